Source: an optimization exercise on an open RTL-to-GDS flow (aim: small area, a short achievable clock period and few clock cycles per item). Production flows keep margins and buffers that such runs may drop.
Where RTL was checked, it was by simulation tests only, not by an equivalence proof against the original.
Runs are listed by start time; runs that overlapped did not see each other's results, and the first one shown may already differ from the original design.
The series may have gaps, and a smaller design here may also do less where the tests do not look.
Function not checked in runs 2 to 7, 9 and 10: the RTL went through the layout flow alone.
The clock port is modelled as an ideal driver; clocking choices that lean on that would not hold on a real chip.

$ cat flow/run.sh
#!/bin/bash
# synth_recipe.tcl (not shown) runs the flow's synth.tcl, then flattens the netlist and writes it again
# the make line also repeats each setting of config.mk as NAME=value (left out here)
make -C /OpenROAD-flow-scripts/flow DESIGN_CONFIG=/design/flow/config.mk WORK_HOME=/design/flow/orfs CLKGATE_MAP_FILE= SYNTH_SCRIPT=/design/flow/synth_recipe.tcl finish
$ cat flow/config.mk
export PLATFORM = sky130hd
export DESIGN_NAME = hdu_top
export DESIGN_NICKNAME = hdu_top
export VERILOG_FILES = /design/flow/design.v
export SDC_FILE = /design/flow/constraint.sdc
export NUM_CORES = 4
export LEC_CHECK = 0
export CAP_MARGIN = 20
export CORE_MARGIN = 2
export CORE_UTILIZATION = 40
export SLEW_MARGIN = 20
$ cat flow/constraint.sdc
create_clock -name core_clock -period 44.0 [get_ports {clk}]
set_input_delay 8.8000 -clock core_clock [delete_from_list [all_inputs] [get_ports {clk}]]
set_output_delay 8.8000 -clock core_clock [all_outputs]
set_load 0.01 [all_outputs]
$ cat flow/design.v
module hdu_popcount32 (
    input  wire [31:0] v,
    output reg  [5:0]  count
);
    integer i;
    always @* begin
        count = 6'd0;
        for (i = 0; i < 32; i = i + 1)
            count = count + {5'd0, v[i]};
    end
endmodule
module hdu_top (
    input  wire        clk,
    input  wire        rst,         
    input  wire        in_valid,
    output wire        in_ready,
    input  wire [31:0] in_cmd,
    input  wire [31:0] in_opa,
    input  wire [31:0] in_opb,
    output reg         out_valid,
    output wire [31:0] out_result,
    output wire [31:0] out_status
);
    localparam [3:0] OP_HD  = 4'h1;
    localparam [3:0] OP_CFG = 4'h2;
    localparam [3:0] OP_ENC = 4'h3;
    localparam [3:0] OP_DEC = 4'h4;
    localparam [3:0] C_ILLEGAL   = 4'd1;
    localparam [3:0] C_BAD_MOD   = 4'd2;
    localparam [3:0] C_BAD_THR   = 4'd3;
    localparam [3:0] C_NOT_CFG   = 4'd4;
    localparam [3:0] C_SYM_RANGE = 4'd5;
    reg        cfg_valid;
    reg        cfg_mod;
    reg [5:0]  cfg_thresh;
    reg [31:0] result;
    reg        hit;
    reg        fault;
    reg [3:0]  cause;
    assign in_ready   = 1'b1;
    assign out_result = result;
    assign out_status = {fault, 11'd0, cause, 2'd0, cfg_thresh, 5'd0,
                         cfg_mod, cfg_valid, hit};
    function [31:0] chip_of;
        input       m;
        input [3:0] i;
        begin
            if (!m) begin
                chip_of = i[0] ? 32'h00007650 : 32'h000009af;
            end else begin
                case (i)
                    4'h0: chip_of = 32'h6077ae6c;
                    4'h1: chip_of = 32'h4e077ae6;
                    4'h2: chip_of = 32'h6ce077ae;
                    4'h3: chip_of = 32'h66ce077a;
                    4'h4: chip_of = 32'h2e6ce077;
                    4'h5: chip_of = 32'h7ae6ce07;
                    4'h6: chip_of = 32'h77ae6ce0;
                    4'h7: chip_of = 32'h077ae6ce;
                    4'h8: chip_of = 32'h1f885193;
                    4'h9: chip_of = 32'h31f88519;
                    4'ha: chip_of = 32'h131f8851;
                    4'hb: chip_of = 32'h1931f885;
                    4'hc: chip_of = 32'h51931f88;
                    4'hd: chip_of = 32'h051931f8;
                    4'he: chip_of = 32'h0851931f;
                    default: chip_of = 32'h78851931;
                endcase
            end
        end
    endfunction
    wire [5:0] hd_dist;
    hdu_popcount32 u_hd_pop (.v(in_opa ^ in_opb), .count(hd_dist));
    wire [5:0] ent_d [0:15];
    genvar g;
    generate
        for (g = 0; g < 16; g = g + 1) begin : g_dist
            hdu_popcount32 u_pop (.v(in_opa ^ chip_of(cfg_mod, g)),
                                  .count(ent_d[g]));
        end
    endgenerate
    reg [5:0] best_d;
    reg [3:0] best_i;
    integer k;
    always @* begin
        best_d = ent_d[0];
        best_i = 4'd0;
        for (k = 1; k < 16; k = k + 1) begin
            if ((cfg_mod || k < 2) && ent_d[k] < best_d) begin
                best_d = ent_d[k];
                best_i = k;
            end
        end
    end
    wire       dec_hit = (best_d <= cfg_thresh);
    wire [3:0] op      = in_cmd[3:0];
    wire       rsv_ok  = (in_cmd[31:4] == 28'd0);
    wire       is_hd   = rsv_ok && op == OP_HD;
    wire       is_cfg  = rsv_ok && op == OP_CFG;
    wire       is_enc  = rsv_ok && op == OP_ENC;
    wire       is_dec  = rsv_ok && op == OP_DEC;
    wire       cfg_mod_ok = (in_opa <= 32'd1);
    wire [31:0] cps       = in_opa[0] ? 32'd32 : 32'd15;
    wire       cfg_thr_ok = (in_opb <= cps);
    wire [31:0] nsym      = cfg_mod ? 32'd16 : 32'd2;
    wire       enc_sym_ok = (in_opa < nsym);
    always @(posedge clk) begin
        if (rst) begin
            cfg_valid  <= 1'b0;
            cfg_mod    <= 1'b0;
            cfg_thresh <= 6'd0;
            result     <= 32'd0;
            hit        <= 1'b0;
            fault      <= 1'b0;
            cause      <= 4'd0;
            out_valid  <= 1'b0;
        end else begin
            out_valid <= in_valid;
            if (in_valid && !fault) begin
                if (is_hd) begin
                    result <= {26'd0, hd_dist};
                    hit    <= 1'b0;
                end else if (is_cfg) begin
                    if (!cfg_mod_ok) begin
                        fault <= 1'b1;
                        cause <= C_BAD_MOD;
                    end else if (!cfg_thr_ok) begin
                        fault <= 1'b1;
                        cause <= C_BAD_THR;
                    end else begin
                        cfg_valid  <= 1'b1;
                        cfg_mod    <= in_opa[0];
                        cfg_thresh <= in_opb[5:0];
                        result     <= 32'd0;
                        hit        <= 1'b0;
                    end
                end else if (is_enc) begin
                    if (!cfg_valid) begin
                        fault <= 1'b1;
                        cause <= C_NOT_CFG;
                    end else if (!enc_sym_ok) begin
                        fault <= 1'b1;
                        cause <= C_SYM_RANGE;
                    end else begin
                        result <= chip_of(cfg_mod, in_opa[3:0]);
                        hit    <= 1'b0;
                    end
                end else if (is_dec) begin
                    if (!cfg_valid) begin
                        fault <= 1'b1;
                        cause <= C_NOT_CFG;
                    end else if (dec_hit) begin
                        result <= {28'd0, best_i};
                        hit    <= 1'b1;
                    end else begin
                        result <= 32'd0;
                        hit    <= 1'b0;
                    end
                end else begin
                    fault <= 1'b1;
                    cause <= C_ILLEGAL;
                end
            end
        end
    end
endmodule
==> notes.md, run 1 <==
worst hold path class reg -> reg; Crit path required time 44200 ps; Tmin final 41710 ps; synthesis-stage register bit count 45; initial antenna violation count 0; Crit. Startpoint in_opa[0]; mapped cell area 0.0209 mm2; Root Driver clkbuf_16; final setup vio count 0; internal reg-to-reg setup slack 10180 ps; Total GRT Usage 25.3%; non-filler cells, final 3119; final hold vios 0; Synth top area share 38.9%; Yosys top cell by area fa_1; most frequent cells after synthesis inv_1, fa_1, ha_1; Max Clock Freq 24.0 MHz; Via Count 17094; row count 83; top cells by area, synth fa_1, ha_1, inv_1; ys flop type dfxtp_1; GRT Residual Overflow 0; Hold Buf Count CTS 0; placed insts 3107; Crit Path Max Fanout 20; R2R depth 141; WL final 67500 um; Sum Neg Setup Slack 0 ps; Post-synth ARST share 0%; residual DRC count 0; drt initial violations 1400; Core ar. 0.0515 mm2; final core utilization 45.4%; H-tree levels 2; PortBufs 143; multi-input logic area 0.0179 mm2; HPWL Detailed 56400 um; max-cap viol count 0; worst relative slew slack 12.9%; Slew @ Worst Pin 1300 ps; top-count cell post-synth inv_1; Gate Count Post-Synth 2288; Final WS setup 2290 ps; TritonCTS Buffers 5; yosys warns 2; status complete, no violations; Syn-to-layout area delta 12.0%; vias in the first global route 17599; Initial Util 40.6%; FF/Latch Area 905 um2; layout cell share with drive strength beyond 1 5.74%; clock tree buffer depth 2; final period utilization 94.8%; Crit path arrival time 41910 ps; critical path's slowest cell fa_1; Die Ht 233 um; sequential fraction of the synthesis area 4.31%; Post-synth EDFFs 0; crit path capture result[2]$_SDFFE_PP0P_; via/cell ratio 5.48; r2r endpoint result[2]$_SDFFE_PP0P_; nature of the critical path startpoint input pin; CTS tree built; Synth Area per Inst 9.13 um2; ANT nets after route 0; clock sinks 45; diode count 0; Filler cells 4996; critical path class in -> reg; pre-CTS setup slack 996 ps; RSZ-0062 raised after global routing no; wire length per cell 21.6 um; Clk pin slew, worst setup/hold paths 60 ps; Yosys cell types 107; reg-to-reg startpoint cfg_mod$_SDFFE_PP0P_; first drt pass iteration count 5; fin nets 3129; first-pass GRT wire length 104000 um; CP Capture Type register; RD Place Congestion 0.956; Crit path largest cell delay 560 ps; Slew Limit Fails 0; Skew-Pair Late Insertion Delay 290 ps; Max Clock Skew 6.11 ps; Die ar. 0.0541 mm2; Die X 233 um; IO Pins 165; largest net degree at the start of global routing 46
==> critical path, delay by kind of cell <==
family | cells | cell delay [ps]
muxes | 5 | 1530
AOI/OAI and AO/OA | 65 | 13870
xor gates and xnor gates | 2 | 650
and+or+nand+nor | 32 | 5500
adders and majority gates | 29 | 10070
buffers and inverters | 9 | 1450
==> flip-flops by register name, indices dropped and copies added (netlist names) <==
register	flops
out_valid	1
cfg_thresh	6
cfg_mod	1
fault	1
cause	3
hit	1
result	31
cfg_valid	1
==> per-layer routing <==
layer,global-route usage (%),vias up,share of wire [%]
met1,35.2,8604,44
met5,0,-,0
met4,5.06,0,2.3
li1,-,7733,-
met2,41.2,650,47
met3,4.64,107,7.6
==> cell usage in the layout, fill, tap and decap left out, drive strengths merged, types with 22 or more instances in the layout <==
cell type	n
xnor2	72
fa	406
nor2	116
nand2	115
nand2b	48
inv	466
mux2i	27
a21oi	125
clkdlybuf4s50	142
xor2	76
nand3	31
nor2b	43
nor3	22
buf	52
ha	186
o21ai	91
nor4	23
dfxtp	45
a21o	27
==> area by class of cell <==
class,count,area share [%]
clock buffer,8,0.583
inverter,468,7.50
multi-input combinational,1723,76.7
sequential,45,3.86
tap,680,3.63
timing repair buffer,195,7.76
==> stage by stage <==
stage | cell area (um2) | hold WS, ps
3_3_place_gp | 23200 | 444
4_1_cts | 23400 | 453
2_1_floorplan | 21000 | 437
5_1_grt | 23400 | 470
3_5_place_dp | 23200 | 446
6_report | 23400 | 453
==> cells by family after synthesis <==
family / share of synthesized area [%]
and+or+nand+nor: 11.3
xor gates and xnor gates: 6.28
AOI/OAI and AO/OA: 14.8
other: 0.0359
DFF: 4.31
adders and majority gates: 50.4
buffers and inverters: 10.3
muxes: 2.51
==> worst min path at each step <==
stage,startpoint,slack (ps),cells after the start,to
after floorplan,hit$_SDFFE_PP0P_,440,2,hit$_SDFFE_PP0P_
after global placement,result[24]$_SDFFE_PP0P_,440,2,result[24]$_SDFFE_PP0P_
after detailed placement,result[16]$_SDFFE_PP0P_,450,2,result[16]$_SDFFE_PP0P_
after CTS,result[17]$_SDFFE_PP0P_,450,2,result[17]$_SDFFE_PP0P_
after global routing,result[29]$_SDFFE_PP0P_,470,2,result[29]$_SDFFE_PP0P_
final,result[17]$_SDFFE_PP0P_,450,2,result[17]$_SDFFE_PP0P_
==> timing repair <==
action,CTS,global route
resized for setup,0,9
endpoints found under the setup margin,0,5
setup buffers,0,4
Testbench counts, summed over its fixed seeds: cycles 16,008, items 16,000.
Power of run 1 is left out: the tool's default activity adds up to more than one toggle a clock period on the data nets, which glitch-free logic cannot reach.
==> run 2: changes to the inputs <==
==> flow/design.v (replaced) <==
module hdu_popcount32 (
    input  wire [31:0] v,
    output wire [5:0]  count
);
    wire pc_1 = v[0] ^ v[1] ^ v[2];
    wire pc_2 = (v[0] & v[1]) | (v[2] & (v[0] ^ v[1]));
    wire pc_3 = v[3] ^ v[4] ^ v[5];
    wire pc_4 = (v[3] & v[4]) | (v[5] & (v[3] ^ v[4]));
    wire pc_5 = v[6] ^ v[7] ^ v[8];
    wire pc_6 = (v[6] & v[7]) | (v[8] & (v[6] ^ v[7]));
    wire pc_7 = v[9] ^ v[10] ^ v[11];
    wire pc_8 = (v[9] & v[10]) | (v[11] & (v[9] ^ v[10]));
    wire pc_9 = v[12] ^ v[13] ^ v[14];
    wire pc_10 = (v[12] & v[13]) | (v[14] & (v[12] ^ v[13]));
    wire pc_11 = v[15] ^ v[16] ^ v[17];
    wire pc_12 = (v[15] & v[16]) | (v[17] & (v[15] ^ v[16]));
    wire pc_13 = v[18] ^ v[19] ^ v[20];
    wire pc_14 = (v[18] & v[19]) | (v[20] & (v[18] ^ v[19]));
    wire pc_15 = v[21] ^ v[22] ^ v[23];
    wire pc_16 = (v[21] & v[22]) | (v[23] & (v[21] ^ v[22]));
    wire pc_17 = v[24] ^ v[25] ^ v[26];
    wire pc_18 = (v[24] & v[25]) | (v[26] & (v[24] ^ v[25]));
    wire pc_19 = v[27] ^ v[28] ^ v[29];
    wire pc_20 = (v[27] & v[28]) | (v[29] & (v[27] ^ v[28]));
    wire pc_21 = v[30] ^ v[31] ^ pc_1;
    wire pc_22 = (v[30] & v[31]) | (pc_1 & (v[30] ^ v[31]));
    wire pc_23 = pc_3 ^ pc_5 ^ pc_7;
    wire pc_24 = (pc_3 & pc_5) | (pc_7 & (pc_3 ^ pc_5));
    wire pc_25 = pc_9 ^ pc_11 ^ pc_13;
    wire pc_26 = (pc_9 & pc_11) | (pc_13 & (pc_9 ^ pc_11));
    wire pc_27 = pc_15 ^ pc_17 ^ pc_19;
    wire pc_28 = (pc_15 & pc_17) | (pc_19 & (pc_15 ^ pc_17));
    wire pc_29 = pc_21 ^ pc_23 ^ pc_25;
    wire pc_30 = (pc_21 & pc_23) | (pc_25 & (pc_21 ^ pc_23));
    wire pc_31 = pc_27 ^ pc_29;
    wire pc_32 = pc_27 & pc_29;
    wire pc_33 = pc_2 ^ pc_4 ^ pc_6;
    wire pc_34 = (pc_2 & pc_4) | (pc_6 & (pc_2 ^ pc_4));
    wire pc_35 = pc_8 ^ pc_10 ^ pc_12;
    wire pc_36 = (pc_8 & pc_10) | (pc_12 & (pc_8 ^ pc_10));
    wire pc_37 = pc_14 ^ pc_16 ^ pc_18;
    wire pc_38 = (pc_14 & pc_16) | (pc_18 & (pc_14 ^ pc_16));
    wire pc_39 = pc_20 ^ pc_22 ^ pc_24;
    wire pc_40 = (pc_20 & pc_22) | (pc_24 & (pc_20 ^ pc_22));
    wire pc_41 = pc_26 ^ pc_28 ^ pc_30;
    wire pc_42 = (pc_26 & pc_28) | (pc_30 & (pc_26 ^ pc_28));
    wire pc_43 = pc_32 ^ pc_33 ^ pc_35;
    wire pc_44 = (pc_32 & pc_33) | (pc_35 & (pc_32 ^ pc_33));
    wire pc_45 = pc_37 ^ pc_39 ^ pc_41;
    wire pc_46 = (pc_37 & pc_39) | (pc_41 & (pc_37 ^ pc_39));
    wire pc_47 = pc_43 ^ pc_45;
    wire pc_48 = pc_43 & pc_45;
    wire pc_49 = pc_34 ^ pc_36 ^ pc_38;
    wire pc_50 = (pc_34 & pc_36) | (pc_38 & (pc_34 ^ pc_36));
    wire pc_51 = pc_40 ^ pc_42 ^ pc_44;
    wire pc_52 = (pc_40 & pc_42) | (pc_44 & (pc_40 ^ pc_42));
    wire pc_53 = pc_46 ^ pc_48 ^ pc_49;
    wire pc_54 = (pc_46 & pc_48) | (pc_49 & (pc_46 ^ pc_48));
    wire pc_55 = pc_51 ^ pc_53;
    wire pc_56 = pc_51 & pc_53;
    wire pc_57 = pc_50 ^ pc_52 ^ pc_54;
    wire pc_58 = (pc_50 & pc_52) | (pc_54 & (pc_50 ^ pc_52));
    wire pc_59 = pc_56 ^ pc_57;
    wire pc_60 = pc_56 & pc_57;
    wire pc_61 = pc_58 ^ pc_60;
    wire pc_62 = pc_58 & pc_60;
    assign count = {pc_62, pc_61, pc_59, pc_55, pc_47, pc_31};
endmodule
module hdu_top (
    input  wire        clk,
    input  wire        rst,         
    input  wire        in_valid,
    output wire        in_ready,
    input  wire [31:0] in_cmd,
    input  wire [31:0] in_opa,
    input  wire [31:0] in_opb,
    output reg         out_valid,
    output wire [31:0] out_result,
    output wire [31:0] out_status
);
    localparam [2:0] OP_HD  = 3'd1;
    localparam [2:0] OP_CFG = 3'd2;
    localparam [2:0] OP_ENC = 3'd3;
    localparam [2:0] OP_DEC = 3'd4;
    localparam [2:0] C_ILLEGAL   = 3'd1;
    localparam [2:0] C_BAD_MOD   = 3'd2;
    localparam [2:0] C_BAD_THR   = 3'd3;
    localparam [2:0] C_NOT_CFG   = 3'd4;
    localparam [2:0] C_SYM_RANGE = 3'd5;
    assign in_ready = 1'b1;
    reg        s1_valid;
    reg        s1_ok;           
    reg [2:0]  s1_op;           
    reg [31:0] s1_x;            
    reg [5:0]  s1_b;            
    reg        s1_bz;           
    wire hd_sel = (in_cmd[3:0] == 4'd1);
    always @(posedge clk) begin
        if (rst) s1_valid <= 1'b0;
        else     s1_valid <= in_valid;
        s1_ok <= (in_cmd[31:3] == 29'd0);
        s1_op <= in_cmd[2:0];
        s1_x  <= in_opa ^ (in_opb & {32{hd_sel}});
        s1_b  <= in_opb[5:0];
        s1_bz <= (in_opb[31:6] == 26'd0);
    end
    reg        cfg_valid;
    reg        cfg_mod;
    reg [5:0]  cfg_thresh;
    reg [30:0] result;
    reg        hit;
    reg        fault;
    reg [2:0]  cause;
    assign out_result = {1'b0, result};
    assign out_status = {fault, 12'd0, cause, 2'd0, cfg_thresh, 5'd0,
                         cfg_mod, cfg_valid, hit};
    wire [31:0] c = s1_x;
    wire [5:0]  wc;             
    hdu_popcount32 u_w (.v(c), .count(wc));
    wire t0_1 = c[0] ^ c[1] ^ c[4];
    wire t0_2 = (c[0] & c[1]) | (c[4] & (c[0] ^ c[1]));
    wire t0_3 = c[7] ^ c[8] ^ c[12];
    wire t0_4 = (c[7] & c[8]) | (c[12] & (c[7] ^ c[8]));
    wire t0_5 = c[14] ^ c[19] ^ c[23];
    wire t0_6 = (c[14] & c[19]) | (c[23] & (c[14] ^ c[19]));
    wire t0_7 = c[24] ^ c[25] ^ c[26];
    wire t0_8 = (c[24] & c[25]) | (c[26] & (c[24] ^ c[25]));
    wire t0_9 = c[27] ^ c[28] ^ t0_1;
    wire t0_10 = (c[27] & c[28]) | (t0_1 & (c[27] ^ c[28]));
    wire t0_11 = t0_3 ^ t0_5 ^ t0_7;
    wire t0_12 = (t0_3 & t0_5) | (t0_7 & (t0_3 ^ t0_5));
    wire t0_13 = t0_9 ^ t0_11;
    wire t0_14 = t0_9 & t0_11;
    wire t0_15 = t0_2 ^ t0_4 ^ t0_6;
    wire t0_16 = (t0_2 & t0_4) | (t0_6 & (t0_2 ^ t0_4));
    wire t0_17 = t0_8 ^ t0_10 ^ t0_12;
    wire t0_18 = (t0_8 & t0_10) | (t0_12 & (t0_8 ^ t0_10));
    wire t0_19 = t0_14 ^ t0_15 ^ t0_17;
    wire t0_20 = (t0_14 & t0_15) | (t0_17 & (t0_14 ^ t0_15));
    wire t0_21 = t0_16 ^ t0_18 ^ t0_20;
    wire t0_22 = (t0_16 & t0_18) | (t0_20 & (t0_16 ^ t0_18));
    wire [3:0] t0 = {t0_22, t0_21, t0_19, t0_13};
    wire t1_1 = c[0] ^ c[3] ^ c[4];
    wire t1_2 = (c[0] & c[3]) | (c[4] & (c[0] ^ c[3]));
    wire t1_3 = c[8] ^ c[10] ^ c[15];
    wire t1_4 = (c[8] & c[10]) | (c[15] & (c[8] ^ c[10]));
    wire t1_5 = c[19] ^ c[20] ^ c[21];
    wire t1_6 = (c[19] & c[20]) | (c[21] & (c[19] ^ c[20]));
    wire t1_7 = c[22] ^ c[23] ^ c[24];
    wire t1_8 = (c[22] & c[23]) | (c[24] & (c[22] ^ c[23]));
    wire t1_9 = c[28] ^ c[29] ^ t1_1;
    wire t1_10 = (c[28] & c[29]) | (t1_1 & (c[28] ^ c[29]));
    wire t1_11 = t1_3 ^ t1_5 ^ t1_7;
    wire t1_12 = (t1_3 & t1_5) | (t1_7 & (t1_3 ^ t1_5));
    wire t1_13 = t1_9 ^ t1_11;
    wire t1_14 = t1_9 & t1_11;
    wire t1_15 = t1_2 ^ t1_4 ^ t1_6;
    wire t1_16 = (t1_2 & t1_4) | (t1_6 & (t1_2 ^ t1_4));
    wire t1_17 = t1_8 ^ t1_10 ^ t1_12;
    wire t1_18 = (t1_8 & t1_10) | (t1_12 & (t1_8 ^ t1_10));
    wire t1_19 = t1_14 ^ t1_15 ^ t1_17;
    wire t1_20 = (t1_14 & t1_15) | (t1_17 & (t1_14 ^ t1_15));
    wire t1_21 = t1_16 ^ t1_18 ^ t1_20;
    wire t1_22 = (t1_16 & t1_18) | (t1_20 & (t1_16 ^ t1_18));
    wire [3:0] t1 = {t1_22, t1_21, t1_19, t1_13};
    wire t2_1 = c[0] ^ c[4] ^ c[6];
    wire t2_2 = (c[0] & c[4]) | (c[6] & (c[0] ^ c[4]));
    wire t2_3 = c[11] ^ c[15] ^ c[16];
    wire t2_4 = (c[11] & c[15]) | (c[16] & (c[11] ^ c[15]));
    wire t2_5 = c[17] ^ c[18] ^ c[19];
    wire t2_6 = (c[17] & c[18]) | (c[19] & (c[17] ^ c[18]));
    wire t2_7 = c[20] ^ c[24] ^ c[25];
    wire t2_8 = (c[20] & c[24]) | (c[25] & (c[20] ^ c[24]));
    wire t2_9 = c[28] ^ t2_1 ^ t2_3;
    wire t2_10 = (c[28] & t2_1) | (t2_3 & (c[28] ^ t2_1));
    wire t2_11 = t2_5 ^ t2_7 ^ t2_9;
    wire t2_12 = (t2_5 & t2_7) | (t2_9 & (t2_5 ^ t2_7));
    wire t2_13 = t2_2 ^ t2_4 ^ t2_6;
    wire t2_14 = (t2_2 & t2_4) | (t2_6 & (t2_2 ^ t2_4));
    wire t2_15 = t2_8 ^ t2_10 ^ t2_12;
    wire t2_16 = (t2_8 & t2_10) | (t2_12 & (t2_8 ^ t2_10));
    wire t2_17 = t2_13 ^ t2_15;
    wire t2_18 = t2_13 & t2_15;
    wire t2_19 = t2_14 ^ t2_16 ^ t2_18;
    wire t2_20 = (t2_14 & t2_16) | (t2_18 & (t2_14 ^ t2_16));
    wire [3:0] t2 = {t2_20, t2_19, t2_17, t2_11};
    wire t3_1 = c[0] ^ c[2] ^ c[7];
    wire t3_2 = (c[0] & c[2]) | (c[7] & (c[0] ^ c[2]));
    wire t3_3 = c[11] ^ c[12] ^ c[13];
    wire t3_4 = (c[11] & c[12]) | (c[13] & (c[11] ^ c[12]));
    wire t3_5 = c[14] ^ c[15] ^ c[16];
    wire t3_6 = (c[14] & c[15]) | (c[16] & (c[14] ^ c[15]));
    wire t3_7 = c[20] ^ c[21] ^ c[24];
    wire t3_8 = (c[20] & c[21]) | (c[24] & (c[20] ^ c[21]));
    wire t3_9 = c[27] ^ c[28] ^ t3_1;
    wire t3_10 = (c[27] & c[28]) | (t3_1 & (c[27] ^ c[28]));
    wire t3_11 = t3_3 ^ t3_5 ^ t3_7;
    wire t3_12 = (t3_3 & t3_5) | (t3_7 & (t3_3 ^ t3_5));
    wire t3_13 = t3_9 ^ t3_11;
    wire t3_14 = t3_9 & t3_11;
    wire t3_15 = t3_2 ^ t3_4 ^ t3_6;
    wire t3_16 = (t3_2 & t3_4) | (t3_6 & (t3_2 ^ t3_4));
    wire t3_17 = t3_8 ^ t3_10 ^ t3_12;
    wire t3_18 = (t3_8 & t3_10) | (t3_12 & (t3_8 ^ t3_10));
    wire t3_19 = t3_14 ^ t3_15 ^ t3_17;
    wire t3_20 = (t3_14 & t3_15) | (t3_17 & (t3_14 ^ t3_15));
    wire t3_21 = t3_16 ^ t3_18 ^ t3_20;
    wire t3_22 = (t3_16 & t3_18) | (t3_20 & (t3_16 ^ t3_18));
    wire [3:0] t3 = {t3_22, t3_21, t3_19, t3_13};
    wire t4_1 = c[3] ^ c[7] ^ c[8];
    wire t4_2 = (c[3] & c[7]) | (c[8] & (c[3] ^ c[7]));
    wire t4_3 = c[9] ^ c[10] ^ c[11];
    wire t4_4 = (c[9] & c[10]) | (c[11] & (c[9] ^ c[10]));
    wire t4_5 = c[12] ^ c[16] ^ c[17];
    wire t4_6 = (c[12] & c[16]) | (c[17] & (c[12] ^ c[16]));
    wire t4_7 = c[20] ^ c[23] ^ c[24];
    wire t4_8 = (c[20] & c[23]) | (c[24] & (c[20] ^ c[23]));
    wire t4_9 = c[28] ^ c[30] ^ t4_1;
    wire t4_10 = (c[28] & c[30]) | (t4_1 & (c[28] ^ c[30]));
    wire t4_11 = t4_3 ^ t4_5 ^ t4_7;
    wire t4_12 = (t4_3 & t4_5) | (t4_7 & (t4_3 ^ t4_5));
    wire t4_13 = t4_9 ^ t4_11;
    wire t4_14 = t4_9 & t4_11;
    wire t4_15 = t4_2 ^ t4_4 ^ t4_6;
    wire t4_16 = (t4_2 & t4_4) | (t4_6 & (t4_2 ^ t4_4));
    wire t4_17 = t4_8 ^ t4_10 ^ t4_12;
    wire t4_18 = (t4_8 & t4_10) | (t4_12 & (t4_8 ^ t4_10));
    wire t4_19 = t4_14 ^ t4_15 ^ t4_17;
    wire t4_20 = (t4_14 & t4_15) | (t4_17 & (t4_14 ^ t4_15));
    wire t4_21 = t4_16 ^ t4_18 ^ t4_20;
    wire t4_22 = (t4_16 & t4_18) | (t4_20 & (t4_16 ^ t4_18));
    wire [3:0] t4 = {t4_22, t4_21, t4_19, t4_13};
    wire t5_1 = c[3] ^ c[4] ^ c[5];
    wire t5_2 = (c[3] & c[4]) | (c[5] & (c[3] ^ c[4]));
    wire t5_3 = c[6] ^ c[7] ^ c[8];
    wire t5_4 = (c[6] & c[7]) | (c[8] & (c[6] ^ c[7]));
    wire t5_5 = c[12] ^ c[13] ^ c[16];
    wire t5_6 = (c[12] & c[13]) | (c[16] & (c[12] ^ c[13]));
    wire t5_7 = c[19] ^ c[20] ^ c[24];
    wire t5_8 = (c[19] & c[20]) | (c[24] & (c[19] ^ c[20]));
    wire t5_9 = c[26] ^ t5_1 ^ t5_3;
    wire t5_10 = (c[26] & t5_1) | (t5_3 & (c[26] ^ t5_1));
    wire t5_11 = t5_5 ^ t5_7 ^ t5_9;
    wire t5_12 = (t5_5 & t5_7) | (t5_9 & (t5_5 ^ t5_7));
    wire t5_13 = t5_2 ^ t5_4 ^ t5_6;
    wire t5_14 = (t5_2 & t5_4) | (t5_6 & (t5_2 ^ t5_4));
    wire t5_15 = t5_8 ^ t5_10 ^ t5_12;
    wire t5_16 = (t5_8 & t5_10) | (t5_12 & (t5_8 ^ t5_10));
    wire t5_17 = t5_13 ^ t5_15;
    wire t5_18 = t5_13 & t5_15;
    wire t5_19 = t5_14 ^ t5_16 ^ t5_18;
    wire t5_20 = (t5_14 & t5_16) | (t5_18 & (t5_14 ^ t5_16));
    wire [3:0] t5 = {t5_20, t5_19, t5_17, t5_11};
    wire t6_1 = c[0] ^ c[1] ^ c[2];
    wire t6_2 = (c[0] & c[1]) | (c[2] & (c[0] ^ c[1]));
    wire t6_3 = c[3] ^ c[4] ^ c[8];
    wire t6_4 = (c[3] & c[4]) | (c[8] & (c[3] ^ c[4]));
    wire t6_5 = c[9] ^ c[12] ^ c[15];
    wire t6_6 = (c[9] & c[12]) | (c[15] & (c[9] ^ c[12]));
    wire t6_7 = c[16] ^ c[20] ^ c[22];
    wire t6_8 = (c[16] & c[20]) | (c[22] & (c[16] ^ c[20]));
    wire t6_9 = c[27] ^ t6_1 ^ t6_3;
    wire t6_10 = (c[27] & t6_1) | (t6_3 & (c[27] ^ t6_1));
    wire t6_11 = t6_5 ^ t6_7 ^ t6_9;
    wire t6_12 = (t6_5 & t6_7) | (t6_9 & (t6_5 ^ t6_7));
    wire t6_13 = t6_2 ^ t6_4 ^ t6_6;
    wire t6_14 = (t6_2 & t6_4) | (t6_6 & (t6_2 ^ t6_4));
    wire t6_15 = t6_8 ^ t6_10 ^ t6_12;
    wire t6_16 = (t6_8 & t6_10) | (t6_12 & (t6_8 ^ t6_10));
    wire t6_17 = t6_13 ^ t6_15;
    wire t6_18 = t6_13 & t6_15;
    wire t6_19 = t6_14 ^ t6_16 ^ t6_18;
    wire t6_20 = (t6_14 & t6_16) | (t6_18 & (t6_14 ^ t6_16));
    wire [3:0] t6 = {t6_20, t6_19, t6_17, t6_11};
    wire t7_1 = c[0] ^ c[4] ^ c[5];
    wire t7_2 = (c[0] & c[4]) | (c[5] & (c[0] ^ c[4]));
    wire t7_3 = c[8] ^ c[11] ^ c[12];
    wire t7_4 = (c[8] & c[11]) | (c[12] & (c[8] ^ c[11]));
    wire t7_5 = c[16] ^ c[18] ^ c[23];
    wire t7_6 = (c[16] & c[18]) | (c[23] & (c[16] ^ c[18]));
    wire t7_7 = c[27] ^ c[28] ^ c[29];
    wire t7_8 = (c[27] & c[28]) | (c[29] & (c[27] ^ c[28]));
    wire t7_9 = c[30] ^ t7_1 ^ t7_3;
    wire t7_10 = (c[30] & t7_1) | (t7_3 & (c[30] ^ t7_1));
    wire t7_11 = t7_5 ^ t7_7 ^ t7_9;
    wire t7_12 = (t7_5 & t7_7) | (t7_9 & (t7_5 ^ t7_7));
    wire t7_13 = t7_2 ^ t7_4 ^ t7_6;
    wire t7_14 = (t7_2 & t7_4) | (t7_6 & (t7_2 ^ t7_4));
    wire t7_15 = t7_8 ^ t7_10 ^ t7_12;
    wire t7_16 = (t7_8 & t7_10) | (t7_12 & (t7_8 ^ t7_10));
    wire t7_17 = t7_13 ^ t7_15;
    wire t7_18 = t7_13 & t7_15;
    wire t7_19 = t7_14 ^ t7_16 ^ t7_18;
    wire t7_20 = (t7_14 & t7_16) | (t7_18 & (t7_14 ^ t7_16));
    wire [3:0] t7 = {t7_20, t7_19, t7_17, t7_11};
    wire b0_1 = c[0] ^ c[1] ^ c[2];
    wire b0_2 = (c[0] & c[1]) | (c[2] & (c[0] ^ c[1]));
    wire b0_3 = c[3] ^ c[5] ^ c[7];
    wire b0_4 = (c[3] & c[5]) | (c[7] & (c[3] ^ c[5]));
    wire b0_5 = c[8] ^ c[11] ^ b0_1;
    wire b0_6 = (c[8] & c[11]) | (b0_1 & (c[8] ^ c[11]));
    wire b0_7 = b0_3 ^ b0_5;
    wire b0_8 = b0_3 & b0_5;
    wire b0_9 = b0_2 ^ b0_4 ^ b0_6;
    wire b0_10 = (b0_2 & b0_4) | (b0_6 & (b0_2 ^ b0_4));
    wire b0_11 = b0_8 ^ b0_9;
    wire b0_12 = b0_8 & b0_9;
    wire b0_13 = b0_10 ^ b0_12;
    wire b0_14 = b0_10 & b0_12;
    wire [3:0] bp0 = {b0_14, b0_13, b0_11, b0_7};
    wire b1_1 = c[4] ^ c[6] ^ c[9];
    wire b1_2 = (c[4] & c[6]) | (c[9] & (c[4] ^ c[6]));
    wire b1_3 = c[10] ^ c[12] ^ c[13];
    wire b1_4 = (c[10] & c[12]) | (c[13] & (c[10] ^ c[12]));
    wire b1_5 = c[14] ^ b1_1 ^ b1_3;
    wire b1_6 = (c[14] & b1_1) | (b1_3 & (c[14] ^ b1_1));
    wire b1_7 = b1_2 ^ b1_4 ^ b1_6;
    wire b1_8 = (b1_2 & b1_4) | (b1_6 & (b1_2 ^ b1_4));
    wire [3:0] bp1 = {1'b0, b1_8, b1_7, b1_5};
    wire [7:0] tb0 = {t7[0], t6[0], t5[0], t4[0], t3[0], t2[0], t1[0], t0[0]};
    wire [7:0] tb1 = {t7[1], t6[1], t5[1], t4[1], t3[1], t2[1], t1[1], t0[1]};
    wire [7:0] tb2 = {t7[2], t6[2], t5[2], t4[2], t3[2], t2[2], t1[2], t0[2]};
    wire [7:0] tb3 = {t7[3], t6[3], t5[3], t4[3], t3[3], t2[3], t1[3], t0[3]};
    localparam [7:0] VLSB = 8'b11100100;
    wire [4:0] vmax, vmin;
    wire [7:0] cx4 = 8'hff, cn4 = 8'hff;
    assign vmax[4] = |(cx4 & tb3);
    wire [7:0] cx3 = cx4 & (tb3 | {8{~vmax[4]}});
    assign vmin[4] = ~|(cn4 & ~tb3);
    wire [7:0] cn3 = cn4 & (~tb3 | {8{vmin[4]}});
    assign vmax[3] = |(cx3 & tb2);
    wire [7:0] cx2 = cx3 & (tb2 | {8{~vmax[3]}});
    assign vmin[3] = ~|(cn3 & ~tb2);
    wire [7:0] cn2 = cn3 & (~tb2 | {8{vmin[3]}});
    assign vmax[2] = |(cx2 & tb1);
    wire [7:0] cx1 = cx2 & (tb1 | {8{~vmax[2]}});
    assign vmin[2] = ~|(cn2 & ~tb1);
    wire [7:0] cn1 = cn2 & (~tb1 | {8{vmin[2]}});
    assign vmax[1] = |(cx1 & tb0);
    wire [7:0] cx0 = cx1 & (tb0 | {8{~vmax[1]}});
    assign vmin[1] = ~|(cn1 & ~tb0);
    wire [7:0] cn0 = cn1 & (~tb0 | {8{vmin[1]}});
    assign vmax[0] = |(cx0 & VLSB);
    wire [7:0] cxf = cx0 & (VLSB | {8{~vmax[0]}});
    assign vmin[0] = ~|(cn0 & ~VLSB);
    wire [7:0] cnf = cn0 & (~VLSB | {8{vmin[0]}});
    function [2:0] first1;
        input [7:0] m;
        begin
            casez (m)
                8'b???????1: first1 = 3'd0;
                8'b??????10: first1 = 3'd1;
                8'b?????100: first1 = 3'd2;
                8'b????1000: first1 = 3'd3;
                8'b???10000: first1 = 3'd4;
                8'b??100000: first1 = 3'd5;
                8'b?1000000: first1 = 3'd6;
                default:     first1 = 3'd7;
            endcase
        end
    endfunction
    wire [2:0] kmax = first1(cxf);
    wire [2:0] kmin = first1(cnf);
    wire       bsel = (bp0 <= bp1);
    wire [4:0] vb   = bsel ? {bp1, 1'b1} : {bp0, 1'b0};
    wire [5:0] d_hi = wc + (cfg_mod ? 6'd14 : 6'd8) - {1'b0, cfg_mod ? vmax : vb};
    wire [5:0] d_lo = 6'd17 + {4'd0, c[31], 1'b0} + {1'b0, vmin} - wc;
    wire       lo_w = cfg_mod && (d_lo <= d_hi);
    wire [5:0] best_d = lo_w ? d_lo : d_hi;
    wire [3:0] best_i = !cfg_mod ? {3'd0, bsel} : lo_w ? {1'b0, kmin} : {1'b1, kmax};
    wire       dec_hit = (best_d <= cfg_thresh);
    function [30:0] chip_of;
        input       m;
        input [3:0] i;
        begin
            if (!m) begin
                chip_of = i[0] ? 31'h00007650 : 31'h000009af;
            end else begin
                case (i)
                    4'h0: chip_of = 31'h6077ae6c;
                    4'h1: chip_of = 31'h4e077ae6;
                    4'h2: chip_of = 31'h6ce077ae;
                    4'h3: chip_of = 31'h66ce077a;
                    4'h4: chip_of = 31'h2e6ce077;
                    4'h5: chip_of = 31'h7ae6ce07;
                    4'h6: chip_of = 31'h77ae6ce0;
                    4'h7: chip_of = 31'h077ae6ce;
                    4'h8: chip_of = 31'h1f885193;
                    4'h9: chip_of = 31'h31f88519;
                    4'ha: chip_of = 31'h131f8851;
                    4'hb: chip_of = 31'h1931f885;
                    4'hc: chip_of = 31'h51931f88;
                    4'hd: chip_of = 31'h051931f8;
                    4'he: chip_of = 31'h0851931f;
                    default: chip_of = 31'h78851931;
                endcase
            end
        end
    endfunction
    wire is_hd  = s1_ok && s1_op == OP_HD;
    wire is_cfg = s1_ok && s1_op == OP_CFG;
    wire is_enc = s1_ok && s1_op == OP_ENC;
    wire is_dec = s1_ok && s1_op == OP_DEC;
    wire z4 = (c[31:4] == 28'd0);
    wire z1 = z4 && (c[3:1] == 3'd0);
    wire cfg_mod_ok = z1;
    wire cfg_thr_ok = s1_bz && (c[0] ? (!s1_b[5] || s1_b[4:0] == 5'd0)
                                     : (s1_b[5:4] == 2'd0));
    wire enc_sym_ok = cfg_mod ? z4 : z1;
    always @(posedge clk) begin
        if (rst) begin
            cfg_valid  <= 1'b0;
            cfg_mod    <= 1'b0;
            cfg_thresh <= 6'd0;
            result     <= 31'd0;
            hit        <= 1'b0;
            fault      <= 1'b0;
            cause      <= 3'd0;
            out_valid  <= 1'b0;
        end else begin
            out_valid <= s1_valid;
            if (s1_valid && !fault) begin
                if (is_hd) begin
                    result <= {25'd0, wc};
                    hit    <= 1'b0;
                end else if (is_cfg) begin
                    if (!cfg_mod_ok) begin
                        fault <= 1'b1;
                        cause <= C_BAD_MOD;
                    end else if (!cfg_thr_ok) begin
                        fault <= 1'b1;
                        cause <= C_BAD_THR;
                    end else begin
                        cfg_valid  <= 1'b1;
                        cfg_mod    <= c[0];
                        cfg_thresh <= s1_b;
                        result     <= 31'd0;
                        hit        <= 1'b0;
                    end
                end else if (is_enc) begin
                    if (!cfg_valid) begin
                        fault <= 1'b1;
                        cause <= C_NOT_CFG;
                    end else if (!enc_sym_ok) begin
                        fault <= 1'b1;
                        cause <= C_SYM_RANGE;
                    end else begin
                        result <= chip_of(cfg_mod, c[3:0]);
                        hit    <= 1'b0;
                    end
                end else if (is_dec) begin
                    if (!cfg_valid) begin
                        fault <= 1'b1;
                        cause <= C_NOT_CFG;
                    end else if (dec_hit) begin
                        result <= {27'd0, best_i};
                        hit    <= 1'b1;
                    end else begin
                        result <= 31'd0;
                        hit    <= 1'b0;
                    end
                end else begin
                    fault <= 1'b1;
                    cause <= C_ILLEGAL;
                end
            end
        end
    end
endmodule
==> run 2 against run 1 <==
Maximum frequency grew to 3.4 times the previous value. Largest cell class unchanged. Setup slack better by 29000 ps. Critical path depth fell by 90. Still clean on timing, DRC and antenna. Core utilization rose by 3.9 points. Die area down 50%. Register-to-register slack better by 22000 ps.
==> notes.md, run 2 <==
Yosys cell types 77; Initial Util 40.7%; Synth Area per Inst 8.65 um2; PortBufs 143; most frequent CP cell inv_1; wire length per cell 18.1 um; Die ar. 0.0269 mm2; ys flop type dfxtp_1; Core ar. 0.0252 mm2; Max Clock Skew 14.1 ps; Syn-to-layout area delta 21.2%; post-CTS setup repair buffer count 0; Die X 164 um; top cells by area, synth dfxtp_1, fa_1, ha_1; Resize count post-CTS 0; layout cell share with drive strength beyond 1 5.00%; sequential fraction of the synthesis area 23.4%; Crit Path Max Fanout 15; initial antenna violation count 0; main combinational cell family by area after synthesis adder cells; commonest non-fill, non-tap cell in the layout inv_1; max-cap viol count 0; Clk pin slew, worst setup/hold paths 60 ps; post-synthesis adder-cell area fraction 28.8%; post-synthesis simple-gate area fraction 16.2%; status complete, no violations; fin nets 1580; fraction of synthesized area in multiplexers 0.0976%; worst relative slew slack 34.2%; IO Pins 165; RSZ-0062 raised after global routing no; Crit path largest cell delay 710 ps; WL final 29900 um; Synth top area share 23.4%; Gate Count Post-Synth 1186; clock sinks 120; most frequent cells after synthesis inv_1, dfxtp_1, fa_1; Die Ht 164 um; Tmin final 12210 ps; RD Place Congestion 0.932; final hold vios 0; worst hold path class reg -> reg; critical path class reg -> reg; Crit. Startpoint s1_x[0]$_DFF_P_; Max Clock Freq 81.9 MHz; synthesis-stage register bit count 120; commonest cells after routing, fill and taps aside inv_1, clkdlybuf4s50_1, dfxtp_1; first-pass GRT wire length 48600 um; drt initial violations 742; Post-synth ARST share 0%; final setup vio count 0; TritonCTS Buffers 17; Post-synth EDFFs 0; nature of the critical path startpoint register; top-count cell post-synth inv_1; GRT Residual Overflow 0; Crit path arrival time 12540 ps; Total GRT Usage 23.3%; first drt pass iteration count 5; Slew @ Worst Pin 980 ps; yosys warns 1; largest net degree at the start of global routing 47; Skew-Pair Late Insertion Delay 420 ps; CTS tree built; CP Capture Type register; vias in the first global route 8870; Filler cells 2447; diode count 0; Yosys top cell by area dfxtp_1; Compound-Gate Fraction of Synth Area 16.4%; HP Start result[28]$_SDFFE_PP0P_; critical path's slowest cell o41ai_1; HPWL Detailed 24300 um; Root Driver clkbuf_16; reg-to-reg startpoint s1_x[0]$_DFF_P_; cell family with most CP delay adder cells; final period utilization 27.8%; Crit path required time 44330 ps; mapped cell area 0.0103 mm2; Slew Limit Fails 0; row count 58; residual DRC count 0; via/cell ratio 5.23; Via Count 8628; Hold Buf Count CTS 0; xor/xnor cell area share of the yosys netlist 4.61%; Sum Neg Setup Slack 0 ps; CP Buf/Inv Count 8; H-tree levels 4; ANT nets after route 0; clock tree buffer depth 2
==> run 2: cell count changes after synthesis, moves of 35 or more <==
cell / before / now
nand2b_1: 48 / 13
inv_1: 466 / 182
o21ai_0: 80 / 34
a21oi_1: 123 / 88
dfxtp_1: 45 / 120
xor2_1: 74 / 6
fa_1: 406 / 108
nor2_1: 116 / 81
ha_1: 186 / 63
==> run 2: worst register-to-register path: cells and delay by family, from the launching register on <==
| kind | cells | cell delay [ps] |
|---|---|---|
| adder cells (fa/ha/maj) | 11 | 4490 |
| AND/OR/NAND/NOR | 12 | 2110 |
| buffers and inverters | 8 | 930 |
| AO/OA/AOI/OAI | 21 | 4150 |
| flip-flops | 1 | 420 |
==> run 2: cells by family (layout without fill, tap and decap cells) <==
logic type / after synthesis / in the layout
AND/OR/NAND/NOR: 338 / 338
multiplexers: 1 / 1
adder cells (fa/ha/maj): 171 / 171
buffers and inverters: 251 / 367
XOR/XNOR: 54 / 54
flip-flops: 120 / 120
other: 2 / 21
AO/OA/AOI/OAI: 249 / 249
==> run 2: per-stage QoR <==
| stage | setup slack, ps | area (um2) | instances | hold WS (ps) | util (%) |
|---|---|---|---|---|---|
| after floorplan | 32890 | 10300 | 1205 | 433 | - |
| after global placement | 31730 | 11900 | 1621 | 438 | 47.2 |
| after detailed placement | 31790 | 11900 | 1621 | 444 | 47.2 |
| after CTS | 31960 | 12400 | 1651 | 452 | 49.4 |
| after global routing | 31110 | 12400 | 1651 | 477 | 49.4 |
| final | 31790 | 12400 | 1651 | 449 | 49.4 |
==> run 2: metal layers <==
layer	vias to the layer above	global-route usage [%]	share of wire [%]
met2	260	38.0	47
met3	41	3.79	4.9
met4	0	6.74	1.8
met5	-	0	0
li1	4163	-	-
met1	4164	31.9	46
==> run 2: layout make-up <==
class	count	area [um2]	share of cell area, %
Multi-Input combinational cell	834	6880	55.4
Inverter	184	691	5.56
Timing Repair Buffer	153	1510	12.1
Tap cell	330	413	3.32
Clock buffer	19	433	3.48
Clock inverter	11	103	0.825
Sequential cell	120	2400	19.3
==> run 2: final timing paths <==
path,to,slack (ps),cells after the start
worst min register to register,result[28]$_SDFFE_PP0P_,450,2
worst max-delay path,result[0]$_SDFFE_PP0P_,31790,52
worst max register to register,result[0]$_SDFFE_PP0P_,31790,52
worst min-delay path,result[28]$_SDFFE_PP0P_,450,2
Power of run 2 is left out for the same reason.
==> run 3: changes to the inputs <==
--- a/flow/design.v
+++ b/flow/design.v
@@ -369,34 +369,70 @@
     wire [5:0] best_d = lo_w ? d_lo : d_hi;
     wire [3:0] best_i = !cfg_mod ? {3'd0, bsel} : lo_w ? {1'b0, kmin} : {1'b1, kmax};
     wire       dec_hit = (best_d <= cfg_thresh);
-    function [30:0] chip_of;
-        input       m;
-        input [3:0] i;
-        begin
-            if (!m) begin
-                chip_of = i[0] ? 31'h00007650 : 31'h000009af;
-            end else begin
-                case (i)
-                    4'h0: chip_of = 31'h6077ae6c;
-                    4'h1: chip_of = 31'h4e077ae6;
-                    4'h2: chip_of = 31'h6ce077ae;
-                    4'h3: chip_of = 31'h66ce077a;
-                    4'h4: chip_of = 31'h2e6ce077;
-                    4'h5: chip_of = 31'h7ae6ce07;
-                    4'h6: chip_of = 31'h77ae6ce0;
-                    4'h7: chip_of = 31'h077ae6ce;
-                    4'h8: chip_of = 31'h1f885193;
-                    4'h9: chip_of = 31'h31f88519;
-                    4'ha: chip_of = 31'h131f8851;
-                    4'hb: chip_of = 31'h1931f885;
-                    4'hc: chip_of = 31'h51931f88;
-                    4'hd: chip_of = 31'h051931f8;
-                    4'he: chip_of = 31'h0851931f;
-                    default: chip_of = 31'h78851931;
-                endcase
-            end
-        end
-    endfunction
+    wire [4:0]  enc_i = {cfg_mod, c[3:0]};
+    wire [30:0] enc_chip;
+    localparam [31:0] CT0 = 32'hcf305555;
+    assign enc_chip[0] = CT0[enc_i];
+    localparam [31:0] CT1 = 32'h41be5555;
+    assign enc_chip[1] = CT1[enc_i];
+    localparam [31:0] CT2 = 32'h48b75555;
+    assign enc_chip[2] = CT2[enc_i];
+    localparam [31:0] CT3 = 32'h728d5555;
+    assign enc_chip[3] = CT3[enc_i];
+    localparam [31:0] CT4 = 32'he718aaaa;
+    assign enc_chip[4] = CT4[enc_i];
+    localparam [31:0] CT5 = 32'ha05f5555;
+    assign enc_chip[5] = CT5[enc_i];
+    localparam [31:0] CT6 = 32'h24dbaaaa;
+    assign enc_chip[6] = CT6[enc_i];
+    localparam [31:0] CT7 = 32'h39c65555;
+    assign enc_chip[7] = CT7[enc_i];
+    localparam [31:0] CT8 = 32'hf30c5555;
+    assign enc_chip[8] = CT8[enc_i];
+    localparam [31:0] CT9 = 32'h50afaaaa;
+    assign enc_chip[9] = CT9[enc_i];
+    localparam [31:0] CT10 = 32'h12edaaaa;
+    assign enc_chip[10] = CT10[enc_i];
+    localparam [31:0] CT11 = 32'h9c635555;
+    assign enc_chip[11] = CT11[enc_i];
+    localparam [31:0] CT12 = 32'hf906aaaa;
+    assign enc_chip[12] = CT12[enc_i];
+    localparam [31:0] CT13 = 32'h28d7aaaa;
+    assign enc_chip[13] = CT13[enc_i];
+    localparam [31:0] CT14 = 32'h09f6aaaa;
+    assign enc_chip[14] = CT14[enc_i];
+    localparam [31:0] CT15 = 32'h4eb10000;
+    assign enc_chip[15] = CT15[enc_i];
+    localparam [31:0] CT16 = 32'hfc030000;
+    assign enc_chip[16] = CT16[enc_i];
+    localparam [31:0] CT17 = 32'h14eb0000;
+    assign enc_chip[17] = CT17[enc_i];
+    localparam [31:0] CT18 = 32'h847b0000;
+    assign enc_chip[18] = CT18[enc_i];
+    localparam [31:0] CT19 = 32'h27d80000;
+    assign enc_chip[19] = CT19[enc_i];
+    localparam [31:0] CT20 = 32'h7e810000;
+    assign enc_chip[20] = CT20[enc_i];
+    localparam [31:0] CT21 = 32'h0af50000;
+    assign enc_chip[21] = CT21[enc_i];
+    localparam [31:0] CT22 = 32'h42bd0000;
+    assign enc_chip[22] = CT22[enc_i];
+    localparam [31:0] CT23 = 32'h936c0000;
+    assign enc_chip[23] = CT23[enc_i];
+    localparam [31:0] CT24 = 32'h3fc00000;
+    assign enc_chip[24] = CT24[enc_i];
+    localparam [31:0] CT25 = 32'h05fa0000;
+    assign enc_chip[25] = CT25[enc_i];
+    localparam [31:0] CT26 = 32'h21de0000;
+    assign enc_chip[26] = CT26[enc_i];
+    localparam [31:0] CT27 = 32'hc9360000;
+    assign enc_chip[27] = CT27[enc_i];
+    localparam [31:0] CT28 = 32'h9f600000;
+    assign enc_chip[28] = CT28[enc_i];
+    localparam [31:0] CT29 = 32'h827d0000;
+    assign enc_chip[29] = CT29[enc_i];
+    localparam [31:0] CT30 = 32'h906f0000;
+    assign enc_chip[30] = CT30[enc_i];
     wire is_hd  = s1_ok && s1_op == OP_HD;
     wire is_cfg = s1_ok && s1_op == OP_CFG;
     wire is_enc = s1_ok && s1_op == OP_ENC;
@@ -445,7 +481,7 @@
                         fault <= 1'b1;
                         cause <= C_SYM_RANGE;
                     end else begin
-                        result <= chip_of(cfg_mod, c[3:0]);
+                        result <= enc_chip;
                         hit    <= 1'b0;
                     end
                 end else if (is_dec) begin
--- a/flow/config.mk
+++ b/flow/config.mk
@@ -5,6 +5,7 @@
 export SDC_FILE = /design/flow/constraint.sdc
 export NUM_CORES = 4
 export LEC_CHECK = 0
+export ABC_CLOCK_PERIOD_IN_PS = 9000
 export CAP_MARGIN = 20
 export CORE_MARGIN = 2
 export CORE_UTILIZATION = 40
==> run 3 against run 2 <==
Global-route usage fell by 1.8 points. Synthesized cell count is 3.2% lower. Clock-buffer cell count shrank 10. Cell area is 7.1% lower. Critical path depth decreased by 7. Sequential share of layout area shrank 3.9 points. Clock skew decreased by 1.2 ps. Via count decreased by 5.3%. Routed wire length is 9.5% lower. Setup slack lost 1000 ps. Register-to-register slack got worse by 1000 ps.
==> notes.md, run 3 <==
status complete, no violations; Syn-to-layout area delta 19.5%; Root Driver clkbuf_16; nature of the critical path startpoint register; mapped cell area 0.00967 mm2; Tmin final 13240 ps; worst hold path class reg -> reg; internal reg-to-reg setup slack 30760 ps; final hold vios 0; layout cell share with drive strength beyond 1 3.27%; r2r endpoint result[3]$_SDFFE_PP0P_; Via Count 8172; commonest cells after routing, fill and taps aside inv_1, clkdlybuf4s50_1, fa_1; Crit path required time 44230 ps; most flop-heavy register s1_x; biggest regs s1_x: 32 flops, result: 31 flops; Core ar. 0.0236 mm2; Slew @ Worst Pin 1030 ps; HPWL Detailed 22500 um; GRT Residual Overflow 0; residual DRC count 0; first-pass GRT wire length 43600 um; top cells by area, synth fa_1, dfxtp_1, ha_1; met3 WL 1530 um; Crit path arrival time 13470 ps; first drt pass iteration count 5; clock sinks 89; Total GRT Usage 21.5%; Post-synth ARST share 0%; reg-to-reg startpoint s1_x[0]$_DFF_P_; TritonCTS Buffers 9; Resize count post-CTS 0; Sum Neg Setup Slack 0 ps; Die Ht 159 um; yosys warns 1; final setup vio count 0; clock tree buffer depth 2; Crit. Startpoint s1_x[0]$_DFF_P_; Clk pin slew, worst setup/hold paths 80 ps; Skew-Pair Late Insertion Delay 360 ps; CP Capture Type register; Gate Count Post-Synth 1148; critical path class reg -> reg; Post-synth EDFFs 0; top-count cell post-synth inv_1; commonest non-fill, non-tap cell in the layout inv_1; diode count 0; Yosys cell types 71; vias in the first global route 8235; H-tree levels 3; Die ar. 0.0254 mm2; max reg flops 32; Max Clock Freq 75.5 MHz; initial antenna violation count 0; row count 56; final period utilization 30.1%; met1 wire length 12700 um; largest net degree at the start of global routing 66; uppermost layer routed met4; Slew Limit Fails 0; drt initial violations 610; critical path's slowest cell nor3_1; CTS tree built; wire length per cell 17.2 um; synthesis-stage register bit count 89; max-cap viol count 0; crit path capture result[3]$_SDFFE_PP0P_; PortBufs 143; ys flop type dfxtp_1; worst relative slew slack 30.6%; R2R depth 45; Die X 159 um; Synth top area share 22.4%; Hold Buf Count CTS 0; Initial Util 40.9%; Crit path largest cell delay 850 ps; Max Clock Skew 12.8 ps; fin nets 1526; met2 wire length 12200 um; WL final 27100 um; Crit Path Max Fanout 15; via/cell ratio 5.20; RD Place Congestion 0.899; IO Pins 165; most frequent CP cell fa_1; RSZ-0062 raised after global routing no; Synth Area per Inst 8.42 um2; post-CTS setup repair buffer count 0; sequential fraction of the synthesis area 18.4%; most frequent cells after synthesis inv_1, fa_1, nor2_1; ANT nets after route 0; Yosys top cell by area fa_1
-- run 3: cell count changes in the layout (fill, tap and decap cells not counted), sizes merged, moves of 6 or more --
cell / before / now
ha: 63 / 70
a22oi: 10 / 4
nor2: 84 / 91
a31oi: 15 / 6
a211oi: 8 / 18
dfxtp: 120 / 89
mux2i: 1 / 12
nand2: 97 / 85
o2111a: 0 / 6
clkbuf: 19 / 9
nand3: 32 / 14
-- run 3: area by class of cell --
type | instances | area, um2
flip-flops and latches | 89 | 1780
clock inverters | 7 | 81.3
repair buffers | 150 | 1480
multi-input cells | 823 | 6920
fillers | 2263 | 12100
clock buffers | 9 | 225
well taps | 319 | 399
inverters | 176 | 661
-- run 3: layer usage --
| layer | vias to the layer above | global-route usage (%) |
|---|---|---|
| met5 | - | 0 |
| met4 | 0 | 6.90 |
| met3 | 34 | 3.36 |
| met2 | 304 | 34.8 |
| met1 | 3853 | 29.5 |
| li1 | 3981 | - |
-- run 3: metrics by stage --
stage | setup slack (ps) | utilization (%) | hold WS (ps) | instances | instance area, um2
2_1_floorplan | 32590 | - | 439 | 1167 | 9740
5_1_grt | 29520 | 48.9 | 488 | 1573 | 11600
3_5_place_dp | 30820 | 47.5 | 452 | 1557 | 11200
6_report | 30760 | 48.9 | 462 | 1573 | 11600
4_1_cts | 30800 | 48.8 | 469 | 1573 | 11500
3_3_place_gp | 31140 | 47.5 | 446 | 1557 | 11200
-- run 3: worst max-delay path: cells and delay by family, from the launching register on --
kind / cells / cell delay (ps)
AO/OA/AOI/OAI: 15 / 3190
XOR/XNOR: 1 / 180
adder cells (fa/ha/maj): 11 / 4560
buffers and inverters: 4 / 650
flip-flops: 1 / 690
multiplexers: 1 / 390
AND/OR/NAND/NOR: 13 / 3490
-- run 3: cell families after synthesis --
group	share of synthesized area [%]
AOI/OAI and AO/OA	17.5
xor gates and xnor gates	4.53
adders and majority gates	31.4
buffers and inverters	11.2
DFF	18.4
muxes	1.48
other	0.0777
and+or+nand+nor	15.4
-- run 3: worst min path at each step --
stage                                 end                  start  cells past startpoint  slack (ps)
floorplan            out_valid$_SDFF_PP0_    s1_valid$_SDFF_PP0_                      1         440
global placement    cause[2]$_SDFFE_PP0P_  cause[2]$_SDFFE_PP0P_                      2         450
detailed placement  cause[2]$_SDFFE_PP0P_  cause[2]$_SDFFE_PP0P_                      2         450
CTS                 cause[2]$_SDFFE_PP0P_  cause[2]$_SDFFE_PP0P_                      2         470
global route        cause[2]$_SDFFE_PP0P_  cause[2]$_SDFFE_PP0P_                      2         490
finish              cause[2]$_SDFFE_PP0P_  cause[2]$_SDFFE_PP0P_                      2         460
Power of run 3 is left out for the same reason.
==> run 4: changes to the inputs <==
--- a/flow/design.v
+++ b/flow/design.v
@@ -363,12 +363,18 @@
     wire [2:0] kmin = first1(cnf);
     wire       bsel = (bp0 <= bp1);
     wire [4:0] vb   = bsel ? {bp1, 1'b1} : {bp0, 1'b0};
-    wire [5:0] d_hi = wc + (cfg_mod ? 6'd14 : 6'd8) - {1'b0, cfg_mod ? vmax : vb};
-    wire [5:0] d_lo = 6'd17 + {4'd0, c[31], 1'b0} + {1'b0, vmin} - wc;
-    wire       lo_w = cfg_mod && (d_lo <= d_hi);
-    wire [5:0] best_d = lo_w ? d_lo : d_hi;
-    wire [3:0] best_i = !cfg_mod ? {3'd0, bsel} : lo_w ? {1'b0, kmin} : {1'b1, kmax};
-    wire       dec_hit = (best_d <= cfg_thresh);
+    wire [4:0] vsel = cfg_mod ? vmax : vb;
+    wire signed [7:0] k_hi = $signed({2'b00, wc}) + (cfg_mod ? 8'sd14 : 8'sd8)
+                             - $signed({2'b00, cfg_thresh});
+    wire signed [7:0] j_lo = $signed({2'b00, cfg_thresh}) + $signed({2'b00, wc})
+                             - 8'sd17 - $signed({6'd0, c[31], 1'b0});
+    wire       hit_hi = k_hi <= $signed({3'b000, vsel});
+    wire       hit_lo = cfg_mod && ($signed({3'b000, vmin}) <= j_lo);
+    wire [6:0] lo_sum = {2'b00, vmin} + {2'b00, vmax} + 7'd3 + {5'd0, c[31], 1'b0};
+    wire       lo_w   = lo_sum <= {wc, 1'b0};
+    wire       use_lo = hit_lo && lo_w;
+    wire       dec_hit = hit_hi || hit_lo;
+    wire [3:0] best_i = !cfg_mod ? {3'd0, bsel} : use_lo ? {1'b0, kmin} : {1'b1, kmax};
     wire [4:0]  enc_i = {cfg_mod, c[3:0]};
     wire [30:0] enc_chip;
     localparam [31:0] CT0 = 32'hcf305555;
==> flow/flow/run.sh (new file) <==
#!/bin/bash
# The standard layout (standard.sh), with three changes to how the layout
# is made (constraints untouched):
#  - synthesis runs Yosys's synth with -noabc, so the full adders written in
#    the RTL reach extract_fa without the polarity changes abc -fast makes;
#  - ports are buffered with sky130_fd_sc_hd__buf_1;
#  - repair_timing over-fixes setup by the margin in flow/margin.txt.
set -o pipefail
export SETUP_SLACK_MARGIN=$(cat flow/margin.txt)
export BUFFER_PORTS_ARGS="-buffer_cell sky130_fd_sc_hd__buf_1"
bash standard.sh SYNTH_ARGS=-noabc finish > standard.log 2>&1
==> flow/flow/margin.txt (new file) <==
34
==> flow/standard.sh (new file) <==
#!/bin/bash
# synth_recipe.tcl (not shown) runs the flow's synth.tcl, then flattens the netlist and writes it again
# the make line also repeats each setting of config.mk as NAME=value (left out here)
make -C /OpenROAD-flow-scripts/flow DESIGN_CONFIG=/design/flow/config.mk WORK_HOME=/design/flow/orfs CLKGATE_MAP_FILE= SYNTH_SCRIPT=/design/flow/synth_recipe.tcl "${@:-finish}"
removed: flow/run.sh
==> run 4 against run 3 <==
Cell count increased by 2.4%. Clock skew grew 7.2 ps. Largest cell class unchanged. Die area rose by 4.7%. Register-to-register slack better by 3600 ps. Critical endpoint is now out_status[9]. Core utilization fell by 2.2 points. Synthesized area is 4.9% higher. Worst hold slack better by 5.3 ps. Maximum frequency increased by 34%. Clock-buffer cell count grew 2.
==> notes.md, run 4 <==
placed insts 1565; via/cell ratio 5.58; yosys warns 1; Synth top area share 22.1%; R2R depth 38; residual DRC count 0; final hold vios 0; Slew @ Worst Pin 780 ps; CTS tree built; PortBufs 143; largest net degree at the start of global routing 67; Skew-Pair Late Insertion Delay 360 ps; ANT nets after route 0; Crit path largest cell delay 530 ps; clock tree buffer depth 2; Initial Util 40.5%; mapped cell area 0.0101 mm2; critical path's slowest cell dfxtp_1; CP Buf/Inv Count 1; first drt pass iteration count 5; IO Pins 165; commonest cells after routing, fill and taps aside buf_1, fa_1, nand2_1; Die ar. 0.0266 mm2; initial antenna violation count 0; Gate Count Post-Synth 1148; Syn-to-layout area delta 15.4%; Die Ht 163 um; diode count 0; GRT Residual Overflow 0; wire length per cell 18.6 um; r2r endpoint result[1]$_SDFFE_PP0P_; Synth Area per Inst 8.83 um2; clock sinks 89; Slew Limit Fails 0; final period utilization 22.4%; CP Capture Type primary output; H-tree levels 3; crit-path cells buf_1; RSZ-0062 raised after global routing no; Post-synth ARST share 0%; row count 58; nature of the critical path startpoint register; drt initial violations 749; status complete, no violations; Crit Path Max Fanout 4; reg-to-reg startpoint s1_x[0]$_DFF_P_; Core ar. 0.0250 mm2; max-cap viol count 0; commonest non-fill, non-tap cell in the layout buf_1; Die X 163 um; internal reg-to-reg setup slack 34360 ps; final setup vio count 0; first-pass GRT wire length 45900 um; Yosys top cell by area fa_1; Via Count 8987; Crit path required time 35200 ps; top cells by area, synth fa_1, dfxtp_1, ha_1; Clk pin slew, worst setup/hold paths 60 ps; Hold Buf Count CTS 0; vias in the first global route 8578; TritonCTS Buffers 9; RD Place Congestion 0.899; Max Clock Freq 101 MHz; Yosys cell types 94; final core utilization 46.7%; worst hold path class reg -> reg; ys flop type dfxtp_1; Tmin final 9870 ps; sequential fraction of the synthesis area 17.6%; fin nets 1563; top-count cell post-synth fa_1; Min-Delay Endpoint cause[1]$_SDFFE_PP0P_; critical path class reg -> out; HPWL Detailed 23000 um; Sum Neg Setup Slack 0 ps; non-filler cells, final 1610; Root Driver clkbuf_16; biggest regs s1_x: 32 flops, result: 31 flops; Crit path arrival time 1070 ps; Post-synth EDFFs 0; Max Clock Skew 20.0 ps; most frequent cells after synthesis fa_1, nand2_1, dfxtp_1, inv_1, a21oi_1; cell family with most CP delay flip-flops; worst relative slew slack 47.6%; HP Start cause[1]$_SDFFE_PP0P_; most flop-heavy register s1_x; synthesis-stage register bit count 89; max reg flops 32; WL final 30000 um; layout cell share with drive strength beyond 1 11.2%; Total GRT Usage 22.0%; number of cells on the worst hold path 2
run 4: changes by cell type after synthesis, moves of 8 or more:
cell / previous run / this run
buf_1: 1 / 10
clkbuf_1: 39 / 29
inv_1: 176 / 89
mux2i_1: 12 / 3
nor2_1: 91 / 81
nor3_1: 29 / 37
o31ai_1: 10 / 1
or2_2: 1 / 9
run 4: per-stage QoR:
step / hold WS, ps / area, um2 / setup WS, ps
detailed placement: 454 / 10800 / 33230
floorplan: 430 / 10200 / 34010
CTS: 472 / 11100 / 34010
finish: 468 / 11700 / 34130
global placement: 452 / 10800 / 33370
global route: 484 / 11700 / 33960
run 4: area by class of cell:
class,instances,area [um2]
Fill cell,2406,13300
Inverter,92,345
Tap cell,330,413
Multi-Input combinational cell,906,7980
Timing Repair Buffer,177,855
Sequential cell,89,1800
Clock buffer,11,243
Clock inverter,5,62.6
run 4: logic make-up after synthesis:
| logic type | synth area share [%] |
|---|---|
| xor gates and xnor gates | 5.18 |
| AOI/OAI and AO/OA | 20.7 |
| other | 0.0741 |
| adders and majority gates | 31.6 |
| buffers and inverters | 7.77 |
| DFF | 17.6 |
| muxes | 0.296 |
| and+or+nand+nor | 16.8 |
run 4: repair_timing:
action / CTS / global route
gates resized for setup: 16 / 63
pin swaps: 1 / 22
gates cloned: 0 / 2
setup buffers: 1 / 26
setup endpoints to repair: 4 / 4
run 4: worst max-delay path by stage:
stage | start | end | cells after the start
3_5_place_dp | s1_x[1]$_DFF_P_ | result[1]$_SDFFE_PP0P_ | 36
6_report | cfg_thresh[1]$_SDFFE_PP0P_ | out_status[9] | 1
3_3_place_gp | s1_x[1]$_DFF_P_ | result[1]$_SDFFE_PP0P_ | 36
2_1_floorplan | in_cmd[3] | s1_x[10]$_DFF_P_ | 4
5_1_grt | s1_x[0]$_DFF_P_ | result[1]$_SDFFE_PP0P_ | 40
4_1_cts | s1_x[0]$_DFF_P_ | result[0]$_SDFFE_PP0P_ | 37
run 4: per-layer routing:
metal  vias up  part of all wire, %  GRT usage, %
met2       379                   46          36.1
met5         -                    0             0
li1       4245                    -             -
met1      4301                   45          30.2
met4         0                  2.5          6.44
met3        62                  6.6          3.15
Power of run 4 is left out for the same reason.
==> run 5: changes to the inputs <==
==> flow/flow/margin.txt (replaced) <==
33.5
==> run 5 against run 4 <==
Clock-buffer cell count unchanged. Clock skew fell by 1.5 ps. Register-to-register slack worse by 340 ps. Setup slack got worse by 110 ps. Via count down 1.8%. Maximum frequency fell by 1.1%. Synthesized area is the same. Critical path type is now reg -> reg. Cell area fell by 4.0%. Worst hold slack is essentially flat. Still clean.
==> notes.md, run 5 <==
row count 58; r2r endpoint result[0]$_SDFFE_PP0P_; Crit path required time 44230 ps; Via Count 8828; clock sinks 89; final hold vios 0; GRT Residual Overflow 0; critical path class reg -> reg; wire length per cell 18.4 um; ys flop type dfxtp_1; most flop-heavy register s1_x; multi-input logic area 0.00774 mm2; Skew-Pair Late Insertion Delay 360 ps; Gate Count Post-Synth 1148; first drt pass iteration count 5; nature of the critical path startpoint register; Crit path largest cell delay 640 ps; worst hold path class reg -> reg; Post-synth EDFFs 0; diode count 0; WL final 29200 um; Crit Path Max Fanout 11; Post-synth ARST share 0%; Synth Area per Inst 8.83 um2; synthesis-stage register bit count 89; RD Place Congestion 0.899; Yosys top cell by area fa_1; Max Clock Freq 100 MHz; Initial Util 40.5%; Total GRT Usage 22.0%; RSZ-0062 raised after global routing no; Filler cells 2447; ANT nets after route 0; via/cell ratio 5.57; Slew @ Worst Pin 851 ps; CTS tree built; initial antenna violation count 0; Synth top area share 22.1%; Yosys cell types 94; sequential fraction of the synthesis area 17.6%; Crit. Startpoint s1_x[7]$_DFF_P_; Clk pin slew, worst setup/hold paths 80 ps; reg-to-reg startpoint s1_x[7]$_DFF_P_; status complete, no violations; internal reg-to-reg setup slack 34020 ps; critical path's slowest cell dfxtp_1; R2R depth 36; biggest regs s1_x: 32 flops, result: 31 flops; Die Ht 163 um; clock tree buffer depth 2; Die ar. 0.0266 mm2; most frequent CP cell fa_1; Die X 163 um; layout cell share with drive strength beyond 1 7.25%; Hold WS 468 ps; H-tree levels 3; fin nets 1538; Syn-to-layout area delta 10.7%; final setup vio count 0; first-pass GRT wire length 45900 um; worst relative slew slack 43.1%; final period utilization 22.7%; commonest non-fill, non-tap cell in the layout buf_1; Slew Limit Fails 0; TritonCTS Buffers 9; Hold Buf Count CTS 0; top cells by area, synth fa_1, dfxtp_1, ha_1; HPWL Detailed 23000 um; Max Clock Skew 18.5 ps; IO Pins 165; max reg flops 32; residual DRC count 0; Core ar. 0.0250 mm2; FF/Latch Area 0.00179 mm2; Sum Neg Setup Slack 0 ps; CP Capture Type register; crit path capture result[0]$_SDFFE_PP0P_; drt initial violations 701; top-count cell post-synth fa_1; largest net degree at the start of global routing 67; most frequent cells after synthesis fa_1, nand2_1, dfxtp_1, inv_1, a21oi_1; max-cap viol count 0; Tmin final 9980 ps; commonest cells after routing, fill and taps aside buf_1, fa_1, nand2_1; vias in the first global route 8595; Root Driver clkbuf_16; mapped cell area 0.0101 mm2; Crit path arrival time 10210 ps; PortBufs 143; yosys warns 1
==> run 5: cell counts after synthesis <==
Identical to the previous run, type by type.
==> run 5: worst min path at each step <==
stage,cells after the start,startpoint,slack [ps],end
2_1_floorplan,1,s1_valid$_SDFF_PP0_,430,out_valid$_SDFF_PP0_
3_3_place_gp,2,fault$_SDFFE_PP0P_,450,fault$_SDFFE_PP0P_
3_5_place_dp,2,cause[1]$_SDFFE_PP0P_,450,cause[1]$_SDFFE_PP0P_
4_1_cts,2,cause[1]$_SDFFE_PP0P_,470,cause[1]$_SDFFE_PP0P_
5_1_grt,1,s1_valid$_SDFF_PP0_,480,out_valid$_SDFF_PP0_
6_report,2,cause[1]$_SDFFE_PP0P_,470,cause[1]$_SDFFE_PP0P_
==> run 5: metal layers <==
layer / GRT usage (%) / share of wire, % / vias to the layer above / wire (um)
met5: 0 / 0 / - / 0
met4: 6.52 / 2.1 / 0 / 602
met3: 3.15 / 5.9 / 47 / 1730
met2: 36.0 / 46 / 354 / 13500
met1: 30.2 / 46 / 4230 / 13400
li1: - / - / 4197 / -
==> run 5: critical path, delay by kind of cell (launching register included) <==
| kind | cells | cell delay, ps |
|---|---|---|
| adders and majority gates | 10 | 3930 |
| AOI/OAI and AO/OA | 14 | 3270 |
| DFF | 1 | 640 |
| buffers and inverters | 5 | 610 |
| and+or+nand+nor | 6 | 1250 |
| xor gates and xnor gates | 1 | 160 |
==> run 5: cell type report <==
| type | instances | share of cell area (%) |
|---|---|---|
| repair buffers | 153 | 5.56 |
| well taps | 330 | 3.68 |
| flip-flops and latches | 89 | 16.0 |
| multi-input cells | 905 | 69.0 |
| clock buffers | 11 | 2.16 |
| clock inverters | 5 | 0.557 |
| inverters | 92 | 3.08 |
==> run 5: what timing repair did <==
item | CTS | global route
endpoints found under the setup margin | 3 | 4
pin swaps | 1 | 2
hold endpoints to repair | 0 | 0
gates resized for setup | 5 | 27
setup buffers | 0 | 4
==> run 5: kinds of logic (layout without fill, tap and decap cells) <==
group                      count (synthesis)  after routing  synth area share, %
other                                      2             21               0.0741
buffers and inverters                    173            261                 7.77
muxes                                      3              3                0.296
xor gates and xnor gates                  60             60                 5.18
DFF                                       89             89                 17.6
adders and majority gates                189            189                 31.6
AOI/OAI and AO/OA                        293            293                 20.7
and+or+nand+nor                          339            339                 16.8
==> run 5: stage by stage <==
stage | std cells | util, % | setup slack (ps) | cell area, um2
floorplan | 1167 | - | 34010 | 10200
global placement | 1565 | 43.1 | 33370 | 10800
detailed placement | 1565 | 43.1 | 33230 | 10800
CTS | 1581 | 44.3 | 33610 | 11100
global route | 1585 | 44.8 | 33510 | 11200
finish | 1585 | 44.8 | 34020 | 11200
Power of run 5 is left out for the same reason.
==> run 6: changes to the inputs <==
--- a/flow/design.v
+++ b/flow/design.v
@@ -107,11 +107,14 @@
     reg        cfg_valid;
     reg        cfg_mod;
     reg [5:0]  cfg_thresh;
-    reg [30:0] result;
+    reg [5:0]  result;          
+    reg        res_enc;         
     reg        hit;
     reg        fault;
     reg [2:0]  cause;
-    assign out_result = {1'b0, result};
+    wire [30:0] out_chip;
+    assign out_result = {1'b0, out_chip[30:6] & {25{res_enc}},
+                         res_enc ? out_chip[5:0] : result};
     assign out_status = {fault, 12'd0, cause, 2'd0, cfg_thresh, 5'd0,
                          cfg_mod, cfg_valid, hit};
     wire [31:0] c = s1_x;
@@ -375,70 +378,69 @@
     wire       use_lo = hit_lo && lo_w;
     wire       dec_hit = hit_hi || hit_lo;
     wire [3:0] best_i = !cfg_mod ? {3'd0, bsel} : use_lo ? {1'b0, kmin} : {1'b1, kmax};
-    wire [4:0]  enc_i = {cfg_mod, c[3:0]};
-    wire [30:0] enc_chip;
+    wire [4:0]  enc_i = {cfg_mod, result[3:0]};
     localparam [31:0] CT0 = 32'hcf305555;
-    assign enc_chip[0] = CT0[enc_i];
+    assign out_chip[0] = CT0[enc_i];
     localparam [31:0] CT1 = 32'h41be5555;
-    assign enc_chip[1] = CT1[enc_i];
+    assign out_chip[1] = CT1[enc_i];
     localparam [31:0] CT2 = 32'h48b75555;
-    assign enc_chip[2] = CT2[enc_i];
+    assign out_chip[2] = CT2[enc_i];
     localparam [31:0] CT3 = 32'h728d5555;
-    assign enc_chip[3] = CT3[enc_i];
+    assign out_chip[3] = CT3[enc_i];
     localparam [31:0] CT4 = 32'he718aaaa;
-    assign enc_chip[4] = CT4[enc_i];
+    assign out_chip[4] = CT4[enc_i];
     localparam [31:0] CT5 = 32'ha05f5555;
-    assign enc_chip[5] = CT5[enc_i];
+    assign out_chip[5] = CT5[enc_i];
     localparam [31:0] CT6 = 32'h24dbaaaa;
-    assign enc_chip[6] = CT6[enc_i];
+    assign out_chip[6] = CT6[enc_i];
     localparam [31:0] CT7 = 32'h39c65555;
-    assign enc_chip[7] = CT7[enc_i];
+    assign out_chip[7] = CT7[enc_i];
     localparam [31:0] CT8 = 32'hf30c5555;
-    assign enc_chip[8] = CT8[enc_i];
+    assign out_chip[8] = CT8[enc_i];
     localparam [31:0] CT9 = 32'h50afaaaa;
-    assign enc_chip[9] = CT9[enc_i];
+    assign out_chip[9] = CT9[enc_i];
     localparam [31:0] CT10 = 32'h12edaaaa;
-    assign enc_chip[10] = CT10[enc_i];
+    assign out_chip[10] = CT10[enc_i];
     localparam [31:0] CT11 = 32'h9c635555;
-    assign enc_chip[11] = CT11[enc_i];
+    assign out_chip[11] = CT11[enc_i];
     localparam [31:0] CT12 = 32'hf906aaaa;
-    assign enc_chip[12] = CT12[enc_i];
+    assign out_chip[12] = CT12[enc_i];
     localparam [31:0] CT13 = 32'h28d7aaaa;
-    assign enc_chip[13] = CT13[enc_i];
+    assign out_chip[13] = CT13[enc_i];
     localparam [31:0] CT14 = 32'h09f6aaaa;
-    assign enc_chip[14] = CT14[enc_i];
+    assign out_chip[14] = CT14[enc_i];
     localparam [31:0] CT15 = 32'h4eb10000;
-    assign enc_chip[15] = CT15[enc_i];
+    assign out_chip[15] = CT15[enc_i];
     localparam [31:0] CT16 = 32'hfc030000;
-    assign enc_chip[16] = CT16[enc_i];
+    assign out_chip[16] = CT16[enc_i];
     localparam [31:0] CT17 = 32'h14eb0000;
-    assign enc_chip[17] = CT17[enc_i];
+    assign out_chip[17] = CT17[enc_i];
     localparam [31:0] CT18 = 32'h847b0000;
-    assign enc_chip[18] = CT18[enc_i];
+    assign out_chip[18] = CT18[enc_i];
     localparam [31:0] CT19 = 32'h27d80000;
-    assign enc_chip[19] = CT19[enc_i];
+    assign out_chip[19] = CT19[enc_i];
     localparam [31:0] CT20 = 32'h7e810000;
-    assign enc_chip[20] = CT20[enc_i];
+    assign out_chip[20] = CT20[enc_i];
     localparam [31:0] CT21 = 32'h0af50000;
-    assign enc_chip[21] = CT21[enc_i];
+    assign out_chip[21] = CT21[enc_i];
     localparam [31:0] CT22 = 32'h42bd0000;
-    assign enc_chip[22] = CT22[enc_i];
+    assign out_chip[22] = CT22[enc_i];
     localparam [31:0] CT23 = 32'h936c0000;
-    assign enc_chip[23] = CT23[enc_i];
+    assign out_chip[23] = CT23[enc_i];
     localparam [31:0] CT24 = 32'h3fc00000;
-    assign enc_chip[24] = CT24[enc_i];
+    assign out_chip[24] = CT24[enc_i];
     localparam [31:0] CT25 = 32'h05fa0000;
-    assign enc_chip[25] = CT25[enc_i];
+    assign out_chip[25] = CT25[enc_i];
     localparam [31:0] CT26 = 32'h21de0000;
-    assign enc_chip[26] = CT26[enc_i];
+    assign out_chip[26] = CT26[enc_i];
     localparam [31:0] CT27 = 32'hc9360000;
-    assign enc_chip[27] = CT27[enc_i];
+    assign out_chip[27] = CT27[enc_i];
     localparam [31:0] CT28 = 32'h9f600000;
-    assign enc_chip[28] = CT28[enc_i];
+    assign out_chip[28] = CT28[enc_i];
     localparam [31:0] CT29 = 32'h827d0000;
-    assign enc_chip[29] = CT29[enc_i];
+    assign out_chip[29] = CT29[enc_i];
     localparam [31:0] CT30 = 32'h906f0000;
-    assign enc_chip[30] = CT30[enc_i];
+    assign out_chip[30] = CT30[enc_i];
     wire is_hd  = s1_ok && s1_op == OP_HD;
     wire is_cfg = s1_ok && s1_op == OP_CFG;
     wire is_enc = s1_ok && s1_op == OP_ENC;
@@ -454,7 +456,8 @@
             cfg_valid  <= 1'b0;
             cfg_mod    <= 1'b0;
             cfg_thresh <= 6'd0;
-            result     <= 31'd0;
+            result     <= 6'd0;
+            res_enc    <= 1'b0;
             hit        <= 1'b0;
             fault      <= 1'b0;
             cause      <= 3'd0;
@@ -463,8 +466,9 @@
             out_valid <= s1_valid;
             if (s1_valid && !fault) begin
                 if (is_hd) begin
-                    result <= {25'd0, wc};
-                    hit    <= 1'b0;
+                    result  <= wc;
+                    res_enc <= 1'b0;
+                    hit     <= 1'b0;
                 end else if (is_cfg) begin
                     if (!cfg_mod_ok) begin
                         fault <= 1'b1;
@@ -476,7 +480,8 @@
                         cfg_valid  <= 1'b1;
                         cfg_mod    <= c[0];
                         cfg_thresh <= s1_b;
-                        result     <= 31'd0;
+                        result     <= 6'd0;
+                        res_enc    <= 1'b0;
                         hit        <= 1'b0;
                     end
                 end else if (is_enc) begin
@@ -487,19 +492,22 @@
                         fault <= 1'b1;
                         cause <= C_SYM_RANGE;
                     end else begin
-                        result <= enc_chip;
-                        hit    <= 1'b0;
+                        result  <= {2'd0, c[3:0]};
+                        res_enc <= 1'b1;
+                        hit     <= 1'b0;
                     end
                 end else if (is_dec) begin
                     if (!cfg_valid) begin
                         fault <= 1'b1;
                         cause <= C_NOT_CFG;
                     end else if (dec_hit) begin
-                        result <= {27'd0, best_i};
-                        hit    <= 1'b1;
+                        result  <= {2'd0, best_i};
+                        res_enc <= 1'b0;
+                        hit     <= 1'b1;
                     end else begin
-                        result <= 31'd0;
-                        hit    <= 1'b0;
+                        result  <= 6'd0;
+                        res_enc <= 1'b0;
+                        hit     <= 1'b0;
                     end
                 end else begin
                     fault <= 1'b1;
==> flow/flow/margin.txt (replaced) <==
34
--- a/flow/config.mk
+++ b/flow/config.mk
@@ -5,6 +5,7 @@
 export SDC_FILE = /design/flow/constraint.sdc
 export NUM_CORES = 4
 export LEC_CHECK = 0
+export ABC_AREA = 1
 export ABC_CLOCK_PERIOD_IN_PS = 9000
 export CAP_MARGIN = 20
 export CORE_MARGIN = 2
==> run 6 against run 5 <==
Die area decreased by 12%. Clock skew decreased by 2.7 ps. Register-to-register slack improved by 670 ps. Synthesized cell count increased by 0.26%. Sequential share of layout area decreased by 3.6 points. Core utilization increased by 4.7 points. Setup slack got worse by 560 ps. Clock-buffer cell count decreased by 2. Critical path depth decreased by 27. Maximum frequency decreased by 5.3%. Cell area decreased by 3.7%. Cell count increased by 2.0%.
==> notes.md, run 6 <==
internal reg-to-reg setup slack 34690 ps; most frequent cells after synthesis nand2_1, inv_1, fa_1; largest net degree at the start of global routing 33; mapped cell area 0.00889 mm2; Total GRT Usage 21.7%; worst relative slew slack 32.3%; vias in the first global route 7960; via/cell ratio 5.02; TritonCTS Buffers 9; Initial Util 40.7%; Yosys cell types 48; PortBufs 143; RD Place Congestion 0.882; final hold vios 0; final setup vio count 0; layout cell share with drive strength beyond 1 18.4%; Post-synth ARST share 0%; clock tree buffer depth 2; Post-synth EDFFs 0; Die ar. 0.0234 mm2; Via Count 8123; Clk pin slew, worst setup/hold paths 60 ps; critical path class reg -> out; Slew @ Worst Pin 1010 ps; ys flop type dfxtp_1; row count 54; Die Ht 153 um; max reg flops 32; Crit path largest cell delay 390 ps; Filler cells 2092; fin nets 1621; nature of the critical path startpoint register; CTS tree built; yosys warns 1; Core ar. 0.0218 mm2; final period utilization 24.0%; commonest non-fill, non-tap cell in the layout nand2_1; cell family with most CP delay compound AO/OA/AOI/OAI gates; RSZ-0062 raised after global routing yes; Die X 153 um; wire length per cell 15.8 um; Sum Neg Setup Slack 0 ps; most flop-heavy register s1_x; Root Driver clkbuf_16; Crit Path Max Fanout 5; FF/Latch Area 0.00134 mm2; ANT nets after route 0; status complete, no violations; Yosys top cell by area fa_1; WL final 25500 um; sequential fraction of the synthesis area 14.6%; H-tree levels 3; CP Capture Type primary output; Synth Area per Inst 7.72 um2; Tmin final 10540 ps; crit-path cells buf_8, nand2_2, nor2_2, inv_2, nand2_2, a21oi_1, o21ai_1, a22oi_1, buf_2; Gate Count Post-Synth 1151; drt initial violations 652; Skew-Pair Late Insertion Delay 340 ps; Crit path required time 35200 ps; Crit path arrival time 1740 ps; IO Pins 165; clock sinks 65; Slew Limit Fails 0; GRT Residual Overflow 0; worst hold path class reg -> reg; first drt pass iteration count 5; Max Clock Skew 15.8 ps; top-count cell post-synth nand2_1; commonest cells after routing, fill and taps aside nand2_1, inv_1, buf_1; Syn-to-layout area delta 21.6%; top cells by area, synth fa_1, dfxtp_1, ha_1; diode count 0; first-pass GRT wire length 40800 um; HPWL Detailed 20200 um; multi-input logic area 0.00700 mm2; residual DRC count 0; critical path's slowest cell dfxtp_4; Max Clock Freq 94.9 MHz; most frequent CP cell nand2_2; synthesis-stage register bit count 65; CP Buf/Inv Count 3; Synth top area share 25.2%; initial antenna violation count 0; max-cap viol count 0
run 6: worst reg2reg max path: cells and delay by family, from the launching register on:
family | cells | cell delay, ps
buf+inv | 4 | 360
simple gates | 30 | 3400
xor+xnor | 1 | 120
flops | 1 | 420
fa+ha+maj | 11 | 4110
compound gates | 7 | 830
run 6: area by class of cell:
cell class                 count  share of cell area [%]
sequential                    65                    12.4
timing repair inverter         4                   0.278
clock buffer                   9                    2.08
multi-input combinational    877                    64.7
inverter                     180                    6.53
clock inverter                 7                   0.718
tap                          280                    3.24
timing repair buffer         195                    10.0
run 6: path summary, 6_finish.rpt:
path                            end              startpoint  cells after the start
min            out_valid$_SDFF_PP0_     s1_valid$_SDFF_PP0_                      2
max                   out_result[2]  result[2]$_SDFFE_PP0P_                      9
min reg2reg    out_valid$_SDFF_PP0_     s1_valid$_SDFF_PP0_                      2
max reg2reg  result[0]$_SDFFE_PP0P_         s1_x[0]$_DFF_P_                     53
run 6: cell families after synthesis:
family	Yosys count	share of synthesized area [%]
AND/OR/NAND/NOR	477	24.5
other	2	0.0845
flip-flops	65	14.6
adder cells (fa/ha/maj)	190	36.2
AO/OA/AOI/OAI	144	9.26
buffers and inverters	228	10.9
XOR/XNOR	45	4.43
run 6: per-stage QoR:
step                util, %  setup WS (ps)  area [um2]  hold slack (ps)  std cells
floorplan                 -          33910        9040              417       1170
global placement       44.1          32860        9610              436       1547
detailed placement     44.1          32790        9610              438       1547
CTS                    48.2          33500       10500              449       1599
global route           49.5          33390       10800              485       1617
finish                 49.5          33460       10800              446       1617
run 6: per-layer routing:
metal,routed length (um),vias up,part of all wire (%),GRT usage (%)
li1,-,3987,-,-
met4,670,0,2.6,7.19
met5,0,-,0,0
met2,12000,343,47,36.3
met3,1700,62,6.7,3.49
met1,11100,3731,44,28.7
run 6: what timing repair did:
action,4_1_cts,5_1_grt
pin swaps,21,20
gates resized for setup,130,54
gates cloned,5,1
endpoints found under the setup margin,32,37
setup buffers,31,17
hold buffers,0,0
Power of run 6 is left out for the same reason.
==> run 7: changes to the inputs <==
==> flow/flow/margin.txt (replaced) <==
34.5
==> run 7 against run 6 <==
Critical path depth decreased by 2. Register-to-register slack better by 520 ps. First-iteration DRC count shrank 27%. Routed wire length fell by 0.36%. Still clean on timing, DRC and antenna. Worst hold slack lost 0.62 ps. Clock skew shrank 3.3 ps. Clock-buffer cell count did not move. Via count about the same. Maximum frequency rose by 0.36%. Cell count grew 0.43%.
==> notes.md, run 7 <==
status complete, no violations; Crit path largest cell delay 480 ps; r2r endpoint result[0]$_SDFFE_PP0P_; TritonCTS Buffers 9; Initial Util 40.7%; clock sinks 65; Die ar. 0.0234 mm2; Min-Delay Endpoint out_valid$_SDFF_PP0_; placed insts 1546; main combinational cell family by area after synthesis adder cells; Skew-Pair Late Insertion Delay 330 ps; H-tree levels 3; Crit path arrival time 1700 ps; R2R depth 54; Tmin final 10500 ps; Root Driver clkbuf_16; Die X 153 um; ys flop type dfxtp_1; max reg flops 32; nature of the critical path startpoint register; top cells by area, synth fa_1, dfxtp_1, ha_1; Post-synth EDFFs 0; Compound-Gate Fraction of Synth Area 9.26%; Max Clock Skew 12.5 ps; RD Place Congestion 0.864; post-synthesis simple-gate area fraction 24.5%; Via Count 8115; HP Start s1_valid$_SDFF_PP0_; GRT Residual Overflow 0; Yosys cell types 48; final period utilization 23.9%; Synth top area share 25.2%; Crit Path Max Fanout 8; commonest non-fill, non-tap cell in the layout nand2_1; layout cell share with drive strength beyond 1 26.1%; Slew Limit Fails 0; critical path's slowest cell dfxtp_4; most flop-heavy register s1_x; fin nets 1628; most frequent cells after synthesis nand2_1, inv_1, fa_1; Slew @ Worst Pin 774 ps; Total GRT Usage 21.2%; first drt pass iteration count 5; Sum Neg Setup Slack 0 ps; PortBufs 143; Gate Count Post-Synth 1151; number of cells on the worst hold path 2; initial antenna violation count 0; wire length per cell 15.6 um; critical path class reg -> out; first-pass GRT wire length 40200 um; Post-synth ARST share 0%; sequential fraction of the synthesis area 14.6%; residual DRC count 0; reg-to-reg startpoint s1_x[3]$_DFF_P_; crit-path cells nor2_4, nand2_1, nand2_1, xor2_1, o21ai_1, o21ai_1, buf_2; final hold vios 0; mapped cell area 0.00889 mm2; drt initial violations 475; vias in the first global route 8008; worst hold path class reg -> reg; yosys warns 1; WL final 25400 um; Synth Area per Inst 7.72 um2; ANT nets after route 0; top-count cell post-synth nand2_1; Yosys top cell by area fa_1; IO Pins 165; worst relative slew slack 47.9%; Syn-to-layout area delta 29.6%; commonest cells after routing, fill and taps aside nand2_1, inv_1, fa_1; row count 54; max-cap viol count 0; largest net degree at the start of global routing 23; RSZ-0062 raised after global routing yes; final setup vio count 0; Max Clock Freq 95.2 MHz; fraction of synthesized area in multiplexers 0%; Hold Buf Count CTS 0; Core ar. 0.0218 mm2; CP Capture Type primary output; synthesis-stage register bit count 65; Crit path required time 35200 ps; Clk pin slew, worst setup/hold paths 60 ps; diode count 0; HPWL Detailed 19800 um; clock tree buffer depth 2; Die Ht 153 um; post-synthesis adder-cell area fraction 36.2%; CTS tree built; via/cell ratio 5.00; non-filler cells, final 1624; internal reg-to-reg setup slack 35210 ps; xor/xnor cell area share of the yosys netlist 4.43%
-- run 7: cell counts after synthesis --
Identical to the previous run, type by type.
-- run 7: logic make-up after synthesis --
logic type	count (synthesis)
buffers and inverters	228
other	2
DFF	65
adders and majority gates	190
AOI/OAI and AO/OA	144
and+or+nand+nor	477
xor gates and xnor gates	45
-- run 7: worst max-delay path by stage --
stage	to	start	cells past startpoint	slack [ps]
finish	out_result[4]	result[1]$_SDFFE_PP0P_	7	33500
global route	out_result[6]	result[1]$_SDFFE_PP0P_	10	33390
CTS	out_result[6]	result[1]$_SDFFE_PP0P_	10	33470
detailed placement	out_result[23]	result[2]$_SDFFE_PP0P_	11	33180
global placement	out_result[23]	result[2]$_SDFFE_PP0P_	11	33220
floorplan	out_result[23]	result[0]$_SDFFE_PP0P_	12	33930
-- run 7: layout make-up --
class	count	area (um2)
Inverter	180	708
Fill cell	1984	10300
Tap cell	280	350
Timing Repair Buffer	205	1330
Multi-Input combinational cell	878	7450
Clock buffer	9	225
Sequential cell	65	1380
Clock inverter	7	77.6
-- run 7: what timing repair did --
| item | CTS | global route |
|---|---|---|
| endpoints found under the setup margin | 84 | 82 |
| gates resized for setup | 147 | 143 |
| setup buffers | 36 | 21 |
| cloned | 3 | 2 |
| endpoints found under the hold margin | 0 | 0 |
| pin swaps | 14 | 30 |
-- run 7: metal layers --
metal	wire (um)	track usage, %	up-vias
li1	-	-	4001
met1	11300	28.3	3852
met2	12600	36.9	226
met3	993	2.24	36
met4	510	5.60	0
met5	0	0	-
-- run 7: stage by stage --
step                      hold WS [ps]  setup slack (ps)  utilization [%]  cell area, um2
after global placement             430             33220             44.8            9770
after detailed placement           434             33180             44.8            9770
after global routing               468             33390             52.8           11500
final                              445             33500             52.8           11500
after CTS                          444             33470             49.7           10800
after floorplan                    417             33930                -            9310
-- run 7: worst max-delay path, delay by kind of cell (launching register included) --
kind | cells | cell delay (ps)
simple gates | 3 | 290
flops | 1 | 480
compound gates | 2 | 300
xor+xnor | 1 | 140
buf+inv | 1 | 150
Power of run 7 is left out for the same reason.
==> run 8: changes to the inputs <==
--- a/flow/design.v
+++ b/flow/design.v
@@ -107,14 +107,11 @@
     reg        cfg_valid;
     reg        cfg_mod;
     reg [5:0]  cfg_thresh;
-    reg [5:0]  result;          
-    reg        res_enc;         
+    reg [30:0] result;
     reg        hit;
     reg        fault;
     reg [2:0]  cause;
-    wire [30:0] out_chip;
-    assign out_result = {1'b0, out_chip[30:6] & {25{res_enc}},
-                         res_enc ? out_chip[5:0] : result};
+    assign out_result = {1'b0, result};
     assign out_status = {fault, 12'd0, cause, 2'd0, cfg_thresh, 5'd0,
                          cfg_mod, cfg_valid, hit};
     wire [31:0] c = s1_x;
@@ -367,80 +364,81 @@
     wire       bsel = (bp0 <= bp1);
     wire [4:0] vb   = bsel ? {bp1, 1'b1} : {bp0, 1'b0};
     wire [4:0] vsel = cfg_mod ? vmax : vb;
-    wire signed [7:0] k_hi = $signed({2'b00, wc}) + (cfg_mod ? 8'sd14 : 8'sd8)
-                             - $signed({2'b00, cfg_thresh});
-    wire signed [7:0] j_lo = $signed({2'b00, cfg_thresh}) + $signed({2'b00, wc})
-                             - 8'sd17 - $signed({6'd0, c[31], 1'b0});
-    wire       hit_hi = k_hi <= $signed({3'b000, vsel});
-    wire       hit_lo = cfg_mod && ($signed({3'b000, vmin}) <= j_lo);
+    wire [6:0] hi_l = {1'b0, wc} + (cfg_mod ? 7'd14 : 7'd8);
+    wire [6:0] hi_r = {1'b0, cfg_thresh} + {2'b00, vsel};
+    wire [6:0] lo_l = {2'b00, vmin} + 7'd17 + {5'd0, c[31], 1'b0};
+    wire [6:0] lo_r = {1'b0, cfg_thresh} + {1'b0, wc};
+    wire       hit_hi = hi_l <= hi_r;
+    wire       hit_lo = cfg_mod && (lo_l <= lo_r);
     wire [6:0] lo_sum = {2'b00, vmin} + {2'b00, vmax} + 7'd3 + {5'd0, c[31], 1'b0};
     wire       lo_w   = lo_sum <= {wc, 1'b0};
     wire       use_lo = hit_lo && lo_w;
     wire       dec_hit = hit_hi || hit_lo;
     wire [3:0] best_i = !cfg_mod ? {3'd0, bsel} : use_lo ? {1'b0, kmin} : {1'b1, kmax};
-    wire [4:0]  enc_i = {cfg_mod, result[3:0]};
+    wire [4:0]  enc_i = {cfg_mod, c[3:0]};
+    wire [30:0] enc_chip;
     localparam [31:0] CT0 = 32'hcf305555;
-    assign out_chip[0] = CT0[enc_i];
+    assign enc_chip[0] = CT0[enc_i];
     localparam [31:0] CT1 = 32'h41be5555;
-    assign out_chip[1] = CT1[enc_i];
+    assign enc_chip[1] = CT1[enc_i];
     localparam [31:0] CT2 = 32'h48b75555;
-    assign out_chip[2] = CT2[enc_i];
+    assign enc_chip[2] = CT2[enc_i];
     localparam [31:0] CT3 = 32'h728d5555;
-    assign out_chip[3] = CT3[enc_i];
+    assign enc_chip[3] = CT3[enc_i];
     localparam [31:0] CT4 = 32'he718aaaa;
-    assign out_chip[4] = CT4[enc_i];
+    assign enc_chip[4] = CT4[enc_i];
     localparam [31:0] CT5 = 32'ha05f5555;
-    assign out_chip[5] = CT5[enc_i];
+    assign enc_chip[5] = CT5[enc_i];
     localparam [31:0] CT6 = 32'h24dbaaaa;
-    assign out_chip[6] = CT6[enc_i];
+    assign enc_chip[6] = CT6[enc_i];
     localparam [31:0] CT7 = 32'h39c65555;
-    assign out_chip[7] = CT7[enc_i];
+    assign enc_chip[7] = CT7[enc_i];
     localparam [31:0] CT8 = 32'hf30c5555;
-    assign out_chip[8] = CT8[enc_i];
+    assign enc_chip[8] = CT8[enc_i];
     localparam [31:0] CT9 = 32'h50afaaaa;
-    assign out_chip[9] = CT9[enc_i];
+    assign enc_chip[9] = CT9[enc_i];
     localparam [31:0] CT10 = 32'h12edaaaa;
-    assign out_chip[10] = CT10[enc_i];
+    assign enc_chip[10] = CT10[enc_i];
     localparam [31:0] CT11 = 32'h9c635555;
-    assign out_chip[11] = CT11[enc_i];
+    assign enc_chip[11] = CT11[enc_i];
     localparam [31:0] CT12 = 32'hf906aaaa;
-    assign out_chip[12] = CT12[enc_i];
+    assign enc_chip[12] = CT12[enc_i];
     localparam [31:0] CT13 = 32'h28d7aaaa;
-    assign out_chip[13] = CT13[enc_i];
+    assign enc_chip[13] = CT13[enc_i];
     localparam [31:0] CT14 = 32'h09f6aaaa;
-    assign out_chip[14] = CT14[enc_i];
+    assign enc_chip[14] = CT14[enc_i];
     localparam [31:0] CT15 = 32'h4eb10000;
-    assign out_chip[15] = CT15[enc_i];
+    assign enc_chip[15] = CT15[enc_i];
     localparam [31:0] CT16 = 32'hfc030000;
-    assign out_chip[16] = CT16[enc_i];
+    assign enc_chip[16] = CT16[enc_i];
     localparam [31:0] CT17 = 32'h14eb0000;
-    assign out_chip[17] = CT17[enc_i];
+    assign enc_chip[17] = CT17[enc_i];
     localparam [31:0] CT18 = 32'h847b0000;
-    assign out_chip[18] = CT18[enc_i];
+    assign enc_chip[18] = CT18[enc_i];
     localparam [31:0] CT19 = 32'h27d80000;
-    assign out_chip[19] = CT19[enc_i];
+    assign enc_chip[19] = CT19[enc_i];
     localparam [31:0] CT20 = 32'h7e810000;
-    assign out_chip[20] = CT20[enc_i];
+    assign enc_chip[20] = CT20[enc_i];
     localparam [31:0] CT21 = 32'h0af50000;
-    assign out_chip[21] = CT21[enc_i];
+    assign enc_chip[21] = CT21[enc_i];
     localparam [31:0] CT22 = 32'h42bd0000;
-    assign out_chip[22] = CT22[enc_i];
+    assign enc_chip[22] = CT22[enc_i];
     localparam [31:0] CT23 = 32'h936c0000;
-    assign out_chip[23] = CT23[enc_i];
+    assign enc_chip[23] = CT23[enc_i];
     localparam [31:0] CT24 = 32'h3fc00000;
-    assign out_chip[24] = CT24[enc_i];
+    assign enc_chip[24] = CT24[enc_i];
     localparam [31:0] CT25 = 32'h05fa0000;
-    assign out_chip[25] = CT25[enc_i];
+    assign enc_chip[25] = CT25[enc_i];
     localparam [31:0] CT26 = 32'h21de0000;
-    assign out_chip[26] = CT26[enc_i];
+    assign enc_chip[26] = CT26[enc_i];
     localparam [31:0] CT27 = 32'hc9360000;
-    assign out_chip[27] = CT27[enc_i];
+    assign enc_chip[27] = CT27[enc_i];
     localparam [31:0] CT28 = 32'h9f600000;
-    assign out_chip[28] = CT28[enc_i];
+    assign enc_chip[28] = CT28[enc_i];
     localparam [31:0] CT29 = 32'h827d0000;
-    assign out_chip[29] = CT29[enc_i];
+    assign enc_chip[29] = CT29[enc_i];
     localparam [31:0] CT30 = 32'h906f0000;
-    assign out_chip[30] = CT30[enc_i];
+    assign enc_chip[30] = CT30[enc_i];
     wire is_hd  = s1_ok && s1_op == OP_HD;
     wire is_cfg = s1_ok && s1_op == OP_CFG;
     wire is_enc = s1_ok && s1_op == OP_ENC;
@@ -456,8 +454,7 @@
             cfg_valid  <= 1'b0;
             cfg_mod    <= 1'b0;
             cfg_thresh <= 6'd0;
-            result     <= 6'd0;
-            res_enc    <= 1'b0;
+            result     <= 31'd0;
             hit        <= 1'b0;
             fault      <= 1'b0;
             cause      <= 3'd0;
@@ -466,9 +463,8 @@
             out_valid <= s1_valid;
             if (s1_valid && !fault) begin
                 if (is_hd) begin
-                    result  <= wc;
-                    res_enc <= 1'b0;
-                    hit     <= 1'b0;
+                    result <= {25'd0, wc};
+                    hit    <= 1'b0;
                 end else if (is_cfg) begin
                     if (!cfg_mod_ok) begin
                         fault <= 1'b1;
@@ -480,8 +476,7 @@
                         cfg_valid  <= 1'b1;
                         cfg_mod    <= c[0];
                         cfg_thresh <= s1_b;
-                        result     <= 6'd0;
-                        res_enc    <= 1'b0;
+                        result     <= 31'd0;
                         hit        <= 1'b0;
                     end
                 end else if (is_enc) begin
@@ -492,22 +487,19 @@
                         fault <= 1'b1;
                         cause <= C_SYM_RANGE;
                     end else begin
-                        result  <= {2'd0, c[3:0]};
-                        res_enc <= 1'b1;
-                        hit     <= 1'b0;
+                        result <= enc_chip;
+                        hit    <= 1'b0;
                     end
                 end else if (is_dec) begin
                     if (!cfg_valid) begin
                         fault <= 1'b1;
                         cause <= C_NOT_CFG;
                     end else if (dec_hit) begin
-                        result  <= {2'd0, best_i};
-                        res_enc <= 1'b0;
-                        hit     <= 1'b1;
+                        result <= {27'd0, best_i};
+                        hit    <= 1'b1;
                     end else begin
-                        result  <= 6'd0;
-                        res_enc <= 1'b0;
-                        hit     <= 1'b0;
+                        result <= 31'd0;
+                        hit    <= 1'b0;
                     end
                 end else begin
                     fault <= 1'b1;
==> flow/flow/margin.txt (replaced) <==
34
--- a/flow/config.mk
+++ b/flow/config.mk
@@ -5,7 +5,6 @@
 export SDC_FILE = /design/flow/constraint.sdc
 export NUM_CORES = 4
 export LEC_CHECK = 0
-export ABC_AREA = 1
 export ABC_CLOCK_PERIOD_IN_PS = 9000
 export CAP_MARGIN = 20
 export CORE_MARGIN = 2
==> run 8 against run 7 <==
Still clean on timing, DRC and antenna. Synthesized cell count fell by 4.0%. Setup slack improved by 630 ps. Global-route usage rose by 1.0 points. Critical path type unchanged. Critical endpoint is now out_status[8].
==> notes.md, run 8 <==
Die ar. 0.0260 mm2; HPWL Detailed 23000 um; commonest cells after routing, fill and taps aside buf_1, fa_1, nand2_1; H-tree levels 3; Filler cells 2315; most frequent cells after synthesis fa_1, dfxtp_1, nand2_1; Crit path required time 35200 ps; row count 57; ANT nets after route 0; final core utilization 46.9%; diode count 0; drt initial violations 845; Core ar. 0.0243 mm2; RSZ-0062 raised after global routing yes; ys flop type dfxtp_1; Crit path largest cell delay 520 ps; Crit path arrival time 1080 ps; yosys warns 1; Die X 161 um; Synth Area per Inst 8.96 um2; PortBufs 143; Post-synth EDFFs 0; max reg flops 32; cell family with most CP delay flip-flops; RD Place Congestion 0.974; top-count cell post-synth fa_1; Skew-Pair Late Insertion Delay 360 ps; wire length per cell 18.9 um; biggest regs s1_x: 32 flops, result: 31 flops; CP Capture Type primary output; Synth top area share 22.0%; critical path's slowest cell dfxtp_1; Gate Count Post-Synth 1105; synthesis-stage register bit count 89; fin nets 1520; Via Count 8781; nature of the critical path startpoint register; via/cell ratio 5.60; Slew Limit Fails 0; critical path class reg -> out; sequential fraction of the synthesis area 18.0%; Max Clock Freq 101 MHz; final period utilization 22.5%; residual DRC count 0; WL final 29600 um; Slew @ Worst Pin 869 ps; Die Ht 161 um; crit-path cells buf_1; Yosys top cell by area fa_1; Root Driver clkbuf_16; internal reg-to-reg setup slack 34230 ps; worst relative slew slack 40.6%; max-cap viol count 0; initial antenna violation count 0; Syn-to-layout area delta 15.2%; Max Clock Skew 10.8 ps; final hold vios 0; mapped cell area 0.00990 mm2; CTS tree built; final setup vio count 0; layout cell share with drive strength beyond 1 10.9%; GRT Residual Overflow 0; clock tree buffer depth 2; top cells by area, synth fa_1, dfxtp_1, ha_1; first drt pass iteration count 5; IO Pins 165; Clk pin slew, worst setup/hold paths 70 ps; vias in the first global route 8491; Yosys cell types 86; Total GRT Usage 22.3%; TritonCTS Buffers 9; commonest non-fill, non-tap cell in the layout buf_1; status complete, no violations; CP Buf/Inv Count 1; Crit Path Max Fanout 4; Initial Util 40.7%; worst hold path class reg -> reg; largest net degree at the start of global routing 67; Tmin final 9880 ps; clock sinks 89; first-pass GRT wire length 45600 um; most flop-heavy register s1_x; Post-synth ARST share 0%; Sum Neg Setup Slack 0 ps
## run 8: cell type report
type                    count  area, um2  area share [%]
repair buffers            185        931            8.16
multi-input cells         880       7680            67.4
well taps                 324        405            3.56
flip-flops and latches     89       1810            15.8
clock inverters             5       62.6           0.549
inverters                  74        278            2.44
clock buffers              10        239            2.10
## run 8: what timing repair did
action	CTS	global route
hold buffers	0	0
gates resized for setup	18	51
pin swaps	0	23
setup buffers	0	33
endpoints found under the setup margin	4	5
gates cloned	0	4
## run 8: through the flow
| stage | instance area (um2) | worst slack [ps] | std cells | hold WS (ps) |
|---|---|---|---|---|
| finish | 11400 | 34120 | 1567 | 463 |
| global placement | 10500 | 33700 | 1515 | 445 |
| global route | 11400 | 33880 | 1567 | 495 |
| detailed placement | 10500 | 33490 | 1515 | 458 |
| CTS | 10800 | 34000 | 1530 | 475 |
| floorplan | 9970 | 34010 | 1124 | 430 |
## run 8: path summary, 6_finish.rpt
check | from | to | depth (start not counted)
worst max-delay path | cfg_thresh[0]$_SDFFE_PP0P_ | out_status[8] | 1
worst min-delay path | cause[0]$_SDFFE_PP0P_ | cause[0]$_SDFFE_PP0P_ | 2
worst max register to register | s1_x[0]$_DFF_P_ | result[1]$_SDFFE_PP0P_ | 41
worst min register to register | cause[0]$_SDFFE_PP0P_ | cause[0]$_SDFFE_PP0P_ | 2
## run 8: metal layers
metal | vias up | track usage (%) | wire [um] | part of all wire (%)
met5 | - | 0 | 0 | 0
met4 | 0 | 6.25 | 766 | 2.6
met3 | 62 | 2.95 | 2250 | 7.6
met2 | 450 | 36.2 | 13600 | 46
met1 | 4159 | 31.2 | 13000 | 44
li1 | 4110 | - | - | -
## run 8: kinds of logic (layout without fill, tap and decap cells)
logic type               count (synthesis)  count (layout)  share of synthesized area, %
AND/OR/NAND/NOR                        321             321                          16.5
AO/OA/AOI/OAI                          276             277                          19.5
adder cells (fa/ha/maj)                182             182                          31.3
buffers and inverters                  156             274                          7.59
flip-flops                              89              89                          18.0
XOR/XNOR                                70              70                          6.19
multiplexers                             9               9                         0.910
other                                    2              21                        0.0759
Testbench counts for the RTL of run 8, summed over its fixed seeds: cycles 16,016, items 16,000.
Power of run 8 is left out for the same reason.
==> run 9: changes to the inputs <==
==> flow/design.v (replaced) <==
module hdu_popcount32 (
    input  wire [31:0] v,
    output wire [5:0]  w,
    output wire [31:0] t,
    output wire [3:0]  a,
    output wire [3:0]  b
);
    wire f1_s = v[23] ^ v[28] ^ v[8];
    wire f1_c = (v[23] & v[28]) | (v[23] & v[8]) | (v[28] & v[8]);
    wire f2_s = v[19] ^ v[24] ^ v[4];
    wire f2_c = (v[19] & v[24]) | (v[19] & v[4]) | (v[24] & v[4]);
    wire f3_s = v[12] ^ v[16] ^ v[20];
    wire f3_c = (v[12] & v[16]) | (v[12] & v[20]) | (v[16] & v[20]);
    wire f4_s = v[3] ^ v[5] ^ v[7];
    wire f4_c = (v[3] & v[5]) | (v[3] & v[7]) | (v[5] & v[7]);
    wire f5_s = v[15] ^ v[27] ^ v[2];
    wire f5_c = (v[15] & v[27]) | (v[15] & v[2]) | (v[27] & v[2]);
    wire f6_s = v[0] ^ v[11] ^ v[18];
    wire f6_c = (v[0] & v[11]) | (v[0] & v[18]) | (v[11] & v[18]);
    wire f7_s = v[21] ^ v[22] ^ v[29];
    wire f7_c = (v[21] & v[22]) | (v[21] & v[29]) | (v[22] & v[29]);
    wire f8_s = v[1] ^ v[25] ^ v[26];
    wire f8_c = (v[1] & v[25]) | (v[1] & v[26]) | (v[25] & v[26]);
    wire f9_s = v[17] ^ v[30] ^ v[9];
    wire f9_c = (v[17] & v[30]) | (v[17] & v[9]) | (v[30] & v[9]);
    wire f10_s = v[13] ^ v[14] ^ v[6];
    wire f10_c = (v[13] & v[14]) | (v[13] & v[6]) | (v[14] & v[6]);
    wire f11_s = v[11] ^ v[24] ^ v[7];
    wire f11_c = (v[11] & v[24]) | (v[11] & v[7]) | (v[24] & v[7]);
    wire f12_s = v[0] ^ v[1] ^ v[8];
    wire f12_c = (v[0] & v[1]) | (v[0] & v[8]) | (v[1] & v[8]);
    wire f13_s = f3_s ^ f9_s ^ v[10];
    wire f13_c = (f3_s & f9_s) | (f3_s & v[10]) | (f9_s & v[10]);
    wire f14_s = f2_s ^ v[15] ^ v[20];
    wire f14_c = (f2_s & v[15]) | (f2_s & v[20]) | (v[15] & v[20]);
    wire f15_s = f1_s ^ v[12] ^ v[27];
    wire f15_c = (f1_s & v[12]) | (f1_s & v[27]) | (v[12] & v[27]);
    wire f16_s = f2_c ^ f3_c ^ f4_c;
    wire f16_c = (f2_c & f3_c) | (f2_c & f4_c) | (f3_c & f4_c);
    wire f17_s = f13_c ^ f1_c ^ f9_c;
    wire f17_c = (f13_c & f1_c) | (f13_c & f9_c) | (f1_c & f9_c);
    wire f18_s = v[31] ^ f1_s ^ f2_s;
    wire f18_c = (v[31] & f1_s) | (v[31] & f2_s) | (f1_s & f2_s);
    wire f19_s = f4_s ^ f5_s ^ f6_s;
    wire f19_c = (f4_s & f5_s) | (f4_s & f6_s) | (f5_s & f6_s);
    wire f20_s = f7_s ^ f8_s ^ f10_s;
    wire f20_c = (f7_s & f8_s) | (f7_s & f10_s) | (f8_s & f10_s);
    wire f21_s = f13_s ^ f18_s ^ f19_s;
    wire f21_c = (f13_s & f18_s) | (f13_s & f19_s) | (f18_s & f19_s);
    wire h22_s = f20_s ^ f21_s;
    wire h22_c = f20_s & f21_s;
    wire f23_s = f5_c ^ f6_c ^ f7_c;
    wire f23_c = (f5_c & f6_c) | (f5_c & f7_c) | (f6_c & f7_c);
    wire f24_s = f8_c ^ f10_c ^ f16_s;
    wire f24_c = (f8_c & f10_c) | (f8_c & f16_s) | (f10_c & f16_s);
    wire f25_s = f17_s ^ f18_c ^ f19_c;
    wire f25_c = (f17_s & f18_c) | (f17_s & f19_c) | (f18_c & f19_c);
    wire f26_s = f20_c ^ f21_c ^ h22_c;
    wire f26_c = (f20_c & f21_c) | (f20_c & h22_c) | (f21_c & h22_c);
    wire f27_s = f23_s ^ f24_s ^ f25_s;
    wire f27_c = (f23_s & f24_s) | (f23_s & f25_s) | (f24_s & f25_s);
    wire h28_s = f26_s ^ f27_s;
    wire h28_c = f26_s & f27_s;
    wire f29_s = f16_c ^ f17_c ^ f23_c;
    wire f29_c = (f16_c & f17_c) | (f16_c & f23_c) | (f17_c & f23_c);
    wire f30_s = f24_c ^ f25_c ^ f26_c;
    wire f30_c = (f24_c & f25_c) | (f24_c & f26_c) | (f25_c & f26_c);
    wire f31_s = f27_c ^ h28_c ^ f29_s;
    wire f31_c = (f27_c & h28_c) | (f27_c & f29_s) | (h28_c & f29_s);
    wire h32_s = f30_s ^ f31_s;
    wire h32_c = f30_s & f31_s;
    wire f33_s = f29_c ^ f30_c ^ f31_c;
    wire f33_c = (f29_c & f30_c) | (f29_c & f31_c) | (f30_c & f31_c);
    wire h34_s = h32_c ^ f33_s;
    wire h34_c = h32_c & f33_s;
    wire h35_s = f33_c ^ h34_c;
    wire h35_c = f33_c & h34_c;
    wire f36_s = v[0] ^ v[7] ^ v[14];
    wire f36_c = (v[0] & v[7]) | (v[0] & v[14]) | (v[7] & v[14]);
    wire f37_s = f2_s ^ f8_s ^ f15_s;
    wire f37_c = (f2_s & f8_s) | (f2_s & f15_s) | (f8_s & f15_s);
    wire h38_s = f36_s ^ f37_s;
    wire h38_c = f36_s & f37_s;
    wire f39_s = f1_c ^ f2_c ^ f8_c;
    wire f39_c = (f1_c & f2_c) | (f1_c & f8_c) | (f2_c & f8_c);
    wire f40_s = f15_c ^ f36_c ^ f37_c;
    wire f40_c = (f15_c & f36_c) | (f15_c & f37_c) | (f36_c & f37_c);
    wire f41_s = h38_c ^ f39_s ^ f40_s;
    wire f41_c = (h38_c & f39_s) | (h38_c & f40_s) | (f39_s & f40_s);
    wire f42_s = f39_c ^ f40_c ^ f41_c;
    wire f42_c = (f39_c & f40_c) | (f39_c & f41_c) | (f40_c & f41_c);
    wire f43_s = v[0] ^ v[3] ^ v[10];
    wire f43_c = (v[0] & v[3]) | (v[0] & v[10]) | (v[3] & v[10]);
    wire f44_s = f1_s ^ f7_s ^ f14_s;
    wire f44_c = (f1_s & f7_s) | (f1_s & f14_s) | (f7_s & f14_s);
    wire h45_s = f43_s ^ f44_s;
    wire h45_c = f43_s & f44_s;
    wire f46_s = f1_c ^ f2_c ^ f7_c;
    wire f46_c = (f1_c & f2_c) | (f1_c & f7_c) | (f2_c & f7_c);
    wire f47_s = f14_c ^ f43_c ^ f44_c;
    wire f47_c = (f14_c & f43_c) | (f14_c & f44_c) | (f43_c & f44_c);
    wire f48_s = h45_c ^ f46_s ^ f47_s;
    wire f48_c = (h45_c & f46_s) | (h45_c & f47_s) | (f46_s & f47_s);
    wire f49_s = f46_c ^ f47_c ^ f48_c;
    wire f49_c = (f46_c & f47_c) | (f46_c & f48_c) | (f47_c & f48_c);
    wire f50_s = v[6] ^ v[16] ^ v[17];
    wire f50_c = (v[6] & v[16]) | (v[6] & v[17]) | (v[16] & v[17]);
    wire f51_s = v[25] ^ v[28] ^ f6_s;
    wire f51_c = (v[25] & v[28]) | (v[25] & f6_s) | (v[28] & f6_s);
    wire f52_s = f14_s ^ f50_s ^ f51_s;
    wire f52_c = (f14_s & f50_s) | (f14_s & f51_s) | (f50_s & f51_s);
    wire f53_s = f2_c ^ f6_c ^ f14_c;
    wire f53_c = (f2_c & f6_c) | (f2_c & f14_c) | (f6_c & f14_c);
    wire f54_s = f50_c ^ f51_c ^ f52_c;
    wire f54_c = (f50_c & f51_c) | (f50_c & f52_c) | (f51_c & f52_c);
    wire h55_s = f53_s ^ f54_s;
    wire h55_c = f53_s & f54_s;
    wire f56_s = f53_c ^ f54_c ^ h55_c;
    wire f56_c = (f53_c & f54_c) | (f53_c & h55_c) | (f54_c & h55_c);
    wire f57_s = v[0] ^ v[13] ^ v[14];
    wire f57_c = (v[0] & v[13]) | (v[0] & v[14]) | (v[13] & v[14]);
    wire f58_s = v[21] ^ v[28] ^ f3_s;
    wire f58_c = (v[21] & v[28]) | (v[21] & f3_s) | (v[28] & f3_s);
    wire f59_s = f5_s ^ f11_s ^ f57_s;
    wire f59_c = (f5_s & f11_s) | (f5_s & f57_s) | (f11_s & f57_s);
    wire h60_s = f58_s ^ f59_s;
    wire h60_c = f58_s & f59_s;
    wire f61_s = f3_c ^ f5_c ^ f11_c;
    wire f61_c = (f3_c & f5_c) | (f3_c & f11_c) | (f5_c & f11_c);
    wire f62_s = f57_c ^ f58_c ^ f59_c;
    wire f62_c = (f57_c & f58_c) | (f57_c & f59_c) | (f58_c & f59_c);
    wire f63_s = h60_c ^ f61_s ^ f62_s;
    wire f63_c = (h60_c & f61_s) | (h60_c & f62_s) | (f61_s & f62_s);
    wire f64_s = f61_c ^ f62_c ^ f63_c;
    wire f64_c = (f61_c & f62_c) | (f61_c & f63_c) | (f62_c & f63_c);
    wire f65_s = v[3] ^ f1_s ^ f11_s;
    wire f65_c = (v[3] & f1_s) | (v[3] & f11_s) | (f1_s & f11_s);
    wire h66_s = f13_s ^ f65_s;
    wire h66_c = f13_s & f65_s;
    wire f67_s = f3_c ^ f11_c ^ f17_s;
    wire f67_c = (f3_c & f11_c) | (f3_c & f17_s) | (f11_c & f17_s);
    wire f68_s = f65_c ^ h66_c ^ f67_s;
    wire f68_c = (f65_c & h66_c) | (f65_c & f67_s) | (h66_c & f67_s);
    wire f69_s = f17_c ^ f67_c ^ f68_c;
    wire f69_c = (f17_c & f67_c) | (f17_c & f68_c) | (f67_c & f68_c);
    wire f70_s = v[6] ^ v[8] ^ v[13];
    wire f70_c = (v[6] & v[8]) | (v[6] & v[13]) | (v[8] & v[13]);
    wire f71_s = v[26] ^ f2_s ^ f3_s;
    wire f71_c = (v[26] & f2_s) | (v[26] & f3_s) | (f2_s & f3_s);
    wire f72_s = f4_s ^ f70_s ^ f71_s;
    wire f72_c = (f4_s & f70_s) | (f4_s & f71_s) | (f70_s & f71_s);
    wire f73_s = f16_s ^ f70_c ^ f71_c;
    wire f73_c = (f16_s & f70_c) | (f16_s & f71_c) | (f70_c & f71_c);
    wire h74_s = f72_c ^ f73_s;
    wire h74_c = f72_c & f73_s;
    wire f75_s = f16_c ^ f73_c ^ h74_c;
    wire f75_c = (f16_c & f73_c) | (f16_c & h74_c) | (f73_c & h74_c);
    wire f76_s = v[3] ^ v[4] ^ v[9];
    wire f76_c = (v[3] & v[4]) | (v[3] & v[9]) | (v[4] & v[9]);
    wire f77_s = v[22] ^ f3_s ^ f5_s;
    wire f77_c = (v[22] & f3_s) | (v[22] & f5_s) | (f3_s & f5_s);
    wire f78_s = f12_s ^ f76_s ^ f77_s;
    wire f78_c = (f12_s & f76_s) | (f12_s & f77_s) | (f76_s & f77_s);
    wire f79_s = f3_c ^ f5_c ^ f12_c;
    wire f79_c = (f3_c & f5_c) | (f3_c & f12_c) | (f5_c & f12_c);
    wire f80_s = f76_c ^ f77_c ^ f78_c;
    wire f80_c = (f76_c & f77_c) | (f76_c & f78_c) | (f77_c & f78_c);
    wire h81_s = f79_s ^ f80_s;
    wire h81_c = f79_s & f80_s;
    wire f82_s = f79_c ^ f80_c ^ h81_c;
    wire f82_c = (f79_c & f80_c) | (f79_c & h81_c) | (f80_c & h81_c);
    wire f83_s = v[4] ^ v[5] ^ v[16];
    wire f83_c = (v[4] & v[5]) | (v[4] & v[16]) | (v[5] & v[16]);
    wire f84_s = v[29] ^ v[30] ^ f6_s;
    wire f84_c = (v[29] & v[30]) | (v[29] & f6_s) | (v[30] & f6_s);
    wire f85_s = f15_s ^ f83_s ^ f84_s;
    wire f85_c = (f15_s & f83_s) | (f15_s & f84_s) | (f83_s & f84_s);
    wire f86_s = f1_c ^ f6_c ^ f15_c;
    wire f86_c = (f1_c & f6_c) | (f1_c & f15_c) | (f6_c & f15_c);
    wire f87_s = f83_c ^ f84_c ^ f85_c;
    wire f87_c = (f83_c & f84_c) | (f83_c & f85_c) | (f84_c & f85_c);
    wire h88_s = f86_s ^ f87_s;
    wire h88_c = f86_s & f87_s;
    wire f89_s = f86_c ^ f87_c ^ h88_c;
    wire f89_c = (f86_c & f87_c) | (f86_c & h88_c) | (f87_c & h88_c);
    wire f90_s = v[2] ^ v[11] ^ f4_s;
    wire f90_c = (v[2] & v[11]) | (v[2] & f4_s) | (v[11] & f4_s);
    wire h91_s = f12_s ^ f90_s;
    wire h91_c = f12_s & f90_s;
    wire f92_s = f4_c ^ f12_c ^ f90_c;
    wire f92_c = (f4_c & f12_c) | (f4_c & f90_c) | (f12_c & f90_c);
    wire h93_s = h91_c ^ f92_s;
    wire h93_c = h91_c & f92_s;
    wire h94_s = f92_c ^ h93_c;
    wire h94_c = f92_c & h93_c;
    wire f95_s = v[4] ^ v[9] ^ v[10];
    wire f95_c = (v[4] & v[9]) | (v[4] & v[10]) | (v[9] & v[10]);
    wire f96_s = v[12] ^ f10_s ^ f95_s;
    wire f96_c = (v[12] & f10_s) | (v[12] & f95_s) | (f10_s & f95_s);
    wire f97_s = f10_c ^ f95_c ^ f96_c;
    wire f97_c = (f10_c & f95_c) | (f10_c & f96_c) | (f95_c & f96_c);
    assign w = {h35_c, h35_s, h34_s, h32_s, h28_s, h22_s};
    assign t = {f89_c, f89_s, h88_s, f85_s, f82_c, f82_s, h81_s, f78_s, f75_c, f75_s, h74_s, f72_s, f69_c, f69_s, f68_s, h66_s, f64_c, f64_s, f63_s, h60_s, f56_c, f56_s, h55_s, f52_s, f49_c, f49_s, f48_s, h45_s, f42_c, f42_s, f41_s, h38_s};
    assign a = {h94_c, h94_s, h93_s, h91_s};
    assign b = {1'b0, f97_c, f97_s, f96_s};
endmodule
module hdu_top (
    input  wire        clk,
    input  wire        rst,         
    input  wire        in_valid,
    output wire        in_ready,
    input  wire [31:0] in_cmd,
    input  wire [31:0] in_opa,
    input  wire [31:0] in_opb,
    output reg         out_valid,
    output wire [31:0] out_result,
    output wire [31:0] out_status
);
    localparam [2:0] OP_HD  = 3'd1;
    localparam [2:0] OP_CFG = 3'd2;
    localparam [2:0] OP_ENC = 3'd3;
    localparam [2:0] OP_DEC = 3'd4;
    localparam [2:0] C_ILLEGAL   = 3'd1;
    localparam [2:0] C_BAD_MOD   = 3'd2;
    localparam [2:0] C_BAD_THR   = 3'd3;
    localparam [2:0] C_NOT_CFG   = 3'd4;
    localparam [2:0] C_SYM_RANGE = 3'd5;
    assign in_ready = 1'b1;
    reg        s1_valid;
    reg        s1_ok;           
    reg [2:0]  s1_op;           
    reg [31:0] s1_x;            
    reg [5:0]  s1_b;            
    reg        s1_bz;           
    wire hd_sel = (in_cmd[3:0] == 4'd1);
    always @(posedge clk) begin
        if (rst) s1_valid <= 1'b0;
        else     s1_valid <= in_valid;
        s1_ok <= (in_cmd[31:3] == 29'd0);
        s1_op <= in_cmd[2:0];
        s1_x  <= in_opa ^ (in_opb & {32{hd_sel}});
        s1_b  <= in_opb[5:0];
        s1_bz <= (in_opb[31:6] == 26'd0);
    end
    reg        cfg_valid;
    reg        cfg_mod;
    reg [5:0]  cfg_thresh;
    reg        hit;
    reg        fault;
    reg [2:0]  cause;
    reg [5:0]  result;
    reg [2:0]  enc_sym;
    reg        enc_p, enc_n, enc_b0, enc_b1;
    wire [30:6] res_hi;
    assign out_result = {1'b0, res_hi, result};
    assign out_status = {fault, 12'd0, cause, 2'd0, cfg_thresh, 5'd0,
                         cfg_mod, cfg_valid, hit};
    localparam [7:0] G6 = 8'hdb;
    assign res_hi[6] = (G6[enc_sym] ? enc_p : enc_n) | enc_b1;
    localparam [7:0] G7 = 8'hc6;
    assign res_hi[7] = (G7[enc_sym] ? enc_p : enc_n) | enc_b0;
    localparam [7:0] G8 = 8'h0c;
    assign res_hi[8] = (G8[enc_sym] ? enc_p : enc_n) | enc_b0;
    localparam [7:0] G9 = 8'haf;
    assign res_hi[9] = (G9[enc_sym] ? enc_p : enc_n) | enc_b1;
    localparam [7:0] G10 = 8'hed;
    assign res_hi[10] = (G10[enc_sym] ? enc_p : enc_n) | enc_b1;
    localparam [7:0] G11 = 8'h63;
    assign res_hi[11] = (G11[enc_sym] ? enc_p : enc_n) | enc_b0;
    localparam [7:0] G12 = 8'h06;
    assign res_hi[12] = (G12[enc_sym] ? enc_p : enc_n) | enc_b1;
    localparam [7:0] G13 = 8'hd7;
    assign res_hi[13] = (G13[enc_sym] ? enc_p : enc_n) | enc_b1;
    localparam [7:0] G14 = 8'hf6;
    assign res_hi[14] = (G14[enc_sym] ? enc_p : enc_n) | enc_b1;
    localparam [7:0] G15 = 8'hb1;
    assign res_hi[15] = (G15[enc_sym] ? enc_p : enc_n);
    localparam [7:0] G16 = 8'h03;
    assign res_hi[16] = (G16[enc_sym] ? enc_p : enc_n);
    localparam [7:0] G17 = 8'heb;
    assign res_hi[17] = (G17[enc_sym] ? enc_p : enc_n);
    localparam [7:0] G18 = 8'h7b;
    assign res_hi[18] = (G18[enc_sym] ? enc_p : enc_n);
    localparam [7:0] G19 = 8'hd8;
    assign res_hi[19] = (G19[enc_sym] ? enc_p : enc_n);
    localparam [7:0] G20 = 8'h81;
    assign res_hi[20] = (G20[enc_sym] ? enc_p : enc_n);
    localparam [7:0] G21 = 8'hf5;
    assign res_hi[21] = (G21[enc_sym] ? enc_p : enc_n);
    localparam [7:0] G22 = 8'hbd;
    assign res_hi[22] = (G22[enc_sym] ? enc_p : enc_n);
    localparam [7:0] G23 = 8'h6c;
    assign res_hi[23] = (G23[enc_sym] ? enc_p : enc_n);
    localparam [7:0] G24 = 8'hc0;
    assign res_hi[24] = (G24[enc_sym] ? enc_p : enc_n);
    localparam [7:0] G25 = 8'hfa;
    assign res_hi[25] = (G25[enc_sym] ? enc_p : enc_n);
    localparam [7:0] G26 = 8'hde;
    assign res_hi[26] = (G26[enc_sym] ? enc_p : enc_n);
    localparam [7:0] G27 = 8'h36;
    assign res_hi[27] = (G27[enc_sym] ? enc_p : enc_n);
    localparam [7:0] G28 = 8'h60;
    assign res_hi[28] = (G28[enc_sym] ? enc_p : enc_n);
    localparam [7:0] G29 = 8'h7d;
    assign res_hi[29] = (G29[enc_sym] ? enc_p : enc_n);
    localparam [7:0] G30 = 8'h6f;
    assign res_hi[30] = (G30[enc_sym] ? enc_p : enc_n);
    wire [31:0] c = s1_x;
    wire [5:0]  wc;             
    wire [31:0] t;              
    wire [3:0]  bp0, bp1;       
    hdu_popcount32 u_pc (.v(c), .w(wc), .t(t), .a(bp0), .b(bp1));
    wire [3:0] t0 = t[3:0];
    wire [3:0] t1 = t[7:4];
    wire [3:0] t2 = t[11:8];
    wire [3:0] t3 = t[15:12];
    wire [3:0] t4 = t[19:16];
    wire [3:0] t5 = t[23:20];
    wire [3:0] t6 = t[27:24];
    wire [3:0] t7 = t[31:28];
    wire [7:0] tb0 = {t7[0], t6[0], t5[0], t4[0], t3[0], t2[0], t1[0], t0[0]};
    wire [7:0] tb1 = {t7[1], t6[1], t5[1], t4[1], t3[1], t2[1], t1[1], t0[1]};
    wire [7:0] tb2 = {t7[2], t6[2], t5[2], t4[2], t3[2], t2[2], t1[2], t0[2]};
    wire [7:0] tb3 = {t7[3], t6[3], t5[3], t4[3], t3[3], t2[3], t1[3], t0[3]};
    localparam [7:0] VLSB = 8'b11100100;
    wire [4:0] vmax, vmin;
    wire [7:0] cx4 = 8'hff, cn4 = 8'hff;
    assign vmax[4] = |(cx4 & tb3);
    wire [7:0] cx3 = cx4 & (tb3 | {8{~vmax[4]}});
    assign vmin[4] = ~|(cn4 & ~tb3);
    wire [7:0] cn3 = cn4 & (~tb3 | {8{vmin[4]}});
    assign vmax[3] = |(cx3 & tb2);
    wire [7:0] cx2 = cx3 & (tb2 | {8{~vmax[3]}});
    assign vmin[3] = ~|(cn3 & ~tb2);
    wire [7:0] cn2 = cn3 & (~tb2 | {8{vmin[3]}});
    assign vmax[2] = |(cx2 & tb1);
    wire [7:0] cx1 = cx2 & (tb1 | {8{~vmax[2]}});
    assign vmin[2] = ~|(cn2 & ~tb1);
    wire [7:0] cn1 = cn2 & (~tb1 | {8{vmin[2]}});
    assign vmax[1] = |(cx1 & tb0);
    wire [7:0] cx0 = cx1 & (tb0 | {8{~vmax[1]}});
    assign vmin[1] = ~|(cn1 & ~tb0);
    wire [7:0] cn0 = cn1 & (~tb0 | {8{vmin[1]}});
    assign vmax[0] = |(cx0 & VLSB);
    wire [7:0] cxf = cx0 & (VLSB | {8{~vmax[0]}});
    assign vmin[0] = ~|(cn0 & ~VLSB);
    wire [7:0] cnf = cn0 & (~VLSB | {8{vmin[0]}});
    function [2:0] first1;
        input [7:0] m;
        begin
            casez (m)
                8'b???????1: first1 = 3'd0;
                8'b??????10: first1 = 3'd1;
                8'b?????100: first1 = 3'd2;
                8'b????1000: first1 = 3'd3;
                8'b???10000: first1 = 3'd4;
                8'b??100000: first1 = 3'd5;
                8'b?1000000: first1 = 3'd6;
                default:     first1 = 3'd7;
            endcase
        end
    endfunction
    wire [2:0] kmax = first1(cxf);
    wire [2:0] kmin = first1(cnf);
    wire       bsel = (bp0 <= bp1);
    wire [4:0] vb   = bsel ? {bp1, 1'b1} : {bp0, 1'b0};
    wire [4:0] vsel = cfg_mod ? vmax : vb;
    wire [6:0] hi_l = {1'b0, wc} + (cfg_mod ? 7'd14 : 7'd8);
    wire [6:0] hi_r = {1'b0, cfg_thresh} + {2'b00, vsel};
    wire [6:0] lo_l = {2'b00, vmin} + 7'd17 + {5'd0, c[31], 1'b0};
    wire [6:0] lo_r = {1'b0, cfg_thresh} + {1'b0, wc};
    wire       hit_hi = hi_l <= hi_r;
    wire       hit_lo = cfg_mod && (lo_l <= lo_r);
    wire [6:0] lo_sum = {2'b00, vmin} + {2'b00, vmax} + 7'd3 + {5'd0, c[31], 1'b0};
    wire       lo_w   = lo_sum <= {wc, 1'b0};
    wire       use_lo = hit_lo && lo_w;
    wire       dec_hit = hit_hi || hit_lo;
    wire [3:0] best_i = !cfg_mod ? {3'd0, bsel} : use_lo ? {1'b0, kmin} : {1'b1, kmax};
    wire [4:0] enc_i = {cfg_mod, c[3:0]};
    wire [5:0] enc_lo;
    localparam [31:0] CT0 = 32'hcf305555;
    assign enc_lo[0] = CT0[enc_i];
    localparam [31:0] CT1 = 32'h41be5555;
    assign enc_lo[1] = CT1[enc_i];
    localparam [31:0] CT2 = 32'h48b75555;
    assign enc_lo[2] = CT2[enc_i];
    localparam [31:0] CT3 = 32'h728d5555;
    assign enc_lo[3] = CT3[enc_i];
    localparam [31:0] CT4 = 32'he718aaaa;
    assign enc_lo[4] = CT4[enc_i];
    localparam [31:0] CT5 = 32'ha05f5555;
    assign enc_lo[5] = CT5[enc_i];
    wire is_hd  = s1_ok && s1_op == OP_HD;
    wire is_cfg = s1_ok && s1_op == OP_CFG;
    wire is_enc = s1_ok && s1_op == OP_ENC;
    wire is_dec = s1_ok && s1_op == OP_DEC;
    wire z4 = (c[31:4] == 28'd0);
    wire z1 = z4 && (c[3:1] == 3'd0);
    wire cfg_mod_ok = z1;
    wire cfg_thr_ok = s1_bz && (c[0] ? (!s1_b[5] || s1_b[4:0] == 5'd0)
                                     : (s1_b[5:4] == 2'd0));
    wire enc_sym_ok = cfg_mod ? z4 : z1;
    always @(posedge clk) begin
        if (rst) begin
            cfg_valid  <= 1'b0;
            cfg_mod    <= 1'b0;
            cfg_thresh <= 6'd0;
            result     <= 6'd0;
            enc_sym    <= 3'd0;
            enc_p      <= 1'b0;
            enc_n      <= 1'b0;
            enc_b0     <= 1'b0;
            enc_b1     <= 1'b0;
            hit        <= 1'b0;
            fault      <= 1'b0;
            cause      <= 3'd0;
            out_valid  <= 1'b0;
        end else begin
            out_valid <= s1_valid;
            if (s1_valid && !fault) begin
                if (is_hd) begin
                    result <= wc;
                    enc_p  <= 1'b0;
                    enc_n  <= 1'b0;
                    enc_b0 <= 1'b0;
                    enc_b1 <= 1'b0;
                    hit    <= 1'b0;
                end else if (is_cfg) begin
                    if (!cfg_mod_ok) begin
                        fault <= 1'b1;
                        cause <= C_BAD_MOD;
                    end else if (!cfg_thr_ok) begin
                        fault <= 1'b1;
                        cause <= C_BAD_THR;
                    end else begin
                        cfg_valid  <= 1'b1;
                        cfg_mod    <= c[0];
                        cfg_thresh <= s1_b;
                        result     <= 6'd0;
                        enc_p      <= 1'b0;
                        enc_n      <= 1'b0;
                        enc_b0     <= 1'b0;
                        enc_b1     <= 1'b0;
                        hit        <= 1'b0;
                    end
                end else if (is_enc) begin
                    if (!cfg_valid) begin
                        fault <= 1'b1;
                        cause <= C_NOT_CFG;
                    end else if (!enc_sym_ok) begin
                        fault <= 1'b1;
                        cause <= C_SYM_RANGE;
                    end else begin
                        result  <= enc_lo;
                        enc_sym <= c[2:0];
                        enc_p   <= cfg_mod && !c[3];
                        enc_n   <= cfg_mod && c[3];
                        enc_b0  <= !cfg_mod && !c[0];
                        enc_b1  <= !cfg_mod && c[0];
                        hit     <= 1'b0;
                    end
                end else if (is_dec) begin
                    if (!cfg_valid) begin
                        fault <= 1'b1;
                        cause <= C_NOT_CFG;
                    end else begin
                        result <= dec_hit ? {2'd0, best_i} : 6'd0;
                        enc_p  <= 1'b0;
                        enc_n  <= 1'b0;
                        enc_b0 <= 1'b0;
                        enc_b1 <= 1'b0;
                        hit    <= dec_hit;
                    end
                end else begin
                    fault <= 1'b1;
                    cause <= C_ILLEGAL;
                end
            end
        end
    end
endmodule
--- a/flow/config.mk
+++ b/flow/config.mk
@@ -5,6 +5,7 @@
 export SDC_FILE = /design/flow/constraint.sdc
 export NUM_CORES = 4
 export LEC_CHECK = 0
+export ABC_AREA = 1
 export ABC_CLOCK_PERIOD_IN_PS = 9000
 export CAP_MARGIN = 20
 export CORE_MARGIN = 2
==> run 9 against run 8 <==
Setup slack worse by 440 ps. Cell count down 3.8%. Flip-flop and latch count down 18. Highest routed layer unchanged. Critical path depth up 5. Die area down 16%.
==> notes.md, run 9 <==
status complete, no violations; Root Driver clkbuf_16; top-count cell post-synth nand2_1; Tmin final 10320 ps; Initial Util 40.8%; clock sinks 71; first drt pass iteration count 5; Via Count 7529; Sum Neg Setup Slack 0 ps; largest net degree at the start of global routing 33; RD Place Congestion 0.900; Slew Limit Fails 0; crit-path cells nand2_4, buf_4, buf_4, buf_4, a31oi_1, buf_2; Die X 148 um; Max Clock Freq 96.9 MHz; H-tree levels 3; fraction of synthesized area in multiplexers 0%; post-synthesis adder-cell area fraction 31.0%; internal reg-to-reg setup slack 34670 ps; crit path capture out_result[19]; Final WS setup 33680 ps; HP Start s1_valid$_SDFF_PP0_; WL final 22900 um; Crit path required time 35200 ps; ys flop type dfxtp_1; mapped cell area 0.00829 mm2; Filler cells 2018; max reg flops 32; Synth top area share 21.0%; initial antenna violation count 0; Compound-Gate Fraction of Synth Area 12.0%; IO Pins 165; Post-synth ARST share 0%; via/cell ratio 4.99; Syn-to-layout area delta 17.3%; final period utilization 23.5%; row count 52; Die Ht 148 um; Yosys top cell by area fa_1; RSZ-0062 raised after global routing yes; final setup vio count 0; Total GRT Usage 20.9%; Core ar. 0.0203 mm2; final hold vios 0; reg-to-reg startpoint s1_x[8]$_DFF_P_; Synth Area per Inst 7.67 um2; yosys warns 1; commonest cells after routing, fill and taps aside nand2_1, inv_1, buf_1; xor/xnor cell area share of the yosys netlist 5.81%; sequential fraction of the synthesis area 17.1%; HPWL Detailed 19300 um; Crit path largest cell delay 430 ps; critical path's slowest cell dfxtp_4; nature of the critical path startpoint register; worst relative slew slack 41.8%; pre-CTS setup slack 33690 ps; Max Clock Skew 7.60 ps; TritonCTS Buffers 9; Post-synth EDFFs 0; Clk pin slew, worst setup/hold paths 60 ps; Crit. Startpoint enc_sym[1]$_SDFFE_PP0P_; most frequent CP cell buf_4; layout cell share with drive strength beyond 1 13.2%; ANT nets after route 0; Hold Buf Count CTS 0; fin nets 1486; Die ar. 0.0219 mm2; first-pass GRT wire length 36300 um; Gate Count Post-Synth 1081; most frequent cells after synthesis nand2_1, inv_1, fa_1; CTS tree built; drt initial violations 355; wire length per cell 15.2 um; r2r endpoint result[0]$_SDFFE_PP0P_; worst hold path class reg -> reg; Slew @ Worst Pin 866 ps; multi-input logic area 0.00625 mm2; top cells by area, synth fa_1, dfxtp_1, nand2_1; FF/Latch Area 0.00145 mm2; diode count 0; R2R depth 51; GRT Residual Overflow 0; commonest non-fill, non-tap cell in the layout nand2_1; most flop-heavy register s1_x; PortBufs 143; Crit Path Max Fanout 8; vias in the first global route 7348; max-cap viol count 0; Yosys cell types 54; CP Capture Type primary output; clock tree buffer depth 2; residual DRC count 0; synthesis-stage register bit count 71; critical path class reg -> out; Skew-Pair Late Insertion Delay 330 ps; post-synthesis simple-gate area fraction 23.8%; Crit path arrival time 1520 ps; main combinational cell family by area after synthesis adder cells
run 9: cell types whose count changed in the layout (fill, tap and decap cells not counted), moves of 19 or more:
cell / before / now
nand2_1: 81 / 229
inv_1: 73 / 128
nand3_1: 17 / 51
nor3_1: 37 / 6
a21oi_1: 69 / 45
nor2_1: 80 / 56
nor2b_1: 23 / 0
xnor2_1: 61 / 38
buf_1: 142 / 120
buf_2: 1 / 21
nand2_2: 2 / 21
run 9: cell type report:
cell class	instances	area share [%]
multi-input combinational	841	64.3
sequential	71	14.9
timing repair buffer	172	8.36
inverter	138	5.55
tap	270	3.47
clock buffer	10	2.46
clock inverter	5	0.849
timing repair inverter	1	0.0772
run 9: kinds of logic after synthesis:
| kind of cell | Yosys count |
|---|---|
| adders and majority gates | 153 |
| xor gates and xnor gates | 55 |
| and+or+nand+nor | 439 |
| AOI/OAI and AO/OA | 173 |
| DFF | 71 |
| buffers and inverters | 188 |
| other | 2 |
run 9: worst max-delay path, delay by kind of cell, from the launching register on:
| family | cells | cell delay [ps] |
|---|---|---|
| simple gates | 1 | 80 |
| buf+inv | 4 | 530 |
| compound gates | 1 | 150 |
| flops | 1 | 430 |
run 9: through the flow:
stage          instances  hold WS (ps)  instance area (um2)  util (%)
2_1_floorplan       1100           411                 8370         -
3_3_place_gp        1465           423                 8940      44.0
3_5_place_dp        1465           436                 8940      44.0
4_1_cts             1495           446                 9470      46.6
5_1_grt             1508           465                 9720      47.9
6_report            1508           441                 9720      47.9
run 9: worst min-delay path by stage:
| stage | to | slack (ps) | cells after the start |
|---|---|---|---|
| 6_report | out_valid$_SDFF_PP0_ | 440 | 2 |
| 5_1_grt | out_valid$_SDFF_PP0_ | 470 | 2 |
| 4_1_cts | out_valid$_SDFF_PP0_ | 450 | 2 |
| 3_5_place_dp | out_valid$_SDFF_PP0_ | 440 | 2 |
| 3_3_place_gp | out_valid$_SDFF_PP0_ | 420 | 2 |
| 2_1_floorplan | out_valid$_SDFF_PP0_ | 410 | 2 |
run 9: metal layers:
metal	vias up	part of all wire, %	track usage, %
li1	3775	-	-
met1	3467	45	28.3
met2	242	46	34.1
met3	45	5.4	3.21
met4	0	2.7	7.10
met5	-	0	0
run 9: what timing repair did:
item / 4_1_cts / 5_1_grt
gates resized for setup: 57 / 53
pin swaps: 6 / 8
setup buffers: 14 / 13
setup endpoints to repair: 26 / 30
cloned: 1 / 0
Power of run 9 is left out for the same reason.
==> run 10: changes to the inputs <==
--- a/flow/design.v
+++ b/flow/design.v
@@ -248,63 +248,10 @@
     reg        hit;
     reg        fault;
     reg [2:0]  cause;
-    reg [5:0]  result;
-    reg [2:0]  enc_sym;
-    reg        enc_p, enc_n, enc_b0, enc_b1;
-    wire [30:6] res_hi;
-    assign out_result = {1'b0, res_hi, result};
+    reg [30:0] result;          
+    assign out_result = {1'b0, result};
     assign out_status = {fault, 12'd0, cause, 2'd0, cfg_thresh, 5'd0,
                          cfg_mod, cfg_valid, hit};
-    localparam [7:0] G6 = 8'hdb;
-    assign res_hi[6] = (G6[enc_sym] ? enc_p : enc_n) | enc_b1;
-    localparam [7:0] G7 = 8'hc6;
-    assign res_hi[7] = (G7[enc_sym] ? enc_p : enc_n) | enc_b0;
-    localparam [7:0] G8 = 8'h0c;
-    assign res_hi[8] = (G8[enc_sym] ? enc_p : enc_n) | enc_b0;
-    localparam [7:0] G9 = 8'haf;
-    assign res_hi[9] = (G9[enc_sym] ? enc_p : enc_n) | enc_b1;
-    localparam [7:0] G10 = 8'hed;
-    assign res_hi[10] = (G10[enc_sym] ? enc_p : enc_n) | enc_b1;
-    localparam [7:0] G11 = 8'h63;
-    assign res_hi[11] = (G11[enc_sym] ? enc_p : enc_n) | enc_b0;
-    localparam [7:0] G12 = 8'h06;
-    assign res_hi[12] = (G12[enc_sym] ? enc_p : enc_n) | enc_b1;
-    localparam [7:0] G13 = 8'hd7;
-    assign res_hi[13] = (G13[enc_sym] ? enc_p : enc_n) | enc_b1;
-    localparam [7:0] G14 = 8'hf6;
-    assign res_hi[14] = (G14[enc_sym] ? enc_p : enc_n) | enc_b1;
-    localparam [7:0] G15 = 8'hb1;
-    assign res_hi[15] = (G15[enc_sym] ? enc_p : enc_n);
-    localparam [7:0] G16 = 8'h03;
-    assign res_hi[16] = (G16[enc_sym] ? enc_p : enc_n);
-    localparam [7:0] G17 = 8'heb;
-    assign res_hi[17] = (G17[enc_sym] ? enc_p : enc_n);
-    localparam [7:0] G18 = 8'h7b;
-    assign res_hi[18] = (G18[enc_sym] ? enc_p : enc_n);
-    localparam [7:0] G19 = 8'hd8;
-    assign res_hi[19] = (G19[enc_sym] ? enc_p : enc_n);
-    localparam [7:0] G20 = 8'h81;
-    assign res_hi[20] = (G20[enc_sym] ? enc_p : enc_n);
-    localparam [7:0] G21 = 8'hf5;
-    assign res_hi[21] = (G21[enc_sym] ? enc_p : enc_n);
-    localparam [7:0] G22 = 8'hbd;
-    assign res_hi[22] = (G22[enc_sym] ? enc_p : enc_n);
-    localparam [7:0] G23 = 8'h6c;
-    assign res_hi[23] = (G23[enc_sym] ? enc_p : enc_n);
-    localparam [7:0] G24 = 8'hc0;
-    assign res_hi[24] = (G24[enc_sym] ? enc_p : enc_n);
-    localparam [7:0] G25 = 8'hfa;
-    assign res_hi[25] = (G25[enc_sym] ? enc_p : enc_n);
-    localparam [7:0] G26 = 8'hde;
-    assign res_hi[26] = (G26[enc_sym] ? enc_p : enc_n);
-    localparam [7:0] G27 = 8'h36;
-    assign res_hi[27] = (G27[enc_sym] ? enc_p : enc_n);
-    localparam [7:0] G28 = 8'h60;
-    assign res_hi[28] = (G28[enc_sym] ? enc_p : enc_n);
-    localparam [7:0] G29 = 8'h7d;
-    assign res_hi[29] = (G29[enc_sym] ? enc_p : enc_n);
-    localparam [7:0] G30 = 8'h6f;
-    assign res_hi[30] = (G30[enc_sym] ? enc_p : enc_n);
     wire [31:0] c = s1_x;
     wire [5:0]  wc;             
     wire [31:0] t;              
@@ -376,20 +323,70 @@
     wire       use_lo = hit_lo && lo_w;
     wire       dec_hit = hit_hi || hit_lo;
     wire [3:0] best_i = !cfg_mod ? {3'd0, bsel} : use_lo ? {1'b0, kmin} : {1'b1, kmax};
-    wire [4:0] enc_i = {cfg_mod, c[3:0]};
-    wire [5:0] enc_lo;
+    wire [4:0]  enc_i = {cfg_mod, c[3:0]};
+    wire [30:0] enc_chip;
     localparam [31:0] CT0 = 32'hcf305555;
-    assign enc_lo[0] = CT0[enc_i];
+    assign enc_chip[0] = CT0[enc_i];
     localparam [31:0] CT1 = 32'h41be5555;
-    assign enc_lo[1] = CT1[enc_i];
+    assign enc_chip[1] = CT1[enc_i];
     localparam [31:0] CT2 = 32'h48b75555;
-    assign enc_lo[2] = CT2[enc_i];
+    assign enc_chip[2] = CT2[enc_i];
     localparam [31:0] CT3 = 32'h728d5555;
-    assign enc_lo[3] = CT3[enc_i];
+    assign enc_chip[3] = CT3[enc_i];
     localparam [31:0] CT4 = 32'he718aaaa;
-    assign enc_lo[4] = CT4[enc_i];
+    assign enc_chip[4] = CT4[enc_i];
     localparam [31:0] CT5 = 32'ha05f5555;
-    assign enc_lo[5] = CT5[enc_i];
+    assign enc_chip[5] = CT5[enc_i];
+    localparam [31:0] CT6 = 32'h24dbaaaa;
+    assign enc_chip[6] = CT6[enc_i];
+    localparam [31:0] CT7 = 32'h39c65555;
+    assign enc_chip[7] = CT7[enc_i];
+    localparam [31:0] CT8 = 32'hf30c5555;
+    assign enc_chip[8] = CT8[enc_i];
+    localparam [31:0] CT9 = 32'h50afaaaa;
+    assign enc_chip[9] = CT9[enc_i];
+    localparam [31:0] CT10 = 32'h12edaaaa;
+    assign enc_chip[10] = CT10[enc_i];
+    localparam [31:0] CT11 = 32'h9c635555;
+    assign enc_chip[11] = CT11[enc_i];
+    localparam [31:0] CT12 = 32'hf906aaaa;
+    assign enc_chip[12] = CT12[enc_i];
+    localparam [31:0] CT13 = 32'h28d7aaaa;
+    assign enc_chip[13] = CT13[enc_i];
+    localparam [31:0] CT14 = 32'h09f6aaaa;
+    assign enc_chip[14] = CT14[enc_i];
+    localparam [31:0] CT15 = 32'h4eb10000;
+    assign enc_chip[15] = CT15[enc_i];
+    localparam [31:0] CT16 = 32'hfc030000;
+    assign enc_chip[16] = CT16[enc_i];
+    localparam [31:0] CT17 = 32'h14eb0000;
+    assign enc_chip[17] = CT17[enc_i];
+    localparam [31:0] CT18 = 32'h847b0000;
+    assign enc_chip[18] = CT18[enc_i];
+    localparam [31:0] CT19 = 32'h27d80000;
+    assign enc_chip[19] = CT19[enc_i];
+    localparam [31:0] CT20 = 32'h7e810000;
+    assign enc_chip[20] = CT20[enc_i];
+    localparam [31:0] CT21 = 32'h0af50000;
+    assign enc_chip[21] = CT21[enc_i];
+    localparam [31:0] CT22 = 32'h42bd0000;
+    assign enc_chip[22] = CT22[enc_i];
+    localparam [31:0] CT23 = 32'h936c0000;
+    assign enc_chip[23] = CT23[enc_i];
+    localparam [31:0] CT24 = 32'h3fc00000;
+    assign enc_chip[24] = CT24[enc_i];
+    localparam [31:0] CT25 = 32'h05fa0000;
+    assign enc_chip[25] = CT25[enc_i];
+    localparam [31:0] CT26 = 32'h21de0000;
+    assign enc_chip[26] = CT26[enc_i];
+    localparam [31:0] CT27 = 32'hc9360000;
+    assign enc_chip[27] = CT27[enc_i];
+    localparam [31:0] CT28 = 32'h9f600000;
+    assign enc_chip[28] = CT28[enc_i];
+    localparam [31:0] CT29 = 32'h827d0000;
+    assign enc_chip[29] = CT29[enc_i];
+    localparam [31:0] CT30 = 32'h906f0000;
+    assign enc_chip[30] = CT30[enc_i];
     wire is_hd  = s1_ok && s1_op == OP_HD;
     wire is_cfg = s1_ok && s1_op == OP_CFG;
     wire is_enc = s1_ok && s1_op == OP_ENC;
@@ -405,12 +402,7 @@
             cfg_valid  <= 1'b0;
             cfg_mod    <= 1'b0;
             cfg_thresh <= 6'd0;
-            result     <= 6'd0;
-            enc_sym    <= 3'd0;
-            enc_p      <= 1'b0;
-            enc_n      <= 1'b0;
-            enc_b0     <= 1'b0;
-            enc_b1     <= 1'b0;
+            result     <= 31'd0;
             hit        <= 1'b0;
             fault      <= 1'b0;
             cause      <= 3'd0;
@@ -419,11 +411,7 @@
             out_valid <= s1_valid;
             if (s1_valid && !fault) begin
                 if (is_hd) begin
-                    result <= wc;
-                    enc_p  <= 1'b0;
-                    enc_n  <= 1'b0;
-                    enc_b0 <= 1'b0;
-                    enc_b1 <= 1'b0;
+                    result <= {25'd0, wc};
                     hit    <= 1'b0;
                 end else if (is_cfg) begin
                     if (!cfg_mod_ok) begin
@@ -436,11 +424,7 @@
                         cfg_valid  <= 1'b1;
                         cfg_mod    <= c[0];
                         cfg_thresh <= s1_b;
-                        result     <= 6'd0;
-                        enc_p      <= 1'b0;
-                        enc_n      <= 1'b0;
-                        enc_b0     <= 1'b0;
-                        enc_b1     <= 1'b0;
+                        result     <= 31'd0;
                         hit        <= 1'b0;
                     end
                 end else if (is_enc) begin
@@ -451,12 +435,7 @@
                         fault <= 1'b1;
                         cause <= C_SYM_RANGE;
                     end else begin
-                        result  <= enc_lo;
-                        enc_sym <= c[2:0];
-                        enc_p   <= cfg_mod && !c[3];
-                        enc_n   <= cfg_mod && c[3];
-                        enc_b0  <= !cfg_mod && !c[0];
-                        enc_b1  <= !cfg_mod && c[0];
+                        result  <= enc_chip;
                         hit     <= 1'b0;
                     end
                 end else if (is_dec) begin
@@ -464,11 +443,7 @@
                         fault <= 1'b1;
                         cause <= C_NOT_CFG;
                     end else begin
-                        result <= dec_hit ? {2'd0, best_i} : 6'd0;
-                        enc_p  <= 1'b0;
-                        enc_n  <= 1'b0;
-                        enc_b0 <= 1'b0;
-                        enc_b1 <= 1'b0;
+                        result <= dec_hit ? {27'd0, best_i} : 31'd0;
                         hit    <= dec_hit;
                     end
                 end else begin
==> run 10 against run 9 <==
Synthesized area rose by 6.7%. Maximum frequency rose by 4.6%. Worst hold slack improved by 2.6 ps. Sequential share of layout area rose by 3.1 points. Cell area rose by 2.1%. Cell count rose by 4.8%. Still clean. Global-route usage rose by 0.17 points. Critical path depth fell by 5. Register-to-register slack barely moved. Largest cell class unchanged.
==> notes.md, run 10 <==
status complete, no violations; GRT Residual Overflow 0; sequential fraction of the synthesis area 20.1%; Top Usage Layer GRT met2; HP Start s1_valid$_SDFF_PP0_; Root Driver clkbuf_16; Initial Util 40.7%; CTS tree built; Hold Buf Count CTS 0; Post-synth EDFFs 0; Syn-to-layout area delta 12.3%; layout cell share with drive strength beyond 1 5.54%; Max Clock Freq 101 MHz; residual DRC count 0; clock sinks 89; final setup vio count 0; Yosys cell types 46; R2R depth 50; crit-path cells buf_1; final period utilization 22.4%; mapped cell area 0.00885 mm2; RD Place Congestion 0.877; top cells by area, synth dfxtp_1, fa_1, nand2_1; critical path's slowest cell dfxtp_1; Clk pin slew, worst setup/hold paths 70 ps; biggest regs s1_x: 32 flops, result: 31 flops; WL final 24200 um; final core utilization 45.7%; dpl cell area 0.00954 mm2; internal reg-to-reg setup slack 34680 ps; Post-synth ARST share 0%; Skew-Pair Late Insertion Delay 350 ps; Die X 153 um; worst hold path class reg -> reg; Min-Delay Endpoint out_valid$_SDFF_PP0_; first drt pass iteration count 5; Synth Area per Inst 7.59 um2; yosys warns 1; r2r endpoint result[1]$_SDFFE_PP0P_; Synth top area share 20.1%; largest net degree at the start of global routing 42; top-count cell post-synth nand2_1; TritonCTS Buffers 9; Global Route met1 Usage 29.9%; Core ar. 0.0218 mm2; via/cell ratio 5.06; initial antenna violation count 0; IO Pins 165; most flop-heavy register s1_x; Tmin final 9860 ps; row count 54; Die Ht 153 um; Slew Limit Fails 0; commonest non-fill, non-tap cell in the layout nand2_1; Sum Neg Setup Slack 0 ps; fin nets 1547; clock tree buffer depth 2; Filler cells 2250; final instance area 0.00993 mm2; most frequent cells after synthesis nand2_1, inv_1, nor2_1; Crit path largest cell delay 520 ps; Crit Path Max Fanout 4; met3 Resource Use GR 2.50%; critical path class reg -> out; diode count 0; met2 Track Usage GR 34.1%; reg-to-reg startpoint s1_x[4]$_DFF_P_; ANT nets after route 0; multi-input logic area 0.00636 mm2; nature of the critical path startpoint register; first-pass GRT wire length 39800 um; Max Clock Skew 12.0 ps; CP Buf/Inv Count 1; vias in the first global route 7795; Via Count 7998; commonest cells after routing, fill and taps aside nand2_1, buf_1, inv_1; worst relative slew slack 35.2%; Die ar. 0.0233 mm2; H-tree levels 3; final hold vios 0; drt initial violations 505; RSZ-0062 raised after global routing no; Crit path arrival time 1060 ps; Gate Count Post-Synth 1166; PortBufs 143; Total GRT Usage 21.1%; ys flop type dfxtp_1; max reg flops 32; HPWL Detailed 20300 um; Hold WS 443 ps; FF/Latch Area 0.00179 mm2; synthesis-stage register bit count 89; Crit path required time 35200 ps; cell family with most CP delay flip-flops; number of cells on the worst hold path 2; max-cap viol count 0; Yosys top cell by area dfxtp_1; CP Capture Type primary output; Slew @ Worst Pin 971 ps; wire length per cell 15.3 um
[run 10: layer usage]
metal	routed length, um	vias up
met5	0	-
met4	453	0
met3	1420	29
met2	10900	298
met1	11400	3671
li1	-	4000
[run 10: per-stage QoR]
| stage | cells | setup WS, ps |
|---|---|---|
| finish | 1580 | 34140 |
| global route | 1580 | 34000 |
| CTS | 1578 | 34030 |
| detailed placement | 1562 | 34020 |
| global placement | 1562 | 34090 |
| floorplan | 1185 | 34060 |
[run 10: what timing repair did]
| item | in CTS | in global routing |
|---|---|---|
| setup buffers | 0 | 2 |
| gates resized for setup | 0 | 21 |
| setup endpoints to repair | 0 | 5 |
[run 10: final cells by class]
cell class,count,area share (%)
Clock buffer,12,2.48
Clock inverter,4,0.768
Inverter,137,5.18
Multi-Input combinational cell,907,64.0
Sequential cell,89,18.0
Tap cell,280,3.53
Timing Repair Buffer,151,6.01
[run 10: worst max-delay path by stage]
stage,start,to,slack [ps],cells past startpoint
detailed placement,in_opb[20],s1_bz$_DFF_P_,34020,5
CTS,cfg_thresh[1]$_SDFFE_PP0P_,out_status[9],34030,1
global route,s1_x[4]$_DFF_P_,result[1]$_SDFFE_PP0P_,34000,50
global placement,in_opb[20],s1_bz$_DFF_P_,34090,5
finish,cfg_thresh[2]$_SDFFE_PP0P_,out_status[10],34140,1
floorplan,in_cmd[3],s1_x[10]$_DFF_P_,34060,4
[run 10: kinds of logic after synthesis]
group | count (synthesis) | share of synthesized area [%]
xor+xnor | 59 | 5.84
compound gates | 172 | 10.7
fa+ha+maj | 153 | 29.0
simple gates | 502 | 24.8
other cells | 2 | 0.0849
buf+inv | 189 | 9.35
flops | 89 | 20.1
Power of run 10 is left out for the same reason.
==> run 11: changes to the inputs <==
--- a/flow/design.v
+++ b/flow/design.v
@@ -312,14 +312,12 @@
     wire       bsel = (bp0 <= bp1);
     wire [4:0] vb   = bsel ? {bp1, 1'b1} : {bp0, 1'b0};
     wire [4:0] vsel = cfg_mod ? vmax : vb;
-    wire [6:0] hi_l = {1'b0, wc} + (cfg_mod ? 7'd14 : 7'd8);
-    wire [6:0] hi_r = {1'b0, cfg_thresh} + {2'b00, vsel};
-    wire [6:0] lo_l = {2'b00, vmin} + 7'd17 + {5'd0, c[31], 1'b0};
-    wire [6:0] lo_r = {1'b0, cfg_thresh} + {1'b0, wc};
-    wire       hit_hi = hi_l <= hi_r;
-    wire       hit_lo = cfg_mod && (lo_l <= lo_r);
-    wire [6:0] lo_sum = {2'b00, vmin} + {2'b00, vmax} + 7'd3 + {5'd0, c[31], 1'b0};
-    wire       lo_w   = lo_sum <= {wc, 1'b0};
+    wire [7:0] dh = {2'b00, cfg_thresh} + {3'b000, vsel} - {2'b00, wc} - (cfg_mod ? 8'd14 : 8'd8);
+    wire [7:0] dl = {2'b00, cfg_thresh} + {2'b00, wc} - {3'b000, vmin} - 8'd17 - {6'd0, c[31], 1'b0};
+    wire [7:0] dw = {1'b0, wc, 1'b0} - {3'b000, vmin} - {3'b000, vmax} - 8'd3 - {6'd0, c[31], 1'b0};
+    wire       hit_hi = !dh[7];
+    wire       hit_lo = cfg_mod && !dl[7];
+    wire       lo_w   = !dw[7];
     wire       use_lo = hit_lo && lo_w;
     wire       dec_hit = hit_hi || hit_lo;
     wire [3:0] best_i = !cfg_mod ? {3'd0, bsel} : use_lo ? {1'b0, kmin} : {1'b1, kmax};
--- a/flow/config.mk
+++ b/flow/config.mk
@@ -9,5 +9,5 @@
 export ABC_CLOCK_PERIOD_IN_PS = 9000
 export CAP_MARGIN = 20
 export CORE_MARGIN = 2
-export CORE_UTILIZATION = 40
+export CORE_UTILIZATION = 65
 export SLEW_MARGIN = 20
==> run 11 against run 10 <==
Still clean on timing, DRC and antenna. Worst hold slack got worse by 5.0 ps. Synthesized area is 2.5% lower. Non-clock buffer count is 4 lower.
==> notes.md, run 11 <==
HPWL Detailed 18400 um; r2r endpoint result[3]$_SDFFE_PP0P_; Crit path arrival time 1100 ps; Syn-to-layout area delta 9.78%; RD Place Congestion 0.973; drt initial violations 667; Synth Area per Inst 7.90 um2; PortBufs 143; Yosys cell types 46; Via Count 7518; RSZ-0062 raised after global routing no; Post-synth EDFFs 0; Hold Buf Count CTS 0; first-pass GRT wire length 36400 um; Total GRT Usage 32.7%; sequential fraction of the synthesis area 20.7%; post-CTS setup repair buffer count 0; worst relative slew slack 31.5%; non-filler cells, final 1395; clock sinks 89; Slew Limit Fails 0; commonest cells after routing, fill and taps aside nand2_1, buf_1, inv_1; clock tree buffer depth 2; final period utilization 22.5%; most frequent cells after synthesis nand2_1, inv_1, fa_1; top cells by area, synth fa_1, dfxtp_1, nand2_1; IO Pins 165; Synth top area share 22.7%; WL final 22100 um; wire length per cell 15.9 um; number of cells on the worst hold path 2; CP Capture Type primary output; ANT nets after route 0; most flop-heavy register s1_x; via/cell ratio 5.39; layout cell share with drive strength beyond 1 5.25%; Die ar. 0.0142 mm2; first drt pass iteration count 6; H-tree levels 3; Min-Delay Endpoint out_valid$_SDFF_PP0_; Resize count post-CTS 1; Die X 119 um; Core ar. 0.0131 mm2; dpl cell area 0.00915 mm2; synthesis-stage register bit count 89; Post-synth ARST share 0%; Gate Count Post-Synth 1092; Initial Util 65.9%; Root Driver clkbuf_16; Tmin final 9900 ps; residual DRC count 0; commonest non-fill, non-tap cell in the layout nand2_1; cell family with most CP delay flip-flops; final setup vio count 0; Crit path largest cell delay 550 ps; ys flop type dfxtp_1; R2R depth 43; Die Ht 119 um; critical path's slowest cell dfxtp_2; HP Start s1_valid$_SDFF_PP0_; vias in the first global route 7187; internal reg-to-reg setup slack 35170 ps; Crit path required time 35200 ps; TritonCTS Buffers 9; largest net degree at the start of global routing 46; max reg flops 32; top-count cell post-synth nand2_1; placed insts 1378; Max Clock Freq 101 MHz; diode count 0; nature of the critical path startpoint register; Sum Neg Setup Slack 0 ps; initial antenna violation count 0; Clk pin slew, worst setup/hold paths 70 ps; Skew-Pair Late Insertion Delay 360 ps; mapped cell area 0.00862 mm2; GRT Residual Overflow 0; CTS tree built; final hold vios 0; fin nets 1468; critical path class reg -> out; status complete, no violations; Crit Path Max Fanout 15; crit-path cells buf_1; worst hold path class reg -> reg; max-cap viol count 0; Hold WS 438 ps; final instance area 0.00947 mm2; Max Clock Skew 11.1 ps; yosys warns 1; biggest regs s1_x: 32 flops, result: 31 flops; Slew @ Worst Pin 1030 ps; CP Buf/Inv Count 1; row count 42; reg-to-reg startpoint s1_x[0]$_DFF_P_; Yosys top cell by area fa_1
-- run 11: cell count changes after synthesis, sizes merged, moves of 5 or more --
| cell | before | now |
|---|---|---|
| nand2 | 275 | 249 |
| nor2 | 105 | 88 |
| xor2 | 23 | 10 |
| fa | 87 | 98 |
| ha | 66 | 57 |
| nand4 | 16 | 8 |
| o21ai | 76 | 68 |
| a211oi | 12 | 6 |
| inv | 135 | 141 |
| o211ai | 1 | 7 |
| o31ai | 1 | 7 |
| or4 | 1 | 6 |
-- run 11: worst reg2reg max path, delay by kind of cell (launching register included) --
kind | cells | cell delay (ps)
adder cells (fa/ha/maj) | 10 | 4140
AND/OR/NAND/NOR | 25 | 2590
flip-flops | 1 | 870
AO/OA/AOI/OAI | 5 | 800
buffers and inverters | 3 | 330
-- run 11: how the worst max path moves through the flow --
stage | start | to | slack [ps] | depth (start not counted)
3_3_place_gp | rst | result[0]$_SDFFE_PP0P_ | 34150 | 5
6_report | cfg_mod$_SDFFE_PP0P_ | out_status[2] | 34100 | 1
2_1_floorplan | in_cmd[3] | s1_x[10]$_DFF_P_ | 34060 | 4
4_1_cts | cfg_mod$_SDFFE_PP0P_ | out_status[2] | 34100 | 1
5_1_grt | cfg_mod$_SDFFE_PP0P_ | out_status[2] | 34060 | 1
3_5_place_dp | in_cmd[3] | s1_x[25]$_DFF_P_ | 34100 | 5
-- run 11: per-stage QoR --
step / utilization (%) / worst slack, ps
floorplan: - / 34060
global placement: 69.9 / 34150
detailed placement: 69.9 / 34100
CTS: 72.1 / 34100
global route: 72.4 / 34060
finish: 72.4 / 34100
-- run 11: area by class of cell --
cell class	instances	area, um2
clock inverter	7	61.3
clock buffer	9	225
inverter	142	533
sequential	89	1780
multi-input combinational	825	6060
fill	1050	3620
tap	176	220
timing repair buffer	147	587
-- run 11: metal layers --
layer / track usage (%) / vias to the layer above / share of wire, %
met4: 7.22 / 0 / 1.4
li1: - / 3703 / -
met3: 5.89 / 32 / 8.3
met1: 46.7 / 3468 / 45
met2: 52.2 / 315 / 46
met5: 0 / - / 0
-- run 11: cells by family after synthesis --
kind of cell    count (synthesis)  share of synthesized area [%]
simple gates                  448                           23.5
buf+inv                       197                           10.1
xor+xnor                       42                           4.27
flops                          89                           20.7
compound gates                159                           10.4
other cells                     2                         0.0871
fa+ha+maj                     155                           31.0
Testbench counts for the RTL of run 11, summed over its fixed seeds: cycles 16,016, items 16,000.
Power of run 11 is left out for the same reason.
==> run 12: changes to the inputs <==
--- a/flow/config.mk
+++ b/flow/config.mk
@@ -9,5 +9,5 @@
 export ABC_CLOCK_PERIOD_IN_PS = 9000
 export CAP_MARGIN = 20
 export CORE_MARGIN = 2
-export CORE_UTILIZATION = 65
+export CORE_UTILIZATION = 40
 export SLEW_MARGIN = 20
==> run 12 against run 11 <==
Register-to-register slack about the same. Worst hold slack improved by 8.0 ps. Cell count increased by 7.3%. Flip-flop and latch count unchanged. Still clean on timing, DRC and antenna. Non-clock buffer count increased by 3. Largest cell class unchanged. Routed wire length increased by 2.4%. Die area increased by 60%. Setup slack improved by 130 ps.
==> notes.md, run 12 <==
status complete, no violations; row count 53; Resize count post-CTS 0; wire length per cell 15.1 um; clock sinks 89; Hold Buf Count CTS 0; ANT nets after route 0; CTS tree built; HPWL Detailed 19300 um; most flop-heavy register s1_x; Initial Util 40.9%; final period utilization 22.2%; yosys warns 1; IO Pins 165; Clk pin slew, worst setup/hold paths 70 ps; Syn-to-layout area delta 11.4%; final hold vios 0; Die Ht 151 um; critical path's slowest cell dfxtp_1; commonest non-fill, non-tap cell in the layout nand2_1; most frequent cells after synthesis nand2_1, inv_1, fa_1; nature of the critical path startpoint register; Skew-Pair Late Insertion Delay 350 ps; PortBufs 143; Filler cells 2187; Gate Count Post-Synth 1092; CP Buf/Inv Count 1; Crit path arrival time 980 ps; max reg flops 32; pre-CTS setup slack 34060 ps; Yosys cell types 46; Post-synth EDFFs 0; Slew @ Worst Pin 958 ps; worst relative slew slack 36.1%; WL final 22700 um; max-cap viol count 0; largest net degree at the start of global routing 44; Synth Area per Inst 7.90 um2; commonest cells after routing, fill and taps aside nand2_1, buf_1, inv_1; Crit Path Max Fanout 4; drt initial violations 461; fin nets 1471; GRT Residual Overflow 0; cell family with most CP delay flip-flops; H-tree levels 3; RSZ-0062 raised after global routing no; post-CTS setup repair buffer count 0; Tmin final 9780 ps; crit-path cells buf_1; first drt pass iteration count 5; Post-synth ARST share 0%; Crit path required time 35200 ps; initial antenna violation count 0; Final WS setup 34220 ps; mapped cell area 0.00862 mm2; diode count 0; clock tree buffer depth 2; Max Clock Skew 8.54 ps; synthesis-stage register bit count 89; biggest regs s1_x: 32 flops, result: 31 flops; placed insts 1481; top cells by area, synth fa_1, dfxtp_1, nand2_1; critical path class reg -> out; vias in the first global route 7198; Root Driver clkbuf_16; ys flop type dfxtp_1; TritonCTS Buffers 9; sequential fraction of the synthesis area 20.7%; first-pass GRT wire length 36500 um; Sum Neg Setup Slack 0 ps; Via Count 7332; non-filler cells, final 1497; Crit path largest cell delay 430 ps; top-count cell post-synth nand2_1; layout cell share with drive strength beyond 1 5.40%; Max Clock Freq 102 MHz; Die X 151 um; Slew Limit Fails 0; Synth top area share 22.7%; residual DRC count 0; via/cell ratio 4.90; RD Place Congestion 0.901; Yosys top cell by area fa_1; CP Capture Type primary output; final setup vio count 0; Core ar. 0.0211 mm2; Die ar. 0.0228 mm2; worst hold path class reg -> reg; Total GRT Usage 20.7%
## run 12: final timing paths
path                         startpoint                     end  slack (ps)  depth (start not counted)
max          cfg_thresh[1]$_SDFFE_PP0P_           out_status[9]       34220                          1
min                 s1_valid$_SDFF_PP0_    out_valid$_SDFF_PP0_         450                          2
max reg2reg             s1_x[4]$_DFF_P_  result[1]$_SDFFE_PP0P_       35170                         42
min reg2reg         s1_valid$_SDFF_PP0_    out_valid$_SDFF_PP0_         450                          2
## run 12: cells by family (layout without fill, tap and decap cells)
group	Yosys count	in the layout	share of synthesized area (%)
compound gates	159	159	10.4
xor+xnor	42	42	4.27
fa+ha+maj	155	155	31.0
buf+inv	197	308	10.1
flops	89	89	20.7
other cells	2	21	0.0871
simple gates	448	448	23.5
## run 12: final cells by class
cell class | count | area, um2 | area share (%)
Tap cell | 275 | 344 | 3.58
Multi-Input combinational cell | 825 | 6060 | 63.1
Timing Repair Buffer | 150 | 589 | 6.13
Clock inverter | 6 | 71.3 | 0.742
Inverter | 142 | 533 | 5.55
Clock buffer | 10 | 229 | 2.38
Sequential cell | 89 | 1780 | 18.6
## run 12: layer usage
metal | wire (um) | vias to the layer above | global-route usage (%)
met1 | 10600 | 3353 | 28.7
met3 | 1240 | 23 | 2.98
met4 | 367 | 0 | 5.84
li1 | - | 3713 | -
met5 | 0 | - | 0
met2 | 10400 | 243 | 34.0
## run 12: stage by stage
stage	hold WS (ps)	utilization, %	area (um2)
2_1_floorplan	411	-	8700
3_3_place_gp	422	44.1	9300
3_5_place_dp	440	44.1	9300
4_1_cts	450	45.5	9600
5_1_grt	476	45.6	9610
6_report	446	45.6	9610
Power of run 12 is left out for the same reason.
==> run 13: changes to the inputs <==
==> flow/flow/run.sh (replaced) <==
#!/bin/bash
# The standard layout (standard.sh), with these changes to how the layout
# is made (constraints untouched):
#  - synthesis runs Yosys's synth with -noabc, so the full adders written in
#    the RTL reach extract_fa without the polarity changes abc -fast makes;
#  - ports are buffered with sky130_fd_sc_hd__buf_1;
#  - clock tree: larger sink clusters and no dummy loads;
#  - repair_timing over-fixes setup by the margin in flow/margin.txt.
set -o pipefail
export SETUP_SLACK_MARGIN=$(cat flow/margin.txt)
export BUFFER_PORTS_ARGS="-buffer_cell sky130_fd_sc_hd__buf_1"
export CTS_ARGS="-sink_clustering_enable -repair_clock_nets -dont_use_dummy_load -sink_clustering_size 24 -sink_clustering_max_diameter 60"
bash standard.sh SYNTH_ARGS=-noabc finish > standard.log 2>&1
==> run 13 against run 12 <==
Maximum frequency increased by 0.11%. Synthesized area unchanged. Non-clock buffer count unchanged. Worst hold slack about the same. Critical path depth unchanged. Routed wire length decreased by 0.48%. Cell count decreased by 0.47%. Still clean on timing, DRC and antenna. Flip-flop and latch count unchanged. Sequential share of layout area increased by 0.15 points. Synthesized cell count unchanged. Core utilization decreased by 0.36 points.
==> notes.md, run 13 <==
Crit path arrival time 970 ps; clock tree buffer depth 2; r2r endpoint result[1]$_SDFFE_PP0P_; nature of the critical path startpoint register; Post-synth ARST share 0%; synthesis-stage register bit count 89; Via Count 7294; R2R depth 42; Crit Path Max Fanout 4; drt initial violations 410; mapped cell area 0.00862 mm2; Die Ht 151 um; RD Place Congestion 0.901; top-count cell post-synth nand2_1; IO Pins 165; Synth Area per Inst 7.90 um2; commonest cells after routing, fill and taps aside nand2_1, buf_1, inv_1; Hold Buf Count CTS 0; worst hold path class reg -> reg; wire length per cell 15.1 um; Gate Count Post-Synth 1092; Die X 151 um; final setup vio count 0; first drt pass iteration count 5; Resize count post-CTS 0; CP Capture Type primary output; Min-Delay Endpoint out_valid$_SDFF_PP0_; H-tree levels 3; via/cell ratio 4.90; Slew Limit Fails 0; first-pass GRT wire length 36400 um; CP Buf/Inv Count 1; ANT nets after route 0; final hold vios 0; GRT Residual Overflow 0; clock sinks 89; sequential fraction of the synthesis area 20.7%; Initial Util 40.9%; fin nets 1471; vias in the first global route 7183; top cells by area, synth fa_1, dfxtp_1, nand2_1; PortBufs 143; Slew @ Worst Pin 956 ps; critical path's slowest cell dfxtp_1; CTS tree built; RSZ-0062 raised after global routing no; Sum Neg Setup Slack 0 ps; Yosys cell types 46; WL final 22500 um; internal reg-to-reg setup slack 35180 ps; number of cells on the worst hold path 2; max reg flops 32; Syn-to-layout area delta 10.5%; Yosys top cell by area fa_1; HPWL Detailed 19300 um; cell family with most CP delay flip-flops; Filler cells 2200; status complete, no violations; Synth top area share 22.7%; biggest regs s1_x: 32 flops, result: 31 flops; yosys warns 1; residual DRC count 0; worst relative slew slack 36.2%; TritonCTS Buffers 9; Max Clock Skew 22.5 ps; critical path class reg -> out; Total GRT Usage 20.7%; Crit path required time 35200 ps; most flop-heavy register s1_x; row count 53; reg-to-reg startpoint s1_x[2]$_DFF_P_; Skew-Pair Late Insertion Delay 350 ps; initial antenna violation count 0; most frequent cells after synthesis nand2_1, inv_1, fa_1; Max Clock Freq 102 MHz; Tmin final 9770 ps; Core ar. 0.0211 mm2; commonest non-fill, non-tap cell in the layout nand2_1; Die ar. 0.0228 mm2; ys flop type dfxtp_1; Clk pin slew, worst setup/hold paths 70 ps; max-cap viol count 0; Crit path largest cell delay 420 ps; post-CTS setup repair buffer count 0; diode count 0; final period utilization 22.2%; Post-synth EDFFs 0; largest net degree at the start of global routing 44; crit-path cells buf_1; Root Driver clkbuf_16; HP Start s1_valid$_SDFF_PP0_; layout cell share with drive strength beyond 1 4.94%
run 13: final cells by class:
type	count	area, um2	share of cell area [%]
Inverter	142	533	5.59
Multi-Input combinational cell	825	6060	63.6
Timing Repair Buffer	150	589	6.18
Clock buffer	9	225	2.36
Sequential cell	89	1780	18.7
Tap cell	275	344	3.61
run 13: kinds of logic after synthesis:
family / synth area share (%)
compound gates: 10.4
xor+xnor: 4.27
fa+ha+maj: 31.0
buf+inv: 10.1
flops: 20.7
other cells: 0.0871
simple gates: 23.5
run 13: worst max-delay path by stage:
stage | end | slack, ps | from | cells past startpoint
2_1_floorplan | s1_x[10]$_DFF_P_ | 34060 | in_cmd[3] | 4
3_3_place_gp | result[0]$_SDFFE_PP0P_ | 34120 | rst | 5
3_5_place_dp | cfg_thresh[5]$_SDFFE_PP0P_ | 34060 | rst | 5
4_1_cts | out_status[9] | 34200 | cfg_thresh[1]$_SDFFE_PP0P_ | 1
5_1_grt | out_status[9] | 34170 | cfg_thresh[1]$_SDFFE_PP0P_ | 1
6_report | out_status[9] | 34230 | cfg_thresh[1]$_SDFFE_PP0P_ | 1
run 13: per-layer routing:
metal | vias to the layer above | global-route usage [%] | routed length, um
li1 | 3703 | - | -
met1 | 3329 | 28.6 | 10600
met2 | 235 | 33.8 | 10300
met3 | 27 | 3.01 | 1240
met4 | 0 | 5.89 | 376
met5 | - | 0 | 0
run 13: per-stage QoR:
stage	instance area (um2)	setup WS (ps)	hold slack (ps)	util (%)	instances
2_1_floorplan	8700	34060	411	-	1111
3_3_place_gp	9300	34120	422	44.1	1481
3_5_place_dp	9300	34060	440	44.1	1481
4_1_cts	9530	34200	450	45.2	1490
5_1_grt	9530	34170	476	45.2	1490
6_report	9530	34230	447	45.2	1490
Power of run 13 is left out for the same reason.
==> run 14: changes to the inputs <==
==> flow/design.v (replaced) <==
module hdu_popcount32 (
    input  wire [31:0] v,
    output wire [5:0]  w,
    output wire [31:0] t,
    output wire [3:0]  a,
    output wire [3:0]  b
);
    wire f1_s = v[23] ^ v[28] ^ v[8];
    wire f1_c = (v[23] & v[28]) | (v[23] & v[8]) | (v[28] & v[8]);
    wire f2_s = v[16] ^ v[20] ^ v[24];
    wire f2_c = (v[16] & v[20]) | (v[16] & v[24]) | (v[20] & v[24]);
    wire f3_s = v[0] ^ v[12] ^ v[27];
    wire f3_c = (v[0] & v[12]) | (v[0] & v[27]) | (v[12] & v[27]);
    wire f4_s = v[4] ^ f1_s ^ f3_s;
    wire f4_c = (v[4] & f1_s) | (v[4] & f3_s) | (f1_s & f3_s);
    wire f5_s = f1_c ^ f3_c ^ f4_c;
    wire f5_c = (f1_c & f3_c) | (f1_c & f4_c) | (f3_c & f4_c);
    wire f6_s = v[11] ^ v[17] ^ f2_s;
    wire f6_c = (v[11] & v[17]) | (v[11] & f2_s) | (v[17] & f2_s);
    wire f7_s = v[15] ^ v[22] ^ v[3];
    wire f7_c = (v[15] & v[22]) | (v[15] & v[3]) | (v[22] & v[3]);
    wire f8_s = v[19] ^ v[26] ^ v[7];
    wire f8_c = (v[19] & v[26]) | (v[19] & v[7]) | (v[26] & v[7]);
    wire f9_s = v[20] ^ v[4] ^ f7_s;
    wire f9_c = (v[20] & v[4]) | (v[20] & f7_s) | (v[4] & f7_s);
    wire f10_s = v[13] ^ v[4] ^ v[6];
    wire f10_c = (v[13] & v[4]) | (v[13] & v[6]) | (v[4] & v[6]);
    wire f11_s = v[18] ^ v[5] ^ f4_s;
    wire f11_c = (v[18] & v[5]) | (v[18] & f4_s) | (v[5] & f4_s);
    wire f12_s = v[13] ^ v[14] ^ v[21];
    wire f12_c = (v[13] & v[14]) | (v[13] & v[21]) | (v[14] & v[21]);
    wire f13_s = v[1] ^ v[2] ^ v[9];
    wire f13_c = (v[1] & v[2]) | (v[1] & v[9]) | (v[2] & v[9]);
    wire f14_s = v[25] ^ v[6] ^ f6_s;
    wire f14_c = (v[25] & v[6]) | (v[25] & f6_s) | (v[6] & f6_s);
    wire f15_s = v[3] ^ v[5] ^ v[8];
    wire f15_c = (v[3] & v[5]) | (v[3] & v[8]) | (v[5] & v[8]);
    wire f16_s = f2_c ^ f14_c ^ f6_c;
    wire f16_c = (f2_c & f14_c) | (f2_c & f6_c) | (f14_c & f6_c);
    wire f17_s = v[29] ^ v[30] ^ f11_s;
    wire f17_c = (v[29] & v[30]) | (v[29] & f11_s) | (v[30] & f11_s);
    wire f18_s = v[11] ^ v[2] ^ v[7];
    wire f18_c = (v[11] & v[2]) | (v[11] & v[7]) | (v[2] & v[7]);
    wire f19_s = v[10] ^ v[12] ^ v[9];
    wire f19_c = (v[10] & v[12]) | (v[10] & v[9]) | (v[12] & v[9]);
    wire f20_s = f11_c ^ f17_c ^ f5_s;
    wire f20_c = (f11_c & f17_c) | (f11_c & f5_s) | (f17_c & f5_s);
    wire f21_s = v[1] ^ v[14] ^ v[24];
    wire f21_c = (v[1] & v[14]) | (v[1] & v[24]) | (v[14] & v[24]);
    wire f22_s = v[25] ^ f4_s ^ f8_s;
    wire f22_c = (v[25] & f4_s) | (v[25] & f8_s) | (f4_s & f8_s);
    wire h23_s = f21_s ^ f22_s;
    wire h23_c = f21_s & f22_s;
    wire f24_s = f5_s ^ f8_c ^ f21_c;
    wire f24_c = (f5_s & f8_c) | (f5_s & f21_c) | (f8_c & f21_c);
    wire f25_s = f22_c ^ h23_c ^ f24_s;
    wire f25_c = (f22_c & h23_c) | (f22_c & f24_s) | (h23_c & f24_s);
    wire f26_s = f5_c ^ f24_c ^ f25_c;
    wire f26_c = (f5_c & f24_c) | (f5_c & f25_c) | (f24_c & f25_c);
    wire f27_s = v[0] ^ v[10] ^ v[19];
    wire f27_c = (v[0] & v[10]) | (v[0] & v[19]) | (v[10] & v[19]);
    wire f28_s = v[21] ^ v[24] ^ v[29];
    wire f28_c = (v[21] & v[24]) | (v[21] & v[29]) | (v[24] & v[29]);
    wire f29_s = f1_s ^ f9_s ^ f27_s;
    wire f29_c = (f1_s & f9_s) | (f1_s & f27_s) | (f9_s & f27_s);
    wire h30_s = f28_s ^ f29_s;
    wire h30_c = f28_s & f29_s;
    wire f31_s = f1_c ^ f7_c ^ f9_c;
    wire f31_c = (f1_c & f7_c) | (f1_c & f9_c) | (f7_c & f9_c);
    wire f32_s = f27_c ^ f28_c ^ f29_c;
    wire f32_c = (f27_c & f28_c) | (f27_c & f29_c) | (f28_c & f29_c);
    wire f33_s = h30_c ^ f31_s ^ f32_s;
    wire f33_c = (h30_c & f31_s) | (h30_c & f32_s) | (f31_s & f32_s);
    wire f34_s = f31_c ^ f32_c ^ f33_c;
    wire f34_c = (f31_c & f32_c) | (f31_c & f33_c) | (f32_c & f33_c);
    wire f35_s = v[0] ^ v[4] ^ v[15];
    wire f35_c = (v[0] & v[4]) | (v[0] & v[15]) | (v[4] & v[15]);
    wire f36_s = v[18] ^ v[19] ^ v[28];
    wire f36_c = (v[18] & v[19]) | (v[18] & v[28]) | (v[19] & v[28]);
    wire f37_s = f14_s ^ f35_s ^ f36_s;
    wire f37_c = (f14_s & f35_s) | (f14_s & f36_s) | (f35_s & f36_s);
    wire f38_s = f16_s ^ f35_c ^ f36_c;
    wire f38_c = (f16_s & f35_c) | (f16_s & f36_c) | (f35_c & f36_c);
    wire h39_s = f37_c ^ f38_s;
    wire h39_c = f37_c & f38_s;
    wire f40_s = f16_c ^ f38_c ^ h39_c;
    wire f40_c = (f16_c & f38_c) | (f16_c & h39_c) | (f38_c & h39_c);
    wire f41_s = v[15] ^ v[28] ^ f2_s;
    wire f41_c = (v[15] & v[28]) | (v[15] & f2_s) | (v[28] & f2_s);
    wire f42_s = f3_s ^ f12_s ^ f18_s;
    wire f42_c = (f3_s & f12_s) | (f3_s & f18_s) | (f12_s & f18_s);
    wire h43_s = f41_s ^ f42_s;
    wire h43_c = f41_s & f42_s;
    wire f44_s = f2_c ^ f3_c ^ f12_c;
    wire f44_c = (f2_c & f3_c) | (f2_c & f12_c) | (f3_c & f12_c);
    wire f45_s = f18_c ^ f41_c ^ f42_c;
    wire f45_c = (f18_c & f41_c) | (f18_c & f42_c) | (f41_c & f42_c);
    wire f46_s = h43_c ^ f44_s ^ f45_s;
    wire f46_c = (h43_c & f44_s) | (h43_c & f45_s) | (f44_s & f45_s);
    wire f47_s = f44_c ^ f45_c ^ f46_c;
    wire f47_c = (f44_c & f45_c) | (f44_c & f46_c) | (f45_c & f46_c);
    wire f48_s = v[3] ^ v[7] ^ v[30];
    wire f48_c = (v[3] & v[7]) | (v[3] & v[30]) | (v[7] & v[30]);
    wire f49_s = f1_s ^ f6_s ^ f19_s;
    wire f49_c = (f1_s & f6_s) | (f1_s & f19_s) | (f6_s & f19_s);
    wire h50_s = f48_s ^ f49_s;
    wire h50_c = f48_s & f49_s;
    wire f51_s = f1_c ^ f2_c ^ f6_c;
    wire f51_c = (f1_c & f2_c) | (f1_c & f6_c) | (f2_c & f6_c);
    wire f52_s = f19_c ^ f48_c ^ f49_c;
    wire f52_c = (f19_c & f48_c) | (f19_c & f49_c) | (f48_c & f49_c);
    wire f53_s = h50_c ^ f51_s ^ f52_s;
    wire f53_c = (h50_c & f51_s) | (h50_c & f52_s) | (f51_s & f52_s);
    wire f54_s = f51_c ^ f52_c ^ f53_c;
    wire f54_c = (f51_c & f52_c) | (f51_c & f53_c) | (f52_c & f53_c);
    wire f55_s = v[12] ^ f2_s ^ f8_s;
    wire f55_c = (v[12] & f2_s) | (v[12] & f8_s) | (f2_s & f8_s);
    wire f56_s = f10_s ^ f15_s ^ f55_s;
    wire f56_c = (f10_s & f15_s) | (f10_s & f55_s) | (f15_s & f55_s);
    wire f57_s = f2_c ^ f8_c ^ f10_c;
    wire f57_c = (f2_c & f8_c) | (f2_c & f10_c) | (f8_c & f10_c);
    wire f58_s = f15_c ^ f55_c ^ f56_c;
    wire f58_c = (f15_c & f55_c) | (f15_c & f56_c) | (f55_c & f56_c);
    wire h59_s = f57_s ^ f58_s;
    wire h59_c = f57_s & f58_s;
    wire f60_s = f57_c ^ f58_c ^ h59_c;
    wire f60_c = (f57_c & f58_c) | (f57_c & h59_c) | (f58_c & h59_c);
    wire f61_s = v[8] ^ v[16] ^ f3_s;
    wire f61_c = (v[8] & v[16]) | (v[8] & f3_s) | (v[16] & f3_s);
    wire f62_s = f9_s ^ f13_s ^ f61_s;
    wire f62_c = (f9_s & f13_s) | (f9_s & f61_s) | (f13_s & f61_s);
    wire f63_s = f3_c ^ f7_c ^ f9_c;
    wire f63_c = (f3_c & f7_c) | (f3_c & f9_c) | (f7_c & f9_c);
    wire f64_s = f13_c ^ f61_c ^ f62_c;
    wire f64_c = (f13_c & f61_c) | (f13_c & f62_c) | (f61_c & f62_c);
    wire h65_s = f63_s ^ f64_s;
    wire h65_c = f63_s & f64_s;
    wire f66_s = f63_c ^ f64_c ^ h65_c;
    wire f66_c = (f63_c & f64_c) | (f63_c & h65_c) | (f64_c & h65_c);
    wire f67_s = v[11] ^ v[16] ^ f17_s;
    wire f67_c = (v[11] & v[16]) | (v[11] & f17_s) | (v[16] & f17_s);
    wire h68_s = f20_s ^ f67_c;
    wire h68_c = f20_s & f67_c;
    wire f69_s = f5_c ^ f20_c ^ h68_c;
    wire f69_c = (f5_c & f20_c) | (f5_c & h68_c) | (f20_c & h68_c);
    wire f70_s = v[10] ^ v[31] ^ f7_s;
    wire f70_c = (v[10] & v[31]) | (v[10] & f7_s) | (v[31] & f7_s);
    wire f71_s = f8_s ^ f12_s ^ f13_s;
    wire f71_c = (f8_s & f12_s) | (f8_s & f13_s) | (f12_s & f13_s);
    wire f72_s = f14_s ^ f17_s ^ f70_s;
    wire f72_c = (f14_s & f17_s) | (f14_s & f70_s) | (f17_s & f70_s);
    wire h73_s = f71_s ^ f72_s;
    wire h73_c = f71_s & f72_s;
    wire f74_s = f7_c ^ f8_c ^ f12_c;
    wire f74_c = (f7_c & f8_c) | (f7_c & f12_c) | (f8_c & f12_c);
    wire f75_s = f13_c ^ f16_s ^ f20_s;
    wire f75_c = (f13_c & f16_s) | (f13_c & f20_s) | (f16_s & f20_s);
    wire f76_s = f70_c ^ f71_c ^ f72_c;
    wire f76_c = (f70_c & f71_c) | (f70_c & f72_c) | (f71_c & f72_c);
    wire f77_s = h73_c ^ f74_s ^ f75_s;
    wire f77_c = (h73_c & f74_s) | (h73_c & f75_s) | (f74_s & f75_s);
    wire h78_s = f76_s ^ f77_s;
    wire h78_c = f76_s & f77_s;
    wire f79_s = f5_c ^ f16_c ^ f20_c;
    wire f79_c = (f5_c & f16_c) | (f5_c & f20_c) | (f16_c & f20_c);
    wire f80_s = f74_c ^ f75_c ^ f76_c;
    wire f80_c = (f74_c & f75_c) | (f74_c & f76_c) | (f75_c & f76_c);
    wire f81_s = f77_c ^ h78_c ^ f79_s;
    wire f81_c = (f77_c & h78_c) | (f77_c & f79_s) | (h78_c & f79_s);
    wire h82_s = f80_s ^ f81_s;
    wire h82_c = f80_s & f81_s;
    wire f83_s = f79_c ^ f80_c ^ f81_c;
    wire f83_c = (f79_c & f80_c) | (f79_c & f81_c) | (f80_c & f81_c);
    wire h84_s = h82_c ^ f83_s;
    wire h84_c = h82_c & f83_s;
    wire h85_s = f83_c ^ h84_c;
    wire h85_c = f83_c & h84_c;
    wire f86_s = v[0] ^ v[1] ^ f15_s;
    wire f86_c = (v[0] & v[1]) | (v[0] & f15_s) | (v[1] & f15_s);
    wire h87_s = f18_s ^ f86_s;
    wire h87_c = f18_s & f86_s;
    wire f88_s = f15_c ^ f18_c ^ f86_c;
    wire f88_c = (f15_c & f18_c) | (f15_c & f86_c) | (f18_c & f86_c);
    wire h89_s = h87_c ^ f88_s;
    wire h89_c = h87_c & f88_s;
    wire h90_s = f88_c ^ h89_c;
    wire h90_c = f88_c & h89_c;
    wire f91_s = v[14] ^ f10_s ^ f19_s;
    wire f91_c = (v[14] & f10_s) | (v[14] & f19_s) | (f10_s & f19_s);
    wire f92_s = f10_c ^ f19_c ^ f91_c;
    wire f92_c = (f10_c & f19_c) | (f10_c & f91_c) | (f19_c & f91_c);
    assign w = {h85_c, h85_s, h84_s, h82_s, h78_s, h73_s};
    assign t = {f69_c, f69_s, h68_s, f67_s, f66_c, f66_s, h65_s, f62_s, f60_c, f60_s, h59_s, f56_s, f54_c, f54_s, f53_s, h50_s, f47_c, f47_s, f46_s, h43_s, f40_c, f40_s, h39_s, f37_s, f34_c, f34_s, f33_s, h30_s, f26_c, f26_s, f25_s, h23_s};
    assign a = {h90_c, h90_s, h89_s, h87_s};
    assign b = {1'b0, f92_c, f92_s, f91_s};
endmodule
module hdu_top (
    input  wire        clk,
    input  wire        rst,         
    input  wire        in_valid,
    output wire        in_ready,
    input  wire [31:0] in_cmd,
    input  wire [31:0] in_opa,
    input  wire [31:0] in_opb,
    output reg         out_valid,
    output wire [31:0] out_result,
    output wire [31:0] out_status
);
    localparam [2:0] OP_HD  = 3'd1;
    localparam [2:0] OP_CFG = 3'd2;
    localparam [2:0] OP_ENC = 3'd3;
    localparam [2:0] OP_DEC = 3'd4;
    localparam [2:0] C_ILLEGAL   = 3'd1;
    localparam [2:0] C_BAD_MOD   = 3'd2;
    localparam [2:0] C_BAD_THR   = 3'd3;
    localparam [2:0] C_NOT_CFG   = 3'd4;
    localparam [2:0] C_SYM_RANGE = 3'd5;
    assign in_ready = 1'b1;
    reg        s1_valid;
    reg        s1_ok;           
    reg [2:0]  s1_op;           
    reg [31:0] s1_x;            
    reg [5:0]  s1_b;            
    reg        s1_bz;           
    wire hd_sel = (in_cmd[3:0] == 4'd1);
    always @(posedge clk) begin
        if (rst) s1_valid <= 1'b0;
        else     s1_valid <= in_valid;
        s1_ok <= (in_cmd[31:3] == 29'd0);
        s1_op <= in_cmd[2:0];
        s1_x  <= in_opa ^ (in_opb & {32{hd_sel}});
        s1_b  <= in_opb[5:0];
        s1_bz <= (in_opb[31:6] == 26'd0);
    end
    reg        cfg_valid;
    reg        cfg_mod;
    reg [5:0]  cfg_thresh;
    reg        hit;
    reg        fault;
    reg [2:0]  cause;
    reg [30:0] result;          
    assign out_result = {1'b0, result};
    assign out_status = {fault, 12'd0, cause, 2'd0, cfg_thresh, 5'd0,
                         cfg_mod, cfg_valid, hit};
    wire [31:0] c = s1_x;
    wire [5:0]  wc;             
    wire [31:0] t;              
    wire [3:0]  bp0, bp1;       
    hdu_popcount32 u_pc (.v(c), .w(wc), .t(t), .a(bp0), .b(bp1));
    wire [3:0] t0 = t[3:0];
    wire [3:0] t1 = t[7:4];
    wire [3:0] t2 = t[11:8];
    wire [3:0] t3 = t[15:12];
    wire [3:0] t4 = t[19:16];
    wire [3:0] t5 = t[23:20];
    wire [3:0] t6 = t[27:24];
    wire [3:0] t7 = t[31:28];
    wire [7:0] tb0 = {t7[0], t6[0], t5[0], t4[0], t3[0], t2[0], t1[0], t0[0]};
    wire [7:0] tb1 = {t7[1], t6[1], t5[1], t4[1], t3[1], t2[1], t1[1], t0[1]};
    wire [7:0] tb2 = {t7[2], t6[2], t5[2], t4[2], t3[2], t2[2], t1[2], t0[2]};
    wire [7:0] tb3 = {t7[3], t6[3], t5[3], t4[3], t3[3], t2[3], t1[3], t0[3]};
    localparam [7:0] VLSB = 8'b11100100;
    wire [4:0] vmax, vmin;
    wire [7:0] cx4 = 8'hff, cn4 = 8'hff;
    assign vmax[4] = |(cx4 & tb3);
    wire [7:0] cx3 = cx4 & (tb3 | {8{~vmax[4]}});
    assign vmin[4] = ~|(cn4 & ~tb3);
    wire [7:0] cn3 = cn4 & (~tb3 | {8{vmin[4]}});
    assign vmax[3] = |(cx3 & tb2);
    wire [7:0] cx2 = cx3 & (tb2 | {8{~vmax[3]}});
    assign vmin[3] = ~|(cn3 & ~tb2);
    wire [7:0] cn2 = cn3 & (~tb2 | {8{vmin[3]}});
    assign vmax[2] = |(cx2 & tb1);
    wire [7:0] cx1 = cx2 & (tb1 | {8{~vmax[2]}});
    assign vmin[2] = ~|(cn2 & ~tb1);
    wire [7:0] cn1 = cn2 & (~tb1 | {8{vmin[2]}});
    assign vmax[1] = |(cx1 & tb0);
    wire [7:0] cx0 = cx1 & (tb0 | {8{~vmax[1]}});
    assign vmin[1] = ~|(cn1 & ~tb0);
    wire [7:0] cn0 = cn1 & (~tb0 | {8{vmin[1]}});
    assign vmax[0] = |(cx0 & VLSB);
    wire [7:0] cxf = cx0 & (VLSB | {8{~vmax[0]}});
    assign vmin[0] = ~|(cn0 & ~VLSB);
    wire [7:0] cnf = cn0 & (~VLSB | {8{vmin[0]}});
    function [2:0] first1;
        input [7:0] m;
        begin
            casez (m)
                8'b???????1: first1 = 3'd0;
                8'b??????10: first1 = 3'd1;
                8'b?????100: first1 = 3'd2;
                8'b????1000: first1 = 3'd3;
                8'b???10000: first1 = 3'd4;
                8'b??100000: first1 = 3'd5;
                8'b?1000000: first1 = 3'd6;
                default:     first1 = 3'd7;
            endcase
        end
    endfunction
    wire [2:0] kmax = first1(cxf);
    wire [2:0] kmin = first1(cnf);
    wire       bsel = (bp0 <= bp1);
    wire [4:0] vb   = bsel ? {bp1, 1'b1} : {bp0, 1'b0};
    wire [4:0] vsel = cfg_mod ? vmax : vb;
    wire [7:0] dh = {2'b00, cfg_thresh} + {3'b000, vsel} - {2'b00, wc} - (cfg_mod ? 8'd14 : 8'd8);
    wire [7:0] dl = {2'b00, cfg_thresh} + {2'b00, wc} - {3'b000, vmin} - 8'd17 - {6'd0, c[31], 1'b0};
    wire [7:0] dw = {1'b0, wc, 1'b0} - {3'b000, vmin} - {3'b000, vmax} - 8'd3 - {6'd0, c[31], 1'b0};
    wire       hit_hi = !dh[7];
    wire       hit_lo = cfg_mod && !dl[7];
    wire       lo_w   = !dw[7];
    wire       use_lo = hit_lo && lo_w;
    wire       dec_hit = hit_hi || hit_lo;
    wire [3:0] best_i = !cfg_mod ? {3'd0, bsel} : use_lo ? {1'b0, kmin} : {1'b1, kmax};
    wire [30:0] enc_chip;
    localparam [7:0] G0 = 8'h30;
    assign enc_chip[0] = cfg_mod ? (c[3] ^ G0[c[2:0]]) : (c[0] ^ 1'b1);
    localparam [7:0] G1 = 8'hbe;
    assign enc_chip[1] = cfg_mod ? (c[3] ^ G1[c[2:0]]) : (c[0] ^ 1'b1);
    localparam [7:0] G2 = 8'hb7;
    assign enc_chip[2] = cfg_mod ? (c[3] ^ G2[c[2:0]]) : (c[0] ^ 1'b1);
    localparam [7:0] G3 = 8'h8d;
    assign enc_chip[3] = cfg_mod ? (c[3] ^ G3[c[2:0]]) : (c[0] ^ 1'b1);
    localparam [7:0] G4 = 8'h18;
    assign enc_chip[4] = cfg_mod ? (c[3] ^ G4[c[2:0]]) : (c[0] ^ 1'b0);
    localparam [7:0] G5 = 8'h5f;
    assign enc_chip[5] = cfg_mod ? (c[3] ^ G5[c[2:0]]) : (c[0] ^ 1'b1);
    localparam [7:0] G6 = 8'hdb;
    assign enc_chip[6] = cfg_mod ? (c[3] ^ G6[c[2:0]]) : (c[0] ^ 1'b0);
    localparam [7:0] G7 = 8'hc6;
    assign enc_chip[7] = cfg_mod ? (c[3] ^ G7[c[2:0]]) : (c[0] ^ 1'b1);
    localparam [7:0] G8 = 8'h0c;
    assign enc_chip[8] = cfg_mod ? (c[3] ^ G8[c[2:0]]) : (c[0] ^ 1'b1);
    localparam [7:0] G9 = 8'haf;
    assign enc_chip[9] = cfg_mod ? (c[3] ^ G9[c[2:0]]) : (c[0] ^ 1'b0);
    localparam [7:0] G10 = 8'hed;
    assign enc_chip[10] = cfg_mod ? (c[3] ^ G10[c[2:0]]) : (c[0] ^ 1'b0);
    localparam [7:0] G11 = 8'h63;
    assign enc_chip[11] = cfg_mod ? (c[3] ^ G11[c[2:0]]) : (c[0] ^ 1'b1);
    localparam [7:0] G12 = 8'h06;
    assign enc_chip[12] = cfg_mod ? (c[3] ^ G12[c[2:0]]) : (c[0] ^ 1'b0);
    localparam [7:0] G13 = 8'hd7;
    assign enc_chip[13] = cfg_mod ? (c[3] ^ G13[c[2:0]]) : (c[0] ^ 1'b0);
    localparam [7:0] G14 = 8'hf6;
    assign enc_chip[14] = cfg_mod ? (c[3] ^ G14[c[2:0]]) : (c[0] ^ 1'b0);
    localparam [7:0] G15 = 8'hb1;
    assign enc_chip[15] = cfg_mod & (c[3] ^ G15[c[2:0]]);
    localparam [7:0] G16 = 8'h03;
    assign enc_chip[16] = cfg_mod & (c[3] ^ G16[c[2:0]]);
    localparam [7:0] G17 = 8'heb;
    assign enc_chip[17] = cfg_mod & (c[3] ^ G17[c[2:0]]);
    localparam [7:0] G18 = 8'h7b;
    assign enc_chip[18] = cfg_mod & (c[3] ^ G18[c[2:0]]);
    localparam [7:0] G19 = 8'hd8;
    assign enc_chip[19] = cfg_mod & (c[3] ^ G19[c[2:0]]);
    localparam [7:0] G20 = 8'h81;
    assign enc_chip[20] = cfg_mod & (c[3] ^ G20[c[2:0]]);
    localparam [7:0] G21 = 8'hf5;
    assign enc_chip[21] = cfg_mod & (c[3] ^ G21[c[2:0]]);
    localparam [7:0] G22 = 8'hbd;
    assign enc_chip[22] = cfg_mod & (c[3] ^ G22[c[2:0]]);
    localparam [7:0] G23 = 8'h6c;
    assign enc_chip[23] = cfg_mod & (c[3] ^ G23[c[2:0]]);
    localparam [7:0] G24 = 8'hc0;
    assign enc_chip[24] = cfg_mod & (c[3] ^ G24[c[2:0]]);
    localparam [7:0] G25 = 8'hfa;
    assign enc_chip[25] = cfg_mod & (c[3] ^ G25[c[2:0]]);
    localparam [7:0] G26 = 8'hde;
    assign enc_chip[26] = cfg_mod & (c[3] ^ G26[c[2:0]]);
    localparam [7:0] G27 = 8'h36;
    assign enc_chip[27] = cfg_mod & (c[3] ^ G27[c[2:0]]);
    localparam [7:0] G28 = 8'h60;
    assign enc_chip[28] = cfg_mod & (c[3] ^ G28[c[2:0]]);
    localparam [7:0] G29 = 8'h7d;
    assign enc_chip[29] = cfg_mod & (c[3] ^ G29[c[2:0]]);
    localparam [7:0] G30 = 8'h6f;
    assign enc_chip[30] = cfg_mod & (c[3] ^ G30[c[2:0]]);
    wire is_hd  = s1_ok && s1_op == OP_HD;
    wire is_cfg = s1_ok && s1_op == OP_CFG;
    wire is_enc = s1_ok && s1_op == OP_ENC;
    wire is_dec = s1_ok && s1_op == OP_DEC;
    wire z4 = (c[31:4] == 28'd0);
    wire z1 = z4 && (c[3:1] == 3'd0);
    wire cfg_mod_ok = z1;
    wire cfg_thr_ok = s1_bz && (c[0] ? (!s1_b[5] || s1_b[4:0] == 5'd0)
                                     : (s1_b[5:4] == 2'd0));
    wire enc_sym_ok = cfg_mod ? z4 : z1;
    always @(posedge clk) begin
        if (rst) begin
            cfg_valid  <= 1'b0;
            cfg_mod    <= 1'b0;
            cfg_thresh <= 6'd0;
            result     <= 31'd0;
            hit        <= 1'b0;
            fault      <= 1'b0;
            cause      <= 3'd0;
            out_valid  <= 1'b0;
        end else begin
            out_valid <= s1_valid;
            if (s1_valid && !fault) begin
                if (is_hd) begin
                    result <= {25'd0, wc};
                    hit    <= 1'b0;
                end else if (is_cfg) begin
                    if (!cfg_mod_ok) begin
                        fault <= 1'b1;
                        cause <= C_BAD_MOD;
                    end else if (!cfg_thr_ok) begin
                        fault <= 1'b1;
                        cause <= C_BAD_THR;
                    end else begin
                        cfg_valid  <= 1'b1;
                        cfg_mod    <= c[0];
                        cfg_thresh <= s1_b;
                        result     <= 31'd0;
                        hit        <= 1'b0;
                    end
                end else if (is_enc) begin
                    if (!cfg_valid) begin
                        fault <= 1'b1;
                        cause <= C_NOT_CFG;
                    end else if (!enc_sym_ok) begin
                        fault <= 1'b1;
                        cause <= C_SYM_RANGE;
                    end else begin
                        result  <= enc_chip;
                        hit     <= 1'b0;
                    end
                end else if (is_dec) begin
                    if (!cfg_valid) begin
                        fault <= 1'b1;
                        cause <= C_NOT_CFG;
                    end else begin
                        result <= dec_hit ? {27'd0, best_i} : 31'd0;
                        hit    <= dec_hit;
                    end
                end else begin
                    fault <= 1'b1;
                    cause <= C_ILLEGAL;
                end
            end
        end
    end
endmodule
==> run 14 against run 13 <==
Routed wire length decreased by 2.2%. Maximum frequency decreased by 0.60%. Critical path type unchanged. Setup slack got worse by 59 ps. Cell count decreased by 1.0%. Worst hold slack got worse by 10 ps. Register-to-register slack got worse by 360 ps. Clock-buffer cell count unchanged. Critical path depth unchanged. Synthesized cell count decreased by 1.2%. Cell area decreased by 1.9%. Sequential share of layout area increased by 0.37 points. Synthesized area decreased by 2.0%.
==> notes.md, run 14 <==
status complete, no violations; drt initial violations 472; row count 53; worst hold path class reg -> reg; pre-CTS setup slack 34110 ps; Die ar. 0.0223 mm2; Yosys cell types 45; diode count 0; wire length per cell 14.9 um; GRT Residual Overflow 0; Crit path arrival time 1030 ps; residual DRC count 0; initial antenna violation count 0; worst relative slew slack 28.2%; Synth top area share 22.0%; Filler cells 2132; TritonCTS Buffers 9; CP Buf/Inv Count 1; Post-synth ARST share 0%; CP Capture Type primary output; sequential fraction of the synthesis area 21.1%; cell family with most CP delay flip-flops; Root Driver clkbuf_16; first drt pass iteration count 5; top cells by area, synth fa_1, dfxtp_1, nand2_1; final instance area 0.00935 mm2; ANT nets after route 0; clock tree buffer depth 2; Total GRT Usage 20.7%; Syn-to-layout area delta 10.6%; IO Pins 165; CTS tree built; crit-path cells buf_1; clock sinks 89; H-tree levels 3; Max Clock Freq 102 MHz; largest net degree at the start of global routing 46; multi-input logic area 0.00593 mm2; fin nets 1452; Gate Count Post-Synth 1079; Post-synth EDFFs 0; Sum Neg Setup Slack 0 ps; dpl cell area 0.00912 mm2; max-cap viol count 0; WL final 22000 um; top-count cell post-synth nand2_1; via/cell ratio 4.92; Max Clock Skew 23.2 ps; Initial Util 40.5%; final hold vios 0; final setup vio count 0; Synth Area per Inst 7.84 um2; max reg flops 32; Crit path required time 35200 ps; Crit path largest cell delay 420 ps; Die X 149 um; Hold WS 436 ps; Crit Path Max Fanout 4; post-CTS setup repair buffer count 0; Hold Buf Count CTS 0; yosys warns 1; Slew @ Worst Pin 1070 ps; most flop-heavy register s1_x; PortBufs 143; Via Count 7261; Slew Limit Fails 0; nature of the critical path startpoint register; first-pass GRT wire length 36300 um; biggest regs s1_x: 32 flops, result: 31 flops; critical path's slowest cell dfxtp_1; Skew-Pair Late Insertion Delay 350 ps; Tmin final 9830 ps; synthesis-stage register bit count 89; vias in the first global route 7185; layout cell share with drive strength beyond 1 4.67%; mapped cell area 0.00845 mm2; most frequent cells after synthesis nand2_1, inv_1, fa_1; Die Ht 149 um; Final WS setup 34170 ps; Yosys top cell by area fa_1; Core ar. 0.0209 mm2; commonest non-fill, non-tap cell in the layout nand2_1; final period utilization 22.3%; RSZ-0062 raised after global routing no; ys flop type dfxtp_1; RD Place Congestion 0.893; FF/Latch Area 0.00178 mm2; HPWL Detailed 18800 um; critical path class reg -> out; Clk pin slew, worst setup/hold paths 70 ps; commonest cells after routing, fill and taps aside nand2_1, buf_1, inv_1
run 14: cell types whose count changed in the layout (fill, tap and decap cells not counted), moves of 3 or more:
cell | before | now
fa_1 | 98 | 93
inv_1 | 139 | 127
nand2_1 | 230 | 243
nor2_1 | 77 | 65
nor2_2 | 5 | 10
nor2_4 | 6 | 3
o21ai_0 | 64 | 70
o31ai_1 | 7 | 0
run 14: worst paths after layout:
check                              from                     end  slack [ps]  cells after the start
min                 s1_valid$_SDFF_PP0_    out_valid$_SDFF_PP0_         440                      2
max reg2reg             s1_x[0]$_DFF_P_  result[1]$_SDFFE_PP0P_       34820                     42
max          cfg_thresh[1]$_SDFFE_PP0P_           out_status[9]       34170                      1
min reg2reg         s1_valid$_SDFF_PP0_    out_valid$_SDFF_PP0_         440                      2
run 14: what timing repair did:
action | 4_1_cts | 5_1_grt
hold endpoints to repair | 0 | 0
setup endpoints to repair | 0 | 3
resized for setup | 0 | 1
run 14: through the flow:
step	cells	util (%)
after global placement	1466	43.7
final	1475	44.8
after floorplan	1098	-
after CTS	1475	44.8
after detailed placement	1466	43.7
after global routing	1475	44.8
run 14: final cells by class:
| class | count | share of cell area, % |
|---|---|---|
| clock buffers | 9 | 2.41 |
| inverters | 130 | 5.22 |
| multi-input cells | 823 | 63.4 |
| flip-flops and latches | 89 | 19.1 |
| well taps | 275 | 3.68 |
| repair buffers | 149 | 6.22 |
run 14: metal layers:
| metal | vias up | wire length, um | track usage [%] |
|---|---|---|---|
| met5 | - | 0 | 0 |
| met4 | 0 | 381 | 5.90 |
| met3 | 28 | 1270 | 3.85 |
| met2 | 228 | 10100 | 33.5 |
| met1 | 3325 | 10300 | 28.3 |
| li1 | 3680 | - | - |
run 14: kinds of logic after synthesis:
logic type,Yosys count,share of synthesized area (%)
flops,89,21.1
other cells,2,0.0888
fa+ha+maj,151,30.6
xor+xnor,42,4.35
simple gates,449,23.8
compound gates,160,10.4
buf+inv,186,9.72
Testbench counts for the RTL of run 14, summed over its fixed seeds: cycles 16,016, items 16,000.
Power of run 14 is left out for the same reason.
==> run 15: changes to the inputs <==
==> flow/flow/run.sh (replaced) <==
#!/bin/bash
# The standard layout (standard.sh), with these changes to how the layout
# is made (constraints untouched):
#  - synthesis runs Yosys's synth with -noabc, so the full adders written in
#    the RTL reach extract_fa without the polarity changes abc -fast makes;
#  - ports are buffered with sky130_fd_sc_hd__buf_1;
#  - clock tree: larger sink clusters, small clock buffers, no dummy loads;
#  - repair_timing over-fixes setup by the margin in flow/margin.txt.
set -o pipefail
export SETUP_SLACK_MARGIN=$(cat flow/margin.txt)
export BUFFER_PORTS_ARGS="-buffer_cell sky130_fd_sc_hd__buf_1"
export CTS_ARGS="-sink_clustering_enable -repair_clock_nets -dont_use_dummy_load -sink_clustering_size 24 -sink_clustering_max_diameter 60 -buf_list {sky130_fd_sc_hd__clkbuf_4 sky130_fd_sc_hd__clkbuf_8} -root_buf sky130_fd_sc_hd__clkbuf_8"
bash standard.sh SYNTH_ARGS=-noabc finish > standard.log 2>&1
==> flow/flow/margin.txt (replaced) <==
34.4
==> run 15 against run 14 <==
Still clean on timing, DRC and antenna. Clock-buffer cell count unchanged. Global-route usage increased by 0.19 points. Die area unchanged. Sequential share of layout area is 0.15 points lower. Non-clock buffer count grew 12. Register-to-register slack gained 300 ps. Worst hold slack worse by 5.8 ps. First-iteration DRC count grew 4.2%. Synthesized area unchanged. Maximum frequency up 1.5%. Cell area increased by 4.3%. Core utilization rose by 1.9 points.
==> notes.md, run 15 <==
status complete, no violations; commonest cells after routing, fill and taps aside nand2_1, inv_1, buf_1; yosys warns 1; WL final 22300 um; Synth top area share 22.0%; TritonCTS Buffers 9; RSZ-0062 raised after global routing yes; GRT Residual Overflow 0; IO Pins 165; wire length per cell 15.0 um; Crit path largest cell delay 370 ps; drt initial violations 492; Crit Path Max Fanout 3; via/cell ratio 4.93; Sum Neg Setup Slack 0 ps; ANT nets after route 0; Crit path arrival time 880 ps; first-pass GRT wire length 36500 um; max reg flops 32; layout cell share with drive strength beyond 1 13.2%; Post-synth ARST share 0%; synthesis-stage register bit count 89; H-tree levels 3; mapped cell area 0.00845 mm2; Synth Area per Inst 7.84 um2; PortBufs 143; biggest regs s1_x: 32 flops, result: 31 flops; clock tree buffer depth 2; Yosys cell types 45; max-cap viol count 0; Core ar. 0.0209 mm2; final setup vio count 0; most flop-heavy register s1_x; commonest non-fill, non-tap cell in the layout nand2_1; diode count 0; residual DRC count 0; Syn-to-layout area delta 15.4%; fin nets 1464; final period utilization 22.0%; Clk pin slew, worst setup/hold paths 90 ps; Slew @ Worst Pin 1040 ps; Die ar. 0.0223 mm2; HPWL Detailed 18700 um; first drt pass iteration count 5; Yosys top cell by area fa_1; vias in the first global route 7133; Initial Util 40.5%; row count 53; Crit path required time 35200 ps; crit-path cells buf_6; worst relative slew slack 30.4%; Max Clock Freq 103 MHz; worst hold path class reg -> reg; final hold vios 0; top cells by area, synth fa_1, dfxtp_1, nand2_1; cell family with most CP delay flip-flops; critical path class reg -> out; most frequent cells after synthesis nand2_1, inv_1, fa_1; nature of the critical path startpoint register; largest net degree at the start of global routing 43; CTS tree built; top-count cell post-synth nand2_1; Total GRT Usage 20.9%; Tmin final 9680 ps; Die Ht 149 um; sequential fraction of the synthesis area 21.1%; Skew-Pair Late Insertion Delay 390 ps; Post-synth EDFFs 0; Gate Count Post-Synth 1079; CP Capture Type primary output; initial antenna violation count 0; clock sinks 89; CP Buf/Inv Count 1; RD Place Congestion 0.922; Hold Buf Count CTS 0; critical path's slowest cell dfxtp_4; Root Driver clkbuf_8; ys flop type dfxtp_1; Max Clock Skew 37.3 ps; Die X 149 um; Via Count 7336; Slew Limit Fails 0
-- run 15: timing repair --
action,in CTS,in global routing
gates cloned,0,0
setup buffers,6,6
gates resized for setup,140,6
pin swaps,0,1
hold endpoints to repair,0,0
setup endpoints to repair,45,60
-- run 15: area by class of cell --
cell class	count	area, um2
Timing Repair Buffer	161	1010
Fill cell	2120	11100
Clock buffer	9	124
Inverter	130	492
Tap cell	275	344
Multi-Input combinational cell	823	5940
Sequential cell	89	1850
-- run 15: per-layer routing --
layer / track usage [%] / share of wire [%] / vias to the layer above
met5: 0 / 0 / -
met4: 5.05 / 1.4 / 0
met3: 3.94 / 5.6 / 22
met2: 33.9 / 46 / 205
met1: 28.8 / 47 / 3415
li1: - / - / 3694
-- run 15: cell families (layout without fill, tap and decap cells) --
| logic type | after synthesis | in the layout | synth area share, % |
|---|---|---|---|
| XOR/XNOR | 42 | 42 | 4.35 |
| AND/OR/NAND/NOR | 449 | 449 | 23.8 |
| flip-flops | 89 | 89 | 21.1 |
| AO/OA/AOI/OAI | 160 | 160 | 10.4 |
| adder cells (fa/ha/maj) | 151 | 151 | 30.6 |
| other | 2 | 21 | 0.0888 |
| buffers and inverters | 186 | 300 | 9.72 |
-- run 15: metrics by stage --
step	instance area, um2	utilization (%)	setup WS [ps]	hold slack, ps	std cells
2_1_floorplan	8550	-	34350	411	1098
3_3_place_gp	9130	43.7	34130	422	1466
3_5_place_dp	9130	43.7	34080	422	1466
4_1_cts	9690	46.4	34290	433	1481
5_1_grt	9760	46.7	34290	461	1487
6_report	9760	46.7	34320	431	1487
-- run 15: worst paths after layout --
check / start / endpoint / slack (ps) / cells past startpoint
max: cfg_thresh[0]$_SDFFE_PP0P_ / out_status[8] / 34320 / 1
min: s1_valid$_SDFF_PP0_ / out_valid$_SDFF_PP0_ / 430 / 2
max reg2reg: s1_x[24]$_DFF_P_ / result[1]$_SDFFE_PP0P_ / 35120 / 42
min reg2reg: s1_valid$_SDFF_PP0_ / out_valid$_SDFF_PP0_ / 430 / 2
Power of run 15 is left out for the same reason.
==> run 16: changes to the inputs <==
==> flow/flow/margin.txt (replaced) <==
34
==> run 16 against run 15 <==
First-iteration DRC count fell by 9.3%. Highest routed layer unchanged. Register-to-register slack got worse by 290 ps. Cell count fell by 0.81%. Via count fell by 1.1%. Worst hold slack improved by 8.9 ps. Sequential share of layout area rose by 0.36 points. Maximum frequency fell by 2.0%. Cell area fell by 5.2%. Still clean. Critical path depth did not move. Critical path type unchanged. Clock skew rose by 3.2 ps.
==> notes.md, run 16 <==
status complete, no violations; largest net degree at the start of global routing 46; Tmin final 9880 ps; Initial Util 40.5%; H-tree levels 3; Total GRT Usage 20.6%; final setup vio count 0; RSZ-0062 raised after global routing no; Die Ht 149 um; wire length per cell 14.9 um; most frequent cells after synthesis nand2_1, inv_1, fa_1; final hold vios 0; Crit path arrival time 1080 ps; fraction of synthesized area in multiplexers 0%; CP Buf/Inv Count 1; RD Place Congestion 0.893; HPWL Detailed 18800 um; TritonCTS Buffers 9; post-synthesis adder-cell area fraction 30.6%; nature of the critical path startpoint register; yosys warns 1; Post-synth EDFFs 0; clock tree buffer depth 2; Filler cells 2152; max reg flops 32; Die ar. 0.0223 mm2; main combinational cell family by area after synthesis adder cells; worst hold path class reg -> reg; cell family with most CP delay flip-flops; post-synthesis simple-gate area fraction 23.8%; post-CTS setup repair buffer count 0; sequential fraction of the synthesis area 21.1%; initial antenna violation count 0; CTS tree built; Crit path required time 35200 ps; Via Count 7258; final period utilization 22.5%; Core ar. 0.0209 mm2; critical path's slowest cell dfxtp_1; most flop-heavy register s1_x; max-cap viol count 0; commonest cells after routing, fill and taps aside nand2_1, buf_1, inv_1; Clk pin slew, worst setup/hold paths 100 ps; crit-path cells buf_1; worst relative slew slack 33.1%; top cells by area, synth fa_1, dfxtp_1, nand2_1; diode count 0; Crit Path Max Fanout 4; Syn-to-layout area delta 9.40%; Skew-Pair Late Insertion Delay 390 ps; fin nets 1452; clock sinks 89; layout cell share with drive strength beyond 1 4.67%; vias in the first global route 7154; Max Clock Skew 40.5 ps; Die X 149 um; biggest regs s1_x: 32 flops, result: 31 flops; PortBufs 143; Yosys cell types 45; WL final 22000 um; Max Clock Freq 101 MHz; ys flop type dfxtp_1; CP Capture Type primary output; top-count cell post-synth nand2_1; ANT nets after route 0; mapped cell area 0.00845 mm2; Root Driver clkbuf_8; Hold Buf Count CTS 0; Yosys top cell by area fa_1; Sum Neg Setup Slack 0 ps; critical path class reg -> out; Resize count post-CTS 0; Synth Area per Inst 7.84 um2; first drt pass iteration count 5; Synth top area share 22.0%; xor/xnor cell area share of the yosys netlist 4.35%; GRT Residual Overflow 0; first-pass GRT wire length 36300 um; Slew Limit Fails 0; Gate Count Post-Synth 1079; Crit path largest cell delay 430 ps; row count 53; FF/Latch Area 0.00178 mm2; Post-synth ARST share 0%; Compound-Gate Fraction of Synth Area 10.4%; via/cell ratio 4.92; Slew @ Worst Pin 1000 ps; drt initial violations 446; multi-input logic area 0.00593 mm2; synthesis-stage register bit count 89; IO Pins 165; commonest non-fill, non-tap cell in the layout nand2_1; residual DRC count 0
[run 16: cell counts after synthesis]
No cell type changed its count.
[run 16: through the flow]
stage	hold WS [ps]	util, %	setup WS [ps]	instance area [um2]	std cells
global route	468	44.3	34050	9250	1475
CTS	443	44.3	34090	9250	1475
global placement	421	43.7	34140	9120	1466
floorplan	411	-	34060	8530	1098
finish	440	44.3	34120	9250	1475
detailed placement	430	43.7	34110	9120	1466
[run 16: worst reg2reg max path, delay by kind of cell, from the launching register on]
family | cells | cell delay, ps
adders and majority gates | 11 | 4520
and+or+nand+nor | 22 | 2610
AOI/OAI and AO/OA | 7 | 1200
DFF | 1 | 570
buffers and inverters | 2 | 200
[run 16: cell families after synthesis]
kind of cell             count (synthesis)
other                                    2
AO/OA/AOI/OAI                          160
adder cells (fa/ha/maj)                151
AND/OR/NAND/NOR                        449
flip-flops                              89
XOR/XNOR                                42
buffers and inverters                  186
[run 16: path summary, 6_finish.rpt]
check                        startpoint                endpoint  slack, ps  cells after the start
max          cfg_thresh[1]$_SDFFE_PP0P_           out_status[9]      34120                      1
min                 s1_valid$_SDFF_PP0_    out_valid$_SDFF_PP0_        440                      2
min reg2reg         s1_valid$_SDFF_PP0_    out_valid$_SDFF_PP0_        440                      2
max reg2reg             s1_x[0]$_DFF_P_  result[1]$_SDFFE_PP0P_      34830                     42
[run 16: layer usage]
metal | GRT usage [%] | up-vias | wire length, um
met5 | 0 | - | 0
met1 | 28.6 | 3346 | 10500
li1 | - | 3677 | -
met4 | 4.52 | 0 | 310
met2 | 33.7 | 211 | 10100
met3 | 3.52 | 24 | 1100
[run 16: area by class of cell]
cell class                      count  area share [%]
Clock buffer                        9            1.34
Inverter                          130            5.28
Multi-Input combinational cell    823            64.1
Sequential cell                    89            19.3
Tap cell                          275            3.72
Timing Repair Buffer              149            6.29
Power of run 16 is left out for the same reason.
==> run 17: changes to the inputs <==
==> flow/flow/run.sh (replaced) <==
#!/bin/bash
# The standard layout (standard.sh), with these changes to how the layout
# is made (constraints untouched):
#  - synthesis runs Yosys's synth with -noabc, so the full adders written in
#    the RTL reach extract_fa without the polarity changes abc -fast makes,
#    and the final ABC mapping uses an area script (flow/synth_abc.tcl,
#    flow/abc_area_strong.script);
#  - ports are buffered with sky130_fd_sc_hd__buf_1;
#  - clock tree: larger sink clusters, small clock buffers, no dummy loads;
#  - repair_timing over-fixes setup by the margin in flow/margin.txt.
set -o pipefail
export SETUP_SLACK_MARGIN=$(cat flow/margin.txt)
export BUFFER_PORTS_ARGS="-buffer_cell sky130_fd_sc_hd__buf_1"
export CTS_ARGS="-sink_clustering_enable -repair_clock_nets -dont_use_dummy_load -sink_clustering_size 24 -sink_clustering_max_diameter 60 -buf_list {sky130_fd_sc_hd__clkbuf_4 sky130_fd_sc_hd__clkbuf_8} -root_buf sky130_fd_sc_hd__clkbuf_8"
bash standard.sh SYNTH_ARGS=-noabc SYNTH_SCRIPT=$PWD/flow/synth_abc.tcl finish > standard.log 2>&1
==> flow/flow/abc_area_strong.script (new file) <==
strash
dch -f
map -a
mfs2
strash
dch -f
map -a
topo
dnsize -c
==> flow/flow/synth_abc.tcl (new file) <==
# The standard flow's synthesis script (synth_recipe.tcl in the work folder), run with one
# change: Yosys's abc call maps with flow/abc_area_strong.script instead of
# the script ORFS picks.  Everything else, including the synth wrapper that
# skips the fsm and share passes, the flattening and the renaming, is
# synth_recipe.tcl's own text.
set fh [open synth_recipe.tcl]; set bsrc [read $fh]; close $fh
set fh [open $::env(SCRIPTS_DIR)/synth.tcl]; set ssrc [read $fh]; close $fh
set old {log_cmd abc {*}$abc_args}
if {[string first $old $ssrc] < 0} { error "synth_abc.tcl: abc call not found in synth.tcl" }
set ssrc [string map [list $old {log_cmd abc -script [file normalize flow/abc_area_strong.script] {*}[lrange $abc_args 2 end]}] $ssrc]
set line {source $::env(SCRIPTS_DIR)/synth.tcl}
if {[string first $line $bsrc] < 0} { error "synth_abc.tcl: synth.tcl not sourced by synth_recipe.tcl" }
set fh [open synth_patched.tcl w]; puts $fh $ssrc; close $fh
set bsrc [string map [list $line "source [file normalize synth_patched.tcl]"] $bsrc]
eval $bsrc
==> run 17 against run 16 <==
The run now fails in synthesis (1_2_yosys).
==> notes.md, run 17 <==
status stopped before the end; Stopped at synthesis (1_2_yosys); stop err ERROR: TCL interpreter returned an error: couldn't open "synth_recipe.tcl": no such file or directory; yosys warns 1
==> run 18: changes to the inputs <==
--- a/flow/flow/run.sh
+++ b/flow/flow/run.sh
@@ -12,4 +12,5 @@
 export SETUP_SLACK_MARGIN=$(cat flow/margin.txt)
 export BUFFER_PORTS_ARGS="-buffer_cell sky130_fd_sc_hd__buf_1"
 export CTS_ARGS="-sink_clustering_enable -repair_clock_nets -dont_use_dummy_load -sink_clustering_size 24 -sink_clustering_max_diameter 60 -buf_list {sky130_fd_sc_hd__clkbuf_4 sky130_fd_sc_hd__clkbuf_8} -root_buf sky130_fd_sc_hd__clkbuf_8"
-bash standard.sh SYNTH_ARGS=-noabc SYNTH_SCRIPT=$PWD/flow/synth_abc.tcl finish > standard.log 2>&1
+sed "s|@WORK@|$PWD|g" flow/synth_abc.tcl > synth_abc.tcl
+bash standard.sh SYNTH_ARGS=-noabc SYNTH_SCRIPT=$PWD/synth_abc.tcl finish > standard.log 2>&1
==> flow/flow/synth_abc.tcl (replaced) <==
# The standard flow's synthesis script (synth_recipe.tcl in the work folder), run with one
# change: Yosys's abc call maps with flow/abc_area_strong.script instead of
# the script ORFS picks.  Everything else, including the synth wrapper that
# skips the fsm and share passes, the flattening and the renaming, is
# synth_recipe.tcl's own text.
set fh [open @WORK@/synth_recipe.tcl]; set bsrc [read $fh]; close $fh
set fh [open $::env(SCRIPTS_DIR)/synth.tcl]; set ssrc [read $fh]; close $fh
set old {log_cmd abc {*}$abc_args}
if {[string first $old $ssrc] < 0} { error "synth_abc.tcl: abc call not found in synth.tcl" }
set ssrc [string map [list $old {log_cmd abc -script @WORK@/flow/abc_area_strong.script {*}[lrange $abc_args 2 end]}] $ssrc]
set line {source $::env(SCRIPTS_DIR)/synth.tcl}
if {[string first $line $bsrc] < 0} { error "synth_abc.tcl: synth.tcl not sourced by synth_recipe.tcl" }
set fh [open @WORK@/synth_patched.tcl w]; puts $fh $ssrc; close $fh
set bsrc [string map [list $line "source @WORK@/synth_patched.tcl"] $bsrc]
eval $bsrc
==> run 18 against run 17 <==
The run now finishes clean.
==> notes.md, run 18 <==
Crit path required time 35200 ps; first drt pass iteration count 5; biggest regs s1_x: 32 flops, result: 31 flops; H-tree levels 3; TritonCTS Buffers 9; r2r endpoint result[2]$_SDFFE_PP0P_; IO Pins 165; initial antenna violation count 0; CTS tree built; Crit path largest cell delay 550 ps; ANT nets after route 0; most flop-heavy register s1_x; Yosys cell types 35; Post-synth EDFFs 0; Clk pin slew, worst setup/hold paths 80 ps; cell family with most CP delay flip-flops; Max Clock Skew 21.1 ps; Synth top area share 24.3%; clock tree buffer depth 2; commonest cells after routing, fill and taps aside buf_1, clkinv_1, nand2_1; Gate Count Post-Synth 880; RSZ-0062 raised after global routing no; internal reg-to-reg setup slack 34570 ps; top cells by area, synth fa_1, dfxtp_1, ha_1; Root Driver clkbuf_8; Max Clock Freq 101 MHz; HPWL Detailed 18200 um; crit path capture out_status[12]; Via Count 6742; yosys warns 1; synthesis-stage register bit count 89; final hold vios 0; GRT Residual Overflow 0; WL final 21600 um; Die Ht 142 um; Crit. Startpoint cfg_thresh[4]$_SDFFE_PP0P_; top-count cell post-synth clkinv_1; Slew @ Worst Pin 1010 ps; Total GRT Usage 22.0%; first-pass GRT wire length 34100 um; worst relative slew slack 32.2%; status complete, no violations; max reg flops 32; layout cell share with drive strength beyond 1 4.99%; nature of the critical path startpoint register; Skew-Pair Late Insertion Delay 380 ps; Initial Util 40.9%; R2R depth 45; RD Place Congestion 1.03; Critical Path Stages 1; crit-path cells buf_1; diode count 0; drt initial violations 520; residual DRC count 0; worst hold path class reg -> reg; reg-to-reg startpoint s1_x[8]$_DFF_P_; row count 50; max-cap viol count 0; Syn-to-layout area delta 13.8%; Yosys top cell by area fa_1; Post-synth ARST share 0%; CP Buf/Inv Count 1; most frequent cells after synthesis clkinv_1, nand2_1, fa_1; critical path's slowest cell dfxtp_1; via/cell ratio 5.28; Synth Area per Inst 8.72 um2; ys flop type dfxtp_1; Crit Path Max Fanout 4; clock sinks 89; Slew Limit Fails 0; final setup vio count 0; mapped cell area 0.00767 mm2; critical path class reg -> out; sequential fraction of the synthesis area 23.2%; vias in the first global route 6410; CP Capture Type primary output; Crit path arrival time 1130 ps; Sum Neg Setup Slack 0 ps; PortBufs 143; largest net degree at the start of global routing 36; fin nets 1294; Tmin final 9930 ps; Die ar. 0.0203 mm2; wire length per cell 16.9 um; Core ar. 0.0188 mm2; Die X 142 um; final period utilization 22.6%; commonest non-fill, non-tap cell in the layout buf_1
==> run 18: cell families (layout without fill, tap and decap cells) <==
| family | count (synthesis) | after routing | share of synthesized area, % |
|---|---|---|---|
| and+or+nand+nor | 245 | 245 | 13.6 |
| AOI/OAI and AO/OA | 200 | 200 | 15.8 |
| adders and majority gates | 151 | 151 | 33.7 |
| buffers and inverters | 149 | 292 | 8.51 |
| DFF | 89 | 89 | 23.2 |
| xor gates and xnor gates | 44 | 44 | 5.02 |
| other | 2 | 21 | 0.0979 |
==> run 18: cell type report <==
class                      count  area, um2
multi-input combinational    661       5380
sequential                    89       1790
fill                        1918      10000
timing repair buffer         159        677
tap                          234        293
clock buffer                   9        124
inverter                     124        469
==> run 18: worst register-to-register path, delay by kind of cell, from the launching register on <==
family	cells	cell delay (ps)
AND/OR/NAND/NOR	17	1840
flip-flops	1	370
AO/OA/AOI/OAI	13	2070
adder cells (fa/ha/maj)	9	4120
buffers and inverters	6	930
==> run 18: worst min path at each step <==
stage                                   start                   end  cells past startpoint
final                     s1_valid$_SDFF_PP0_  out_valid$_SDFF_PP0_                      2
after global routing      s1_valid$_SDFF_PP0_  out_valid$_SDFF_PP0_                      2
after CTS                 s1_valid$_SDFF_PP0_  out_valid$_SDFF_PP0_                      2
after detailed placement  s1_valid$_SDFF_PP0_  out_valid$_SDFF_PP0_                      2
after global placement    s1_valid$_SDFF_PP0_  out_valid$_SDFF_PP0_                      2
after floorplan           s1_valid$_SDFF_PP0_  out_valid$_SDFF_PP0_                      2
==> run 18: what timing repair did <==
action / in CTS / in global routing
endpoints found under the setup margin: 3 / 5
setup buffers: 0 / 8
hold buffers: 0 / 0
pin swaps: 0 / 3
resized for setup: 2 / 24
hold endpoints to repair: 0 / 0
==> run 18: metrics by stage <==
step	area (um2)	instances	hold WS [ps]	setup WS (ps)	util, %
3_5_place_dp	8450	1258	409	33730	45.0
3_3_place_gp	8450	1258	403	33730	45.0
2_1_floorplan	7760	899	398	33900	-
6_report	8730	1276	416	34070	46.5
4_1_cts	8580	1267	420	34050	45.7
5_1_grt	8730	1276	444	33990	46.5
==> run 18: layer usage <==
layer / share of wire (%) / track usage (%)
met5: 0 / 0
met4: 1.6 / 5.78
met3: 6.7 / 4.00
met2: 45 / 34.4
met1: 46 / 31.4
Power of run 18 is left out for the same reason.
==> run 19: changes to the inputs <==
==> flow/flow/margin.txt (replaced) <==
33.4
==> run 19 against run 18 <==
Synthesized area did not move. Synthesized cell count did not move. Routed wire length rose by 0.17%. Critical endpoint unchanged.
==> notes.md, run 19 <==
status complete, no violations; Skew-Pair Late Insertion Delay 370 ps; Die X 142 um; Sum Neg Setup Slack 0 ps; Synth top area share 24.3%; first-pass GRT wire length 34500 um; drt initial violations 504; placed insts 1258; RSZ-0062 raised after global routing no; max-cap viol count 0; wire length per cell 17.1 um; final hold vios 0; met3 WL 1600 um; clock tree buffer depth 2; Post-synth EDFFs 0; cell family with most CP delay flip-flops; Crit path required time 35200 ps; internal reg-to-reg setup slack 34260 ps; Crit path largest cell delay 550 ps; Max Clock Skew 26.2 ps; GRT Residual Overflow 0; dpl cell area 0.00845 mm2; biggest regs s1_x: 32 flops, result: 31 flops; Synth Area per Inst 8.72 um2; Crit Path Max Fanout 4; Crit path arrival time 1110 ps; layout cell share with drive strength beyond 1 3.09%; row count 50; critical path class reg -> out; synthesis-stage register bit count 89; TritonCTS Buffers 9; CP Buf/Inv Count 1; diode count 0; final instance area 0.00861 mm2; first drt pass iteration count 6; nature of the critical path startpoint register; Die Ht 142 um; uppermost layer routed met4; Via Count 6735; initial antenna violation count 0; H-tree levels 3; Post-synth ARST share 0%; residual DRC count 0; Filler cells 1950; yosys warns 1; most frequent cells after synthesis clkinv_1, nand2_1, fa_1; met1 wire length 10100 um; IO Pins 165; non-filler cells, final 1268; Yosys cell types 35; top-count cell post-synth clkinv_1; Core ar. 0.0188 mm2; met2 wire length 9520 um; Root Driver clkbuf_8; mapped cell area 0.00767 mm2; via/cell ratio 5.31; Final WS setup 34090 ps; worst hold path class reg -> reg; final setup vio count 0; Slew Limit Fails 0; RD Place Congestion 0.989; Initial Util 40.9%; PortBufs 143; largest net degree at the start of global routing 36; Slew @ Worst Pin 1020 ps; Gate Count Post-Synth 880; critical path's slowest cell dfxtp_1; Hold Buf Count CTS 0; crit-path cells buf_1; top cells by area, synth fa_1, dfxtp_1, ha_1; Tmin final 9910 ps; max reg flops 32; commonest cells after routing, fill and taps aside buf_1, clkinv_1, nand2_1; Total GRT Usage 22.1%; Syn-to-layout area delta 12.3%; fin nets 1286; ys flop type dfxtp_1; Die ar. 0.0203 mm2; clock sinks 89; final period utilization 22.5%; Yosys top cell by area fa_1; worst relative slew slack 31.7%; HPWL Detailed 18200 um; CP Capture Type primary output; Clk pin slew, worst setup/hold paths 80 ps; CTS tree built; sequential fraction of the synthesis area 23.2%; Max Clock Freq 101 MHz; WL final 21600 um; pre-CTS setup slack 33450 ps; vias in the first global route 6469; ANT nets after route 0; commonest non-fill, non-tap cell in the layout buf_1; most flop-heavy register s1_x
run 19: cell count changes in the layout (fill, tap and decap cells not counted), sizes merged:
cell,delta
buf,-8
inv,-3
clkinv,+3
run 19: layout make-up:
class / instances / area (um2) / share of cell area, %
repair buffers: 151 / 597 / 6.93
clock buffers: 9 / 124 / 1.44
inverters: 124 / 469 / 5.45
well taps: 234 / 293 / 3.40
flip-flops and latches: 89 / 1780 / 20.7
multi-input cells: 661 / 5350 / 62.1
run 19: path summary, 6_finish.rpt:
check / startpoint / endpoint / cells past startpoint
worst max-delay path: cfg_thresh[4]$_SDFFE_PP0P_ / out_status[12] / 1
worst min-delay path: s1_valid$_SDFF_PP0_ / out_valid$_SDFF_PP0_ / 2
worst max register to register: s1_x[16]$_DFF_P_ / result[1]$_SDFFE_PP0P_ / 45
worst min register to register: s1_valid$_SDFF_PP0_ / out_valid$_SDFF_PP0_ / 2
run 19: worst reg2reg max path: cells and delay by family, from the launching register on:
family,cells,cell delay (ps)
flops,1,400
fa+ha+maj,9,4160
compound gates,15,2380
simple gates,16,1850
buf+inv,5,800
run 19: what timing repair did:
item                                    in CTS  in global routing
endpoints found under the setup margin       0                  5
setup buffers                                0                  1
gates resized for setup                      0                 10
run 19: per-stage QoR:
step,utilization [%],hold WS (ps)
3_5_place_dp,45.0,408
2_1_floorplan,-,398
4_1_cts,45.7,420
5_1_grt,45.9,448
6_report,45.9,414
3_3_place_gp,45.0,404
run 19: cell families (layout without fill, tap and decap cells):
logic type / Yosys count / in the layout / synth area share (%)
other: 2 / 21 / 0.0979
buffers and inverters: 149 / 284 / 8.51
AOI/OAI and AO/OA: 200 / 200 / 15.8
and+or+nand+nor: 245 / 245 / 13.6
xor gates and xnor gates: 44 / 44 / 5.02
adders and majority gates: 151 / 151 / 33.7
DFF: 89 / 89 / 23.2
run 19: per-layer routing:
layer  track usage (%)  vias up
li1                  -     3248
met1              32.0     3162
met2              33.7      296
met3              4.24       29
met4              6.10        0
met5                 0        -
Power of run 19 is left out for the same reason.
==> run 20: changes to the inputs <==
==> flow/flow/margin.txt (replaced) <==
33.7
==> run 20 against run 19 <==
Still clean on timing, DRC and antenna. Sequential share of layout area about the same. Setup slack worse by 13 ps. Cell count unchanged. Non-clock buffer count unchanged. Maximum frequency down 0.13%. Core utilization up 0.093 points. Critical path depth unchanged. Worst hold slack better by 0.65 ps. Flip-flop and latch count unchanged. Clock skew down 1.1 ps. Critical path type unchanged. Largest cell class unchanged. Highest routed layer unchanged.
==> notes.md, run 20 <==
multi-input logic area 0.00536 mm2; diode count 0; main combinational cell family by area after synthesis adder cells; nature of the critical path startpoint register; CTS tree built; HPWL Detailed 18200 um; worst relative slew slack 31.2%; largest net degree at the start of global routing 36; IO Pins 165; Initial Util 40.9%; internal reg-to-reg setup slack 34380 ps; WL final 21500 um; yosys warns 1; Via Count 6699; commonest non-fill, non-tap cell in the layout buf_1; TritonCTS Buffers 9; drt initial violations 526; Root Driver clkbuf_8; Syn-to-layout area delta 12.5%; Crit path required time 35200 ps; PortBufs 143; Yosys top cell by area fa_1; Sum Neg Setup Slack 0 ps; Hold Buf Count CTS 0; status complete, no violations; CP Buf/Inv Count 1; Total GRT Usage 22.1%; Filler cells 1949; most flop-heavy register s1_x; Max Clock Freq 101 MHz; Post-synth ARST share 0%; Crit path arrival time 1120 ps; Compound-Gate Fraction of Synth Area 15.8%; ys flop type dfxtp_1; Synth top area share 24.3%; clock sinks 89; mapped cell area 0.00767 mm2; worst hold path class reg -> reg; Die ar. 0.0203 mm2; final hold vios 0; Skew-Pair Late Insertion Delay 370 ps; post-synthesis adder-cell area fraction 33.7%; Crit path largest cell delay 560 ps; Synth Area per Inst 8.72 um2; Clk pin slew, worst setup/hold paths 80 ps; fraction of synthesized area in multiplexers 0%; max-cap viol count 0; post-synthesis simple-gate area fraction 13.6%; synthesis-stage register bit count 89; Max Clock Skew 25.1 ps; Post-synth EDFFs 0; Crit Path Max Fanout 4; fin nets 1286; cell family with most CP delay flip-flops; Tmin final 9920 ps; max reg flops 32; sequential fraction of the synthesis area 23.2%; H-tree levels 3; Yosys cell types 35; Min-Delay Endpoint out_valid$_SDFF_PP0_; most frequent cells after synthesis clkinv_1, nand2_1, fa_1; FF/Latch Area 0.00179 mm2; Gate Count Post-Synth 880; first-pass GRT wire length 34500 um; reg-to-reg startpoint s1_x[16]$_DFF_P_; biggest regs s1_x: 32 flops, result: 31 flops; RSZ-0062 raised after global routing no; crit-path cells buf_1; top-count cell post-synth clkinv_1; Slew Limit Fails 0; r2r endpoint result[1]$_SDFFE_PP0P_; xor/xnor cell area share of the yosys netlist 5.02%; wire length per cell 17.0 um; final period utilization 22.5%; Die X 142 um; row count 50; GRT Residual Overflow 0; R2R depth 45; initial antenna violation count 0; final setup vio count 0; vias in the first global route 6469; commonest cells after routing, fill and taps aside buf_1, clkinv_1, nand2_1; number of cells on the worst hold path 2; HP Start s1_valid$_SDFF_PP0_; top cells by area, synth fa_1, dfxtp_1, ha_1; Die Ht 142 um; clock tree buffer depth 2; RD Place Congestion 0.989; residual DRC count 0; critical path class reg -> out; CP Capture Type primary output; layout cell share with drive strength beyond 1 3.48%; critical path's slowest cell dfxtp_1; ANT nets after route 0; first drt pass iteration count 7; Core ar. 0.0188 mm2; Slew @ Worst Pin 1030 ps; via/cell ratio 5.28
==> run 20: how the worst max path moves through the flow <==
stage                               start                endpoint  slack (ps)  cells past startpoint
2_1_floorplan                   in_cmd[3]         s1_x[0]$_DFF_P_       33900                      3
3_3_place_gp              s1_x[0]$_DFF_P_  result[1]$_SDFFE_PP0P_       33580                     45
3_5_place_dp              s1_x[0]$_DFF_P_  result[2]$_SDFFE_PP0P_       33450                     45
4_1_cts                  s1_x[24]$_DFF_P_  result[1]$_SDFFE_PP0P_       33860                     45
5_1_grt                  s1_x[16]$_DFF_P_  result[1]$_SDFFE_PP0P_       33710                     43
6_report       cfg_thresh[4]$_SDFFE_PP0P_          out_status[12]       34080                      1
==> run 20: cells by family (layout without fill, tap and decap cells) <==
logic type	count (synthesis)	after routing
flops	89	89
xor+xnor	44	44
other cells	2	21
simple gates	245	245
compound gates	200	200
fa+ha+maj	151	151
buf+inv	149	284
==> run 20: area by class of cell <==
class / count / area share, %
clock buffers: 9 / 1.43
well taps: 234 / 3.39
flip-flops and latches: 89 / 20.7
multi-input cells: 661 / 62.1
repair buffers: 151 / 6.91
inverters: 124 / 5.44
==> run 20: routing by layer <==
layer | global-route usage, % | part of all wire (%) | vias up
li1 | - | - | 3242
met1 | 32.0 | 47 | 3162
met2 | 33.7 | 44 | 267
met3 | 4.24 | 7.1 | 28
met4 | 6.10 | 1.8 | 0
met5 | 0 | 0 | -
==> run 20: timing repair <==
item                       CTS  global route
setup endpoints to repair    5             5
resized for setup            2            15
setup buffers                0             1
cloned                       0             0
pin swaps                    0             1
==> run 20: per-stage QoR <==
step	worst slack (ps)	cell area, um2	instances	util, %	hold slack [ps]
floorplan	33900	7760	899	-	398
global placement	33580	8450	1258	45.0	404
detailed placement	33450	8450	1258	45.0	408
CTS	33860	8580	1267	45.7	420
global route	33710	8630	1268	46.0	448
finish	34080	8630	1268	46.0	414
Power of run 20 is left out for the same reason.
==> run 21: changes to the inputs <==
--- a/flow/flow/run.sh
+++ b/flow/flow/run.sh
@@ -7,10 +7,13 @@
 #    flow/abc_area_strong.script);
 #  - ports are buffered with sky130_fd_sc_hd__buf_1;
 #  - clock tree: larger sink clusters, small clock buffers, no dummy loads;
+#  - before clock tree synthesis, the flip-flops that drive both an output
+#    port and internal logic are sized up (flow/upsize_out_ffs.tcl);
 #  - repair_timing over-fixes setup by the margin in flow/margin.txt.
 set -o pipefail
 export SETUP_SLACK_MARGIN=$(cat flow/margin.txt)
 export BUFFER_PORTS_ARGS="-buffer_cell sky130_fd_sc_hd__buf_1"
+export PRE_CTS_TCL=$PWD/flow/upsize_out_ffs.tcl
 export CTS_ARGS="-sink_clustering_enable -repair_clock_nets -dont_use_dummy_load -sink_clustering_size 24 -sink_clustering_max_diameter 60 -buf_list {sky130_fd_sc_hd__clkbuf_4 sky130_fd_sc_hd__clkbuf_8} -root_buf sky130_fd_sc_hd__clkbuf_8"
 sed "s|@WORK@|$PWD|g" flow/synth_abc.tcl > synth_abc.tcl
 bash standard.sh SYNTH_ARGS=-noabc SYNTH_SCRIPT=$PWD/synth_abc.tcl finish > standard.log 2>&1
==> flow/flow/upsize_out_ffs.tcl (new file) <==
# Size up the flip-flops that drive an output port's buffer and also logic
# inside the design (three or more loads): their clock-to-output delay,
# slowed by that load, is the longest path to the outputs.
set ups {}
foreach p [get_ports {out_*}] {
  foreach inst [get_fanin -to $p -startpoints_only -only_cells] {
    if {[catch {set ref [get_name [get_lib_cells -of_objects $inst]]}]} { continue }
    if {$ref ne "sky130_fd_sc_hd__dfxtp_1"} { continue }
    set name [get_full_name $inst]
    set loads [get_pins -of_objects [get_nets -of_objects [get_pins $name/Q]] -filter "direction==input"]
    if {[llength $loads] >= 3} { lappend ups $name }
  }
}
foreach i [lsort -unique $ups] {
  replace_cell [get_cells $i] sky130_fd_sc_hd__dfxtp_2
  puts "upsized $i to dfxtp_2"
}
==> run 21 against run 20 <==
Still clean on timing, DRC and antenna. Synthesized area did not move. First-iteration DRC count rose by 1.7%. Worst hold slack got worse by 0.64 ps. Maximum frequency rose by 1.3%. Critical path depth did not move. Clock-buffer cell count did not move. Die area did not move. Clock skew fell by 1.8 ps. Core utilization rose by 0.053 points. Cell count did not move. Synthesized cell count did not move. Largest cell class unchanged. Highest routed layer unchanged.
==> notes.md, run 21 <==
status complete, no violations; most flop-heavy register s1_x; ys flop type dfxtp_1; fin nets 1286; synthesis-stage register bit count 89; Die Ht 142 um; Synth top area share 24.3%; critical path class reg -> out; HPWL Detailed 18200 um; Yosys top cell by area fa_1; initial antenna violation count 0; ANT nets after route 0; vias in the first global route 6478; sequential fraction of the synthesis area 23.2%; max reg flops 32; cell family with most CP delay flip-flops; clock sinks 89; worst relative slew slack 31.6%; final core utilization 46.0%; Syn-to-layout area delta 12.6%; met1 wire length 10100 um; residual DRC count 0; CP Buf/Inv Count 1; nature of the critical path startpoint register; Filler cells 1949; wire length per cell 17.0 um; Core ar. 0.0188 mm2; row count 50; layout cell share with drive strength beyond 1 4.26%; IO Pins 165; first drt pass iteration count 7; Hold WS 414 ps; Post-synth ARST share 0%; critical path's slowest cell dfxtp_2; Synth Area per Inst 8.72 um2; biggest regs s1_x: 32 flops, result: 31 flops; commonest cells after routing, fill and taps aside buf_1, clkinv_1, nand2_1; met3 WL 1600 um; Total GRT Usage 22.1%; Post-synth EDFFs 0; Crit path arrival time 990 ps; Initial Util 40.9%; Die ar. 0.0203 mm2; RD Place Congestion 0.989; via/cell ratio 5.28; Hold Buf Count CTS 0; yosys warns 1; TritonCTS Buffers 9; Yosys cell types 35; top cells by area, synth fa_1, dfxtp_1, ha_1; Sum Neg Setup Slack 0 ps; multi-input logic area 0.00536 mm2; Die X 142 um; Crit Path Max Fanout 4; diode count 0; CTS tree built; Slew @ Worst Pin 1020 ps; final hold vios 0; Gate Count Post-Synth 880; worst hold path class reg -> reg; max-cap viol count 0; Crit path largest cell delay 450 ps; commonest non-fill, non-tap cell in the layout buf_1; Tmin final 9790 ps; non-filler cells, final 1268; GRT Residual Overflow 0; Max Clock Freq 102 MHz; WL final 21600 um; met2 wire length 9460 um; mapped cell area 0.00767 mm2; Clk pin slew, worst setup/hold paths 80 ps; most frequent cells after synthesis clkinv_1, nand2_1, fa_1; PortBufs 143; Via Count 6699; RSZ-0062 raised after global routing no; uppermost layer routed met4; FF/Latch Area 0.00180 mm2; CP Capture Type primary output; top-count cell post-synth clkinv_1; placed insts 1258; Crit path required time 35200 ps; Skew-Pair Late Insertion Delay 370 ps; crit-path cells buf_1; largest net degree at the start of global routing 36; final period utilization 22.3%; drt initial violations 535; Max Clock Skew 23.2 ps; final setup vio count 0; first-pass GRT wire length 34600 um; Slew Limit Fails 0
-- run 21: cell counts after synthesis --
No cell type changed its count.
-- run 21: timing repair --
action | 4_1_cts | 5_1_grt
cloned | 0 | 0
setup buffers | 0 | 1
resized for setup | 2 | 15
endpoints found under the setup margin | 5 | 5
pin swaps | 0 | 1
-- run 21: layout make-up --
type	count	share of cell area, %
well taps	234	3.39
clock buffers	9	1.43
flip-flops and latches	89	20.8
inverters	124	5.43
multi-input cells	661	62.1
repair buffers	151	6.91
-- run 21: per-stage QoR --
stage | area [um2] | setup slack [ps]
CTS | 8590 | 33860
global placement | 8450 | 33580
global route | 8640 | 33710
detailed placement | 8450 | 33450
finish | 8640 | 34210
floorplan | 7760 | 33900
-- run 21: final timing paths --
kind / startpoint / end / slack (ps) / cells after the start
max: cfg_thresh[4]$_SDFFE_PP0P_ / out_status[12] / 34210 / 1
min: s1_valid$_SDFF_PP0_ / out_valid$_SDFF_PP0_ / 410 / 2
max reg2reg: s1_x[16]$_DFF_P_ / result[1]$_SDFFE_PP0P_ / 34370 / 45
min reg2reg: s1_valid$_SDFF_PP0_ / out_valid$_SDFF_PP0_ / 410 / 2
-- run 21: cell families after synthesis --
group | Yosys count | synth area share [%]
AND/OR/NAND/NOR | 245 | 13.6
XOR/XNOR | 44 | 5.02
flip-flops | 89 | 23.2
buffers and inverters | 149 | 8.51
adder cells (fa/ha/maj) | 151 | 33.7
other | 2 | 0.0979
AO/OA/AOI/OAI | 200 | 15.8
-- run 21: layer usage --
| metal | GRT usage [%] | vias up |
|---|---|---|
| met3 | 4.24 | 28 |
| met5 | 0 | - |
| met2 | 33.8 | 285 |
| li1 | - | 3246 |
| met1 | 32.0 | 3140 |
| met4 | 6.10 | 0 |
Power of run 21 is left out for the same reason.
==> run 22: changes to the inputs <==
--- a/flow/flow/run.sh
+++ b/flow/flow/run.sh
@@ -3,7 +3,8 @@
 # is made (constraints untouched):
 #  - synthesis runs Yosys's synth with -noabc, so the full adders written in
 #    the RTL reach extract_fa without the polarity changes abc -fast makes,
-#    and the final ABC mapping uses an area script (flow/synth_abc.tcl,
+#    extract_fa takes full adders only, and the final ABC mapping uses an
+#    area script (flow/synth_abc.tcl,
 #    flow/abc_area_strong.script);
 #  - ports are buffered with sky130_fd_sc_hd__buf_1;
 #  - clock tree: larger sink clusters, small clock buffers, no dummy loads;
==> flow/flow/synth_abc.tcl (replaced) <==
# The standard flow's synthesis script (synth_recipe.tcl in the work folder), run with two
# changes: extract_fa extracts full adders only (half adders are left to ABC,
# which absorbs their inversions), and Yosys's abc call maps with
# flow/abc_area_strong.script instead of the script ORFS picks.  Everything else, including the synth wrapper that
# skips the fsm and share passes, the flattening and the renaming, is
# synth_recipe.tcl's own text.
set fh [open @WORK@/synth_recipe.tcl]; set bsrc [read $fh]; close $fh
set fh [open $::env(SCRIPTS_DIR)/synth.tcl]; set ssrc [read $fh]; close $fh
set old {log_cmd abc {*}$abc_args}
if {[string first $old $ssrc] < 0} { error "synth_abc.tcl: abc call not found in synth.tcl" }
set ssrc [string map [list $old {log_cmd abc -script @WORK@/flow/abc_area_strong.script {*}[lrange $abc_args 2 end]}] $ssrc]
set old {extract_fa {*}[dont_use_extract_fa_args]}
if {[string first $old $ssrc] < 0} { error "synth_abc.tcl: extract_fa call not found in synth.tcl" }
set ssrc [string map [list $old {extract_fa -fa}] $ssrc]
set line {source $::env(SCRIPTS_DIR)/synth.tcl}
if {[string first $line $bsrc] < 0} { error "synth_abc.tcl: synth.tcl not sourced by synth_recipe.tcl" }
set fh [open @WORK@/synth_patched.tcl w]; puts $fh $ssrc; close $fh
set bsrc [string map [list $line "source @WORK@/synth_patched.tcl"] $bsrc]
eval $bsrc
==> run 22 against run 21 <==
First-iteration DRC count down 7.5%. Setup slack worse by 220 ps. Core utilization is 0.11 points lower. Register-to-register slack better by 120 ps. Die area is 4.0% lower. Clock-buffer cell count unchanged. Critical path depth is the same. Still clean. Clock skew up 9.9 ps. Cell count increased by 2.2%. Cell area shrank 4.2%.
==> notes.md, run 22 <==
status complete, no violations; Max Clock Freq 99.9 MHz; mapped cell area 0.00736 mm2; Core ar. 0.0180 mm2; ANT nets after route 0; HP Start s1_valid$_SDFF_PP0_; Total GRT Usage 22.1%; Slew @ Worst Pin 868 ps; max-cap viol count 0; Synth Area per Inst 8.03 um2; top-count cell post-synth nand2_1; most frequent cells after synthesis nand2_1, nor2_1, clkinv_1; Synth top area share 25.3%; critical path class reg -> out; fin nets 1261; reg-to-reg startpoint s1_x[24]$_DFF_P_; initial antenna violation count 0; residual DRC count 0; Slew Limit Fails 0; Syn-to-layout area delta 12.6%; Max Clock Skew 33.1 ps; placed insts 1287; wire length per cell 16.2 um; clock sinks 89; non-filler cells, final 1296; CP Buf/Inv Count 1; Clk pin slew, worst setup/hold paths 100 ps; PortBufs 143; top cells by area, synth fa_1, dfxtp_1, nand2_1; Yosys top cell by area fa_1; CP Capture Type primary output; final period utilization 22.8%; Post-synth ARST share 0%; commonest cells after routing, fill and taps aside buf_1, nand2_1, nor2_1; Die X 140 um; r2r endpoint result[2]$_SDFFE_PP0P_; critical path's slowest cell dfxtp_2; final setup vio count 0; worst relative slew slack 41.7%; yosys warns 1; Yosys cell types 41; Tmin final 10010 ps; via/cell ratio 5.25; crit path capture out_status[2]; Sum Neg Setup Slack 0 ps; WL final 21000 um; Crit path arrival time 1210 ps; Resize count post-CTS 0; sequential fraction of the synthesis area 24.2%; first-pass GRT wire length 34300 um; Crit path required time 35200 ps; Hold Buf Count CTS 0; crit-path cells buf_1; TritonCTS Buffers 9; post-CTS setup repair buffer count 0; commonest non-fill, non-tap cell in the layout buf_1; pre-CTS setup slack 33940 ps; vias in the first global route 6603; ys flop type dfxtp_1; Crit path largest cell delay 630 ps; cell family with most CP delay flip-flops; IO Pins 165; worst hold path class reg -> reg; layout cell share with drive strength beyond 1 3.37%; GRT Residual Overflow 0; Die Ht 140 um; synthesis-stage register bit count 89; Die ar. 0.0195 mm2; RSZ-0062 raised after global routing no; Critical Path Stages 1; largest net degree at the start of global routing 36; row count 49; max reg flops 32; Initial Util 40.8%; Skew-Pair Late Insertion Delay 370 ps; RD Place Congestion 1.03; Crit Path Max Fanout 17; biggest regs s1_x: 32 flops, result: 31 flops; Post-synth EDFFs 0; first drt pass iteration count 7; internal reg-to-reg setup slack 34490 ps; diode count 0; nature of the critical path startpoint register; Gate Count Post-Synth 916; R2R depth 43; Final WS setup 33990 ps; final hold vios 0; HPWL Detailed 17700 um; Via Count 6807; drt initial violations 495; most flop-heavy register s1_x; CTS tree built; Crit. Startpoint cfg_mod$_SDFFE_PP0P_
## run 22: cell types whose count changed in the layout (fill, tap and decap cells not counted), moves of 9 or more
cell	before	now
ha_1	58	0
nor2_1	76	121
nand2_1	100	137
o21ai_0	53	62
clkinv_1	121	107
and2_1	0	10
## run 22: how the worst min path moves through the flow
stage,depth (start not counted),end,slack [ps]
after floorplan,2,out_valid$_SDFF_PP0_,400
after global placement,2,out_valid$_SDFF_PP0_,410
after detailed placement,2,out_valid$_SDFF_PP0_,410
after CTS,2,out_valid$_SDFF_PP0_,430
after global routing,2,out_valid$_SDFF_PP0_,440
final,2,out_valid$_SDFF_PP0_,430
## run 22: per-stage QoR
step | hold slack, ps | instance area [um2] | utilization, %
floorplan | 398 | 7440 | -
global placement | 408 | 8120 | 45.1
detailed placement | 415 | 8120 | 45.1
CTS | 430 | 8260 | 45.8
global route | 438 | 8280 | 45.9
finish | 428 | 8280 | 45.9
## run 22: cell families after synthesis
kind of cell               synth area share [%]
and+or+nand+nor                            19.6
other                                     0.102
DFF                                        24.2
xor gates and xnor gates                   5.60
adders and majority gates                  25.3
AOI/OAI and AO/OA                          17.1
buffers and inverters                      8.06
## run 22: cell type report
type                       count  area (um2)
tap                          229         287
timing repair buffer         148         574
clock buffer                   9         124
sequential                    89        1790
inverter                     108         405
multi-input combinational    713        5100
fill                        1863        9740
## run 22: per-layer routing
layer / routed length (um) / up-vias / GRT usage, %
met3: 1550 / 38 / 4.75
met5: 0 / - / 0
met1: 9630 / 3110 / 31.2
met4: 497 / 0 / 6.11
li1: - / 3334 / -
met2: 9330 / 325 / 34.5
Power of run 22 is not shown: the default activity estimate is doubtful for this run.
==> run 23: changes to the inputs <==
==> flow/flow/margin.txt (replaced) <==
34.0
==> flow/flow/upsize_out_ffs.tcl (replaced) <==
# Size up the flip-flops that drive an output port's buffer and also logic
# inside the design (three or more loads; eight or more get the larger
# size): their clock-to-output delay, slowed by that load, is the longest
# path to the outputs.
set ups {}
set ups4 {}
foreach p [get_ports {out_*}] {
  foreach inst [get_fanin -to $p -startpoints_only -only_cells] {
    if {[catch {set ref [get_name [get_lib_cells -of_objects $inst]]}]} { continue }
    if {$ref ne "sky130_fd_sc_hd__dfxtp_1"} { continue }
    set name [get_full_name $inst]
    set loads [get_pins -of_objects [get_nets -of_objects [get_pins $name/Q]] -filter "direction==input"]
    if {[llength $loads] >= 8} {
      lappend ups4 $name
    } elseif {[llength $loads] >= 3} {
      lappend ups $name
    }
  }
}
foreach i [lsort -unique $ups] {
  replace_cell [get_cells $i] sky130_fd_sc_hd__dfxtp_2
  puts "upsized $i to dfxtp_2"
}
foreach i [lsort -unique $ups4] {
  replace_cell [get_cells $i] sky130_fd_sc_hd__dfxtp_4
  puts "upsized $i to dfxtp_4"
}
==> run 23 against run 22 <==
Still clean on timing, DRC and antenna. Synthesized cell count unchanged. Setup slack better by 110 ps. Via count decreased by 0.50%.
==> notes.md, run 23 <==
most frequent cells after synthesis nand2_1, nor2_1, clkinv_1; Post-synth ARST share 0%; Filler cells 1881; critical path class reg -> out; RSZ-0062 raised after global routing no; Gate Count Post-Synth 916; fin nets 1264; largest net degree at the start of global routing 36; ANT nets after route 0; IO Pins 165; cell family with most CP delay flip-flops; met2 Track Usage GR 35.1%; first-pass GRT wire length 34300 um; Top Usage Layer GRT met2; final period utilization 22.5%; Hold Buf Count CTS 0; crit-path cells buf_1; TritonCTS Buffers 9; max reg flops 32; layout cell share with drive strength beyond 1 4.11%; final hold vios 0; initial antenna violation count 0; Post-synth EDFFs 0; Yosys cell types 41; residual DRC count 0; Crit Path Max Fanout 17; HPWL Detailed 17900 um; multi-input logic area 0.00510 mm2; Clk pin slew, worst setup/hold paths 100 ps; placed insts 1287; Sum Neg Setup Slack 0 ps; ys flop type dfxtp_1; nature of the critical path startpoint register; RD Place Congestion 1.01; Core ar. 0.0180 mm2; synthesis-stage register bit count 89; non-filler cells, final 1299; worst hold path class reg -> reg; Die Ht 140 um; Max Clock Skew 29.7 ps; top cells by area, synth fa_1, dfxtp_1, nand2_1; Max Clock Freq 101 MHz; CP Buf/Inv Count 1; Crit path arrival time 1100 ps; Synth top area share 25.3%; sequential fraction of the synthesis area 24.2%; Tmin final 9900 ps; Die X 140 um; max-cap viol count 0; PortBufs 143; top-count cell post-synth nand2_1; WL final 21300 um; most flop-heavy register s1_x; row count 49; final setup vio count 0; yosys warns 1; wire length per cell 16.4 um; clock sinks 89; Skew-Pair Late Insertion Delay 380 ps; Slew @ Worst Pin 1130 ps; CTS tree built; Slew Limit Fails 0; critical path's slowest cell dfxtp_4; Die ar. 0.0195 mm2; GRT Residual Overflow 0; vias in the first global route 6542; Total GRT Usage 22.2%; mapped cell area 0.00736 mm2; Crit path required time 35200 ps; Syn-to-layout area delta 13.0%; commonest non-fill, non-tap cell in the layout buf_1; FF/Latch Area 0.00180 mm2; Yosys top cell by area fa_1; diode count 0; status complete, no violations; Crit path largest cell delay 530 ps; met3 Resource Use GR 4.47%; drt initial violations 429; Initial Util 40.8%; first drt pass iteration count 7; worst relative slew slack 24.2%; Synth Area per Inst 8.03 um2; biggest regs s1_x: 32 flops, result: 31 flops; via/cell ratio 5.21; CP Capture Type primary output; Via Count 6773; commonest cells after routing, fill and taps aside buf_1, nand2_1, nor2_1; Global Route met1 Usage 31.2%
==> run 23: cell type report <==
| cell class | instances | share of cell area, % |
|---|---|---|
| Timing Repair Buffer | 151 | 7.18 |
| Sequential cell | 89 | 21.6 |
| Inverter | 108 | 4.88 |
| Clock buffer | 9 | 1.49 |
| Multi-Input combinational cell | 713 | 61.4 |
| Tap cell | 229 | 3.45 |
==> run 23: through the flow <==
stage | instance area, um2 | hold slack (ps) | utilization, % | setup WS (ps)
6_report | 8320 | 417 | 46.1 | 34100
5_1_grt | 8320 | 437 | 46.1 | 33960
4_1_cts | 8260 | 422 | 45.8 | 34080
3_5_place_dp | 8120 | 410 | 45.1 | 33880
3_3_place_gp | 8120 | 409 | 45.1 | 33940
2_1_floorplan | 7440 | 398 | - | 33900
==> run 23: kinds of logic after synthesis <==
kind of cell,count (synthesis),synth area share (%)
and+or+nand+nor,339,19.6
AOI/OAI and AO/OA,213,17.1
buffers and inverters,133,8.06
adders and majority gates,93,25.3
DFF,89,24.2
xor gates and xnor gates,47,5.60
other,2,0.102
==> run 23: layer usage <==
metal	part of all wire, %	wire (um)
met1	47	9930
met2	45	9530
met3	6.6	1410
met4	2.0	423
met5	0	0
==> run 23: worst paths after layout <==
kind,from,endpoint,slack (ps),cells after the start
hold reg to reg,s1_valid$_SDFF_PP0_,out_valid$_SDFF_PP0_,420,2
setup reg to reg,s1_x[0]$_DFF_P_,result[1]$_SDFFE_PP0P_,34690,37
hold / removal,s1_valid$_SDFF_PP0_,out_valid$_SDFF_PP0_,420,2
setup / recovery,cfg_mod$_SDFFE_PP0P_,out_status[2],34100,1
==> run 23: what timing repair did <==
action,CTS,global route
setup buffers,0,3
endpoints found under the setup margin,3,5
resized for setup,1,13
pin swaps,0,3
Power of run 23 is not shown: the default activity estimate is doubtful for this run.
==> run 24: changes to the inputs <==
==> flow/flow/margin.txt (replaced) <==
34.3
--- a/flow/flow/upsize_out_ffs.tcl
+++ b/flow/flow/upsize_out_ffs.tcl
@@ -7,7 +7,7 @@
 foreach p [get_ports {out_*}] {
   foreach inst [get_fanin -to $p -startpoints_only -only_cells] {
     if {[catch {set ref [get_name [get_lib_cells -of_objects $inst]]}]} { continue }
-    if {$ref ne "sky130_fd_sc_hd__dfxtp_1"} { continue }
+    if {$ref ne "sky130_fd_sc_hd__dfxtp_1" && $ref ne "sky130_fd_sc_hd__dfxtp_2"} { continue }
     set name [get_full_name $inst]
     set loads [get_pins -of_objects [get_nets -of_objects [get_pins $name/Q]] -filter "direction==input"]
     if {[llength $loads] >= 8} {
==> run 24 against run 23 <==
Routed wire length rose by 1.4%. Flip-flop and latch count did not move. Via count is 1.4% higher. Cell area is 2.5% higher. First-iteration DRC count up 13%. Clock skew barely moved. Still clean. Core utilization up 1.1 points. Setup slack improved by 200 ps. Global-route usage grew 0.13 points.
==> notes.md, run 24 <==
Hold Buf Count CTS 0; mapped cell area 0.00736 mm2; CTS tree built; Total GRT Usage 22.3%; status complete, no violations; max reg flops 32; Filler cells 1854; critical path's slowest cell dfxtp_4; top cells by area, synth fa_1, dfxtp_1, nand2_1; Die Ht 140 um; vias in the first global route 6583; top-count cell post-synth nand2_1; clock sinks 89; Crit path arrival time 900 ps; layout cell share with drive strength beyond 1 9.72%; Slew Limit Fails 0; wire length per cell 16.5 um; Syn-to-layout area delta 15.8%; crit-path cells buf_6; fin nets 1274; HPWL Detailed 17900 um; final hold vios 0; Compound-Gate Fraction of Synth Area 17.1%; RSZ-0062 raised after global routing yes; residual DRC count 0; Via Count 6868; CP Buf/Inv Count 1; first-pass GRT wire length 34500 um; RD Place Congestion 1.01; WL final 21600 um; Crit path largest cell delay 400 ps; met1 wire length 10100 um; commonest non-fill, non-tap cell in the layout nand2_1; pre-CTS setup slack 33880 ps; Initial Util 40.8%; sequential fraction of the synthesis area 24.2%; Core ar. 0.0180 mm2; commonest cells after routing, fill and taps aside nand2_1, nor2_1, clkinv_1, buf_1, fa_1; Post-synth EDFFs 0; Gate Count Post-Synth 916; Skew-Pair Late Insertion Delay 380 ps; via/cell ratio 5.25; final setup vio count 0; Slew @ Worst Pin 1160 ps; first drt pass iteration count 5; Clk pin slew, worst setup/hold paths 100 ps; xor/xnor cell area share of the yosys netlist 5.60%; Crit path required time 35200 ps; met3 WL 1400 um; critical path class reg -> out; GRT Residual Overflow 0; Yosys top cell by area fa_1; PortBufs 143; Synth Area per Inst 8.03 um2; nature of the critical path startpoint register; synthesis-stage register bit count 89; most flop-heavy register s1_x; cell family with most CP delay flip-flops; Max Clock Skew 29.8 ps; Max Clock Freq 103 MHz; ys flop type dfxtp_1; multi-input logic area 0.00511 mm2; Crit Path Max Fanout 4; most frequent cells after synthesis nand2_1, nor2_1, clkinv_1; FF/Latch Area 0.00183 mm2; non-filler cells, final 1309; Yosys cell types 41; CP Capture Type primary output; Post-synth ARST share 0%; Synth top area share 25.3%; row count 49; placed insts 1287; yosys warns 1; Die X 140 um; max-cap viol count 0; uppermost layer routed met4; biggest regs s1_x: 32 flops, result: 31 flops; Die ar. 0.0195 mm2; TritonCTS Buffers 9; diode count 0; worst relative slew slack 22.1%; final period utilization 22.0%; worst hold path class reg -> reg; fraction of synthesized area in multiplexers 0%; main combinational cell family by area after synthesis adder cells; Tmin final 9700 ps; Final WS setup 34300 ps; met2 wire length 9740 um; initial antenna violation count 0; IO Pins 165; Sum Neg Setup Slack 0 ps; drt initial violations 483; largest net degree at the start of global routing 36; ANT nets after route 0; post-synthesis adder-cell area fraction 25.3%; post-synthesis simple-gate area fraction 19.6%
-- run 24: cell types whose count changed in the layout (fill, tap and decap cells not counted), moves of 4 or more --
cell / change
buf_6: +7
dfxtp_1: -10
clkbuf_2: +18
buf_4: +10
dfxtp_2: +4
buf_2: +13
dfxtp_4: +6
buf_1: -38
o21ai_0: -4
-- run 24: layout make-up --
class                           instances  area share [%]
Multi-Input combinational cell        713            60.0
Tap cell                              229            3.36
Sequential cell                        89            21.4
Inverter                              108            4.82
Timing Repair Buffer                  161            8.96
Clock buffer                            9            1.45
-- run 24: worst paths after layout --
| path | startpoint | endpoint | slack [ps] | depth (start not counted) |
|---|---|---|---|---|
| setup reg to reg | s1_x[0]$_DFF_P_ | result[2]$_SDFFE_PP0P_ | 34820 | 36 |
| hold / removal | s1_valid$_SDFF_PP0_ | out_valid$_SDFF_PP0_ | 420 | 2 |
| hold reg to reg | s1_valid$_SDFF_PP0_ | out_valid$_SDFF_PP0_ | 420 | 2 |
| setup / recovery | cfg_thresh[0]$_SDFFE_PP0P_ | out_status[8] | 34300 | 1 |
-- run 24: cell families after synthesis --
logic type / count (synthesis)
other: 2
AO/OA/AOI/OAI: 213
XOR/XNOR: 47
buffers and inverters: 133
AND/OR/NAND/NOR: 339
flip-flops: 89
adder cells (fa/ha/maj): 93
-- run 24: worst register-to-register path, delay by kind of cell (launching register included) --
family / cells / cell delay [ps]
AND/OR/NAND/NOR: 11 / 1950
adder cells (fa/ha/maj): 8 / 3860
buffers and inverters: 3 / 430
XOR/XNOR: 1 / 160
AO/OA/AOI/OAI: 13 / 2230
flip-flops: 1 / 430
-- run 24: layer usage --
layer  track usage [%]  vias up
li1                  -     3360
met4              6.26        0
met1              31.4     3197
met5                 0        -
met2              35.4      279
met3              4.34       32
-- run 24: through the flow --
stage	hold WS, ps	util [%]	instance area [um2]
2_1_floorplan	398	-	7440
3_3_place_gp	409	45.1	8120
3_5_place_dp	410	45.1	8120
4_1_cts	422	46.4	8360
5_1_grt	437	47.3	8520
6_report	417	47.3	8520
-- run 24: repair_timing --
item,4_1_cts,5_1_grt
endpoints found under the setup margin,25,41
resized for setup,32,51
setup buffers,5,8
endpoints found under the hold margin,0,0
pin swaps,0,5
Power of run 24 is not shown: the default activity estimate is doubtful for this run.
==> run 25: changes to the inputs <==
==> flow/flow/abc_area_strong.script (replaced) <==
strash
dch -f
map -a
mfs2
strash
dch -f
map -a
mfs2
strash
dch -f
map -a
topo
dnsize -c
==> flow/flow/margin.txt (replaced) <==
34.0
--- a/flow/flow/upsize_out_ffs.tcl
+++ b/flow/flow/upsize_out_ffs.tcl
@@ -7,7 +7,7 @@
 foreach p [get_ports {out_*}] {
   foreach inst [get_fanin -to $p -startpoints_only -only_cells] {
     if {[catch {set ref [get_name [get_lib_cells -of_objects $inst]]}]} { continue }
-    if {$ref ne "sky130_fd_sc_hd__dfxtp_1" && $ref ne "sky130_fd_sc_hd__dfxtp_2"} { continue }
+    if {$ref ne "sky130_fd_sc_hd__dfxtp_1"} { continue }
     set name [get_full_name $inst]
     set loads [get_pins -of_objects [get_nets -of_objects [get_pins $name/Q]] -filter "direction==input"]
     if {[llength $loads] >= 8} {
==> run 25 against run 24 <==
Still clean on timing, DRC and antenna. Non-clock buffer count shrank 11. Highest routed layer unchanged. Clock skew shrank 2.8 ps. Maximum frequency shrank 1.3%. Register-to-register slack lost 120 ps. Die area shrank 1.1%. Global-route usage is essentially flat. Clock-buffer cell count is the same. Cell count shrank 2.1%. Cell area shrank 3.6%.
==> notes.md, run 25 <==
WL final 21300 um; ys flop type dfxtp_1; layout cell share with drive strength beyond 1 3.70%; Die Ht 139 um; synthesis-stage register bit count 89; wire length per cell 16.6 um; clock sinks 89; max-cap viol count 0; multi-input logic area 0.00505 mm2; status complete, no violations; final hold vios 0; Crit Path Max Fanout 32; Skew-Pair Late Insertion Delay 370 ps; Crit path arrival time 10070 ps; IO Pins 165; most frequent cells after synthesis nor2_1, nand2_1, clkinv_1; TritonCTS Buffers 9; vias in the first global route 6391; final setup vio count 0; final period utilization 22.3%; Sum Neg Setup Slack 0 ps; GRT Residual Overflow 0; Max Clock Freq 102 MHz; RD Place Congestion 0.972; Via Count 6680; largest net degree at the start of global routing 35; CP Capture Type register; met3 WL 1510 um; nature of the critical path startpoint input pin; max reg flops 32; number of cells on the worst hold path 2; Yosys cell types 32; first-pass GRT wire length 34100 um; Yosys top cell by area fa_1; Core ar. 0.0179 mm2; Die X 139 um; top-count cell post-synth nor2_1; Die ar. 0.0193 mm2; worst relative slew slack 31.8%; Min-Delay Endpoint out_valid$_SDFF_PP0_; ANT nets after route 0; R2R depth 36; fin nets 1247; HPWL Detailed 17900 um; internal reg-to-reg setup slack 34700 ps; yosys warns 1; worst hold path class reg -> reg; HP Start s1_valid$_SDFF_PP0_; r2r endpoint result[1]$_SDFFE_PP0P_; commonest cells after routing, fill and taps aside nor2_1, buf_1, nand2_1; met2 wire length 9350 um; Max Clock Skew 26.9 ps; CTS tree built; biggest regs s1_x: 32 flops, result: 31 flops; Slew @ Worst Pin 1020 ps; critical path class in -> reg; residual DRC count 0; Gate Count Post-Synth 900; Post-synth ARST share 0%; via/cell ratio 5.21; mapped cell area 0.00727 mm2; first drt pass iteration count 6; reg-to-reg startpoint s1_x[8]$_DFF_P_; Synth top area share 25.6%; initial antenna violation count 0; top cells by area, synth fa_1, dfxtp_1, nor2_1; Slew Limit Fails 0; Clk pin slew, worst setup/hold paths 90 ps; Synth Area per Inst 8.08 um2; uppermost layer routed met4; row count 49; Tmin final 9830 ps; Syn-to-layout area delta 13.0%; drt initial violations 479; Total GRT Usage 22.3%; PortBufs 143; Filler cells 1804; diode count 0; Crit path required time 44250 ps; Hold Buf Count CTS 0; Initial Util 40.6%; sequential fraction of the synthesis area 24.5%; met1 wire length 9980 um; RSZ-0062 raised after global routing no; most flop-heavy register s1_x; Post-synth EDFFs 0; FF/Latch Area 0.00180 mm2
## run 25: changes by cell type after synthesis, sizes merged, moves of 4 or more
cell,before,now
nand3,18,13
a22oi,25,29
nor2,124,149
and2,12,8
nand2,137,121
a21oi,76,69
clkinv,108,98
## run 25: cell type report
type / count / share of cell area, %
Sequential cell: 89 / 21.9
Tap cell: 229 / 3.49
Clock buffer: 9 / 1.51
Timing Repair Buffer: 150 / 7.17
Multi-Input combinational cell: 707 / 61.5
Inverter: 98 / 4.48
## run 25: logic make-up (layout without fill, tap and decap cells)
group | Yosys count | count (layout) | share of synthesized area [%]
adders and majority gates | 93 | 93 | 25.6
xor gates and xnor gates | 50 | 50 | 6.02
DFF | 89 | 89 | 24.5
other | 2 | 21 | 0.103
and+or+nand+nor | 336 | 336 | 19.2
AOI/OAI and AO/OA | 207 | 207 | 16.9
buffers and inverters | 123 | 257 | 7.64
## run 25: critical path: stages
cell and delay (ps):
buf_1 60, buf_4 320, clkinv_1 480, o21ai_0 310, a21oi_1 80
## run 25: timing repair
item	4_1_cts	5_1_grt
resized for setup	0	12
setup endpoints to repair	0	5
setup buffers	0	2
## run 25: how the worst max path moves through the flow
stage,depth (start not counted),startpoint,slack [ps],to
after global placement,5,rst,33880,cfg_thresh[1]$_SDFFE_PP0P_
final,5,rst,34170,cfg_thresh[1]$_SDFFE_PP0P_
after detailed placement,5,rst,33850,cfg_thresh[1]$_SDFFE_PP0P_
after floorplan,3,in_cmd[3],33900,s1_x[0]$_DFF_P_
after global routing,43,s1_x[16]$_DFF_P_,34050,result[1]$_SDFFE_PP0P_
after CTS,41,s1_x[0]$_DFF_P_,34130,result[1]$_SDFFE_PP0P_
## run 25: routing by layer
metal  GRT usage [%]  up-vias
li1                -     3283
met1            31.8     3062
met2            34.2      295
met3            4.45       40
met4            7.34        0
met5               0        -
## run 25: per-stage QoR
step           hold slack, ps  cell area, um2  setup WS, ps  utilization (%)  instances
2_1_floorplan             398            7360         33900                -        919
3_3_place_gp              404            8040         33880             44.9       1271
3_5_place_dp              405            8040         33850             44.9       1271
4_1_cts                   418            8170         34130             45.6       1280
5_1_grt                   450            8220         34050             45.9       1282
6_report                  416            8220         34170             45.9       1282
Power of run 25 is not shown: default switching activity piles up to over one toggle a cycle in this logic, so the estimate is an artifact.
==> run 26: changes to the inputs <==
==> flow/flow/margin.txt (replaced) <==
34.25
==> run 26 against run 25 <==
First-iteration DRC count is 2.1% lower. Clock skew hardly changed. Non-clock buffer count is 2 higher. Die area stayed put. Flip-flop and latch count stayed put. Cell count is 0.16% higher. Worst hold slack hardly changed. Critical endpoint is now out_status[12].
==> notes.md, run 26 <==
Synth top area share 25.6%; IO Pins 165; CTS tree built; first-pass GRT wire length 34100 um; Synth Area per Inst 8.08 um2; cell family with most CP delay flip-flops; layout cell share with drive strength beyond 1 5.21%; Tmin final 9700 ps; Crit path required time 35200 ps; Crit. Startpoint cfg_thresh[4]$_SDFFE_PP0P_; most frequent cells after synthesis nor2_1, nand2_1, clkinv_1; clock sinks 89; Critical Path Stages 1; initial antenna violation count 0; R2R depth 36; fin nets 1249; Yosys cell types 32; RSZ-0062 raised after global routing no; final period utilization 22.0%; max-cap viol count 0; synthesis-stage register bit count 89; Initial Util 40.6%; vias in the first global route 6390; final setup vio count 0; nature of the critical path startpoint register; HPWL Detailed 17900 um; Max Clock Freq 103 MHz; Max Clock Skew 27.1 ps; final hold vios 0; Clk pin slew, worst setup/hold paths 90 ps; Post-synth EDFFs 0; r2r endpoint result[1]$_SDFFE_PP0P_; critical path's slowest cell dfxtp_4; Syn-to-layout area delta 13.7%; top-count cell post-synth nor2_1; Core ar. 0.0179 mm2; Total GRT Usage 22.3%; final core utilization 46.2%; TritonCTS Buffers 9; CP Buf/Inv Count 1; worst relative slew slack 30.9%; RD Place Congestion 0.972; ys flop type dfxtp_1; critical path class reg -> out; status complete, no violations; largest net degree at the start of global routing 35; row count 49; CP Capture Type primary output; max reg flops 32; biggest regs s1_x: 32 flops, result: 31 flops; Post-synth ARST share 0%; Hold Buf Count CTS 0; WL final 21400 um; Crit path arrival time 900 ps; crit path capture out_status[12]; GRT Residual Overflow 0; Crit path largest cell delay 390 ps; reg-to-reg startpoint s1_x[8]$_DFF_P_; first drt pass iteration count 6; Die X 139 um; yosys warns 1; commonest cells after routing, fill and taps aside nor2_1, buf_1, nand2_1; most flop-heavy register s1_x; diode count 0; via/cell ratio 5.29; internal reg-to-reg setup slack 34890 ps; Via Count 6797; Crit Path Max Fanout 5; Die ar. 0.0193 mm2; worst hold path class reg -> reg; Skew-Pair Late Insertion Delay 370 ps; Yosys top cell by area fa_1; Slew @ Worst Pin 1030 ps; Slew Limit Fails 0; Die Ht 139 um; PortBufs 143; top cells by area, synth fa_1, dfxtp_1, nor2_1; mapped cell area 0.00727 mm2; residual DRC count 0; crit-path cells buf_4; wire length per cell 16.6 um; Sum Neg Setup Slack 0 ps; drt initial violations 469; ANT nets after route 0; sequential fraction of the synthesis area 24.5%; commonest non-fill, non-tap cell in the layout nor2_1; Gate Count Post-Synth 900
## run 26: cell types whose count changed in the layout (fill, tap and decap cells not counted), sizes merged
cell	change
clkinvlp	+1
inv	+2
buf	-2
clkinv	-3
clkbuf	+4
## run 26: cells by family (layout without fill, tap and decap cells)
family	Yosys count	after routing	share of synthesized area (%)
xor gates and xnor gates	50	50	6.02
adders and majority gates	93	93	25.6
DFF	89	89	24.5
and+or+nand+nor	336	336	19.2
other	2	21	0.103
AOI/OAI and AO/OA	207	207	16.9
buffers and inverters	123	259	7.64
## run 26: area by class of cell
type,count,area (um2)
clock buffers,9,124
well taps,229,287
repair buffers,152,617
flip-flops and latches,89,1810
multi-input cells,707,5060
inverters,98,372
fillers,1805,9630
## run 26: layer usage
layer | GRT usage [%] | routed length (um) | part of all wire (%)
met4 | 7.34 | 525 | 2.5
met2 | 34.2 | 9360 | 44
met1 | 31.8 | 9880 | 46
met5 | 0 | 0 | 0
met3 | 4.45 | 1620 | 7.6
## run 26: how the worst min path moves through the flow
stage | startpoint | end | slack [ps] | cells after the start
floorplan | s1_valid$_SDFF_PP0_ | out_valid$_SDFF_PP0_ | 400 | 2
global placement | s1_valid$_SDFF_PP0_ | out_valid$_SDFF_PP0_ | 400 | 2
detailed placement | s1_valid$_SDFF_PP0_ | out_valid$_SDFF_PP0_ | 400 | 2
CTS | s1_valid$_SDFF_PP0_ | out_valid$_SDFF_PP0_ | 420 | 2
global route | s1_valid$_SDFF_PP0_ | out_valid$_SDFF_PP0_ | 450 | 2
finish | s1_valid$_SDFF_PP0_ | out_valid$_SDFF_PP0_ | 420 | 2
## run 26: stage by stage
stage | area [um2] | worst slack [ps] | cells | hold slack (ps)
after floorplan | 7360 | 33900 | 919 | 398
after global placement | 8040 | 33880 | 1271 | 404
after detailed placement | 8040 | 33850 | 1271 | 405
after CTS | 8190 | 34250 | 1280 | 418
after global routing | 8270 | 34230 | 1284 | 450
final | 8270 | 34300 | 1284 | 416
## run 26: tightest hold or removal path: cells and delay by family (launching register included)
kind	cells	cell delay, ps
DFF	1	310
and+or+nand+nor	1	30
buffers and inverters	1	40
## run 26: timing repair
| action | in CTS | in global routing |
|---|---|---|
| endpoints found under the setup margin | 10 | 23 |
| resized for setup | 8 | 24 |
| setup buffers | 0 | 4 |
| gates cloned | 0 | 0 |
| pin swaps | 0 | 2 |
Power of run 26 is left out for the same reason.
==> run 27: changes to the inputs <==
==> flow/flow/margin.txt (replaced) <==
34.45
==> run 27 against run 26 <==
Non-clock buffer count increased by 30. Cell area rose by 7.3%. Die area unchanged. Flip-flop and latch count stayed put. Still clean on timing, DRC and antenna. Synthesized cell count unchanged. Maximum frequency rose by 0.34%. Worst hold slack improved by 3.0 ps. Sequential share of layout area fell by 1.0 points. Via count grew 2.3%. Global-route usage increased by 0.60 points. Setup slack gained 32 ps.
==> notes.md, run 27 <==
CP Capture Type primary output; Tmin final 9670 ps; final hold vios 0; sequential fraction of the synthesis area 24.5%; CTS tree built; Skew-Pair Late Insertion Delay 380 ps; Gate Count Post-Synth 900; ys flop type dfxtp_1; row count 49; nature of the critical path startpoint register; yosys warns 1; Max Clock Skew 32.8 ps; GRT Residual Overflow 0; post-synthesis adder-cell area fraction 25.6%; Sum Neg Setup Slack 0 ps; number of cells on the worst hold path 2; critical path's slowest cell dfxtp_4; drt initial violations 554; TritonCTS Buffers 9; Max Clock Freq 103 MHz; max-cap viol count 0; Post-synth EDFFs 0; Min-Delay Endpoint out_valid$_SDFF_PP0_; cell family with most CP delay flip-flops; worst relative slew slack 45.1%; final period utilization 22.0%; Slew Limit Fails 0; most frequent cells after synthesis nor2_1, nand2_1, clkinv_1; Slew @ Worst Pin 820 ps; post-synthesis simple-gate area fraction 19.2%; final setup vio count 0; reg-to-reg startpoint s1_x[16]$_DFF_P_; commonest cells after routing, fill and taps aside nor2_1, nand2_1, buf_1; fraction of synthesized area in multiplexers 0%; pre-CTS setup slack 33860 ps; WL final 21900 um; crit-path cells buf_6; HPWL Detailed 18200 um; diode count 0; via/cell ratio 5.29; top-count cell post-synth nor2_1; Total GRT Usage 22.9%; Synth Area per Inst 8.08 um2; Die X 139 um; HP Start s1_valid$_SDFF_PP0_; fin nets 1279; Final WS setup 34330 ps; worst hold path class reg -> reg; biggest regs s1_x: 32 flops, result: 31 flops; commonest non-fill, non-tap cell in the layout nor2_1; synthesis-stage register bit count 89; Crit path largest cell delay 370 ps; initial antenna violation count 0; RD Place Congestion 0.933; Die Ht 139 um; Yosys top cell by area fa_1; most flop-heavy register s1_x; Crit path required time 35200 ps; Crit Path Max Fanout 2; status complete, no violations; mapped cell area 0.00727 mm2; main combinational cell family by area after synthesis adder cells; RSZ-0062 raised after global routing yes; Post-synth ARST share 0%; Synth top area share 25.6%; Initial Util 40.6%; Via Count 6955; layout cell share with drive strength beyond 1 14.6%; largest net degree at the start of global routing 33; Yosys cell types 32; vias in the first global route 6695; Core ar. 0.0179 mm2; R2R depth 41; first-pass GRT wire length 34900 um; Clk pin slew, worst setup/hold paths 90 ps; residual DRC count 0; top cells by area, synth fa_1, dfxtp_1, nor2_1; wire length per cell 16.6 um; PortBufs 143; critical path class reg -> out; ANT nets after route 0; internal reg-to-reg setup slack 35100 ps; Compound-Gate Fraction of Synth Area 16.9%; CP Buf/Inv Count 1; r2r endpoint result[2]$_SDFFE_PP0P_; clock sinks 89; max reg flops 32; Die ar. 0.0193 mm2; IO Pins 165; Crit path arrival time 870 ps; first drt pass iteration count 6; xor/xnor cell area share of the yosys netlist 6.02%; Syn-to-layout area delta 22.0%
run 27: cell counts after synthesis:
Identical to the previous run, type by type.
run 27: cell type report:
class                      count  area, um2
timing repair buffer         182       1170
fill                        1818       9030
sequential                    89       1850
clock buffer                   9        124
tap                          229        287
multi-input combinational    707       5070
inverter                      98        369
run 27: timing repair:
item / CTS / global route
gates cloned: 0 / 0
hold endpoints to repair: 0 / 0
setup buffers: 21 / 11
endpoints found under the setup margin: 60 / 82
pin swaps: 0 / 5
hold buffers: 0 / 0
gates resized for setup: 131 / 27
run 27: how the worst max path moves through the flow:
stage                                     startpoint                          to  slack, ps  cells past startpoint
after floorplan                            in_cmd[3]             s1_x[0]$_DFF_P_      33900                      3
after global placement                           rst  cfg_thresh[2]$_SDFFE_PP0P_      33880                      5
after detailed placement                         rst  cfg_thresh[2]$_SDFFE_PP0P_      33860                      5
after CTS                       cfg_mod$_SDFFE_PP0P_               out_status[2]      34280                      1
after global routing      cfg_thresh[3]$_SDFFE_PP0P_              out_status[11]      34310                      1
final                     cfg_thresh[3]$_SDFFE_PP0P_              out_status[11]      34330                      1
run 27: logic make-up after synthesis:
logic type | count (synthesis)
buf+inv | 123
compound gates | 207
flops | 89
xor+xnor | 50
simple gates | 336
other cells | 2
fa+ha+maj | 93
run 27: through the flow:
stage | cell area, um2 | hold slack, ps | std cells | util (%)
detailed placement | 8050 | 407 | 1273 | 45.0
global route | 8870 | 441 | 1314 | 49.6
global placement | 8050 | 406 | 1273 | 45.0
floorplan | 7360 | 398 | 919 | -
CTS | 8730 | 420 | 1303 | 48.7
finish | 8870 | 419 | 1314 | 49.6
run 27: worst register-to-register path, delay by kind of cell (launching register included):
family	cells	cell delay, ps
buffers and inverters	5	680
flip-flops	1	380
AND/OR/NAND/NOR	12	1760
AO/OA/AOI/OAI	17	2410
adder cells (fa/ha/maj)	7	3620
run 27: layer usage:
layer  global-route usage (%)  part of all wire (%)
met3                     4.66                   7.8
met4                     8.61                   2.8
met5                        0                     0
met1                     31.6                    44
met2                     35.9                    45
Power of run 27 is not shown: the default activity estimate is doubtful for this run.

==> separate check: timing with driven ports <==
The flow's constraints put no driver on any port. The routed layouts listed below were extracted and timed again, unchanged, in two steps.
Step 1 assumes that a clkbuf_16 drives the clock port and a buf_2 every other input.
Step 2, shift: input delay + t, output delay - t, t = (earliest + latest rising clock arrival at the registers) / 2. This alone moves slack from input paths to output paths.
a / b / c = ideal / step 1 / step 2; a / b = the first two.
| run | t, ns | setup WS [ns] | hold WS [ns] | worst register clock-pin slew, ns |
|---|---|---|---|---|
| run 1 | 0.322 | 2.289 / 2.298 / 1.976 | 0.453 / 0.453 / 0.453 | 0.06 / 0.06 |
| run 2 | 0.463 | 31.787 / 31.787 / 31.787 | 0.449 / 0.449 / 0.449 | 0.06 / 0.06 |
| run 3 | 0.397 | 30.758 / 30.758 / 30.758 | 0.462 / 0.462 / 0.462 | 0.08 / 0.08 |
| run 4 | 0.395 | 34.127 / 34.081 / 34.055 | 0.468 / 0.468 / 0.468 | 0.08 / 0.08 |
| run 5 | 0.394 | 34.018 / 34.018 / 34.018 | 0.468 / 0.468 / 0.468 | 0.08 / 0.08 |
| run 6 | 0.371 | 33.458 / 33.417 / 33.788 | 0.446 / 0.446 / 0.446 | 0.06 / 0.06 |
| run 7 | 0.364 | 33.495 / 33.456 / 33.820 | 0.445 / 0.445 / 0.445 | 0.06 / 0.06 |
| run 8 | 0.396 | 34.121 / 34.076 / 33.998 | 0.463 / 0.463 / 0.463 | 0.07 / 0.07 |
| run 9 | 0.373 | 33.681 / 33.638 / 33.844 | 0.441 / 0.441 / 0.441 | 0.06 / 0.06 |
| run 10 | 0.387 | 34.136 / 34.092 / 34.027 | 0.443 / 0.443 / 0.443 | 0.07 / 0.07 |
| run 11 | 0.394 | 34.096 / 34.054 / 34.041 | 0.438 / 0.438 / 0.438 | 0.07 / 0.07 |
| run 12 | 0.390 | 34.222 / 34.177 / 34.037 | 0.446 / 0.446 / 0.446 | 0.07 / 0.07 |
| run 13 | 0.383 | 34.232 / 34.186 / 34.035 | 0.447 / 0.447 / 0.447 | 0.07 / 0.07 |
| run 14 | 0.387 | 34.173 / 34.130 / 34.104 | 0.436 / 0.436 / 0.436 | 0.07 / 0.07 |
| run 15 | 0.413 | 34.318 / 34.276 / 34.156 | 0.431 / 0.431 / 0.431 | 0.10 / 0.10 |
| run 16 | 0.408 | 34.118 / 34.078 / 34.103 | 0.440 / 0.440 / 0.440 | 0.10 / 0.10 |
| run 18 | 0.401 | 34.066 / 34.029 / 33.773 | 0.416 / 0.416 / 0.416 | 0.09 / 0.09 |
| run 19 | 0.396 | 34.093 / 34.053 / 33.836 | 0.414 / 0.414 / 0.414 | 0.09 / 0.09 |
| run 20 | 0.394 | 34.080 / 34.041 / 33.836 | 0.414 / 0.414 / 0.414 | 0.09 / 0.09 |
| run 21 | 0.394 | 34.207 / 34.168 / 33.837 | 0.414 / 0.414 / 0.414 | 0.09 / 0.09 |
| run 22 | 0.393 | 33.990 / 33.953 / 33.934 | 0.428 / 0.428 / 0.428 | 0.10 / 0.10 |
| run 23 | 0.405 | 34.100 / 34.060 / 33.985 | 0.417 / 0.417 / 0.417 | 0.10 / 0.10 |
| run 24 | 0.402 | 34.304 / 34.265 / 34.049 | 0.417 / 0.417 / 0.417 | 0.10 / 0.10 |
| run 25 | 0.399 | 34.173 / 34.169 / 33.791 | 0.416 / 0.416 / 0.416 | 0.09 / 0.09 |
| run 26 | 0.398 | 34.301 / 34.260 / 33.948 | 0.416 / 0.416 / 0.416 | 0.09 / 0.09 |
| run 27 | 0.396 | 34.333 / 34.295 / 34.139 | 0.419 / 0.419 / 0.419 | 0.09 / 0.09 |
After both steps setup and hold are still met in every run listed. The setup slack of run 25, which loses most, moves by -0.004 ns with the drivers and by -0.382 ns with both steps.
